This design comes from an exercise in tuning for small area, a short achievable clock period and few clock cycles on the open sky130 flow, not from production work. At most, simulation tests tie the RTL to the original design; equivalence was not proved. The runs stand in the order in which they began. Some may have run side by side, so a run need not build on the results above it, and the first need not be the original design. The series may have gaps, and a smaller design here may also do less where the tests do not look. No functional check of the RTL was part of runs 5, 6, 16, 17, 23, 24, 28, 29, 36 to 39, 42, 48 and 49.

`flow/config.mk`:
```
export PLATFORM = sky130hd
export DESIGN_NAME = gfce_codec
export DESIGN_NICKNAME = gfce_codec
export VERILOG_FILES = /design/flow/design.v
export SDC_FILE = /design/flow/constraint.sdc
export NUM_CORES = 4
export LEC_CHECK = 0
export CAP_MARGIN = 20
export CORE_MARGIN = 2
export CORE_UTILIZATION = 40
export SLEW_MARGIN = 20
```
`flow/constraint.sdc`:
```
create_clock -name core_clock -period 4.0 [get_ports {clk}]
set_input_delay 0.8000 -clock core_clock [delete_from_list [all_inputs] [get_ports {clk}]]
set_output_delay 0.8000 -clock core_clock [all_outputs]
set_load 0.01 [all_outputs]
```
`flow/design.v`:
```
module gfce_crc_byte (
    input  wire [15:0] crc_in,
    input  wire [7:0]  data,
    output reg  [15:0] crc_out
);
    integer i;
    always @(*) begin
        crc_out = crc_in ^ {8'h00, data};
        for (i = 0; i < 8; i = i + 1) begin
            if (crc_out[0])
                crc_out = (crc_out >> 1) ^ 16'h8408;
            else
                crc_out = crc_out >> 1;
        end
    end
endmodule
module gfce_tx #(
    parameter [7:0] LOCAL_ADDR = 8'h42
) (
    input  wire       clk,
    input  wire       rst,
    input  wire       req_valid,
    output wire       req_ready,
    input  wire [7:0] req_dest,
    input  wire [7:0] req_cmd,
    input  wire [7:0] req_plen,
    input  wire       pl_valid,
    output wire       pl_ready,
    input  wire [7:0] pl_data,
    output reg        out_valid,
    input  wire       out_ready,
    output reg  [7:0] out_data,
    output reg        done,
    output reg  [3:0] done_status,
    output reg  [7:0] done_inserted
);
    localparam [7:0] ESC = 8'hE0, ACK = 8'hE1, SOF = 8'hE2, EOF = 8'hE3;
    localparam [7:0] MAX_PAYLOAD = 8'd247;
    localparam [3:0] S_IDLE = 4'd0, S_SOF = 4'd1, S_DEST = 4'd2, S_LEN = 4'd3,
                     S_SRC = 4'd4, S_CMD = 4'd5, S_PAY = 4'd6, S_CRCH = 4'd7,
                     S_CRCL = 4'd8, S_EOF = 4'd9, S_ACK = 4'd10;
    reg [3:0]  state;
    reg [7:0]  dest, cmd, plen;
    reg [7:0]  count;       
    reg [7:0]  inserted;    
    reg [15:0] crc;
    reg        esc_sent;    
    reg [7:0] frame_byte;
    always @(*) begin
        case (state)
            S_SOF:   frame_byte = SOF;
            S_DEST:  frame_byte = dest;
            S_LEN:   frame_byte = plen + 8'd8;
            S_SRC:   frame_byte = LOCAL_ADDR;
            S_CMD:   frame_byte = cmd;
            S_PAY:   frame_byte = pl_data;
            S_CRCH:  frame_byte = crc[15:8];
            S_CRCL:  frame_byte = crc[7:0];
            S_EOF:   frame_byte = EOF;
            S_ACK:   frame_byte = ACK;
            default: frame_byte = 8'h00;
        endcase
    end
    wire interior = (state >= S_DEST) && (state <= S_CRCL);
    wire reserved = (frame_byte[7:2] == 6'b111000);
    wire need_esc = interior && reserved && !esc_sent;
    wire byte_avail = (state != S_IDLE) && (state != S_PAY || pl_valid);
    always @(*) begin
        out_valid = byte_avail;
        if (need_esc)
            out_data = ESC;
        else if (interior && reserved)
            out_data = frame_byte ^ 8'h20;
        else
            out_data = frame_byte;
    end
    wire fire      = out_valid && out_ready;
    wire byte_done = fire && !need_esc;
    assign req_ready = (state == S_IDLE);
    assign pl_ready  = (state == S_PAY) && out_ready && !need_esc;
    wire [15:0] crc_next;
    gfce_crc_byte u_crc (.crc_in(crc), .data(frame_byte), .crc_out(crc_next));
    always @(posedge clk) begin
        if (rst) begin
            state         <= S_IDLE;
            esc_sent      <= 1'b0;
            done          <= 1'b0;
            done_status   <= 4'd0;
            done_inserted <= 8'd0;
            count         <= 8'd0;
            inserted      <= 8'd0;
            crc           <= 16'hE300;
            dest          <= 8'd0;
            cmd           <= 8'd0;
            plen          <= 8'd0;
        end else begin
            done <= 1'b0;
            if (state == S_IDLE) begin
                if (req_valid) begin
                    if (req_plen > MAX_PAYLOAD) begin
                        done          <= 1'b1;
                        done_status   <= 4'h8;    
                        done_inserted <= 8'd0;
                    end else begin
                        dest     <= req_dest;
                        cmd      <= req_cmd;
                        plen     <= req_plen;
                        count    <= 8'd0;
                        inserted <= 8'd0;
                        crc      <= 16'hE300;
                        state    <= S_SOF;
                    end
                end
            end else begin
                if (fire && need_esc) begin
                    esc_sent <= 1'b1;
                    inserted <= inserted + 8'd1;
                end
                if (byte_done) begin
                    esc_sent <= 1'b0;
                    if (state <= S_PAY)
                        crc <= crc_next;
                    case (state)
                        S_SOF:  state <= S_DEST;
                        S_DEST: state <= S_LEN;
                        S_LEN:  state <= S_SRC;
                        S_SRC:  state <= S_CMD;
                        S_CMD:  state <= (plen == 8'd0) ? S_CRCH : S_PAY;
                        S_PAY: begin
                            count <= count + 8'd1;
                            if (count + 8'd1 == plen)
                                state <= S_CRCH;
                        end
                        S_CRCH: state <= S_CRCL;
                        S_CRCL: state <= S_EOF;
                        S_EOF:  state <= S_ACK;
                        S_ACK: begin
                            state         <= S_IDLE;
                            done          <= 1'b1;
                            done_status   <= 4'h0;
                            done_inserted <= inserted;
                        end
                        default: state <= S_IDLE;
                    endcase
                end
            end
        end
    end
endmodule
module gfce_rx (
    input  wire       clk,
    input  wire       rst,
    input  wire       in_valid,
    output wire       in_ready,
    input  wire [7:0] in_data,
    output reg        pl_valid,
    output reg  [7:0] pl_data,
    output reg        done,
    output reg  [3:0] status,
    output reg  [7:0] msg_dest,
    output reg  [7:0] msg_len,
    output reg  [7:0] msg_src,
    output reg  [7:0] msg_cmd
);
    localparam [7:0] ESC = 8'hE0, SOF = 8'hE2, EOF = 8'hE3;
    localparam [7:0] RX_LIMIT = 8'd255;    
    localparam [3:0] ST_OK = 4'h0, ST_LENGTH = 4'h3, ST_CHECKSUM = 4'h4,
                     ST_TRUNC = 4'h6, ST_UNREC = 4'h7;
    reg [7:0]  idx;         
    reg        escp;        
    reg        escerr;      
    reg [15:0] crc;         
    reg [7:0]  d1, d2;      
    reg [7:0]  b_dest, b_len, b_src, b_cmd;
    wire [15:0] crc_sof;
    gfce_crc_byte u_crc_sof (.crc_in(16'hE300), .data(SOF), .crc_out(crc_sof));
    wire [15:0] crc_next;
    gfce_crc_byte u_crc (.crc_in(crc), .data(d2), .crc_out(crc_next));
    assign in_ready = 1'b1;
    wire take = in_valid && in_ready;
    wire [7:0] value    = escp ? (in_data ^ 8'h20) : in_data;
    wire       reserved = (value[7:2] == 6'b111000);
    wire       can_store = (idx < RX_LIMIT);
    reg [3:0] eof_status;
    always @(*) begin
        if (escerr)
            eof_status = ST_UNREC;
        else if (escp)
            eof_status = ST_TRUNC;
        else if (idx < 8'd2)
            eof_status = ST_LENGTH;
        else if ({1'b0, b_len} != {1'b0, idx} + 9'd2)
            eof_status = ST_LENGTH;
        else if (crc != {d2, d1})
            eof_status = ST_CHECKSUM;
        else if (b_len < 8'd8)
            eof_status = ST_LENGTH;
        else
            eof_status = ST_OK;
    end
    always @(posedge clk) begin
        if (rst) begin
            idx      <= 8'd0;
            escp     <= 1'b0;
            escerr   <= 1'b0;
            crc      <= crc_sof;
            d1       <= 8'd0;
            d2       <= 8'd0;
            b_dest   <= 8'd0;
            b_len    <= 8'd0;
            b_src    <= 8'd0;
            b_cmd    <= 8'd0;
            pl_valid <= 1'b0;
            pl_data  <= 8'd0;
            done     <= 1'b0;
            status   <= 4'd0;
            msg_dest <= 8'd0;
            msg_len  <= 8'd0;
            msg_src  <= 8'd0;
            msg_cmd  <= 8'd0;
        end else begin
            pl_valid <= 1'b0;
            done     <= 1'b0;
            if (take) begin
                if (in_data == SOF) begin
                    idx    <= 8'd0;
                    escp   <= 1'b0;
                    escerr <= 1'b0;
                    crc    <= crc_sof;
                end else if (in_data == EOF) begin
                    done     <= 1'b1;
                    status   <= eof_status;
                    msg_dest <= b_dest;
                    msg_len  <= b_len;
                    msg_src  <= b_src;
                    msg_cmd  <= b_cmd;
                    idx      <= 8'd0;
                    escp     <= 1'b0;
                    escerr   <= 1'b0;
                    crc      <= crc_sof;
                end else if (in_data == ESC) begin
                    if (escp)
                        escerr <= 1'b1;
                    escp <= 1'b1;
                end else begin
                    if (escp) begin
                        escp <= 1'b0;
                        if (!reserved)
                            escerr <= 1'b1;
                    end
                    if (can_store) begin
                        idx <= idx + 8'd1;
                        d1  <= value;
                        d2  <= d1;
                        if (idx >= 8'd2)
                            crc <= crc_next;
                        case (idx)
                            8'd0: b_dest <= value;
                            8'd1: b_len  <= value;
                            8'd2: b_src  <= value;
                            8'd3: b_cmd  <= value;
                            default: ;
                        endcase
                        if (idx >= 8'd6) begin
                            pl_valid <= 1'b1;
                            pl_data  <= d2;
                        end
                    end
                end
            end
        end
    end
endmodule
module gfce_codec (
    input  wire       clk,
    input  wire       rst,
    input  wire       tx_req_valid,
    output wire       tx_req_ready,
    input  wire [7:0] tx_req_dest,
    input  wire [7:0] tx_req_cmd,
    input  wire [7:0] tx_req_plen,
    input  wire       tx_pl_valid,
    output wire       tx_pl_ready,
    input  wire [7:0] tx_pl_data,
    output wire       tx_out_valid,
    input  wire       tx_out_ready,
    output wire [7:0] tx_out_data,
    output wire       tx_done,
    output wire [3:0] tx_done_status,
    output wire [7:0] tx_done_inserted,
    input  wire       rx_in_valid,
    output wire       rx_in_ready,
    input  wire [7:0] rx_in_data,
    output wire       rx_pl_valid,
    output wire [7:0] rx_pl_data,
    output wire       rx_done,
    output wire [3:0] rx_status,
    output wire [7:0] rx_dest,
    output wire [7:0] rx_len,
    output wire [7:0] rx_src,
    output wire [7:0] rx_cmd
);
    gfce_tx #(.LOCAL_ADDR(8'h42)) u_tx (
        .clk(clk), .rst(rst),
        .req_valid(tx_req_valid), .req_ready(tx_req_ready),
        .req_dest(tx_req_dest), .req_cmd(tx_req_cmd), .req_plen(tx_req_plen),
        .pl_valid(tx_pl_valid), .pl_ready(tx_pl_ready), .pl_data(tx_pl_data),
        .out_valid(tx_out_valid), .out_ready(tx_out_ready), .out_data(tx_out_data),
        .done(tx_done), .done_status(tx_done_status), .done_inserted(tx_done_inserted)
    );
    gfce_rx u_rx (
        .clk(clk), .rst(rst),
        .in_valid(rx_in_valid), .in_ready(rx_in_ready), .in_data(rx_in_data),
        .pl_valid(rx_pl_valid), .pl_data(rx_pl_data),
        .done(rx_done), .status(rx_status),
        .msg_dest(rx_dest), .msg_len(rx_len), .msg_src(rx_src), .msg_cmd(rx_cmd)
    );
endmodule
```
`flow/run.sh`:
```
#!/bin/bash
# synth_recipe.tcl (not shown) runs the flow's synth.tcl, then flattens the netlist and writes it again
# the make line also repeats each setting of config.mk as NAME=value (left out here)
make -C /OpenROAD-flow-scripts/flow DESIGN_CONFIG=/design/flow/config.mk WORK_HOME=/design/flow/orfs CLKGATE_MAP_FILE= SYNTH_SCRIPT=/design/flow/synth_recipe.tcl finish
```
==> impl_results.md, run 1 <==
- Starting Density: 40.59%
- Site row count: 56
- Hold Crit Class: flip-flop to flip-flop
- Worst Tran Pin Value: 0.8222 ns
- Final WL: about 27000 µm
- CP Data Required Time: about 3.2 ns
- CTS H-tree depth: 4
- Routed Antenna Nets: 0
- Async SR Flop Fraction: 0%
- Overall routing resource usage: 21.58%
- Fin. max-slew vios: 0
- Count of boundary I/O pins: 117
- Wire per inst: about 17 µm
- Max cap viols: 0
- Routed via count: ~8.3k
- Hold-fix buffers, CTS: 0
- Clock Latency Late Sink: 0.45 ns
- Maximum clock skew at final layout: roughly 0.016 ns
- GRT overflow: 0
- Avg Vias per Cell: 5.365
- Largest cells by area after synthesis: dfxtp_1, nand2_1, a21oi_1
- Setup-failing EPs final: 0
- Total Nets Final: 1267
- Register bit count reported by yosys: between 150 and 200
- Buf/Inv on CP: 3
- RePlAce Congestion: 0.9251
- CP peak stage delay: 0.58 ns
- Kind of critical path: flip-flop to output port
- Crit path DAT: approximately 3.1 ns
- Largest area contributor in the netlist: dfxtp_1
- Post-synth EDFFs: 0
- TNS Setup: 0 ns
- CTS tree: done
- Largest net degree at the start of global routing: 80
- CP Max Fanout: 12
- Register area share after synthesis: 40.16%
- Max Buffers Root-to-Sink: 2
- Number of distinct library cells after synthesis: 96
- Max_slew headroom: 45.19%
- CP delay by family, top: buffers and inverters
- Antenna violations before repair: 0
- Most frequent cells in the layout: dfxtp_1, nand2_1, clkdlybuf4s50_1, a21oi_1, nor2_1
- Clock root buffer: clkbuf_16
- Final hold vios: 0
- Post-Synthesis Cell Area: 9470 µm²
- CP cell instances: buf_4 > and4bb_1 > nor4b_1 > a311o_2 > o31ai_4 > nor3_4 > buf_12 > nor2_1 > clkdlybuf4s50_1
- Share of cells above drive strength 1: between 10% and 20%
- Clock Sinks: 190
- Critical path startpoint category: flip-flop
- Mapped Cells: around 1.1k
- Ys flop type: dfxtp_1
- Fmax: 257.9 MHz
- Port bufs: between 100 and 150
- CTS Buf Count: 17
- RSZ-0062 raised after global routing: false
- Reg clk slew, reported paths: 0.09 ns
- Pre-antenna DRT Iters: 5
- Mean Syn Cell Area: approximately 8.6 µm²
- Die area: 24920 µm²
- Crit path max-delay cell type: dfxtp_1
- Final Critical Period: 3.878 ns
- Die width: roughly 160 µm
- Yosys Warn Count: 3
- Fin crit share: 96.95%
- FILL cells: 2272
- First-pass GRT wire length: between 40000 and 50000 µm
- DRC: 0
- Dpl hpwl: 18750 µm
- Core Area: 23330 µm²
- CP Capture Type: output port
- Post-synth top area share: 40.16%
- N_diodes: 0
- Status: complete, no violations
- Starting DRT DRC Count: between 700 and 800
- Area delta synth->final: 22.84%
- Die Span Y: 157.9 µm
- Commonest non-fill, non-tap cell in the layout: dfxtp_1
- Vias in the first global route: 7835
## final timing paths
| path | start | endpoint | slack, ns | depth (start not counted) |
|---|---|---|---|---|
| worst max register to register | u_tx.state[1] | u_tx.crc[8] | 0.98 | 11 |
| worst min-delay path | u_rx.b_dest[6] | u_rx.msg_dest[6] | 0.45 | 2 |
| worst max-delay path | u_tx.state[1] | tx_out_data[0] | 0.12 | 9 |
| worst min register to register | u_rx.b_dest[6] | u_rx.msg_dest[6] | 0.45 | 2 |
## worst min-delay path, cell delays in order (launching register included)
cell and delay, ns:
dfxtp_1 0.32, nand2_1 0.06, a21oi_1 0.05
## cells by family (layout without fill, tap and decap cells)
family / after synthesis / after routing / synth area share [%]
compound gates: 244 / 244 / 18.14
xor+xnor: 85 / 85 / 8.455
fa+ha+maj: 9 / 9 / 1.189
buf+inv: 108 / 223 / 5.351
flops: 190 / 190 / 40.16
mux: 54 / 54 / 5.932
other cells: 2 / 5 / 0.07930
simple gates: 415 / 415 / 20.69
## state kept, by name, summed over array words and instances, names as in the netlist, 8 cells and up
name,cells
u_rx.b_cmd,8
u_rx.b_dest,8
u_rx.b_len,8
u_rx.b_src,8
u_rx.crc,16
u_rx.d1,8
u_rx.d2,8
u_rx.idx,8
u_rx.msg_cmd,8
u_rx.msg_dest,8
u_rx.msg_len,8
u_rx.msg_src,8
u_rx.pl_data,8
u_tx.cmd,8
u_tx.count,8
u_tx.crc,16
u_tx.dest,8
u_tx.done_inserted,8
u_tx.inserted,8
u_tx.plen,8
## per-layer routing
layer | up-vias | routed length, µm | GRT usage, %
met5 | - | 0 | 0
met4 | 0 | 337 | 5.541
met3 | 28 | 1377 | 3.613
met2 | 228 | 12280 | 34.12
met1 | 3949 | 12550 | 30.52
li1 | 4079 | - | -
## repair_timing
item                                    in CTS  in global routing
setup buffers                                0                  2
endpoints found under the setup margin       2                  4
gates resized for setup                      1                  2
pin swaps                                    0                  1
## per-stage QoR
| step | cells | setup WS [ns] | utilization (%) | hold slack, ns | instance area, µm² |
|---|---|---|---|---|---|
| 4_1_cts | 1542 | 0.01906 | 49.73 | 0.4590 | 11600 |
| 3_3_place_gp | 1510 | -0.05106 | 46.95 | 0.4421 | 10960 |
| 3_5_place_dp | 1510 | -0.07719 | 46.95 | 0.4485 | 10960 |
| 6_report | 1544 | 0.1221 | 49.86 | 0.4498 | 11630 |
| 2_1_floorplan | 1110 | 0.9364 | - | 0.4313 | 9482 |
| 5_1_grt | 1544 | 0.02364 | 49.86 | 0.4736 | 11630 |
## cell usage after synthesis (all sizes together), types with 9 or more instances
master	number
o32ai	15
dfxtp	190
mux2i	49
nand2	186
nand3	28
inv	34
a21oi	99
ha	9
nand4	19
nand2b	9
nor3	25
xor2	30
buf	26
o21ai	39
nor2	87
clkbuf	48
xnor2	51
o211ai	9
## final cells by class
| cell class | instances | area (µm²) | area share (%) |
|---|---|---|---|
| clock buffers | 17 | 425.4 | 3.657 |
| repair buffers | 157 | 1479 | 12.71 |
| well taps | 319 | 399.1 | 3.431 |
| inverters | 34 | 127.6 | 1.097 |
| multi-input cells | 812 | 5180 | 44.53 |
| flip-flops and latches | 190 | 3806 | 32.72 |
| clock inverters | 15 | 216.5 | 1.861 |
Testbench counts, summed over its fixed seeds: cycles 18,389.
Power of run 1 is not shown: the default activity estimate is doubtful for this run.
==> run 2: changes to the inputs <==
==> flow/design.v (replaced) <==
module gfce_crc_byte (
    input  wire [15:0] crc_in,
    input  wire [7:0]  data,
    output reg  [15:0] crc_out
);
    integer i;
    always @(*) begin
        crc_out = crc_in ^ {8'h00, data};
        for (i = 0; i < 8; i = i + 1) begin
            if (crc_out[0])
                crc_out = (crc_out >> 1) ^ 16'h8408;
            else
                crc_out = crc_out >> 1;
        end
    end
endmodule
module gfce_tx #(
    parameter [7:0] LOCAL_ADDR = 8'h42
) (
    input  wire       clk,
    input  wire       rst,
    input  wire       req_valid,
    output wire       req_ready,
    input  wire [7:0] req_dest,
    input  wire [7:0] req_cmd,
    input  wire [7:0] req_plen,
    input  wire       pl_valid,
    output wire       pl_ready,
    input  wire [7:0] pl_data,
    output wire       out_valid,
    input  wire       out_ready,
    output wire [7:0] out_data,
    output reg        done,
    output wire [3:0] done_status,
    output wire [7:0] done_inserted
);
    localparam [7:0] ESC = 8'hE0, ACK = 8'hE1, SOF = 8'hE2, EOF = 8'hE3;
    localparam [7:0] MAX_PAYLOAD = 8'd247;
    localparam [15:0] CRC_SOF = 16'hC4FF;    
    localparam [3:0] S_START = 4'd0, S_DEST = 4'd1, S_LEN = 4'd2, S_SRC = 4'd3,
                     S_CMD = 4'd4, S_PAY = 4'd5, S_CRCH = 4'd6, S_CRCL = 4'd7,
                     S_EOF = 4'd8, S_ACK = 4'd9, S_WAIT = 4'd10, S_REJ = 4'd11;
    reg [3:0]  state;
    reg        hv, sv;         
    reg [7:0]  h, s;
    reg        pend;           
    reg [1:0]  pend_lo;        
    reg [15:0] crc;            
    reg [7:0]  count;          
    reg [7:0]  inserted;       
    reg        rej;            
    wire gen = !sv;                  
    wire pop = hv && out_ready;
    assign out_valid     = hv;
    assign out_data      = h;
    assign done_status   = {rej, 3'b000};
    assign done_inserted = inserted;
    reg [7:0] fb;
    always @(*) begin
        case (state)
            S_DEST:  fb = req_dest;
            S_LEN:   fb = {req_plen[7:3] + 5'd1, req_plen[2:0]};
            S_SRC:   fb = LOCAL_ADDR;
            S_CMD:   fb = req_cmd;
            S_PAY:   fb = pl_data;
            S_CRCH:  fb = crc[15:8];
            S_CRCL:  fb = crc[7:0];
            default: fb = pl_data;
        endcase
    end
    wire res = (fb[7:2] == 6'b111000);
    wire [15:0] crc_in = (state == S_DEST) ? CRC_SOF : crc;
    wire [15:0] crc_next;
    gfce_crc_byte u_crc (.crc_in(crc_in), .data(fb), .crc_out(crc_next));
    assign req_ready = ((state == S_CMD) && gen && !pend) || (state == S_REJ);
    assign pl_ready  = (state == S_PAY) && gen && !pend;
    reg       push, proc;
    reg [7:0] pb;
    always @(*) begin
        proc = 1'b0;
        pb   = res ? ESC : fb;
        if (pend)
            pb = {6'b110000, pend_lo};
        else case (state)
            S_START: begin proc = req_valid && (req_plen <= MAX_PAYLOAD); pb = SOF; end
            S_DEST, S_LEN, S_SRC, S_CMD, S_CRCH, S_CRCL: proc = 1'b1;
            S_PAY:   proc = pl_valid;
            S_EOF:   begin proc = 1'b1; pb = EOF; end
            S_ACK:   begin proc = 1'b1; pb = ACK; end
            default: proc = 1'b0;
        endcase
        push = gen && (pend || proc);
        proc = gen && !pend && proc;
    end
    wire interior = (state >= S_DEST) && (state <= S_CRCL);
    wire esc_now  = proc && interior && res;
    wire ack_gone = (state == S_WAIT) && pop && !sv;
    always @(posedge clk) begin
        if (rst) begin
            state <= S_START;
            hv    <= 1'b0;
            sv    <= 1'b0;
            pend  <= 1'b0;
            done  <= 1'b0;
        end else begin
            done <= ack_gone || (state == S_REJ);
            if (pop) begin
                if (sv) sv <= 1'b0;
                else if (!push) hv <= 1'b0;
            end else if (push) begin
                if (hv) sv <= 1'b1;
                else hv <= 1'b1;
            end
            if (gen) begin
                if (pend) pend <= 1'b0;
                else if (esc_now) pend <= 1'b1;
            end
            if (proc) begin
                case (state)
                    S_START: state <= S_DEST;
                    S_DEST:  state <= S_LEN;
                    S_LEN:   state <= S_SRC;
                    S_SRC:   state <= S_CMD;
                    S_CMD:   state <= (req_plen == 8'd0) ? S_CRCH : S_PAY;
                    S_PAY:   if (count == 8'd1) state <= S_CRCH;
                    S_CRCH:  state <= S_CRCL;
                    S_CRCL:  state <= S_EOF;
                    S_EOF:   state <= S_ACK;
                    S_ACK:   state <= S_WAIT;
                    default: state <= S_START;
                endcase
            end else if (state == S_START) begin
                if (req_valid) state <= S_REJ;
            end else if (state == S_REJ || ack_gone) begin
                state <= S_START;
            end
        end
    end
    always @(posedge clk) begin
        rej <= (state == S_REJ);
        if (pop) begin
            if (sv) h <= s;
            else if (push) h <= pb;
        end else if (push) begin
            if (hv) s <= pb;
            else h <= pb;
        end
        if (esc_now) pend_lo <= fb[1:0];
        if (proc) begin
            if (state == S_START)
                inserted <= 8'd0;
            else if (esc_now)
                inserted <= inserted + 8'd1;
            if (state >= S_DEST && state <= S_PAY)
                crc <= crc_next;
            if (state == S_CMD)
                count <= req_plen;
            else if (state == S_PAY)
                count <= count - 8'd1;
        end
    end
endmodule
module gfce_rx (
    input  wire       clk,
    input  wire       rst,
    input  wire       in_valid,
    output wire       in_ready,
    input  wire [7:0] in_data,
    output reg        pl_valid,
    output reg  [7:0] pl_data,
    output reg        done,
    output wire [3:0] status,
    output wire [7:0] msg_dest,
    output wire [7:0] msg_len,
    output wire [7:0] msg_src,
    output wire [7:0] msg_cmd
);
    localparam [7:0] ESC = 8'hE0, SOF = 8'hE2, EOF = 8'hE3;
    localparam [7:0] RX_LIMIT = 8'd255;    
    localparam [15:0] CRC_SOF = 16'hC4FF;  
    localparam [2:0] ST_OK = 3'h0, ST_LENGTH = 3'h3, ST_CHECKSUM = 3'h4,
                     ST_TRUNC = 3'h6, ST_UNREC = 3'h7;
    reg [7:0]  idx;         
    reg        escp;        
    reg        escerr;      
    reg [15:0] crc;         
    reg [7:0]  d1, d2;      
    reg [7:0]  b_dest, b_len, b_src, b_cmd;
    reg [2:0]  st;
    assign in_ready = 1'b1;
    assign status   = {1'b0, st};
    assign msg_dest = b_dest;
    assign msg_len  = b_len;
    assign msg_src  = b_src;
    assign msg_cmd  = b_cmd;
    wire [15:0] crc_cur = (idx == 8'd2) ? CRC_SOF : crc;
    wire [15:0] crc_next;
    gfce_crc_byte u_crc (.crc_in(crc_cur), .data(d2), .crc_out(crc_next));
    wire is_sof = (in_data == SOF);
    wire is_eof = (in_data == EOF);
    wire is_esc = (in_data == ESC);
    wire [7:0] value    = {in_data[7:6], in_data[5] ^ escp, in_data[4:0]};
    wire       reserved = (value[7:2] == 6'b111000);
    wire       other    = in_valid && !is_sof && !is_eof && !is_esc;
    wire       store    = other && (idx != RX_LIMIT);
    reg [2:0] eof_status;
    always @(*) begin
        if (escerr)
            eof_status = ST_UNREC;
        else if (escp)
            eof_status = ST_TRUNC;
        else if (idx < 8'd2)
            eof_status = ST_LENGTH;
        else if ({1'b0, b_len} != {1'b0, idx} + 9'd2)
            eof_status = ST_LENGTH;
        else if (crc_cur != {d2, d1})
            eof_status = ST_CHECKSUM;
        else if (b_len < 8'd8)
            eof_status = ST_LENGTH;
        else
            eof_status = ST_OK;
    end
    always @(posedge clk) begin
        if (rst) begin
            idx      <= 8'd0;
            escp     <= 1'b0;
            escerr   <= 1'b0;
            pl_valid <= 1'b0;
            done     <= 1'b0;
        end else begin
            done     <= in_valid && is_eof;
            pl_valid <= store && (idx >= 8'd6);
            if (in_valid) begin
                if (is_sof || is_eof) begin
                    idx    <= 8'd0;
                    escp   <= 1'b0;
                    escerr <= 1'b0;
                end else if (is_esc) begin
                    if (escp)
                        escerr <= 1'b1;
                    escp <= 1'b1;
                end else begin
                    escp <= 1'b0;
                    if (escp && !reserved)
                        escerr <= 1'b1;
                    if (store)
                        idx <= idx + 8'd1;
                end
            end
        end
    end
    always @(posedge clk) begin
        pl_data <= d2;
        if (in_valid && is_eof)
            st <= eof_status;
        if (store) begin
            d1 <= value;
            d2 <= d1;
            if (idx >= 8'd2)
                crc <= crc_next;
            case (idx)
                8'd0: b_dest <= value;
                8'd1: b_len  <= value;
                8'd2: b_src  <= value;
                8'd3: b_cmd  <= value;
                default: ;
            endcase
        end
    end
endmodule
module gfce_codec (
    input  wire       clk,
    input  wire       rst,
    input  wire       tx_req_valid,
    output wire       tx_req_ready,
    input  wire [7:0] tx_req_dest,
    input  wire [7:0] tx_req_cmd,
    input  wire [7:0] tx_req_plen,
    input  wire       tx_pl_valid,
    output wire       tx_pl_ready,
    input  wire [7:0] tx_pl_data,
    output wire       tx_out_valid,
    input  wire       tx_out_ready,
    output wire [7:0] tx_out_data,
    output wire       tx_done,
    output wire [3:0] tx_done_status,
    output wire [7:0] tx_done_inserted,
    input  wire       rx_in_valid,
    output wire       rx_in_ready,
    input  wire [7:0] rx_in_data,
    output wire       rx_pl_valid,
    output wire [7:0] rx_pl_data,
    output wire       rx_done,
    output wire [3:0] rx_status,
    output wire [7:0] rx_dest,
    output wire [7:0] rx_len,
    output wire [7:0] rx_src,
    output wire [7:0] rx_cmd
);
    gfce_tx #(.LOCAL_ADDR(8'h42)) u_tx (
        .clk(clk), .rst(rst),
        .req_valid(tx_req_valid), .req_ready(tx_req_ready),
        .req_dest(tx_req_dest), .req_cmd(tx_req_cmd), .req_plen(tx_req_plen),
        .pl_valid(tx_pl_valid), .pl_ready(tx_pl_ready), .pl_data(tx_pl_data),
        .out_valid(tx_out_valid), .out_ready(tx_out_ready), .out_data(tx_out_data),
        .done(tx_done), .done_status(tx_done_status), .done_inserted(tx_done_inserted)
    );
    gfce_rx u_rx (
        .clk(clk), .rst(rst),
        .in_valid(rx_in_valid), .in_ready(rx_in_ready), .in_data(rx_in_data),
        .pl_valid(rx_pl_valid), .pl_data(rx_pl_data),
        .done(rx_done), .status(rx_status),
        .msg_dest(rx_dest), .msg_len(rx_len), .msg_src(rx_src), .msg_cmd(rx_cmd)
    );
endmodule
==> run 2 against run 1 <==
Still clean. Cell count shrank 28%. Critical endpoint is now tx_req_ready. Sequential share of layout area up 8.8 points. Global-route usage down 2.1 points. Die area is 16% lower. Cell area shrank 15%. Clock-buffer cell count is the same. Largest cell class is now registers. Utilization up 0.75 points. Sequential cell count decreased by 44.
==> impl_results.md, run 2 <==
- Hold-fix buffers, CTS: 0 (unchanged)
- Antenna violations before repair: 0 (unchanged)
- Overall routing resource usage: 19.46% (-2.1 points)
- Worst R2R Start: u_tx.state[1]
- Wire per inst: 17.96 µm (+4.5%)
- CP delay by family, top: flip-flops
- FILL cells: 1718 (-24%)
- Post-synth top area share: 44.41% (+4.2 points)
- RePlAce Congestion: 0.9104 (-1.6%)
- Starting Density: 40.65% (+0.061 points)
- Most common cell in the synthesized netlist: edfxtp_1
- Number of distinct library cells after synthesis: 83 (-14%)
- Most frequent cells in the layout: edfxtp_1, clkdlybuf4s50_1, nor2_1, xnor2_1, nand2_1
- Post-Synthesis Cell Area: 7911 µm² (-16%)
- Max Buffers Root-to-Sink: 2 (unchanged)
- Total Nets Final: 882 (-30%)
- Worst R2R Setup Slack: 0.75 ns (-0.23 ns)
- Placed cell count: 1072 (-29%)
- Count of boundary I/O pins: 117 (unchanged)
- Pre-antenna DRT Iters: 5 (unchanged)
- Site row count: 51 (-8.9%)
- Hold Crit Class: flip-flop to flip-flop
- Largest regs: u_rx.crc x16, u_tx.crc x16
- Post-CTS sizing: 0 (-1)
- Ys flop type: edfxtp_1
- Final Critical Period: 3.425 ns (-0.4524 ns)
- Area delta synth->final: 24.50%
- Crit path DAT: 2.63 ns (-0.45 ns)
- Setup-failing EPs final: 0 (unchanged)
- Avg Vias per Cell: 5.400 (+0.65%)
- Die width: 144.6 µm (-8.4%)
- Register bit count reported by yosys: 146 (-23%)
- CP Max Fanout: 29 (+17)
- Finished Layout Cells: 1104 (-28%)
- Clock root buffer: clkbuf_16
- Die area: 20920 µm² (-16%)
- Worst Min Path Start: u_rx.d2[5]
- Largest net degree at the start of global routing: 30 (-63%)
- Largest cells by area after synthesis: edfxtp_1, dfxtp_1, xnor2_1
- Register area share after synthesis: 51.75% (+12 points)
- CTS tree: done
- Largest area contributor in the netlist: edfxtp_1
- CTS Buf Count: 17 (unchanged)
- Share of cells above drive strength 1: 9.178% (-1.4 points)
- Fmax: 291.9 MHz (+13%)
- Post-synth EDFFs: 117 (+117)
- DRC: 0 (unchanged)
- Crit path max-delay cell type: dfxtp_1
- Dpl hpwl: 14570 µm (-22%)
- First-pass GRT wire length: 31330 µm (-26%)
- CTS H-tree depth: 4 (unchanged)
- Fin crit share: 85.64% (-11 points)
- Port bufs: 111 (unchanged)
- GRT overflow: 0 (unchanged)
- Commonest non-fill, non-tap cell in the layout: edfxtp_1
- CP Capture Type: output port
- Post-synth top cells: edfxtp_1, nor2_1, xnor2_1, nand2_1, xor2_1
- Maximum clock skew at final layout: 0.01236 ns (-0.003909 ns)
- Vias in the first global route: 5855 (-25%)
- Yosys Warn Count: 3 (unchanged)
- Critical path startpoint category: flip-flop
- Async SR Flop Fraction: 0% (unchanged)
- CP cell instances: inv_1 > nand2_1 > nor3_1 > buf_4 > a21o_1 > clkdlybuf4s50_1
- Mapped Cells: 720 (-35%)
- Core Area: 19460 µm² (-17%)
- Postcts setup bufs: 0 (unchanged)
- CP peak stage delay: 0.94 ns (+0.36 ns)
- Reg clk slew, reported paths: 0.06 ns (-0.03 ns)
- TNS Setup: 0 ns (unchanged)
- Critical R2R Capture: u_tx.inserted[3]
- Buf/Inv on CP: 3 (unchanged)
- Worst Tran Pin Value: 0.9566 ns (+0.1344 ns)
- Kind of critical path: flip-flop to output port
- Worst r2r path cells: 5 (-6)
- Die Span Y: 144.6 µm (-8.4%)
- Worst Hold Path EP: u_rx.pl_data[5]
- Mean Syn Cell Area: 10.99 µm² (+28%)
- Final hold vios: 0 (unchanged)
- Clock Latency Late Sink: 0.42 ns (-0.03 ns)
- Max_slew headroom: 36.14% (-9.0 points)
- RSZ-0062 raised after global routing: false
- Status: complete, no violations
- Final WL: 19830 µm (-25%)
- Routed Antenna Nets: 0 (unchanged)
- Worst hold path depth: 0 (-2)
- Starting DRT DRC Count: 429 (-41%)
- Fin. max-slew vios: 0 (unchanged)
- Max cap viols: 0 (unchanged)
- CP Data Required Time: 3.20 ns (about the same)
- Routed via count: 5962 (-28%)
- Clock Sinks: 146 (-23%)
- N_diodes: 0 (unchanged)
[run 2: cell count changes after synthesis, moves of 12 or more]
cell | before | now
dfxtp_1 | 190 | 29
nand2_1 | 184 | 50
edfxtp_1 | 0 | 117
a21oi_1 | 98 | 19
mux2i_1 | 49 | 5
clkbuf_1 | 48 | 15
o32ai_1 | 15 | 0
xnor2_1 | 51 | 65
inv_1 | 33 | 20
nand4_1 | 18 | 6
[run 2: per-layer routing]
metal | global-route usage [%] | part of all wire, %
met3 | 4.636 | 5.6
met2 | 30.78 | 47
met4 | 5.927 | 1.4
met1 | 26.57 | 46
met5 | 0 | 0
[run 2: final cells by class]
class / count / area, µm² / share of cell area (%)
clock inverter: 15 / 185.2 / 1.880
multi-input combinational: 511 / 3485 / 35.38
sequential: 146 / 4094 / 41.57
timing repair buffer: 130 / 1254 / 12.73
inverter: 20 / 75.07 / 0.7622
tap: 265 / 331.6 / 3.366
clock buffer: 17 / 425.4 / 4.319
[run 2: through the flow]
| step | hold slack [ns] | util [%] | area, µm² | setup slack, ns |
|---|---|---|---|---|
| finish | 0.5094 | 50.61 | 9849 | 0.5745 |
| floorplan | 0.3462 | - | 7929 | 0.3559 |
| global placement | 0.4845 | 47.47 | 9239 | 0.5797 |
| CTS | 0.5157 | 50.61 | 9849 | 0.6099 |
| global route | 0.5272 | 50.61 | 9849 | 0.4550 |
| detailed placement | 0.4964 | 47.47 | 9239 | 0.4576 |
[run 2: worst reg2reg max path, cell delays in order, from the launching register on]
cell and delay (ns):
dfxtp_1 0.94, o21ai_1 0.48, a221oi_2 0.53, nor4bb_1 0.36, and3b_1 0.25, a2bb2o_1 0.37
[run 2: worst max-delay path by stage]
stage / from / to / depth (start not counted)
after floorplan: rx_in_valid / u_rx.crc[0] / 4
after global placement: tx_req_plen[3] / u_tx.inserted[3] / 7
after detailed placement: tx_req_plen[3] / u_tx.inserted[3] / 7
after CTS: u_tx.state[1] / tx_req_ready / 6
after global routing: u_tx.state[1] / tx_req_ready / 6
final: u_tx.state[1] / tx_req_ready / 6
[run 2: cells by family (layout without fill, tap and decap cells)]
family,after synthesis,in the layout,synth area share [%]
simple gates,261,261,17.48
flops,146,146,51.75
compound gates,123,123,11.58
xor+xnor,99,99,11.15
buf+inv,66,182,4.428
mux,13,13,1.945
fa+ha+maj,10,10,1.582
other cells,2,5,0.09493
Testbench counts for the RTL of run 2, summed over its fixed seeds: cycles 18,389.
Power of run 2 is not shown: the default activity estimate is doubtful for this run.
==> run 3: changes to the inputs <==
--- a/flow/config.mk
+++ b/flow/config.mk
@@ -9,3 +9,4 @@
 export CORE_MARGIN = 2
 export CORE_UTILIZATION = 40
+export SETUP_SLACK_MARGIN = 2.0
 export SLEW_MARGIN = 20
==> run 3 against run 2 <==
First-iteration DRC count up 19%. Register-to-register slack gained 0.62 ns. Worst setup slack better by 0.80 ns. Global-route usage rose by 2.8 points.
==> impl_results.md, run 3 <==
- Status: complete, no violations
- Core Area: 19460 µm² (unchanged)
- Most common cell in the synthesized netlist: edfxtp_1
- Vias in the first global route: 6461 (+10%)
- Yosys Warn Count: 3 (unchanged)
- Crit path DAT: 2.76 ns (+0.13 ns)
- Count of boundary I/O pins: 117 (unchanged)
- RePlAce Congestion: 0.8959 (-1.6%)
- Die Span Y: 144.6 µm (unchanged)
- Fin crit share: 65.73% (-20 points)
- CTS H-tree depth: 4 (unchanged)
- Register area share after synthesis: 51.75% (unchanged)
- Critical path startpoint category: flip-flop
- Min Hold Slack: 0.5003 ns (-0.009196 ns)
- Fin area: 12090 µm² (+23%)
- Largest area contributor in the netlist: edfxtp_1
- DRC: 0 (unchanged)
- Hold Crit Class: flip-flop to flip-flop
- Max Buffers Root-to-Sink: 2 (unchanged)
- CP Capture Type: flip-flop
- Area delta synth->final: 52.87%
- Max cap viols: 0 (unchanged)
- Die area: 20920 µm² (unchanged)
- Async SR Flop Fraction: 0% (unchanged)
- Area of the multi-input gates: 4373 µm² (+25%)
- Commonest non-fill, non-tap cell in the layout: edfxtp_1
- Largest net degree at the start of global routing: 27 (-10%)
- Starting Density: 40.65% (unchanged)
- Final hold vios: 0 (unchanged)
- Clock root buffer: clkbuf_16
- First-pass GRT wire length: 35290 µm (+13%)
- Port bufs: 111 (unchanged)
- Overall routing resource usage: 22.27% (+2.8 points)
- Post-synth top cells: edfxtp_1, nor2_1, xnor2_1, nand2_1, xor2_1
- Final Critical Period: 2.629 ns (-0.7962 ns)
- RSZ-0062 raised after global routing: true
- Routed via count: 6806 (+14%)
- Starting DRT DRC Count: 511 (+19%)
- CTS tree: done
- Fin. max-slew vios: 0 (unchanged)
- Post-synth top area share: 44.41% (unchanged)
- Most frequent cells in the layout: edfxtp_1, buf_4, dlygate4sd2_1, nor2_1, buf_6
- Mapped Cells: 720 (unchanged)
- TNS Setup: 0 ns (unchanged)
- Post-synth EDFFs: 117 (unchanged)
- Antenna violations before repair: 0 (unchanged)
- Util after Layout: 62.14% (+12 points)
- GRT overflow: 0 (unchanged)
- CP Data Required Time: 4.13 ns (+0.93 ns)
- Maximum clock skew at final layout: 0.01289 ns (+0.0005298 ns)
- Die width: 144.6 µm (unchanged)
- Max_slew headroom: 37.33% (+1.2 points)
- Ys flop type: edfxtp_1
- Dpl hpwl: 14370 µm (-1.4%)
- Final WL: 24900 µm (+26%)
- Reg clk slew, reported paths: 0.06 ns (about the same)
- Setup-failing EPs final: 0 (unchanged)
- Routed Antenna Nets: 0 (unchanged)
- Share of cells above drive strength 1: 35.63% (+26 points)
- FF/Latch Area: 4135 µm² (+1.0%)
- Kind of critical path: flip-flop to flip-flop
- Largest cells by area after synthesis: edfxtp_1, dfxtp_1, xnor2_1
- Clock Sinks: 146 (unchanged)
- Register bit count reported by yosys: 146 (unchanged)
- Worst Tran Pin Value: 0.9371 ns (-0.01947 ns)
- Number of distinct library cells after synthesis: 83 (unchanged)
- Mean Syn Cell Area: 10.99 µm² (unchanged)
- Total Nets Final: 1017 (+15%)
- FILL cells: 1483 (-14%)
- Post-Synthesis Cell Area: 7911 µm² (unchanged)
- Site row count: 51 (unchanged)
- Avg Vias per Cell: 5.493 (+1.7%)
- CP Max Fanout: 8 (-72%)
- Largest regs: u_rx.crc x16, u_tx.crc x16
- Clock Latency Late Sink: 0.43 ns (about the same)
- Pre-antenna DRT Iters: 5 (unchanged)
- N_diodes: 0 (unchanged)
- Wire per inst: 20.09 µm (+12%)
- Placed instance area: 9445 µm² (+2.2%)
- CTS Buf Count: 17 (unchanged)
- Fmax: 380.3 MHz (+30%)
## run 3: cell types whose count changed in the layout (fill, tap and decap cells not counted), moves of 15 or more
cell             delta
clkdlybuf4s50_1    -89
dlygate4sd2_1      +70
buf_4              +63
buf_6              +54
dfxtp_1            -15
xnor2_1            -15
## run 3: routing by layer
layer	track usage [%]	share of wire (%)
met1	29.32	42
met2	36.07	49
met3	5.695	6.9
met4	7.154	2.4
met5	0	0
## run 3: timing repair
item	4_1_cts	5_1_grt
gates cloned	2	3
pin swaps	45	52
setup buffers	93	44
hold buffers	0	0
endpoints found under the setup margin	254	182
gates resized for setup	254	80
## run 3: critical path, stage by stage (launching register included)
cell and delay, ns:
dfxtp_4 0.36, buf_12 0.13, buf_12 0.12, or4b_4 0.54, nor2_4 0.15, nor4_4 0.05, buf_4 0.16, nor4bb_2 0.27
and3b_2 0.32, a2bb2o_4 0.21
## run 3: metrics by stage
step | setup slack [ns] | std cells
2_1_floorplan | 1.422 | 723
3_3_place_gp | 0.6534 | 1065
3_5_place_dp | 0.5968 | 1065
4_1_cts | 1.475 | 1192
5_1_grt | 1.309 | 1239
6_report | 1.371 | 1239
## run 3: worst paths after layout
path / start / cells past startpoint / end / slack [ns]
worst max register to register: u_tx.state[0] / 9 / u_tx.inserted[0] / 1.37
worst min register to register: u_rx.d2[6] / 0 / u_rx.pl_data[6] / 0.50
worst max-delay path: u_tx.state[0] / 9 / u_tx.inserted[0] / 1.37
worst min-delay path: u_rx.d2[6] / 0 / u_rx.pl_data[6] / 0.50
## run 3: kinds of logic after synthesis
kind of cell	count (synthesis)	synth area share, %
other	2	0.09493
XOR/XNOR	99	11.15
AO/OA/AOI/OAI	123	11.58
adder cells (fa/ha/maj)	10	1.582
multiplexers	13	1.945
buffers and inverters	66	4.428
AND/OR/NAND/NOR	261	17.48
flip-flops	146	51.75
## run 3: final cells by class
type	instances	area share, %
clock buffers	17	3.517
inverters	20	0.7449
multi-input cells	513	36.16
repair buffers	263	21.08
clock inverters	15	1.562
well taps	265	2.742
flip-flops and latches	146	34.19
Power of run 3 is not shown: the default activity estimate is doubtful for this run.
==> run 4: changes to the inputs <==
--- a/flow/config.mk
+++ b/flow/config.mk
@@ -9,4 +9,4 @@
 export CORE_MARGIN = 2
 export CORE_UTILIZATION = 40
-export SETUP_SLACK_MARGIN = 2.0
+export SETUP_SLACK_MARGIN = 1.5
 export SLEW_MARGIN = 20
==> run 4 against run 3 <==
Global-route usage shrank 1.8 points. Wire length shrank 15%. Register-to-register slack gained 0.08 ns. Cell area shrank 11%. Sequential cell count is the same. Critical path depth grew 1. Synthesized cell count is the same. Non-clock buffer count shrank 83. Worst hold slack gained 0.019 ns. Utilization shrank 6.6 points. Critical path type unchanged.
==> impl_results.md, run 4 <==
- Register area share after synthesis: 51.75% (unchanged)
- Critical path origin: u_rx.idx[2]
- Core Area: 19460 µm² (unchanged)
- Ys flop type: edfxtp_1
- Worst Hold Path EP: u_rx.pl_data[4]
- Post-synth top area share: 44.41% (unchanged)
- Wire per inst: 18.36 µm (-8.6%)
- Post-synth EDFFs: 117 (unchanged)
- Most frequent cells in the layout: edfxtp_1, clkdlybuf4s50_1, nor2_1, xnor2_1, buf_4
- Async SR Flop Fraction: 0% (unchanged)
- CP Max Fanout: 5 (-3)
- Final hold vios: 0 (unchanged)
- Clock Sinks: 146 (unchanged)
- Worst Min Path Start: u_rx.d2[4]
- CTS tree: done
- Antenna violations before repair: 0 (unchanged)
- Port bufs: 111 (unchanged)
- Mapped Cells: 720 (unchanged)
- Largest area contributor in the netlist: edfxtp_1
- RePlAce Congestion: 0.8506 (-5.1%)
- Critical path startpoint category: flip-flop
- Worst R2R Setup Slack: 1.45 ns (+0.08 ns)
- Clock Latency Late Sink: 0.43 ns (about the same)
- Maximum clock skew at final layout: 0.01788 ns (+0.004991 ns)
- GRT overflow: 0 (unchanged)
- Max Buffers Root-to-Sink: 2 (unchanged)
- Share of cells above drive strength 1: 20.45% (-15 points)
- CP Capture Type: flip-flop
- TNS Setup: 0 ns (unchanged)
- Site row count: 51 (unchanged)
- Fin. max-slew vios: 0 (unchanged)
- Pre-antenna DRT Iters: 5 (unchanged)
- Die width: 144.6 µm (unchanged)
- Hold-fix buffers, CTS: 0 (unchanged)
- Status: complete, no violations
- Starting DRT DRC Count: 446 (-13%)
- Count of boundary I/O pins: 117 (unchanged)
- Setup-failing EPs final: 0 (unchanged)
- Worst R2R Start: u_rx.idx[2]
- Util after Layout: 55.49% (-6.6 points)
- DRC: 0 (unchanged)
- Overall routing resource usage: 20.43% (-1.8 points)
- Fin crit share: 63.76% (-2.0 points)
- Worst r2r path cells: 10 (+1)
- Kind of critical path: flip-flop to flip-flop
- Final WL: 21210 µm (-15%)
- Pre-CTS setup slack: 0.4721 ns (-0.1247 ns)
- Dpl hpwl: 14270 µm (-0.69%)
- RSZ-0062 raised after global routing: true
- Clock root buffer: clkbuf_16
- Fmax: 392.1 MHz (+3.1%)
- Vias in the first global route: 6284 (-2.7%)
- Crit path DAT: 2.73 ns (-0.03 ns)
- N_diodes: 0 (unchanged)
- Yosys Warn Count: 3 (unchanged)
- Post-Synthesis Cell Area: 7911 µm² (unchanged)
- CTS Buf Count: 17 (unchanged)
- Mean Syn Cell Area: 10.99 µm² (unchanged)
- Routed via count: 6259 (-8.0%)
- CP Data Required Time: 4.18 ns (+0.05 ns)
- Reg clk slew, reported paths: 0.07 ns (about the same)
- Most common cell in the synthesized netlist: edfxtp_1
- Fin worst setup slack: 1.450 ns (+0.07884 ns)
- Largest regs: u_rx.crc x16, u_tx.crc x16
- Critical R2R Capture: u_rx.st[2]
- Final Critical Period: 2.550 ns (-0.07884 ns)
- Largest cells by area after synthesis: edfxtp_1, dfxtp_1, xnor2_1
- Routed Antenna Nets: 0 (unchanged)
- Total Nets Final: 933 (-8.3%)
- Post-synth top cells: edfxtp_1, nor2_1, xnor2_1, nand2_1, xor2_1
- First-pass GRT wire length: 32950 µm (-6.6%)
- CTS H-tree depth: 4 (unchanged)
- Max cap viols: 0 (unchanged)
- Worst hold path depth: 0 (unchanged)
- Area delta synth->final: 36.52%
- Commonest non-fill, non-tap cell in the layout: edfxtp_1
- Die Span Y: 144.6 µm (unchanged)
- Die area: 20920 µm² (unchanged)
- Number of distinct library cells after synthesis: 83 (unchanged)
- Starting Density: 40.65% (unchanged)
- Avg Vias per Cell: 5.419 (-1.3%)
- Worst Tran Pin Value: 0.8113 ns (-0.1258 ns)
- Hold Crit Class: flip-flop to flip-flop
- Largest net degree at the start of global routing: 26 (-3.7%)
- Max_slew headroom: 45.75% (+8.4 points)
- Register bit count reported by yosys: 146 (unchanged)
## run 4: area by class of cell
class / instances / area (µm²)
well taps: 265 / 331.6
inverters: 20 / 77.57
clock inverters: 15 / 209.0
repair buffers: 180 / 1805
fillers: 1631 / 8662
flip-flops and latches: 146 / 4121
multi-input cells: 512 / 3830
clock buffers: 17 / 425.4
## run 4: metal layers
layer / up-vias / track usage [%] / part of all wire, % / wire length (µm)
met1: 3080 / 27.69 / 45 / 9446
met2: 233 / 32.85 / 47 / 10000
li1: 2919 / - / - / -
met4: 0 / 5.365 / 1.4 / 303
met3: 27 / 5.033 / 6.9 / 1453
met5: - / 0 / 0 / 0
## run 4: repair_timing
action	in CTS	in global routing
gates resized for setup	53	45
setup endpoints to repair	123	69
gates cloned	1	2
endpoints found under the hold margin	0	0
setup buffers	37	20
pin swaps	19	20
## run 4: metrics by stage
stage               hold WS, ns  area, µm²  instances
finish                   0.5196      10800       1155
global route             0.5454      10800       1155
CTS                      0.5095      10380       1133
detailed placement       0.4918       9270       1063
global placement         0.4979       9270       1063
floorplan                0.3462       8045        723
## run 4: kinds of logic after synthesis
| group | count (synthesis) | synth area share, % |
|---|---|---|
| simple gates | 261 | 17.48 |
| flops | 146 | 51.75 |
| compound gates | 123 | 11.58 |
| xor+xnor | 99 | 11.15 |
| buf+inv | 66 | 4.428 |
| mux | 13 | 1.945 |
| fa+ha+maj | 10 | 1.582 |
| other cells | 2 | 0.09493 |
## run 4: worst max path at each step
stage / endpoint / slack, ns / cells past startpoint
global route: u_rx.st[2] / 1.34 / 10
floorplan: u_tx.inserted[0] / 1.42 / 7
global placement: u_tx.inserted[7] / 0.60 / 7
finish: u_rx.st[2] / 1.45 / 10
CTS: tx_req_ready / 1.28 / 4
detailed placement: u_tx.inserted[6] / 0.47 / 7
## run 4: worst max-delay path: stages (launching register included)
cell and delay (ns):
dfxtp_4 0.36, inv_4 0.04, ha_4 0.14, nor2b_4 0.12, buf_6 0.12, and3_4 0.19, buf_6 0.13, or4_4 0.53
a22oi_2 0.16, nand4_1 0.21, a211o_1 0.31
Power of run 4 is not shown: the default activity estimate is doubtful for this run.
==> run 5: changes to the inputs <==
--- a/flow/design.v
+++ b/flow/design.v
@@ -31,17 +31,13 @@
     input  wire       out_ready,
     output wire [7:0] out_data,
-    output reg        done,
+    output wire       done,
     output wire [3:0] done_status,
     output wire [7:0] done_inserted
 );
     localparam [7:0] ESC = 8'hE0, ACK = 8'hE1, SOF = 8'hE2, EOF = 8'hE3;
-    localparam [7:0] MAX_PAYLOAD = 8'd247;
     localparam [15:0] CRC_SOF = 16'hC4FF;    
-    localparam [3:0] S_START = 4'd0, S_DEST = 4'd1, S_LEN = 4'd2, S_SRC = 4'd3,
-                     S_CMD = 4'd4, S_PAY = 4'd5, S_CRCH = 4'd6, S_CRCL = 4'd7,
-                     S_EOF = 4'd8, S_ACK = 4'd9, S_WAIT = 4'd10, S_REJ = 4'd11;
-    reg [3:0]  state;
-    reg        hv, sv;         
-    reg [7:0]  h, s;
+    reg s_start, s_dest, s_len, s_src, s_cmd, s_pay, s_crch, s_crcl, s_eof, s_ack, s_rej;
+    reg        hv;             
+    reg [7:0]  h;
     reg        pend;           
     reg [1:0]  pend_lo;        
@@ -49,114 +45,118 @@
     reg [7:0]  count;          
     reg [7:0]  inserted;       
-    reg        rej;            
-    wire gen = !sv;                  
+    wire gen = !hv || out_ready;     
     wire pop = hv && out_ready;
     assign out_valid     = hv;
     assign out_data      = h;
-    assign done_status   = {rej, 3'b000};
+    assign done          = (s_start && pop) || s_rej;
+    assign done_status   = {s_rej, 3'b000};
     assign done_inserted = inserted;
-    reg [7:0] fb;
-    always @(*) begin
-        case (state)
-            S_DEST:  fb = req_dest;
-            S_LEN:   fb = {req_plen[7:3] + 5'd1, req_plen[2:0]};
-            S_SRC:   fb = LOCAL_ADDR;
-            S_CMD:   fb = req_cmd;
-            S_PAY:   fb = pl_data;
-            S_CRCH:  fb = crc[15:8];
-            S_CRCL:  fb = crc[7:0];
-            default: fb = pl_data;
-        endcase
-    end
-    wire res = (fb[7:2] == 6'b111000);
-    wire [15:0] crc_in = (state == S_DEST) ? CRC_SOF : crc;
+    function automatic is_res(input [7:0] b);
+        is_res = (b[7:2] == 6'b111000);
+    endfunction
+    wire [7:0] len_byte = {req_plen[7:3] + 5'd1, req_plen[2:0]};
+    wire       too_long = (req_plen[7:3] == 5'b11111);    
+    wire [7:0] fc = ({8{s_dest}} & req_dest) | ({8{s_len}} & len_byte) |
+                    ({8{s_src}} & LOCAL_ADDR) | ({8{s_cmd}} & req_cmd) |
+                    ({8{s_pay}} & pl_data);
+    wire [7:0] fb = fc | ({8{s_crch}} & crc[15:8]) | ({8{s_crcl}} & crc[7:0]);
+    wire res = (s_dest && is_res(req_dest)) || (s_len && (req_plen[7:2] == 6'b110110)) ||
+               (s_cmd && is_res(req_cmd)) || (s_pay && is_res(pl_data)) ||
+               (s_crch && is_res(crc[15:8])) || (s_crcl && is_res(crc[7:0]));
     wire [15:0] crc_next;
-    gfce_crc_byte u_crc (.crc_in(crc_in), .data(fb), .crc_out(crc_next));
-    assign req_ready = ((state == S_CMD) && gen && !pend) || (state == S_REJ);
-    assign pl_ready  = (state == S_PAY) && gen && !pend;
-    reg       push, proc;
+    gfce_crc_byte u_crc (.crc_in(crc), .data(fc), .crc_out(crc_next));
+    wire interior = s_dest || s_len || s_src || s_cmd || s_pay || s_crch || s_crcl;
+    wire ready_st = (interior && !s_pay) || (s_pay && pl_valid) || s_eof || s_ack;
+    wire go       = gen && !pend;
+    wire proc     = go && ready_st;                           
+    wire start    = gen && s_start && req_valid && !too_long;  
+    wire reject   = s_start && !hv && req_valid && too_long;
+    wire esc_now  = proc && res;
+    wire push     = gen && (pend || ready_st || (s_start && req_valid && !too_long));
+    assign req_ready = (s_cmd && go) || s_rej;
+    assign pl_ready  = s_pay && go;
     reg [7:0] pb;
     always @(*) begin
-        proc = 1'b0;
-        pb   = res ? ESC : fb;
         if (pend)
             pb = {6'b110000, pend_lo};
-        else case (state)
-            S_START: begin proc = req_valid && (req_plen <= MAX_PAYLOAD); pb = SOF; end
-            S_DEST, S_LEN, S_SRC, S_CMD, S_CRCH, S_CRCL: proc = 1'b1;
-            S_PAY:   proc = pl_valid;
-            S_EOF:   begin proc = 1'b1; pb = EOF; end
-            S_ACK:   begin proc = 1'b1; pb = ACK; end
-            default: proc = 1'b0;
-        endcase
-        push = gen && (pend || proc);
-        proc = gen && !pend && proc;
+        else if (s_start)
+            pb = SOF;
+        else if (s_eof)
+            pb = EOF;
+        else if (s_ack)
+            pb = ACK;
+        else if (res)
+            pb = ESC;
+        else
+            pb = fb;
     end
-    wire interior = (state >= S_DEST) && (state <= S_CRCL);
-    wire esc_now  = proc && interior && res;
-    wire ack_gone = (state == S_WAIT) && pop && !sv;
     always @(posedge clk) begin
         if (rst) begin
-            state <= S_START;
-            hv    <= 1'b0;
-            sv    <= 1'b0;
-            pend  <= 1'b0;
-            done  <= 1'b0;
+            s_start <= 1'b1;
+            s_dest  <= 1'b0;
+            s_len   <= 1'b0;
+            s_src   <= 1'b0;
+            s_cmd   <= 1'b0;
+            s_pay   <= 1'b0;
+            s_crch  <= 1'b0;
+            s_crcl  <= 1'b0;
+            s_eof   <= 1'b0;
+            s_ack   <= 1'b0;
+            s_rej   <= 1'b0;
+            hv      <= 1'b0;
+            pend    <= 1'b0;
         end else begin
-            done <= ack_gone || (state == S_REJ);
-            if (pop) begin
-                if (sv) sv <= 1'b0;
-                else if (!push) hv <= 1'b0;
-            end else if (push) begin
-                if (hv) sv <= 1'b1;
-                else hv <= 1'b1;
-            end
+            if (push) hv <= 1'b1;
+            else if (pop) hv <= 1'b0;
             if (gen) begin
                 if (pend) pend <= 1'b0;
                 else if (esc_now) pend <= 1'b1;
             end
+            if (start) begin
+                s_start <= 1'b0;
+                s_dest  <= 1'b1;
+            end
+            if (reject) begin
+                s_start <= 1'b0;
+                s_rej   <= 1'b1;
+            end
+            if (s_rej) begin
+                s_rej   <= 1'b0;
+                s_start <= 1'b1;
+            end
             if (proc) begin
-                case (state)
-                    S_START: state <= S_DEST;
-                    S_DEST:  state <= S_LEN;
-                    S_LEN:   state <= S_SRC;
-                    S_SRC:   state <= S_CMD;
-                    S_CMD:   state <= (req_plen == 8'd0) ? S_CRCH : S_PAY;
-                    S_PAY:   if (count == 8'd1) state <= S_CRCH;
-                    S_CRCH:  state <= S_CRCL;
-                    S_CRCL:  state <= S_EOF;
-                    S_EOF:   state <= S_ACK;
-                    S_ACK:   state <= S_WAIT;
-                    default: state <= S_START;
-                endcase
-            end else if (state == S_START) begin
-                if (req_valid) state <= S_REJ;
-            end else if (state == S_REJ || ack_gone) begin
-                state <= S_START;
+                s_dest <= 1'b0;
+                s_len  <= s_dest;
+                s_src  <= s_len;
+                s_cmd  <= s_src;
+                s_crcl <= s_crch;
+                s_eof  <= s_crcl;
+                s_ack  <= s_eof;
+                if (s_ack) s_start <= 1'b1;
+                if (s_cmd) begin
+                    s_pay  <= (req_plen != 8'd0);
+                    s_crch <= (req_plen == 8'd0);
+                end else begin
+                    s_pay  <= s_pay && (count != 8'd1);
+                    s_crch <= s_pay && (count == 8'd1);
+                end
             end
         end
     end
     always @(posedge clk) begin
-        rej <= (state == S_REJ);
-        if (pop) begin
-            if (sv) h <= s;
-            else if (push) h <= pb;
-        end else if (push) begin
-            if (hv) s <= pb;
-            else h <= pb;
-        end
+        if (push) h <= pb;
         if (esc_now) pend_lo <= fb[1:0];
-        if (proc) begin
-            if (state == S_START)
-                inserted <= 8'd0;
-            else if (esc_now)
-                inserted <= inserted + 8'd1;
-            if (state >= S_DEST && state <= S_PAY)
-                crc <= crc_next;
-            if (state == S_CMD)
-                count <= req_plen;
-            else if (state == S_PAY)
-                count <= count - 8'd1;
-        end
+        if (start)
+            crc <= CRC_SOF;
+        else if (proc && (s_dest || s_len || s_src || s_cmd || s_pay))
+            crc <= crc_next;
+        if (start)
+            inserted <= 8'd0;
+        else if (esc_now)
+            inserted <= inserted + 8'd1;
+        if (proc && s_cmd)
+            count <= req_plen;
+        else if (proc && s_pay)
+            count <= count - 8'd1;
     end
 endmodule
==> run 5 against run 4 <==
Still clean. Maximum frequency is 2.9% higher. Non-clock buffer count is 33 lower. Cell area is 12% lower. Worst setup slack better by 0.072 ns.
==> impl_results.md, run 5 <==
- First-pass GRT wire length: 30310 µm (-8.0%)
- Final WL: 19040 µm (-10%)
- Largest cells by area after synthesis: edfxtp_1, dfxtp_1, xnor2_1
- Most common cell in the synthesized netlist: edfxtp_1
- Routed Antenna Nets: 0 (unchanged)
- Port bufs: 111 (unchanged)
- Die area: 18550 µm² (-11%)
- Mean Syn Cell Area: 10.46 µm² (-4.8%)
- Maximum clock skew at final layout: 0.009212 ns (-0.008668 ns)
- Pre-CTS setup slack: 0.5018 ns (+0.02970 ns)
- Final hold vios: 0 (unchanged)
- Critical path startpoint category: flip-flop
- Placed cell count: 981 (-7.7%)
- Kind of critical path: flip-flop to flip-flop
- Pre-antenna DRT Iters: 5 (unchanged)
- Post-synth top cells: edfxtp_1, nor2_1, dfxtp_1, nand2_1, xnor2_1
- Clock Sinks: 142 (-2.7%)
- Starting Density: 40.70% (+0.049 points)
- RSZ-0062 raised after global routing: true
- Clock root buffer: clkbuf_16
- CTS Buf Count: 17 (unchanged)
- Ys flop type: edfxtp_1
- Hold Crit Class: flip-flop to flip-flop
- Fin crit share: 61.96% (-1.8 points)
- RePlAce Congestion: 0.8836 (+3.9%)
- Total Nets Final: 859 (-7.9%)
- CTS tree: done
- Yosys Warn Count: 3 (unchanged)
- Die Span Y: 136.2 µm (-5.8%)
- Register area share after synthesis: 52.84% (+1.1 points)
- Finished Layout Cells: 1040 (-10%)
- Commonest non-fill, non-tap cell in the layout: clkdlybuf4s50_1
- Area delta synth->final: 35.33%
- Max_slew headroom: 42.79% (-3.0 points)
- Vias in the first global route: 5670 (-9.8%)
- Wire per inst: 18.30 µm (-0.31%)
- CTS H-tree depth: 4 (unchanged)
- Status: complete, no violations
- Fmax: 403.5 MHz (+2.9%)
- Routed via count: 5760 (-8.0%)
- Avg Vias per Cell: 5.538 (+2.2%)
- Mapped Cells: 668 (-7.2%)
- Starting DRT DRC Count: 469 (+5.2%)
- Fin. max-slew vios: 0 (unchanged)
- Setup-failing EPs final: 0 (unchanged)
- Dpl hpwl: 13570 µm (-4.9%)
- Count of boundary I/O pins: 117 (unchanged)
- Number of distinct library cells after synthesis: 64 (-23%)
- Clock Latency Late Sink: 0.43 ns (about the same)
- Post-Synthesis Cell Area: 6990 µm² (-12%)
- Die width: 136.2 µm (-5.8%)
- Fin worst setup slack: 1.521 ns (+0.07191 ns)
- Max Buffers Root-to-Sink: 2 (unchanged)
- Core Area: 17180 µm² (-12%)
- CP Capture Type: flip-flop
- Reg clk slew, reported paths: 0.06 ns (about the same)
- Most frequent cells in the layout: clkdlybuf4s50_1, edfxtp_1, nor2_1, nand2_1, xnor2_1
- Async SR Flop Fraction: 0% (unchanged)
- Worst Tran Pin Value: 0.8555 ns (+0.04426 ns)
- CP Data Required Time: 4.18 ns (about the same)
- DRC: 0 (unchanged)
- Site row count: 48 (-5.9%)
- CP Max Fanout: 7 (+2)
- Hold-fix buffers, CTS: 0 (unchanged)
- Largest regs: u_rx.crc x16, u_tx.crc x16
- Largest net degree at the start of global routing: 21 (-19%)
- Antenna violations before repair: 0 (unchanged)
- Overall routing resource usage: 21.17% (+0.74 points)
- Share of cells above drive strength 1: 17.67% (-2.8 points)
- Final Critical Period: 2.479 ns (-0.07191 ns)
- Largest area contributor in the netlist: edfxtp_1
- TNS Setup: 0 ns (unchanged)
- GRT overflow: 0 (unchanged)
- Post-synth top area share: 36.51% (-7.9 points)
- Max cap viols: 0 (unchanged)
- Post-synth EDFFs: 85 (-27%)
- Register bit count reported by yosys: 142 (-2.7%)
- N_diodes: 0 (unchanged)
- Crit path DAT: 2.66 ns (-0.07 ns)
==> run 5: changes by cell type in the layout (fill, tap and decap cells not counted), moves of 9 or more <==
| cell | delta |
|---|---|
| a21oi_1 | +20 |
| and3_1 | -12 |
| buf_4 | -20 |
| dfxtp_1 | +26 |
| edfxtp_1 | -32 |
| nand2b_1 | -9 |
| nor4_1 | +9 |
| o21ai_1 | -9 |
| xnor2_1 | -13 |
==> run 5: path summary, 6_finish.rpt <==
check | cells past startpoint | slack [ns] | end | start
min | 2 | 0.49 | u_tx.inserted[7] | u_tx.inserted[7]
min reg2reg | 2 | 0.49 | u_tx.inserted[7] | u_tx.inserted[7]
max reg2reg | 8 | 1.52 | u_rx.st[2] | u_rx.idx[5]
max | 8 | 1.52 | u_rx.st[2] | u_rx.idx[5]
==> run 5: metal layers <==
metal	up-vias	track usage, %	routed length [µm]
met5	-	0	0
met4	0	6.192	257
met3	23	5.108	1107
met2	191	33.42	9042
met1	2821	28.92	8628
li1	2725	-	-
==> run 5: final cells by class <==
type / count / area (µm²)
inverter: 15 / 60.06
fill: 1492 / 7716
multi-input combinational: 479 / 3452
timing repair buffer: 147 / 1388
sequential: 142 / 3724
clock inverter: 14 / 126.4
tap: 225 / 281.5
clock buffer: 18 / 429.2
==> run 5: worst max-delay path: stages, from the launching register on <==
cell     delay [ns]
dfxtp_4        0.34
buf_4          0.15
nor4_4         0.32
buf_6          0.19
a31oi_1        0.10
o32ai_2        0.24
nand2_1        0.08
or4_4          0.60
o21a_1         0.21
==> run 5: cell families (layout without fill, tap and decap cells) <==
family | count (synthesis) | in the layout | share of synthesized area [%]
xor+xnor | 85 | 85 | 10.85
simple gates | 232 | 232 | 16.72
compound gates | 142 | 142 | 13.67
other cells | 2 | 5 | 0.1074
mux | 4 | 4 | 0.5907
flops | 142 | 142 | 52.84
fa+ha+maj | 11 | 11 | 1.969
buf+inv | 50 | 194 | 3.257
==> run 5: what timing repair did <==
item                                    4_1_cts  5_1_grt
gates resized for setup                      54       54
endpoints found under the setup margin      106       91
setup buffers                                17       10
pin swaps                                    11       20
==> run 5: per-stage QoR <==
stage / cell area, µm² / hold slack [ns] / util (%)
floorplan: 7051 / 0.3462 / -
CTS: 9176 / 0.4921 / 53.42
finish: 9460 / 0.4917 / 55.08
detailed placement: 8344 / 0.4842 / 48.58
global placement: 8344 / 0.4636 / 48.58
global route: 9460 / 0.5299 / 55.08
Power of run 5 is not shown: the default activity estimate is doubtful for this run.
==> run 6: changes to the inputs <==
--- a/flow/config.mk
+++ b/flow/config.mk
@@ -9,4 +9,4 @@
 export CORE_MARGIN = 2
 export CORE_UTILIZATION = 40
-export SETUP_SLACK_MARGIN = 1.5
+export SETUP_SLACK_MARGIN = 2.0
 export SLEW_MARGIN = 20
==> run 6 against run 5 <==
Sequential share of layout area down 3.9 points. Sequential cell count stayed put. Critical path depth decreased by 1. Non-clock buffer count is 59 higher. Clock skew is essentially flat. Worst hold slack better by 0.0060 ns. Critical endpoint unchanged.
==> impl_results.md, run 6 <==
- Max Buffers Root-to-Sink: 2 (unchanged)
- RSZ-0062 raised after global routing: true
- CTS Buf Count: 17 (unchanged)
- CP Data Required Time: 4.19 ns (about the same)
- Avg Vias per Cell: 5.535 (about the same)
- GRT overflow: 0 (unchanged)
- Post-synth top cells: edfxtp_1, nor2_1, dfxtp_1, nand2_1, xnor2_1
- Setup-failing EPs final: 0 (unchanged)
- CTS tree: done
- XOR/XNOR Fraction of Synth Area: 10.85% (unchanged)
- First-pass GRT wire length: 31800 µm (+4.9%)
- CP Max Fanout: 8 (+1)
- Mean Syn Cell Area: 10.46 µm² (unchanged)
- Die Span Y: 136.2 µm (unchanged)
- Yosys Warn Count: 3 (unchanged)
- Worst Tran Pin Value: 0.6767 ns (-0.1788 ns)
- Wire per inst: 18.94 µm (+3.5%)
- Placed cell count: 980 (-0.10%)
- Placed instance area: 8650 µm² (+3.7%)
- Util after Layout: 61.54% (+6.5 points)
- Post-Synthesis Cell Area: 6990 µm² (unchanged)
- Site row count: 48 (unchanged)
- Mux cell area share after synthesis: 0.5907% (unchanged)
- Finished Layout Cells: 1100 (+5.8%)
- Most common cell in the synthesized netlist: edfxtp_1
- DRC: 0 (unchanged)
- Reg clk slew, reported paths: 0.07 ns (about the same)
- Mapped Cells: 668 (unchanged)
- Port bufs: 111 (unchanged)
- Overall routing resource usage: 22.57% (+1.4 points)
- Async SR Flop Fraction: 0% (unchanged)
- Register area share after synthesis: 52.84% (unchanged)
- Starting DRT DRC Count: 494 (+5.3%)
- Vias in the first global route: 6024 (+6.2%)
- Final Critical Period: 2.565 ns (+0.08668 ns)
- Starting Density: 40.70% (unchanged)
- Largest regs: u_rx.crc x16, u_tx.crc x16
- Post-synth top area share: 36.51% (unchanged)
- Post-synthesis compound-gate area fraction: 13.67% (unchanged)
- Clock Sinks: 142 (unchanged)
- Die area: 18550 µm² (unchanged)
- Antenna violations before repair: 0 (unchanged)
- Fmax: 389.8 MHz (-3.4%)
- Maximum clock skew at final layout: 0.008764 ns (-0.0004485 ns)
- Largest family of logic cells by synthesized area: simple AND/OR/NAND/NOR gates
- Register bit count reported by yosys: 142 (unchanged)
- Post-synth EDFFs: 85 (unchanged)
- CP peak stage delay: 0.54 ns (-0.06 ns)
- Share of cells above drive strength 1: 35.20% (+18 points)
- CTS H-tree depth: 4 (unchanged)
- Status: complete, no violations
- Routed Antenna Nets: 0 (unchanged)
- Clock Latency Late Sink: 0.43 ns (about the same)
- Die width: 136.2 µm (unchanged)
- Hold Crit Class: flip-flop to flip-flop
- FILL cells: 1395 (-6.5%)
- Largest cells by area after synthesis: edfxtp_1, dfxtp_1, xnor2_1
- CP Capture Type: flip-flop
- Total Nets Final: 919 (+7.0%)
- Hold-fix buffers, CTS: 0 (unchanged)
- Routed via count: 6088 (+5.7%)
- TNS Setup: 0 ns (unchanged)
- Pre-antenna DRT Iters: 5 (unchanged)
- Crit path DAT: 2.75 ns (+0.09 ns)
- Kind of critical path: flip-flop to flip-flop
- Final hold vios: 0 (unchanged)
- Number of distinct library cells after synthesis: 64 (unchanged)
- Final WL: 20830 µm (+9.4%)
- Dpl hpwl: 13870 µm (+2.2%)
- Ys flop type: edfxtp_1
- Crit path max-delay cell type: or4_4
- Fin crit share: 64.13% (+2.2 points)
- Simple-gate share of the synthesized area: 16.72% (unchanged)
- RePlAce Congestion: 0.9039 (+2.3%)
- Max_slew headroom: 54.75% (+12 points)
- Critical path startpoint category: flip-flop
- N_diodes: 0 (unchanged)
- Adder-Cell Fraction of Synth Area: 1.969% (unchanged)
- Count of boundary I/O pins: 117 (unchanged)
- Worst path most repeated cell: or4_4
- Fin. max-slew vios: 0 (unchanged)
- Fin area: 10570 µm² (+12%)
- Clock root buffer: clkbuf_16
- Most frequent cells in the layout: edfxtp_1, buf_4, dlygate4sd2_1, nor2_1, nand2_1
- Largest net degree at the start of global routing: 18 (-14%)
- Largest area contributor in the netlist: edfxtp_1
- Core Area: 17180 µm² (unchanged)
- Max cap viols: 0 (unchanged)
- CP cell instances: or4_4 > nor3_4 > buf_6 > mux2i_1 > a31oi_1 > or4_4 > o21a_1
- Commonest non-fill, non-tap cell in the layout: edfxtp_1
- Area delta synth->final: 51.21%
## run 6: cell count changes in the layout (fill, tap and decap cells not counted), sizes merged
cell and delta:
clkdlybuf4s15 +8, clkinv -2, buf +83, dlymetal6s2s -6
inv +4, dlygate4sd2 +59, clkbuf +2, clkdlybuf4s50 -87
clkinvlp -1
## run 6: stage by stage
step,setup WS (ns),hold slack (ns)
after detailed placement,0.6074,0.4788
after global routing,1.384,0.5177
after CTS,1.400,0.4882
after floorplan,1.534,0.3462
final,1.435,0.4977
after global placement,0.7018,0.4703
## run 6: logic make-up (layout without fill, tap and decap cells)
logic type               count (synthesis)  count (layout)
buffers and inverters                   50             254
AO/OA/AOI/OAI                          142             142
XOR/XNOR                                85              85
multiplexers                             4               4
other                                    2               5
adder cells (fa/ha/maj)                 11              11
flip-flops                             142             142
AND/OR/NAND/NOR                        232             232
## run 6: final timing paths
kind	depth (start not counted)	from	slack, ns	endpoint
max	7	u_rx.idx[6]	1.43	u_rx.st[2]
min	2	u_tx.inserted[7]	0.50	u_tx.inserted[7]
max reg2reg	7	u_rx.idx[6]	1.43	u_rx.st[2]
min reg2reg	2	u_tx.inserted[7]	0.50	u_tx.inserted[7]
## run 6: final cells by class
class / instances / area (µm²) / share of cell area (%)
timing repair buffer: 206 / 1846 / 17.46
multi-input combinational: 479 / 4049 / 38.31
timing repair inverter: 1 / 11.26 / 0.1065
tap: 225 / 281.5 / 2.663
inverter: 15 / 70.07 / 0.6629
sequential: 142 / 3752 / 35.50
clock inverter: 14 / 121.4 / 1.148
clock buffer: 18 / 439.2 / 4.155
## run 6: what timing repair did
action                     CTS  global route
setup endpoints to repair  233           124
pin swaps                   52            55
resized for setup          319            86
gates cloned                 1             0
setup buffers               59            28
## run 6: metal layers
metal / up-vias / routed length, µm / track usage (%) / part of all wire [%]
met4: 0 / 318 / 8.507 / 1.5
met1: 2971 / 8761 / 28.54 / 42
li1: 2853 / - / - / -
met2: 236 / 10550 / 37.63 / 51
met5: - / 0 / 0 / 0
met3: 28 / 1201 / 5.183 / 5.8
## run 6: critical path: cells and delay by family, from the launching register on
kind                   cells  cell delay [ns]
flip-flops                 1             0.38
buffers and inverters      1             0.16
AND/OR/NAND/NOR            3             1.32
AO/OA/AOI/OAI              2             0.27
multiplexers               1             0.17
Power of run 6 is not shown: the default activity estimate is doubtful for this run.
==> run 7: changes to the inputs <==
--- a/flow/design.v
+++ b/flow/design.v
@@ -179,9 +179,8 @@
     localparam [7:0] RX_LIMIT = 8'd255;    
     localparam [15:0] CRC_SOF = 16'hC4FF;  
-    localparam [2:0] ST_OK = 3'h0, ST_LENGTH = 3'h3, ST_CHECKSUM = 3'h4,
-                     ST_TRUNC = 3'h6, ST_UNREC = 3'h7;
     reg [7:0]  idx;         
     reg        escp;        
     reg        escerr;      
+    reg        len_ok;      
     reg [15:0] crc;         
     reg [7:0]  d1, d2;      
@@ -194,7 +193,6 @@
     assign msg_src  = b_src;
     assign msg_cmd  = b_cmd;
-    wire [15:0] crc_cur = (idx == 8'd2) ? CRC_SOF : crc;
     wire [15:0] crc_next;
-    gfce_crc_byte u_crc (.crc_in(crc_cur), .data(d2), .crc_out(crc_next));
+    gfce_crc_byte u_crc (.crc_in(crc), .data(d2), .crc_out(crc_next));
     wire is_sof = (in_data == SOF);
     wire is_eof = (in_data == EOF);
@@ -204,21 +202,12 @@
     wire       other    = in_valid && !is_sof && !is_eof && !is_esc;
     wire       store    = other && (idx != RX_LIMIT);
-    reg [2:0] eof_status;
-    always @(*) begin
-        if (escerr)
-            eof_status = ST_UNREC;
-        else if (escp)
-            eof_status = ST_TRUNC;
-        else if (idx < 8'd2)
-            eof_status = ST_LENGTH;
-        else if ({1'b0, b_len} != {1'b0, idx} + 9'd2)
-            eof_status = ST_LENGTH;
-        else if (crc_cur != {d2, d1})
-            eof_status = ST_CHECKSUM;
-        else if (b_len < 8'd8)
-            eof_status = ST_LENGTH;
-        else
-            eof_status = ST_OK;
-    end
+    wire       restart  = in_valid && (is_sof || is_eof);
+    wire len_bad = (idx[7:1] == 7'd0) || !len_ok;
+    wire crc_bad = (crc != {d2, d1});
+    wire lowlen   = (b_len[7:3] == 5'd0);
+    wire lsmall  = len_bad || (!crc_bad && lowlen);
+    wire [2:0] eof_status = {escerr || escp || (!len_bad && crc_bad),
+                             escerr || escp || lsmall,
+                             escerr || (!escp && lsmall)};
     always @(posedge clk) begin
         if (rst) begin
@@ -231,20 +220,18 @@
             done     <= in_valid && is_eof;
             pl_valid <= store && (idx >= 8'd6);
-            if (in_valid) begin
-                if (is_sof || is_eof) begin
-                    idx    <= 8'd0;
-                    escp   <= 1'b0;
-                    escerr <= 1'b0;
-                end else if (is_esc) begin
-                    if (escp)
-                        escerr <= 1'b1;
-                    escp <= 1'b1;
-                end else begin
-                    escp <= 1'b0;
-                    if (escp && !reserved)
-                        escerr <= 1'b1;
-                    if (store)
-                        idx <= idx + 8'd1;
-                end
+            if (restart) begin
+                idx    <= 8'd0;
+                escp   <= 1'b0;
+                escerr <= 1'b0;
+            end else if (in_valid && is_esc) begin
+                if (escp)
+                    escerr <= 1'b1;
+                escp <= 1'b1;
+            end else if (other) begin
+                escp <= 1'b0;
+                if (escp && !reserved)
+                    escerr <= 1'b1;
+                if (store)
+                    idx <= idx + 8'd1;
             end
         end
@@ -254,9 +241,15 @@
         if (in_valid && is_eof)
             st <= eof_status;
+        if (rst || restart)
+            crc <= CRC_SOF;
+        else if (store && (idx >= 8'd2))
+            crc <= crc_next;
         if (store) begin
             d1 <= value;
             d2 <= d1;
-            if (idx >= 8'd2)
-                crc <= crc_next;
+            if (idx == 8'd1)
+                len_ok <= (value == 8'd4);
+            else
+                len_ok <= ({1'b0, b_len} == {1'b0, idx} + 9'd3);
             case (idx)
                 8'd0: b_dest <= value;
==> flow/flow/run.sh (new file) <==
#!/bin/bash
set -euo pipefail
export BUFFER_PORTS_ARGS="-buffer_cell sky130_fd_sc_hd__buf_2"
bash standard.sh > standard_flow.log 2>&1
==> flow/standard.sh (new file) <==
#!/bin/bash
# synth_recipe.tcl (not shown) runs the flow's synth.tcl, then flattens the netlist and writes it again
# the make line also repeats each setting of config.mk as NAME=value (left out here)
make -C /OpenROAD-flow-scripts/flow DESIGN_CONFIG=/design/flow/config.mk WORK_HOME=/design/flow/orfs CLKGATE_MAP_FILE= SYNTH_SCRIPT=/design/flow/synth_recipe.tcl "${@:-finish}"
--- a/flow/config.mk
+++ b/flow/config.mk
@@ -9,4 +9,4 @@
 export CORE_MARGIN = 2
 export CORE_UTILIZATION = 40
-export SETUP_SLACK_MARGIN = 2.0
+export SETUP_SLACK_MARGIN = 1.5
 export SLEW_MARGIN = 20
removed: flow/run.sh
==> run 7 against run 6 <==
Sequential share of layout area grew 7.9 points. Cell area is 22% lower. Register-to-register slack improved by 0.22 ns. Non-clock buffer count fell by 91. Maximum frequency up 4.9%. Sequential cell count up 1. First-iteration DRC count decreased by 29%. Wire length down 19%. Clock-buffer cell count up 3. Critical path type is now input port to output port. Critical endpoint is now tx_pl_ready. Largest cell class is now registers. Highest routed layer unchanged.
==> impl_results.md, run 7 <==
- Number of distinct library cells after synthesis: 74 (+16%)
- Worst Min Path Start: u_rx.d2[2]
- Crit path DAT: 1.64 ns (-1.11 ns)
- Mapped Cells: 634 (-5.1%)
- Max Buffers Root-to-Sink: 2 (unchanged)
- Overall routing resource usage: 18.69% (-3.9 points)
- Die Span Y: 134.9 µm (-0.98%)
- Mean Syn Cell Area: 10.80 µm² (+3.3%)
- Core Area: 16640 µm² (-3.1%)
- Largest regs: u_rx.crc x16, u_tx.crc x16
- Worst Tran Pin Value: 0.8646 ns (+0.1879 ns)
- Wire per inst: 17.32 µm (-8.5%)
- First-pass GRT wire length: 26570 µm (-16%)
- Final WL: 16840 µm (-19%)
- Antenna violations before repair: 0 (unchanged)
- CTS H-tree depth: 4 (unchanged)
- Critical path startpoint category: input port
- N_diodes: 0 (unchanged)
- Site row count: 47 (-2.1%)
- TNS Setup: 0 ns (unchanged)
- Pre-antenna DRT Iters: 4 (-1)
- Post-synth EDFFs: 70 (-18%)
- Final hold vios: 0 (unchanged)
- Maximum clock skew at final layout: 0.01002 ns (+0.001259 ns)
- Ys flop type: dfxtp_1
- Vias in the first global route: 4984 (-17%)
- Register bit count reported by yosys: 143 (+0.70%)
- GRT overflow: 0 (unchanged)
- CP Capture Type: output port
- Reg clk slew, reported paths: 0.06 ns (about the same)
- Worst R2R Setup Slack: 1.65 ns (+0.22 ns)
- Post-synth top area share: 30.68% (-5.8 points)
- Final Critical Period: 2.445 ns (-0.1205 ns)
- Worst r2r path cells: 6 (-1)
- RSZ-0062 raised after global routing: false
- Register area share after synthesis: 52.02% (-0.82 points)
- Most common cell in the synthesized netlist: dfxtp_1
- Worst R2R Start: u_tx.s_pay
- Fin. max-slew vios: 0 (unchanged)
- Commonest non-fill, non-tap cell in the layout: buf_2
- Routed via count: 5230 (-14%)
- Max Used Layer: met4
- CP Data Required Time: 3.20 ns (-0.99 ns)
- Yosys Warn Count: 3 (unchanged)
- Share of cells above drive strength 1: 25.40% (-9.8 points)
- Starting DRT DRC Count: 350 (-29%)
- Fin crit share: 61.12% (-3.0 points)
- Setup-failing EPs final: 0 (unchanged)
- Worst Hold Path EP: u_rx.pl_data[2]
- Largest area contributor in the netlist: edfxtp_1
- Worst hold path depth: 0 (-2)
- Most frequent cells in the layout: buf_2, dfxtp_1, edfxtp_1, nand2_1, nor2_1
- Largest cells by area after synthesis: edfxtp_1, dfxtp_1, xnor2_1
- Count of boundary I/O pins: 117 (unchanged)
- Status: complete, no violations
- DRC: 0 (unchanged)
- Largest net degree at the start of global routing: 25 (+7)
- Met3 routed WL: 698 µm (-42%)
- Die area: 18190 µm² (-1.9%)
- Avg Vias per Cell: 5.381 (-2.8%)
- Routed Antenna Nets: 0 (unchanged)
- Clock root buffer: clkbuf_16
- Met1 WL: 7315 µm (-17%)
- Post-Synthesis Cell Area: 6850 µm² (-2.0%)
- Critical R2R Capture: u_tx.inserted[6]
- Max_slew headroom: 42.35% (-12 points)
- Max cap viols: 0 (unchanged)
- CTS tree: done
- Post-synth top cells: dfxtp_1, edfxtp_1, nand2_1, nor2_1, xnor2_1
- Area delta synth->final: 19.80%
- Port bufs: 111 (unchanged)
- RePlAce Congestion: 0.8623 (-4.6%)
- Dpl hpwl: 12420 µm (-10%)
- Fmax: 409.0 MHz (+4.9%)
- Total Nets Final: 795 (-13%)
- Kind of critical path: input port to output port
- CP Max Fanout: 9 (+1)
- Async SR Flop Fraction: 0% (unchanged)
- DR WL met2: 8664 µm (-18%)
- Starting Density: 41.16% (+0.46 points)
- Clock Sinks: 143 (+0.70%)
- Hold Crit Class: flip-flop to flip-flop
- Die width: 134.9 µm (-0.98%)
- CTS Buf Count: 17 (unchanged)
- Clock Latency Late Sink: 0.42 ns (about the same)
run 7: worst max-delay path, cell delays in order:
cell     delay (ns)
buf_2          0.12
nor2b_2        0.27
nor2_4         0.11
and2_1         0.20
buf_2          0.14
run 7: how the worst max path moves through the flow:
stage / start / endpoint / slack, ns / cells past startpoint
6_report: tx_out_ready / tx_pl_ready / 1.56 / 5
5_1_grt: u_tx.s_pay / u_tx.inserted[6] / 1.51 / 6
4_1_cts: u_tx.s_cmd / u_tx.count[3] / 1.53 / 4
3_5_place_dp: tx_req_plen[3] / u_tx.crc[10] / 1.20 / 10
3_3_place_gp: tx_req_plen[3] / u_tx.crc[10] / 1.23 / 10
2_1_floorplan: tx_req_plen[3] / u_tx.crc[3] / 1.50 / 9
run 7: cell families (layout without fill, tap and decap cells):
family / count (synthesis) / after routing / share of synthesized area [%]
other: 2 / 5 / 0.1096
DFF: 143 / 143 / 52.02
adders and majority gates: 10 / 10 / 1.826
buffers and inverters: 41 / 156 / 3.233
and+or+nand+nor: 218 / 218 / 15.98
xor gates and xnor gates: 91 / 91 / 12.66
AOI/OAI and AO/OA: 126 / 126 / 13.74
muxes: 3 / 3 / 0.4384
run 7: metrics by stage:
| stage | cells | util, % | worst slack [ns] | hold WS, ns | cell area, µm² |
|---|---|---|---|---|---|
| after global placement | 940 | 45.51 | 1.228 | 0.4321 | 7574 |
| after global routing | 972 | 49.31 | 1.513 | 0.4650 | 8207 |
| after floorplan | 637 | - | 1.503 | 0.4086 | 6898 |
| after CTS | 972 | 49.22 | 1.535 | 0.4531 | 8192 |
| after detailed placement | 940 | 45.51 | 1.197 | 0.4364 | 7574 |
| final | 972 | 49.31 | 1.555 | 0.4524 | 8207 |
run 7: cell type report:
class	count	area, µm²
Sequential cell	143	3565
Multi-Input combinational cell	453	3132
Clock buffer	21	450.4
Clock inverter	11	165.2
Timing Repair Buffer	115	585.6
Inverter	9	33.78
Fill cell	1518	8436
Tap cell	220	275.3
run 7: repair_timing:
action,in CTS,in global routing
gates resized for setup,1,3
setup buffers,0,0
gates cloned,0,0
endpoints found under the setup margin,2,10
hold buffers,0,0
pin swaps,0,0
run 7: layer usage:
layer / vias up / GRT usage [%]
met5: - / 0
met4: 0 / 5.556
met3: 13 / 4.354
met2: 136 / 31.39
met1: 2574 / 24.08
li1: 2507 / -
Testbench counts for the RTL of run 7, summed over its fixed seeds: cycles 18,293.
Power of run 7 is not shown: the default activity estimate is doubtful for this run.
==> run 8: changes to the inputs <==
==> flow/run.sh (new file) <==
#!/bin/bash
# synth_recipe.tcl (not shown) runs the flow's synth.tcl, then flattens the netlist and writes it again
# the make line also repeats each setting of config.mk as NAME=value (left out here)
make -C /OpenROAD-flow-scripts/flow DESIGN_CONFIG=/design/flow/config.mk WORK_HOME=/design/flow/orfs CLKGATE_MAP_FILE= SYNTH_SCRIPT=/design/flow/synth_recipe.tcl finish
removed: flow/flow/run.sh
removed: flow/standard.sh
==> run 8 against run 7 <==
Clock-buffer cell count down 4. Wire length rose by 2.0%. Area after synthesis unchanged. First-iteration DRC count is 2.0% higher. Clock skew fell by 0.0043 ns. Sequential cell count stayed put. Non-clock buffer count up 17. Utilization rose by 4.0 points. Largest cell class unchanged. Die area unchanged. Synthesized cell count did not move. Still clean. Worst setup slack worse by 0.011 ns.
==> impl_results.md, run 8 <==
- Fin worst setup slack: 1.545 ns (-0.01076 ns)
- Post-synth top area share: 30.68% (unchanged)
- Ys flop type: dfxtp_1
- Final Critical Period: 2.456 ns (+0.01076 ns)
- Largest net degree at the start of global routing: 25 (unchanged)
- Mapped Cells: 634 (unchanged)
- Fin. max-slew vios: 0 (unchanged)
- Yosys Warn Count: 3 (unchanged)
- Worst Hold Path EP: u_rx.pl_data[5]
- Port bufs: 111 (unchanged)
- CTS Buf Count: 17 (unchanged)
- Max Buffers Root-to-Sink: 2 (unchanged)
- RePlAce Congestion: 0.8877 (+2.9%)
- Fin crit share: 61.39% (+0.27 points)
- Post-synth top cells: dfxtp_1, edfxtp_1, nand2_1, nor2_1, xnor2_1
- CTS H-tree depth: 4 (unchanged)
- Starting DRT DRC Count: 357 (+2.0%)
- Kind of critical path: input port to output port
- Worst R2R Setup Slack: 1.70 ns (+0.05 ns)
- Largest regs: u_rx.crc x16, u_tx.crc x16
- Share of cells above drive strength 1: 14.06% (-11 points)
- Most common cell in the synthesized netlist: dfxtp_1
- GR peak layer: met2
- Register bit count reported by yosys: 143 (unchanged)
- Routed via count: 5266 (+0.69%)
- Grt met3 use: 4.204% (-0.15 points)
- Crit path DAT: 1.66 ns (+0.02 ns)
- Clock root buffer: clkbuf_16
- Met1 WL: 7624 µm (+4.2%)
- CP Capture Type: output port
- CP Data Required Time: 3.20 ns (about the same)
- Final WL: 17180 µm (+2.0%)
- Starting Density: 41.16% (unchanged)
- Worst hold path depth: 0 (unchanged)
- Antenna violations before repair: 0 (unchanged)
- DR WL met2: 8363 µm (-3.5%)
- Total Nets Final: 812 (+2.1%)
- Async SR Flop Fraction: 0% (unchanged)
- Maximum clock skew at final layout: 0.005768 ns (-0.004255 ns)
- Number of distinct library cells after synthesis: 74 (unchanged)
- Worst R2R Start: u_tx.s_pay
- Clock Latency Late Sink: 0.42 ns (about the same)
- TNS Setup: 0 ns (unchanged)
- Area of the multi-input gates: 3193 µm² (+2.0%)
- DRC: 0 (unchanged)
- Hold-fix buffers, CTS: 0 (unchanged)
- Die width: 134.9 µm (unchanged)
- Count of boundary I/O pins: 117 (unchanged)
- Status: complete, no violations
- Clock Sinks: 143 (unchanged)
- Routed Antenna Nets: 0 (unchanged)
- Hold Crit Class: flip-flop to flip-flop
- Site row count: 47 (unchanged)
- Die Span Y: 134.9 µm (unchanged)
- FF/Latch Area: 3565 µm² (unchanged)
- RSZ-0062 raised after global routing: false
- Critical path startpoint category: input port
- Final hold vios: 0 (unchanged)
- Reg clk slew, reported paths: 0.06 ns (about the same)
- Register area share after synthesis: 52.02% (unchanged)
- Overall routing resource usage: 19.63% (+0.93 points)
- Commonest non-fill, non-tap cell in the layout: clkdlybuf4s50_1
- Core Area: 16640 µm² (unchanged)
- Worst r2r path cells: 4 (-2)
- Fmax: 407.2 MHz (-0.44%)
- Worst Tran Pin Value: 0.7385 ns (-0.1261 ns)
- Avg Vias per Cell: 5.330 (-0.94%)
- Area delta synth->final: 29.48%
- Post-Synthesis Cell Area: 6850 µm² (unchanged)
- Max_slew headroom: 50.58% (+8.2 points)
- Pre-antenna DRT Iters: 5 (+1)
- Wire per inst: 17.39 µm (+0.38%)
- Largest area contributor in the netlist: edfxtp_1
- CTS tree: done
- Met1 usage: 25.98% (+1.9 points)
- FILL cells: 1422 (-6.3%)
- Most frequent cells in the layout: clkdlybuf4s50_1, dfxtp_1, edfxtp_1, nand2_1, nor2_1
- Setup-failing EPs final: 0 (unchanged)
- Largest cells by area after synthesis: edfxtp_1, dfxtp_1, xnor2_1
- Max cap viols: 0 (unchanged)
- CP Max Fanout: 3 (-6)
- N_diodes: 0 (unchanged)
- Mean Syn Cell Area: 10.80 µm² (unchanged)
- Pre-CTS setup slack: 0.6655 ns (-0.5317 ns)
- Die area: 18190 µm² (unchanged)
- Critical R2R Capture: u_tx.h[7]
- GRT overflow: 0 (unchanged)
- Dpl hpwl: 12720 µm (+2.4%)
- Max Used Layer: met4
- Vias in the first global route: 5117 (+2.7%)
- First-pass GRT wire length: 27540 µm (+3.7%)
- Worst Min Path Start: u_rx.d2[5]
- Post-synth EDFFs: 70 (unchanged)
- Met2 Track Usage GR: 31.70% (+0.31 points)
- Met3 routed WL: 839 µm (+20%)
==> run 8: cell count changes in the layout (fill, tap and decap cells not counted), sizes merged <==
| cell | change |
|---|---|
| clkdlybuf4s50 | +100 |
| dlygate4sd2 | +1 |
| clkbuf | -2 |
| dlymetal6s2s | +3 |
| clkdlybuf4s15 | +3 |
| bufinv | -4 |
| clkinvlp | +5 |
| clkinv | -3 |
| buf | -92 |
| inv | +5 |
==> run 8: kinds of logic after synthesis <==
group,count (synthesis),synth area share [%]
AOI/OAI and AO/OA,126,13.74
DFF,143,52.02
muxes,3,0.4384
adders and majority gates,10,1.826
other,2,0.1096
xor gates and xnor gates,91,12.66
buffers and inverters,41,3.233
and+or+nand+nor,218,15.98
==> run 8: per-stage QoR <==
| step | utilization (%) | cells | area (µm²) | hold slack (ns) |
|---|---|---|---|---|
| 3_3_place_gp | 49.00 | 944 | 8154 | 0.4315 |
| 4_1_cts | 52.97 | 983 | 8816 | 0.4492 |
| 6_report | 53.30 | 988 | 8870 | 0.4443 |
| 3_5_place_dp | 49.00 | 944 | 8154 | 0.4352 |
| 5_1_grt | 53.30 | 988 | 8870 | 0.4690 |
| 2_1_floorplan | - | 637 | 6898 | 0.4086 |
==> run 8: layout make-up <==
class                           instances  share of cell area (%)
Sequential cell                       143                   40.19
Multi-Input combinational cell        453                   36.00
Timing Repair Buffer                  132                   14.30
Clock buffer                           17                   4.796
Tap cell                              220                   3.103
Clock inverter                         14                   1.227
Inverter                                9                  0.3809
==> run 8: timing repair <==
| action | 4_1_cts | 5_1_grt |
|---|---|---|
| endpoints found under the setup margin | 95 | 76 |
| hold endpoints to repair | 0 | 0 |
| pin swaps | 6 | 4 |
| setup buffers | 8 | 5 |
| gates resized for setup | 25 | 18 |
==> run 8: worst max-delay path, cell delays in order <==
cell	delay (ns)
clkdlybuf4s15_2	0.22
nor2b_4	0.15
nor2_4	0.07
a21o_1	0.19
clkdlybuf4s15_1	0.23
==> run 8: how the worst max path moves through the flow <==
| stage | to | from | cells after the start | slack [ns] |
|---|---|---|---|---|
| 2_1_floorplan | u_tx.crc[3] | tx_req_plen[3] | 9 | 1.50 |
| 3_3_place_gp | tx_pl_ready | tx_out_ready | 5 | 0.70 |
| 3_5_place_dp | u_rx.b_src[0] | rx_in_data[2] | 6 | 0.67 |
| 4_1_cts | tx_pl_ready | tx_out_ready | 5 | 1.50 |
| 5_1_grt | u_tx.inserted[1] | u_tx.s_pay | 6 | 1.50 |
| 6_report | tx_req_ready | tx_out_ready | 5 | 1.54 |
Power of run 8 is not shown: the default activity estimate is doubtful for this run.
==> run 9: changes to the inputs <==
==> flow/flow/run.sh (new file) <==
#!/bin/bash
set -euo pipefail
export BUFFER_PORTS_ARGS="-buffer_cell sky130_fd_sc_hd__buf_2"
bash standard.sh > standard_flow.log 2>&1
==> flow/standard.sh (new file) <==
#!/bin/bash
# synth_recipe.tcl (not shown) runs the flow's synth.tcl, then flattens the netlist and writes it again
# the make line also repeats each setting of config.mk as NAME=value (left out here)
make -C /OpenROAD-flow-scripts/flow DESIGN_CONFIG=/design/flow/config.mk WORK_HOME=/design/flow/orfs CLKGATE_MAP_FILE= SYNTH_SCRIPT=/design/flow/synth_recipe.tcl "${@:-finish}"
--- a/flow/config.mk
+++ b/flow/config.mk
@@ -9,4 +9,4 @@
 export CORE_MARGIN = 2
 export CORE_UTILIZATION = 40
-export SETUP_SLACK_MARGIN = 1.5
+export SETUP_SLACK_MARGIN = 1.8
 export SLEW_MARGIN = 20
removed: flow/run.sh
==> run 9 against run 8 <==
Still clean on timing, DRC and antenna. Sequential share of layout area increased by 1.7 points. Cell count is 0.10% higher. Area after synthesis is the same. Global-route usage fell by 0.14 points. Critical endpoint is now u_tx.crc[10].
==> impl_results.md, run 9 <==
- Routed Antenna Nets: 0 (unchanged)
- FILL cells: 1484 (+4.4%)
- Post-synth top area share: 30.68% (unchanged)
- Wire per inst: 17.98 µm (+3.4%)
- CTS H-tree depth: 4 (unchanged)
- Overall routing resource usage: 19.49% (-0.14 points)
- GR peak layer: met2
- Maximum clock skew at final layout: 0.008895 ns (+0.003127 ns)
- Vias in the first global route: 5059 (-1.1%)
- Avg Vias per Cell: 5.345 (+0.28%)
- Die Span Y: 134.9 µm (unchanged)
- Routed via count: 5286 (+0.38%)
- Hold Crit Class: flip-flop to flip-flop
- Pre-antenna DRT Iters: 5 (unchanged)
- First-pass GRT wire length: 27440 µm (-0.37%)
- Core Area: 16640 µm² (unchanged)
- Clock Latency Late Sink: 0.42 ns (about the same)
- Starting Density: 41.16% (unchanged)
- CP Capture Type: flip-flop
- Most frequent cells in the layout: buf_2, edfxtp_1, dfxtp_1, nand2_1
- RePlAce Congestion: 0.9052 (+2.0%)
- Antenna violations before repair: 0 (unchanged)
- RSZ-0062 raised after global routing: true
- Final hold vios: 0 (unchanged)
- N_diodes: 0 (unchanged)
- Kind of critical path: input port to flip-flop
- Max Buffers Root-to-Sink: 2 (unchanged)
- Max_slew headroom: 24.83% (-26 points)
- Fin crit share: 55.78% (-5.6 points)
- Count of boundary I/O pins: 117 (unchanged)
- Setup-failing EPs final: 0 (unchanged)
- Met2 Track Usage GR: 31.81% (+0.11 points)
- Port bufs: 111 (unchanged)
- Die area: 18190 µm² (unchanged)
- Register area share after synthesis: 52.02% (unchanged)
- FF/Latch Area: 3578 µm² (+0.39%)
- Async SR Flop Fraction: 0% (unchanged)
- Post-Synthesis Cell Area: 6850 µm² (unchanged)
- Ys flop type: dfxtp_1
- Die width: 134.9 µm (unchanged)
- CTS tree: done
- Number of distinct library cells after synthesis: 74 (unchanged)
- Status: complete, no violations
- Post-synth EDFFs: 70 (unchanged)
- Clock Sinks: 143 (unchanged)
- Mapped Cells: 634 (unchanged)
- Site row count: 47 (unchanged)
- Max cap viols: 0 (unchanged)
- Met1 usage: 26.01% (+0.027 points)
- Largest cells by area after synthesis: edfxtp_1, dfxtp_1, xnor2_1
- Grt met3 use: 4.580% (+0.38 points)
- CP Data Required Time: 4.31 ns (+1.11 ns)
- Fmax: 448.2 MHz (+10%)
- Total Nets Final: 812 (unchanged)
- Hold-fix buffers, CTS: 0 (unchanged)
- DRC: 0 (unchanged)
- GRT overflow: 0 (unchanged)
- Yosys Warn Count: 3 (unchanged)
- Starting DRT DRC Count: 324 (-9.2%)
- Largest regs: u_rx.crc x16, u_tx.crc x16
- Share of cells above drive strength 1: 29.39% (+15 points)
- Critical path startpoint category: input port
- Area of the multi-input gates: 3267 µm² (+2.3%)
- Fin. max-slew vios: 0 (unchanged)
- Dpl hpwl: 12530 µm (-1.4%)
- TNS Setup: 0 ns (unchanged)
- Final Critical Period: 2.231 ns (-0.2242 ns)
- Mean Syn Cell Area: 10.80 µm² (unchanged)
- CP Max Fanout: 3 (unchanged)
- Register bit count reported by yosys: 143 (unchanged)
- Largest area contributor in the netlist: edfxtp_1
- Clock root buffer: clkbuf_16
- Worst Tran Pin Value: 1.122 ns (+0.3837 ns)
- Final WL: 17780 µm (+3.5%)
- Reg clk slew, reported paths: 0.06 ns (about the same)
- Commonest non-fill, non-tap cell in the layout: buf_2
- CTS Buf Count: 17 (unchanged)
- Most common cell in the synthesized netlist: dfxtp_1
- Crit path DAT: 2.54 ns (+0.88 ns)
- Post-synth top cells: dfxtp_1, edfxtp_1, nand2_1, nor2_1, xnor2_1
- Area delta synth->final: 24.80%
- Largest net degree at the start of global routing: 26 (+4.0%)
[run 9: path summary, 6_finish.rpt]
check,startpoint,to,slack (ns),cells past startpoint
worst max-delay path,tx_req_plen[4],u_tx.crc[10],1.77,10
worst min-delay path,u_rx.d2[0],u_rx.pl_data[0],0.45,0
worst max register to register,u_rx.idx[4],u_rx.b_dest[7],1.85,3
worst min register to register,u_rx.d2[0],u_rx.pl_data[0],0.45,0
[run 9: cells by family (layout without fill, tap and decap cells)]
group,Yosys count,count (layout),synth area share (%)
other,2,5,0.1096
adder cells (fa/ha/maj),10,10,1.826
multiplexers,3,3,0.4384
flip-flops,143,143,52.02
AND/OR/NAND/NOR,218,218,15.98
buffers and inverters,41,172,3.233
XOR/XNOR,91,91,12.66
AO/OA/AOI/OAI,126,127,13.74
[run 9: final cells by class]
| type | instances | share of cell area (%) |
|---|---|---|
| clock buffers | 24 | 6.015 |
| flip-flops and latches | 143 | 41.86 |
| multi-input cells | 454 | 38.21 |
| well taps | 220 | 3.220 |
| repair buffers | 131 | 9.396 |
| inverters | 9 | 0.3951 |
| clock inverters | 8 | 0.9074 |
[run 9: timing repair]
action / CTS / global route
pin swaps: 8 / 7
setup endpoints to repair: 72 / 56
resized for setup: 24 / 18
setup buffers: 6 / 10
gates cloned: 0 / 2
[run 9: critical path, cell delays in order]
cell and delay, ns:
buf_8 0.10, ha_4 0.15, and3_4 0.15, ha_4 0.21
a22o_4 0.25, a221oi_4 0.25, xnor2_2 0.12, xnor2_2 0.23
xor2_1 0.20, o21ai_1 0.08
[run 9: through the flow]
step	setup slack [ns]	cell area (µm²)	std cells	utilization [%]	hold slack, ns
6_report	1.769	8549	989	51.37	0.4536
5_1_grt	1.724	8549	989	51.37	0.4704
4_1_cts	1.781	8348	977	50.16	0.4600
3_5_place_dp	1.223	7616	939	45.76	0.4461
3_3_place_gp	1.276	7616	939	45.76	0.4376
2_1_floorplan	1.551	6965	637	-	0.4086
[run 9: routing by layer]
layer,vias up,routed length [µm]
met5,-,0
met4,0,216
met3,20,801
met2,149,8933
met1,2578,7827
li1,2539,-
Power of run 9 is not shown: the default activity estimate is doubtful for this run.
==> run 10: changes to the inputs <==
--- a/flow/config.mk
+++ b/flow/config.mk
@@ -9,4 +9,4 @@
 export CORE_MARGIN = 2
 export CORE_UTILIZATION = 40
-export SETUP_SLACK_MARGIN = 1.8
+export SETUP_SLACK_MARGIN = 2.1
 export SLEW_MARGIN = 20
==> run 10 against run 9 <==
Still clean on timing, DRC and antenna. Cell area grew 10%. Synthesized cell count is the same. Via count grew 6.2%. Worst setup slack gained 0.015 ns. Critical path depth shrank 5. Sequential cell count is the same. Largest cell class is now multi-input combinational cells.
==> impl_results.md, run 10 <==
- Status: complete, no violations
- Worst R2R Start: u_tx.s_len
- Setup-failing EPs final: 0 (unchanged)
- CP Max Fanout: 3 (unchanged)
- Kind of critical path: input port to output port
- RePlAce Congestion: 0.9048 (about the same)
- Critical R2R Capture: u_tx.h[1]
- Finished Layout Cells: 1038 (+5.0%)
- Post-synth top cells: dfxtp_1, edfxtp_1, nand2_1, nor2_1, xnor2_1
- Maximum clock skew at final layout: 0.009475 ns (+0.0005800 ns)
- TNS Setup: 0 ns (unchanged)
- Pre-CTS setup slack: 1.244 ns (+0.02108 ns)
- Hold Crit Class: flip-flop to flip-flop
- CP peak stage delay: 0.18 ns (-0.07 ns)
- Final hold vios: 0 (unchanged)
- Fin. max-slew vios: 0 (unchanged)
- Fin crit share: 55.41% (-0.37 points)
- Routed via count: 5612 (+6.2%)
- Clock Latency Late Sink: 0.43 ns (about the same)
- Share of cells above drive strength 1: 39.12% (+9.7 points)
- Post-synth EDFFs: 70 (unchanged)
- Routed Antenna Nets: 0 (unchanged)
- Max_slew headroom: 58.77% (+34 points)
- Mapped Cells: 634 (unchanged)
- Register area share after synthesis: 52.02% (unchanged)
- GRT overflow: 0 (unchanged)
- Wire per inst: 18.09 µm (+0.65%)
- Starting DRT DRC Count: 425 (+31%)
- CTS H-tree depth: 4 (unchanged)
- Number of distinct library cells after synthesis: 74 (unchanged)
- Post-synth top area share: 30.68% (unchanged)
- Register bit count reported by yosys: 143 (unchanged)
- Reg clk slew, reported paths: 0.06 ns (about the same)
- Ys flop type: dfxtp_1
- Util after Layout: 56.67% (+5.3 points)
- Placed cell count: 938 (-0.11%)
- Die Span Y: 134.9 µm (unchanged)
- Site row count: 47 (unchanged)
- Final WL: 18780 µm (+5.6%)
- Largest net degree at the start of global routing: 25 (-3.8%)
- Total Nets Final: 861 (+6.0%)
- CP Capture Type: output port
- First-pass GRT wire length: 28570 µm (+4.1%)
- Critical path origin: tx_out_ready
- Most frequent cells in the layout: buf_2, edfxtp_1, dfxtp_1, xnor2_1
- Commonest non-fill, non-tap cell in the layout: buf_2
- Die width: 134.9 µm (unchanged)
- Crit path DAT: 1.42 ns (-1.12 ns)
- CP cell instances: buf_8 > nor2b_4 > nor2_4 > a21o_1 > buf_6
- Final Critical Period: 2.217 ns (-0.01471 ns)
- Largest cells by area after synthesis: edfxtp_1, dfxtp_1, xnor2_1
- Async SR Flop Fraction: 0% (unchanged)
- Starting Density: 41.16% (unchanged)
- Port bufs: 111 (unchanged)
- Overall routing resource usage: 20.27% (+0.78 points)
- Worst Tran Pin Value: 0.6165 ns (-0.5058 ns)
- Die area: 18190 µm² (unchanged)
- Fmax: 451.2 MHz (+0.66%)
- Worst r2r path cells: 5 (+2)
- Max Buffers Root-to-Sink: 2 (unchanged)
- Vias in the first global route: 5446 (+7.6%)
- Fin worst setup slack: 1.783 ns (+0.01471 ns)
- Clock root buffer: clkbuf_16
- Crit path max-delay cell type: a21o_1
- Pre-antenna DRT Iters: 6 (+1)
- CP Capture Point: tx_req_ready
- N_diodes: 0 (unchanged)
- Yosys Warn Count: 3 (unchanged)
- Max cap viols: 0 (unchanged)
- Post-Synthesis Cell Area: 6850 µm² (unchanged)
- Dpl hpwl: 12450 µm (-0.70%)
- Antenna violations before repair: 0 (unchanged)
- Worst R2R Setup Slack: 2.00 ns (+0.15 ns)
- CTS tree: done
- Mean Syn Cell Area: 10.80 µm² (unchanged)
- Count of boundary I/O pins: 117 (unchanged)
- Most common cell in the synthesized netlist: dfxtp_1
- Clock Sinks: 143 (unchanged)
- Core Area: 16640 µm² (unchanged)
- Largest regs: u_rx.crc x16, u_tx.crc x16
- Critical path startpoint category: input port
- CTS Buf Count: 17 (unchanged)
- Avg Vias per Cell: 5.407 (+1.2%)
- Largest area contributor in the netlist: edfxtp_1
- CP Data Required Time: 3.20 ns (-1.11 ns)
- Area delta synth->final: 37.68%
- DRC: 0 (unchanged)
- RSZ-0062 raised after global routing: true
[run 10: cell types whose count changed in the layout (fill, tap and decap cells not counted), moves of 8 or more]
cell     change
buf_6       +11
dfxtp_4      +8
buf_4       +37
buf_2        -8
[run 10: layout make-up]
| type | instances | area [µm²] |
|---|---|---|
| Inverter | 9 | 37.54 |
| Timing Repair Buffer | 179 | 1318 |
| Fill cell | 1355 | 7211 |
| Multi-Input combinational cell | 455 | 3621 |
| Tap cell | 220 | 275.3 |
| Sequential cell | 143 | 3607 |
| Clock buffer | 18 | 429.2 |
| Clock inverter | 14 | 143.9 |
[run 10: how the worst min path moves through the flow]
stage | startpoint | end | slack (ns) | cells after the start
5_1_grt | u_rx.d2[7] | u_rx.pl_data[7] | 0.48 | 0
4_1_cts | u_rx.d2[7] | u_rx.pl_data[7] | 0.46 | 0
3_5_place_dp | u_rx.d2[7] | u_rx.pl_data[7] | 0.45 | 0
2_1_floorplan | u_rx.d2[3] | u_rx.pl_data[3] | 0.41 | 0
6_report | u_rx.d2[7] | u_rx.pl_data[7] | 0.46 | 0
3_3_place_gp | u_rx.d2[0] | u_rx.pl_data[0] | 0.45 | 0
[run 10: routing by layer]
layer	global-route usage (%)	wire (µm)	up-vias
met5	0	0	-
met4	6.374	276	0
met3	5.593	1216	30
met2	33.47	9496	215
met1	25.87	7793	2723
li1	-	-	2644
[run 10: timing repair]
item	CTS	global route
endpoints found under the hold margin	0	0
pin swaps	32	19
hold buffers	0	0
endpoints found under the setup margin	142	79
cloned	1	3
resized for setup	74	35
setup buffers	46	18
[run 10: through the flow]
| step | hold slack (ns) | area, µm² |
|---|---|---|
| 6_report | 0.4629 | 9432 |
| 5_1_grt | 0.4797 | 9432 |
| 4_1_cts | 0.4628 | 9062 |
| 3_5_place_dp | 0.4496 | 7721 |
| 3_3_place_gp | 0.4482 | 7721 |
| 2_1_floorplan | 0.4086 | 7098 |
[run 10: worst max-delay path: cells and delay by family]
family	cells	cell delay, ns
simple gates	2	0.21
buf+inv	2	0.22
compound gates	1	0.18
[run 10: kinds of logic after synthesis]
kind of cell             synth area share, %
AND/OR/NAND/NOR                        15.98
buffers and inverters                  3.233
adder cells (fa/ha/maj)                1.826
multiplexers                          0.4384
flip-flops                             52.02
AO/OA/AOI/OAI                          13.74
other                                 0.1096
XOR/XNOR                               12.66
Power of run 10 is not shown: the default activity estimate is doubtful for this run.
==> run 11: changes to the inputs <==
--- a/flow/config.mk
+++ b/flow/config.mk
@@ -9,4 +9,6 @@
 export CORE_MARGIN = 2
 export CORE_UTILIZATION = 40
-export SETUP_SLACK_MARGIN = 2.1
+export CTS_CLUSTER_DIAMETER = 100
+export CTS_CLUSTER_SIZE = 40
+export SETUP_SLACK_MARGIN = 1.8
 export SLEW_MARGIN = 20
==> run 11 against run 10 <==
Highest routed layer unchanged. Utilization down 5.3 points. Wire length down 5.3%. Worst setup slack worse by 0.015 ns. Via count down 5.8%. Sequential cell count unchanged. Area after synthesis unchanged. Worst hold slack worse by 0.0093 ns. Maximum frequency down 0.66%.
==> impl_results.md, run 11 <==
- Wire per inst: 17.98 µm (-0.65%)
- First-pass GRT wire length: 27440 µm (-3.9%)
- CTS Buf Count: 17 (unchanged)
- Vias in the first global route: 5059 (-7.1%)
- Starting Density: 41.16% (unchanged)
- CTS tree: done
- DRC: 0 (unchanged)
- Fin crit share: 55.78% (+0.37 points)
- Crit path max-delay cell type: a22o_4
- Final WL: 17780 µm (-5.3%)
- Dpl hpwl: 12530 µm (+0.70%)
- Yosys Warn Count: 3 (unchanged)
- Mean Syn Cell Area: 10.80 µm² (unchanged)
- Critical path startpoint category: input port
- Hold-fix buffers, CTS: 0 (unchanged)
- CP Capture Type: flip-flop
- CP Data Required Time: 4.31 ns (+1.11 ns)
- Largest net degree at the start of global routing: 26 (+4.0%)
- N_diodes: 0 (unchanged)
- Final Critical Period: 2.231 ns (+0.01471 ns)
- Max cap viols: 0 (unchanged)
- Post-Synthesis Cell Area: 6850 µm² (unchanged)
- RePlAce Congestion: 0.9052 (about the same)
- Clock root buffer: clkbuf_16
- Port bufs: 111 (unchanged)
- Avg Vias per Cell: 5.345 (-1.1%)
- Fmax: 448.2 MHz (-0.66%)
- Adder-Cell Fraction of Synth Area: 1.826% (unchanged)
- Starting DRT DRC Count: 324 (-24%)
- Ys flop type: dfxtp_1
- XOR/XNOR Fraction of Synth Area: 12.66% (unchanged)
- Die Span Y: 134.9 µm (unchanged)
- Fin. max-slew vios: 0 (unchanged)
- Post-synth EDFFs: 70 (unchanged)
- Max_slew headroom: 24.83% (-34 points)
- Mux cell area share after synthesis: 0.4384% (unchanged)
- Most common cell in the synthesized netlist: dfxtp_1
- Clock Latency Late Sink: 0.42 ns (about the same)
- Hold Crit Class: flip-flop to flip-flop
- Final hold vios: 0 (unchanged)
- Antenna violations before repair: 0 (unchanged)
- Routed Antenna Nets: 0 (unchanged)
- Largest regs: u_rx.crc x16, u_tx.crc x16
- Worst Tran Pin Value: 1.122 ns (+0.5058 ns)
- Maximum clock skew at final layout: 0.008895 ns (-0.0005800 ns)
- Setup-failing EPs final: 0 (unchanged)
- Overall routing resource usage: 19.49% (-0.78 points)
- CP peak stage delay: 0.25 ns (+0.07 ns)
- TNS Setup: 0 ns (unchanged)
- Core Area: 16640 µm² (unchanged)
- GRT overflow: 0 (unchanged)
- Simple-gate share of the synthesized area: 15.98% (unchanged)
- Largest family of logic cells by synthesized area: simple AND/OR/NAND/NOR gates
- Die width: 134.9 µm (unchanged)
- Area delta synth->final: 24.80%
- Count of boundary I/O pins: 117 (unchanged)
- Async SR Flop Fraction: 0% (unchanged)
- Commonest non-fill, non-tap cell in the layout: buf_2
- CTS H-tree depth: 4 (unchanged)
- Most frequent cells in the layout: buf_2, edfxtp_1, dfxtp_1, nand2_1
- Status: complete, no violations
- Register area share after synthesis: 52.02% (unchanged)
- Total Nets Final: 812 (-5.7%)
- Die area: 18190 µm² (unchanged)
- Share of cells above drive strength 1: 29.39% (-9.7 points)
- Largest cells by area after synthesis: edfxtp_1, dfxtp_1, xnor2_1
- Kind of critical path: input port to flip-flop
- Max Buffers Root-to-Sink: 2 (unchanged)
- Largest area contributor in the netlist: edfxtp_1
- Number of distinct library cells after synthesis: 74 (unchanged)
- RSZ-0062 raised after global routing: true
- Register bit count reported by yosys: 143 (unchanged)
- Worst R2R Setup Slack: 1.85 ns (-0.15 ns)
- Site row count: 47 (unchanged)
- Post-synthesis compound-gate area fraction: 13.74% (unchanged)
- Mapped Cells: 634 (unchanged)
- Routed via count: 5286 (-5.8%)
- Crit path DAT: 2.54 ns (+1.12 ns)
- CP cell instances: buf_8 > ha_4 > and3_4 > ha_4 > a22o_4 > a221oi_4 > xnor2_2 > xnor2_2 > xor2_1 > o21ai_1
- Post-synth top cells: dfxtp_1, edfxtp_1, nand2_1, nor2_1, xnor2_1
- CP Max Fanout: 3 (unchanged)
- Clock Sinks: 143 (unchanged)
- Post-synth top area share: 30.68% (unchanged)
- Reg clk slew, reported paths: 0.06 ns (about the same)
- Pre-antenna DRT Iters: 5 (-1)
==> run 11: layer usage <==
metal	vias up	part of all wire (%)	track usage, %
li1	2539	-	-
met1	2578	44	26.01
met2	149	50	31.81
met3	20	4.5	4.580
met4	0	1.2	5.380
met5	-	0	0
==> run 11: worst max-delay path: cells and delay by family <==
family          cells  cell delay (ns)
compound gates      3             0.58
xor+xnor            3             0.55
fa+ha+maj           2             0.36
buf+inv             1             0.10
simple gates        1             0.15
==> run 11: final timing paths <==
path / from / to / cells after the start
setup / recovery: tx_req_plen[4] / u_tx.crc[10] / 10
hold / removal: u_rx.d2[0] / u_rx.pl_data[0] / 0
setup reg to reg: u_rx.idx[4] / u_rx.b_dest[7] / 3
hold reg to reg: u_rx.d2[0] / u_rx.pl_data[0] / 0
==> run 11: stage by stage <==
step / hold slack (ns) / setup WS [ns] / cell area [µm²] / util (%) / std cells
2_1_floorplan: 0.4086 / 1.551 / 6965 / - / 637
3_3_place_gp: 0.4376 / 1.276 / 7616 / 45.76 / 939
3_5_place_dp: 0.4461 / 1.223 / 7616 / 45.76 / 939
4_1_cts: 0.4600 / 1.781 / 8348 / 50.16 / 977
5_1_grt: 0.4704 / 1.724 / 8549 / 51.37 / 989
6_report: 0.4536 / 1.769 / 8549 / 51.37 / 989
==> run 11: what timing repair did <==
item | in CTS | in global routing
gates resized for setup | 24 | 18
endpoints found under the setup margin | 72 | 56
gates cloned | 0 | 2
pin swaps | 8 | 7
setup buffers | 6 | 10
==> run 11: cell type report <==
| cell class | count | area [µm²] |
|---|---|---|
| multi-input combinational | 454 | 3267 |
| clock buffer | 24 | 514.2 |
| inverter | 9 | 33.78 |
| timing repair buffer | 131 | 803.3 |
| clock inverter | 8 | 77.57 |
| sequential | 143 | 3578 |
| tap | 220 | 275.3 |
| fill | 1484 | 8093 |
==> run 11: logic make-up (layout without fill, tap and decap cells) <==
kind of cell / after synthesis / in the layout
and+or+nand+nor: 218 / 218
AOI/OAI and AO/OA: 126 / 127
muxes: 3 / 3
adders and majority gates: 10 / 10
xor gates and xnor gates: 91 / 91
buffers and inverters: 41 / 172
other: 2 / 5
DFF: 143 / 143
Power of run 11 is not shown: the default activity estimate is doubtful for this run.
==> run 12: changes to the inputs <==
--- a/flow/design.v
+++ b/flow/design.v
@@ -55,11 +55,10 @@
         is_res = (b[7:2] == 6'b111000);
     endfunction
-    wire [7:0] len_byte = {req_plen[7:3] + 5'd1, req_plen[2:0]};
     wire       too_long = (req_plen[7:3] == 5'b11111);    
-    wire [7:0] fc = ({8{s_dest}} & req_dest) | ({8{s_len}} & len_byte) |
+    wire [7:0] fc = ({8{s_dest}} & req_dest) | ({8{s_len}} & count) |
                     ({8{s_src}} & LOCAL_ADDR) | ({8{s_cmd}} & req_cmd) |
                     ({8{s_pay}} & pl_data);
     wire [7:0] fb = fc | ({8{s_crch}} & crc[15:8]) | ({8{s_crcl}} & crc[7:0]);
-    wire res = (s_dest && is_res(req_dest)) || (s_len && (req_plen[7:2] == 6'b110110)) ||
+    wire res = (s_dest && is_res(req_dest)) || (s_len && is_res(count)) ||
                (s_cmd && is_res(req_cmd)) || (s_pay && is_res(pl_data)) ||
                (s_crch && is_res(crc[15:8])) || (s_crcl && is_res(crc[7:0]));
@@ -135,9 +134,9 @@
                 if (s_ack) s_start <= 1'b1;
                 if (s_cmd) begin
-                    s_pay  <= (req_plen != 8'd0);
-                    s_crch <= (req_plen == 8'd0);
+                    s_pay  <= (count != 8'd8);
+                    s_crch <= (count == 8'd8);
                 end else begin
-                    s_pay  <= s_pay && (count != 8'd1);
-                    s_crch <= s_pay && (count == 8'd1);
+                    s_pay  <= s_pay && (count != 8'd9);
+                    s_crch <= s_pay && (count == 8'd9);
                 end
             end
@@ -146,5 +145,5 @@
     always @(posedge clk) begin
         if (push) h <= pb;
-        if (esc_now) pend_lo <= fb[1:0];
+        if (!pend) pend_lo <= fb[1:0];
         if (start)
             crc <= CRC_SOF;
@@ -153,8 +152,8 @@
         if (start)
             inserted <= 8'd0;
-        else if (esc_now)
+        else if (pend && gen)
             inserted <= inserted + 8'd1;
-        if (proc && s_cmd)
-            count <= req_plen;
+        if (s_start)
+            count <= {req_plen[7:3] + 5'd1, req_plen[2:0]};
         else if (proc && s_pay)
             count <= count - 8'd1;
@@ -183,4 +182,5 @@
     reg        escerr;      
     reg        len_ok;      
+    reg        early;       
     reg [15:0] crc;         
     reg [7:0]  d1, d2;      
@@ -217,8 +217,10 @@
             pl_valid <= 1'b0;
             done     <= 1'b0;
+            early    <= 1'b1;
         end else begin
             done     <= in_valid && is_eof;
             pl_valid <= store && (idx >= 8'd6);
             if (restart) begin
+                early  <= 1'b1;
                 idx    <= 8'd0;
                 escp   <= 1'b0;
@@ -234,4 +236,6 @@
                 if (store)
                     idx <= idx + 8'd1;
+                if (store && idx[1:0] == 2'd3)
+                    early <= 1'b0;
             end
         end
@@ -252,11 +256,12 @@
             else
                 len_ok <= ({1'b0, b_len} == {1'b0, idx} + 9'd3);
-            case (idx)
-                8'd0: b_dest <= value;
-                8'd1: b_len  <= value;
-                8'd2: b_src  <= value;
-                8'd3: b_cmd  <= value;
-                default: ;
-            endcase
+            if (early) begin
+                case (idx[1:0])
+                    2'd0: b_dest <= value;
+                    2'd1: b_len  <= value;
+                    2'd2: b_src  <= value;
+                    2'd3: b_cmd  <= value;
+                endcase
+            end
         end
     end
==> flow/flow/run.sh (replaced) <==
#!/bin/bash
set -euo pipefail
export BUFFER_PORTS_ARGS="-buffer_cell sky130_fd_sc_hd__buf_1"
bash standard.sh > standard_flow.log 2>&1
--- a/flow/config.mk
+++ b/flow/config.mk
@@ -9,6 +9,4 @@
 export CORE_MARGIN = 2
 export CORE_UTILIZATION = 40
-export CTS_CLUSTER_DIAMETER = 100
-export CTS_CLUSTER_SIZE = 40
 export SETUP_SLACK_MARGIN = 1.8
 export SLEW_MARGIN = 20
==> run 12 against run 11 <==
Still clean. Sequential cell count up 1. Worst hold slack worse by 0.014 ns. Non-clock buffer count up 4. Synthesized cell count down 3.8%. Via count down 1.7%. First-iteration DRC count down 3.1%. Critical endpoint is now u_tx.crc[7]. Highest routed layer unchanged.
==> impl_results.md, run 12 <==
- Status: complete, no violations
- TNS Setup: 0 ns (unchanged)
- First-pass GRT wire length: 26070 µm (-5.0%)
- DRC: 0 (unchanged)
- Largest net degree at the start of global routing: 25 (-3.8%)
- Hold Crit Class: flip-flop to flip-flop
- Wire per inst: 17.24 µm (-4.1%)
- Dpl hpwl: 11960 µm (-4.5%)
- Worst path most repeated cell: xnor2_1
- Critical path startpoint category: input port
- Max cap viols: 0 (unchanged)
- CTS tree: done
- Avg Vias per Cell: 5.366 (+0.39%)
- Clock Sinks: 144 (+0.70%)
- Clock Latency Late Sink: 0.43 ns (about the same)
- Most common cell in the synthesized netlist: dfxtp_1
- CP Capture Type: flip-flop
- Post-synth EDFFs: 70 (unchanged)
- RePlAce Congestion: 0.8804 (-2.7%)
- Fin. max-slew vios: 0 (unchanged)
- Final Critical Period: 2.247 ns (+0.01623 ns)
- Starting Density: 40.36% (-0.80 points)
- Placed instance area: 7262 µm² (-4.6%)
- Routed Antenna Nets: 0 (unchanged)
- CTS H-tree depth: 4 (unchanged)
- Overall routing resource usage: 18.87% (-0.61 points)
- Min Hold Slack: 0.4400 ns (-0.01358 ns)
- Worst R2R Start: u_tx.count[4]
- Antenna violations before repair: 0 (unchanged)
- Port bufs: 111 (unchanged)
- Pre-antenna DRT Iters: 5 (unchanged)
- Crit path DAT: 2.54 ns (about the same)
- Largest area contributor in the netlist: edfxtp_1
- Final hold vios: 0 (unchanged)
- Post-synth top area share: 31.74% (+1.1 points)
- Core Area: 16410 µm² (-1.4%)
- Hold-fix buffers, CTS: 0 (unchanged)
- Max Buffers Root-to-Sink: 2 (unchanged)
- Total Nets Final: 792 (-2.5%)
- N_diodes: 0 (unchanged)
- Count of boundary I/O pins: 117 (unchanged)
- Ys flop type: dfxtp_1
- Largest regs: u_rx.crc x16, u_tx.crc x16
- Worst Tran Pin Value: 0.6644 ns (-0.4579 ns)
- Max_slew headroom: 55.50% (+31 points)
- Routed via count: 5194 (-1.7%)
- Worst r2r path cells: 6 (+3)
- Post-synth top cells: dfxtp_1, edfxtp_1, nand2_1, xor2_1, nor2_1
- GRT overflow: 0 (unchanged)
- Async SR Flop Fraction: 0% (unchanged)
- Final WL: 16690 µm (-6.1%)
- Worst hold path depth: 0 (unchanged)
- Fmax: 444.9 MHz (-0.72%)
- Number of distinct library cells after synthesis: 59 (-20%)
- Yosys Warn Count: 3 (unchanged)
- Area delta synth->final: 22.39%
- Die width: 132.7 µm (-1.6%)
- Critical R2R Capture: u_tx.crc[7]
- Post-Synthesis Cell Area: 6623 µm² (-3.3%)
- Die area: 17600 µm² (-3.2%)
- Worst Min Path Start: u_rx.d2[6]
- Die Span Y: 132.7 µm (-1.6%)
- Commonest non-fill, non-tap cell in the layout: buf_1
- Worst R2R Setup Slack: 1.80 ns (-0.05 ns)
- Fin crit share: 56.19% (+0.41 points)
- Crit path max-delay cell type: a221oi_1
- CP Max Fanout: 3 (unchanged)
- Maximum clock skew at final layout: 0.01741 ns (+0.008513 ns)
- CP Data Required Time: 4.29 ns (-0.02 ns)
- RSZ-0062 raised after global routing: true
- Clock root buffer: clkbuf_16
- Reg clk slew, reported paths: 0.06 ns (about the same)
- Starting DRT DRC Count: 314 (-3.1%)
- Register bit count reported by yosys: 144 (+0.70%)
- Setup-failing EPs final: 0 (unchanged)
- Most frequent cells in the layout: buf_1, edfxtp_1, dfxtp_1, xor2_1, nand2_1
- CP peak stage delay: 0.54 ns (+0.29 ns)
- Kind of critical path: input port to flip-flop
- Mapped Cells: 610 (-3.8%)
- Worst Hold Path EP: u_rx.pl_data[6]
- Vias in the first global route: 4964 (-1.9%)
- Site row count: 47 (unchanged)
- Fin area: 8105 µm² (-5.2%)
- Share of cells above drive strength 1: 14.71% (-15 points)
- Largest cells by area after synthesis: edfxtp_1, dfxtp_1, xor2_1
- CP cell instances: buf_1 > a22o_1 > a221oi_1 > xor2_1 > xnor2_1 > xnor2_1 > o21ai_0
- Mean Syn Cell Area: 10.86 µm² (+0.48%)
- CTS Buf Count: 17 (unchanged)
- Register area share after synthesis: 54.11% (+2.1 points)
## run 12: worst max path at each step
stage                               end            from  slack (ns)
after floorplan           u_rx.b_cmd[0]   rx_in_data[7]        1.78
after global placement      u_rx.crc[8]   rx_in_data[3]        1.09
after detailed placement    u_rx.crc[5]   rx_in_data[3]        0.95
after CTS                  tx_req_ready         u_tx.hv        1.74
after global routing        u_tx.crc[8]   u_tx.count[1]        1.75
final                       u_tx.crc[7]  tx_req_dest[4]        1.75
## run 12: what timing repair did
action / CTS / global route
gates resized for setup: 20 / 27
pin swaps: 2 / 5
gates cloned: 1 / 1
endpoints found under the setup margin: 100 / 43
setup buffers: 4 / 14
## run 12: critical path: cells and delay by family
family	cells	cell delay (ns)
XOR/XNOR	3	0.77
AO/OA/AOI/OAI	3	0.87
buffers and inverters	1	0.10
## run 12: per-stage QoR
stage	instances	worst slack, ns	util, %
after detailed placement	916	0.9527	44.26
final	968	1.753	49.40
after floorplan	613	1.781	-
after CTS	953	1.740	48.17
after global placement	916	1.091	44.26
after global routing	968	1.749	49.40
## run 12: layer usage
metal,vias up,track usage [%],share of wire (%)
met2,206,31.49,49
li1,2454,-,-
met5,-,0,0
met4,0,5.795,1.5
met3,20,4.981,5.7
met1,2514,24.05,44
## run 12: layout make-up
cell class / instances / area (µm²)
Clock buffer: 19 / 432.9
Multi-Input combinational cell: 431 / 3023
Fill cell: 1497 / 8302
Clock inverter: 13 / 115.1
Sequential cell: 144 / 3611
Timing Repair Buffer: 135 / 625.6
Inverter: 6 / 22.52
Tap cell: 220 / 275.3
## run 12: cell families (layout without fill, tap and decap cells)
kind of cell	Yosys count	in the layout	share of synthesized area, %
AOI/OAI and AO/OA	111	113	11.83
xor gates and xnor gates	94	94	12.43
adders and majority gates	11	11	2.078
buffers and inverters	40	173	2.966
DFF	144	144	54.11
muxes	6	6	0.9069
other	2	5	0.1134
and+or+nand+nor	202	202	15.57
Testbench counts for the RTL of run 12, summed over its fixed seeds: cycles 18,293.
Power of run 12 is not shown: the default activity estimate is doubtful for this run.
==> run 13: changes to the inputs <==
==> flow/design.v: back to that of run 7 <==
--- a/flow/config.mk
+++ b/flow/config.mk
@@ -9,4 +9,6 @@
 export CORE_MARGIN = 2
 export CORE_UTILIZATION = 40
+export CTS_CLUSTER_DIAMETER = 100
+export CTS_CLUSTER_SIZE = 40
 export SETUP_SLACK_MARGIN = 1.8
 export SLEW_MARGIN = 20
==> run 13 against run 12 <==
Critical path type unchanged. First-iteration DRC count increased by 17%. Maximum frequency increased by 1.7%. Utilization increased by 1.1 points. Still clean. Largest cell class unchanged. Global-route usage increased by 0.59 points.
==> impl_results.md, run 13 <==
- CTS tree: done
- Async SR Flop Fraction: 0% (unchanged)
- Final WL: 17370 µm (+4.1%)
- Largest regs: u_rx.crc x16, u_tx.crc x16
- TNS Setup: 0 ns (unchanged)
- First-pass GRT wire length: 27340 µm (+4.9%)
- CP delay by family, top: compound AO/OA/AOI/OAI gates
- CP cell instances: buf_8 > ha_4 > and3_4 > ha_4 > a22o_1 > a221oi_4 > xnor2_2 > xnor2_2 > xnor2_1 > a31oi_1
- Most frequent cells in the layout: buf_1, edfxtp_1, dfxtp_1, nand2_1
- Largest net degree at the start of global routing: 25 (unchanged)
- Starting Density: 41.16% (+0.80 points)
- Mapped Cells: 634 (+3.9%)
- Largest area contributor in the netlist: edfxtp_1
- Register bit count reported by yosys: 143 (-0.69%)
- CP peak stage delay: 0.25 ns (-0.29 ns)
- Antenna violations before repair: 0 (unchanged)
- Maximum clock skew at final layout: 0.01673 ns (-0.0006790 ns)
- Post-synth top area share: 30.68% (-1.1 points)
- Buf/Inv on CP: 1 (unchanged)
- Clock Sinks: 143 (-0.69%)
- Commonest non-fill, non-tap cell in the layout: buf_1
- Most common cell in the synthesized netlist: dfxtp_1
- Share of cells above drive strength 1: 16.28% (+1.6 points)
- Hold Crit Class: flip-flop to flip-flop
- Reg clk slew, reported paths: 0.07 ns (about the same)
- GRT overflow: 0 (unchanged)
- Number of distinct library cells after synthesis: 74 (+25%)
- Count of boundary I/O pins: 117 (unchanged)
- Total Nets Final: 811 (+2.4%)
- CP Capture Type: flip-flop
- Clock Latency Late Sink: 0.43 ns (about the same)
- Hold-fix buffers, CTS: 0 (unchanged)
- CP Data Required Time: 4.31 ns (+0.02 ns)
- Mean Syn Cell Area: 10.80 µm² (-0.48%)
- Starting DRT DRC Count: 367 (+17%)
- Fin crit share: 55.23% (-0.96 points)
- Post-Synthesis Cell Area: 6850 µm² (+3.4%)
- CTS Buf Count: 17 (unchanged)
- Post-synth EDFFs: 70 (unchanged)
- Setup-failing EPs final: 0 (unchanged)
- Max cap viols: 0 (unchanged)
- Crit path DAT: 2.51 ns (-0.03 ns)
- CP Max Fanout: 4 (+1)
- DRC: 0 (unchanged)
- Final hold vios: 0 (unchanged)
- Worst Tran Pin Value: 0.9649 ns (+0.3005 ns)
- Post-synth top cells: dfxtp_1, edfxtp_1, nand2_1, nor2_1, xnor2_1
- Fmax: 452.7 MHz (+1.7%)
- Register area share after synthesis: 52.02% (-2.1 points)
- Fin area: 8406 µm² (+3.7%)
- Port bufs: 111 (unchanged)
- Pre-antenna DRT Iters: 4 (-1)
- Max_slew headroom: 35.67% (-20 points)
- Ys flop type: dfxtp_1
- Avg Vias per Cell: 5.356 (-0.18%)
- Wire per inst: 17.58 µm (+2.0%)
- Critical path startpoint category: input port
- Die area: 18190 µm² (+3.3%)
- RePlAce Congestion: 0.8840 (+0.41%)
- Crit path max-delay cell type: a221oi_4
- N_diodes: 0 (unchanged)
- Overall routing resource usage: 19.46% (+0.59 points)
- Routed Antenna Nets: 0 (unchanged)
- Area delta synth->final: 22.70%
- Core Area: 16640 µm² (+1.4%)
- Largest cells by area after synthesis: edfxtp_1, dfxtp_1, xnor2_1
- Vias in the first global route: 5040 (+1.5%)
- Pre-CTS setup slack: 1.089 ns (+0.1366 ns)
- Placed instance area: 7477 µm² (+3.0%)
- Clock root buffer: clkbuf_16
- Die Span Y: 134.9 µm (+1.7%)
- Final Critical Period: 2.209 ns (-0.03837 ns)
- Fin. max-slew vios: 0 (unchanged)
- Site row count: 47 (unchanged)
- Status: complete, no violations
- Max Buffers Root-to-Sink: 2 (unchanged)
- CTS H-tree depth: 4 (unchanged)
- Dpl hpwl: 12500 µm (+4.5%)
- Routed via count: 5292 (+1.9%)
- Util after Layout: 50.51% (+1.1 points)
- Kind of critical path: input port to flip-flop
- Die width: 134.9 µm (+1.7%)
- Fin worst setup slack: 1.791 ns (+0.03837 ns)
- RSZ-0062 raised after global routing: true
- Yosys Warn Count: 3 (unchanged)
-- run 13: cells by family (layout without fill, tap and decap cells) --
logic type,Yosys count,in the layout,synth area share (%)
and+or+nand+nor,218,218,15.98
DFF,143,143,52.02
AOI/OAI and AO/OA,126,128,13.74
xor gates and xnor gates,91,91,12.66
buffers and inverters,41,170,3.233
adders and majority gates,10,10,1.826
muxes,3,3,0.4384
other,2,5,0.1096
-- run 13: per-layer routing --
metal	wire length [µm]	vias to the layer above	track usage, %
met4	185	0	6.257
met1	7654	2575	25.90
li1	-	2535	-
met2	8702	165	31.78
met3	828	17	4.129
met5	0	-	0
-- run 13: path summary, 6_finish.rpt --
path	slack, ns	endpoint	start	cells past startpoint
worst min register to register	0.45	u_rx.pl_data[5]	u_rx.d2[5]	0
worst min-delay path	0.45	u_rx.pl_data[5]	u_rx.d2[5]	0
worst max-delay path	1.79	u_tx.crc[3]	tx_req_plen[4]	10
worst max register to register	1.89	u_rx.crc[5]	u_rx.idx[5]	5
-- run 13: final cells by class --
class | count | area (µm²)
well taps | 220 | 275.3
clock inverters | 15 | 181.4
multi-input cells | 455 | 3288
inverters | 9 | 33.78
repair buffers | 129 | 623.1
fillers | 1500 | 8237
flip-flops and latches | 143 | 3578
clock buffers | 17 | 425.4
-- run 13: stage by stage --
step,cells,hold slack (ns)
final,988,0.4536
after global routing,988,0.4745
after CTS,979,0.4572
after detailed placement,939,0.4453
after global placement,939,0.4389
after floorplan,637,0.4086
-- run 13: repair_timing --
item,4_1_cts,5_1_grt
pin swaps,6,6
resized for setup,29,18
setup endpoints to repair,84,74
setup buffers,7,8
cloned,1,1
-- run 13: worst reg2reg max path, cell delays in order, from the launching register on --
cell	delay, ns
dfxtp_1	0.41
or4_4	0.59
nor2_2	0.12
nand2_1	0.27
o21ai_4	0.42
o211ai_1	0.14
Testbench counts for the RTL of run 13, summed over its fixed seeds: cycles 18,293.
Power of run 13 is not shown: the default activity estimate is doubtful for this run.
==> run 14: changes to the inputs <==
==> flow/design.v: back to that of run 12 <==
--- a/flow/config.mk
+++ b/flow/config.mk
@@ -9,6 +9,5 @@
 export CORE_MARGIN = 2
 export CORE_UTILIZATION = 40
-export CTS_CLUSTER_DIAMETER = 100
-export CTS_CLUSTER_SIZE = 40
-export SETUP_SLACK_MARGIN = 1.8
+export CTS_BUF_LIST = sky130_fd_sc_hd__clkbuf_8
+export SETUP_SLACK_MARGIN = 2.0
 export SLEW_MARGIN = 20
==> run 14 against run 13 <==
Still clean. Wire length rose by 5.4%. Die area down 3.2%. Cell count grew 2.2%. Clock-buffer cell count is 1 higher. Clock skew is 0.0034 ns lower. Area after synthesis is 3.3% lower.
==> impl_results.md, run 14 <==
- Status: complete, no violations
- Yosys Warn Count: 3 (unchanged)
- Setup-failing EPs final: 0 (unchanged)
- Core Area: 16410 µm² (-1.4%)
- CP cell instances: buf_8 > nor2b_4 > nor2_4 > a21o_1 > buf_2
- Crit path DAT: 1.41 ns (-1.10 ns)
- Fin worst setup slack: 1.792 ns (+0.0009100 ns)
- Post-synth top area share: 31.74% (+1.1 points)
- Max Used Layer: met4
- Reg clk slew, reported paths: 0.08 ns (about the same)
- GRT overflow: 0 (unchanged)
- Pre-antenna DRT Iters: 4 (unchanged)
- Post-synth EDFFs: 70 (unchanged)
- Area delta synth->final: 31.36%
- Worst Hold Path EP: u_rx.pl_data[0]
- Clock Sinks: 144 (+0.70%)
- Register bit count reported by yosys: 144 (+0.70%)
- Critical path origin: tx_out_ready
- Hold-fix buffers, CTS: 0 (unchanged)
- Final Critical Period: 2.208 ns (-0.0009100 ns)
- Met1 WL: 7426 µm (-3.0%)
- Site row count: 47 (unchanged)
- Kind of critical path: input port to output port
- DRC: 0 (unchanged)
- Overall routing resource usage: 20.24% (+0.77 points)
- Clock Latency Late Sink: 0.45 ns (+0.02 ns)
- Mean Syn Cell Area: 10.86 µm² (+0.48%)
- CTS H-tree depth: 4 (unchanged)
- Number of distinct library cells after synthesis: 59 (-20%)
- Port bufs: 111 (unchanged)
- Fin crit share: 55.21% (about the same)
- Max cap viols: 0 (unchanged)
- Die area: 17600 µm² (-3.2%)
- Fin. max-slew vios: 0 (unchanged)
- Worst R2R Start: u_tx.s_pay
- Largest regs: u_rx.crc x16, u_tx.crc x16
- Largest cells by area after synthesis: edfxtp_1, dfxtp_1, xor2_1
- Largest area contributor in the netlist: edfxtp_1
- Mapped Cells: 610 (-3.8%)
- Final WL: 18310 µm (+5.4%)
- Hold Crit Class: flip-flop to flip-flop
- Routed Antenna Nets: 0 (unchanged)
- CP peak stage delay: 0.17 ns (-0.08 ns)
- CP delay by family, top: buffers and inverters
- CTS tree: done
- Crit path max-delay cell type: a21o_1
- Worst Min Path Start: u_rx.d2[0]
- Avg Vias per Cell: 5.368 (+0.22%)
- RePlAce Congestion: 0.8475 (-4.1%)
- Final hold vios: 0 (unchanged)
- Buf/Inv on CP: 2 (+1)
- Maximum clock skew at final layout: 0.01337 ns (-0.003354 ns)
- Met3 routed WL: 967 µm (+17%)
- Worst r2r path cells: 7 (+2)
- Fin area: 8700 µm² (+3.5%)
- CP Max Fanout: 3 (-1)
- Share of cells above drive strength 1: 25.06% (+8.8 points)
- Critical R2R Capture: u_tx.h[6]
- Vias in the first global route: 5200 (+3.2%)
- DR WL met2: 9358 µm (+7.5%)
- Min Hold Slack: 0.4523 ns (-0.001338 ns)
- Routed via count: 5422 (+2.5%)
- Worst Tran Pin Value: 0.9090 ns (-0.05590 ns)
- Worst hold path depth: 0 (unchanged)
- Max Buffers Root-to-Sink: 2 (unchanged)
- Fmax: 452.9 MHz (about the same)
- Die Span Y: 132.7 µm (-1.6%)
- Commonest non-fill, non-tap cell in the layout: buf_1
- CP Data Required Time: 3.20 ns (-1.11 ns)
- Post-Synthesis Cell Area: 6623 µm² (-3.3%)
- Die width: 132.7 µm (-1.6%)
- Max_slew headroom: 39.40% (+3.7 points)
- Wire per inst: 18.13 µm (+3.1%)
- Starting DRT DRC Count: 259 (-29%)
- Ys flop type: dfxtp_1
- Count of boundary I/O pins: 117 (unchanged)
- TNS Setup: 0 ns (unchanged)
- Pre-CTS setup slack: 1.233 ns (+0.1432 ns)
- CP Capture Type: output port
- CTS Buf Count: 17 (unchanged)
- Async SR Flop Fraction: 0% (unchanged)
- Largest net degree at the start of global routing: 25 (unchanged)
- Placed instance area: 7342 µm² (-1.8%)
- Register area share after synthesis: 54.11% (+2.1 points)
- Worst R2R Setup Slack: 1.92 ns (+0.03 ns)
- Most common cell in the synthesized netlist: dfxtp_1
- Total Nets Final: 834 (+2.8%)
- Clock root buffer: clkbuf_8
- N_diodes: 0 (unchanged)
- RSZ-0062 raised after global routing: true
- Most frequent cells in the layout: buf_1, edfxtp_1, dfxtp_1, nand2_1, buf_4
- Post-synth top cells: dfxtp_1, edfxtp_1, nand2_1, xor2_1, nor2_1
- Critical path startpoint category: input port
- Antenna violations before repair: 0 (unchanged)
- First-pass GRT wire length: 27740 µm (+1.5%)
- Dpl hpwl: 12110 µm (-3.2%)
- Starting Density: 40.36% (-0.80 points)
## run 14: changes by cell type after synthesis, moves of 6 or more
| cell | change |
|---|---|
| nand3_1 | -7 |
| xnor2_1 | -16 |
| o21ai_0 | +15 |
| and3_1 | +6 |
| xor2_1 | +26 |
| nand2_1 | -6 |
| o21ai_1 | -8 |
| a21oi_1 | -11 |
| nor2_1 | -10 |
## run 14: kinds of logic after synthesis
family | synth area share (%)
buffers and inverters | 2.966
other | 0.1134
AND/OR/NAND/NOR | 15.57
multiplexers | 0.9069
AO/OA/AOI/OAI | 11.83
flip-flops | 54.11
XOR/XNOR | 12.43
adder cells (fa/ha/maj) | 2.078
## run 14: repair_timing
item                       in CTS  in global routing
setup buffers                  34                 27
setup endpoints to repair     131                 89
pin swaps                      17                 24
resized for setup              62                 45
cloned                          5                  0
## run 14: worst register-to-register path, delay by kind of cell, from the launching register on
| kind | cells | cell delay, ns |
|---|---|---|
| simple gates | 6 | 1.36 |
| buf+inv | 1 | 0.13 |
| flops | 1 | 0.35 |
## run 14: how the worst max path moves through the flow
| stage | end | slack [ns] | cells after the start |
|---|---|---|---|
| after floorplan | u_rx.b_cmd[0] | 1.78 | 5 |
| after global placement | u_rx.b_cmd[3] | 1.28 | 6 |
| after detailed placement | u_rx.b_cmd[3] | 1.23 | 6 |
| after CTS | tx_req_ready | 1.80 | 5 |
| after global routing | tx_req_ready | 1.76 | 5 |
| final | tx_req_ready | 1.79 | 5 |
## run 14: per-layer routing
layer / GRT usage [%] / vias to the layer above
met5: 0 / -
li1: - / 2540
met2: 35.20 / 207
met4: 7.885 / 0
met3: 4.598 / 47
met1: 24.36 / 2628
## run 14: cell type report
type	instances	area (µm²)
Clock inverter	14	146.4
Multi-Input combinational cell	433	3344
Inverter	6	22.52
Tap cell	220	275.3
Sequential cell	144	3636
Timing Repair Buffer	175	1027
Clock buffer	18	247.7
Fill cell	1395	7707
## run 14: per-stage QoR
step,instances,utilization [%]
after floorplan,613,-
after global placement,912,44.75
after detailed placement,912,44.75
after CTS,983,50.24
after global routing,1010,53.02
final,1010,53.02
Testbench counts for the RTL of run 14, summed over its fixed seeds: cycles 18,293.
Power of run 14 is not shown: the default activity estimate is doubtful for this run.
==> run 15: changes to the inputs <==
--- a/flow/config.mk
+++ b/flow/config.mk
@@ -10,4 +10,4 @@
 export CORE_UTILIZATION = 40
 export CTS_BUF_LIST = sky130_fd_sc_hd__clkbuf_8
-export SETUP_SLACK_MARGIN = 2.0
+export SETUP_SLACK_MARGIN = 2.2
 export SLEW_MARGIN = 20
==> run 15 against run 14 <==
Sequential share of layout area down 4.4 points. Worst setup slack barely moved. Cell count is 5.4% higher. Global-route usage increased by 1.2 points. Die area unchanged. Still clean on timing, DRC and antenna.
==> impl_results.md, run 15 <==
- Status: complete, no violations
- Hold Crit Class: flip-flop to flip-flop
- FILL cells: 1340 (-3.9%)
- Clock root buffer: clkbuf_8
- Critical R2R Capture: u_tx.s_src
- Crit path DAT: 1.41 ns (about the same)
- CP Data Required Time: 3.20 ns (about the same)
- Die width: 132.7 µm (unchanged)
- Share of cells above drive strength 1: 43.79% (+19 points)
- Area delta synth->final: 47.69%
- Max cap viols: 0 (unchanged)
- Starting Density: 40.36% (unchanged)
- CP Max Fanout: 3 (unchanged)
- Post-synth top area share: 31.74% (unchanged)
- Largest area contributor in the netlist: edfxtp_1
- CTS tree: done
- Hold-fix buffers, CTS: 0 (unchanged)
- Largest net degree at the start of global routing: 25 (unchanged)
- Most common cell in the synthesized netlist: dfxtp_1
- Ys flop type: dfxtp_1
- Critical path startpoint category: input port
- CP peak stage delay: 0.18 ns (about the same)
- Grt met3 use: 5.709% (+1.1 points)
- Wire per inst: 18.84 µm (+3.9%)
- Antenna violations before repair: 0 (unchanged)
- CP Capture Type: output port
- Commonest non-fill, non-tap cell in the layout: buf_4
- Clock Sinks: 144 (unchanged)
- Starting DRT DRC Count: 471 (+82%)
- Clock Latency Late Sink: 0.46 ns (about the same)
- Met2 Track Usage GR: 35.03% (-0.17 points)
- Async SR Flop Fraction: 0% (unchanged)
- Setup-failing EPs final: 0 (unchanged)
- Reg clk slew, reported paths: 0.07 ns (about the same)
- Total Nets Final: 889 (+6.6%)
- Die Span Y: 132.7 µm (unchanged)
- Register bit count reported by yosys: 144 (unchanged)
- CTS H-tree depth: 4 (unchanged)
- Number of distinct library cells after synthesis: 59 (unchanged)
- Mean Syn Cell Area: 10.86 µm² (unchanged)
- Avg Vias per Cell: 5.456 (+1.6%)
- Final hold vios: 0 (unchanged)
- Routed Antenna Nets: 0 (unchanged)
- Worst r2r path cells: 6 (-1)
- Site row count: 47 (unchanged)
- CTS Buf Count: 17 (unchanged)
- Max_slew headroom: 55.73% (+16 points)
- Worst Hold Path EP: u_rx.pl_data[2]
- Fin crit share: 55.20% (about the same)
- Maximum clock skew at final layout: 0.01737 ns (+0.003993 ns)
- Crit path max-delay cell type: a21o_1
- Largest regs: u_rx.crc x16, u_tx.crc x16
- First-pass GRT wire length: 29390 µm (+5.9%)
- Mapped Cells: 610 (unchanged)
- Worst R2R Setup Slack: 1.99 ns (+0.07 ns)
- DRC: 0 (unchanged)
- GRT overflow: 0 (unchanged)
- CP cell instances: buf_8 > nor2b_4 > nor2_4 > a21o_1 > buf_2
- Placed cell count: 915 (+0.33%)
- Largest cells by area after synthesis: edfxtp_1, dfxtp_1, xor2_1
- Register area share after synthesis: 54.11% (unchanged)
- Final WL: 20060 µm (+9.6%)
- Core Area: 16410 µm² (unchanged)
- Fin. max-slew vios: 0 (unchanged)
- Routed via count: 5811 (+7.2%)
- Pre-antenna DRT Iters: 5 (+1)
- N_diodes: 0 (unchanged)
- Final Critical Period: 2.208 ns (-0.00006000 ns)
- Overall routing resource usage: 21.40% (+1.2 points)
- Dpl hpwl: 11780 µm (-2.7%)
- Util after Layout: 59.61% (+6.6 points)
- Most frequent cells in the layout: buf_4, edfxtp_1, dfxtp_1, xor2_1, buf_1
- Yosys Warn Count: 3 (unchanged)
- Worst Tran Pin Value: 0.6617 ns (-0.2473 ns)
- Port bufs: 111 (unchanged)
- Met1 usage: 26.74% (+2.4 points)
- Finished Layout Cells: 1065 (+5.4%)
- Post-synth EDFFs: 70 (unchanged)
- Worst Min Path Start: u_rx.d2[2]
- Kind of critical path: input port to output port
- Vias in the first global route: 5485 (+5.5%)
- Die area: 17600 µm² (unchanged)
- RSZ-0062 raised after global routing: true
- Post-synth top cells: dfxtp_1, edfxtp_1, nand2_1, xor2_1, nor2_1
- Post-Synthesis Cell Area: 6623 µm² (unchanged)
- RePlAce Congestion: 0.8435 (-0.47%)
- Worst hold path depth: 0 (unchanged)
- TNS Setup: 0 ns (unchanged)
- Count of boundary I/O pins: 117 (unchanged)
- Worst R2R Start: u_tx.s_src
- Max Buffers Root-to-Sink: 2 (unchanged)
- Fmax: 452.9 MHz (about the same)
- GR peak layer: met2
run 15: cell count changes in the layout (fill, tap and decap cells not counted), sizes merged:
cell    delta
and2       +1
clkbuf    +38
bufbuf     -1
clkinv     +4
inv        -4
buf       +17
run 15: area by class of cell:
| type | instances | area (µm²) | share of cell area (%) |
|---|---|---|---|
| Clock buffer | 18 | 247.7 | 2.533 |
| Sequential cell | 144 | 3662 | 37.44 |
| Clock inverter | 14 | 117.6 | 1.203 |
| Timing Repair Buffer | 229 | 1779 | 18.19 |
| Tap cell | 220 | 275.3 | 2.814 |
| Multi-Input combinational cell | 434 | 3672 | 37.55 |
| Inverter | 6 | 26.28 | 0.2686 |
run 15: repair_timing:
action                     in CTS  in global routing
resized for setup             166                112
setup buffers                  68                 38
gates cloned                   11                  1
pin swaps                      54                 54
setup endpoints to repair     163                176
run 15: metrics by stage:
step,cell area (µm²),hold WS [ns],setup WS [ns]
floorplan,6990,0.4075,1.783
global placement,7471,0.4472,1.218
detailed placement,7471,0.4510,1.150
CTS,9125,0.4679,1.803
global route,9781,0.4908,1.772
finish,9781,0.4591,1.792
run 15: cell families (layout without fill, tap and decap cells):
| family | Yosys count | after routing | share of synthesized area (%) |
|---|---|---|---|
| adders and majority gates | 11 | 11 | 2.078 |
| DFF | 144 | 144 | 54.11 |
| and+or+nand+nor | 202 | 203 | 15.57 |
| AOI/OAI and AO/OA | 111 | 115 | 11.83 |
| buffers and inverters | 40 | 267 | 2.966 |
| xor gates and xnor gates | 94 | 94 | 12.43 |
| muxes | 6 | 6 | 0.9069 |
| other | 2 | 5 | 0.1134 |
run 15: how the worst max path moves through the flow:
stage,from,to,slack [ns],depth (start not counted)
floorplan,rx_in_data[7],u_rx.b_cmd[0],1.78,5
global placement,rx_in_data[3],u_rx.crc[9],1.22,8
detailed placement,rx_in_data[4],u_rx.crc[9],1.15,8
CTS,tx_out_ready,tx_req_ready,1.80,5
global route,tx_out_ready,tx_req_ready,1.77,5
finish,tx_out_ready,tx_req_ready,1.79,5
run 15: per-layer routing:
layer	wire [µm]	vias to the layer above
met1	8071	2834
met3	1228	40
met2	10320	266
met4	435	0
met5	0	-
li1	-	2671
run 15: worst max-delay path, delay by kind of cell:
family,cells,cell delay [ns]
AOI/OAI and AO/OA,1,0.18
buffers and inverters,2,0.24
and+or+nand+nor,2,0.19
Power of run 15 is not shown: the default activity estimate is doubtful for this run.
==> run 16: changes to the inputs <==
--- a/flow/design.v
+++ b/flow/design.v
@@ -31,5 +31,5 @@
     input  wire       out_ready,
     output wire [7:0] out_data,
-    output wire       done,
+    output reg        done,
     output wire [3:0] done_status,
     output wire [7:0] done_inserted
@@ -37,7 +37,7 @@
     localparam [7:0] ESC = 8'hE0, ACK = 8'hE1, SOF = 8'hE2, EOF = 8'hE3;
     localparam [15:0] CRC_SOF = 16'hC4FF;    
-    reg s_start, s_dest, s_len, s_src, s_cmd, s_pay, s_crch, s_crcl, s_eof, s_ack, s_rej;
-    reg        hv;             
-    reg [7:0]  h;
+    reg s_start, s_dest, s_len, s_src, s_cmd, s_pay, s_crch, s_crcl, s_eof, s_ack, s_wait, s_rej;
+    reg        hv, sv;         
+    reg [7:0]  h, s;
     reg        pend;           
     reg [1:0]  pend_lo;        
@@ -45,10 +45,10 @@
     reg [7:0]  count;          
     reg [7:0]  inserted;       
-    wire gen = !hv || out_ready;     
+    reg        rej;            
+    wire gen = !sv;                  
     wire pop = hv && out_ready;
     assign out_valid     = hv;
     assign out_data      = h;
-    assign done          = (s_start && pop) || s_rej;
-    assign done_status   = {s_rej, 3'b000};
+    assign done_status   = {rej, 3'b000};
     assign done_inserted = inserted;
     function automatic is_res(input [7:0] b);
@@ -70,5 +70,6 @@
     wire proc     = go && ready_st;                           
     wire start    = gen && s_start && req_valid && !too_long;  
-    wire reject   = s_start && !hv && req_valid && too_long;
+    wire reject   = s_start && req_valid && too_long;
+    wire ack_gone = s_wait && pop && !sv;    
     wire esc_now  = proc && res;
     wire push     = gen && (pend || ready_st || (s_start && req_valid && !too_long));
@@ -103,9 +104,18 @@
             s_ack   <= 1'b0;
             s_rej   <= 1'b0;
+            s_wait  <= 1'b0;
             hv      <= 1'b0;
+            sv      <= 1'b0;
             pend    <= 1'b0;
+            done    <= 1'b0;
         end else begin
-            if (push) hv <= 1'b1;
-            else if (pop) hv <= 1'b0;
+            done <= ack_gone || s_rej;
+            if (pop) begin
+                if (sv) sv <= 1'b0;
+                else if (!push) hv <= 1'b0;
+            end else if (push) begin
+                if (hv) sv <= 1'b1;
+                else hv <= 1'b1;
+            end
             if (gen) begin
                 if (pend) pend <= 1'b0;
@@ -120,6 +130,7 @@
                 s_rej   <= 1'b1;
             end
-            if (s_rej) begin
+            if (s_rej || ack_gone) begin
                 s_rej   <= 1'b0;
+                s_wait  <= 1'b0;
                 s_start <= 1'b1;
             end
@@ -132,5 +143,5 @@
                 s_eof  <= s_crcl;
                 s_ack  <= s_eof;
-                if (s_ack) s_start <= 1'b1;
+                if (s_ack) s_wait <= 1'b1;
                 if (s_cmd) begin
                     s_pay  <= (count != 8'd8);
@@ -144,5 +155,12 @@
     end
     always @(posedge clk) begin
-        if (push) h <= pb;
+        rej <= s_rej;
+        if (pop) begin
+            if (sv) h <= s;
+            else if (push) h <= pb;
+        end else if (push) begin
+            if (hv) s <= pb;
+            else h <= pb;
+        end
         if (!pend) pend_lo <= fb[1:0];
         if (start)
--- a/flow/config.mk
+++ b/flow/config.mk
@@ -10,4 +10,4 @@
 export CORE_UTILIZATION = 40
 export CTS_BUF_LIST = sky130_fd_sc_hd__clkbuf_8
-export SETUP_SLACK_MARGIN = 2.2
+export SETUP_SLACK_MARGIN = 2.1
 export SLEW_MARGIN = 20
==> run 16 against run 15 <==
Still clean. First-iteration DRC count down 5.9%. Synthesized cell count up 10%. Die area grew 8.3%. Critical endpoint unchanged. Worst setup slack better by 0.16 ns. Cell count is 0.19% lower. Via count shrank 0.43%. Maximum frequency increased by 7.8%.
==> impl_results.md, run 16 <==
- Worst hold path depth: 0 (unchanged)
- Core Area: 17780 µm² (+8.4%)
- Number of distinct library cells after synthesis: 68 (+15%)
- Area delta synth->final: 25.70%
- CTS tree: done
- Commonest non-fill, non-tap cell in the layout: buf_1
- Worst Min Path Start: u_tx.s_rej
- Largest net degree at the start of global routing: 25 (unchanged)
- Mean Syn Cell Area: 10.66 µm² (-1.8%)
- Mapped Cells: 674 (+10%)
- Critical path startpoint category: flip-flop
- Max cap viols: 0 (unchanged)
- Reg clk slew, reported paths: 0.09 ns (+0.02 ns)
- Met3 routed WL: 1373 µm (+12%)
- FILL cells: 1625 (+21%)
- Crit path DAT: 1.25 ns (-0.16 ns)
- CP peak stage delay: 0.36 ns (+0.18 ns)
- Largest cells by area after synthesis: edfxtp_1, dfxtp_1, xnor2_1
- Final hold vios: 0 (unchanged)
- CP Max Fanout: 4 (+1)
- RSZ-0062 raised after global routing: true
- RePlAce Congestion: 0.8768 (+3.9%)
- Fin. max-slew vios: 0 (unchanged)
- Share of cells above drive strength 1: 22.90% (-21 points)
- CP cell instances: nor2_4 > a21o_1 > buf_2
- Vias in the first global route: 5623 (+2.5%)
- FF/Latch Area: 3951 µm² (+7.9%)
- Fmax: 488.3 MHz (+7.8%)
- Area of the multi-input gates: 3490 µm² (-5.0%)
- First-pass GRT wire length: 30610 µm (+4.1%)
- Worst Tran Pin Value: 0.6296 ns (-0.03216 ns)
- Wire per inst: 18.09 µm (-4.0%)
- Site row count: 49 (+4.3%)
- Post-synth top area share: 32.59% (+0.85 points)
- Fin crit share: 51.20% (-4.0 points)
- Routed Antenna Nets: 0 (unchanged)
- Clock Sinks: 156 (+8.3%)
- Worst r2r path cells: 8 (+2)
- Antenna violations before repair: 0 (unchanged)
- Final WL: 19230 µm (-4.1%)
- Post-Synthesis Cell Area: 7187 µm² (+8.5%)
- Worst R2R Setup Slack: 2.02 ns (+0.03 ns)
- Kind of critical path: flip-flop to output port
- Worst Hold Path EP: u_tx.rej
- DRC: 0 (unchanged)
- Largest regs: u_rx.crc x16, u_tx.crc x16
- Max Used Layer: met4
- Dpl hpwl: 13340 µm (+13%)
- CTS Buf Count: 17 (unchanged)
- GRT overflow: 0 (unchanged)
- Die Span Y: 138.0 µm (+4.0%)
- Pre-CTS setup slack: 1.092 ns (-0.05800 ns)
- Setup-failing EPs final: 0 (unchanged)
- Total Nets Final: 877 (-1.3%)
- Starting Density: 40.42% (+0.058 points)
- Maximum clock skew at final layout: 0.01620 ns (-0.001173 ns)
- Count of boundary I/O pins: 117 (unchanged)
- TNS Setup: 0 ns (unchanged)
- Ys flop type: edfxtp_1
- Min Hold Slack: 0.4092 ns (-0.04984 ns)
- Clock Latency Late Sink: 0.46 ns (about the same)
- Placed instance area: 7875 µm² (+5.4%)
- Starting DRT DRC Count: 443 (-5.9%)
- Met1 WL: 8746 µm (+8.4%)
- Port bufs: 111 (unchanged)
- Die width: 138.0 µm (+4.0%)
- Max_slew headroom: 57.83% (+2.1 points)
- Routed via count: 5786 (-0.43%)
- Avg Vias per Cell: 5.443 (-0.24%)
- CP Capture Type: output port
- Overall routing resource usage: 20.16% (-1.2 points)
- Most frequent cells in the layout: buf_1, edfxtp_1, nand2_1, dfxtp_1, xnor2_1
- Final Critical Period: 2.048 ns (-0.1603 ns)
- Hold-fix buffers, CTS: 0 (unchanged)
- CP Data Required Time: 3.20 ns (about the same)
- Crit path max-delay cell type: dfxtp_4
- Clock root buffer: clkbuf_8
- Yosys Warn Count: 3 (unchanged)
- Pre-antenna DRT Iters: 5 (unchanged)
- Die area: 19060 µm² (+8.3%)
- Most common cell in the synthesized netlist: nand2_1
- Status: complete, no violations
- Largest area contributor in the netlist: edfxtp_1
- Async SR Flop Fraction: 0% (unchanged)
- DR WL met2: 8755 µm (-15%)
- Hold Crit Class: flip-flop to flip-flop
- CTS H-tree depth: 4 (unchanged)
- Post-synth EDFFs: 78 (+11%)
- Register bit count reported by yosys: 156 (+8.3%)
- Post-synth top cells: nand2_1, dfxtp_1, edfxtp_1, xnor2_1, nor2_1
- Critical R2R Capture: u_tx.crc[8]
- Max Buffers Root-to-Sink: 2 (unchanged)
- N_diodes: 0 (unchanged)
- Fin area: 9034 µm² (-7.6%)
- Fin worst setup slack: 1.952 ns (+0.1603 ns)
- Register area share after synthesis: 54.32% (+0.21 points)
- Worst R2R Start: u_tx.s_cmd
==> run 16: cell type report <==
| cell class | instances | area share [%] |
|---|---|---|
| Sequential cell | 156 | 43.74 |
| Inverter | 12 | 0.4986 |
| Timing Repair Buffer | 162 | 9.654 |
| Tap cell | 229 | 3.172 |
| Clock inverter | 14 | 1.565 |
| Clock buffer | 18 | 2.742 |
| Multi-Input combinational cell | 472 | 38.63 |
==> run 16: worst max path at each step <==
stage	slack (ns)	to	cells past startpoint	startpoint
floorplan	1.68	u_tx.h[0]	6	tx_req_plen[3]
global placement	1.16	u_rx.crc[6]	7	rx_in_data[3]
detailed placement	1.09	u_rx.crc[0]	7	rx_in_data[2]
CTS	1.90	tx_req_ready	3	u_tx.sv
global route	1.89	tx_req_ready	3	u_tx.pend
finish	1.95	tx_req_ready	3	u_tx.pend
==> run 16: what timing repair did <==
action                                 CTS  global route
pin swaps                               15            24
setup buffers                           31            16
endpoints found under the hold margin    0             0
setup endpoints to repair              150            92
resized for setup                       57            48
cloned                                   1             0
==> run 16: cell families after synthesis <==
kind of cell	count (synthesis)	share of synthesized area (%)
AO/OA/AOI/OAI	131	12.59
XOR/XNOR	92	11.63
adder cells (fa/ha/maj)	10	1.741
buffers and inverters	50	3.465
flip-flops	156	54.32
multiplexers	7	1.062
other	2	0.1045
AND/OR/NAND/NOR	226	15.09
==> run 16: layer usage <==
layer / GRT usage (%) / up-vias
li1: - / 2726
met1: 28.72 / 2783
met2: 29.94 / 248
met3: 5.057 / 29
met4: 7.197 / 0
met5: 0 / -
==> run 16: through the flow <==
| step | std cells | util, % |
|---|---|---|
| after floorplan | 677 | - |
| after global placement | 983 | 44.29 |
| after detailed placement | 983 | 44.29 |
| after CTS | 1047 | 48.97 |
| after global routing | 1063 | 50.81 |
| final | 1063 | 50.81 |
==> run 16: worst max-delay path, delay by kind of cell, from the launching register on <==
family                 cells  cell delay (ns)
AND/OR/NAND/NOR            1             0.16
flip-flops                 1             0.36
buffers and inverters      1             0.13
AO/OA/AOI/OAI              1             0.15
Power of run 16 is not shown: the default activity estimate is doubtful for this run.
==> run 17: changes to the inputs <==
--- a/flow/config.mk
+++ b/flow/config.mk
@@ -10,4 +10,4 @@
 export CORE_UTILIZATION = 40
 export CTS_BUF_LIST = sky130_fd_sc_hd__clkbuf_8
-export SETUP_SLACK_MARGIN = 2.1
+export SETUP_SLACK_MARGIN = 1.8
 export SLEW_MARGIN = 20
==> run 17 against run 16 <==
Still clean on timing, DRC and antenna. Global-route usage is 1.2 points lower. Sequential cell count unchanged. Clock skew decreased by 0.0081 ns. Synthesized cell count unchanged. Via count fell by 4.8%.
==> impl_results.md, run 17 <==
- Post-synth EDFFs: 78 (unchanged)
- Post-synth top cells: nand2_1, dfxtp_1, edfxtp_1, xnor2_1, nor2_1
- Largest cells by area after synthesis: edfxtp_1, dfxtp_1, xnor2_1
- CP Max Fanout: 8 (+4)
- Fin crit share: 53.82% (+2.6 points)
- Fmax: 464.5 MHz (-4.9%)
- Max Buffers Root-to-Sink: 2 (unchanged)
- Crit path DAT: 2.39 ns (+1.14 ns)
- Post-synth top area share: 32.59% (unchanged)
- Max cap viols: 0 (unchanged)
- FILL cells: 1657 (+2.0%)
- GRT overflow: 0 (unchanged)
- Largest regs: u_rx.crc x16, u_tx.crc x16
- TNS Setup: 0 ns (unchanged)
- Final Critical Period: 2.153 ns (+0.1050 ns)
- RSZ-0062 raised after global routing: false
- Setup-failing EPs final: 0 (unchanged)
- Fin. max-slew vios: 0 (unchanged)
- Status: complete, no violations
- Site row count: 49 (unchanged)
- Post-Synthesis Cell Area: 7187 µm² (unchanged)
- Dpl hpwl: 13200 µm (-1.0%)
- Worst Tran Pin Value: 0.9645 ns (+0.3349 ns)
- Register bit count reported by yosys: 156 (unchanged)
- Commonest non-fill, non-tap cell in the layout: buf_1
- Most frequent cells in the layout: buf_1, nand2_1, edfxtp_1, dfxtp_1, xnor2_1
- CTS H-tree depth: 4 (unchanged)
- N_diodes: 0 (unchanged)
- CP Data Required Time: 4.23 ns (+1.03 ns)
- Largest area contributor in the netlist: edfxtp_1
- Kind of critical path: input port to flip-flop
- Register area share after synthesis: 54.32% (unchanged)
- RePlAce Congestion: 0.8876 (+1.2%)
- Hold Crit Class: flip-flop to flip-flop
- Critical path startpoint category: input port
- Ys flop type: edfxtp_1
- Wire per inst: 17.59 µm (-2.7%)
- Placed cell count: 985 (+0.20%)
- Antenna violations before repair: 0 (unchanged)
- Mapped Cells: 674 (unchanged)
- Starting DRT DRC Count: 506 (+14%)
- Most common cell in the synthesized netlist: nand2_1
- Overall routing resource usage: 18.98% (-1.2 points)
- CP Capture Type: flip-flop
- Total Nets Final: 840 (-4.2%)
- Clock Sinks: 156 (unchanged)
- CTS Buf Count: 17 (unchanged)
- Finished Layout Cells: 1026 (-3.5%)
- FF/Latch Area: 3928 µm² (-0.60%)
- Core Area: 17780 µm² (unchanged)
- Largest net degree at the start of global routing: 25 (unchanged)
- Maximum clock skew at final layout: 0.008126 ns (-0.008069 ns)
- Final WL: 18050 µm (-6.1%)
- Area delta synth->final: 16.30%
- Routed via count: 5507 (-4.8%)
- Avg Vias per Cell: 5.367 (-1.4%)
- DRC: 0 (unchanged)
- CTS tree: done
- Reg clk slew, reported paths: 0.08 ns (about the same)
- Die area: 19060 µm² (unchanged)
- Die Span Y: 138.0 µm (unchanged)
- Count of boundary I/O pins: 117 (unchanged)
- Number of distinct library cells after synthesis: 68 (unchanged)
- Starting Density: 40.42% (unchanged)
- Yosys Warn Count: 3 (unchanged)
- Share of cells above drive strength 1: 12.80% (-10 points)
- Clock root buffer: clkbuf_8
- Final hold vios: 0 (unchanged)
- Async SR Flop Fraction: 0% (unchanged)
- Port bufs: 111 (unchanged)
- Clock Latency Late Sink: 0.46 ns (about the same)
- Min Hold Slack: 0.3850 ns (-0.02426 ns)
- Die width: 138.0 µm (unchanged)
- Routed Antenna Nets: 0 (unchanged)
- Area of the multi-input gates: 3158 µm² (-9.5%)
- Util after Layout: 47.01% (-3.8 points)
- First-pass GRT wire length: 28570 µm (-6.7%)
- Mean Syn Cell Area: 10.66 µm² (unchanged)
- Max_slew headroom: 35.51% (-22 points)
- Vias in the first global route: 5177 (-7.9%)
- Pre-antenna DRT Iters: 5 (unchanged)
==> run 17: through the flow <==
stage | worst slack (ns) | cell area, µm²
3_3_place_gp | 1.244 | 7818
5_1_grt | 1.786 | 8358
6_report | 1.847 | 8358
2_1_floorplan | 1.676 | 7279
4_1_cts | 1.765 | 8280
3_5_place_dp | 1.126 | 7818
==> run 17: repair_timing <==
item / 4_1_cts / 5_1_grt
endpoints found under the setup margin: 76 / 31
resized for setup: 15 / 13
pin swaps: 2 / 3
setup buffers: 5 / 4
hold buffers: 0 / 0
==> run 17: final timing paths <==
| kind | slack, ns | endpoint | cells after the start | from |
|---|---|---|---|---|
| setup / recovery | 1.85 | u_tx.s[4] | 9 | tx_req_plen[4] |
| hold / removal | 0.38 | u_tx.rej | 0 | u_tx.s_rej |
| setup reg to reg | 1.89 | u_tx.crc[9] | 6 | u_tx.s_cmd |
| hold reg to reg | 0.38 | u_tx.rej | 0 | u_tx.s_rej |
==> run 17: kinds of logic after synthesis <==
family          share of synthesized area, %
flops                                  54.32
fa+ha+maj                              1.741
buf+inv                                3.465
compound gates                         12.59
simple gates                           15.09
xor+xnor                               11.63
other cells                           0.1045
mux                                    1.062
==> run 17: worst max-delay path, stage by stage <==
cell and delay, ns:
buf_1 0.14, ha_4 0.15, and3_4 0.18, ha_4 0.17, nor2_2 0.04, or4_4 0.56
nand2_2 0.12, nor3b_4 0.05, buf_12 0.15
==> run 17: area by class of cell <==
type	count	area share, %
clock buffer	17	2.799
clock inverter	15	1.931
inverter	12	0.5389
multi-input combinational	471	37.78
sequential	156	46.99
tap	229	3.428
timing repair buffer	126	6.527
==> run 17: layer usage <==
| metal | track usage, % | vias to the layer above | share of wire (%) |
|---|---|---|---|
| li1 | - | 2636 | - |
| met1 | 27.87 | 2648 | 48 |
| met2 | 27.72 | 199 | 44 |
| met3 | 4.641 | 24 | 6.3 |
| met4 | 5.908 | 0 | 1.7 |
| met5 | 0 | - | 0 |
Power of run 17 is not shown: the default activity estimate is doubtful for this run.
==> run 18: changes to the inputs <==
==> flow/design.v: back to that of run 12 <==
==> run 18 against run 17 <==
Critical path depth shrank 4. Non-clock buffer count grew 10. Global-route usage shrank 0.34 points. Critical endpoint is now tx_req_ready. Sequential cell count shrank 12. Still clean on timing, DRC and antenna. Critical path type is now input port to output port.
==> impl_results.md, run 18 <==
- Largest cells by area after synthesis: edfxtp_1, dfxtp_1, xor2_1
- CP Capture Type: output port
- CTS tree: done
- Hold Crit Class: flip-flop to flip-flop
- Final WL: 16560 µm (-8.2%)
- Overall routing resource usage: 18.63% (-0.34 points)
- Final hold vios: 0 (unchanged)
- TNS Setup: 0 ns (unchanged)
- Core Area: 16410 µm² (-7.7%)
- Ys flop type: dfxtp_1
- Worst Tran Pin Value: 0.6024 ns (-0.3621 ns)
- Post-Synthesis Cell Area: 6623 µm² (-7.9%)
- Most frequent cells in the layout: buf_1, edfxtp_1, dfxtp_1, xor2_1, nand2_1
- N_diodes: 0 (unchanged)
- Vias in the first global route: 4959 (-4.2%)
- Crit path DAT: 1.38 ns (-1.01 ns)
- Reg clk slew, reported paths: 0.08 ns (about the same)
- Final Critical Period: 2.185 ns (+0.03203 ns)
- Most common cell in the synthesized netlist: dfxtp_1
- FF/Latch Area: 3613 µm² (-8.0%)
- Total Nets Final: 793 (-5.6%)
- FILL cells: 1513 (-8.7%)
- Yosys Warn Count: 3 (unchanged)
- Critical path startpoint category: input port
- Routed Antenna Nets: 0 (unchanged)
- Post-synth top cells: dfxtp_1, edfxtp_1, nand2_1, xor2_1, nor2_1
- Die width: 132.7 µm (-3.9%)
- Register area share after synthesis: 54.11% (-0.21 points)
- Area delta synth->final: 19.67%
- Number of distinct library cells after synthesis: 59 (-13%)
- Clock root buffer: clkbuf_8
- Starting Density: 40.36% (-0.058 points)
- Worst R2R Start: u_tx.count[3]
- Starting DRT DRC Count: 348 (-31%)
- Hold-fix buffers, CTS: 0 (unchanged)
- RSZ-0062 raised after global routing: true
- Max cap viols: 0 (unchanged)
- Setup-failing EPs final: 0 (unchanged)
- Post-synth top area share: 31.74% (-0.85 points)
- Port bufs: 111 (unchanged)
- Clock Latency Late Sink: 0.44 ns (-0.02 ns)
- Clock Sinks: 144 (-7.7%)
- Largest regs: u_rx.crc x16, u_tx.crc x16
- CP Capture Point: tx_req_ready
- CP Data Required Time: 3.20 ns (-1.03 ns)
- Status: complete, no violations
- Fin crit share: 54.62% (+0.80 points)
- First-pass GRT wire length: 25830 µm (-9.6%)
- Wire per inst: 17.09 µm (-2.8%)
- Routed via count: 5148 (-6.5%)
- Count of boundary I/O pins: 117 (unchanged)
- Mean Syn Cell Area: 10.86 µm² (+1.8%)
- Die Span Y: 132.7 µm (-3.9%)
- Die area: 17600 µm² (-7.6%)
- Max Buffers Root-to-Sink: 2 (unchanged)
- Fmax: 457.7 MHz (-1.5%)
- Critical R2R Capture: u_tx.h[6]
- CTS Buf Count: 17 (unchanged)
- Dpl hpwl: 11960 µm (-9.4%)
- Async SR Flop Fraction: 0% (unchanged)
- Avg Vias per Cell: 5.313 (-1.0%)
- CP Max Fanout: 3 (-5)
- CTS H-tree depth: 4 (unchanged)
- Fin. max-slew vios: 0 (unchanged)
- GRT overflow: 0 (unchanged)
- Max_slew headroom: 59.65% (+24 points)
- Largest area contributor in the netlist: edfxtp_1
- Commonest non-fill, non-tap cell in the layout: buf_1
- Pre-antenna DRT Iters: 5 (unchanged)
- Worst r2r path cells: 6 (unchanged)
- RePlAce Congestion: 0.8804 (-0.81%)
- DRC: 0 (unchanged)
- Share of cells above drive strength 1: 14.95% (+2.2 points)
- Mapped Cells: 610 (-9.5%)
- Worst R2R Setup Slack: 1.90 ns (about the same)
- Kind of critical path: input port to output port
- Register bit count reported by yosys: 144 (-7.7%)
- Critical path origin: tx_out_ready
- Maximum clock skew at final layout: 0.01642 ns (+0.008289 ns)
- Largest net degree at the start of global routing: 25 (unchanged)
- Site row count: 47 (-4.1%)
- Antenna violations before repair: 0 (unchanged)
- Post-synth EDFFs: 70 (-10%)
- Area of the multi-input gates: 3029 µm² (-4.1%)
run 18: changes by cell type in the layout (fill, tap and decap cells not counted), sizes merged, moves of 6 or more:
cell	delta
edfxtp	-8
inv	-8
nand2	-27
a21oi	-8
xnor2	-17
nor4	+6
nor2	-6
xor2	+19
buf	+11
run 18: critical path, cell delays in order:
cell and delay (ns):
buf_6 0.10, nor2b_4 0.14, nor2_4 0.07, a21o_1 0.15
buf_2 0.13
run 18: layout make-up:
cell class	instances	area share, %
tap	220	3.473
multi-input combinational	431	38.22
sequential	144	45.60
inverter	6	0.2842
clock buffer	17	2.952
clock inverter	15	1.547
timing repair buffer	136	7.925
run 18: cell families after synthesis:
logic type | share of synthesized area (%)
simple gates | 15.57
flops | 54.11
compound gates | 11.83
xor+xnor | 12.43
buf+inv | 2.966
fa+ha+maj | 2.078
mux | 0.9069
other cells | 0.1134
run 18: per-stage QoR:
step                      utilization [%]  cell area [µm²]  cells  worst slack, ns  hold WS [ns]
after detailed placement            44.26             7262    916           0.9527        0.4324
after global routing                48.30             7925    969            1.775        0.4567
after global placement              44.26             7262    916            1.091        0.4280
after floorplan                         -             6709    613            1.781        0.4075
after CTS                           46.95             7704    953            1.702        0.4476
final                               48.30             7925    969            1.815        0.4421
run 18: repair_timing:
item | in CTS | in global routing
pin swaps | 1 | 4
resized for setup | 19 | 28
setup buffers | 4 | 15
setup endpoints to repair | 101 | 41
gates cloned | 1 | 1
run 18: worst min path at each step:
stage	from	end	slack, ns	cells after the start
final	u_rx.d2[3]	u_rx.pl_data[3]	0.44	0
after global routing	u_rx.d2[3]	u_rx.pl_data[3]	0.46	0
after CTS	u_rx.d2[6]	u_rx.pl_data[6]	0.45	0
after detailed placement	u_rx.d2[6]	u_rx.pl_data[6]	0.43	0
after global placement	u_rx.d2[6]	u_rx.pl_data[6]	0.43	0
after floorplan	u_rx.d2[3]	u_rx.pl_data[3]	0.41	0
run 18: per-layer routing:
metal | GRT usage (%) | part of all wire [%] | vias up
li1 | - | - | 2459
met1 | 23.66 | 43 | 2469
met2 | 30.86 | 49 | 196
met3 | 4.444 | 6.1 | 24
met4 | 7.168 | 1.9 | 0
met5 | 0 | 0 | -
Testbench counts for the RTL of run 18, summed over its fixed seeds: cycles 18,293.
Power of run 18 is not shown: the default activity estimate is doubtful for this run.
==> run 19: changes to the inputs <==
--- a/flow/config.mk
+++ b/flow/config.mk
@@ -8,5 +8,5 @@
 export CAP_MARGIN = 20
 export CORE_MARGIN = 2
-export CORE_UTILIZATION = 40
+export CORE_UTILIZATION = 60
 export CTS_BUF_LIST = sky130_fd_sc_hd__clkbuf_8
 export SETUP_SLACK_MARGIN = 1.8
==> run 19 against run 18 <==
Still clean on timing, DRC and antenna. Die area is 32% lower. Synthesized cell count stayed put. First-iteration DRC count is 18% lower. Worst setup slack worse by 0.018 ns. Sequential share of layout area stayed put. Sequential cell count stayed put. Global-route usage is 8.6 points higher. Critical path depth stayed put. Register-to-register slack worse by 0.04 ns. Cell area stayed put. Maximum frequency is 0.83% lower. Utilization is 25 points higher. Critical path type unchanged. Critical endpoint unchanged.
==> impl_results.md, run 19 <==
- Post-synthesis compound-gate area fraction: 11.83% (unchanged)
- Yosys Warn Count: 3 (unchanged)
- Max Buffers Root-to-Sink: 2 (unchanged)
- Die width: 109.1 µm (-18%)
- Worst R2R Start: u_tx.count[5]
- Status: complete, no violations
- Clock Sinks: 144 (unchanged)
- Die area: 11890 µm² (-32%)
- Register area share after synthesis: 54.11% (unchanged)
- Largest net degree at the start of global routing: 34 (+36%)
- Port bufs: 111 (unchanged)
- RSZ-0062 raised after global routing: true
- Total Nets Final: 795 (+0.25%)
- Hold Crit Class: flip-flop to flip-flop
- Maximum clock skew at final layout: 0.01014 ns (-0.006279 ns)
- Pre-antenna DRT Iters: 5 (unchanged)
- Kind of critical path: input port to output port
- Wire per inst: 17.71 µm (+3.6%)
- Worst Tran Pin Value: 0.8383 ns (+0.2359 ns)
- Fin. max-slew vios: 0 (unchanged)
- Number of distinct library cells after synthesis: 59 (unchanged)
- Buf/Inv on CP: 2 (unchanged)
- Most frequent cells in the layout: buf_1, edfxtp_1, dfxtp_1, xor2_1, nand2_1
- Largest area contributor in the netlist: edfxtp_1
- Clock root buffer: clkbuf_8
- Crit path max-delay cell type: a21o_1
- Largest cells by area after synthesis: edfxtp_1, dfxtp_1, xor2_1
- Reg clk slew, reported paths: 0.08 ns (about the same)
- Starting Density: 61.36% (+21 points)
- Clock Latency Late Sink: 0.45 ns (about the same)
- Final hold vios: 0 (unchanged)
- Max cap viols: 0 (unchanged)
- Mean Syn Cell Area: 10.86 µm² (unchanged)
- Largest family of logic cells by synthesized area: simple AND/OR/NAND/NOR gates
- CP Capture Type: output port
- First-pass GRT wire length: 24370 µm (-5.7%)
- Simple-gate share of the synthesized area: 15.57% (unchanged)
- CP Max Fanout: 3 (unchanged)
- FILL cells: 781 (-48%)
- CTS Buf Count: 17 (unchanged)
- Avg Vias per Cell: 5.764 (+8.5%)
- CP Data Required Time: 3.20 ns (about the same)
- Vias in the first global route: 4824 (-2.7%)
- Worst r2r path cells: 6 (unchanged)
- Dpl hpwl: 10680 µm (-11%)
- Mux cell area share after synthesis: 0.9069% (unchanged)
- Mapped Cells: 610 (unchanged)
- Max_slew headroom: 43.93% (-16 points)
- Adder-Cell Fraction of Synth Area: 2.078% (unchanged)
- Site row count: 38 (-19%)
- TNS Setup: 0 ns (unchanged)
- Fin crit share: 55.08% (+0.45 points)
- Register bit count reported by yosys: 144 (unchanged)
- Routed Antenna Nets: 0 (unchanged)
- GRT overflow: 0 (unchanged)
- Core Area: 10790 µm² (-34%)
- Post-Synthesis Cell Area: 6623 µm² (unchanged)
- Post-synth top area share: 31.74% (unchanged)
- CTS H-tree depth: 4 (unchanged)
- Most common cell in the synthesized netlist: dfxtp_1
- Setup-failing EPs final: 0 (unchanged)
- CP cell instances: buf_8 > nor2b_4 > nor2_4 > a21o_1 > buf_2
- Area delta synth->final: 19.67% (unchanged)
- Ys flop type: dfxtp_1
- Final WL: 15780 µm (-4.7%)
- Antenna violations before repair: 0 (unchanged)
- Post-synth top cells: dfxtp_1, edfxtp_1, nand2_1, xor2_1, nor2_1
- Critical R2R Capture: u_tx.h[6]
- Starting DRT DRC Count: 284 (-18%)
- XOR/XNOR Fraction of Synth Area: 12.43% (unchanged)
- Worst hold path depth: 0 (unchanged)
- Crit path DAT: 1.40 ns (+0.02 ns)
- Die Span Y: 109.1 µm (-18%)
- Worst R2R Setup Slack: 1.86 ns (-0.04 ns)
- Critical path startpoint category: input port
- Final Critical Period: 2.203 ns (+0.01818 ns)
- DRC: 0 (unchanged)
- RePlAce Congestion: 0.8751 (-0.60%)
- Largest regs: u_rx.crc x16, u_tx.crc x16
- N_diodes: 0 (unchanged)
- Async SR Flop Fraction: 0% (unchanged)
- CP delay by family, top: buffers and inverters
- Share of cells above drive strength 1: 15.31% (+0.36 points)
- Routed via count: 5136 (-0.23%)
- CP Capture Point: tx_req_ready
- Count of boundary I/O pins: 117 (unchanged)
- Fmax: 453.9 MHz (-0.83%)
- CP peak stage delay: 0.17 ns (+0.02 ns)
- Critical path origin: tx_out_ready
- Crit path depth: 5 (unchanged)
- Commonest non-fill, non-tap cell in the layout: buf_1
- Overall routing resource usage: 27.25% (+8.6 points)
- CTS tree: done
- Post-synth EDFFs: 70 (unchanged)
run 19: kinds of logic (layout without fill, tap and decap cells):
group / after synthesis / in the layout
XOR/XNOR: 94 / 94
flip-flops: 144 / 144
buffers and inverters: 40 / 177
AO/OA/AOI/OAI: 111 / 112
other: 2 / 5
multiplexers: 6 / 6
AND/OR/NAND/NOR: 202 / 202
adder cells (fa/ha/maj): 11 / 11
run 19: cell type report:
type	count	area, µm²	area share [%]
multi-input combinational	430	3013	38.02
inverter	6	22.52	0.2842
tap	140	175.2	2.210
clock buffer	19	261.5	3.300
clock inverter	13	166.4	2.100
sequential	144	3613	45.60
timing repair buffer	139	673.1	8.494
run 19: repair_timing:
item | 4_1_cts | 5_1_grt
resized for setup | 34 | 15
endpoints found under the setup margin | 85 | 35
hold buffers | 0 | 0
endpoints found under the hold margin | 0 | 0
pin swaps | 1 | 6
setup buffers | 1 | 20
cloned | 1 | 0
run 19: per-stage QoR:
step                      worst slack [ns]  cells  hold WS (ns)  cell area, µm²  util, %
final                                1.797    891        0.4607            7925    73.43
after global routing                 1.778    891        0.4663            7925    73.43
after global placement               1.097    837        0.4350            7169    66.43
after CTS                            1.755    871        0.4532            7705    71.39
after floorplan                      1.781    613        0.4075            6709        -
after detailed placement             1.003    837        0.4407            7169    66.43
run 19: worst min-delay path by stage:
| stage | startpoint | endpoint | slack, ns |
|---|---|---|---|
| floorplan | u_rx.d2[3] | u_rx.pl_data[3] | 0.41 |
| global placement | u_rx.d2[6] | u_rx.pl_data[6] | 0.44 |
| detailed placement | u_rx.d2[6] | u_rx.pl_data[6] | 0.44 |
| CTS | u_rx.d2[6] | u_rx.pl_data[6] | 0.45 |
| global route | u_rx.d2[6] | u_rx.pl_data[6] | 0.47 |
| finish | u_rx.d2[6] | u_rx.pl_data[6] | 0.46 |
run 19: per-layer routing:
metal	part of all wire [%]	up-vias	GRT usage [%]
li1	-	2461	-
met5	0	-	0
met3	5.7	38	6.515
met4	3.1	0	12.82
met1	41	2442	33.59
met2	50	195	45.08
Power of run 19 is not shown: the default activity estimate is doubtful for this run.
==> run 20: changes to the inputs <==
--- a/flow/config.mk
+++ b/flow/config.mk
@@ -8,5 +8,5 @@
 export CAP_MARGIN = 20
 export CORE_MARGIN = 2
-export CORE_UTILIZATION = 60
+export CORE_UTILIZATION = 75
 export CTS_BUF_LIST = sky130_fd_sc_hd__clkbuf_8
 export SETUP_SLACK_MARGIN = 1.8
==> run 20 against run 19 <==
Global-route usage rose by 9.3 points. Critical path depth fell by 1. Critical path type is now flip-flop to output port. Worst hold slack improved by 0.0015 ns. Clock skew rose by 0.015 ns. Maximum frequency fell by 2.2%. Synthesized cell count did not move. Non-clock buffer count fell by 3. Via count rose by 11%. Area after synthesis did not move. First-iteration DRC count rose by 96%. Still clean.
==> impl_results.md, run 20 <==
- Antenna violations before repair: 0 (unchanged)
- Share of cells above drive strength 1: 15.64% (+0.33 points)
- Yosys Warn Count: 3 (unchanged)
- Wire per inst: 22.13 µm (+25%)
- CP cell instances: nor2b_4 > nor2_4 > a21o_1 > clkbuf_2
- Final Critical Period: 2.253 ns (+0.04964 ns)
- Count of boundary I/O pins: 117 (unchanged)
- Overall routing resource usage: 36.54% (+9.3 points)
- Pre-antenna DRT Iters: 6 (+1)
- Worst R2R Start: u_tx.count[1]
- Mapped Cells: 610 (unchanged)
- Async SR Flop Fraction: 0% (unchanged)
- Avg Vias per Cell: 6.686 (+16%)
- Hold Crit Class: flip-flop to flip-flop
- Dpl hpwl: 11010 µm (+3.1%)
- CP Max Fanout: 5 (+2)
- Worst r2r path cells: 6 (unchanged)
- Clock Sinks: 144 (unchanged)
- Register bit count reported by yosys: 144 (unchanged)
- Worst Tran Pin Value: 1.062 ns (+0.2240 ns)
- Starting DRT DRC Count: 556 (+96%)
- Vias in the first global route: 5293 (+9.7%)
- Area delta synth->final: 18.40%
- Post-Synthesis Cell Area: 6623 µm² (unchanged)
- CTS tree: done
- First-pass GRT wire length: 27310 µm (+12%)
- Post-synth top area share: 31.74% (unchanged)
- Total Nets Final: 792 (-0.38%)
- Max cap viols: 0 (unchanged)
- Die area: 9598 µm² (-19%)
- Die width: 97.97 µm (-10%)
- Routed via count: 5723 (+11%)
- Critical path startpoint category: flip-flop
- Starting Density: 76.69% (+15 points)
- Core Area: 8636 µm² (-20%)
- Final hold vios: 0 (unchanged)
- Largest regs: u_rx.crc x16, u_tx.crc x16
- Max Buffers Root-to-Sink: 2 (unchanged)
- Max_slew headroom: 29.18% (-15 points)
- Fin crit share: 56.32% (+1.2 points)
- Crit path max-delay cell type: dfxtp_2
- DRC: 0 (unchanged)
- Most common cell in the synthesized netlist: dfxtp_1
- Critical R2R Capture: u_tx.crc[8]
- Ys flop type: dfxtp_1
- Fin. max-slew vios: 0 (unchanged)
- CP peak stage delay: 0.42 ns (+0.25 ns)
- N_diodes: 0 (unchanged)
- Die Span Y: 97.97 µm (-10%)
- Routed Antenna Nets: 0 (unchanged)
- Worst Hold Path EP: u_rx.pl_data[3]
- CTS H-tree depth: 4 (unchanged)
- Clock root buffer: clkbuf_8
- Reg clk slew, reported paths: 0.09 ns (about the same)
- Mean Syn Cell Area: 10.86 µm² (unchanged)
- Worst hold path depth: 0 (unchanged)
- Commonest non-fill, non-tap cell in the layout: buf_1
- Fmax: 443.9 MHz (-2.2%)
- CTS Buf Count: 17 (unchanged)
- Worst Min Path Start: u_rx.d2[3]
- Largest cells by area after synthesis: edfxtp_1, dfxtp_1, xor2_1
- Site row count: 34 (-11%)
- Largest net degree at the start of global routing: 25 (-26%)
- TNS Setup: 0 ns (unchanged)
- CP Capture Type: output port
- RePlAce Congestion: 0.8993 (+2.8%)
- Port bufs: 111 (unchanged)
- CP delay by family, top: flip-flops
- Kind of critical path: flip-flop to output port
- Most frequent cells in the layout: buf_1, edfxtp_1, dfxtp_1, xor2_1, nand2_1
- Buf/Inv on CP: 1 (-1)
- Setup-failing EPs final: 0 (unchanged)
- Worst R2R Setup Slack: 1.77 ns (-0.09 ns)
- Post-synth EDFFs: 70 (unchanged)
- CP Data Required Time: 3.20 ns (about the same)
- Final WL: 18950 µm (+20%)
- GRT overflow: 0 (unchanged)
- Number of distinct library cells after synthesis: 59 (unchanged)
- Crit path depth: 4 (-1)
- Maximum clock skew at final layout: 0.02527 ns (+0.01514 ns)
- Post-synth top cells: dfxtp_1, edfxtp_1, nand2_1, xor2_1, nor2_1
- RSZ-0062 raised after global routing: true
- Largest area contributor in the netlist: edfxtp_1
- Hold-fix buffers, CTS: 0 (unchanged)
- Crit path DAT: 1.45 ns (+0.05 ns)
- Clock Latency Late Sink: 0.46 ns (about the same)
- Status: complete, no violations
- Register area share after synthesis: 54.11% (unchanged)
-- run 20: cell count changes in the layout (fill, tap and decap cells not counted), sizes merged --
cell,change
inv,+4
clkinvlp,+1
clkinv,-3
clkbuf,+1
buf,-6
-- run 20: per-stage QoR --
stage	hold WS, ns	setup slack (ns)	instances	area (µm²)	util [%]
2_1_floorplan	0.4075	1.781	613	6709	-
3_3_place_gp	0.4278	1.169	801	7099	82.21
3_5_place_dp	0.4419	1.053	801	7106	82.28
4_1_cts	0.4500	1.565	841	7639	88.45
5_1_grt	0.4838	1.675	856	7841	90.80
6_report	0.4622	1.747	856	7841	90.80
-- run 20: worst max path at each step --
stage / startpoint / end / slack [ns]
4_1_cts: u_tx.hv / tx_req_ready / 1.57
3_5_place_dp: rx_in_data[3] / u_rx.idx[5] / 1.05
6_report: u_tx.hv / tx_req_ready / 1.75
5_1_grt: u_tx.count[1] / u_tx.crc[8] / 1.68
2_1_floorplan: rx_in_data[7] / u_rx.b_cmd[0] / 1.78
3_3_place_gp: rx_in_data[3] / u_rx.crc[9] / 1.17
-- run 20: cells by family (layout without fill, tap and decap cells) --
logic type | after synthesis | after routing | share of synthesized area (%)
fa+ha+maj | 11 | 11 | 2.078
compound gates | 111 | 112 | 11.83
other cells | 2 | 5 | 0.1134
buf+inv | 40 | 174 | 2.966
flops | 144 | 144 | 54.11
simple gates | 202 | 202 | 15.57
xor+xnor | 94 | 94 | 12.43
mux | 6 | 6 | 0.9069
-- run 20: worst reg2reg max path, stage by stage, from the launching register on --
cell and delay [ns]:
edfxtp_1 0.46, a222oi_1 0.39, nand2_1 0.17, xor2_1 0.45, xnor2_1 0.32, nor3b_1 0.24
nor3_1 0.08
-- run 20: final cells by class --
cell class                      instances  area (µm²)
Sequential cell                       144        3613
Multi-Input combinational cell        430        3018
Fill cell                             354       794.5
Timing Repair Buffer                  136       623.1
Clock buffer                           17       234.0
Clock inverter                         15       191.4
Tap cell                              108       135.1
Inverter                                6       26.28
-- run 20: metal layers --
| metal | share of wire, % | routed length [µm] | track usage [%] |
|---|---|---|---|
| met2 | 50 | 9556 | 63.33 |
| met1 | 35 | 6562 | 43.90 |
| met5 | 0 | 0 | 0 |
| met3 | 9.5 | 1795 | 8.447 |
| met4 | 5.4 | 1032 | 15.60 |
-- run 20: repair_timing --
item                                    CTS  global route
pin swaps                                 1             4
setup buffers                             7            15
gates cloned                              1             0
endpoints found under the setup margin  104            92
gates resized for setup                  18            29
Power of run 20 is not shown: the default activity estimate is doubtful for this run.
==> run 21: changes to the inputs <==
--- a/flow/config.mk
+++ b/flow/config.mk
@@ -8,6 +8,7 @@
 export CAP_MARGIN = 20
 export CORE_MARGIN = 2
-export CORE_UTILIZATION = 75
+export CORE_UTILIZATION = 40
 export CTS_BUF_LIST = sky130_fd_sc_hd__clkbuf_8
+export PLACE_DENSITY = 0.85
 export SETUP_SLACK_MARGIN = 1.8
 export SLEW_MARGIN = 20
==> run 21 against run 20 <==
Worst hold slack worse by 0.010 ns. Register-to-register slack better by 0.08 ns. Critical endpoint is now tx_pl_ready. Worst setup slack improved by 0.013 ns. Maximum frequency up 0.57%. Synthesized cell count unchanged. Critical path type is now input port to output port. Cell area up 0.21%.
==> impl_results.md, run 21 <==
- Clock Latency Late Sink: 0.46 ns (about the same)
- CP Data Required Time: 3.20 ns (about the same)
- Critical path startpoint category: input port
- Kind of critical path: input port to output port
- Port bufs: 111 (unchanged)
- FILL cells: 1421 (+300%)
- Largest family of logic cells by synthesized area: simple AND/OR/NAND/NOR gates
- Clock Sinks: 144 (unchanged)
- CP Capture Type: output port
- Mean Syn Cell Area: 10.86 µm² (unchanged)
- GRT overflow: 0 (unchanged)
- Avg Vias per Cell: 5.396 (-19%)
- Ys flop type: dfxtp_1
- Crit path DAT: 1.44 ns (about the same)
- Mux cell area share after synthesis: 0.9069% (unchanged)
- Post-synth top cells: dfxtp_1, edfxtp_1, nand2_1, xor2_1, nor2_1
- Register area share after synthesis: 54.11% (unchanged)
- Post-Synthesis Cell Area: 6623 µm² (unchanged)
- Clock root buffer: clkbuf_8
- CTS H-tree depth: 4 (unchanged)
- Yosys Warn Count: 3 (unchanged)
- RePlAce Congestion: 0.8878 (-1.3%)
- Worst Tran Pin Value: 0.9270 ns (-0.1353 ns)
- Post-synth top area share: 31.74% (unchanged)
- CTS tree: done
- Area delta synth->final: 18.65%
- Starting DRT DRC Count: 374 (-33%)
- Dpl hpwl: 10980 µm (-0.32%)
- First-pass GRT wire length: 25250 µm (-7.6%)
- Async SR Flop Fraction: 0% (unchanged)
- Most common cell in the synthesized netlist: dfxtp_1
- Die area: 17600 µm² (+83%)
- Adder-Cell Fraction of Synth Area: 2.078% (unchanged)
- CP Max Fanout: 3 (-2)
- Largest area contributor in the netlist: edfxtp_1
- Reg clk slew, reported paths: 0.08 ns (about the same)
- Final Critical Period: 2.240 ns (-0.01277 ns)
- Antenna violations before repair: 0 (unchanged)
- XOR/XNOR Fraction of Synth Area: 12.43% (unchanged)
- Largest net degree at the start of global routing: 33 (+32%)
- Pre-antenna DRT Iters: 5 (-1)
- Simple-gate share of the synthesized area: 15.57% (unchanged)
- Fin crit share: 56.00% (-0.32 points)
- Setup-failing EPs final: 0 (unchanged)
- Most frequent cells in the layout: buf_1, edfxtp_1, dfxtp_1, nand2_1, xor2_1
- Commonest non-fill, non-tap cell in the layout: buf_1
- Final hold vios: 0 (unchanged)
- Max cap viols: 0 (unchanged)
- Routed via count: 5169 (-9.7%)
- Max_slew headroom: 38.20% (+9.0 points)
- Status: complete, no violations
- Fmax: 446.4 MHz (+0.57%)
- Final WL: 16030 µm (-15%)
- Fin. max-slew vios: 0 (unchanged)
- Total Nets Final: 782 (-1.3%)
- RSZ-0062 raised after global routing: true
- DRC: 0 (unchanged)
- Register bit count reported by yosys: 144 (unchanged)
- Core Area: 16410 µm² (+90%)
- Post-synthesis compound-gate area fraction: 11.83% (unchanged)
- TNS Setup: 0 ns (unchanged)
- Wire per inst: 16.73 µm (-24%)
- Post-synth EDFFs: 70 (unchanged)
- Die Span Y: 132.7 µm (+35%)
- Starting Density: 40.36% (-36 points)
- Largest regs: u_rx.crc x16, u_tx.crc x16
- Max Buffers Root-to-Sink: 2 (unchanged)
- Overall routing resource usage: 18.09% (-18 points)
- Hold Crit Class: flip-flop to flip-flop
- Count of boundary I/O pins: 117 (unchanged)
- N_diodes: 0 (unchanged)
- Die width: 132.7 µm (+35%)
- Share of cells above drive strength 1: 13.41% (-2.2 points)
- Mapped Cells: 610 (unchanged)
- Maximum clock skew at final layout: 0.01666 ns (-0.008608 ns)
- CTS Buf Count: 17 (unchanged)
- Number of distinct library cells after synthesis: 59 (unchanged)
- Routed Antenna Nets: 0 (unchanged)
- Site row count: 47 (+38%)
- Hold-fix buffers, CTS: 0 (unchanged)
- Vias in the first global route: 4940 (-6.7%)
- Largest cells by area after synthesis: edfxtp_1, dfxtp_1, xor2_1
run 21: cell types whose count changed in the layout (fill, tap and decap cells not counted), sizes merged:
cell,before,now
buf,133,126
inv,10,17
bufinv,4,0
clkbuf,20,17
clkinv,5,2
run 21: area by class of cell:
type	count	area, µm²	share of cell area [%]
tap	220	275.3	3.503
multi-input combinational	430	3007	38.26
clock inverter	15	135.1	1.720
inverter	6	26.28	0.3344
clock buffer	17	234.0	2.978
timing repair buffer	126	568.0	7.229
sequential	144	3612	45.97
run 21: per-stage QoR:
stage,std cells,utilization (%),hold slack (ns),cell area (µm²),worst slack (ns)
after floorplan,613,-,0.4075,6709,1.781
after global placement,912,44.08,0.4303,7232,1.294
after detailed placement,912,44.08,0.4320,7232,1.169
after CTS,946,46.79,0.4525,7676,1.755
after global routing,958,47.89,0.4620,7858,1.738
final,958,47.89,0.4521,7858,1.760
run 21: repair_timing:
item | 4_1_cts | 5_1_grt
cloned | 1 | 0
pin swaps | 0 | 1
setup buffers | 1 | 12
resized for setup | 23 | 20
setup endpoints to repair | 86 | 38
run 21: kinds of logic (layout without fill, tap and decap cells):
| kind of cell | Yosys count | in the layout |
|---|---|---|
| buf+inv | 40 | 164 |
| other cells | 2 | 5 |
| fa+ha+maj | 11 | 11 |
| flops | 144 | 144 |
| compound gates | 111 | 112 |
| xor+xnor | 94 | 94 |
| mux | 6 | 6 |
| simple gates | 202 | 202 |
run 21: layer usage:
| layer | track usage, % | routed length, µm |
|---|---|---|
| met5 | 0 | 0 |
| met1 | 23.33 | 6593 |
| met2 | 29.39 | 7909 |
| met4 | 6.870 | 335 |
| met3 | 4.559 | 1193 |
run 21: critical path, cell delays in order:
cell and delay [ns]:
buf_2 0.12, nand2b_1 0.17, and3_4 0.20, buf_1 0.14
run 21: path summary, 6_finish.rpt:
path / slack [ns] / depth (start not counted) / start / end
min: 0.45 / 0 / u_rx.d2[1] / u_rx.pl_data[1]
max reg2reg: 1.85 / 6 / u_tx.s_dest / u_tx.crc[15]
max: 1.76 / 4 / tx_out_ready / tx_pl_ready
min reg2reg: 0.45 / 0 / u_rx.d2[1] / u_rx.pl_data[1]
Power of run 21 is not shown: the default activity estimate is doubtful for this run.
==> run 22: changes to the inputs <==
--- a/flow/design.v
+++ b/flow/design.v
@@ -45,9 +45,13 @@
     reg [7:0]  count;          
     reg [7:0]  inserted;       
+    reg        ack_wait;       
+    reg        rq_idle;        
+    reg        pay_go;         
+    reg        pay_idle;       
     wire gen = !hv || out_ready;     
     wire pop = hv && out_ready;
     assign out_valid     = hv;
     assign out_data      = h;
-    assign done          = (s_start && pop) || s_rej;
+    assign done          = s_rej || (ack_wait && out_ready);
     assign done_status   = {s_rej, 3'b000};
     assign done_inserted = inserted;
@@ -73,6 +77,6 @@
     wire esc_now  = proc && res;
     wire push     = gen && (pend || ready_st || (s_start && req_valid && !too_long));
-    assign req_ready = (s_cmd && go) || s_rej;
-    assign pl_ready  = s_pay && go;
+    assign req_ready = rq_idle || (s_cmd && out_ready);
+    assign pl_ready  = pay_idle || (pay_go && out_ready);
     reg [7:0] pb;
     always @(*) begin
@@ -90,55 +94,68 @@
             pb = fb;
     end
+    reg s_start_n, s_dest_n, s_len_n, s_src_n, s_cmd_n, s_pay_n, s_crch_n, s_crcl_n,
+        s_eof_n, s_ack_n, s_rej_n, hv_n, pend_n;
+    always @(*) begin
+        {s_start_n, s_dest_n, s_len_n, s_src_n, s_cmd_n, s_pay_n, s_crch_n, s_crcl_n,
+         s_eof_n, s_ack_n, s_rej_n} =
+            {s_start, s_dest, s_len, s_src, s_cmd, s_pay, s_crch, s_crcl, s_eof, s_ack, s_rej};
+        hv_n   = hv;
+        pend_n = pend;
+        if (push) hv_n = 1'b1;
+        else if (pop) hv_n = 1'b0;
+        if (gen) begin
+            if (pend) pend_n = 1'b0;
+            else if (esc_now) pend_n = 1'b1;
+        end
+        if (start) begin
+            s_start_n = 1'b0;
+            s_dest_n  = 1'b1;
+        end
+        if (reject) begin
+            s_start_n = 1'b0;
+            s_rej_n   = 1'b1;
+        end
+        if (s_rej) begin
+            s_rej_n   = 1'b0;
+            s_start_n = 1'b1;
+        end
+        if (proc) begin
+            s_dest_n = 1'b0;
+            s_len_n  = s_dest;
+            s_src_n  = s_len;
+            s_cmd_n  = s_src;
+            s_crcl_n = s_crch;
+            s_eof_n  = s_crcl;
+            s_ack_n  = s_eof;
+            if (s_ack) s_start_n = 1'b1;
+            if (s_cmd) begin
+                s_pay_n  = (count != 8'd8);
+                s_crch_n = (count == 8'd8);
+            end else begin
+                s_pay_n  = s_pay && (count != 8'd9);
+                s_crch_n = s_pay && (count == 8'd9);
+            end
+        end
+    end
     always @(posedge clk) begin
         if (rst) begin
-            s_start <= 1'b1;
-            s_dest  <= 1'b0;
-            s_len   <= 1'b0;
-            s_src   <= 1'b0;
-            s_cmd   <= 1'b0;
-            s_pay   <= 1'b0;
-            s_crch  <= 1'b0;
-            s_crcl  <= 1'b0;
-            s_eof   <= 1'b0;
-            s_ack   <= 1'b0;
-            s_rej   <= 1'b0;
-            hv      <= 1'b0;
-            pend    <= 1'b0;
+            {s_start, s_dest, s_len, s_src, s_cmd, s_pay, s_crch, s_crcl, s_eof, s_ack, s_rej} <=
+                11'b100_0000_0000;
+            hv       <= 1'b0;
+            pend     <= 1'b0;
+            ack_wait <= 1'b0;
+            rq_idle  <= 1'b0;
+            pay_go   <= 1'b0;
+            pay_idle <= 1'b0;
         end else begin
-            if (push) hv <= 1'b1;
-            else if (pop) hv <= 1'b0;
-            if (gen) begin
-                if (pend) pend <= 1'b0;
-                else if (esc_now) pend <= 1'b1;
-            end
-            if (start) begin
-                s_start <= 1'b0;
-                s_dest  <= 1'b1;
-            end
-            if (reject) begin
-                s_start <= 1'b0;
-                s_rej   <= 1'b1;
-            end
-            if (s_rej) begin
-                s_rej   <= 1'b0;
-                s_start <= 1'b1;
-            end
-            if (proc) begin
-                s_dest <= 1'b0;
-                s_len  <= s_dest;
-                s_src  <= s_len;
-                s_cmd  <= s_src;
-                s_crcl <= s_crch;
-                s_eof  <= s_crcl;
-                s_ack  <= s_eof;
-                if (s_ack) s_start <= 1'b1;
-                if (s_cmd) begin
-                    s_pay  <= (count != 8'd8);
-                    s_crch <= (count == 8'd8);
-                end else begin
-                    s_pay  <= s_pay && (count != 8'd9);
-                    s_crch <= s_pay && (count == 8'd9);
-                end
-            end
+            {s_start, s_dest, s_len, s_src, s_cmd, s_pay, s_crch, s_crcl, s_eof, s_ack, s_rej} <=
+                {s_start_n, s_dest_n, s_len_n, s_src_n, s_cmd_n, s_pay_n, s_crch_n, s_crcl_n,
+                 s_eof_n, s_ack_n, s_rej_n};
+            hv       <= hv_n;
+            pend     <= pend_n;
+            ack_wait <= s_start_n && hv_n;
+            rq_idle  <= s_rej_n || (s_cmd_n && !hv_n);
+            pay_go   <= s_pay_n && !pend_n;
+            pay_idle <= s_pay_n && !pend_n && !hv_n;
         end
     end
--- a/flow/config.mk
+++ b/flow/config.mk
@@ -10,5 +10,4 @@
 export CORE_UTILIZATION = 40
 export CTS_BUF_LIST = sky130_fd_sc_hd__clkbuf_8
-export PLACE_DENSITY = 0.85
-export SETUP_SLACK_MARGIN = 1.8
+export SETUP_SLACK_MARGIN = 2.0
 export SLEW_MARGIN = 20
==> run 22 against run 21 <==
Worst hold slack worse by 0.0048 ns. Cell count is 2.7% higher. Highest routed layer unchanged. Wire length is 0.80% higher. Cell area is 6.2% higher. Clock skew is 0.0087 ns lower. Worst setup slack better by 0.22 ns. Via count is 1.3% lower. Maximum frequency is 11% higher. Critical endpoint is now tx_done. Die area is 4.1% higher.
==> impl_results.md, run 22 <==
- Status: complete, no violations
- First-pass GRT wire length: 25450 µm (+0.79%)
- Mux cell area share after synthesis: 2.031% (+1.1 points)
- Count of boundary I/O pins: 117 (unchanged)
- Share of cells above drive strength 1: 17.13% (+3.7 points)
- Commonest non-fill, non-tap cell in the layout: buf_1
- TNS Setup: 0 ns (unchanged)
- CP Max Fanout: 4 (+1)
- Area of the multi-input gates: 3206 µm² (+6.6%)
- Clock Sinks: 148 (+2.8%)
- Dpl hpwl: 11810 µm (+7.6%)
- Hold Crit Class: flip-flop to flip-flop
- Setup-failing EPs final: 0 (unchanged)
- Worst r2r path cells: 5 (-1)
- Ys flop type: dfxtp_1
- Die Span Y: 135.3 µm (+2.0%)
- Post-Synthesis Cell Area: 6900 µm² (+4.2%)
- Routed Antenna Nets: 0 (unchanged)
- Number of distinct library cells after synthesis: 70 (+19%)
- CTS tree: done
- Avg Vias per Cell: 5.186 (-3.9%)
- Kind of critical path: input port to output port
- Final hold vios: 0 (unchanged)
- Largest family of logic cells by synthesized area: simple AND/OR/NAND/NOR gates
- Worst R2R Setup Slack: 2.09 ns (+0.24 ns)
- Post-synth EDFFs: 70 (unchanged)
- Routed via count: 5103 (-1.3%)
- Largest net degree at the start of global routing: 32 (-3.0%)
- Adder-Cell Fraction of Synth Area: 1.813% (-0.26 points)
- FILL cells: 1597 (+12%)
- Max Buffers Root-to-Sink: 2 (unchanged)
- GRT overflow: 0 (unchanged)
- Die area: 18320 µm² (+4.1%)
- Max cap viols: 0 (unchanged)
- Port bufs: 111 (unchanged)
- CP cell instances: buf_8 > a21o_1 > buf_2
- Register bit count reported by yosys: 148 (+2.8%)
- Fin. max-slew vios: 0 (unchanged)
- RePlAce Congestion: 0.8279 (-6.7%)
- Total Nets Final: 802 (+2.6%)
- Register area share after synthesis: 53.09% (-1.0 points)
- Crit path DAT: 1.22 ns (-0.22 ns)
- CP Capture Type: output port
- Async SR Flop Fraction: 0% (unchanged)
- Maximum clock skew at final layout: 0.007925 ns (-0.008739 ns)
- DRC: 0 (unchanged)
- Vias in the first global route: 4895 (-0.91%)
- Largest area contributor in the netlist: edfxtp_1
- Max_slew headroom: 34.39% (-3.8 points)
- Worst Tran Pin Value: 0.9841 ns (+0.05710 ns)
- Final Critical Period: 2.024 ns (-0.2162 ns)
- Reg clk slew, reported paths: 0.07 ns (about the same)
- Starting Density: 40.46% (+0.092 points)
- Pre-antenna DRT Iters: 5 (unchanged)
- Wire per inst: 16.42 µm (-1.9%)
- Worst hold path depth: 0 (unchanged)
- Area delta synth->final: 20.94%
- CTS H-tree depth: 4 (unchanged)
- Most frequent cells in the layout: buf_1, edfxtp_1, dfxtp_1, nand2_1, xnor2_1
- Yosys Warn Count: 3 (unchanged)
- Crit path max-delay cell type: a21o_1
- Overall routing resource usage: 17.87% (-0.22 points)
- Die width: 135.3 µm (+2.0%)
- Most common cell in the synthesized netlist: dfxtp_1
- Fin crit share: 50.59% (-5.4 points)
- Largest regs: u_rx.crc x16, u_tx.crc x16
- Final WL: 16160 µm (+0.80%)
- Clock root buffer: clkbuf_8
- Starting DRT DRC Count: 306 (-18%)
- Fmax: 494.1 MHz (+11%)
- CTS Buf Count: 17 (unchanged)
- N_diodes: 0 (unchanged)
- Site row count: 48 (+2.1%)
- RSZ-0062 raised after global routing: true
- Largest cells by area after synthesis: edfxtp_1, dfxtp_1, xnor2_1
- Critical path startpoint category: input port
- Post-synth top cells: dfxtp_1, edfxtp_1, nand2_1, xnor2_1, nor2_1
- CP peak stage delay: 0.18 ns (-0.02 ns)
- Clock Latency Late Sink: 0.43 ns (-0.03 ns)
- Hold-fix buffers, CTS: 0 (unchanged)
- CP Data Required Time: 3.20 ns (about the same)
- FF/Latch Area: 3687 µm² (+2.1%)
- Core Area: 17060 µm² (+4.0%)
- Antenna violations before repair: 0 (unchanged)
- Post-synthesis compound-gate area fraction: 12.08% (+0.25 points)
- Mapped Cells: 624 (+2.3%)
- XOR/XNOR Fraction of Synth Area: 12.58% (+0.15 points)
- Mean Syn Cell Area: 11.06 µm² (+1.9%)
- Post-synth top area share: 30.46% (-1.3 points)
- Simple-gate share of the synthesized area: 14.58% (-0.99 points)
## run 22: changes by cell type in the layout (fill, tap and decap cells not counted), moves of 8 or more
cell,previous run,this run
inv_6,8,0
buf_4,12,20
xnor2_1,40,51
buf_1,110,101
xor2_1,52,32
o211ai_1,14,5
## run 22: layout make-up
class | instances | area share [%]
Clock inverter | 15 | 2.279
Multi-Input combinational cell | 434 | 38.41
Sequential cell | 148 | 44.18
Inverter | 8 | 0.3598
Clock buffer | 17 | 2.804
Tap cell | 225 | 3.373
Timing Repair Buffer | 137 | 8.591
## run 22: through the flow
step	area, µm²	cells	util (%)	worst slack (ns)	hold slack (ns)
2_1_floorplan	7023	627	-	1.837	0.4086
3_3_place_gp	7513	931	44.05	1.284	0.4321
3_5_place_dp	7513	931	44.05	1.200	0.4329
4_1_cts	8082	967	47.38	1.933	0.4514
5_1_grt	8346	984	48.93	1.949	0.4791
6_report	8346	984	48.93	1.976	0.4473
## run 22: final timing paths
kind	startpoint	endpoint
worst max register to register	u_tx.count[1]	u_tx.h[1]
worst max-delay path	tx_out_ready	tx_done
worst min register to register	u_rx.d2[6]	u_rx.pl_data[6]
worst min-delay path	u_rx.d2[6]	u_rx.pl_data[6]
## run 22: per-layer routing
metal  track usage, %  share of wire (%)
met1            22.41                 43
met2            30.91                 51
met3            4.676                4.8
met4            4.282                1.3
met5                0                  0
## run 22: kinds of logic after synthesis
kind of cell | Yosys count
AND/OR/NAND/NOR | 196
flip-flops | 148
AO/OA/AOI/OAI | 118
XOR/XNOR | 91
buffers and inverters | 45
multiplexers | 14
adder cells (fa/ha/maj) | 10
other | 2
## run 22: critical path: cells and delay by family
kind | cells | cell delay [ns]
compound gates | 1 | 0.18
buf+inv | 2 | 0.24
## run 22: timing repair
| action | CTS | global route |
|---|---|---|
| pin swaps | 2 | 16 |
| resized for setup | 33 | 25 |
| setup endpoints to repair | 100 | 70 |
| cloned | 0 | 2 |
| setup buffers | 4 | 15 |
Testbench counts for the RTL of run 22, summed over its fixed seeds: cycles 18,293.
Power of run 22 is not shown: the default activity estimate is doubtful for this run.
==> run 23: changes to the inputs <==
--- a/flow/design.v
+++ b/flow/design.v
@@ -45,6 +45,5 @@
     reg [7:0]  count;          
     reg [7:0]  inserted;       
-    reg        ack_wait;       
-    reg        rq_idle;        
+    reg        ack_held;       
     reg        pay_go;         
     reg        pay_idle;       
@@ -53,5 +52,5 @@
     assign out_valid     = hv;
     assign out_data      = h;
-    assign done          = s_rej || (ack_wait && out_ready);
+    assign done          = s_rej || (ack_held && out_ready);
     assign done_status   = {s_rej, 3'b000};
     assign done_inserted = inserted;
@@ -77,5 +76,5 @@
     wire esc_now  = proc && res;
     wire push     = gen && (pend || ready_st || (s_start && req_valid && !too_long));
-    assign req_ready = rq_idle || (s_cmd && out_ready);
+    assign req_ready = s_rej || (s_cmd && out_ready);
     assign pl_ready  = pay_idle || (pay_go && out_ready);
     reg [7:0] pb;
@@ -144,6 +143,5 @@
             hv       <= 1'b0;
             pend     <= 1'b0;
-            ack_wait <= 1'b0;
-            rq_idle  <= 1'b0;
+            ack_held <= 1'b0;
             pay_go   <= 1'b0;
             pay_idle <= 1'b0;
@@ -154,8 +152,7 @@
             hv       <= hv_n;
             pend     <= pend_n;
-            ack_wait <= s_start_n && hv_n;
-            rq_idle  <= s_rej_n || (s_cmd_n && !hv_n);
+            ack_held <= (gen && s_ack && !pend) || (ack_held && !out_ready);
             pay_go   <= s_pay_n && !pend_n;
-            pay_idle <= s_pay_n && !pend_n && !hv_n;
+            pay_idle <= s_pay && !pend && gen && !pl_valid;
         end
     end
@@ -262,5 +259,5 @@
         if (in_valid && is_eof)
             st <= eof_status;
-        if (rst || restart)
+        if (store && (idx == 8'd1))
             crc <= CRC_SOF;
         else if (store && (idx >= 8'd2))
--- a/flow/config.mk
+++ b/flow/config.mk
@@ -10,4 +10,4 @@
 export CORE_UTILIZATION = 40
 export CTS_BUF_LIST = sky130_fd_sc_hd__clkbuf_8
-export SETUP_SLACK_MARGIN = 2.0
+export SETUP_SLACK_MARGIN = 1.9
 export SLEW_MARGIN = 20
==> run 23 against run 22 <==
Utilization is 1.1 points lower. Clock-buffer cell count stayed put. Area after synthesis increased by 1.4%. Register-to-register slack lost 0.14 ns. Cell count grew 1.2%. Sequential share of layout area is 0.35 points higher. Highest routed layer unchanged. First-iteration DRC count is 43% higher. Sequential cell count down 1. Largest cell class unchanged.
==> impl_results.md, run 23 <==
- Status: complete, no violations
- CTS Buf Count: 17 (unchanged)
- Largest area contributor in the netlist: edfxtp_1
- CP Capture Point: tx_req_ready
- Max cap viols: 0 (unchanged)
- Routed Antenna Nets: 0 (unchanged)
- Maximum clock skew at final layout: 0.01066 ns (+0.002733 ns)
- Largest cells by area after synthesis: edfxtp_1, dfxtp_1, xnor2_1
- Largest net degree at the start of global routing: 24 (-25%)
- Worst Tran Pin Value: 0.9751 ns (-0.008940 ns)
- Setup-failing EPs final: 0 (unchanged)
- Worst R2R Setup Slack: 1.95 ns (-0.14 ns)
- Port bufs: 111 (unchanged)
- DR WL met2: 8573 µm (+4.4%)
- Critical path origin: tx_out_ready
- Worst R2R Start: u_rx.idx[7]
- Reg clk slew, reported paths: 0.08 ns (about the same)
- Crit path DAT: 1.28 ns (+0.06 ns)
- Clock root buffer: clkbuf_8
- Final Critical Period: 2.079 ns (+0.05557 ns)
- Count of boundary I/O pins: 117 (unchanged)
- Routed via count: 5424 (+6.3%)
- Area delta synth->final: 17.49%
- CP Data Required Time: 3.20 ns (about the same)
- Worst r2r path cells: 5 (unchanged)
- Site row count: 48 (unchanged)
- Worst Min Path Start: u_rx.d2[2]
- Critical path startpoint category: input port
- Die area: 18570 µm² (+1.4%)
- Mean Syn Cell Area: 10.95 µm² (-0.98%)
- Clock Latency Late Sink: 0.46 ns (+0.03 ns)
- Commonest non-fill, non-tap cell in the layout: buf_1
- Mapped Cells: 639 (+2.4%)
- GRT overflow: 0 (unchanged)
- Most common cell in the synthesized netlist: dfxtp_1
- Wire per inst: 18.17 µm (+11%)
- Met1 WL: 8048 µm (+15%)
- CP Capture Type: output port
- Pre-antenna DRT Iters: 5 (unchanged)
- Vias in the first global route: 5240 (+7.0%)
- Core Area: 17180 µm² (+0.70%)
- Final WL: 18100 µm (+12%)
- DRC: 0 (unchanged)
- Antenna violations before repair: 0 (unchanged)
- First-pass GRT wire length: 27910 µm (+9.7%)
- Number of distinct library cells after synthesis: 73 (+4.3%)
- Die Span Y: 136.3 µm (+0.68%)
- Ys flop type: dfxtp_1
- Largest regs: u_rx.crc x16, u_tx.crc x16
- Post-synth top cells: dfxtp_1, edfxtp_1, nor2_1, xnor2_1, nand2_1
- Fin crit share: 51.98% (+1.4 points)
- Starting Density: 40.73% (+0.28 points)
- Starting DRT DRC Count: 438 (+43%)
- Max Used Layer: met4
- Share of cells above drive strength 1: 14.79% (-2.3 points)
- Async SR Flop Fraction: 0% (unchanged)
- Fin. max-slew vios: 0 (unchanged)
- Yosys Warn Count: 3 (unchanged)
- Avg Vias per Cell: 5.446 (+5.0%)
- Post-Synthesis Cell Area: 6997 µm² (+1.4%)
- N_diodes: 0 (unchanged)
- Max Buffers Root-to-Sink: 2 (unchanged)
- CTS tree: done
- Max_slew headroom: 34.99% (+0.60 points)
- Dpl hpwl: 13080 µm (+11%)
- Fmax: 480.9 MHz (-2.7%)
- CP Max Fanout: 6 (+2)
- Overall routing resource usage: 19.82% (+1.9 points)
- Kind of critical path: input port to output port
- Critical R2R Capture: u_rx.crc[4]
- Most frequent cells in the layout: buf_1, edfxtp_1, dfxtp_1, nor2_1, xnor2_1
- TNS Setup: 0 ns (unchanged)
- Register area share after synthesis: 52.07% (-1.0 points)
- CTS H-tree depth: 4 (unchanged)
- Post-synth top area share: 30.04% (-0.42 points)
- RSZ-0062 raised after global routing: true
- Final hold vios: 0 (unchanged)
- Total Nets Final: 815 (+1.6%)
- RePlAce Congestion: 0.8995 (+8.6%)
- Clock Sinks: 147 (-0.68%)
- Register bit count reported by yosys: 147 (-0.68%)
- Post-synth EDFFs: 70 (unchanged)
- Die width: 136.3 µm (+0.68%)
- Hold Crit Class: flip-flop to flip-flop
- Met3 routed WL: 1168 µm (+52%)
## run 23: changes by cell type after synthesis, sizes merged, moves of 7 or more
cell and delta:
a211o +8, mux2i -10, nand2 -17, nand3 +8, nand4 -7, nor2 +15
nor4 +9, xnor2 -11
## run 23: metrics by stage
stage	hold WS [ns]	instance area, µm²	setup slack [ns]	instances	util (%)
finish	0.4632	8220	1.921	996	47.86
detailed placement	0.4415	7596	1.037	947	44.22
global placement	0.4443	7596	1.115	947	44.22
CTS	0.4584	8064	1.901	991	46.95
global route	0.4739	8220	1.888	996	47.86
floorplan	0.4075	7093	1.632	642	-
## run 23: per-layer routing
metal  vias to the layer above  global-route usage (%)
li1                       2588                       -
met2                       197                   31.35
met3                        21                   5.183
met1                      2618                   26.19
met4                         0                   7.234
met5                         -                       0
## run 23: repair_timing
| action | CTS | global route |
|---|---|---|
| setup endpoints to repair | 77 | 33 |
| pin swaps | 4 | 7 |
| gates cloned | 1 | 1 |
| setup buffers | 11 | 4 |
| hold buffers | 0 | 0 |
| gates resized for setup | 11 | 24 |
| endpoints found under the hold margin | 0 | 0 |
## run 23: logic make-up (layout without fill, tap and decap cells)
kind of cell	count (synthesis)	count (layout)	synth area share, %
other	2	5	0.1073
flip-flops	147	147	52.07
AO/OA/AOI/OAI	127	128	12.55
AND/OR/NAND/NOR	217	217	16.63
buffers and inverters	43	171	3.541
adder cells (fa/ha/maj)	11	11	1.967
XOR/XNOR	87	87	12.39
multiplexers	5	5	0.7332
## run 23: worst max-delay path, cell delays in order
cell	delay [ns]
buf_2	0.14
a21o_1	0.21
buf_1	0.13
## run 23: area by class of cell
class                   instances  area, µm²
well taps                     225      281.5
fillers                      1610       8956
inverters                      10      45.04
multi-input cells             453       3326
repair buffers                128      545.5
flip-flops and latches        147       3661
clock inverters                15      120.1
clock buffers                  17      234.0
repair inverters                1      7.507
## run 23: worst min path at each step
| stage | end | slack (ns) | cells after the start |
|---|---|---|---|
| 5_1_grt | u_rx.pl_data[3] | 0.47 | 0 |
| 2_1_floorplan | u_rx.pl_data[0] | 0.41 | 0 |
| 6_report | u_rx.pl_data[2] | 0.46 | 0 |
| 3_3_place_gp | u_rx.pl_data[3] | 0.44 | 0 |
| 4_1_cts | u_rx.pl_data[6] | 0.46 | 0 |
| 3_5_place_dp | u_rx.pl_data[3] | 0.44 | 0 |
Power of run 23 is not shown: the default activity estimate is doubtful for this run.
==> run 24: changes to the inputs <==
--- a/flow/config.mk
+++ b/flow/config.mk
@@ -10,4 +10,4 @@
 export CORE_UTILIZATION = 40
 export CTS_BUF_LIST = sky130_fd_sc_hd__clkbuf_8
-export SETUP_SLACK_MARGIN = 1.9
+export SETUP_SLACK_MARGIN = 2.05
 export SLEW_MARGIN = 20
==> run 24 against run 23 <==
Non-clock buffer count grew 28. Still clean. Maximum frequency grew 4.3%. Via count grew 3.1%. Sequential share of layout area shrank 2.8 points. Die area is the same. Utilization grew 3.5 points.
==> impl_results.md, run 24 <==
- CTS tree: done
- GRT overflow: 0 (unchanged)
- Crit path max-delay cell type: or4_4
- Starting DRT DRC Count: 377 (-14%)
- N_diodes: 0 (unchanged)
- Final hold vios: 0 (unchanged)
- RePlAce Congestion: 0.8778 (-2.4%)
- Worst path most repeated cell: or4_4
- Final WL: 19020 µm (+5.1%)
- Starting Density: 40.73% (unchanged)
- Async SR Flop Fraction: 0% (unchanged)
- Area delta synth->final: 26.06%
- Register area share after synthesis: 52.07% (unchanged)
- Post-synth EDFFs: 70 (unchanged)
- Total Nets Final: 845 (+3.7%)
- Core Area: 17180 µm² (unchanged)
- Commonest non-fill, non-tap cell in the layout: buf_1
- Number of distinct library cells after synthesis: 73 (unchanged)
- TNS Setup: 0 ns (unchanged)
- Mean Syn Cell Area: 10.95 µm² (unchanged)
- Largest regs: u_rx.crc x16, u_tx.crc x16
- Overall routing resource usage: 20.51% (+0.69 points)
- Pre-antenna DRT Iters: 6 (+1)
- Most frequent cells in the layout: buf_1, edfxtp_1, dfxtp_1, nor2_1, buf_4
- Die Span Y: 136.3 µm (unchanged)
- Post-synth top area share: 30.04% (unchanged)
- CP delay by family, top: simple AND/OR/NAND/NOR gates
- Vias in the first global route: 5343 (+2.0%)
- Post-Synthesis Cell Area: 6997 µm² (unchanged)
- Max Buffers Root-to-Sink: 2 (unchanged)
- Max cap viols: 0 (unchanged)
- Register bit count reported by yosys: 147 (unchanged)
- Ys flop type: dfxtp_1
- DRC: 0 (unchanged)
- Kind of critical path: flip-flop to flip-flop
- Port bufs: 111 (unchanged)
- Util after Layout: 51.35% (+3.5 points)
- FILL cells: 1538 (-4.5%)
- CTS H-tree depth: 4 (unchanged)
- Hold-fix buffers, CTS: 0 (unchanged)
- CP Data Required Time: 4.34 ns (+1.14 ns)
- Largest cells by area after synthesis: edfxtp_1, dfxtp_1, xnor2_1
- Share of cells above drive strength 1: 24.09% (+9.3 points)
- Antenna violations before repair: 0 (unchanged)
- Maximum clock skew at final layout: 0.01301 ns (+0.002347 ns)
- Dpl hpwl: 13170 µm (+0.70%)
- Worst Tran Pin Value: 1.031 ns (+0.05633 ns)
- Worst Min Path Start: u_rx.d2[6]
- Largest net degree at the start of global routing: 24 (unchanged)
- CP Capture Type: flip-flop
- Status: complete, no violations
- Count of boundary I/O pins: 117 (unchanged)
- Clock root buffer: clkbuf_8
- Buf/Inv on CP: 0 (-2)
- Most common cell in the synthesized netlist: dfxtp_1
- Hold Crit Class: flip-flop to flip-flop
- Avg Vias per Cell: 5.448 (about the same)
- Die area: 18570 µm² (unchanged)
- Yosys Warn Count: 3 (unchanged)
- Fin. max-slew vios: 0 (unchanged)
- Worst R2R Start: u_rx.idx[7]
- Crit path DAT: 2.33 ns (+1.05 ns)
- CP peak stage delay: 0.54 ns (+0.33 ns)
- Fmax: 501.6 MHz (+4.3%)
- Reg clk slew, reported paths: 0.09 ns (about the same)
- Critical path origin: u_rx.idx[7]
- CP cell instances: or4_4 > or4_4 > nand3_4 > nor2_2 > a211o_1
- Max_slew headroom: 31.24% (-3.8 points)
- Clock Latency Late Sink: 0.46 ns (about the same)
- CP Max Fanout: 7 (+1)
- Site row count: 48 (unchanged)
- CTS Buf Count: 17 (unchanged)
- Setup-failing EPs final: 0 (unchanged)
- First-pass GRT wire length: 28960 µm (+3.8%)
- Routed via count: 5590 (+3.1%)
- Wire per inst: 18.54 µm (+2.0%)
- Final Critical Period: 1.994 ns (-0.08556 ns)
- Routed Antenna Nets: 0 (unchanged)
- Die width: 136.3 µm (unchanged)
- Mapped Cells: 639 (unchanged)
- Critical path startpoint category: flip-flop
- Fin crit share: 49.84% (-2.1 points)
- Largest area contributor in the netlist: edfxtp_1
- Post-synth top cells: dfxtp_1, edfxtp_1, nor2_1, xnor2_1, nand2_1
- RSZ-0062 raised after global routing: true
- Clock Sinks: 147 (unchanged)
## run 24: metal layers
layer	vias up	GRT usage (%)	share of wire (%)
met4	0	7.234	2.1
met3	30	4.884	5.6
li1	2653	-	-
met2	189	33.11	48
met5	-	0	0
met1	2718	26.94	44
## run 24: layout make-up
| cell class | instances | area [µm²] | area share [%] |
|---|---|---|---|
| clock buffer | 18 | 247.7 | 2.809 |
| clock inverter | 14 | 188.9 | 2.142 |
| inverter | 10 | 45.04 | 0.5107 |
| multi-input combinational | 454 | 3552 | 40.28 |
| sequential | 147 | 3684 | 41.76 |
| tap | 225 | 281.5 | 3.192 |
| timing repair buffer | 156 | 808.3 | 9.164 |
| timing repair inverter | 2 | 12.51 | 0.1419 |
## run 24: kinds of logic after synthesis
family	share of synthesized area, %
AOI/OAI and AO/OA	12.55
xor gates and xnor gates	12.39
adders and majority gates	1.967
buffers and inverters	3.541
other	0.1073
and+or+nand+nor	16.63
DFF	52.07
muxes	0.7332
## run 24: metrics by stage
stage,cells,hold slack [ns],cell area [µm²],setup WS [ns]
CTS,1015,0.4652,8577,1.999
global placement,946,0.4455,7670,1.132
global route,1026,0.4835,8820,1.951
finish,1026,0.4625,8820,2.006
detailed placement,946,0.4483,7670,1.027
floorplan,642,0.4075,7196,1.632
## run 24: repair_timing
item                       CTS  global route
resized for setup           54            40
pin swaps                   15            11
cloned                       3             1
setup endpoints to repair  123            93
setup buffers               34            10
## run 24: worst paths after layout
kind	slack, ns	depth (start not counted)	endpoint
worst max-delay path	2.01	5	u_rx.crc[4]
worst min-delay path	0.46	0	u_rx.pl_data[6]
worst max register to register	2.01	5	u_rx.crc[4]
worst min register to register	0.46	0	u_rx.pl_data[6]
Power of run 24 is not shown: the default activity estimate is doubtful for this run.
==> run 25: changes to the inputs <==
--- a/flow/design.v
+++ b/flow/design.v
@@ -45,5 +45,6 @@
     reg [7:0]  count;          
     reg [7:0]  inserted;       
-    reg        ack_held;       
+    reg        ack_wait;       
+    reg        rq_idle;        
     reg        pay_go;         
     reg        pay_idle;       
@@ -52,5 +53,5 @@
     assign out_valid     = hv;
     assign out_data      = h;
-    assign done          = s_rej || (ack_held && out_ready);
+    assign done          = s_rej || (ack_wait && out_ready);
     assign done_status   = {s_rej, 3'b000};
     assign done_inserted = inserted;
@@ -76,5 +77,5 @@
     wire esc_now  = proc && res;
     wire push     = gen && (pend || ready_st || (s_start && req_valid && !too_long));
-    assign req_ready = s_rej || (s_cmd && out_ready);
+    assign req_ready = rq_idle || (s_cmd && out_ready);
     assign pl_ready  = pay_idle || (pay_go && out_ready);
     reg [7:0] pb;
@@ -143,5 +144,6 @@
             hv       <= 1'b0;
             pend     <= 1'b0;
-            ack_held <= 1'b0;
+            ack_wait <= 1'b0;
+            rq_idle  <= 1'b0;
             pay_go   <= 1'b0;
             pay_idle <= 1'b0;
@@ -152,7 +154,8 @@
             hv       <= hv_n;
             pend     <= pend_n;
-            ack_held <= (gen && s_ack && !pend) || (ack_held && !out_ready);
+            ack_wait <= s_start_n && hv_n;
+            rq_idle  <= s_rej_n || (s_cmd_n && !hv_n);
             pay_go   <= s_pay_n && !pend_n;
-            pay_idle <= s_pay && !pend && gen && !pl_valid;
+            pay_idle <= s_pay_n && !pend_n && !hv_n;
         end
     end
@@ -259,5 +262,5 @@
         if (in_valid && is_eof)
             st <= eof_status;
-        if (store && (idx == 8'd1))
+        if (rst || restart)
             crc <= CRC_SOF;
         else if (store && (idx >= 8'd2))
--- a/flow/config.mk
+++ b/flow/config.mk
@@ -10,4 +10,4 @@
 export CORE_UTILIZATION = 40
 export CTS_BUF_LIST = sky130_fd_sc_hd__clkbuf_8
-export SETUP_SLACK_MARGIN = 2.05
+export SETUP_SLACK_MARGIN = 1.8
 export SLEW_MARGIN = 20
==> run 25 against run 24 <==
Worst hold slack lost 0.0072 ns. Critical path depth shrank 2. Die area shrank 1.3%. Via count shrank 10%. Worst setup slack lost 0.11 ns. Utilization shrank 5.0 points. Non-clock buffer count shrank 38. Wire length shrank 15%. Clock skew grew 0.0040 ns. Sequential cell count grew 1. Maximum frequency shrank 5.1%. Global-route usage shrank 2.3 points.
==> impl_results.md, run 25 <==
- CP Max Fanout: 17 (+10)
- N_diodes: 0 (unchanged)
- DRC: 0 (unchanged)
- Max_slew headroom: 29.57% (-1.7 points)
- RePlAce Congestion: 0.8465 (-3.6%)
- Avg Vias per Cell: 5.202 (-4.5%)
- CP Data Required Time: 3.20 ns (-1.14 ns)
- Commonest non-fill, non-tap cell in the layout: buf_1
- Post-synth top area share: 30.46% (+0.42 points)
- Yosys Warn Count: 3 (unchanged)
- Most frequent cells in the layout: buf_1, dfxtp_1, edfxtp_1, nand2_1, xnor2_1
- Vias in the first global route: 4906 (-8.2%)
- Most common cell in the synthesized netlist: dfxtp_1
- GRT overflow: 0 (unchanged)
- Reg clk slew, reported paths: 0.08 ns (about the same)
- Fin crit share: 52.50% (+2.7 points)
- TNS Setup: 0 ns (unchanged)
- Starting DRT DRC Count: 251 (-33%)
- Largest net degree at the start of global routing: 32 (+33%)
- Crit path DAT: 1.30 ns (-1.03 ns)
- First-pass GRT wire length: 25860 µm (-11%)
- Wire per inst: 16.73 µm (-9.8%)
- Hold Crit Class: flip-flop to flip-flop
- Number of distinct library cells after synthesis: 70 (-4.1%)
- Die area: 18320 µm² (-1.3%)
- Die width: 135.3 µm (-0.67%)
- Fin. max-slew vios: 0 (unchanged)
- Register bit count reported by yosys: 148 (+0.68%)
- Max Buffers Root-to-Sink: 2 (unchanged)
- Post-Synthesis Cell Area: 6900 µm² (-1.4%)
- Routed via count: 5020 (-10%)
- Largest area contributor in the netlist: edfxtp_1
- Clock root buffer: clkbuf_8
- Share of cells above drive strength 1: 11.62% (-12 points)
- Mean Syn Cell Area: 11.06 µm² (+0.99%)
- Critical path startpoint category: flip-flop
- Pre-antenna DRT Iters: 4 (-2)
- Core Area: 17060 µm² (-0.70%)
- CTS Buf Count: 17 (unchanged)
- Fmax: 476.2 MHz (-5.1%)
- FILL cells: 1636 (+6.4%)
- Worst Tran Pin Value: 1.056 ns (+0.02491 ns)
- Kind of critical path: flip-flop to output port
- Setup-failing EPs final: 0 (unchanged)
- Maximum clock skew at final layout: 0.01705 ns (+0.004043 ns)
- Register area share after synthesis: 53.09% (+1.0 points)
- Post-synth EDFFs: 70 (unchanged)
- Dpl hpwl: 11770 µm (-11%)
- Total Nets Final: 783 (-7.3%)
- Port bufs: 111 (unchanged)
- Routed Antenna Nets: 0 (unchanged)
- Post-synth top cells: dfxtp_1, edfxtp_1, nand2_1, xnor2_1, nor2_1
- Clock Latency Late Sink: 0.47 ns (about the same)
- Ys flop type: dfxtp_1
- Area delta synth->final: 14.45%
- Final WL: 16140 µm (-15%)
- Final Critical Period: 2.100 ns (+0.1061 ns)
- Hold-fix buffers, CTS: 0 (unchanged)
- Status: complete, no violations
- Starting Density: 40.46% (-0.28 points)
- Final hold vios: 0 (unchanged)
- Max cap viols: 0 (unchanged)
- Antenna violations before repair: 0 (unchanged)
- Count of boundary I/O pins: 117 (unchanged)
- CTS tree: done
- CTS H-tree depth: 4 (unchanged)
- Largest cells by area after synthesis: edfxtp_1, dfxtp_1, xnor2_1
- Clock Sinks: 148 (+0.68%)
- Largest regs: u_rx.crc x16, u_tx.crc x16
- Site row count: 48 (unchanged)
- Overall routing resource usage: 18.23% (-2.3 points)
- Async SR Flop Fraction: 0% (unchanged)
- CP Capture Type: output port
- RSZ-0062 raised after global routing: false
- Die Span Y: 135.3 µm (-0.67%)
- Mapped Cells: 624 (-2.3%)
==> run 25: layout make-up <==
class	instances	area, µm²	share of cell area, %
tap	225	281.5	3.565
timing repair buffer	118	476.7	6.036
clock buffer	18	247.7	3.137
sequential	148	3671	46.48
inverter	8	30.03	0.3802
clock inverter	14	126.4	1.600
multi-input combinational	434	3064	38.80
==> run 25: cell families (layout without fill, tap and decap cells) <==
logic type      after synthesis  after routing  share of synthesized area, %
xor+xnor                     91             91                         12.58
other cells                   2              5                        0.1088
buf+inv                      45            158                         3.717
compound gates              118            118                         12.08
fa+ha+maj                    10             10                         1.813
mux                          14             14                         2.031
simple gates                196            196                         14.58
flops                       148            148                         53.09
==> run 25: layer usage <==
metal / global-route usage, % / vias up / share of wire, %
met5: 0 / - / 0
met4: 7.118 / 0 / 2.0
met3: 3.966 / 23 / 5.1
met2: 29.58 / 130 / 49
met1: 23.86 / 2413 / 44
li1: - / 2454 / -
==> run 25: through the flow <==
stage | hold WS (ns) | area [µm²] | utilization [%] | cells | setup slack, ns
2_1_floorplan | 0.4086 | 6955 | - | 627 | 1.803
3_3_place_gp | 0.4328 | 7466 | 43.77 | 932 | 1.229
3_5_place_dp | 0.4399 | 7466 | 43.77 | 932 | 1.133
4_1_cts | 0.4591 | 7854 | 46.05 | 964 | 1.817
5_1_grt | 0.4739 | 7898 | 46.30 | 965 | 1.803
6_report | 0.4553 | 7898 | 46.30 | 965 | 1.900
==> run 25: worst max-delay path, cell delays in order (launching register included) <==
cell and delay, ns:
dfxtp_1 0.31, buf_4 0.24, a21o_1 0.14, buf_1 0.15
==> run 25: final timing paths <==
check | startpoint | to | slack (ns) | depth (start not counted)
worst max-delay path | u_tx.s_cmd | tx_req_ready | 1.90 | 3
worst min-delay path | u_rx.d2[3] | u_rx.pl_data[3] | 0.46 | 0
worst max register to register | u_tx.s_crcl | u_tx.h[4] | 1.93 | 6
worst min register to register | u_rx.d2[3] | u_rx.pl_data[3] | 0.46 | 0
==> run 25: timing repair <==
action,4_1_cts,5_1_grt
endpoints found under the setup margin,72,84
pin swaps,0,1
resized for setup,7,10
setup buffers,0,1
Testbench counts for the RTL of run 25, summed over its fixed seeds: cycles 18,293.
Power of run 25 is not shown: the default activity estimate is doubtful for this run.
==> run 26: changes to the inputs <==
--- a/flow/config.mk
+++ b/flow/config.mk
@@ -10,4 +10,6 @@
 export CORE_UTILIZATION = 40
 export CTS_BUF_LIST = sky130_fd_sc_hd__clkbuf_8
+export CTS_CLUSTER_DIAMETER = 300
+export CTS_CLUSTER_SIZE = 60
 export SETUP_SLACK_MARGIN = 1.8
 export SLEW_MARGIN = 20
==> run 26 against run 25 <==
Still clean. Non-clock buffer count did not move. Maximum frequency stayed put. Wire length unchanged.
==> impl_results.md, run 26 <==
- Status: complete, no violations
- CP Capture Type: output port
- Area delta synth->final: 14.45% (unchanged)
- Critical path startpoint category: flip-flop
- Final hold vios: 0 (unchanged)
- Register area share after synthesis: 53.09% (unchanged)
- Vias in the first global route: 4906 (unchanged)
- DRC: 0 (unchanged)
- Reg clk slew, reported paths: 0.08 ns (about the same)
- Post-Synthesis Cell Area: 6900 µm² (unchanged)
- Worst R2R Start: u_tx.s_crcl
- TNS Setup: 0 ns (unchanged)
- Wire per inst: 16.73 µm (unchanged)
- GRT overflow: 0 (unchanged)
- Antenna violations before repair: 0 (unchanged)
- Adder-Cell Fraction of Synth Area: 1.813% (unchanged)
- Routed Antenna Nets: 0 (unchanged)
- Clock Sinks: 148 (unchanged)
- Number of distinct library cells after synthesis: 70 (unchanged)
- Async SR Flop Fraction: 0% (unchanged)
- Simple-gate share of the synthesized area: 14.58% (unchanged)
- Kind of critical path: flip-flop to output port
- Post-synth top area share: 30.46% (unchanged)
- Die Span Y: 135.3 µm (unchanged)
- Starting DRT DRC Count: 251 (unchanged)
- Final Critical Period: 2.100 ns (unchanged)
- XOR/XNOR Fraction of Synth Area: 12.58% (unchanged)
- Commonest non-fill, non-tap cell in the layout: buf_1
- Hold Crit Class: flip-flop to flip-flop
- Placed cell count: 932 (unchanged)
- Starting Density: 40.46% (unchanged)
- Post-synth EDFFs: 70 (unchanged)
- Fmax: 476.2 MHz (unchanged)
- Worst r2r path cells: 6 (unchanged)
- Register bit count reported by yosys: 148 (unchanged)
- Die width: 135.3 µm (unchanged)
- Clock root buffer: clkbuf_8
- Site row count: 48 (unchanged)
- Clock Latency Late Sink: 0.47 ns (about the same)
- N_diodes: 0 (unchanged)
- Worst Min Path Start: u_rx.d2[3]
- Fin crit share: 52.50% (unchanged)
- Mapped Cells: 624 (unchanged)
- Mean Syn Cell Area: 11.06 µm² (unchanged)
- Fin. max-slew vios: 0 (unchanged)
- Count of boundary I/O pins: 117 (unchanged)
- Routed via count: 5020 (unchanged)
- CP Max Fanout: 17 (unchanged)
- Mux cell area share after synthesis: 2.031% (unchanged)
- Maximum clock skew at final layout: 0.01705 ns (unchanged)
- CP peak stage delay: 0.31 ns (about the same)
- Max_slew headroom: 29.57% (unchanged)
- CP Data Required Time: 3.20 ns (about the same)
- Worst hold path depth: 0 (unchanged)
- Largest area contributor in the netlist: edfxtp_1
- Largest family of logic cells by synthesized area: simple AND/OR/NAND/NOR gates
- Most common cell in the synthesized netlist: dfxtp_1
- Crit path max-delay cell type: dfxtp_1
- Max cap viols: 0 (unchanged)
- CP delay by family, top: buffers and inverters
- Pre-antenna DRT Iters: 4 (unchanged)
- Setup-failing EPs final: 0 (unchanged)
- Ys flop type: dfxtp_1
- Post-synth top cells: dfxtp_1, edfxtp_1, nand2_1, xnor2_1, nor2_1
- Overall routing resource usage: 18.23% (unchanged)
- RePlAce Congestion: 0.8465 (unchanged)
- Share of cells above drive strength 1: 11.62% (unchanged)
- CTS Buf Count: 17 (unchanged)
- Buf/Inv on CP: 2 (unchanged)
- RSZ-0062 raised after global routing: false
- Crit path DAT: 1.30 ns (about the same)
- Yosys Warn Count: 3 (unchanged)
- Critical R2R Capture: u_tx.h[4]
- Worst Tran Pin Value: 1.056 ns (unchanged)
- Worst Hold Path EP: u_rx.pl_data[3]
- Largest cells by area after synthesis: edfxtp_1, dfxtp_1, xnor2_1
- Total Nets Final: 783 (unchanged)
- Avg Vias per Cell: 5.202 (unchanged)
- Core Area: 17060 µm² (unchanged)
- CP cell instances: buf_4 > a21o_1 > buf_1
- Dpl hpwl: 11770 µm (unchanged)
- Most frequent cells in the layout: buf_1, dfxtp_1, edfxtp_1, nand2_1, xnor2_1
- Largest net degree at the start of global routing: 32 (unchanged)
- Max Buffers Root-to-Sink: 2 (unchanged)
- Min Hold Slack: 0.4553 ns (unchanged)
- Worst R2R Setup Slack: 1.93 ns (about the same)
- CTS H-tree depth: 4 (unchanged)
- Largest regs: u_rx.crc x16, u_tx.crc x16
- Finished Layout Cells: 965 (unchanged)
- CTS tree: done
- First-pass GRT wire length: 25860 µm (unchanged)
- Port bufs: 111 (unchanged)
- Post-synthesis compound-gate area fraction: 12.08% (unchanged)
- Die area: 18320 µm² (unchanged)
- Final WL: 16140 µm (unchanged)
- Hold-fix buffers, CTS: 0 (unchanged)
[run 26: cell counts after synthesis]
Identical to the previous run, type by type.
[run 26: area by class of cell]
| class | count | area [µm²] |
|---|---|---|
| flip-flops and latches | 148 | 3671 |
| fillers | 1636 | 9159 |
| well taps | 225 | 281.5 |
| multi-input cells | 434 | 3064 |
| repair buffers | 118 | 476.7 |
| clock buffers | 18 | 247.7 |
| inverters | 8 | 30.03 |
| clock inverters | 14 | 126.4 |
[run 26: repair_timing]
action | in CTS | in global routing
setup endpoints to repair | 72 | 84
pin swaps | 0 | 1
setup buffers | 0 | 1
gates resized for setup | 7 | 10
[run 26: worst max-delay path by stage]
stage                               from            end  slack, ns  cells past startpoint
after CTS                    u_tx.s_dest    u_tx.crc[9]       1.82                      7
after detailed placement   rx_in_data[1]   u_rx.crc[15]       1.13                      6
after global placement     rx_in_data[4]    u_rx.crc[1]       1.23                      7
after floorplan           tx_req_plen[3]  u_tx.ack_wait       1.80                      8
final                         u_tx.s_cmd   tx_req_ready       1.90                      3
after global routing         u_tx.s_crcl      u_tx.h[4]       1.80                      6
[run 26: metal layers]
metal | track usage [%] | vias up | share of wire (%)
met2 | 29.58 | 130 | 49
met1 | 23.86 | 2413 | 44
met5 | 0 | - | 0
li1 | - | 2454 | -
met3 | 3.966 | 23 | 5.1
met4 | 7.118 | 0 | 2.0
[run 26: cells by family (layout without fill, tap and decap cells)]
family / after synthesis / count (layout)
and+or+nand+nor: 196 / 196
DFF: 148 / 148
AOI/OAI and AO/OA: 118 / 118
xor gates and xnor gates: 91 / 91
buffers and inverters: 45 / 158
muxes: 14 / 14
adders and majority gates: 10 / 10
other: 2 / 5
[run 26: stage by stage]
step / area (µm²) / setup WS (ns) / util [%]
after floorplan: 6955 / 1.803 / -
after global placement: 7466 / 1.229 / 43.77
after detailed placement: 7466 / 1.133 / 43.77
after CTS: 7854 / 1.817 / 46.05
after global routing: 7898 / 1.803 / 46.30
final: 7898 / 1.900 / 46.30
Power of run 26 is not shown: the default activity estimate is doubtful for this run.
==> run 27: changes to the inputs <==
==> flow/flow/run.sh (replaced) <==
#!/bin/bash
set -euo pipefail
export BUFFER_PORTS_ARGS="-buffer_cell sky130_fd_sc_hd__buf_1"
export RECOVER_POWER=100
bash standard.sh > standard_flow.log 2>&1
--- a/flow/config.mk
+++ b/flow/config.mk
@@ -10,6 +10,4 @@
 export CORE_UTILIZATION = 40
 export CTS_BUF_LIST = sky130_fd_sc_hd__clkbuf_8
-export CTS_CLUSTER_DIAMETER = 300
-export CTS_CLUSTER_SIZE = 60
 export SETUP_SLACK_MARGIN = 1.8
 export SLEW_MARGIN = 20
==> run 27 against run 26 <==
Still clean. Cell area down 1.1%. Maximum frequency down 23%. Critical path depth up 5. Cell count unchanged. Worst hold slack about the same. Clock-buffer cell count unchanged. Critical endpoint is now u_tx.crc[8].
==> impl_results.md, run 27 <==
- Status: complete, no violations
- Max_slew headroom: 30.85% (+1.3 points)
- Pre-antenna DRT Iters: 5 (+1)
- Core Area: 17060 µm² (unchanged)
- Die width: 135.3 µm (unchanged)
- N_diodes: 0 (unchanged)
- Total Nets Final: 783 (unchanged)
- Wire per inst: 16.73 µm (about the same)
- CP Data Required Time: 4.38 ns (+1.18 ns)
- FILL cells: 1655 (+1.2%)
- Mean Syn Cell Area: 11.06 µm² (unchanged)
- DRC: 0 (unchanged)
- Fin. max-slew vios: 0 (unchanged)
- CP peak stage delay: 0.63 ns (+0.32 ns)
- Routed via count: 5046 (+0.52%)
- Critical path startpoint category: flip-flop
- RSZ-0062 raised after global routing: false
- CTS H-tree depth: 4 (unchanged)
- Register bit count reported by yosys: 148 (unchanged)
- Largest family of logic cells by synthesized area: simple AND/OR/NAND/NOR gates
- Crit path max-delay cell type: a21o_1
- Number of distinct library cells after synthesis: 70 (unchanged)
- Clock Latency Late Sink: 0.47 ns (about the same)
- Fin crit share: 68.43% (+16 points)
- Die Span Y: 135.3 µm (unchanged)
- Adder-Cell Fraction of Synth Area: 1.813% (unchanged)
- Util after Layout: 45.80% (-0.50 points)
- Site row count: 48 (unchanged)
- Clock Sinks: 148 (unchanged)
- CTS Buf Count: 17 (unchanged)
- Starting DRT DRC Count: 260 (+3.6%)
- Area delta synth->final: 13.22%
- Largest net degree at the start of global routing: 32 (unchanged)
- Min Hold Slack: 0.4551 ns (-0.0001580 ns)
- CP Max Fanout: 26 (+9)
- Yosys Warn Count: 3 (unchanged)
- Post-synth EDFFs: 70 (unchanged)
- Area of the multi-input gates: 2992 µm² (-2.4%)
- Max cap viols: 0 (unchanged)
- Count of boundary I/O pins: 117 (unchanged)
- Overall routing resource usage: 18.23% (unchanged)
- Simple-gate share of the synthesized area: 14.58% (unchanged)
- CP delay by family, top: compound AO/OA/AOI/OAI gates
- Clock root buffer: clkbuf_8
- Register area share after synthesis: 53.09% (unchanged)
- Port bufs: 111 (unchanged)
- Final Critical Period: 2.737 ns (+0.6372 ns)
- Most common cell in the synthesized netlist: dfxtp_1
- Routed Antenna Nets: 0 (unchanged)
- Post-Synthesis Cell Area: 6900 µm² (unchanged)
- Commonest non-fill, non-tap cell in the layout: buf_1
- Most frequent cells in the layout: buf_1, dfxtp_1, edfxtp_1, nand2_1, xnor2_1
- RePlAce Congestion: 0.8465 (unchanged)
- Mapped Cells: 624 (unchanged)
- Kind of critical path: flip-flop to flip-flop
- CTS tree: done
- Largest regs: u_rx.crc x16, u_tx.crc x16
- TNS Setup: 0 ns (unchanged)
- Avg Vias per Cell: 5.229 (+0.52%)
- Ys flop type: dfxtp_1
- Final hold vios: 0 (unchanged)
- GRT overflow: 0 (unchanged)
- Final WL: 16140 µm (about the same)
- Hold Crit Class: flip-flop to flip-flop
- Crit path DAT: 3.12 ns (+1.82 ns)
- XOR/XNOR Fraction of Synth Area: 12.58% (unchanged)
- First-pass GRT wire length: 25860 µm (unchanged)
- Worst path most repeated cell: clkbuf_1
- Async SR Flop Fraction: 0% (unchanged)
- Setup-failing EPs final: 0 (unchanged)
- Max Buffers Root-to-Sink: 2 (unchanged)
- FF/Latch Area: 3670 µm² (about the same)
- Mux cell area share after synthesis: 2.031% (unchanged)
- Largest cells by area after synthesis: edfxtp_1, dfxtp_1, xnor2_1
- Post-synth top area share: 30.46% (unchanged)
- Buf/Inv on CP: 2 (unchanged)
- Maximum clock skew at final layout: 0.01572 ns (-0.001328 ns)
- Worst Tran Pin Value: 1.037 ns (-0.01915 ns)
- CP Capture Type: flip-flop
- Fmax: 365.3 MHz (-23%)
- Post-synthesis compound-gate area fraction: 12.08% (unchanged)
- Placed cell count: 932 (unchanged)
- Largest area contributor in the netlist: edfxtp_1
- Post-synth top cells: dfxtp_1, edfxtp_1, nand2_1, xnor2_1, nor2_1
- CP cell instances: clkbuf_1 > nor4_1 > a2bb2oi_1 > o21ai_1 > clkbuf_1 > a21o_1 > nor3b_1 > nor3_1
- Starting Density: 40.46% (unchanged)
- Finished Layout Cells: 965 (unchanged)
- Dpl hpwl: 11770 µm (unchanged)
- Antenna violations before repair: 0 (unchanged)
- Reg clk slew, reported paths: 0.08 ns (about the same)
- Share of cells above drive strength 1: 8.649% (-3.0 points)
- Die area: 18320 µm² (unchanged)
- Vias in the first global route: 4906 (unchanged)
## run 27: area by class of cell
class	count	share of cell area, %
Clock inverter	14	1.618
Tap cell	225	3.603
Timing Repair Buffer	118	5.958
Clock buffer	18	3.171
Multi-Input combinational cell	434	38.29
Inverter	8	0.3844
Sequential cell	148	46.97
## run 27: worst reg2reg max path: stages (launching register included)
cell and delay (ns):
dfxtp_1 0.30, clkbuf_1 0.37, nor4_1 0.35, a2bb2oi_1 0.14, o21ai_1 0.13, clkbuf_1 0.39, a21o_1 0.63, nor3b_1 0.14
nor3_1 0.21
## run 27: repair_timing
| item | 4_1_cts | 5_1_grt |
|---|---|---|
| hold buffers | 0 | 0 |
| endpoints found under the setup margin | 72 | 84 |
| gates resized for setup | 7 | 10 |
| endpoints found under the hold margin | 0 | 0 |
| setup buffers | 0 | 1 |
| pin swaps | 0 | 1 |
## run 27: path summary, 6_finish.rpt
kind / start / cells past startpoint / slack [ns] / end
hold / removal: u_rx.d2[3] / 0 / 0.46 / u_rx.pl_data[3]
setup reg to reg: u_tx.s_cmd / 8 / 1.26 / u_tx.crc[8]
setup / recovery: u_tx.s_cmd / 8 / 1.26 / u_tx.crc[8]
hold reg to reg: u_rx.d2[3] / 0 / 0.46 / u_rx.pl_data[3]
## run 27: per-layer routing
metal,track usage (%),vias to the layer above,wire (µm)
met2,29.58,106,7842
li1,-,2458,-
met3,3.966,25,685
met1,23.86,2457,7280
met4,7.118,0,333
met5,0,-,0
## run 27: cells by family after synthesis
| group | Yosys count |
|---|---|
| xor gates and xnor gates | 91 |
| DFF | 148 |
| adders and majority gates | 10 |
| buffers and inverters | 45 |
| muxes | 14 |
| other | 2 |
| AOI/OAI and AO/OA | 118 |
| and+or+nand+nor | 196 |
## run 27: through the flow
| step | instance area (µm²) | worst slack, ns |
|---|---|---|
| after floorplan | 6955 | 1.803 |
| after global placement | 7466 | 1.229 |
| after detailed placement | 7466 | 1.133 |
| after CTS | 7854 | 1.817 |
| after global routing | 7812 | 0.9434 |
| final | 7812 | 1.263 |
Power of run 27 is not shown: the default activity estimate is doubtful for this run.
==> run 28: changes to the inputs <==
--- a/flow/design.v
+++ b/flow/design.v
@@ -67,6 +67,7 @@
                (s_cmd && is_res(req_cmd)) || (s_pay && is_res(pl_data)) ||
                (s_crch && is_res(crc[15:8])) || (s_crcl && is_res(crc[7:0]));
+    wire [15:0] crc_cur = s_dest ? CRC_SOF : crc;
     wire [15:0] crc_next;
-    gfce_crc_byte u_crc (.crc_in(crc), .data(fc), .crc_out(crc_next));
+    gfce_crc_byte u_crc (.crc_in(crc_cur), .data(fc), .crc_out(crc_next));
     wire interior = s_dest || s_len || s_src || s_cmd || s_pay || s_crch || s_crcl;
     wire ready_st = (interior && !s_pay) || (s_pay && pl_valid) || s_eof || s_ack;
@@ -163,7 +164,5 @@
         if (push) h <= pb;
         if (!pend) pend_lo <= fb[1:0];
-        if (start)
-            crc <= CRC_SOF;
-        else if (proc && (s_dest || s_len || s_src || s_cmd || s_pay))
+        if (proc && (s_dest || s_len || s_src || s_cmd || s_pay))
             crc <= crc_next;
         if (start)
@@ -210,6 +209,7 @@
     assign msg_src  = b_src;
     assign msg_cmd  = b_cmd;
+    wire [15:0] crc_cur = (idx == 8'd2) ? CRC_SOF : crc;
     wire [15:0] crc_next;
-    gfce_crc_byte u_crc (.crc_in(crc), .data(d2), .crc_out(crc_next));
+    gfce_crc_byte u_crc (.crc_in(crc_cur), .data(d2), .crc_out(crc_next));
     wire is_sof = (in_data == SOF);
     wire is_eof = (in_data == EOF);
@@ -221,5 +221,5 @@
     wire       restart  = in_valid && (is_sof || is_eof);
     wire len_bad = (idx[7:1] == 7'd0) || !len_ok;
-    wire crc_bad = (crc != {d2, d1});
+    wire crc_bad = (crc_cur != {d2, d1});
     wire lowlen   = (b_len[7:3] == 5'd0);
     wire lsmall  = len_bad || (!crc_bad && lowlen);
@@ -262,7 +262,5 @@
         if (in_valid && is_eof)
             st <= eof_status;
-        if (rst || restart)
-            crc <= CRC_SOF;
-        else if (store && (idx >= 8'd2))
+        if (store && (idx >= 8'd2))
             crc <= crc_next;
         if (store) begin
==> flow/flow/run.sh (replaced) <==
#!/bin/bash
set -euo pipefail
export BUFFER_PORTS_ARGS="-buffer_cell sky130_fd_sc_hd__buf_1"
bash standard.sh > standard_flow.log 2>&1
--- a/flow/config.mk
+++ b/flow/config.mk
@@ -10,4 +10,4 @@
 export CORE_UTILIZATION = 40
 export CTS_BUF_LIST = sky130_fd_sc_hd__clkbuf_8
-export SETUP_SLACK_MARGIN = 1.8
+export SETUP_SLACK_MARGIN = 1.9
 export SLEW_MARGIN = 20
==> run 28 against run 27 <==
Still clean. Worst hold slack improved by 0.048 ns. Wire length is 21% higher. Area after synthesis increased by 3.8%. Via count is 15% higher. Die area increased by 3.7%. Utilization is 5.7 points higher. Synthesized cell count rose by 5.1%. Cell count grew 8.0%. Highest routed layer unchanged.
==> impl_results.md, run 28 <==
- Kind of critical path: flip-flop to flip-flop
- CTS Buf Count: 17 (unchanged)
- Final hold vios: 0 (unchanged)
- Util after Layout: 51.55% (+5.7 points)
- Core Area: 17420 µm² (+2.1%)
- DRC: 0 (unchanged)
- Total Nets Final: 860 (+9.8%)
- Pre-CTS setup slack: 1.221 ns (+0.08845 ns)
- N_diodes: 0 (unchanged)
- Final Critical Period: 2.201 ns (-0.5362 ns)
- CP Max Fanout: 8 (-69%)
- Number of distinct library cells after synthesis: 66 (-5.7%)
- Most frequent cells in the layout: buf_1, edfxtp_1, nor2_1, xnor2_1, buf_4
- Mapped Cells: 656 (+5.1%)
- Largest area contributor in the netlist: edfxtp_1
- Min Hold Slack: 0.5035 ns (+0.04836 ns)
- Site row count: 48 (unchanged)
- Yosys Warn Count: 3 (unchanged)
- Post-Synthesis Cell Area: 7166 µm² (+3.8%)
- Max_slew headroom: 24.73% (-6.1 points)
- Clock root buffer: clkbuf_8
- Starting DRT DRC Count: 535 (+110%)
- Reg clk slew, reported paths: 0.07 ns (about the same)
- Hold Crit Class: flip-flop to flip-flop
- CP Data Required Time: 4.18 ns (-0.20 ns)
- Worst r2r path cells: 6 (-2)
- Register bit count reported by yosys: 148 (unchanged)
- Setup-failing EPs final: 0 (unchanged)
- Antenna violations before repair: 0 (unchanged)
- GRT overflow: 0 (unchanged)
- Port bufs: 111 (unchanged)
- Largest regs: u_rx.crc x16, u_tx.crc x16
- Count of boundary I/O pins: 117 (unchanged)
- Worst Hold Path EP: u_tx.inserted[7]
- Clock Latency Late Sink: 0.46 ns (about the same)
- Worst hold path depth: 2 (+2)
- Post-synth top area share: 42.74% (+12 points)
- Wire per inst: 18.70 µm (+12%)
- Worst Min Path Start: u_tx.inserted[7]
- FF/Latch Area: 4034 µm² (+9.9%)
- Routed Antenna Nets: 0 (unchanged)
- Fin area: 8979 µm² (+15%)
- Most common cell in the synthesized netlist: edfxtp_1
- Routed via count: 5798 (+15%)
- Status: complete, no violations
- Critical path startpoint category: flip-flop
- Overall routing resource usage: 20.45% (+2.2 points)
- Critical R2R Capture: u_tx.crc[0]
- Commonest non-fill, non-tap cell in the layout: buf_1
- Max Buffers Root-to-Sink: 2 (unchanged)
- Ys flop type: edfxtp_1
- Final WL: 19490 µm (+21%)
- Worst R2R Start: u_tx.s_len
- Largest cells by area after synthesis: edfxtp_1, dfxtp_1, xnor2_1
- Die Span Y: 137.8 µm (+1.9%)
- CTS tree: done
- First-pass GRT wire length: 29390 µm (+14%)
- Largest net degree at the start of global routing: 23 (-28%)
- Dpl hpwl: 13200 µm (+12%)
- CP delay by family, top: compound AO/OA/AOI/OAI gates
- Placed cell count: 957 (+2.7%)
- Async SR Flop Fraction: 0% (unchanged)
- Worst Tran Pin Value: 1.129 ns (+0.09178 ns)
- Max cap viols: 0 (unchanged)
- FILL cells: 1554 (-6.1%)
- Crit path DAT: 2.38 ns (-0.74 ns)
- Maximum clock skew at final layout: 0.01139 ns (-0.004331 ns)
- Mean Syn Cell Area: 10.92 µm² (-1.2%)
- Clock Sinks: 148 (unchanged)
- Post-synth top cells: edfxtp_1, nor2_1, xnor2_1, dfxtp_1, nand2_1
- Vias in the first global route: 5454 (+11%)
- Share of cells above drive strength 1: 21.66% (+13 points)
- CP Capture Type: flip-flop
- CP cell instances: or4_4 > o41a_4 > o31ai_4 > buf_4 > buf_6 > nor2_4
- Post-synth EDFFs: 102 (+46%)
- Area of the multi-input gates: 3291 µm² (+10%)
- Die area: 19000 µm² (+3.7%)
- CTS H-tree depth: 4 (unchanged)
- Fin worst setup slack: 1.799 ns (+0.5362 ns)
- Fin crit share: 55.02% (-13 points)
- CP peak stage delay: 0.53 ns (-0.10 ns)
- RSZ-0062 raised after global routing: true
- Register area share after synthesis: 55.60% (+2.5 points)
- Fmax: 454.4 MHz (+24%)
- Avg Vias per Cell: 5.564 (+6.4%)
- Starting Density: 41.14% (+0.69 points)
- Finished Layout Cells: 1042 (+8.0%)
- RePlAce Congestion: 0.8959 (+5.8%)
- Buf/Inv on CP: 2 (unchanged)
- Die width: 137.8 µm (+1.9%)
- Pre-antenna DRT Iters: 9 (+4)
- Worst R2R Setup Slack: 1.80 ns (+0.54 ns)
- Fin. max-slew vios: 0 (unchanged)
- Area delta synth->final: 25.30%
- TNS Setup: 0 ns (unchanged)
- Crit path max-delay cell type: or4_4
- Placed instance area: 7856 µm² (+5.2%)
run 28: cell types whose count changed in the layout (fill, tap and decap cells not counted), sizes merged, moves of 6 or more:
cell | before | now
inv | 14 | 24
edfxtp | 70 | 102
nor2b | 3 | 13
a222oi | 2 | 8
buf | 107 | 163
nand2 | 56 | 43
clkbuf | 29 | 19
xor2 | 36 | 28
mux2i | 14 | 2
nor2 | 45 | 68
dfxtp | 78 | 46
run 28: layout make-up:
type | instances | area share (%)
Clock buffer | 18 | 2.759
Tap cell | 225 | 3.135
Multi-Input combinational cell | 451 | 36.65
Timing Repair inverter | 1 | 0.05574
Clock inverter | 14 | 1.812
Sequential cell | 148 | 44.93
Timing Repair Buffer | 164 | 9.727
Inverter | 21 | 0.9337
run 28: worst max-delay path by stage:
stage                        startpoint             to  slack (ns)  cells after the start
after floorplan              u_tx.s_len  u_tx.pay_idle        1.80                      6
after global placement    rx_in_data[7]  u_rx.b_src[7]        1.33                      6
after detailed placement  rx_in_data[0]    u_rx.crc[2]        1.22                      4
after CTS                    u_tx.s_len    u_tx.pay_go        1.76                      6
after global routing         u_tx.s_len      u_tx.h[1]        1.76                      7
final                        u_tx.s_len    u_tx.crc[0]        1.80                      6
run 28: kinds of logic (layout without fill, tap and decap cells):
| family | count (synthesis) | count (layout) | synth area share (%) |
|---|---|---|---|
| muxes | 4 | 4 | 0.5937 |
| adders and majority gates | 10 | 10 | 1.746 |
| AOI/OAI and AO/OA | 124 | 124 | 11.79 |
| DFF | 148 | 148 | 55.60 |
| xor gates and xnor gates | 87 | 87 | 10.63 |
| other | 2 | 5 | 0.1048 |
| buffers and inverters | 61 | 218 | 3.719 |
| and+or+nand+nor | 220 | 221 | 15.82 |
run 28: metal layers:
metal | wire length [µm] | vias to the layer above | GRT usage [%]
met5 | 0 | - | 0
li1 | - | 2684 | -
met3 | 1577 | 35 | 4.857
met4 | 331 | 0 | 7.143
met1 | 9009 | 2802 | 29.79
met2 | 8572 | 277 | 29.68
run 28: timing repair:
| action | in CTS | in global routing |
|---|---|---|
| setup buffers | 26 | 25 |
| hold endpoints to repair | 0 | 0 |
| endpoints found under the setup margin | 154 | 74 |
| pin swaps | 17 | 19 |
| resized for setup | 41 | 50 |
| hold buffers | 0 | 0 |
| cloned | 2 | 0 |
run 28: worst min-delay path: stages (launching register included):
cell and delay, ns:
dfxtp_1 0.32, o21ai_0 0.07, a21oi_1 0.06
Power of run 28 is not shown: the default activity estimate is doubtful for this run.
==> run 29: changes to the inputs <==
--- a/flow/config.mk
+++ b/flow/config.mk
@@ -10,4 +10,4 @@
 export CORE_UTILIZATION = 40
 export CTS_BUF_LIST = sky130_fd_sc_hd__clkbuf_8
-export SETUP_SLACK_MARGIN = 1.9
+export SETUP_SLACK_MARGIN = 2.05
 export SLEW_MARGIN = 20
==> run 29 against run 28 <==
Still clean. Cell count up 2.6%. Utilization up 3.7 points. Via count up 3.3%. First-iteration DRC count down 12%. Worst hold slack worse by 0.0066 ns. Maximum frequency down 0.66%. Area after synthesis unchanged. Register-to-register slack about the same. Clock-buffer cell count down 1. Clock skew up 0.0032 ns. Synthesized cell count unchanged. Critical path type unchanged. Highest routed layer unchanged.
==> impl_results.md, run 29 <==
- Crit path DAT: 2.60 ns (+0.22 ns)
- Site row count: 48 (unchanged)
- Ys flop type: edfxtp_1
- Largest regs: u_rx.crc x16, u_tx.crc x16
- Register bit count reported by yosys: 148 (unchanged)
- Setup-failing EPs final: 0 (unchanged)
- Crit path max-delay cell type: or4_4
- CTS Buf Count: 17 (unchanged)
- Largest net degree at the start of global routing: 27 (+17%)
- Max Buffers Root-to-Sink: 2 (unchanged)
- Post-synth EDFFs: 102 (unchanged)
- Crit path depth: 6 (unchanged)
- Async SR Flop Fraction: 0% (unchanged)
- Post-Synthesis Cell Area: 7166 µm² (unchanged)
- Pre-CTS setup slack: 1.325 ns (+0.1037 ns)
- Status: complete, no violations
- CP Max Fanout: 3 (-5)
- Worst r2r path cells: 6 (unchanged)
- CTS H-tree depth: 4 (unchanged)
- First-pass GRT wire length: 30900 µm (+5.1%)
- Wire per inst: 19.29 µm (+3.1%)
- CP Data Required Time: 4.38 ns (+0.20 ns)
- Antenna violations before repair: 0 (unchanged)
- Largest area contributor in the netlist: edfxtp_1
- Largest cells by area after synthesis: edfxtp_1, dfxtp_1, xnor2_1
- Worst Tran Pin Value: 0.9348 ns (-0.1942 ns)
- Commonest non-fill, non-tap cell in the layout: edfxtp_1
- Dpl hpwl: 13210 µm (about the same)
- Final WL: 20620 µm (+5.8%)
- Register area share after synthesis: 55.60% (unchanged)
- Pre-antenna DRT Iters: 6 (-3)
- Maximum clock skew at final layout: 0.01461 ns (+0.003217 ns)
- Number of distinct library cells after synthesis: 66 (unchanged)
- Worst R2R Start: u_tx.s_len
- Die width: 137.8 µm (unchanged)
- Die area: 19000 µm² (unchanged)
- Hold-fix buffers, CTS: 0 (unchanged)
- Placed cell count: 958 (+0.10%)
- Hold Crit Class: flip-flop to flip-flop
- Area delta synth->final: 34.36%
- Kind of critical path: flip-flop to flip-flop
- Post-synth top area share: 42.74% (unchanged)
- RSZ-0062 raised after global routing: true
- CP Capture Type: flip-flop
- CTS tree: done
- Routed via count: 5990 (+3.3%)
- Fin area: 9628 µm² (+7.2%)
- Buf/Inv on CP: 0 (-2)
- Total Nets Final: 887 (+3.1%)
- Clock Sinks: 148 (unchanged)
- Most frequent cells in the layout: edfxtp_1, buf_1, buf_4, nor2_1, xnor2_1
- Finished Layout Cells: 1069 (+2.6%)
- Avg Vias per Cell: 5.603 (+0.70%)
- Fin. max-slew vios: 0 (unchanged)
- Overall routing resource usage: 21.50% (+1.0 points)
- Starting Density: 41.14% (unchanged)
- N_diodes: 0 (unchanged)
- Worst hold path depth: 2 (unchanged)
- Max_slew headroom: 37.68% (+13 points)
- Final Critical Period: 2.216 ns (+0.01460 ns)
- Worst R2R Setup Slack: 1.78 ns (about the same)
- TNS Setup: 0 ns (unchanged)
- Die Span Y: 137.8 µm (unchanged)
- Port bufs: 111 (unchanged)
- Routed Antenna Nets: 0 (unchanged)
- CP peak stage delay: 0.54 ns (about the same)
- Yosys Warn Count: 3 (unchanged)
- Share of cells above drive strength 1: 30.33% (+8.7 points)
- Worst Min Path Start: u_tx.inserted[7]
- Post-synth top cells: edfxtp_1, nor2_1, xnor2_1, dfxtp_1, nand2_1
- RePlAce Congestion: 0.8626 (-3.7%)
- Vias in the first global route: 5676 (+4.1%)
- Mapped Cells: 656 (unchanged)
- Worst Hold Path EP: u_tx.inserted[7]
- Fin worst setup slack: 1.784 ns (-0.01460 ns)
- GRT overflow: 0 (unchanged)
- Fmax: 451.4 MHz (-0.66%)
- Critical path startpoint category: flip-flop
- Count of boundary I/O pins: 117 (unchanged)
- CP delay by family, top: simple AND/OR/NAND/NOR gates
- Fin crit share: 55.39% (+0.37 points)
- Critical R2R Capture: u_tx.pay_idle
- Core Area: 17420 µm² (unchanged)
- Most common cell in the synthesized netlist: edfxtp_1
- Clock root buffer: clkbuf_8
- CP cell instances: or4_4 > o41a_4 > o31ai_4 > nor3_2 > or3_4 > nor2b_2
- Placed instance area: 7930 µm² (+0.94%)
- DRC: 0 (unchanged)
- Final hold vios: 0 (unchanged)
- Reg clk slew, reported paths: 0.09 ns (+0.02 ns)
- Starting DRT DRC Count: 470 (-12%)
- Clock Latency Late Sink: 0.44 ns (-0.02 ns)
- Max cap viols: 0 (unchanged)
- Mean Syn Cell Area: 10.92 µm² (unchanged)
-- run 29: changes by cell type in the layout (fill, tap and decap cells not counted), moves of 4 or more --
cell and change:
clkbuf_2 +4, nor2_1 -5, inv_2 +4, inv_1 -5, buf_8 +4, buf_4 +19, buf_1 -6, xnor2_2 +8
xnor2_1 -13, xnor2_4 +5
-- run 29: area by class of cell --
cell class | instances | area, µm²
Multi-Input combinational cell | 451 | 3654
Timing Repair Buffer | 192 | 1186
Fill cell | 1490 | 7789
Clock buffer | 17 | 234.0
Sequential cell | 148 | 4035
Tap cell | 225 | 281.5
Inverter | 21 | 91.34
Clock inverter | 15 | 146.4
-- run 29: how the worst max path moves through the flow --
stage / startpoint / endpoint
floorplan: u_tx.s_len / u_tx.pay_idle
global placement: rx_in_data[7] / u_rx.b_dest[4]
detailed placement: rx_in_data[7] / u_rx.b_dest[3]
CTS: u_tx.s_len / u_tx.pay_go
global route: u_tx.s_len / u_tx.rq_idle
finish: u_tx.s_len / u_tx.pay_idle
-- run 29: cell families (layout without fill, tap and decap cells) --
kind of cell	count (synthesis)	after routing	synth area share, %
simple gates	220	221	15.82
flops	148	148	55.60
compound gates	124	124	11.79
xor+xnor	87	87	10.63
buf+inv	61	245	3.719
fa+ha+maj	10	10	1.746
mux	4	4	0.5937
other cells	2	5	0.1048
-- run 29: timing repair --
action / CTS / global route
pin swaps: 33 / 45
gates cloned: 0 / 2
setup buffers: 53 / 24
resized for setup: 80 / 86
setup endpoints to repair: 166 / 145
-- run 29: per-layer routing --
| layer | track usage, % | routed length (µm) |
|---|---|---|
| met1 | 30.28 | 8990 |
| met3 | 4.746 | 1619 |
| met4 | 7.483 | 337 |
| met2 | 32.70 | 9674 |
| met5 | 0 | 0 |
-- run 29: worst reg2reg max path: stages, from the launching register on --
cell and delay [ns]:
dfxtp_4 0.35, or4_4 0.54, o41a_4 0.40, o31ai_4 0.29, nor3_2 0.09, or3_4 0.37, nor2b_2 0.11
-- run 29: per-stage QoR --
step                      hold slack, ns  utilization, %
after floorplan                   0.3462               -
final                             0.4968           55.28
after global routing              0.5244           55.28
after CTS                         0.5125           51.94
after detailed placement          0.5017           45.53
after global placement            0.4668           45.53
Power of run 29 is not shown: the default activity estimate is doubtful for this run.
==> run 30: changes to the inputs <==
--- a/flow/design.v
+++ b/flow/design.v
@@ -67,7 +67,6 @@
                (s_cmd && is_res(req_cmd)) || (s_pay && is_res(pl_data)) ||
                (s_crch && is_res(crc[15:8])) || (s_crcl && is_res(crc[7:0]));
-    wire [15:0] crc_cur = s_dest ? CRC_SOF : crc;
     wire [15:0] crc_next;
-    gfce_crc_byte u_crc (.crc_in(crc_cur), .data(fc), .crc_out(crc_next));
+    gfce_crc_byte u_crc (.crc_in(crc), .data(fc), .crc_out(crc_next));
     wire interior = s_dest || s_len || s_src || s_cmd || s_pay || s_crch || s_crcl;
     wire ready_st = (interior && !s_pay) || (s_pay && pl_valid) || s_eof || s_ack;
@@ -164,5 +163,7 @@
         if (push) h <= pb;
         if (!pend) pend_lo <= fb[1:0];
-        if (proc && (s_dest || s_len || s_src || s_cmd || s_pay))
+        if (start)
+            crc <= CRC_SOF;
+        else if (proc && (s_dest || s_len || s_src || s_cmd || s_pay))
             crc <= crc_next;
         if (start)
@@ -209,7 +210,6 @@
     assign msg_src  = b_src;
     assign msg_cmd  = b_cmd;
-    wire [15:0] crc_cur = (idx == 8'd2) ? CRC_SOF : crc;
     wire [15:0] crc_next;
-    gfce_crc_byte u_crc (.crc_in(crc_cur), .data(d2), .crc_out(crc_next));
+    gfce_crc_byte u_crc (.crc_in(crc), .data(d2), .crc_out(crc_next));
     wire is_sof = (in_data == SOF);
     wire is_eof = (in_data == EOF);
@@ -221,5 +221,5 @@
     wire       restart  = in_valid && (is_sof || is_eof);
     wire len_bad = (idx[7:1] == 7'd0) || !len_ok;
-    wire crc_bad = (crc_cur != {d2, d1});
+    wire crc_bad = (crc != {d2, d1});
     wire lowlen   = (b_len[7:3] == 5'd0);
     wire lsmall  = len_bad || (!crc_bad && lowlen);
@@ -262,5 +262,7 @@
         if (in_valid && is_eof)
             st <= eof_status;
-        if (store && (idx >= 8'd2))
+        if (rst || restart)
+            crc <= CRC_SOF;
+        else if (store && (idx >= 8'd2))
             crc <= crc_next;
         if (store) begin
--- a/flow/config.mk
+++ b/flow/config.mk
@@ -10,4 +10,4 @@
 export CORE_UTILIZATION = 40
 export CTS_BUF_LIST = sky130_fd_sc_hd__clkbuf_8
-export SETUP_SLACK_MARGIN = 2.05
+export SETUP_SLACK_MARGIN = 1.9
 export SLEW_MARGIN = 20
==> run 30 against run 29 <==
Cell area is 16% lower. Clock skew hardly changed. Clock-buffer cell count stayed put.
==> impl_results.md, run 30 <==
- Most frequent cells in the layout: buf_1, edfxtp_1, dfxtp_1, nand2_1, xnor2_1
- Fmax: 481.1 MHz (+6.6%)
- Maximum clock skew at final layout: 0.01442 ns (-0.0001841 ns)
- Critical path startpoint category: input port
- Kind of critical path: input port to output port
- Hold-fix buffers, CTS: 0 (unchanged)
- Die area: 18320 µm² (-3.6%)
- Overall routing resource usage: 18.37% (-3.1 points)
- Register bit count reported by yosys: 148 (unchanged)
- Mean Syn Cell Area: 11.06 µm² (+1.2%)
- Final WL: 16510 µm (-20%)
- GRT overflow: 0 (unchanged)
- CP peak stage delay: 0.21 ns (-0.33 ns)
- GR peak layer: met2
- First-pass GRT wire length: 25790 µm (-17%)
- CP Data Required Time: 3.20 ns (-1.18 ns)
- Met1 usage: 23.09% (-7.2 points)
- Number of distinct library cells after synthesis: 70 (+6.1%)
- DRC: 0 (unchanged)
- Crit path max-delay cell type: a21o_1
- Post-synth top area share: 30.46% (-12 points)
- CP delay by family, top: buffers and inverters
- Area delta synth->final: 16.66%
- Placed cell count: 934 (-2.5%)
- Worst R2R Start: u_tx.s_cmd
- Share of cells above drive strength 1: 13.65% (-17 points)
- Critical path origin: tx_out_ready
- Largest net degree at the start of global routing: 32 (+19%)
- Crit path DAT: 1.28 ns (-1.32 ns)
- CTS tree: done
- Fin worst setup slack: 1.921 ns (+0.1368 ns)
- Setup-failing EPs final: 0 (unchanged)
- Async SR Flop Fraction: 0% (unchanged)
- Final Critical Period: 2.079 ns (-0.1368 ns)
- Starting Density: 40.46% (-0.69 points)
- Largest cells by area after synthesis: edfxtp_1, dfxtp_1, xnor2_1
- Grt met3 use: 5.013% (+0.27 points)
- Max cap viols: 0 (unchanged)
- Total Nets Final: 790 (-11%)
- CP Capture Type: output port
- Count of boundary I/O pins: 117 (unchanged)
- CTS Buf Count: 17 (unchanged)
- Commonest non-fill, non-tap cell in the layout: buf_1
- CP Capture Point: tx_req_ready
- Finished Layout Cells: 972 (-9.1%)
- Hold Crit Class: flip-flop to flip-flop
- Worst Tran Pin Value: 1.002 ns (+0.06752 ns)
- Max Buffers Root-to-Sink: 2 (unchanged)
- Clock Sinks: 148 (unchanged)
- Antenna violations before repair: 0 (unchanged)
- Worst path most repeated cell: buf_2
- Ys flop type: dfxtp_1
- TNS Setup: 0 ns (unchanged)
- Pre-CTS setup slack: 1.238 ns (-0.08715 ns)
- RePlAce Congestion: 0.8469 (-1.8%)
- Max_slew headroom: 33.18% (-4.5 points)
- Dpl hpwl: 12060 µm (-8.7%)
- Met2 Track Usage GR: 30.88% (-1.8 points)
- RSZ-0062 raised after global routing: true
- Fin. max-slew vios: 0 (unchanged)
- Vias in the first global route: 4844 (-15%)
- Register area share after synthesis: 53.09% (-2.5 points)
- Buf/Inv on CP: 2 (+2)
- Clock root buffer: clkbuf_8
- Starting DRT DRC Count: 368 (-22%)
- Post-synth EDFFs: 70 (-31%)
- Crit path depth: 3 (-3)
- Avg Vias per Cell: 5.225 (-6.7%)
- CP Max Fanout: 4 (+1)
- Routed Antenna Nets: 0 (unchanged)
- FILL cells: 1616 (+8.5%)
- Worst r2r path cells: 8 (+2)
- Yosys Warn Count: 3 (unchanged)
- Port bufs: 111 (unchanged)
- Site row count: 48 (unchanged)
- Worst R2R Setup Slack: 1.98 ns (+0.20 ns)
- Reg clk slew, reported paths: 0.08 ns (about the same)
- Core Area: 17060 µm² (-2.1%)
- Critical R2R Capture: u_tx.crc[9]
- Die Span Y: 135.3 µm (-1.8%)
- Mapped Cells: 624 (-4.9%)
- Most common cell in the synthesized netlist: dfxtp_1
- Status: complete, no violations
- Final hold vios: 0 (unchanged)
- Fin crit share: 51.97% (-3.4 points)
- Pre-antenna DRT Iters: 4 (-2)
- Wire per inst: 16.99 µm (-12%)
- Largest regs: u_rx.crc x16, u_tx.crc x16
- Post-synth top cells: dfxtp_1, edfxtp_1, nand2_1, xnor2_1, nor2_1
- Routed via count: 5079 (-15%)
- Clock Latency Late Sink: 0.45 ns (about the same)
- Largest area contributor in the netlist: edfxtp_1
- CTS H-tree depth: 4 (unchanged)
- N_diodes: 0 (unchanged)
- Die width: 135.3 µm (-1.8%)
- CP cell instances: buf_2 > a21o_1 > buf_2
- Post-Synthesis Cell Area: 6900 µm² (-3.7%)
-- run 30: layout make-up --
cell class / count / area (µm²) / share of cell area [%]
tap: 225 / 281.5 / 3.497
clock inverter: 15 / 152.6 / 1.896
sequential: 148 / 3681 / 45.73
timing repair buffer: 125 / 533.0 / 6.621
clock buffer: 17 / 234.0 / 2.906
inverter: 8 / 30.03 / 0.3730
multi-input combinational: 434 / 3138 / 38.98
-- run 30: what timing repair did --
action,CTS,global route
gates resized for setup,14,15
pin swaps,1,3
setup endpoints to repair,64,96
setup buffers,4,2
-- run 30: through the flow --
stage               utilization [%]  instance area (µm²)  hold WS, ns
global route                  47.20                 8050       0.4843
CTS                           46.75                 7974       0.4601
finish                        47.20                 8050       0.4544
detailed placement            44.07                 7517       0.4397
global placement              44.07                 7517       0.4326
floorplan                         -                 7004       0.4086
-- run 30: worst min path at each step --
stage	from	end	slack (ns)	cells after the start
after CTS	u_rx.d2[0]	u_rx.pl_data[0]	0.46	0
after global routing	u_rx.d2[5]	u_rx.pl_data[5]	0.48	0
after global placement	u_rx.d2[4]	u_rx.pl_data[4]	0.43	0
after detailed placement	u_rx.d2[0]	u_rx.pl_data[0]	0.44	0
after floorplan	u_rx.d2[3]	u_rx.pl_data[3]	0.41	0
final	u_rx.d2[0]	u_rx.pl_data[0]	0.45	0
-- run 30: cells by family after synthesis --
family / synth area share, %
simple gates: 14.58
flops: 53.09
compound gates: 12.08
xor+xnor: 12.58
buf+inv: 3.717
mux: 2.031
fa+ha+maj: 1.813
other cells: 0.1088
-- run 30: metal layers --
metal	vias to the layer above	share of wire (%)	wire length [µm]
met3	21	4.5	744
li1	2466	-	-
met2	132	49	8116
met4	0	1.7	273
met1	2460	45	7377
met5	-	0	0
Testbench counts for the RTL of run 30, summed over its fixed seeds: cycles 18,293.
Power of run 30 is not shown: the default activity estimate is doubtful for this run.
==> run 31: changes to the inputs <==
--- a/flow/config.mk
+++ b/flow/config.mk
@@ -6,8 +6,8 @@
 export NUM_CORES = 4
 export LEC_CHECK = 0
-export CAP_MARGIN = 20
+export CAP_MARGIN = 0
 export CORE_MARGIN = 2
 export CORE_UTILIZATION = 40
 export CTS_BUF_LIST = sky130_fd_sc_hd__clkbuf_8
-export SETUP_SLACK_MARGIN = 1.9
-export SLEW_MARGIN = 20
+export SETUP_SLACK_MARGIN = 1.8
+export SLEW_MARGIN = 0
==> run 31 against run 30 <==
Non-clock buffer count down 7. Area after synthesis unchanged. Worst setup slack worse by 0.021 ns. Still clean on timing, DRC and antenna. Clock skew up 0.0026 ns. Critical path type is now flip-flop to output port.
==> impl_results.md, run 31 <==
- Pre-antenna DRT Iters: 4 (unchanged)
- Kind of critical path: flip-flop to output port
- Fin. max-slew vios: 0 (unchanged)
- Most common cell in the synthesized netlist: dfxtp_1
- Most frequent cells in the layout: buf_1, dfxtp_1, edfxtp_1, nand2_1, xnor2_1
- Hold Crit Class: flip-flop to flip-flop
- Max_slew headroom: 29.57% (-3.6 points)
- Largest area contributor in the netlist: edfxtp_1
- Post-synth top area share: 30.46% (unchanged)
- Ys flop type: dfxtp_1
- Adder-Cell Fraction of Synth Area: 1.813% (unchanged)
- GRT overflow: 0 (unchanged)
- DRC: 0 (unchanged)
- Avg Vias per Cell: 5.202 (-0.44%)
- Max Buffers Root-to-Sink: 2 (unchanged)
- CTS tree: done
- Share of cells above drive strength 1: 11.62% (-2.0 points)
- Routed Antenna Nets: 0 (unchanged)
- Mean Syn Cell Area: 11.06 µm² (unchanged)
- Largest cells by area after synthesis: edfxtp_1, dfxtp_1, xnor2_1
- Largest net degree at the start of global routing: 32 (unchanged)
- Vias in the first global route: 4906 (+1.3%)
- Register bit count reported by yosys: 148 (unchanged)
- Met3 routed WL: 820 µm (+10%)
- TNS Setup: 0 ns (unchanged)
- Largest family of logic cells by synthesized area: simple AND/OR/NAND/NOR gates
- Core Area: 17060 µm² (unchanged)
- Commonest non-fill, non-tap cell in the layout: buf_1
- Total Nets Final: 783 (-0.89%)
- Number of distinct library cells after synthesis: 70 (unchanged)
- RePlAce Congestion: 0.8465 (about the same)
- Worst R2R Start: u_tx.s_crcl
- Async SR Flop Fraction: 0% (unchanged)
- Post-synthesis compound-gate area fraction: 12.08% (unchanged)
- Site row count: 48 (unchanged)
- Mapped Cells: 624 (unchanged)
- DR WL met2: 7939 µm (-2.2%)
- CTS Buf Count: 17 (unchanged)
- XOR/XNOR Fraction of Synth Area: 12.58% (unchanged)
- Die Span Y: 135.3 µm (unchanged)
- Fin crit share: 52.50% (+0.53 points)
- Die area: 18320 µm² (unchanged)
- First-pass GRT wire length: 25860 µm (+0.27%)
- Largest regs: u_rx.crc x16, u_tx.crc x16
- Clock Latency Late Sink: 0.47 ns (+0.02 ns)
- Final WL: 16140 µm (-2.2%)
- CP Max Fanout: 17 (+13)
- Starting Density: 40.46% (unchanged)
- Routed via count: 5020 (-1.2%)
- Wire per inst: 16.73 µm (-1.5%)
- RSZ-0062 raised after global routing: false
- Dpl hpwl: 11770 µm (-2.5%)
- Max Used Layer: met4
- Final Critical Period: 2.100 ns (+0.02110 ns)
- Die width: 135.3 µm (unchanged)
- Clock Sinks: 148 (unchanged)
- Post-Synthesis Cell Area: 6900 µm² (unchanged)
- Clock root buffer: clkbuf_8
- CP Capture Type: output port
- Yosys Warn Count: 3 (unchanged)
- Simple-gate share of the synthesized area: 14.58% (unchanged)
- CTS H-tree depth: 4 (unchanged)
- Starting DRT DRC Count: 251 (-32%)
- Worst Min Path Start: u_rx.d2[3]
- N_diodes: 0 (unchanged)
- Hold-fix buffers, CTS: 0 (unchanged)
- Post-synth top cells: dfxtp_1, edfxtp_1, nand2_1, xnor2_1, nor2_1
- Fmax: 476.2 MHz (-1.0%)
- Count of boundary I/O pins: 117 (unchanged)
- Critical path startpoint category: flip-flop
- Reg clk slew, reported paths: 0.08 ns (about the same)
- Area delta synth->final: 14.45%
- Max cap viols: 0 (unchanged)
- Antenna violations before repair: 0 (unchanged)
- Setup-failing EPs final: 0 (unchanged)
- Overall routing resource usage: 18.23% (-0.14 points)
- Worst Tran Pin Value: 1.056 ns (+0.05406 ns)
- Post-synth EDFFs: 70 (unchanged)
- Status: complete, no violations
- CP Data Required Time: 3.20 ns (about the same)
- Maximum clock skew at final layout: 0.01705 ns (+0.002627 ns)
- Critical path origin: u_tx.s_cmd
- Crit path DAT: 1.30 ns (+0.02 ns)
- Mux cell area share after synthesis: 2.031% (unchanged)
- Met1 WL: 7055 µm (-4.4%)
- Port bufs: 111 (unchanged)
- Register area share after synthesis: 53.09% (unchanged)
- Final hold vios: 0 (unchanged)
==> run 31: cell counts after synthesis <==
No cell type changed its count.
==> run 31: kinds of logic (layout without fill, tap and decap cells) <==
group,Yosys count,after routing
flip-flops,148,148
XOR/XNOR,91,91
AO/OA/AOI/OAI,118,118
adder cells (fa/ha/maj),10,10
multiplexers,14,14
AND/OR/NAND/NOR,196,196
buffers and inverters,45,158
other,2,5
==> run 31: path summary, 6_finish.rpt <==
path                                        end  slack, ns  cells past startpoint
worst max-delay path               tx_req_ready       1.90                      3
worst min-delay path            u_rx.pl_data[3]       0.46                      0
worst max register to register        u_tx.h[4]       1.93                      6
worst min register to register  u_rx.pl_data[3]       0.46                      0
==> run 31: timing repair <==
| item | CTS | global route |
|---|---|---|
| setup buffers | 0 | 1 |
| gates resized for setup | 7 | 10 |
| setup endpoints to repair | 72 | 84 |
| pin swaps | 0 | 1 |
| endpoints found under the hold margin | 0 | 0 |
==> run 31: layout make-up <==
| type | count | area [µm²] |
|---|---|---|
| Clock buffer | 18 | 247.7 |
| Clock inverter | 14 | 126.4 |
| Fill cell | 1636 | 9159 |
| Inverter | 8 | 30.03 |
| Multi-Input combinational cell | 434 | 3064 |
| Sequential cell | 148 | 3671 |
| Tap cell | 225 | 281.5 |
| Timing Repair Buffer | 118 | 476.7 |
==> run 31: critical path, stage by stage, from the launching register on <==
cell     delay, ns
dfxtp_1       0.31
buf_4         0.24
a21o_1        0.14
buf_1         0.15
==> run 31: per-stage QoR <==
| step | area (µm²) | utilization [%] | setup WS [ns] | std cells | hold WS [ns] |
|---|---|---|---|---|---|
| 3_3_place_gp | 7466 | 43.77 | 1.229 | 932 | 0.4328 |
| 3_5_place_dp | 7466 | 43.77 | 1.133 | 932 | 0.4399 |
| 6_report | 7898 | 46.30 | 1.900 | 965 | 0.4553 |
| 5_1_grt | 7898 | 46.30 | 1.803 | 965 | 0.4739 |
| 4_1_cts | 7854 | 46.05 | 1.817 | 964 | 0.4591 |
| 2_1_floorplan | 6955 | - | 1.803 | 627 | 0.4086 |
==> run 31: per-layer routing <==
metal  track usage [%]  vias to the layer above
met5                 0                        -
met4             7.118                        0
met3             3.966                       23
met2             29.58                      130
met1             23.86                     2413
li1                  -                     2454
Power of run 31 is not shown: the default activity estimate is doubtful for this run.
==> run 32: changes to the inputs <==
--- a/flow/config.mk
+++ b/flow/config.mk
@@ -6,8 +6,9 @@
 export NUM_CORES = 4
 export LEC_CHECK = 0
-export CAP_MARGIN = 0
+export CAP_MARGIN = 20
 export CORE_MARGIN = 2
 export CORE_UTILIZATION = 40
 export CTS_BUF_LIST = sky130_fd_sc_hd__clkbuf_8
+export GPL_TIMING_DRIVEN = 0
 export SETUP_SLACK_MARGIN = 1.8
-export SLEW_MARGIN = 0
+export SLEW_MARGIN = 20
==> run 32 against run 31 <==
Still clean. Area after synthesis unchanged. Clock-buffer cell count down 1. Die area unchanged.
==> impl_results.md, run 32 <==
- Worst r2r path cells: 9 (+3)
- Post-synthesis compound-gate area fraction: 12.08% (unchanged)
- Util after Layout: 47.78% (+1.5 points)
- Simple-gate share of the synthesized area: 14.58% (unchanged)
- Critical path startpoint category: flip-flop
- N_diodes: 0 (unchanged)
- Adder-Cell Fraction of Synth Area: 1.813% (unchanged)
- Met1 WL: 7517 µm (+6.5%)
- Buf/Inv on CP: 3 (+1)
- Routed Antenna Nets: 0 (unchanged)
- Register area share after synthesis: 53.09% (unchanged)
- Fmax: 473.1 MHz (-0.66%)
- Setup-failing EPs final: 0 (unchanged)
- Area delta synth->final: 18.11%
- CTS H-tree depth: 4 (unchanged)
- First-pass GRT wire length: 27660 µm (+6.9%)
- Fin. max-slew vios: 0 (unchanged)
- Worst R2R Start: u_rx.idx[0]
- Fin crit share: 52.84% (+0.35 points)
- Max Buffers Root-to-Sink: 2 (unchanged)
- RSZ-0062 raised after global routing: true
- Most frequent cells in the layout: buf_1, dfxtp_1, edfxtp_1, nand2_1, xnor2_1
- Most common cell in the synthesized netlist: dfxtp_1
- Die Span Y: 135.3 µm (unchanged)
- Count of boundary I/O pins: 117 (unchanged)
- Antenna violations before repair: 0 (unchanged)
- Final WL: 17180 µm (+6.4%)
- GRT overflow: 0 (unchanged)
- Finished Layout Cells: 998 (+3.4%)
- Largest net degree at the start of global routing: 27 (-16%)
- Pre-antenna DRT Iters: 6 (+2)
- Share of cells above drive strength 1: 13.84% (+2.2 points)
- Hold Crit Class: flip-flop to flip-flop
- CP Data Required Time: 3.20 ns (about the same)
- CTS Buf Count: 17 (unchanged)
- XOR/XNOR Fraction of Synth Area: 12.58% (unchanged)
- Core Area: 17060 µm² (unchanged)
- Post-Synthesis Cell Area: 6900 µm² (unchanged)
- Starting DRT DRC Count: 386 (+54%)
- DR WL met2: 8377 µm (+5.5%)
- Ys flop type: dfxtp_1
- Mean Syn Cell Area: 11.06 µm² (unchanged)
- Die width: 135.3 µm (unchanged)
- Crit path depth: 4 (+1)
- Routed via count: 5295 (+5.5%)
- CP delay by family, top: buffers and inverters
- Post-synth top area share: 30.46% (unchanged)
- Met3 routed WL: 970 µm (+18%)
- Max Used Layer: met4
- CP Capture Point: tx_req_ready
- RePlAce Congestion: 0.8583 (+1.4%)
- Max cap viols: 0 (unchanged)
- Wire per inst: 17.22 µm (+2.9%)
- Final hold vios: 0 (unchanged)
- Site row count: 48 (unchanged)
- Largest cells by area after synthesis: edfxtp_1, dfxtp_1, xnor2_1
- Vias in the first global route: 5307 (+8.2%)
- DRC: 0 (unchanged)
- Mapped Cells: 624 (unchanged)
- Post-synth top cells: dfxtp_1, edfxtp_1, nand2_1, xnor2_1, nor2_1
- CTS tree: done
- Commonest non-fill, non-tap cell in the layout: buf_1
- CP Capture Type: output port
- Status: complete, no violations
- Crit path max-delay cell type: dfxtp_1
- Max_slew headroom: 57.88% (+28 points)
- Pre-CTS setup slack: 1.171 ns (+0.03841 ns)
- CP cell instances: buf_6 > buf_8 > a21o_1 > buf_2
- Clock Latency Late Sink: 0.46 ns (about the same)
- Maximum clock skew at final layout: 0.01037 ns (-0.006679 ns)
- Total Nets Final: 816 (+4.2%)
- TNS Setup: 0 ns (unchanged)
- Largest area contributor in the netlist: edfxtp_1
- Critical path origin: u_tx.s_cmd
- Overall routing resource usage: 19.49% (+1.3 points)
- Async SR Flop Fraction: 0% (unchanged)
- Clock Sinks: 148 (unchanged)
- Final Critical Period: 2.114 ns (+0.01390 ns)
- Critical R2R Capture: u_rx.len_ok
- CP Max Fanout: 8 (-9)
- Port bufs: 111 (unchanged)
- Number of distinct library cells after synthesis: 70 (unchanged)
- Yosys Warn Count: 3 (unchanged)
- Avg Vias per Cell: 5.306 (+2.0%)
- Worst Tran Pin Value: 0.6297 ns (-0.4267 ns)
- Fin worst setup slack: 1.886 ns (-0.01390 ns)
- Register bit count reported by yosys: 148 (unchanged)
- Starting Density: 40.46% (unchanged)
- Placed cell count: 963 (+3.3%)
- Kind of critical path: flip-flop to output port
- Post-synth EDFFs: 70 (unchanged)
- Mux cell area share after synthesis: 2.031% (unchanged)
- Largest family of logic cells by synthesized area: simple AND/OR/NAND/NOR gates
- CP peak stage delay: 0.32 ns (about the same)
- Largest regs: u_rx.crc x16, u_tx.crc x16
- Die area: 18320 µm² (unchanged)
- Crit path DAT: 1.31 ns (about the same)
- Reg clk slew, reported paths: 0.09 ns (about the same)
- Worst R2R Setup Slack: 1.92 ns (about the same)
- Dpl hpwl: 12630 µm (+7.4%)
- Clock root buffer: clkbuf_8
==> run 32: per-layer routing <==
metal  GRT usage, %  vias up
met2          31.84      175
met1          25.10     2570
li1               -     2523
met5              0        -
met3          5.051       27
met4          6.944        0
==> run 32: worst register-to-register path, cell delays in order, from the launching register on <==
cell and delay, ns:
dfxtp_1 0.36, clkbuf_2 0.23, inv_1 0.10, ha_1 0.25, nand3b_1 0.24, nor2b_1 0.17, a32oi_1 0.09, a22oi_1 0.21
nand4_1 0.13, o41ai_1 0.09
==> run 32: per-stage QoR <==
stage	instance area [µm²]	hold WS [ns]
after global routing	8150	0.4892
after detailed placement	7654	0.4431
after floorplan	6955	0.4086
after global placement	7654	0.4313
final	8150	0.4623
after CTS	8117	0.4650
==> run 32: cells by family after synthesis <==
group | count (synthesis)
xor gates and xnor gates | 91
DFF | 148
buffers and inverters | 45
adders and majority gates | 10
other | 2
AOI/OAI and AO/OA | 118
and+or+nand+nor | 196
muxes | 14
==> run 32: cell type report <==
class | instances | area, µm²
buffer | 37 | 251.5
clock buffer | 17 | 234.0
clock inverter | 15 | 178.9
fill | 1651 | 8906
inverter | 8 | 30.03
multi-input combinational | 434 | 3063
sequential | 148 | 3664
tap | 225 | 281.5
timing repair buffer | 114 | 447.9
==> run 32: timing repair <==
| action | in CTS | in global routing |
|---|---|---|
| gates resized for setup | 11 | 11 |
| endpoints found under the hold margin | 0 | 0 |
| setup endpoints to repair | 57 | 31 |
| setup buffers | 2 | 1 |
| hold buffers | 0 | 0 |
==> run 32: worst min path at each step <==
| stage | start | end | slack, ns | depth (start not counted) |
|---|---|---|---|---|
| after floorplan | u_rx.d2[3] | u_rx.pl_data[3] | 0.41 | 0 |
| after global placement | u_rx.d2[3] | u_rx.pl_data[3] | 0.43 | 0 |
| after detailed placement | u_rx.d2[3] | u_rx.pl_data[3] | 0.44 | 0 |
| after CTS | u_rx.d2[3] | u_rx.pl_data[3] | 0.46 | 0 |
| after global routing | u_rx.d2[3] | u_rx.pl_data[3] | 0.49 | 0 |
| final | u_rx.d2[3] | u_rx.pl_data[3] | 0.46 | 0 |
Power of run 32 is not shown: the default activity estimate is doubtful for this run.
==> run 33: changes to the inputs <==
--- a/flow/config.mk
+++ b/flow/config.mk
@@ -8,7 +8,6 @@
 export CAP_MARGIN = 20
 export CORE_MARGIN = 2
-export CORE_UTILIZATION = 40
+export CORE_UTILIZATION = 45
 export CTS_BUF_LIST = sky130_fd_sc_hd__clkbuf_8
-export GPL_TIMING_DRIVEN = 0
-export SETUP_SLACK_MARGIN = 1.8
+export SETUP_SLACK_MARGIN = 1.9
 export SLEW_MARGIN = 20
==> run 33 against run 32 <==
Synthesized cell count did not move. Clock skew about the same. Clock-buffer cell count did not move. Cell count fell by 6.7%. Global-route usage grew 1.0 points. Cell area shrank 1.8%. Non-clock buffer count down 30. Utilization up 5.3 points. First-iteration DRC count increased by 24%. Register-to-register slack improved by 0.05 ns. Largest cell class unchanged. Highest routed layer unchanged.
==> impl_results.md, run 33 <==
- Die Span Y: 127.8 µm (-5.5%)
- Mapped Cells: 624 (unchanged)
- Buf/Inv on CP: 2 (-1)
- Critical path startpoint category: input port
- CTS tree: done
- Max cap viols: 0 (unchanged)
- CP peak stage delay: 0.18 ns (-0.14 ns)
- TNS Setup: 0 ns (unchanged)
- DRC: 0 (unchanged)
- Crit path max-delay cell type: a21o_1
- Die width: 127.8 µm (-5.5%)
- Maximum clock skew at final layout: 0.01015 ns (-0.0002246 ns)
- Yosys Warn Count: 3 (unchanged)
- Hold Crit Class: flip-flop to flip-flop
- Reg clk slew, reported paths: 0.09 ns (about the same)
- Vias in the first global route: 5002 (-5.7%)
- Commonest non-fill, non-tap cell in the layout: buf_1
- Starting Density: 45.73% (+5.3 points)
- Util after Layout: 53.06% (+5.3 points)
- Crit path DAT: 1.23 ns (-0.08 ns)
- Fin area: 8006 µm² (-1.8%)
- Max_slew headroom: 34.10% (-24 points)
- Final Critical Period: 2.028 ns (-0.08530 ns)
- GRT overflow: 0 (unchanged)
- Site row count: 45 (-6.3%)
- Placed instance area: 7448 µm² (-2.7%)
- Most common cell in the synthesized netlist: dfxtp_1
- Largest net degree at the start of global routing: 32 (+19%)
- Post-synth top area share: 30.46% (unchanged)
- Port bufs: 111 (unchanged)
- Pre-antenna DRT Iters: 5 (-1)
- Routed via count: 5100 (-3.7%)
- Placed cell count: 894 (-7.2%)
- Register bit count reported by yosys: 148 (unchanged)
- Core Area: 15090 µm² (-12%)
- Mux cell area share after synthesis: 2.031% (unchanged)
- Clock Latency Late Sink: 0.44 ns (-0.02 ns)
- N_diodes: 0 (unchanged)
- Largest area contributor in the netlist: edfxtp_1
- Simple-gate share of the synthesized area: 14.58% (unchanged)
- First-pass GRT wire length: 26170 µm (-5.4%)
- Routed Antenna Nets: 0 (unchanged)
- Final hold vios: 0 (unchanged)
- Count of boundary I/O pins: 117 (unchanged)
- CP Max Fanout: 4 (-4)
- Die area: 16340 µm² (-11%)
- Ys flop type: dfxtp_1
- Dpl hpwl: 11780 µm (-6.8%)
- Max Buffers Root-to-Sink: 2 (unchanged)
- Antenna violations before repair: 0 (unchanged)
- Overall routing resource usage: 20.52% (+1.0 points)
- Finished Layout Cells: 931 (-6.7%)
- Share of cells above drive strength 1: 13.32% (-0.52 points)
- Largest cells by area after synthesis: edfxtp_1, dfxtp_1, xnor2_1
- Area delta synth->final: 16.03%
- RePlAce Congestion: 0.8564 (-0.22%)
- Starting DRT DRC Count: 479 (+24%)
- Adder-Cell Fraction of Synth Area: 1.813% (unchanged)
- Fmax: 493.0 MHz (+4.2%)
- Hold-fix buffers, CTS: 0 (unchanged)
- Worst Tran Pin Value: 0.9885 ns (+0.3588 ns)
- CP Data Required Time: 3.20 ns (about the same)
- Clock root buffer: clkbuf_8
- CP delay by family, top: buffers and inverters
- Number of distinct library cells after synthesis: 70 (unchanged)
- Avg Vias per Cell: 5.478 (+3.2%)
- Post-Synthesis Cell Area: 6900 µm² (unchanged)
- Mean Syn Cell Area: 11.06 µm² (unchanged)
- CP cell instances: buf_1 > a21o_1 > clkbuf_2
- Largest regs: u_rx.crc x16, u_tx.crc x16
- RSZ-0062 raised after global routing: false
- Fin. max-slew vios: 0 (unchanged)
- CTS H-tree depth: 4 (unchanged)
- Most frequent cells in the layout: buf_1, edfxtp_1, dfxtp_1, nand2_1, xnor2_1
- Post-synth top cells: dfxtp_1, edfxtp_1, nand2_1, xnor2_1, nor2_1
- Clock Sinks: 148 (unchanged)
- Final WL: 16140 µm (-6.1%)
- Setup-failing EPs final: 0 (unchanged)
- CTS Buf Count: 17 (unchanged)
- Wire per inst: 17.34 µm (+0.70%)
- Kind of critical path: input port to output port
- CP Capture Type: output port
- Fin crit share: 50.71% (-2.1 points)
- Total Nets Final: 786 (-3.7%)
- Post-synthesis compound-gate area fraction: 12.08% (unchanged)
- Register area share after synthesis: 53.09% (unchanged)
- Async SR Flop Fraction: 0% (unchanged)
- Largest family of logic cells by synthesized area: simple AND/OR/NAND/NOR gates
- Post-synth EDFFs: 70 (unchanged)
- XOR/XNOR Fraction of Synth Area: 12.58% (unchanged)
- Status: complete, no violations
[run 33: cell counts after synthesis]
No cell type changed its count.
[run 33: worst paths after layout]
kind / startpoint / to / slack, ns / depth (start not counted)
min: u_rx.d2[0] / u_rx.pl_data[0] / 0.46 / 0
max reg2reg: u_tx.count[5] / u_tx.crc[8] / 1.97 / 6
max: tx_out_ready / tx_req_ready / 1.97 / 3
min reg2reg: u_rx.d2[0] / u_rx.pl_data[0] / 0.46 / 0
[run 33: area by class of cell]
cell class / count / area, µm²
Sequential cell: 148 / 3685
Clock inverter: 15 / 181.4
Tap cell: 188 / 235.2
Fill cell: 1359 / 7083
Multi-Input combinational cell: 434 / 3124
Inverter: 8 / 30.03
Clock buffer: 17 / 234.0
Timing Repair Buffer: 121 / 516.7
[run 33: cell families after synthesis]
logic type,count (synthesis)
flops,148
buf+inv,45
mux,14
simple gates,196
xor+xnor,91
compound gates,118
fa+ha+maj,10
other cells,2
[run 33: timing repair]
item                       CTS  global route
resized for setup           13            21
setup buffers                3             2
setup endpoints to repair   71            98
pin swaps                    0             3
[run 33: metal layers]
layer  routed length [µm]  up-vias  GRT usage, %
li1                     -     2459             -
met1                 6928     2441         25.81
met2                 7963      173         34.41
met3                  873       27         5.092
met4                  377        0         7.434
met5                    0        -             0
[run 33: worst register-to-register path, stage by stage (launching register included)]
cell and delay, ns:
edfxtp_1 0.50, a22o_2 0.31, a221oi_2 0.33, xnor2_1 0.17, xnor2_2 0.27, nor3b_1 0.26, nor3_1 0.09
[run 33: per-stage QoR]
stage	setup WS (ns)	hold WS (ns)
floorplan	1.837	0.4086
global placement	1.296	0.4316
detailed placement	1.218	0.4473
CTS	1.907	0.4595
global route	1.902	0.4700
finish	1.972	0.4607
Power of run 33 is not shown: the default activity estimate is doubtful for this run.
==> run 34: changes to the inputs <==
--- a/flow/config.mk
+++ b/flow/config.mk
@@ -8,5 +8,5 @@
 export CAP_MARGIN = 20
 export CORE_MARGIN = 2
-export CORE_UTILIZATION = 45
+export CORE_UTILIZATION = 35
 export CTS_BUF_LIST = sky130_fd_sc_hd__clkbuf_8
 export SETUP_SLACK_MARGIN = 1.9
==> run 34 against run 33 <==
Still clean. Via count fell by 3.0%. Utilization decreased by 11 points. Sequential share of layout area is 0.53 points lower. Sequential cell count unchanged. Synthesized cell count stayed put. Wire length grew 2.0%. Area after synthesis unchanged. Cell count is 8.6% higher. Global-route usage down 4.2 points. Register-to-register slack improved by 0.03 ns. First-iteration DRC count is 27% lower. Critical endpoint is now tx_pl_ready. Largest cell class unchanged.
==> impl_results.md, run 34 <==
- Worst path most repeated cell: buf_1
- Area delta synth->final: 17.14%
- Starting Density: 35.57% (-10 points)
- Yosys Warn Count: 3 (unchanged)
- Largest area contributor in the netlist: edfxtp_1
- Largest family of logic cells by synthesized area: simple AND/OR/NAND/NOR gates
- Mean Syn Cell Area: 11.06 µm² (unchanged)
- Final hold vios: 0 (unchanged)
- Adder-Cell Fraction of Synth Area: 1.813% (unchanged)
- Async SR Flop Fraction: 0% (unchanged)
- Vias in the first global route: 4695 (-6.1%)
- Max cap viols: 0 (unchanged)
- Most common cell in the synthesized netlist: dfxtp_1
- Met2 Track Usage GR: 27.21% (-7.2 points)
- Fmax: 489.8 MHz (-0.65%)
- Pre-antenna DRT Iters: 4 (-1)
- Max_slew headroom: 53.13% (+19 points)
- GR peak layer: met2
- Maximum clock skew at final layout: 0.01723 ns (+0.007083 ns)
- Clock Latency Late Sink: 0.46 ns (+0.02 ns)
- Critical path startpoint category: input port
- Setup-failing EPs final: 0 (unchanged)
- Port bufs: 111 (unchanged)
- CP delay by family, top: buffers and inverters
- Routed via count: 4948 (-3.0%)
- Register area share after synthesis: 53.09% (unchanged)
- Worst Tran Pin Value: 0.7007 ns (-0.2878 ns)
- Fin. max-slew vios: 0 (unchanged)
- Crit path DAT: 1.24 ns (about the same)
- Reg clk slew, reported paths: 0.09 ns (about the same)
- CP Capture Point: tx_pl_ready
- CTS H-tree depth: 4 (unchanged)
- Worst R2R Setup Slack: 2.00 ns (+0.03 ns)
- CP Capture Type: output port
- Die area: 20850 µm² (+28%)
- Grt met3 use: 3.709% (-1.4 points)
- Post-synth top cells: dfxtp_1, edfxtp_1, nand2_1, xnor2_1, nor2_1
- Final WL: 16470 µm (+2.0%)
- Met1 usage: 20.42% (-5.4 points)
- Clock Sinks: 148 (unchanged)
- Mapped Cells: 624 (unchanged)
- XOR/XNOR Fraction of Synth Area: 12.58% (unchanged)
- Ys flop type: dfxtp_1
- DRC: 0 (unchanged)
- CTS Buf Count: 17 (unchanged)
- RSZ-0062 raised after global routing: true
- Final Critical Period: 2.042 ns (+0.01323 ns)
- RePlAce Congestion: 0.8460 (-1.2%)
- CTS tree: done
- Simple-gate share of the synthesized area: 14.58% (unchanged)
- N_diodes: 0 (unchanged)
- Number of distinct library cells after synthesis: 70 (unchanged)
- Largest cells by area after synthesis: edfxtp_1, dfxtp_1, xnor2_1
- Critical R2R Capture: u_tx.crc[8]
- Starting DRT DRC Count: 348 (-27%)
- Hold-fix buffers, CTS: 0 (unchanged)
- Worst R2R Start: u_tx.count[5]
- Largest net degree at the start of global routing: 27 (-16%)
- Worst r2r path cells: 6 (unchanged)
- Routed Antenna Nets: 0 (unchanged)
- Mux cell area share after synthesis: 2.031% (unchanged)
- Post-synthesis compound-gate area fraction: 12.08% (unchanged)
- Overall routing resource usage: 16.32% (-4.2 points)
- Wire per inst: 16.29 µm (-6.1%)
- Critical path origin: tx_out_ready
- GRT overflow: 0 (unchanged)
- Antenna violations before repair: 0 (unchanged)
- Crit path max-delay cell type: a21o_1
- Post-synth top area share: 30.46% (unchanged)
- Status: complete, no violations
- Count of boundary I/O pins: 117 (unchanged)
- TNS Setup: 0 ns (unchanged)
- Share of cells above drive strength 1: 14.08% (+0.75 points)
- Fin crit share: 51.04% (+0.33 points)
- First-pass GRT wire length: 25630 µm (-2.1%)
- Crit path depth: 3 (unchanged)
- Avg Vias per Cell: 4.894 (-11%)
- Largest regs: u_rx.crc x16, u_tx.crc x16
- Commonest non-fill, non-tap cell in the layout: buf_1
- Die width: 144.4 µm (+13%)
- Register bit count reported by yosys: 148 (unchanged)
- CP Data Required Time: 3.20 ns (about the same)
- Most frequent cells in the layout: buf_1, edfxtp_1, dfxtp_1, nand2_1, xnor2_1
- CP peak stage delay: 0.15 ns (-0.03 ns)
- Clock root buffer: clkbuf_8
- Hold Crit Class: flip-flop to flip-flop
- Total Nets Final: 789 (+0.38%)
- Dpl hpwl: 11890 µm (+0.93%)
- Max Buffers Root-to-Sink: 2 (unchanged)
- Post-synth EDFFs: 70 (unchanged)
- Site row count: 51 (+13%)
- Min Hold Slack: 0.4752 ns (+0.01456 ns)
- Post-Synthesis Cell Area: 6900 µm² (unchanged)
- Kind of critical path: input port to output port
- Core Area: 19400 µm² (+29%)
- CP Max Fanout: 4 (unchanged)
- Buf/Inv on CP: 2 (unchanged)
- Die Span Y: 144.4 µm (+13%)
- CP cell instances: buf_1 > a21o_1 > buf_1
==> run 34: timing repair <==
item	4_1_cts	5_1_grt
pin swaps	0	4
endpoints found under the setup margin	46	61
setup buffers	3	2
gates cloned	0	0
gates resized for setup	14	20
==> run 34: area by class of cell <==
type                            instances  area [µm²]
Tap cell                              265       331.6
Timing Repair Buffer                  124       543.0
Fill cell                            1907       11320
Clock buffer                           18       247.7
Multi-Input combinational cell        434        3138
Clock inverter                         14       115.1
Inverter                                8       30.03
Sequential cell                       148        3677
==> run 34: cell families after synthesis <==
kind of cell | Yosys count
flip-flops | 148
AO/OA/AOI/OAI | 118
other | 2
multiplexers | 14
buffers and inverters | 45
adder cells (fa/ha/maj) | 10
XOR/XNOR | 91
AND/OR/NAND/NOR | 196
==> run 34: metrics by stage <==
stage | area [µm²] | worst slack [ns] | util (%) | cells
final | 8083 | 1.958 | 41.67 | 1011
after CTS | 7981 | 1.889 | 41.14 | 1009
after global routing | 8083 | 1.886 | 41.67 | 1011
after global placement | 7567 | 1.255 | 39.01 | 974
after detailed placement | 7567 | 1.234 | 39.01 | 974
after floorplan | 7004 | 1.837 | - | 627
==> run 34: worst min-delay path by stage <==
stage,from,end,cells past startpoint
after CTS,u_rx.d2[1],u_rx.pl_data[1],0
after floorplan,u_rx.d2[3],u_rx.pl_data[3],0
after global routing,u_rx.d2[1],u_rx.pl_data[1],0
after detailed placement,u_rx.d2[1],u_rx.pl_data[1],0
final,u_rx.d2[1],u_rx.pl_data[1],0
after global placement,u_rx.d2[1],u_rx.pl_data[1],0
==> run 34: routing by layer <==
layer / vias up / wire length [µm]
li1: 2459 / -
met1: 2334 / 7248
met2: 130 / 8123
met3: 25 / 698
met4: 0 / 399
met5: - / 0
Power of run 34 is not shown: the default activity estimate is doubtful for this run.
==> run 35: changes to the inputs <==
--- a/flow/config.mk
+++ b/flow/config.mk
@@ -8,5 +8,5 @@
 export CAP_MARGIN = 20
 export CORE_MARGIN = 2
-export CORE_UTILIZATION = 35
+export CORE_UTILIZATION = 30
 export CTS_BUF_LIST = sky130_fd_sc_hd__clkbuf_8
 export SETUP_SLACK_MARGIN = 1.9
==> run 35 against run 34 <==
Highest routed layer unchanged. Synthesized cell count is the same. First-iteration DRC count grew 5.2%. Cell area rose by 1.2%. Critical endpoint is now u_tx.ack_wait. Via count is 2.6% higher.
==> impl_results.md, run 35 <==
- Crit path DAT: 2.38 ns (+1.14 ns)
- Largest cells by area after synthesis: edfxtp_1, dfxtp_1, xnor2_1
- Critical path startpoint category: input port
- Ys flop type: dfxtp_1
- N_diodes: 0 (unchanged)
- Die width: 155.7 µm (+7.8%)
- RePlAce Congestion: 0.7798 (-7.8%)
- Antenna violations before repair: 1 (+1)
- Count of boundary I/O pins: 117 (unchanged)
- Reg clk slew, reported paths: 0.09 ns (about the same)
- CTS Buf Count: 17 (unchanged)
- CP delay by family, top: simple AND/OR/NAND/NOR gates
- Avg Vias per Cell: 4.900 (+0.11%)
- Routed Antenna Nets: 0 (unchanged)
- Dpl hpwl: 12070 µm (+1.6%)
- Clock Sinks: 148 (unchanged)
- Most common cell in the synthesized netlist: dfxtp_1
- Worst Tran Pin Value: 0.7926 ns (+0.09192 ns)
- Register area share after synthesis: 53.09% (unchanged)
- Final WL: 16890 µm (+2.6%)
- CP Max Fanout: 9 (+5)
- Status: complete, no violations
- XOR/XNOR Fraction of Synth Area: 12.58% (unchanged)
- Die area: 24230 µm² (+16%)
- Max_slew headroom: 46.98% (-6.1 points)
- Max Buffers Root-to-Sink: 2 (unchanged)
- Core Area: 22640 µm² (+17%)
- Wire per inst: 16.31 µm (+0.11%)
- TNS Setup: 0 ns (unchanged)
- CTS H-tree depth: 4 (unchanged)
- Mux cell area share after synthesis: 2.031% (unchanged)
- Final Critical Period: 2.056 ns (+0.01462 ns)
- Site row count: 55 (+7.8%)
- Maximum clock skew at final layout: 0.01712 ns (-0.0001060 ns)
- Max cap viols: 0 (unchanged)
- Largest regs: u_rx.crc x16, u_tx.crc x16
- Area delta synth->final: 18.59%
- Post-synth EDFFs: 70 (unchanged)
- Port bufs: 111 (unchanged)
- Clock root buffer: clkbuf_8
- Critical R2R Capture: u_tx.h[1]
- Post-Synthesis Cell Area: 6900 µm² (unchanged)
- Crit path max-delay cell type: or3_1
- Simple-gate share of the synthesized area: 14.58% (unchanged)
- Worst Hold Path EP: u_rx.pl_data[4]
- Largest net degree at the start of global routing: 32 (+19%)
- Starting Density: 30.48% (-5.1 points)
- Fin. max-slew vios: 0 (unchanged)
- Register bit count reported by yosys: 148 (unchanged)
- Fmax: 486.3 MHz (-0.71%)
- Largest family of logic cells by synthesized area: simple AND/OR/NAND/NOR gates
- Most frequent cells in the layout: buf_1, edfxtp_1, dfxtp_1, nand2_1, xnor2_1
- Adder-Cell Fraction of Synth Area: 1.813% (unchanged)
- CTS tree: done
- GRT overflow: 0 (unchanged)
- Post-synthesis compound-gate area fraction: 12.08% (unchanged)
- Mapped Cells: 624 (unchanged)
- Total Nets Final: 794 (+0.63%)
- Crit path depth: 8 (+5)
- CP Data Required Time: 4.33 ns (+1.13 ns)
- RSZ-0062 raised after global routing: true
- Final hold vios: 0 (unchanged)
- Clock Latency Late Sink: 0.46 ns (about the same)
- Yosys Warn Count: 3 (unchanged)
- Mean Syn Cell Area: 11.06 µm² (unchanged)
- Worst hold path depth: 0 (unchanged)
- Buf/Inv on CP: 1 (-1)
- Setup-failing EPs final: 0 (unchanged)
- Routed via count: 5076 (+2.6%)
- CP peak stage delay: 0.49 ns (+0.34 ns)
- Async SR Flop Fraction: 0% (unchanged)
- Pre-antenna DRT Iters: 5 (+1)
- CP Capture Type: flip-flop
- Worst R2R Start: u_tx.count[5]
- Post-synth top cells: dfxtp_1, edfxtp_1, nand2_1, xnor2_1, nor2_1
- First-pass GRT wire length: 26360 µm (+2.9%)
- Vias in the first global route: 4758 (+1.3%)
- CP cell instances: buf_1 > ha_4 > and3_4 > ha_4 > or3_1 > a21o_1 > a22oi_2 > nor3_1
- Overall routing resource usage: 14.03% (-2.3 points)
- Commonest non-fill, non-tap cell in the layout: buf_1
- DRC: 0 (unchanged)
- Worst R2R Setup Slack: 1.97 ns (-0.03 ns)
- Share of cells above drive strength 1: 14.25% (+0.17 points)
- Worst r2r path cells: 5 (-1)
- Die Span Y: 155.7 µm (+7.8%)
- Worst Min Path Start: u_rx.d2[4]
- Fin crit share: 51.41% (+0.37 points)
- Post-synth top area share: 30.46% (unchanged)
- Worst path most repeated cell: ha_4
- Hold Crit Class: flip-flop to flip-flop
- Starting DRT DRC Count: 366 (+5.2%)
- Largest area contributor in the netlist: edfxtp_1
- Number of distinct library cells after synthesis: 70 (unchanged)
- Kind of critical path: input port to flip-flop
## run 35: cell counts after synthesis
No cell type changed its count.
## run 35: routing by layer
layer	track usage (%)	up-vias	wire length, µm
li1	-	2478	-
met1	17.90	2430	7460
met3	3.528	21	856
met2	23.45	147	8277
met4	4.325	0	299
met5	0	-	0
## run 35: worst max-delay path by stage
| stage | slack, ns | end | startpoint |
|---|---|---|---|
| floorplan | 1.84 | u_tx.ack_wait | tx_req_plen[3] |
| global placement | 1.24 | u_tx.crc[8] | tx_out_ready |
| detailed placement | 1.17 | u_tx.crc[9] | tx_out_ready |
| CTS | 1.90 | u_tx.h[1] | u_tx.count[5] |
| global route | 1.86 | u_tx.h[1] | u_tx.count[5] |
| finish | 1.94 | u_tx.ack_wait | tx_req_plen[3] |
## run 35: cell type report
class                      count  area (µm²)
clock buffer                  17       234.0
clock inverter                15       158.9
fill                        2271       14460
inverter                       8       30.03
multi-input combinational    434        3154
sequential                   148        3675
tap                          285       356.6
timing repair buffer         129       574.3
## run 35: kinds of logic (layout without fill, tap and decap cells)
family,after synthesis,in the layout
AND/OR/NAND/NOR,196,196
flip-flops,148,148
AO/OA/AOI/OAI,118,118
XOR/XNOR,91,91
buffers and inverters,45,169
multiplexers,14,14
adder cells (fa/ha/maj),10,10
other,2,5
## run 35: through the flow
step / hold slack (ns) / util (%) / instances / setup WS (ns) / instance area, µm²
floorplan: 0.4086 / - / 627 / 1.837 / 7004
global placement: 0.4478 / 33.60 / 996 / 1.236 / 7607
detailed placement: 0.4384 / 33.60 / 996 / 1.172 / 7607
CTS: 0.4589 / 35.63 / 1031 / 1.904 / 8066
global route: 0.4832 / 36.14 / 1036 / 1.860 / 8183
finish: 0.4684 / 36.14 / 1036 / 1.944 / 8183
## run 35: repair_timing
action,in CTS,in global routing
setup buffers,3,5
endpoints found under the setup margin,61,92
pin swaps,0,5
hold buffers,0,0
resized for setup,11,20
Power of run 35 is not shown: the default activity estimate is doubtful for this run.
==> run 36: changes to the inputs <==
--- a/flow/design.v
+++ b/flow/design.v
@@ -35,25 +35,23 @@
     output wire [7:0] done_inserted
 );
-    localparam [7:0] ESC = 8'hE0, ACK = 8'hE1, SOF = 8'hE2, EOF = 8'hE3;
+    localparam [7:0] ACK = 8'hE1, SOF = 8'hE2, EOF = 8'hE3;
     localparam [15:0] CRC_SOF = 16'hC4FF;    
     reg s_start, s_dest, s_len, s_src, s_cmd, s_pay, s_crch, s_crcl, s_eof, s_ack, s_rej;
     reg        hv;             
-    reg [7:0]  h;
-    reg        pend;           
-    reg [1:0]  pend_lo;        
+    reg [7:0]  h;              
+    reg        e0;             
+    reg        e1;             
     reg [15:0] crc;            
     reg [7:0]  count;          
     reg [7:0]  inserted;       
-    reg        ack_wait;       
-    reg        rq_idle;        
+    reg        ack_held;       
     reg        pay_go;         
     reg        pay_idle;       
-    wire gen = !hv || out_ready;     
-    wire pop = hv && out_ready;
     assign out_valid     = hv;
-    assign out_data      = h;
-    assign done          = s_rej || (ack_wait && out_ready);
+    assign out_data      = {h[7:6], h[5] & !e1, h[4:2], h[1:0] & {2{!e0}}};
+    assign done          = s_rej || (ack_held && out_ready);
     assign done_status   = {s_rej, 3'b000};
     assign done_inserted = inserted;
+    wire gen = !hv || (out_ready && !e0);
     function automatic is_res(input [7:0] b);
         is_res = (b[7:2] == 6'b111000);
@@ -63,5 +61,6 @@
                     ({8{s_src}} & LOCAL_ADDR) | ({8{s_cmd}} & req_cmd) |
                     ({8{s_pay}} & pl_data);
-    wire [7:0] fb = fc | ({8{s_crch}} & crc[15:8]) | ({8{s_crcl}} & crc[7:0]);
+    wire [7:0] fb = fc | ({8{s_crch}} & crc[15:8]) | ({8{s_crcl}} & crc[7:0]) |
+                    ({8{s_start}} & SOF) | ({8{s_eof}} & EOF) | ({8{s_ack}} & ACK);
     wire res = (s_dest && is_res(req_dest)) || (s_len && is_res(count)) ||
                (s_cmd && is_res(req_cmd)) || (s_pay && is_res(pl_data)) ||
@@ -71,42 +70,33 @@
     wire interior = s_dest || s_len || s_src || s_cmd || s_pay || s_crch || s_crcl;
     wire ready_st = (interior && !s_pay) || (s_pay && pl_valid) || s_eof || s_ack;
-    wire go       = gen && !pend;
-    wire proc     = go && ready_st;                           
-    wire start    = gen && s_start && req_valid && !too_long;  
+    wire start    = s_start && req_valid && !too_long;    
+    wire push     = gen && (ready_st || start);            
+    wire proc     = gen && ready_st;
     wire reject   = s_start && !hv && req_valid && too_long;
-    wire esc_now  = proc && res;
-    wire push     = gen && (pend || ready_st || (s_start && req_valid && !too_long));
-    assign req_ready = rq_idle || (s_cmd && out_ready);
+    assign req_ready = s_rej || (s_cmd && out_ready);
     assign pl_ready  = pay_idle || (pay_go && out_ready);
-    reg [7:0] pb;
-    always @(*) begin
-        if (pend)
-            pb = {6'b110000, pend_lo};
-        else if (s_start)
-            pb = SOF;
-        else if (s_eof)
-            pb = EOF;
-        else if (s_ack)
-            pb = ACK;
-        else if (res)
-            pb = ESC;
-        else
-            pb = fb;
-    end
     reg s_start_n, s_dest_n, s_len_n, s_src_n, s_cmd_n, s_pay_n, s_crch_n, s_crcl_n,
-        s_eof_n, s_ack_n, s_rej_n, hv_n, pend_n;
+        s_eof_n, s_ack_n, s_rej_n, hv_n, e0_n, e1_n;
     always @(*) begin
         {s_start_n, s_dest_n, s_len_n, s_src_n, s_cmd_n, s_pay_n, s_crch_n, s_crcl_n,
          s_eof_n, s_ack_n, s_rej_n} =
             {s_start, s_dest, s_len, s_src, s_cmd, s_pay, s_crch, s_crcl, s_eof, s_ack, s_rej};
-        hv_n   = hv;
-        pend_n = pend;
-        if (push) hv_n = 1'b1;
-        else if (pop) hv_n = 1'b0;
-        if (gen) begin
-            if (pend) pend_n = 1'b0;
-            else if (esc_now) pend_n = 1'b1;
+        hv_n = hv;
+        e0_n = e0;
+        e1_n = e1;
+        if (push) begin
+            hv_n = 1'b1;
+            e0_n = res;
+            e1_n = 1'b0;
+        end else if (hv && out_ready) begin
+            if (e0) begin
+                e0_n = 1'b0;
+                e1_n = 1'b1;
+            end else begin
+                hv_n = 1'b0;
+                e1_n = 1'b0;
+            end
         end
-        if (start) begin
+        if (gen && start) begin
             s_start_n = 1'b0;
             s_dest_n  = 1'b1;
@@ -143,7 +133,7 @@
                 11'b100_0000_0000;
             hv       <= 1'b0;
-            pend     <= 1'b0;
-            ack_wait <= 1'b0;
-            rq_idle  <= 1'b0;
+            e0       <= 1'b0;
+            e1       <= 1'b0;
+            ack_held <= 1'b0;
             pay_go   <= 1'b0;
             pay_idle <= 1'b0;
@@ -153,21 +143,20 @@
                  s_eof_n, s_ack_n, s_rej_n};
             hv       <= hv_n;
-            pend     <= pend_n;
-            ack_wait <= s_start_n && hv_n;
-            rq_idle  <= s_rej_n || (s_cmd_n && !hv_n);
-            pay_go   <= s_pay_n && !pend_n;
-            pay_idle <= s_pay_n && !pend_n && !hv_n;
+            e0       <= e0_n;
+            e1       <= e1_n;
+            ack_held <= (gen && s_ack) || (ack_held && !out_ready);
+            pay_go   <= s_pay_n && !e0_n;
+            pay_idle <= s_pay_n && !hv_n;
         end
     end
     always @(posedge clk) begin
-        if (push) h <= pb;
-        if (!pend) pend_lo <= fb[1:0];
-        if (start)
+        if (push) h <= fb;
+        if (gen && start)
             crc <= CRC_SOF;
         else if (proc && (s_dest || s_len || s_src || s_cmd || s_pay))
             crc <= crc_next;
-        if (start)
+        if (gen && start)
             inserted <= 8'd0;
-        else if (pend && gen)
+        else if (hv && e0 && out_ready)
             inserted <= inserted + 8'd1;
         if (s_start)
--- a/flow/config.mk
+++ b/flow/config.mk
@@ -8,5 +8,5 @@
 export CAP_MARGIN = 20
 export CORE_MARGIN = 2
-export CORE_UTILIZATION = 30
+export CORE_UTILIZATION = 35
 export CTS_BUF_LIST = sky130_fd_sc_hd__clkbuf_8
 export SETUP_SLACK_MARGIN = 1.9
==> run 36 against run 35 <==
Clock skew is 0.0016 ns lower. Still clean on timing, DRC and antenna. Sequential share of layout area is 1.1 points lower. First-iteration DRC count is 10% higher. Worst hold slack worse by 0.023 ns. Critical path type unchanged. Clock-buffer cell count stayed put. Sequential cell count is 2 lower. Register-to-register slack better by 0.04 ns. Via count is 3.1% higher. Utilization is 6.3 points higher. Highest routed layer unchanged. Area after synthesis is 0.53% higher. Cell count is 0.39% lower.
==> impl_results.md, run 36 <==
- Number of distinct library cells after synthesis: 65 (-7.1%)
- Pre-CTS setup slack: 0.9570 ns (-0.2146 ns)
- GRT overflow: 0 (unchanged)
- Die width: 144.8 µm (-7.0%)
- Site row count: 51 (-7.3%)
- Clock Sinks: 146 (-1.4%)
- Count of boundary I/O pins: 117 (unchanged)
- Yosys Warn Count: 3 (unchanged)
- Fin crit share: 52.27% (+0.86 points)
- Post-synth top area share: 29.44% (-1.0 points)
- Dpl hpwl: 12400 µm (+2.7%)
- Largest cells by area after synthesis: edfxtp_1, dfxtp_1, xnor2_1
- Critical path startpoint category: input port
- Fin worst setup slack: 1.909 ns (-0.03428 ns)
- Starting DRT DRC Count: 403 (+10%)
- Async SR Flop Fraction: 0% (unchanged)
- Die Span Y: 144.8 µm (-7.0%)
- Largest net degree at the start of global routing: 25 (-22%)
- DRC: 0 (unchanged)
- Register area share after synthesis: 51.95% (-1.1 points)
- CP Capture Type: flip-flop
- Mapped Cells: 636 (+1.9%)
- CTS Buf Count: 17 (unchanged)
- Starting Density: 35.64% (+5.2 points)
- RSZ-0062 raised after global routing: true
- CTS tree: done
- Post-Synthesis Cell Area: 6937 µm² (+0.53%)
- Routed Antenna Nets: 0 (unchanged)
- Final Critical Period: 2.091 ns (+0.03428 ns)
- CTS H-tree depth: 4 (unchanged)
- Ys flop type: dfxtp_1
- Worst Tran Pin Value: 0.5416 ns (-0.2510 ns)
- Worst r2r path cells: 6 (+1)
- Clock Latency Late Sink: 0.46 ns (about the same)
- Fin area: 8262 µm² (+0.96%)
- Core Area: 19460 µm² (-14%)
- Wire per inst: 16.82 µm (+3.2%)
- Worst Min Path Start: u_rx.d2[4]
- Hold Crit Class: flip-flop to flip-flop
- CP Max Fanout: 11 (+2)
- Routed via count: 5231 (+3.1%)
- Post-synth top cells: dfxtp_1, edfxtp_1, nand2_1, xnor2_1, nor2_1
- Port bufs: 111 (unchanged)
- Total Nets Final: 810 (+2.0%)
- TNS Setup: 0 ns (unchanged)
- Placed instance area: 7586 µm² (-0.28%)
- Max_slew headroom: 63.56% (+17 points)
- Vias in the first global route: 5029 (+5.7%)
- Largest area contributor in the netlist: edfxtp_1
- Commonest non-fill, non-tap cell in the layout: buf_1
- Most common cell in the synthesized netlist: dfxtp_1
- Fin. max-slew vios: 0 (unchanged)
- Crit path DAT: 2.46 ns (+0.08 ns)
- Final WL: 17360 µm (+2.8%)
- Worst Hold Path EP: u_rx.pl_data[4]
- Pre-antenna DRT Iters: 4 (-1)
- Overall routing resource usage: 17.23% (+3.2 points)
- RePlAce Congestion: 0.8128 (+4.2%)
- Antenna violations before repair: 0 (-1)
- Fmax: 478.3 MHz (-1.6%)
- Critical path origin: tx_req_plen[3]
- Worst R2R Setup Slack: 2.01 ns (+0.04 ns)
- Reg clk slew, reported paths: 0.09 ns (about the same)
- Largest regs: u_rx.crc x16, u_tx.crc x16
- Die area: 20960 µm² (-13%)
- Post-synth EDFFs: 68 (-2.9%)
- Setup-failing EPs final: 0 (unchanged)
- Share of cells above drive strength 1: 13.17% (-1.1 points)
- Worst R2R Start: u_rx.idx[3]
- CP Data Required Time: 4.36 ns (+0.03 ns)
- First-pass GRT wire length: 27460 µm (+4.2%)
- Kind of critical path: input port to flip-flop
- Max Buffers Root-to-Sink: 2 (unchanged)
- Max cap viols: 0 (unchanged)
- Final hold vios: 0 (unchanged)
- N_diodes: 0 (unchanged)
- Mean Syn Cell Area: 10.91 µm² (-1.4%)
- Maximum clock skew at final layout: 0.01549 ns (-0.001628 ns)
- Avg Vias per Cell: 5.069 (+3.5%)
- Status: complete, no violations
- Most frequent cells in the layout: buf_1, dfxtp_1, edfxtp_1, xnor2_1, nand2_1
- Clock root buffer: clkbuf_8
- Worst hold path depth: 0 (unchanged)
- Register bit count reported by yosys: 146 (-1.4%)
- Area delta synth->final: 19.10%
- FILL cells: 1916 (-16%)
- Critical R2R Capture: u_rx.crc[6]
run 36: per-layer routing:
layer | GRT usage [%] | up-vias | wire (µm)
li1 | - | 2531 | -
met1 | 23.42 | 2524 | 8054
met2 | 27.51 | 157 | 8137
met3 | 3.982 | 19 | 906
met4 | 4.957 | 0 | 263
met5 | 0 | - | 0
run 36: worst max-delay path by stage:
| stage | end | slack (ns) | cells after the start |
|---|---|---|---|
| floorplan | u_rx.b_cmd[0] | 1.61 | 5 |
| global placement | u_rx.b_dest[1] | 1.03 | 6 |
| detailed placement | u_rx.b_src[6] | 0.96 | 6 |
| CTS | u_tx.pay_go | 1.88 | 5 |
| global route | u_tx.pay_go | 1.78 | 8 |
| finish | u_tx.pay_go | 1.91 | 8 |
run 36: layout make-up:
cell class / instances / area, µm² / share of cell area (%)
sequential: 146 / 3621 / 43.83
multi-input combinational: 446 / 3238 / 39.19
timing repair buffer: 132 / 600.6 / 7.269
tap: 265 / 331.6 / 4.013
clock buffer: 17 / 234.0 / 2.832
clock inverter: 15 / 187.7 / 2.272
inverter: 10 / 41.29 / 0.4998
timing repair inverter: 1 / 7.507 / 0.09087
run 36: cells by family after synthesis:
kind of cell             count (synthesis)  share of synthesized area, %
buffers and inverters                   49                         3.878
multiplexers                            20                         2.886
adder cells (fa/ha/maj)                 10                         1.804
AO/OA/AOI/OAI                          104                         10.62
other                                    2                        0.1083
AND/OR/NAND/NOR                        216                         16.00
XOR/XNOR                                89                         12.75
flip-flops                             146                         51.95
run 36: critical path: stages:
cell and delay (ns):
buf_1 0.10, ha_1 0.22, and3_1 0.20, ha_2 0.21, nor2_1 0.14, nand2_2 0.22, and4_1 0.25, a2111oi_2 0.31
run 36: stage by stage:
step / std cells / hold slack, ns / utilization, %
final: 1032 / 0.4450 / 42.45
after floorplan: 639 / 0.4086 / -
after CTS: 1025 / 0.4507 / 42.06
after global placement: 980 / 0.4332 / 38.98
after global routing: 1032 / 0.4631 / 42.45
after detailed placement: 980 / 0.4313 / 38.98
run 36: what timing repair did:
item / 4_1_cts / 5_1_grt
pin swaps: 4 / 5
hold buffers: 0 / 0
endpoints found under the setup margin: 112 / 75
gates cloned: 2 / 1
resized for setup: 22 / 11
setup buffers: 11 / 6
Power of run 36 is not shown: the default activity estimate is doubtful for this run.
==> run 37: changes to the inputs <==
--- a/flow/config.mk
+++ b/flow/config.mk
@@ -10,4 +10,4 @@
 export CORE_UTILIZATION = 35
 export CTS_BUF_LIST = sky130_fd_sc_hd__clkbuf_8
-export SETUP_SLACK_MARGIN = 1.9
+export SETUP_SLACK_MARGIN = 2.0
 export SLEW_MARGIN = 20
==> run 37 against run 36 <==
Still clean on timing, DRC and antenna. Synthesized cell count unchanged. Clock-buffer cell count unchanged. Worst hold slack got worse by 0.014 ns. Wire length increased by 0.79%. Maximum frequency is 3.0% higher. Sequential share of layout area down 1.0 points. Clock skew increased by 0.0064 ns. Sequential cell count did not move. Area after synthesis did not move. Largest cell class unchanged.
==> impl_results.md, run 37 <==
- Avg Vias per Cell: 5.040 (-0.56%)
- Fin worst setup slack: 1.970 ns (+0.06096 ns)
- Fin. max-slew vios: 0 (unchanged)
- Fin crit share: 50.74% (-1.5 points)
- GRT overflow: 0 (unchanged)
- DRC: 0 (unchanged)
- Max_slew headroom: 63.10% (-0.46 points)
- Die area: 20960 µm² (unchanged)
- Placed instance area: 7630 µm² (+0.58%)
- Mapped Cells: 636 (unchanged)
- Clock Latency Late Sink: 0.46 ns (about the same)
- Die Span Y: 144.8 µm (unchanged)
- Die width: 144.8 µm (unchanged)
- Hold Crit Class: flip-flop to flip-flop
- Most common cell in the synthesized netlist: dfxtp_1
- Vias in the first global route: 5134 (+2.1%)
- Mean Syn Cell Area: 10.91 µm² (unchanged)
- Dpl hpwl: 12130 µm (-2.2%)
- Max cap viols: 0 (unchanged)
- Number of distinct library cells after synthesis: 65 (unchanged)
- Routed Antenna Nets: 0 (unchanged)
- Ys flop type: dfxtp_1
- Post-Synthesis Cell Area: 6937 µm² (unchanged)
- Register area share after synthesis: 51.95% (unchanged)
- Post-synth EDFFs: 68 (unchanged)
- Routed via count: 5262 (+0.59%)
- Overall routing resource usage: 17.33% (+0.095 points)
- CTS tree: done
- FF/Latch Area: 3627 µm² (+0.17%)
- Clock Sinks: 146 (unchanged)
- Starting Density: 35.64% (unchanged)
- Async SR Flop Fraction: 0% (unchanged)
- TNS Setup: 0 ns (unchanged)
- Kind of critical path: input port to output port
- Final WL: 17500 µm (+0.79%)
- Final hold vios: 0 (unchanged)
- N_diodes: 0 (unchanged)
- Largest net degree at the start of global routing: 25 (unchanged)
- Area of the multi-input gates: 3314 µm² (+2.4%)
- Wire per inst: 16.76 µm (-0.36%)
- Largest area contributor in the netlist: edfxtp_1
- Largest cells by area after synthesis: edfxtp_1, dfxtp_1, xnor2_1
- Total Nets Final: 822 (+1.5%)
- Reg clk slew, reported paths: 0.10 ns (about the same)
- RSZ-0062 raised after global routing: true
- Commonest non-fill, non-tap cell in the layout: buf_1
- Yosys Warn Count: 3 (unchanged)
- CP Max Fanout: 7 (-4)
- Fin area: 8477 µm² (+2.6%)
- CTS H-tree depth: 4 (unchanged)
- Register bit count reported by yosys: 146 (unchanged)
- Port bufs: 111 (unchanged)
- Antenna violations before repair: 0 (unchanged)
- Setup-failing EPs final: 0 (unchanged)
- Util after Layout: 43.56% (+1.1 points)
- FILL cells: 1899 (-0.89%)
- Core Area: 19460 µm² (unchanged)
- RePlAce Congestion: 0.8152 (+0.30%)
- Crit path DAT: 1.23 ns (-1.23 ns)
- Largest regs: u_rx.crc x16, u_tx.crc x16
- CP Capture Type: output port
- Site row count: 51 (unchanged)
- Starting DRT DRC Count: 291 (-28%)
- Most frequent cells in the layout: buf_1, edfxtp_1, dfxtp_1, xnor2_1, nand2_1
- Fmax: 492.7 MHz (+3.0%)
- Critical path startpoint category: input port
- Clock root buffer: clkbuf_8
- Pre-antenna DRT Iters: 5 (+1)
- Status: complete, no violations
- Final Critical Period: 2.030 ns (-0.06096 ns)
- Maximum clock skew at final layout: 0.02186 ns (+0.006368 ns)
- Worst Tran Pin Value: 0.5516 ns (+0.01003 ns)
- First-pass GRT wire length: 27690 µm (+0.83%)
- Count of boundary I/O pins: 117 (unchanged)
- Area delta synth->final: 22.20%
- Max Buffers Root-to-Sink: 2 (unchanged)
- Post-synth top area share: 29.44% (unchanged)
- Share of cells above drive strength 1: 16.69% (+3.5 points)
- Pre-CTS setup slack: 0.9886 ns (+0.03155 ns)
- CTS Buf Count: 17 (unchanged)
- Post-synth top cells: dfxtp_1, edfxtp_1, nand2_1, xnor2_1, nor2_1
- CP Data Required Time: 3.20 ns (-1.16 ns)
## run 37: area by class of cell
class	count	area share, %
tap	265	3.911
clock buffer	17	2.760
timing repair buffer	144	8.399
inverter	10	0.4871
sequential	146	42.79
clock inverter	15	2.465
multi-input combinational	446	39.10
timing repair inverter	1	0.08856
## run 37: repair_timing
item,in CTS,in global routing
setup buffers,17,13
hold endpoints to repair,0,0
setup endpoints to repair,117,110
pin swaps,4,9
cloned,3,0
hold buffers,0,0
gates resized for setup,25,36
## run 37: cell families (layout without fill, tap and decap cells)
family	Yosys count	in the layout	synth area share (%)
simple gates	216	218	16.00
flops	146	146	51.95
buf+inv	49	187	3.878
mux	20	20	2.886
compound gates	104	104	10.62
fa+ha+maj	10	10	1.804
other cells	2	5	0.1083
xor+xnor	89	89	12.75
## run 37: metrics by stage
step	hold WS, ns	cells
3_3_place_gp	0.4293	979
6_report	0.4314	1044
5_1_grt	0.4570	1044
3_5_place_dp	0.4316	979
4_1_cts	0.4396	1031
2_1_floorplan	0.4086	639
## run 37: final timing paths
check / endpoint / from / cells after the start / slack (ns)
max reg2reg: u_tx.crc[7] / u_tx.count[0] / 5 / 2.07
max: tx_pl_ready / tx_out_ready / 3 / 1.97
min reg2reg: u_rx.pl_data[6] / u_rx.d2[6] / 0 / 0.43
min: u_rx.pl_data[6] / u_rx.d2[6] / 0 / 0.43
## run 37: layer usage
metal,global-route usage [%],vias up,routed length (µm)
met5,0,-,0
met3,3.883,14,736
met1,22.96,2561,7990
met2,28.30,133,8569
met4,5.314,0,201
li1,-,2554,-
## run 37: worst max-delay path: stages
cell	delay, ns
buf_8	0.11
a21o_1	0.18
clkbuf_2	0.13
Power of run 37 is not shown: the default activity estimate is doubtful for this run.
==> run 38: changes to the inputs <==
--- a/flow/design.v
+++ b/flow/design.v
@@ -35,33 +35,34 @@
     output wire [7:0] done_inserted
 );
-    localparam [7:0] ACK = 8'hE1, SOF = 8'hE2, EOF = 8'hE3;
+    localparam [7:0] ESC = 8'hE0, ACK = 8'hE1, SOF = 8'hE2, EOF = 8'hE3;
     localparam [15:0] CRC_SOF = 16'hC4FF;    
     reg s_start, s_dest, s_len, s_src, s_cmd, s_pay, s_crch, s_crcl, s_eof, s_ack, s_rej;
     reg        hv;             
-    reg [7:0]  h;              
-    reg        e0;             
-    reg        e1;             
+    reg [7:0]  h;
+    reg        pend;           
+    reg [1:0]  pend_lo;        
     reg [15:0] crc;            
     reg [7:0]  count;          
     reg [7:0]  inserted;       
-    reg        ack_held;       
+    reg        ack_wait;       
+    reg        rq_idle;        
     reg        pay_go;         
     reg        pay_idle;       
+    wire gen = !hv || out_ready;     
+    wire pop = hv && out_ready;
     assign out_valid     = hv;
-    assign out_data      = {h[7:6], h[5] & !e1, h[4:2], h[1:0] & {2{!e0}}};
-    assign done          = s_rej || (ack_held && out_ready);
+    assign out_data      = h;
+    assign done          = s_rej || (ack_wait && out_ready);
     assign done_status   = {s_rej, 3'b000};
     assign done_inserted = inserted;
-    wire gen = !hv || (out_ready && !e0);
     function automatic is_res(input [7:0] b);
         is_res = (b[7:2] == 6'b111000);
     endfunction
     wire       too_long = (req_plen[7:3] == 5'b11111);    
-    wire [7:0] fc = ({8{s_dest}} & req_dest) | ({8{s_len}} & count) |
+    wire [7:0] fc = ({8{s_dest}} & req_dest) | ({8{s_len}} & {count[7:3] + 5'd1, count[2:0]}) |
                     ({8{s_src}} & LOCAL_ADDR) | ({8{s_cmd}} & req_cmd) |
                     ({8{s_pay}} & pl_data);
-    wire [7:0] fb = fc | ({8{s_crch}} & crc[15:8]) | ({8{s_crcl}} & crc[7:0]) |
-                    ({8{s_start}} & SOF) | ({8{s_eof}} & EOF) | ({8{s_ack}} & ACK);
-    wire res = (s_dest && is_res(req_dest)) || (s_len && is_res(count)) ||
+    wire [7:0] fb = fc | ({8{s_crch}} & crc[15:8]) | ({8{s_crcl}} & crc[7:0]);
+    wire res = (s_dest && is_res(req_dest)) || (s_len && (count[7:2] == 6'b110110)) ||
                (s_cmd && is_res(req_cmd)) || (s_pay && is_res(pl_data)) ||
                (s_crch && is_res(crc[15:8])) || (s_crcl && is_res(crc[7:0]));
@@ -70,33 +71,42 @@
     wire interior = s_dest || s_len || s_src || s_cmd || s_pay || s_crch || s_crcl;
     wire ready_st = (interior && !s_pay) || (s_pay && pl_valid) || s_eof || s_ack;
-    wire start    = s_start && req_valid && !too_long;    
-    wire push     = gen && (ready_st || start);            
-    wire proc     = gen && ready_st;
+    wire go       = gen && !pend;
+    wire proc     = go && ready_st;                           
+    wire start    = gen && s_start && req_valid && !too_long;  
     wire reject   = s_start && !hv && req_valid && too_long;
-    assign req_ready = s_rej || (s_cmd && out_ready);
+    wire esc_now  = proc && res;
+    wire push     = gen && (pend || ready_st || (s_start && req_valid && !too_long));
+    assign req_ready = rq_idle || (s_cmd && out_ready);
     assign pl_ready  = pay_idle || (pay_go && out_ready);
+    reg [7:0] pb;
+    always @(*) begin
+        if (pend)
+            pb = {6'b110000, pend_lo};
+        else if (s_start)
+            pb = SOF;
+        else if (s_eof)
+            pb = EOF;
+        else if (s_ack)
+            pb = ACK;
+        else if (res)
+            pb = ESC;
+        else
+            pb = fb;
+    end
     reg s_start_n, s_dest_n, s_len_n, s_src_n, s_cmd_n, s_pay_n, s_crch_n, s_crcl_n,
-        s_eof_n, s_ack_n, s_rej_n, hv_n, e0_n, e1_n;
+        s_eof_n, s_ack_n, s_rej_n, hv_n, pend_n;
     always @(*) begin
         {s_start_n, s_dest_n, s_len_n, s_src_n, s_cmd_n, s_pay_n, s_crch_n, s_crcl_n,
          s_eof_n, s_ack_n, s_rej_n} =
             {s_start, s_dest, s_len, s_src, s_cmd, s_pay, s_crch, s_crcl, s_eof, s_ack, s_rej};
-        hv_n = hv;
-        e0_n = e0;
-        e1_n = e1;
-        if (push) begin
-            hv_n = 1'b1;
-            e0_n = res;
-            e1_n = 1'b0;
-        end else if (hv && out_ready) begin
-            if (e0) begin
-                e0_n = 1'b0;
-                e1_n = 1'b1;
-            end else begin
-                hv_n = 1'b0;
-                e1_n = 1'b0;
-            end
+        hv_n   = hv;
+        pend_n = pend;
+        if (push) hv_n = 1'b1;
+        else if (pop) hv_n = 1'b0;
+        if (gen) begin
+            if (pend) pend_n = 1'b0;
+            else if (esc_now) pend_n = 1'b1;
         end
-        if (gen && start) begin
+        if (start) begin
             s_start_n = 1'b0;
             s_dest_n  = 1'b1;
@@ -120,9 +130,9 @@
             if (s_ack) s_start_n = 1'b1;
             if (s_cmd) begin
-                s_pay_n  = (count != 8'd8);
-                s_crch_n = (count == 8'd8);
+                s_pay_n  = (count != 8'd0);
+                s_crch_n = (count == 8'd0);
             end else begin
-                s_pay_n  = s_pay && (count != 8'd9);
-                s_crch_n = s_pay && (count == 8'd9);
+                s_pay_n  = s_pay && (count != 8'd1);
+                s_crch_n = s_pay && (count == 8'd1);
             end
         end
@@ -133,7 +143,7 @@
                 11'b100_0000_0000;
             hv       <= 1'b0;
-            e0       <= 1'b0;
-            e1       <= 1'b0;
-            ack_held <= 1'b0;
+            pend     <= 1'b0;
+            ack_wait <= 1'b0;
+            rq_idle  <= 1'b0;
             pay_go   <= 1'b0;
             pay_idle <= 1'b0;
@@ -143,23 +153,24 @@
                  s_eof_n, s_ack_n, s_rej_n};
             hv       <= hv_n;
-            e0       <= e0_n;
-            e1       <= e1_n;
-            ack_held <= (gen && s_ack) || (ack_held && !out_ready);
-            pay_go   <= s_pay_n && !e0_n;
-            pay_idle <= s_pay_n && !hv_n;
+            pend     <= pend_n;
+            ack_wait <= s_start_n && hv_n;
+            rq_idle  <= s_rej_n || (s_cmd_n && !hv_n);
+            pay_go   <= s_pay_n && !pend_n;
+            pay_idle <= s_pay_n && !pend_n && !hv_n;
         end
     end
     always @(posedge clk) begin
-        if (push) h <= fb;
-        if (gen && start)
+        if (push) h <= pb;
+        if (!pend) pend_lo <= fb[1:0];
+        if (start)
             crc <= CRC_SOF;
         else if (proc && (s_dest || s_len || s_src || s_cmd || s_pay))
             crc <= crc_next;
-        if (gen && start)
+        if (start)
             inserted <= 8'd0;
-        else if (hv && e0 && out_ready)
+        else if (pend && gen)
             inserted <= inserted + 8'd1;
         if (s_start)
-            count <= {req_plen[7:3] + 5'd1, req_plen[2:0]};
+            count <= req_plen;
         else if (proc && s_pay)
             count <= count - 8'd1;
==> flow/flow/run.sh (replaced) <==
#!/bin/bash
set -euo pipefail
export BUFFER_PORTS_ARGS="-buffer_cell sky130_fd_sc_hd__buf_1"
export CTS_ARGS="-sink_clustering_enable -repair_clock_nets -buf_list sky130_fd_sc_hd__clkbuf_8 -dont_use_dummy_load"
bash standard.sh > standard_flow.log 2>&1
--- a/flow/config.mk
+++ b/flow/config.mk
@@ -10,4 +10,4 @@
 export CORE_UTILIZATION = 35
 export CTS_BUF_LIST = sky130_fd_sc_hd__clkbuf_8
-export SETUP_SLACK_MARGIN = 2.0
+export SETUP_SLACK_MARGIN = 1.9
 export SLEW_MARGIN = 20
==> run 38 against run 37 <==
Still clean. First-iteration DRC count grew 59%. Critical path depth rose by 5. Clock-buffer cell count unchanged. Utilization down 1.2 points. Clock skew grew 0.0087 ns. Non-clock buffer count is 6 lower. Global-route usage fell by 0.65 points. Via count is 2.3% lower. Sequential cell count increased by 2. Worst hold slack better by 0.011 ns. Wire length decreased by 3.6%. Largest cell class unchanged. Highest routed layer unchanged.
==> impl_results.md, run 38 <==
- Placed cell count: 990 (+1.1%)
- Worst R2R Start: u_tx.s_cmd
- FF/Latch Area: 3674 µm² (+1.3%)
- Clock Latency Late Sink: 0.45 ns (about the same)
- Commonest non-fill, non-tap cell in the layout: buf_1
- Worst R2R Setup Slack: 1.88 ns (-0.19 ns)
- Status: complete, no violations
- CP peak stage delay: 0.50 ns (+0.32 ns)
- Hold Crit Class: flip-flop to flip-flop
- Overall routing resource usage: 16.67% (-0.65 points)
- Hold-fix buffers, CTS: 0 (unchanged)
- Yosys Warn Count: 3 (unchanged)
- Buf/Inv on CP: 2 (unchanged)
- Final WL: 16880 µm (-3.6%)
- CTS H-tree depth: 4 (unchanged)
- FILL cells: 1823 (-4.0%)
- GRT overflow: 0 (unchanged)
- CP cell instances: buf_8 > or4_4 > o41ai_4 > a21oi_2 > buf_6 > a21oi_2 > a311o_1 > nor2b_1
- Async SR Flop Fraction: 0% (unchanged)
- Final hold vios: 0 (unchanged)
- Count of boundary I/O pins: 117 (unchanged)
- Ys flop type: dfxtp_1
- Area delta synth->final: 18.22%
- Register bit count reported by yosys: 148 (+1.4%)
- Site row count: 50 (-2.0%)
- Number of distinct library cells after synthesis: 56 (-14%)
- Max_slew headroom: 60.67% (-2.4 points)
- Routed via count: 5139 (-2.3%)
- N_diodes: 0 (unchanged)
- Crit path max-delay cell type: or4_4
- Post-synth EDFFs: 70 (+2.9%)
- Post-synth top area share: 31.13% (+1.7 points)
- Worst Min Path Start: u_rx.d2[2]
- Critical R2R Capture: u_tx.pay_go
- Routed Antenna Nets: 0 (unchanged)
- Finished Layout Cells: 1027 (-1.6%)
- Share of cells above drive strength 1: 11.60% (-5.1 points)
- Post-synth top cells: dfxtp_1, nand2_1, edfxtp_1, xnor2_1, nor2_1
- Avg Vias per Cell: 5.004 (-0.72%)
- DRC: 0 (unchanged)
- Clock root buffer: clkbuf_8
- CP Capture Type: flip-flop
- TNS Setup: 0 ns (unchanged)
- Largest net degree at the start of global routing: 26 (+4.0%)
- Register area share after synthesis: 54.26% (+2.3 points)
- Die width: 142.9 µm (-1.3%)
- Area of the multi-input gates: 3050 µm² (-8.0%)
- Worst r2r path cells: 8 (+3)
- CP Max Fanout: 15 (+8)
- Wire per inst: 16.43 µm (-2.0%)
- Fin. max-slew vios: 0 (unchanged)
- Port bufs: 111 (unchanged)
- Post-Synthesis Cell Area: 6751 µm² (-2.7%)
- Die area: 20420 µm² (-2.6%)
- Worst hold path depth: 0 (unchanged)
- CTS tree: done
- Most frequent cells in the layout: buf_1, dfxtp_1, edfxtp_1, nand2_1, xnor2_1
- Largest area contributor in the netlist: edfxtp_1
- Kind of critical path: flip-flop to flip-flop
- Critical path startpoint category: flip-flop
- Max Buffers Root-to-Sink: 2 (unchanged)
- Crit path DAT: 2.43 ns (+1.20 ns)
- Mean Syn Cell Area: 10.53 µm² (-3.4%)
- Die Span Y: 142.9 µm (-1.3%)
- CTS Buf Count: 17 (unchanged)
- Most common cell in the synthesized netlist: dfxtp_1
- RSZ-0062 raised after global routing: true
- Pre-antenna DRT Iters: 6 (+1)
- Core Area: 18830 µm² (-3.2%)
- Antenna violations before repair: 0 (unchanged)
- Worst Hold Path EP: u_rx.pl_data[2]
- Fmax: 471.9 MHz (-4.2%)
- Largest regs: u_rx.crc x16, u_tx.crc x16
- Setup-failing EPs final: 0 (unchanged)
- CP delay by family, top: compound AO/OA/AOI/OAI gates
- Reg clk slew, reported paths: 0.08 ns (-0.02 ns)
- Starting Density: 35.85% (+0.21 points)
- CP Data Required Time: 4.31 ns (+1.11 ns)
- Mapped Cells: 641 (+0.79%)
- Worst Tran Pin Value: 0.5880 ns (+0.03634 ns)
- Max cap viols: 0 (unchanged)
- Maximum clock skew at final layout: 0.03051 ns (+0.008653 ns)
- Clock Sinks: 148 (+1.4%)
- Worst path most repeated cell: a21oi_2
- Fin crit share: 52.98% (+2.2 points)
- Dpl hpwl: 12070 µm (-0.50%)
- First-pass GRT wire length: 25900 µm (-6.5%)
- Largest cells by area after synthesis: edfxtp_1, dfxtp_1, xnor2_1
- Starting DRT DRC Count: 463 (+59%)
- Total Nets Final: 824 (+0.24%)
- Vias in the first global route: 4719 (-8.1%)
- RePlAce Congestion: 0.8449 (+3.6%)
- Final Critical Period: 2.119 ns (+0.08937 ns)
-- run 38: cell types whose count changed in the layout (fill, tap and decap cells not counted), sizes merged, moves of 4 or more --
| cell | change |
|---|---|
| a221oi | +4 |
| and2 | -4 |
| nor4 | -5 |
| nand2 | +16 |
| nor2 | +7 |
| xnor3 | -4 |
| mux2i | -17 |
| a21oi | +7 |
| nor3 | +6 |
| xor2 | +9 |
-- run 38: per-layer routing --
metal	vias up	routed length [µm]	global-route usage [%]	share of wire [%]
met4	0	225	5.419	1.3
met3	20	948	4.359	5.6
li1	2517	-	-	-
met5	-	0	0	0
met2	164	7658	25.00	45
met1	2438	8044	23.49	48
-- run 38: logic make-up after synthesis --
group / count (synthesis) / share of synthesized area (%)
buffers and inverters: 50 / 3.410
flip-flops: 148 / 54.26
other: 2 / 0.1112
multiplexers: 3 / 0.4448
XOR/XNOR: 96 / 12.86
AND/OR/NAND/NOR: 221 / 15.60
adder cells (fa/ha/maj): 9 / 1.668
AO/OA/AOI/OAI: 112 / 11.64
-- run 38: layout make-up --
| type | instances | share of cell area (%) |
|---|---|---|
| multi-input cells | 447 | 38.22 |
| inverters | 17 | 0.7995 |
| clock buffers | 17 | 2.931 |
| flip-flops and latches | 148 | 46.03 |
| repair buffers | 138 | 7.948 |
| well taps | 260 | 4.076 |
-- run 38: timing repair --
item	in CTS	in global routing
resized for setup	16	26
gates cloned	0	1
setup buffers	7	12
pin swaps	2	7
endpoints found under the setup margin	88	54
-- run 38: worst reg2reg max path, stage by stage, from the launching register on --
cell     delay [ns]
dfxtp_1        0.31
buf_8          0.15
or4_4          0.50
o41ai_4        0.30
a21oi_2        0.11
buf_6          0.16
a21oi_2        0.14
a311o_1        0.25
nor2b_1        0.08
-- run 38: worst max-delay path by stage --
stage                        from     endpoint  slack, ns  cells past startpoint
floorplan           tx_req_cmd[3]  u_tx.crc[3]       1.84                      6
global placement    rx_in_data[4]  u_rx.crc[7]       1.24                      7
detailed placement  rx_in_data[4]  u_rx.crc[7]       1.18                      7
CTS                 u_tx.count[4]  u_tx.crc[0]       1.87                      8
global route          u_rx.idx[1]  u_rx.len_ok       1.78                      8
finish                 u_tx.s_cmd  u_tx.pay_go       1.88                      8
-- run 38: per-stage QoR --
| step | hold slack [ns] | instance area [µm²] | util (%) | setup slack, ns |
|---|---|---|---|---|
| floorplan | 0.4086 | 6819 | - | 1.844 |
| global placement | 0.4195 | 7445 | 39.53 | 1.238 |
| detailed placement | 0.4238 | 7445 | 39.53 | 1.182 |
| CTS | 0.4420 | 7794 | 41.39 | 1.872 |
| global route | 0.4721 | 7981 | 42.39 | 1.776 |
| finish | 0.4426 | 7981 | 42.39 | 1.881 |
Power of run 38 is not shown: the default activity estimate is doubtful for this run.
==> run 39: changes to the inputs <==
--- a/flow/config.mk
+++ b/flow/config.mk
@@ -10,4 +10,4 @@
 export CORE_UTILIZATION = 35
 export CTS_BUF_LIST = sky130_fd_sc_hd__clkbuf_8
-export SETUP_SLACK_MARGIN = 1.9
+export SETUP_SLACK_MARGIN = 2.0
 export SLEW_MARGIN = 20
==> run 39 against run 38 <==
Cell area grew 4.8%. Critical endpoint unchanged. Critical path type unchanged. Clock-buffer cell count is the same. Die area is the same. Global-route usage grew 0.54 points. Via count grew 2.5%. Largest cell class unchanged. Worst hold slack gained 0.027 ns. First-iteration DRC count shrank 22%.
==> impl_results.md, run 39 <==
- Site row count: 50 (unchanged)
- Hold-fix buffers, CTS: 0 (unchanged)
- Pre-antenna DRT Iters: 5 (-1)
- GRT overflow: 0 (unchanged)
- Die Span Y: 142.9 µm (unchanged)
- Final hold vios: 0 (unchanged)
- Final WL: 17230 µm (+2.1%)
- Starting DRT DRC Count: 362 (-22%)
- Area of the multi-input gates: 3204 µm² (+5.0%)
- Max Buffers Root-to-Sink: 2 (unchanged)
- Post-synth top cells: dfxtp_1, nand2_1, edfxtp_1, xnor2_1, nor2_1
- Number of distinct library cells after synthesis: 56 (unchanged)
- Fin crit share: 50.83% (-2.1 points)
- Mean Syn Cell Area: 10.53 µm² (unchanged)
- Post-Synthesis Cell Area: 6751 µm² (unchanged)
- Vias in the first global route: 4941 (+4.7%)
- Largest net degree at the start of global routing: 26 (unchanged)
- Post-synthesis compound-gate area fraction: 11.64% (unchanged)
- Count of boundary I/O pins: 117 (unchanged)
- Setup-failing EPs final: 0 (unchanged)
- Kind of critical path: flip-flop to flip-flop
- Die width: 142.9 µm (unchanged)
- RePlAce Congestion: 0.8285 (-1.9%)
- Port bufs: 111 (unchanged)
- Die area: 20420 µm² (unchanged)
- Placed instance area: 7461 µm² (+0.22%)
- Crit path DAT: 2.33 ns (-0.10 ns)
- Fin. max-slew vios: 0 (unchanged)
- Final Critical Period: 2.033 ns (-0.08564 ns)
- Hold Crit Class: flip-flop to flip-flop
- Ys flop type: dfxtp_1
- Status: complete, no violations
- Register area share after synthesis: 54.26% (unchanged)
- CP Capture Type: flip-flop
- Largest regs: u_rx.crc x16, u_tx.crc x16
- FILL cells: 1809 (-0.77%)
- Routed via count: 5268 (+2.5%)
- Maximum clock skew at final layout: 0.02889 ns (-0.001621 ns)
- Clock Latency Late Sink: 0.44 ns (about the same)
- Largest family of logic cells by synthesized area: simple AND/OR/NAND/NOR gates
- FF/Latch Area: 3687 µm² (+0.37%)
- Adder-Cell Fraction of Synth Area: 1.668% (unchanged)
- Antenna violations before repair: 0 (unchanged)
- Critical path startpoint category: flip-flop
- Async SR Flop Fraction: 0% (unchanged)
- Dpl hpwl: 12090 µm (+0.11%)
- XOR/XNOR Fraction of Synth Area: 12.86% (unchanged)
- RSZ-0062 raised after global routing: true
- Commonest non-fill, non-tap cell in the layout: buf_1
- Reg clk slew, reported paths: 0.07 ns (about the same)
- Register bit count reported by yosys: 148 (unchanged)
- N_diodes: 0 (unchanged)
- Mux cell area share after synthesis: 0.4448% (unchanged)
- DRC: 0 (unchanged)
- Worst Tran Pin Value: 0.5686 ns (-0.01939 ns)
- Wire per inst: 16.36 µm (-0.45%)
- Largest cells by area after synthesis: edfxtp_1, dfxtp_1, xnor2_1
- Starting Density: 35.85% (unchanged)
- Max cap viols: 0 (unchanged)
- Fmax: 491.8 MHz (+4.2%)
- Max_slew headroom: 61.97% (+1.3 points)
- Post-synth top area share: 31.13% (unchanged)
- Clock root buffer: clkbuf_8
- Fin area: 8367 µm² (+4.8%)
- Yosys Warn Count: 3 (unchanged)
- CTS H-tree depth: 4 (unchanged)
- CP Data Required Time: 4.30 ns (about the same)
- Avg Vias per Cell: 5.003 (about the same)
- Simple-gate share of the synthesized area: 15.60% (unchanged)
- TNS Setup: 0 ns (unchanged)
- Placed cell count: 989 (-0.10%)
- First-pass GRT wire length: 27100 µm (+4.6%)
- CTS tree: done
- Share of cells above drive strength 1: 17.53% (+5.9 points)
- Area delta synth->final: 23.93%
- Most frequent cells in the layout: buf_1, edfxtp_1, dfxtp_1, nand2_1, xnor2_1
- Mapped Cells: 641 (unchanged)
- CTS Buf Count: 17 (unchanged)
- Post-synth EDFFs: 70 (unchanged)
- Total Nets Final: 850 (+3.2%)
- Largest area contributor in the netlist: edfxtp_1
- Overall routing resource usage: 17.22% (+0.54 points)
- Finished Layout Cells: 1053 (+2.5%)
- Most common cell in the synthesized netlist: dfxtp_1
- Clock Sinks: 148 (unchanged)
- CP Max Fanout: 8 (-7)
- Min Hold Slack: 0.4700 ns (+0.02745 ns)
- Routed Antenna Nets: 0 (unchanged)
- Core Area: 18830 µm² (unchanged)
[run 39: logic make-up after synthesis]
group,after synthesis
AND/OR/NAND/NOR,221
buffers and inverters,50
flip-flops,148
adder cells (fa/ha/maj),9
multiplexers,3
other,2
AO/OA/AOI/OAI,112
XOR/XNOR,96
[run 39: layout make-up]
cell class / instances / share of cell area, %
flip-flops and latches: 148 / 44.07
inverters: 17 / 0.7627
clock buffers: 17 / 2.796
well taps: 260 / 3.888
repair buffers: 162 / 10.18
multi-input cells: 449 / 38.30
[run 39: worst paths after layout]
| path | from | end | slack (ns) | cells past startpoint |
|---|---|---|---|---|
| setup / recovery | u_tx.s_len | u_tx.pay_go | 1.97 | 7 |
| hold / removal | u_rx.d2[5] | u_rx.pl_data[5] | 0.47 | 0 |
| setup reg to reg | u_tx.s_len | u_tx.pay_go | 1.97 | 7 |
| hold reg to reg | u_rx.d2[5] | u_rx.pl_data[5] | 0.47 | 0 |
[run 39: per-layer routing]
layer,wire length [µm],track usage [%]
met5,0,0
met4,242,4.742
met2,8216,26.54
met1,8103,24.49
met3,665,3.756
[run 39: worst max-delay path, stage by stage, from the launching register on]
cell     delay [ns]
dfxtp_4        0.35
or4_4          0.54
o41ai_4        0.31
a21oi_2        0.11
buf_6          0.17
a21oi_2        0.11
a311o_1        0.24
nor2b_1        0.07
[run 39: timing repair]
| item | 4_1_cts | 5_1_grt |
|---|---|---|
| gates resized for setup | 49 | 35 |
| pin swaps | 17 | 20 |
| setup buffers | 25 | 19 |
| hold endpoints to repair | 0 | 0 |
| gates cloned | 0 | 3 |
| setup endpoints to repair | 115 | 103 |
[run 39: stage by stage]
| step | util [%] | setup WS [ns] |
|---|---|---|
| 2_1_floorplan | - | 1.844 |
| 3_3_place_gp | 39.62 | 0.9139 |
| 3_5_place_dp | 39.62 | 0.8623 |
| 4_1_cts | 42.75 | 1.897 |
| 5_1_grt | 44.43 | 1.860 |
| 6_report | 44.43 | 1.967 |
Power of run 39 is not shown: the default activity estimate is doubtful for this run.
==> run 40: changes to the inputs <==
--- a/flow/design.v
+++ b/flow/design.v
@@ -60,9 +60,9 @@
     endfunction
     wire       too_long = (req_plen[7:3] == 5'b11111);    
-    wire [7:0] fc = ({8{s_dest}} & req_dest) | ({8{s_len}} & {count[7:3] + 5'd1, count[2:0]}) |
+    wire [7:0] fc = ({8{s_dest}} & req_dest) | ({8{s_len}} & count) |
                     ({8{s_src}} & LOCAL_ADDR) | ({8{s_cmd}} & req_cmd) |
                     ({8{s_pay}} & pl_data);
     wire [7:0] fb = fc | ({8{s_crch}} & crc[15:8]) | ({8{s_crcl}} & crc[7:0]);
-    wire res = (s_dest && is_res(req_dest)) || (s_len && (count[7:2] == 6'b110110)) ||
+    wire res = (s_dest && is_res(req_dest)) || (s_len && is_res(count)) ||
                (s_cmd && is_res(req_cmd)) || (s_pay && is_res(pl_data)) ||
                (s_crch && is_res(crc[15:8])) || (s_crcl && is_res(crc[7:0]));
@@ -130,9 +130,9 @@
             if (s_ack) s_start_n = 1'b1;
             if (s_cmd) begin
-                s_pay_n  = (count != 8'd0);
-                s_crch_n = (count == 8'd0);
+                s_pay_n  = (count != 8'd8);
+                s_crch_n = (count == 8'd8);
             end else begin
-                s_pay_n  = s_pay && (count != 8'd1);
-                s_crch_n = s_pay && (count == 8'd1);
+                s_pay_n  = s_pay && (count != 8'd9);
+                s_crch_n = s_pay && (count == 8'd9);
             end
         end
@@ -172,5 +172,5 @@
             inserted <= inserted + 8'd1;
         if (s_start)
-            count <= req_plen;
+            count <= {req_plen[7:3] + 5'd1, req_plen[2:0]};
         else if (proc && s_pay)
             count <= count - 8'd1;
--- a/flow/config.mk
+++ b/flow/config.mk
@@ -10,4 +10,4 @@
 export CORE_UTILIZATION = 35
 export CTS_BUF_LIST = sky130_fd_sc_hd__clkbuf_8
-export SETUP_SLACK_MARGIN = 2.0
+export SETUP_SLACK_MARGIN = 1.9
 export SLEW_MARGIN = 20
==> run 40 against run 39 <==
Cell count fell by 5.2%. First-iteration DRC count is 1.9% higher. Critical path depth down 4. Critical path type is now input port to output port.
==> impl_results.md, run 40 <==
- Port bufs: 111 (unchanged)
- Site row count: 51 (+2.0%)
- Register area share after synthesis: 53.09% (-1.2 points)
- Fin. max-slew vios: 0 (unchanged)
- Commonest non-fill, non-tap cell in the layout: buf_1
- Worst R2R Start: u_tx.s_cmd
- Antenna violations before repair: 0 (unchanged)
- Setup-failing EPs final: 0 (unchanged)
- Share of cells above drive strength 1: 12.55% (-5.0 points)
- Async SR Flop Fraction: 0% (unchanged)
- Clock Sinks: 148 (unchanged)
- Total Nets Final: 791 (-6.9%)
- CTS H-tree depth: 4 (unchanged)
- Crit path DAT: 1.24 ns (-1.09 ns)
- RSZ-0062 raised after global routing: true
- Status: complete, no violations
- Critical path origin: tx_out_ready
- Crit path depth: 3 (-4)
- Die width: 144.4 µm (+1.1%)
- Reg clk slew, reported paths: 0.08 ns (about the same)
- Wire per inst: 16.37 µm (about the same)
- CP Capture Type: output port
- TNS Setup: 0 ns (unchanged)
- Starting DRT DRC Count: 369 (+1.9%)
- Worst Min Path Start: u_rx.d1[2]
- Count of boundary I/O pins: 117 (unchanged)
- Post-synth top area share: 30.46% (-0.67 points)
- RePlAce Congestion: 0.8460 (+2.1%)
- Hold Crit Class: flip-flop to flip-flop
- Dpl hpwl: 11890 µm (-1.6%)
- Area of the multi-input gates: 3143 µm² (-1.9%)
- Area delta synth->final: 15.54%
- Max cap viols: 0 (unchanged)
- Starting Density: 35.57% (-0.28 points)
- Largest cells by area after synthesis: edfxtp_1, dfxtp_1, xnor2_1
- FF/Latch Area: 3676 µm² (-0.31%)
- Kind of critical path: input port to output port
- Yosys Warn Count: 3 (unchanged)
- Buf/Inv on CP: 2 (+1)
- CP cell instances: buf_1 > a21o_1 > buf_1
- Clock root buffer: clkbuf_8
- First-pass GRT wire length: 25330 µm (-6.5%)
- Worst r2r path cells: 7 (unchanged)
- Clock Latency Late Sink: 0.45 ns (about the same)
- Crit path max-delay cell type: buf_1
- Vias in the first global route: 4628 (-6.3%)
- Most frequent cells in the layout: buf_1, edfxtp_1, dfxtp_1, nand2_1, xnor2_1
- Fin crit share: 51.10% (+0.27 points)
- Routed Antenna Nets: 0 (unchanged)
- Mean Syn Cell Area: 11.06 µm² (+5.0%)
- Max_slew headroom: 54.04% (-7.9 points)
- CTS tree: done
- Ys flop type: dfxtp_1
- Die Span Y: 144.4 µm (+1.1%)
- Largest regs: u_rx.crc x16, u_tx.crc x16
- Final Critical Period: 2.044 ns (+0.01070 ns)
- Overall routing resource usage: 16.14% (-1.1 points)
- Register bit count reported by yosys: 148 (unchanged)
- Largest area contributor in the netlist: edfxtp_1
- Post-Synthesis Cell Area: 6900 µm² (+2.2%)
- N_diodes: 0 (unchanged)
- Routed via count: 4985 (-5.4%)
- GRT overflow: 0 (unchanged)
- CP peak stage delay: 0.15 ns (-0.39 ns)
- DRC: 0 (unchanged)
- CP Max Fanout: 4 (-4)
- Core Area: 19400 µm² (+3.0%)
- Worst Tran Pin Value: 0.6871 ns (+0.1185 ns)
- Largest net degree at the start of global routing: 27 (+3.8%)
- Fmax: 489.2 MHz (-0.52%)
- Number of distinct library cells after synthesis: 70 (+25%)
- Post-synth top cells: dfxtp_1, edfxtp_1, nand2_1, xnor2_1, nor2_1
- CP Data Required Time: 3.20 ns (-1.10 ns)
- Final WL: 16340 µm (-5.1%)
- Worst path most repeated cell: buf_1
- Final hold vios: 0 (unchanged)
- Max Buffers Root-to-Sink: 2 (unchanged)
- Pre-antenna DRT Iters: 5 (unchanged)
- Critical path startpoint category: input port
- Post-synth EDFFs: 70 (unchanged)
- Most common cell in the synthesized netlist: dfxtp_1
- Die area: 20850 µm² (+2.1%)
- FILL cells: 1917 (+6.0%)
- Maximum clock skew at final layout: 0.02655 ns (-0.002338 ns)
- CTS Buf Count: 17 (unchanged)
- Avg Vias per Cell: 4.995 (-0.16%)
- Worst hold path depth: 0 (unchanged)
- Mapped Cells: 624 (-2.7%)
- CP delay by family, top: buffers and inverters
==> run 40: metal layers <==
layer	GRT usage, %	vias up	wire length (µm)	share of wire, %
li1	-	2448	-	-
met1	20.44	2364	7146	44
met2	26.81	155	8123	50
met3	3.709	18	792	4.8
met4	6.183	0	278	1.7
met5	0	-	0	0
==> run 40: path summary, 6_finish.rpt <==
path,to,slack (ns)
worst min-delay path,u_rx.d2[2],0.48
worst max register to register,u_tx.crc[9],2.03
worst min register to register,u_rx.d2[2],0.48
worst max-delay path,tx_pl_ready,1.96
==> run 40: area by class of cell <==
type	count	area share, %
Sequential cell	148	46.11
Inverter	8	0.3766
Timing Repair Buffer	126	6.999
Clock buffer	17	2.935
Tap cell	265	4.159
Multi-Input combinational cell	434	39.42
==> run 40: kinds of logic (layout without fill, tap and decap cells) <==
logic type	Yosys count	after routing	synth area share (%)
AND/OR/NAND/NOR	196	196	14.58
flip-flops	148	148	53.09
AO/OA/AOI/OAI	118	118	12.08
XOR/XNOR	91	91	12.58
buffers and inverters	45	151	3.717
multiplexers	14	14	2.031
adder cells (fa/ha/maj)	10	10	1.813
other	2	5	0.1088
==> run 40: timing repair <==
item / in CTS / in global routing
setup endpoints to repair: 46 / 80
pin swaps: 0 / 5
setup buffers: 5 / 2
resized for setup: 15 / 19
hold buffers: 0 / 0
==> run 40: through the flow <==
step | utilization [%] | cells | worst slack [ns] | hold WS (ns) | cell area [µm²]
5_1_grt | 41.10 | 998 | 1.891 | 0.4964 | 7973
3_5_place_dp | 39.01 | 974 | 1.234 | 0.4447 | 7567
4_1_cts | 40.62 | 996 | 1.907 | 0.4872 | 7880
6_report | 41.10 | 998 | 1.956 | 0.4817 | 7973
2_1_floorplan | - | 627 | 1.837 | 0.4086 | 7004
3_3_place_gp | 39.01 | 974 | 1.255 | 0.4356 | 7567
Testbench counts for the RTL of run 40, summed over its fixed seeds: cycles 18,293.
Power of run 40 is not shown: the default activity estimate is doubtful for this run.
==> run 41: changes to the inputs <==
--- a/flow/config.mk
+++ b/flow/config.mk
@@ -8,5 +8,5 @@
 export CAP_MARGIN = 20
 export CORE_MARGIN = 2
-export CORE_UTILIZATION = 35
+export CORE_UTILIZATION = 40
 export CTS_BUF_LIST = sky130_fd_sc_hd__clkbuf_8
 export SETUP_SLACK_MARGIN = 1.9
==> run 41 against run 40 <==
Maximum frequency fell by 2.0%. Critical path depth is the same. Global-route usage increased by 2.0 points. Sequential share of layout area grew 0.39 points. Die area is 12% lower. Worst hold slack got worse by 0.029 ns. Via count grew 1.2%. Register-to-register slack got worse by 0.03 ns. Worst setup slack got worse by 0.042 ns. Sequential cell count did not move. Critical endpoint is now tx_req_ready. Highest routed layer unchanged.
==> impl_results.md, run 41 <==
- Site row count: 48 (-5.9%)
- Crit path DAT: 1.29 ns (+0.05 ns)
- N_diodes: 0 (unchanged)
- Final hold vios: 0 (unchanged)
- Core Area: 17060 µm² (-12%)
- Dpl hpwl: 12060 µm (+1.5%)
- Hold-fix buffers, CTS: 0 (unchanged)
- Post-Synthesis Cell Area: 6900 µm² (unchanged)
- Worst Tran Pin Value: 0.9962 ns (+0.3091 ns)
- Status: complete, no violations
- Setup-failing EPs final: 0 (unchanged)
- Routed Antenna Nets: 0 (unchanged)
- Final Critical Period: 2.087 ns (+0.04246 ns)
- Max cap viols: 0 (unchanged)
- FILL cells: 1618 (-16%)
- Final WL: 16380 µm (+0.26%)
- Worst Min Path Start: u_rx.d2[5]
- CP Max Fanout: 4 (unchanged)
- CTS H-tree depth: 4 (unchanged)
- Fin crit share: 52.16% (+1.1 points)
- Ys flop type: dfxtp_1
- Largest cells by area after synthesis: edfxtp_1, dfxtp_1, xnor2_1
- Worst R2R Start: u_tx.s_cmd
- Starting DRT DRC Count: 376 (+1.9%)
- Post-synth top area share: 30.46% (unchanged)
- Largest area contributor in the netlist: edfxtp_1
- Critical path origin: tx_out_ready
- FF/Latch Area: 3679 µm² (about the same)
- Hold Crit Class: flip-flop to flip-flop
- Reg clk slew, reported paths: 0.08 ns (about the same)
- Port bufs: 111 (unchanged)
- First-pass GRT wire length: 25520 µm (+0.77%)
- CTS tree: done
- RSZ-0062 raised after global routing: false
- Most common cell in the synthesized netlist: dfxtp_1
- Number of distinct library cells after synthesis: 70 (unchanged)
- Clock Latency Late Sink: 0.45 ns (about the same)
- Area of the multi-input gates: 3157 µm² (+0.44%)
- RePlAce Congestion: 0.8469 (+0.11%)
- Mapped Cells: 624 (unchanged)
- Die width: 135.3 µm (-6.3%)
- Post-synth top cells: dfxtp_1, edfxtp_1, nand2_1, xnor2_1, nor2_1
- Async SR Flop Fraction: 0% (unchanged)
- Count of boundary I/O pins: 117 (unchanged)
- Post-synth EDFFs: 70 (unchanged)
- Clock root buffer: clkbuf_8
- Wire per inst: 17.15 µm (+4.8%)
- Pre-antenna DRT Iters: 5 (unchanged)
- Vias in the first global route: 4773 (+3.1%)
- GRT overflow: 0 (unchanged)
- Commonest non-fill, non-tap cell in the layout: buf_1
- Maximum clock skew at final layout: 0.03025 ns (+0.003698 ns)
- Share of cells above drive strength 1: 11.78% (-0.77 points)
- Register area share after synthesis: 53.09% (unchanged)
- Total Nets Final: 788 (-0.38%)
- CTS Buf Count: 17 (unchanged)
- Register bit count reported by yosys: 148 (unchanged)
- Fin. max-slew vios: 0 (unchanged)
- Clock Sinks: 148 (unchanged)
- Die area: 18320 µm² (-12%)
- Most frequent cells in the layout: buf_1, edfxtp_1, dfxtp_1, nand2_1, xnor2_1
- Yosys Warn Count: 3 (unchanged)
- Avg Vias per Cell: 5.281 (+5.7%)
- Routed via count: 5043 (+1.2%)
- Antenna violations before repair: 0 (unchanged)
- Mean Syn Cell Area: 11.06 µm² (unchanged)
- CP Capture Type: output port
- Die Span Y: 135.3 µm (-6.3%)
- CP Data Required Time: 3.20 ns (about the same)
- Largest regs: u_rx.crc x16, u_tx.crc x16
- Kind of critical path: input port to output port
- DRC: 0 (unchanged)
- TNS Setup: 0 ns (unchanged)
- Critical path startpoint category: input port
- Overall routing resource usage: 18.15% (+2.0 points)
- Fmax: 479.3 MHz (-2.0%)
- Area delta synth->final: 14.65%
- Max Buffers Root-to-Sink: 2 (unchanged)
- Largest net degree at the start of global routing: 32 (+19%)
- Starting Density: 40.46% (+4.9 points)
- Max_slew headroom: 33.59% (-20 points)
[run 41: layout make-up]
| class | count | share of cell area [%] |
|---|---|---|
| timing repair buffer | 123 | 6.706 |
| multi-input combinational | 434 | 39.90 |
| sequential | 148 | 46.50 |
| inverter | 8 | 0.3796 |
| clock buffer | 17 | 2.957 |
| tap | 225 | 3.558 |
[run 41: logic make-up after synthesis]
logic type	synth area share, %
fa+ha+maj	1.813
compound gates	12.08
flops	53.09
other cells	0.1088
mux	2.031
xor+xnor	12.58
buf+inv	3.717
simple gates	14.58
[run 41: path summary, 6_finish.rpt]
kind                                   endpoint  slack, ns  cells past startpoint
worst max register to register        u_tx.h[1]       2.00                      8
worst max-delay path               tx_req_ready       1.91                      3
worst min-delay path            u_rx.pl_data[5]       0.45                      0
worst min register to register  u_rx.pl_data[5]       0.45                      0
[run 41: through the flow]
step                      area (µm²)  worst slack, ns  utilization (%)  hold WS [ns]  instances
final                           7911            1.913            46.38        0.4529        955
after global routing            7911            1.903            46.38        0.4602        955
after CTS                       7824            1.907            45.87        0.4491        953
after detailed placement        7517            1.238            44.07        0.4397        934
after global placement          7517            1.306            44.07        0.4326        934
after floorplan                 7004            1.837                -        0.4086        627
[run 41: routing by layer]
| layer | wire length (µm) | global-route usage [%] | share of wire [%] | up-vias |
|---|---|---|---|---|
| met3 | 701 | 4.564 | 4.3 | 17 |
| met5 | 0 | 0 | 0 | - |
| met2 | 8163 | 29.98 | 50 | 140 |
| li1 | - | - | - | 2447 |
| met1 | 7270 | 23.23 | 44 | 2439 |
| met4 | 247 | 6.366 | 1.5 | 0 |
[run 41: what timing repair did]
| item | 4_1_cts | 5_1_grt |
|---|---|---|
| pin swaps | 1 | 3 |
| endpoints found under the setup margin | 65 | 96 |
| resized for setup | 15 | 15 |
| setup buffers | 2 | 2 |
[run 41: critical path, cell delays in order]
cell and delay, ns:
buf_2 0.12, a21o_1 0.21, buf_2 0.15
Power of run 41 is not shown: the default activity estimate is doubtful for this run.
==> run 42: changes to the inputs <==
--- a/flow/design.v
+++ b/flow/design.v
@@ -69,6 +69,5 @@
     wire [15:0] crc_next;
     gfce_crc_byte u_crc (.crc_in(crc), .data(fc), .crc_out(crc_next));
-    wire interior = s_dest || s_len || s_src || s_cmd || s_pay || s_crch || s_crcl;
-    wire ready_st = (interior && !s_pay) || (s_pay && pl_valid) || s_eof || s_ack;
+    wire ready_st = !(s_start || s_pay || s_rej) || (s_pay && pl_valid);
     wire go       = gen && !pend;
     wire proc     = go && ready_st;                           
--- a/flow/config.mk
+++ b/flow/config.mk
@@ -8,5 +8,5 @@
 export CAP_MARGIN = 20
 export CORE_MARGIN = 2
-export CORE_UTILIZATION = 40
+export CORE_UTILIZATION = 35
 export CTS_BUF_LIST = sky130_fd_sc_hd__clkbuf_8
 export SETUP_SLACK_MARGIN = 1.9
==> run 42 against run 41 <==
Non-clock buffer count increased by 8. Sequential cell count unchanged. Critical path depth unchanged. Worst setup slack improved by 0.015 ns. Still clean.
==> impl_results.md, run 42 <==
- Status: complete, no violations
- Vias in the first global route: 5178 (+8.5%)
- Register bit count reported by yosys: 148 (unchanged)
- Setup-failing EPs final: 0 (unchanged)
- Share of cells above drive strength 1: 14.51% (+2.7 points)
- CP Max Fanout: 6 (+2)
- Critical path startpoint category: input port
- Number of distinct library cells after synthesis: 74 (+5.7%)
- GRT overflow: 0 (unchanged)
- Post-synth top cells: dfxtp_1, edfxtp_1, xnor2_1, nor2_1, nand2_1
- CP peak stage delay: 0.17 ns (-0.04 ns)
- Mapped Cells: 644 (+3.2%)
- Max Buffers Root-to-Sink: 2 (unchanged)
- Max_slew headroom: 50.58% (+17 points)
- Crit path max-delay cell type: a21o_1
- Clock Sinks: 148 (unchanged)
- N_diodes: 0 (unchanged)
- TNS Setup: 0 ns (unchanged)
- Async SR Flop Fraction: 0% (unchanged)
- DRC: 0 (unchanged)
- Die Span Y: 145.4 µm (+7.4%)
- Commonest non-fill, non-tap cell in the layout: buf_1
- Die area: 21150 µm² (+15%)
- RePlAce Congestion: 0.8070 (-4.7%)
- Post-synth EDFFs: 70 (unchanged)
- Post-Synthesis Cell Area: 6999 µm² (+1.4%)
- Fmax: 482.7 MHz (+0.72%)
- Hold Crit Class: flip-flop to flip-flop
- Worst Tran Pin Value: 0.7388 ns (-0.2574 ns)
- Starting Density: 35.85% (-4.6 points)
- Dpl hpwl: 12490 µm (+3.5%)
- Post-synth top area share: 30.03% (-0.43 points)
- CP Data Required Time: 3.20 ns (about the same)
- Yosys Warn Count: 3 (unchanged)
- CTS H-tree depth: 4 (unchanged)
- Port bufs: 111 (unchanged)
- Largest regs: u_rx.crc x16, u_tx.crc x16
- First-pass GRT wire length: 28470 µm (+12%)
- Max cap viols: 0 (unchanged)
- Ys flop type: dfxtp_1
- Count of boundary I/O pins: 117 (unchanged)
- Largest net degree at the start of global routing: 25 (-22%)
- Most common cell in the synthesized netlist: dfxtp_1
- Register area share after synthesis: 52.34% (-0.75 points)
- Area delta synth->final: 19.50%
- Antenna violations before repair: 0 (unchanged)
- Wire per inst: 17.54 µm (+2.3%)
- FILL cells: 1933 (+19%)
- CP cell instances: clkbuf_4 > a21o_1 > buf_4
- Maximum clock skew at final layout: 0.02920 ns (-0.001056 ns)
- Die width: 145.4 µm (+7.4%)
- Pre-antenna DRT Iters: 5 (unchanged)
- Total Nets Final: 824 (+4.6%)
- Reg clk slew, reported paths: 0.07 ns (about the same)
- Most frequent cells in the layout: buf_1, dfxtp_1, edfxtp_1, xnor2_1, nor2_1
- RSZ-0062 raised after global routing: true
- CTS tree: done
- CTS Buf Count: 17 (unchanged)
- Fin. max-slew vios: 0 (unchanged)
- Final hold vios: 0 (unchanged)
- Final WL: 18070 µm (+10%)
- Avg Vias per Cell: 5.195 (-1.6%)
- Site row count: 51 (+6.3%)
- Clock Latency Late Sink: 0.46 ns (about the same)
- Fin crit share: 51.79% (-0.37 points)
- Routed via count: 5351 (+6.1%)
- Clock root buffer: clkbuf_8
- Largest area contributor in the netlist: edfxtp_1
- Largest cells by area after synthesis: edfxtp_1, dfxtp_1, xnor2_1
- Routed Antenna Nets: 0 (unchanged)
- Starting DRT DRC Count: 335 (-11%)
- Core Area: 19530 µm² (+14%)
- Final Critical Period: 2.072 ns (-0.01494 ns)
- Overall routing resource usage: 16.83% (-1.3 points)
- Kind of critical path: input port to output port
- Crit path DAT: 1.27 ns (-0.02 ns)
- Mean Syn Cell Area: 10.87 µm² (-1.7%)
- CP Capture Type: output port
run 42: cell types whose count changed in the layout (fill, tap and decap cells not counted), moves of 8 or more:
cell      change
nand2_1      -11
nand3_1      +10
nor3_1        +8
xnor2_1      +11
xor2_1       -15
o211ai_1     +10
run 42: final timing paths:
path,from,end,slack (ns),cells past startpoint
min,u_rx.d2[3],u_rx.pl_data[3],0.43,0
max reg2reg,u_tx.s_start,u_tx.crc[9],1.96,6
max,tx_out_ready,tx_req_ready,1.93,3
min reg2reg,u_rx.d2[3],u_rx.pl_data[3],0.43,0
run 42: worst max-delay path: cells and delay by family:
family	cells	cell delay, ns
AO/OA/AOI/OAI	1	0.17
buffers and inverters	2	0.29
run 42: timing repair:
| action | 4_1_cts | 5_1_grt |
|---|---|---|
| setup endpoints to repair | 116 | 37 |
| setup buffers | 8 | 8 |
| pin swaps | 5 | 13 |
| gates cloned | 2 | 3 |
| hold buffers | 0 | 0 |
| resized for setup | 21 | 47 |
run 42: routing by layer:
| layer | routed length [µm] | track usage [%] | vias up |
|---|---|---|---|
| met2 | 8149 | 25.09 | 155 |
| li1 | - | - | 2578 |
| met5 | 0 | 0 | - |
| met3 | 1057 | 4.545 | 16 |
| met1 | 8667 | 24.03 | 2602 |
| met4 | 195 | 4.853 | 0 |
run 42: metrics by stage:
stage / std cells / hold WS [ns] / worst slack, ns / utilization (%) / instance area [µm²]
finish: 1030 / 0.4339 / 1.928 / 42.84 / 8364
global route: 1030 / 0.4647 / 1.866 / 42.84 / 8364
CTS: 1019 / 0.4469 / 1.882 / 41.59 / 8120
detailed placement: 992 / 0.4390 / 0.9936 / 39.63 / 7739
global placement: 992 / 0.4372 / 1.039 / 39.63 / 7739
floorplan: 647 / 0.4086 / 1.620 / - / 7164
run 42: kinds of logic after synthesis:
family,count (synthesis),share of synthesized area (%)
simple gates,215,15.82
mux,7,1.001
fa+ha+maj,11,1.966
xor+xnor,89,12.82
buf+inv,48,3.361
other cells,2,0.1073
compound gates,124,12.59
flops,148,52.34
run 42: final cells by class:
class | instances | area [µm²] | area share [%]
multi-input combinational | 455 | 3415 | 40.82
clock buffer | 17 | 234.0 | 2.797
timing repair buffer | 131 | 651.9 | 7.794
sequential | 148 | 3680 | 43.99
inverter | 14 | 52.55 | 0.6283
tap | 265 | 331.6 | 3.964
Power of run 42 is not shown: the default activity estimate is doubtful for this run.
==> run 43: changes to the inputs <==
--- a/flow/design.v
+++ b/flow/design.v
@@ -69,5 +69,6 @@
     wire [15:0] crc_next;
     gfce_crc_byte u_crc (.crc_in(crc), .data(fc), .crc_out(crc_next));
-    wire ready_st = !(s_start || s_pay || s_rej) || (s_pay && pl_valid);
+    wire interior = s_dest || s_len || s_src || s_cmd || s_pay || s_crch || s_crcl;
+    wire ready_st = (interior && !s_pay) || (s_pay && pl_valid) || s_eof || s_ack;
     wire go       = gen && !pend;
     wire proc     = go && ready_st;                           
--- a/flow/config.mk
+++ b/flow/config.mk
@@ -10,4 +10,5 @@
 export CORE_UTILIZATION = 35
 export CTS_BUF_LIST = sky130_fd_sc_hd__clkbuf_8
-export SETUP_SLACK_MARGIN = 1.9
+export SETUP_SLACK_MARGIN = 2.0
 export SLEW_MARGIN = 20
+export TNS_END_PERCENT = 0
==> run 43 against run 42 <==
Cell count is 3.3% lower. Die area is 1.4% lower. Via count is 5.6% lower. Critical path depth is 5 higher. Area after synthesis is 1.4% lower. Synthesized cell count is 3.1% lower.
==> impl_results.md, run 43 <==
- RSZ-0062 raised after global routing: true
- CTS H-tree depth: 4 (unchanged)
- Mean Syn Cell Area: 11.06 µm² (+1.7%)
- Final hold vios: 0 (unchanged)
- N_diodes: 0 (unchanged)
- Number of distinct library cells after synthesis: 70 (-5.4%)
- RePlAce Congestion: 0.8505 (+5.4%)
- CP delay by family, top: simple AND/OR/NAND/NOR gates
- Placed cell count: 975 (-1.7%)
- Largest cells by area after synthesis: edfxtp_1, dfxtp_1, xnor2_1
- Largest net degree at the start of global routing: 27 (+8.0%)
- GRT overflow: 0 (unchanged)
- Status: complete, no violations
- Kind of critical path: input port to flip-flop
- Async SR Flop Fraction: 0% (unchanged)
- Clock root buffer: clkbuf_8
- Worst Tran Pin Value: 0.5706 ns (-0.1682 ns)
- Worst path most repeated cell: ha_4
- Starting Density: 35.57% (-0.27 points)
- Port bufs: 111 (unchanged)
- Largest regs: u_rx.crc x16, u_tx.crc x16
- Site row count: 51 (unchanged)
- Yosys Warn Count: 3 (unchanged)
- Largest area contributor in the netlist: edfxtp_1
- Crit path max-delay cell type: or3_1
- CP Capture Type: flip-flop
- Post-Synthesis Cell Area: 6900 µm² (-1.4%)
- Mapped Cells: 624 (-3.1%)
- Post-synth EDFFs: 70 (unchanged)
- Hold Crit Class: flip-flop to flip-flop
- Fin. max-slew vios: 0 (unchanged)
- Final Critical Period: 2.063 ns (-0.008900 ns)
- Crit path DAT: 2.39 ns (+1.12 ns)
- Max_slew headroom: 61.61% (+11 points)
- Overall routing resource usage: 16.44% (-0.39 points)
- Post-synth top area share: 30.46% (+0.43 points)
- Die area: 20850 µm² (-1.4%)
- Register area share after synthesis: 53.09% (+0.75 points)
- Routed via count: 5053 (-5.6%)
- CP Data Required Time: 4.32 ns (+1.12 ns)
- Core Area: 19400 µm² (-0.65%)
- Max Buffers Root-to-Sink: 2 (unchanged)
- Fmax: 484.8 MHz (+0.43%)
- CP peak stage delay: 0.50 ns (+0.33 ns)
- Pre-antenna DRT Iters: 5 (unchanged)
- Die width: 144.4 µm (-0.69%)
- CTS tree: done
- Post-synth top cells: dfxtp_1, edfxtp_1, nand2_1, xnor2_1, nor2_1
- Area delta synth->final: 14.81%
- Reg clk slew, reported paths: 0.08 ns (about the same)
- Total Nets Final: 789 (-4.2%)
- CTS Buf Count: 17 (unchanged)
- Dpl hpwl: 11950 µm (-4.3%)
- Count of boundary I/O pins: 117 (unchanged)
- TNS Setup: 0 ns (unchanged)
- Routed Antenna Nets: 0 (unchanged)
- Vias in the first global route: 4745 (-8.4%)
- Setup-failing EPs final: 0 (unchanged)
- Commonest non-fill, non-tap cell in the layout: buf_1
- CP cell instances: buf_1 > ha_4 > and3_4 > ha_4 > or3_1 > a21o_1 > a22oi_2 > nor3_1
- Clock Sinks: 148 (unchanged)
- Fin crit share: 51.57% (-0.22 points)
- DRC: 0 (unchanged)
- First-pass GRT wire length: 26040 µm (-8.5%)
- Clock Latency Late Sink: 0.45 ns (about the same)
- Die Span Y: 144.4 µm (-0.69%)
- CP Max Fanout: 9 (+3)
- Maximum clock skew at final layout: 0.04935 ns (+0.02016 ns)
- Share of cells above drive strength 1: 11.76% (-2.7 points)
- Most common cell in the synthesized netlist: dfxtp_1
- Buf/Inv on CP: 1 (-1)
- Wire per inst: 16.62 µm (-5.3%)
- Max cap viols: 0 (unchanged)
- Final WL: 16550 µm (-8.4%)
- Hold-fix buffers, CTS: 0 (unchanged)
- Starting DRT DRC Count: 362 (+8.1%)
- Finished Layout Cells: 996 (-3.3%)
- Antenna violations before repair: 0 (unchanged)
- Most frequent cells in the layout: buf_1, edfxtp_1, dfxtp_1, nand2_1, xnor2_1
- Register bit count reported by yosys: 148 (unchanged)
- Critical path startpoint category: input port
- Ys flop type: dfxtp_1
- Avg Vias per Cell: 5.073 (-2.3%)
run 43: changes by cell type after synthesis, sizes merged, moves of 5 or more:
cell | previous run | this run
inv | 14 | 8
mux2i | 7 | 14
nor3 | 21 | 14
o211ai | 15 | 5
buf | 21 | 26
nor2 | 54 | 45
nand3 | 18 | 8
xor2 | 18 | 36
nand2 | 48 | 56
xnor2 | 64 | 55
a21oi | 22 | 29
xnor3 | 5 | 0
o21ai | 29 | 24
run 43: path summary, 6_finish.rpt:
path | cells past startpoint | startpoint | end | slack (ns)
setup reg to reg | 5 | u_tx.count[5] | u_tx.h[1] | 1.95
hold reg to reg | 0 | u_rx.d2[4] | u_rx.pl_data[4] | 0.44
setup / recovery | 8 | tx_req_plen[3] | u_tx.ack_wait | 1.94
hold / removal | 0 | u_rx.d2[4] | u_rx.pl_data[4] | 0.44
run 43: repair_timing:
action                                  CTS  global route
setup buffers                             2             2
endpoints found under the setup margin  114           113
pin swaps                                 0             2
gates resized for setup                  15            15
hold endpoints to repair                  0             0
run 43: layer usage:
metal / up-vias / global-route usage [%] / wire [µm]
met3: 15 / 4.040 / 1013
met2: 176 / 26.27 / 8110
met1: 2418 / 21.74 / 7171
met5: - / 0 / 0
li1: 2444 / - / -
met4: 0 / 5.825 / 257
run 43: logic make-up (layout without fill, tap and decap cells):
kind of cell,count (synthesis),in the layout,share of synthesized area [%]
simple gates,196,196,14.58
flops,148,148,53.09
compound gates,118,118,12.08
xor+xnor,91,91,12.58
buf+inv,45,149,3.717
mux,14,14,2.031
fa+ha+maj,10,10,1.813
other cells,2,5,0.1088
run 43: final cells by class:
cell class                      instances  area (µm²)
Timing Repair Buffer                  124       525.5
Fill cell                            1916       11480
Clock buffer                           17       234.0
Tap cell                              265       331.6
Multi-Input combinational cell        434        3123
Inverter                                8       30.03
Sequential cell                       148        3679
run 43: through the flow:
step / setup slack (ns) / cell area, µm² / utilization [%] / hold WS, ns
2_1_floorplan: 1.837 / 6969 / - / 0.4086
3_3_place_gp: 0.9882 / 7552 / 38.93 / 0.4220
3_5_place_dp: 0.9157 / 7552 / 38.93 / 0.4210
4_1_cts: 1.909 / 7849 / 40.46 / 0.4376
5_1_grt: 1.871 / 7923 / 40.84 / 0.4571
6_report: 1.937 / 7923 / 40.84 / 0.4386
Testbench counts for the RTL of run 43, summed over its fixed seeds: cycles 18,293.
Power of run 43 is not shown: the default activity estimate is doubtful for this run.
==> run 44: changes to the inputs <==
--- a/flow/config.mk
+++ b/flow/config.mk
@@ -10,5 +10,5 @@
 export CORE_UTILIZATION = 35
 export CTS_BUF_LIST = sky130_fd_sc_hd__clkbuf_8
-export SETUP_SLACK_MARGIN = 2.0
+export SETUP_SLACK_MARGIN = 1.9
 export SLEW_MARGIN = 20
 export TNS_END_PERCENT = 0
==> run 44 against run 43 <==
Synthesized cell count stayed put. Critical endpoint is now tx_done. Largest cell class unchanged. Highest routed layer unchanged. Critical path depth is 5 lower. Area after synthesis stayed put.
==> impl_results.md, run 44 <==
- FILL cells: 1921 (+0.26%)
- Critical path origin: tx_out_ready
- XOR/XNOR Fraction of Synth Area: 12.58% (unchanged)
- Setup-failing EPs final: 0 (unchanged)
- Area delta synth->final: 14.05%
- Routed Antenna Nets: 0 (unchanged)
- Post-synth top area share: 30.46% (unchanged)
- Reg clk slew, reported paths: 0.07 ns (about the same)
- Total Nets Final: 787 (-0.25%)
- Wire per inst: 16.63 µm (about the same)
- Port bufs: 111 (unchanged)
- RSZ-0062 raised after global routing: true
- Register bit count reported by yosys: 148 (unchanged)
- DRC: 0 (unchanged)
- Worst Min Path Start: u_rx.d2[3]
- Worst r2r path cells: 5 (unchanged)
- Largest area contributor in the netlist: edfxtp_1
- Fin crit share: 52.63% (+1.1 points)
- CTS H-tree depth: 4 (unchanged)
- Core Area: 19400 µm² (unchanged)
- Share of cells above drive strength 1: 10.97% (-0.79 points)
- Worst R2R Setup Slack: 1.94 ns (about the same)
- CP Max Fanout: 4 (-5)
- Mean Syn Cell Area: 11.06 µm² (unchanged)
- Commonest non-fill, non-tap cell in the layout: buf_1
- Ys flop type: dfxtp_1
- Pre-antenna DRT Iters: 5 (unchanged)
- Kind of critical path: input port to output port
- Max_slew headroom: 59.04% (-2.6 points)
- N_diodes: 0 (unchanged)
- Mapped Cells: 624 (unchanged)
- Max cap viols: 0 (unchanged)
- Clock Latency Late Sink: 0.45 ns (about the same)
- Vias in the first global route: 4748 (+0.063%)
- Status: complete, no violations
- Largest regs: u_rx.crc x16, u_tx.crc x16
- Post-synth top cells: dfxtp_1, edfxtp_1, nand2_1, xnor2_1, nor2_1
- Largest net degree at the start of global routing: 27 (unchanged)
- Dpl hpwl: 11950 µm (unchanged)
- Post-Synthesis Cell Area: 6900 µm² (unchanged)
- GRT overflow: 0 (unchanged)
- Antenna violations before repair: 0 (unchanged)
- Clock Sinks: 148 (unchanged)
- Post-synth EDFFs: 70 (unchanged)
- CP Capture Type: output port
- Die area: 20850 µm² (unchanged)
- Adder-Cell Fraction of Synth Area: 1.813% (unchanged)
- Overall routing resource usage: 16.43% (about the same)
- Mux cell area share after synthesis: 2.031% (unchanged)
- Final Critical Period: 2.105 ns (+0.04258 ns)
- TNS Setup: 0 ns (unchanged)
- Fin. max-slew vios: 0 (unchanged)
- Site row count: 51 (unchanged)
- Critical R2R Capture: u_tx.h[1]
- Crit path DAT: 1.31 ns (-1.08 ns)
- Worst Tran Pin Value: 0.6088 ns (+0.03821 ns)
- First-pass GRT wire length: 26030 µm (about the same)
- Hold-fix buffers, CTS: 0 (unchanged)
- Largest family of logic cells by synthesized area: simple AND/OR/NAND/NOR gates
- Starting Density: 35.57% (unchanged)
- Clock root buffer: clkbuf_8
- Most common cell in the synthesized netlist: dfxtp_1
- Largest cells by area after synthesis: edfxtp_1, dfxtp_1, xnor2_1
- Post-synthesis compound-gate area fraction: 12.08% (unchanged)
- Simple-gate share of the synthesized area: 14.58% (unchanged)
- Maximum clock skew at final layout: 0.04754 ns (-0.001809 ns)
- RePlAce Congestion: 0.8505 (unchanged)
- Final hold vios: 0 (unchanged)
- Routed via count: 5014 (-0.77%)
- CTS tree: done
- Fmax: 475.0 MHz (-2.0%)
- Max Buffers Root-to-Sink: 2 (unchanged)
- Die width: 144.4 µm (unchanged)
- Hold Crit Class: flip-flop to flip-flop
- Final WL: 16530 µm (-0.16%)
- CP Data Required Time: 3.20 ns (-1.12 ns)
- Most frequent cells in the layout: buf_1, edfxtp_1, dfxtp_1, nand2_1, xnor2_1
- Yosys Warn Count: 3 (unchanged)
- Number of distinct library cells after synthesis: 70 (unchanged)
- Count of boundary I/O pins: 117 (unchanged)
- Starting DRT DRC Count: 355 (-1.9%)
- Avg Vias per Cell: 5.044 (-0.57%)
- Register area share after synthesis: 53.09% (unchanged)
- Async SR Flop Fraction: 0% (unchanged)
- Critical path startpoint category: input port
- Worst R2R Start: u_tx.count[5]
- Die Span Y: 144.4 µm (unchanged)
- CP Capture Point: tx_done
- CTS Buf Count: 17 (unchanged)
==> run 44: routing by layer <==
| layer | wire length [µm] | global-route usage (%) |
|---|---|---|
| met1 | 7199 | 21.82 |
| met2 | 8003 | 25.94 |
| met3 | 1018 | 4.139 |
| met4 | 307 | 6.081 |
| met5 | 0 | 0 |
==> run 44: cell families after synthesis <==
kind of cell | Yosys count
compound gates | 118
xor+xnor | 91
fa+ha+maj | 10
buf+inv | 45
flops | 148
mux | 14
other cells | 2
simple gates | 196
==> run 44: metrics by stage <==
stage	instance area, µm²	hold slack (ns)	cells	utilization [%]	worst slack, ns
2_1_floorplan	6969	0.4086	627	-	1.837
3_3_place_gp	7552	0.4220	975	38.93	0.9882
3_5_place_dp	7552	0.4210	975	38.93	0.9157
4_1_cts	7821	0.4376	994	40.32	1.790
6_report	7870	0.4390	994	40.57	1.895
5_1_grt	7870	0.4571	994	40.57	1.823
==> run 44: worst min path at each step <==
stage                                 end  slack (ns)  cells after the start
final                     u_rx.pl_data[3]        0.44                      0
after floorplan           u_rx.pl_data[3]        0.41                      0
after global placement    u_rx.pl_data[3]        0.42                      0
after detailed placement  u_rx.pl_data[4]        0.42                      0
after CTS                 u_rx.pl_data[4]        0.44                      0
after global routing      u_rx.pl_data[4]        0.46                      0
==> run 44: final cells by class <==
class / instances / area (µm²) / share of cell area (%)
Tap cell: 265 / 331.6 / 4.213
Inverter: 8 / 30.03 / 0.3816
Multi-Input combinational cell: 434 / 3094 / 39.32
Sequential cell: 148 / 3676 / 46.71
Timing Repair Buffer: 122 / 504.2 / 6.407
Clock buffer: 17 / 234.0 / 2.973
==> run 44: worst max-delay path, stage by stage <==
cell and delay [ns]:
buf_1 0.17, a21o_1 0.18, buf_1 0.16
==> run 44: repair_timing <==
item,CTS,global route
setup buffers,2,0
resized for setup,8,14
gates cloned,0,0
setup endpoints to repair,91,102
Power of run 44 is not shown: the default activity estimate is doubtful for this run.
==> run 45: changes to the inputs <==
--- a/flow/config.mk
+++ b/flow/config.mk
@@ -10,5 +10,4 @@
 export CORE_UTILIZATION = 35
 export CTS_BUF_LIST = sky130_fd_sc_hd__clkbuf_8
-export SETUP_SLACK_MARGIN = 1.9
+export SETUP_SLACK_MARGIN = 1.95
 export SLEW_MARGIN = 20
-export TNS_END_PERCENT = 0
==> run 45 against run 44 <==
Still clean on timing, DRC and antenna. Non-clock buffer count is 6 higher. Worst hold slack better by 0.012 ns. Critical endpoint is now tx_req_ready. Critical path type unchanged. Register-to-register slack better by 0.07 ns.
==> impl_results.md, run 45 <==
- Register area share after synthesis: 53.09% (unchanged)
- Crit path max-delay cell type: a21o_1
- Register bit count reported by yosys: 148 (unchanged)
- Status: complete, no violations
- Total Nets Final: 793 (+0.76%)
- CP Data Required Time: 3.20 ns (about the same)
- CP Max Fanout: 4 (unchanged)
- Overall routing resource usage: 16.24% (-0.19 points)
- Number of distinct library cells after synthesis: 70 (unchanged)
- Reg clk slew, reported paths: 0.07 ns (about the same)
- Async SR Flop Fraction: 0% (unchanged)
- Ys flop type: dfxtp_1
- Fin. max-slew vios: 0 (unchanged)
- Largest net degree at the start of global routing: 27 (unchanged)
- Maximum clock skew at final layout: 0.02713 ns (-0.02041 ns)
- Post-synth top cells: dfxtp_1, edfxtp_1, nand2_1, xnor2_1, nor2_1
- Avg Vias per Cell: 5.026 (-0.36%)
- Largest area contributor in the netlist: edfxtp_1
- Wire per inst: 16.52 µm (-0.65%)
- Fmax: 493.1 MHz (+3.8%)
- CP Capture Point: tx_req_ready
- N_diodes: 0 (unchanged)
- Largest regs: u_rx.crc x16, u_tx.crc x16
- Worst path most repeated cell: buf_2
- Most common cell in the synthesized netlist: dfxtp_1
- Worst R2R Start: u_tx.s_cmd
- Kind of critical path: input port to output port
- Yosys Warn Count: 3 (unchanged)
- Clock Sinks: 148 (unchanged)
- Antenna violations before repair: 0 (unchanged)
- CTS Buf Count: 17 (unchanged)
- CP cell instances: buf_2 > a21o_1 > buf_2
- RePlAce Congestion: 0.7703 (-9.4%)
- Core Area: 19400 µm² (unchanged)
- Worst Tran Pin Value: 0.6809 ns (+0.07209 ns)
- Final Critical Period: 2.028 ns (-0.07708 ns)
- Routed Antenna Nets: 0 (unchanged)
- Mapped Cells: 624 (unchanged)
- Worst r2r path cells: 7 (+2)
- Hold-fix buffers, CTS: 0 (unchanged)
- Commonest non-fill, non-tap cell in the layout: buf_1
- Clock Latency Late Sink: 0.44 ns (about the same)
- CTS H-tree depth: 4 (unchanged)
- Critical R2R Capture: u_tx.crc[9]
- Share of cells above drive strength 1: 13.61% (+2.6 points)
- Post-synth EDFFs: 70 (unchanged)
- Starting Density: 35.57% (unchanged)
- Routed via count: 5026 (+0.24%)
- Starting DRT DRC Count: 330 (-7.0%)
- First-pass GRT wire length: 25520 µm (-1.9%)
- Largest cells by area after synthesis: edfxtp_1, dfxtp_1, xnor2_1
- Post-synth top area share: 30.46% (unchanged)
- Crit path DAT: 1.23 ns (-0.08 ns)
- Critical path origin: tx_out_ready
- DRC: 0 (unchanged)
- Vias in the first global route: 4697 (-1.1%)
- Max cap viols: 0 (unchanged)
- Die Span Y: 144.4 µm (unchanged)
- TNS Setup: 0 ns (unchanged)
- Max_slew headroom: 54.46% (-4.6 points)
- Final WL: 16520 µm (about the same)
- Area delta synth->final: 16.14%
- Die width: 144.4 µm (unchanged)
- Mean Syn Cell Area: 11.06 µm² (unchanged)
- Pre-antenna DRT Iters: 5 (unchanged)
- Count of boundary I/O pins: 117 (unchanged)
- Dpl hpwl: 12010 µm (+0.51%)
- Hold Crit Class: flip-flop to flip-flop
- Site row count: 51 (unchanged)
- Die area: 20850 µm² (unchanged)
- Post-Synthesis Cell Area: 6900 µm² (unchanged)
- Critical path startpoint category: input port
- Setup-failing EPs final: 0 (unchanged)
- Max Buffers Root-to-Sink: 2 (unchanged)
- Port bufs: 111 (unchanged)
- CP Capture Type: output port
- Worst R2R Setup Slack: 2.01 ns (+0.07 ns)
- GRT overflow: 0 (unchanged)
- Worst Min Path Start: u_rx.d2[1]
- Final hold vios: 0 (unchanged)
- Fin crit share: 50.70% (-1.9 points)
- Clock root buffer: clkbuf_8
- Most frequent cells in the layout: buf_1, edfxtp_1, dfxtp_1, nand2_1, xnor2_1
- RSZ-0062 raised after global routing: true
- CTS tree: done
- CP peak stage delay: 0.17 ns (about the same)
## run 45: changes by cell type in the layout (fill, tap and decap cells not counted), moves of 3 or more
cell	before	now
buf_1	110	105
buf_2	1	6
and3_2	4	0
and3_4	1	5
buf_4	10	14
a211oi_1	6	3
a211oi_2	0	3
## run 45: layout make-up
type | instances | area [µm²]
fill | 1918 | 11380
sequential | 148 | 3684
multi-input combinational | 434 | 3159
timing repair buffer | 128 | 575.6
tap | 265 | 331.6
clock buffer | 17 | 234.0
inverter | 8 | 30.03
## run 45: layer usage
layer	GRT usage, %	wire length, µm	vias to the layer above
li1	-	-	2458
met1	20.15	7099	2412
met2	28.49	8408	140
met3	3.543	797	16
met4	4.497	214	0
met5	0	0	-
## run 45: worst min path at each step
stage          depth (start not counted)  slack, ns               to
6_report                               0       0.45  u_rx.pl_data[1]
5_1_grt                                0       0.47  u_rx.pl_data[1]
4_1_cts                                0       0.45  u_rx.pl_data[1]
2_1_floorplan                          0       0.41  u_rx.pl_data[3]
3_3_place_gp                           0       0.43  u_rx.pl_data[1]
3_5_place_dp                           0       0.43  u_rx.pl_data[1]
## run 45: cell families after synthesis
group	count (synthesis)	share of synthesized area (%)
AO/OA/AOI/OAI	118	12.08
multiplexers	14	2.031
AND/OR/NAND/NOR	196	14.58
XOR/XNOR	91	12.58
adder cells (fa/ha/maj)	10	1.813
flip-flops	148	53.09
buffers and inverters	45	3.717
other	2	0.1088
## run 45: timing repair
| action | 4_1_cts | 5_1_grt |
|---|---|---|
| pin swaps | 1 | 8 |
| setup buffers | 3 | 6 |
| gates resized for setup | 25 | 15 |
| endpoints found under the setup margin | 55 | 61 |
## run 45: through the flow
| stage | instances | util (%) | setup WS [ns] | cell area (µm²) | hold slack (ns) |
|---|---|---|---|---|---|
| after global placement | 974 | 39.09 | 1.241 | 7582 | 0.4326 |
| after global routing | 1000 | 41.31 | 1.893 | 8014 | 0.4653 |
| after floorplan | 627 | - | 1.837 | 7019 | 0.4086 |
| after detailed placement | 974 | 39.09 | 1.202 | 7582 | 0.4349 |
| final | 1000 | 41.31 | 1.972 | 8014 | 0.4507 |
| after CTS | 994 | 40.81 | 1.930 | 7916 | 0.4535 |
## run 45: critical path: cells and delay by family
family	cells	cell delay, ns
buffers and inverters	2	0.27
AOI/OAI and AO/OA	1	0.17
Power of run 45 is not shown: the default activity estimate is doubtful for this run.
==> run 46: changes to the inputs <==
--- a/flow/config.mk
+++ b/flow/config.mk
@@ -8,5 +8,5 @@
 export CAP_MARGIN = 20
 export CORE_MARGIN = 2
-export CORE_UTILIZATION = 35
+export CORE_UTILIZATION = 38
 export CTS_BUF_LIST = sky130_fd_sc_hd__clkbuf_8
 export SETUP_SLACK_MARGIN = 1.95
==> run 46 against run 45 <==
Via count rose by 3.1%. Global-route usage rose by 1.6 points. Clock-buffer cell count did not move. Maximum frequency barely moved. Cell area rose by 1.1%. Area after synthesis did not move. Register-to-register slack got worse by 0.03 ns. Critical path depth did not move. Critical path type unchanged. Utilization rose by 3.9 points. Critical endpoint unchanged. Synthesized cell count did not move.
==> impl_results.md, run 46 <==
- Port bufs: 111 (unchanged)
- Crit path max-delay cell type: a21o_1
- Largest cells by area after synthesis: edfxtp_1, dfxtp_1, xnor2_1
- CTS Buf Count: 17 (unchanged)
- Avg Vias per Cell: 5.337 (+6.2%)
- Setup-failing EPs final: 0 (unchanged)
- Hold Crit Class: flip-flop to flip-flop
- Util after Layout: 45.25% (+3.9 points)
- Placed instance area: 7543 µm² (-0.51%)
- Post-synth top cells: dfxtp_1, edfxtp_1, nand2_1, xnor2_1, nor2_1
- Most frequent cells in the layout: buf_1, edfxtp_1, dfxtp_1, nand2_1, xnor2_1
- DRC: 0 (unchanged)
- Number of distinct library cells after synthesis: 70 (unchanged)
- Yosys Warn Count: 3 (unchanged)
- Fin crit share: 50.69% (about the same)
- Max Buffers Root-to-Sink: 2 (unchanged)
- CP Max Fanout: 4 (unchanged)
- Worst R2R Start: u_rx.idx[0]
- Kind of critical path: input port to output port
- Post-Synthesis Cell Area: 6900 µm² (unchanged)
- Worst Min Path Start: u_rx.d2[7]
- Finished Layout Cells: 971 (-2.9%)
- Total Nets Final: 800 (+0.88%)
- Fin. max-slew vios: 0 (unchanged)
- Critical path startpoint category: input port
- Largest regs: u_rx.crc x16, u_tx.crc x16
- Largest net degree at the start of global routing: 27 (unchanged)
- Core Area: 17900 µm² (-7.7%)
- Max cap viols: 0 (unchanged)
- Die Span Y: 138.8 µm (-3.9%)
- Buf/Inv on CP: 2 (unchanged)
- Async SR Flop Fraction: 0% (unchanged)
- Register bit count reported by yosys: 148 (unchanged)
- CP Capture Type: output port
- Dpl hpwl: 12240 µm (+1.9%)
- Starting Density: 38.54% (+3.0 points)
- Area delta synth->final: 17.41%
- RSZ-0062 raised after global routing: true
- Wire per inst: 17.77 µm (+7.6%)
- Largest area contributor in the netlist: edfxtp_1
- RePlAce Congestion: 0.8849 (+15%)
- Clock Sinks: 148 (unchanged)
- Register area share after synthesis: 53.09% (unchanged)
- Ys flop type: dfxtp_1
- GRT overflow: 0 (unchanged)
- Antenna violations before repair: 0 (unchanged)
- Site row count: 49 (-3.9%)
- Most common cell in the synthesized netlist: dfxtp_1
- Clock Latency Late Sink: 0.44 ns (about the same)
- Routed via count: 5182 (+3.1%)
- Critical path origin: tx_out_ready
- Post-synth EDFFs: 70 (unchanged)
- Overall routing resource usage: 17.86% (+1.6 points)
- CTS tree: done
- Status: complete, no violations
- TNS Setup: 0 ns (unchanged)
- Routed Antenna Nets: 0 (unchanged)
- Die area: 19250 µm² (-7.7%)
- Pre-antenna DRT Iters: 5 (unchanged)
- Fin area: 8102 µm² (+1.1%)
- N_diodes: 0 (unchanged)
- Final Critical Period: 2.027 ns (-0.0007800 ns)
- First-pass GRT wire length: 27230 µm (+6.7%)
- CP cell instances: buf_2 > a21o_1 > buf_1
- Mean Syn Cell Area: 11.06 µm² (unchanged)
- Mapped Cells: 624 (unchanged)
- Crit path DAT: 1.23 ns (about the same)
- Reg clk slew, reported paths: 0.07 ns (about the same)
- Vias in the first global route: 5130 (+9.2%)
- Max_slew headroom: 29.19% (-25 points)
- Count of boundary I/O pins: 117 (unchanged)
- CTS H-tree depth: 4 (unchanged)
- Commonest non-fill, non-tap cell in the layout: buf_1
- Die width: 138.8 µm (-3.9%)
- CP peak stage delay: 0.18 ns (about the same)
- Starting DRT DRC Count: 464 (+41%)
- Placed cell count: 938 (-3.7%)
- CP Data Required Time: 3.20 ns (about the same)
- Post-synth top area share: 30.46% (unchanged)
- Fmax: 493.2 MHz (about the same)
- Final WL: 17260 µm (+4.5%)
- Worst Tran Pin Value: 1.062 ns (+0.3813 ns)
- Maximum clock skew at final layout: 0.02300 ns (-0.004133 ns)
- CP delay by family, top: buffers and inverters
- Share of cells above drive strength 1: 14.42% (+0.82 points)
- Final hold vios: 0 (unchanged)
- Hold-fix buffers, CTS: 0 (unchanged)
- Clock root buffer: clkbuf_8
## run 46: cell counts after synthesis
No cell type changed its count.
## run 46: final cells by class
cell class,count,area (µm²)
Clock buffer,17,234.0
Tap cell,229,286.5
Sequential cell,148,3684
Fill cell,1713,9801
Inverter,8,30.03
Multi-Input combinational cell,434,3167
Timing Repair Buffer,135,700.7
## run 46: final timing paths
path / endpoint / slack, ns / depth (start not counted)
worst max-delay path: tx_req_ready / 1.97 / 3
worst min-delay path: u_rx.pl_data[7] / 0.46 / 0
worst max register to register: u_rx.crc[14] / 1.98 / 10
worst min register to register: u_rx.pl_data[7] / 0.46 / 0
## run 46: through the flow
stage / setup WS [ns] / hold slack, ns
2_1_floorplan: 1.837 / 0.4086
3_3_place_gp: 1.235 / 0.4358
3_5_place_dp: 1.152 / 0.4351
4_1_cts: 1.960 / 0.4585
5_1_grt: 1.851 / 0.4748
6_report: 1.973 / 0.4615
## run 46: kinds of logic after synthesis
logic type	Yosys count	synth area share (%)
AOI/OAI and AO/OA	118	12.08
and+or+nand+nor	196	14.58
other	2	0.1088
buffers and inverters	45	3.717
xor gates and xnor gates	91	12.58
muxes	14	2.031
adders and majority gates	10	1.813
DFF	148	53.09
## run 46: timing repair
action,CTS,global route
gates cloned,1,2
pin swaps,0,2
resized for setup,25,14
setup buffers,4,9
setup endpoints to repair,90,61
## run 46: routing by layer
layer  GRT usage (%)  part of all wire, %
met1           21.23                   42
met2           32.52                   52
met3           3.729                  4.3
met4           5.423                  1.7
met5               0                    0
Power of run 46 is not shown: the default activity estimate is doubtful for this run.
==> run 47: changes to the inputs <==
--- a/flow/config.mk
+++ b/flow/config.mk
@@ -8,5 +8,5 @@
 export CAP_MARGIN = 20
 export CORE_MARGIN = 2
-export CORE_UTILIZATION = 38
+export CORE_UTILIZATION = 32
 export CTS_BUF_LIST = sky130_fd_sc_hd__clkbuf_8
 export SETUP_SLACK_MARGIN = 1.95
==> run 47 against run 46 <==
Still clean. Cell area decreased by 0.63%. Non-clock buffer count decreased by 1. Critical path depth unchanged. Via count decreased by 3.0%. Sequential cell count unchanged. Critical path type unchanged. Highest routed layer unchanged.
==> impl_results.md, run 47 <==
- Share of cells above drive strength 1: 14.04% (-0.39 points)
- TNS Setup: 0 ns (unchanged)
- Die Span Y: 150.8 µm (+8.7%)
- Starting Density: 32.72% (-5.8 points)
- Post-synth top area share: 30.46% (unchanged)
- Count of boundary I/O pins: 117 (unchanged)
- Post-synth top cells: dfxtp_1, edfxtp_1, nand2_1, xnor2_1, nor2_1
- CP peak stage delay: 0.17 ns (about the same)
- Starting DRT DRC Count: 298 (-36%)
- Setup-failing EPs final: 0 (unchanged)
- Ys flop type: dfxtp_1
- Final WL: 16570 µm (-4.0%)
- Async SR Flop Fraction: 0% (unchanged)
- Die area: 22750 µm² (+18%)
- Commonest non-fill, non-tap cell in the layout: buf_1
- Number of distinct library cells after synthesis: 70 (unchanged)
- Port bufs: 111 (unchanged)
- Antenna violations before repair: 0 (unchanged)
- Buf/Inv on CP: 2 (unchanged)
- CP Max Fanout: 4 (unchanged)
- Max cap viols: 0 (unchanged)
- Hold Crit Class: flip-flop to flip-flop
- Pre-antenna DRT Iters: 4 (-1)
- Worst R2R Setup Slack: 2.03 ns (+0.05 ns)
- Fin. max-slew vios: 0 (unchanged)
- CP Capture Type: output port
- Critical path startpoint category: input port
- Fin crit share: 50.84% (+0.15 points)
- Largest cells by area after synthesis: edfxtp_1, dfxtp_1, xnor2_1
- Total Nets Final: 799 (-0.13%)
- Register area share after synthesis: 53.09% (unchanged)
- Core Area: 21090 µm² (+18%)
- Mapped Cells: 624 (unchanged)
- Wire per inst: 16.30 µm (-8.3%)
- Max Buffers Root-to-Sink: 2 (unchanged)
- Clock Sinks: 148 (unchanged)
- Dpl hpwl: 12050 µm (-1.6%)
- N_diodes: 0 (unchanged)
- CTS tree: done
- Worst Tran Pin Value: 0.8707 ns (-0.1914 ns)
- Die width: 150.8 µm (+8.7%)
- GRT overflow: 0 (unchanged)
- Hold-fix buffers, CTS: 0 (unchanged)
- Maximum clock skew at final layout: 0.03206 ns (+0.009064 ns)
- CP Data Required Time: 3.20 ns (about the same)
- RSZ-0062 raised after global routing: true
- Crit path max-delay cell type: a21o_1
- CTS H-tree depth: 4 (unchanged)
- Max_slew headroom: 41.76% (+13 points)
- Crit path DAT: 1.23 ns (about the same)
- Routed Antenna Nets: 0 (unchanged)
- Final hold vios: 0 (unchanged)
- Vias in the first global route: 4802 (-6.4%)
- Most frequent cells in the layout: buf_1, edfxtp_1, dfxtp_1, nand2_1, xnor2_1
- Fmax: 491.8 MHz (-0.30%)
- CP cell instances: buf_2 > a21o_1 > buf_2
- Overall routing resource usage: 14.87% (-3.0 points)
- Post-synth EDFFs: 70 (unchanged)
- Area delta synth->final: 16.66%
- Largest regs: u_rx.crc x16, u_tx.crc x16
- Worst path most repeated cell: buf_2
- Routed via count: 5026 (-3.0%)
- First-pass GRT wire length: 26010 µm (-4.5%)
- Final Critical Period: 2.033 ns (+0.006000 ns)
- CP delay by family, top: buffers and inverters
- Largest net degree at the start of global routing: 32 (+19%)
- Register bit count reported by yosys: 148 (unchanged)
- Clock root buffer: clkbuf_8
- Post-Synthesis Cell Area: 6900 µm² (unchanged)
- Site row count: 53 (+8.2%)
- DRC: 0 (unchanged)
- Kind of critical path: input port to output port
- Avg Vias per Cell: 4.947 (-7.3%)
- Status: complete, no violations
- RePlAce Congestion: 0.7679 (-13%)
- Largest area contributor in the netlist: edfxtp_1
- Most common cell in the synthesized netlist: dfxtp_1
- Clock Latency Late Sink: 0.45 ns (about the same)
- Mean Syn Cell Area: 11.06 µm² (unchanged)
- Yosys Warn Count: 3 (unchanged)
- CTS Buf Count: 17 (unchanged)
- Reg clk slew, reported paths: 0.09 ns (+0.02 ns)
- Min Hold Slack: 0.4542 ns (-0.007336 ns)
## run 47: area by class of cell
type                    instances  area, µm²
fillers                      2108      13040
flip-flops and latches        148       3680
multi-input cells             434       3151
repair buffers                134      611.8
well taps                     275      344.1
clock buffers                  17      234.0
inverters                       8      30.03
## run 47: cell families (layout without fill, tap and decap cells)
family | count (synthesis) | in the layout | synth area share [%]
other cells | 2 | 5 | 0.1088
buf+inv | 45 | 159 | 3.717
fa+ha+maj | 10 | 10 | 1.813
mux | 14 | 14 | 2.031
simple gates | 196 | 196 | 14.58
xor+xnor | 91 | 91 | 12.58
flops | 148 | 148 | 53.09
compound gates | 118 | 118 | 12.08
## run 47: path summary, 6_finish.rpt
| kind | start | endpoint | cells after the start |
|---|---|---|---|
| setup / recovery | tx_out_ready | tx_req_ready | 3 |
| hold reg to reg | u_rx.d2[6] | u_rx.pl_data[6] | 0 |
| hold / removal | u_rx.d2[6] | u_rx.pl_data[6] | 0 |
| setup reg to reg | u_tx.count[5] | u_tx.h[1] | 5 |
## run 47: repair_timing
item / 4_1_cts / 5_1_grt
hold endpoints to repair: 0 / 0
pin swaps: 1 / 5
setup buffers: 4 / 9
gates resized for setup: 17 / 16
cloned: 0 / 0
setup endpoints to repair: 70 / 97
## run 47: per-layer routing
layer | global-route usage, % | part of all wire, %
met3 | 3.705 | 5.2
met4 | 3.598 | 1.0
met1 | 19.61 | 45
met5 | 0 | 0
met2 | 24.61 | 49
## run 47: stage by stage
| step | utilization [%] | std cells | instance area (µm²) | setup WS (ns) |
|---|---|---|---|---|
| global route | 38.17 | 1016 | 8050 | 1.911 |
| detailed placement | 36.09 | 986 | 7610 | 1.177 |
| CTS | 37.62 | 1007 | 7934 | 1.911 |
| global placement | 36.09 | 986 | 7610 | 1.225 |
| finish | 38.17 | 1016 | 8050 | 1.967 |
| floorplan | - | 627 | 7019 | 1.837 |
Power of run 47 is not shown: the default activity estimate is doubtful for this run.
==> run 48: changes to the inputs <==
--- a/flow/design.v
+++ b/flow/design.v
@@ -2,16 +2,9 @@
     input  wire [15:0] crc_in,
     input  wire [7:0]  data,
-    output reg  [15:0] crc_out
+    output wire [15:0] crc_out
 );
-    integer i;
-    always @(*) begin
-        crc_out = crc_in ^ {8'h00, data};
-        for (i = 0; i < 8; i = i + 1) begin
-            if (crc_out[0])
-                crc_out = (crc_out >> 1) ^ 16'h8408;
-            else
-                crc_out = crc_out >> 1;
-        end
-    end
+    wire [7:0] x0 = crc_in[7:0] ^ data;
+    wire [7:0] x  = {x0[7:4] ^ x0[3:0], x0[3:0]};
+    assign crc_out = {8'h00, crc_in[15:8]} ^ {x, 8'h00} ^ {5'h00, x, 3'h0} ^ {12'h000, x[7:4]};
 endmodule
 module gfce_tx #(
--- a/flow/config.mk
+++ b/flow/config.mk
@@ -8,5 +8,5 @@
 export CAP_MARGIN = 20
 export CORE_MARGIN = 2
-export CORE_UTILIZATION = 32
+export CORE_UTILIZATION = 35
 export CTS_BUF_LIST = sky130_fd_sc_hd__clkbuf_8
 export SETUP_SLACK_MARGIN = 1.95
==> run 48 against run 47 <==
Highest routed layer unchanged. Still clean. Register-to-register slack worse by 0.02 ns. Worst setup slack worse by 0.0064 ns. Worst hold slack worse by 0.025 ns. Clock-buffer cell count stayed put.
==> impl_results.md, run 48 <==
- Status: complete, no violations
- Final Critical Period: 2.040 ns (+0.006370 ns)
- Routed via count: 5187 (+3.2%)
- Pre-antenna DRT Iters: 5 (+1)
- Max cap viols: 0 (unchanged)
- Mean Syn Cell Area: 10.61 µm² (-4.0%)
- Fin crit share: 50.99% (+0.16 points)
- Largest net degree at the start of global routing: 28 (-13%)
- CP cell instances: buf_8 > a21o_1 > buf_2
- Mux cell area share after synthesis: 0.6117% (-1.4 points)
- Fin area: 8105 µm² (+0.68%)
- Largest family of logic cells by synthesized area: simple AND/OR/NAND/NOR gates
- Post-synthesis compound-gate area fraction: 11.96% (-0.12 points)
- Die area: 20410 µm² (-10%)
- CTS tree: done
- Fin. max-slew vios: 0 (unchanged)
- TNS Setup: 0 ns (unchanged)
- Post-synth EDFFs: 70 (unchanged)
- Area delta synth->final: 20.07%
- Max Buffers Root-to-Sink: 2 (unchanged)
- CP Data Required Time: 3.20 ns (about the same)
- Die width: 142.9 µm (-5.3%)
- Async SR Flop Fraction: 0% (unchanged)
- Post-Synthesis Cell Area: 6750 µm² (-2.2%)
- Vias in the first global route: 4918 (+2.4%)
- Register area share after synthesis: 54.27% (+1.2 points)
- Total Nets Final: 814 (+1.9%)
- N_diodes: 0 (unchanged)
- Site row count: 50 (-5.7%)
- Die Span Y: 142.9 µm (-5.3%)
- Yosys Warn Count: 2 (-1)
- CP delay by family, top: buffers and inverters
- Clock Sinks: 148 (unchanged)
- Kind of critical path: input port to output port
- Register bit count reported by yosys: 148 (unchanged)
- Hold Crit Class: flip-flop to flip-flop
- Count of boundary I/O pins: 117 (unchanged)
- Simple-gate share of the synthesized area: 16.22% (+1.6 points)
- Ys flop type: dfxtp_1
- Post-synth top cells: dfxtp_1, edfxtp_1, nand2_1, xnor2_1, nor2_1
- Port bufs: 111 (unchanged)
- Commonest non-fill, non-tap cell in the layout: buf_1
- XOR/XNOR Fraction of Synth Area: 12.05% (-0.54 points)
- Buf/Inv on CP: 2 (unchanged)
- DRC: 0 (unchanged)
- Util after Layout: 43.04% (+4.9 points)
- Crit path max-delay cell type: a21o_1
- Critical path startpoint category: input port
- Reg clk slew, reported paths: 0.08 ns (about the same)
- Dpl hpwl: 12200 µm (+1.2%)
- RePlAce Congestion: 0.8301 (+8.1%)
- CP Max Fanout: 4 (unchanged)
- CTS Buf Count: 17 (unchanged)
- Largest area contributor in the netlist: edfxtp_1
- Clock root buffer: clkbuf_8
- Final WL: 17130 µm (+3.4%)
- Setup-failing EPs final: 0 (unchanged)
- Starting Density: 35.85% (+3.1 points)
- Antenna violations before repair: 0 (unchanged)
- FILL cells: 1804 (-14%)
- Share of cells above drive strength 1: 14.15% (+0.12 points)
- Adder-Cell Fraction of Synth Area: 1.854% (+0.040 points)
- Fmax: 490.2 MHz (-0.31%)
- Overall routing resource usage: 16.82% (+1.9 points)
- Max_slew headroom: 61.32% (+20 points)
- RSZ-0062 raised after global routing: true
- Worst Tran Pin Value: 0.5783 ns (-0.2924 ns)
- Mapped Cells: 636 (+1.9%)
- Avg Vias per Cell: 5.105 (+3.2%)
- Maximum clock skew at final layout: 0.03368 ns (+0.001615 ns)
- CTS H-tree depth: 4 (unchanged)
- Number of distinct library cells after synthesis: 58 (-17%)
- Routed Antenna Nets: 0 (unchanged)
- CP peak stage delay: 0.18 ns (about the same)
- Largest regs: u_rx.crc x16, u_tx.crc x16
- Placed instance area: 7468 µm² (-1.9%)
- Clock Latency Late Sink: 0.44 ns (about the same)
- Crit path DAT: 1.24 ns (about the same)
- Wire per inst: 16.86 µm (+3.4%)
- Largest cells by area after synthesis: edfxtp_1, dfxtp_1, xnor2_1
- GRT overflow: 0 (unchanged)
- Post-synth top area share: 31.14% (+0.68 points)
- Final hold vios: 0 (unchanged)
- Starting DRT DRC Count: 299 (+0.34%)
- Core Area: 18830 µm² (-11%)
- Most frequent cells in the layout: buf_1, edfxtp_1, dfxtp_1, nand2_1, xnor2_1
- First-pass GRT wire length: 26370 µm (+1.4%)
- Most common cell in the synthesized netlist: dfxtp_1
- CP Capture Type: output port
-- run 48: changes by cell type after synthesis, moves of 5 or more --
cell,delta
xnor2_1,+7
nor2_1,+8
o21ai_1,-5
clkbuf_1,+6
o211ai_1,+8
mux2i_1,-11
nor3_1,+9
nand2_1,+10
buf_6,-5
-- run 48: per-layer routing --
layer  share of wire, %  global-route usage [%]  up-vias
li1                   -                       -     2518
met1                 46                   22.52     2447
met2                 44                   25.68      207
met3                8.2                   5.869       15
met4                1.5                   5.055        0
met5                  0                       0        -
-- run 48: kinds of logic after synthesis --
family	count (synthesis)
and+or+nand+nor	221
DFF	148
AOI/OAI and AO/OA	116
xor gates and xnor gates	92
buffers and inverters	43
adders and majority gates	10
muxes	4
other	2
-- run 48: worst paths after layout --
path                      from              end  slack, ns  cells past startpoint
setup / recovery  tx_out_ready      tx_pl_ready       1.96                      3
hold reg to reg     u_rx.d2[1]  u_rx.pl_data[1]       0.43                      0
hold / removal      u_rx.d2[1]  u_rx.pl_data[1]       0.43                      0
setup reg to reg   u_tx.s_crch        u_tx.h[7]       2.01                      5
-- run 48: what timing repair did --
action,in CTS,in global routing
resized for setup,30,38
setup buffers,3,13
gates cloned,0,2
setup endpoints to repair,107,98
hold buffers,0,0
pin swaps,2,7
-- run 48: worst reg2reg max path, stage by stage, from the launching register on --
cell and delay, ns:
dfxtp_2 0.41, and4b_1 0.23, a31oi_1 0.29, nand3_1 0.21, or3_4 0.44, nand3b_1 0.17
-- run 48: area by class of cell --
class,instances,area [µm²],share of cell area [%]
Inverter,9,33.78,0.4168
Tap cell,260,325.3,4.014
Timing Repair Buffer,133,654.4,8.073
Sequential cell,148,3681,45.42
Multi-Input combinational cell,449,3177,39.19
Clock buffer,17,234.0,2.887
-- run 48: metrics by stage --
step                worst slack (ns)  std cells  hold WS (ns)
floorplan                      1.745        639        0.4086
global placement               1.095        981        0.4427
detailed placement             1.023        981        0.4398
CTS                            1.863       1001        0.4373
global route                   1.900       1016        0.4539
finish                         1.960       1016        0.4294
Power of run 48 is not shown: the default activity estimate is doubtful for this run.
==> run 49: changes to the inputs <==
--- a/flow/config.mk
+++ b/flow/config.mk
@@ -10,4 +10,4 @@
 export CORE_UTILIZATION = 35
 export CTS_BUF_LIST = sky130_fd_sc_hd__clkbuf_8
-export SETUP_SLACK_MARGIN = 1.95
+export SETUP_SLACK_MARGIN = 1.9
 export SLEW_MARGIN = 20
==> run 49 against run 48 <==
Still clean on timing, DRC and antenna. First-iteration DRC count shrank 13%. Maximum frequency decreased by 2.0%. Sequential share of layout area up 0.83 points. Utilization shrank 0.74 points. Critical path depth unchanged. Sequential cell count stayed put. Non-clock buffer count is 2 lower.
==> impl_results.md, run 49 <==
- Count of boundary I/O pins: 117 (unchanged)
- Number of distinct library cells after synthesis: 58 (unchanged)
- GRT overflow: 0 (unchanged)
- CTS Buf Count: 17 (unchanged)
- Largest cells by area after synthesis: edfxtp_1, dfxtp_1, xnor2_1
- Max_slew headroom: 55.28% (-6.0 points)
- Async SR Flop Fraction: 0% (unchanged)
- Fin crit share: 52.02% (+1.0 points)
- Kind of critical path: input port to output port
- Post-synth top cells: dfxtp_1, edfxtp_1, nand2_1, xnor2_1, nor2_1
- Routed via count: 5089 (-1.9%)
- Crit path max-delay cell type: a21o_1
- Wire per inst: 16.54 µm (-1.9%)
- Mean Syn Cell Area: 10.61 µm² (unchanged)
- Worst Tran Pin Value: 0.6685 ns (+0.09022 ns)
- Maximum clock skew at final layout: 0.03801 ns (+0.004335 ns)
- Post-synth EDFFs: 70 (unchanged)
- Largest regs: u_rx.crc x16, u_tx.crc x16
- Die width: 142.9 µm (unchanged)
- Mux cell area share after synthesis: 0.6117% (unchanged)
- DRC: 0 (unchanged)
- Commonest non-fill, non-tap cell in the layout: buf_1
- Area delta synth->final: 18.00%
- Fin. max-slew vios: 0 (unchanged)
- Critical path startpoint category: input port
- Max Buffers Root-to-Sink: 2 (unchanged)
- Fmax: 480.6 MHz (-2.0%)
- Setup-failing EPs final: 0 (unchanged)
- CP Data Required Time: 3.20 ns (about the same)
- Port bufs: 111 (unchanged)
- Hold-fix buffers, CTS: 0 (unchanged)
- Register bit count reported by yosys: 148 (unchanged)
- Clock root buffer: clkbuf_8
- XOR/XNOR Fraction of Synth Area: 12.05% (unchanged)
- Reg clk slew, reported paths: 0.07 ns (about the same)
- Total Nets Final: 811 (-0.37%)
- RePlAce Congestion: 0.8146 (-1.9%)
- Ys flop type: dfxtp_1
- N_diodes: 0 (unchanged)
- Vias in the first global route: 4916 (-0.041%)
- Starting DRT DRC Count: 261 (-13%)
- Fin area: 7965 µm² (-1.7%)
- Mapped Cells: 636 (unchanged)
- Placed instance area: 7468 µm² (unchanged)
- CP Max Fanout: 4 (unchanged)
- Final Critical Period: 2.081 ns (+0.04109 ns)
- Clock Sinks: 148 (unchanged)
- Overall routing resource usage: 16.91% (+0.097 points)
- Avg Vias per Cell: 5.024 (-1.6%)
- Largest area contributor in the netlist: edfxtp_1
- Most frequent cells in the layout: buf_1, edfxtp_1, dfxtp_1, nand2_1, xnor2_1
- Register area share after synthesis: 54.27% (unchanged)
- Adder-Cell Fraction of Synth Area: 1.854% (unchanged)
- Starting Density: 35.85% (unchanged)
- CP Capture Type: output port
- CP peak stage delay: 0.16 ns (-0.02 ns)
- Post-Synthesis Cell Area: 6750 µm² (unchanged)
- Post-synthesis compound-gate area fraction: 11.96% (unchanged)
- Antenna violations before repair: 0 (unchanged)
- Clock Latency Late Sink: 0.45 ns (about the same)
- Largest net degree at the start of global routing: 25 (-11%)
- Hold Crit Class: flip-flop to flip-flop
- Post-synth top area share: 31.14% (unchanged)
- Yosys Warn Count: 2 (unchanged)
- Die area: 20410 µm² (unchanged)
- Max cap viols: 0 (unchanged)
- RSZ-0062 raised after global routing: true
- Routed Antenna Nets: 0 (unchanged)
- Status: complete, no violations
- CP cell instances: buf_2 > a21o_1 > buf_1
- Worst R2R Setup Slack: 1.96 ns (-0.05 ns)
- Die Span Y: 142.9 µm (unchanged)
- First-pass GRT wire length: 26600 µm (+0.86%)
- Largest family of logic cells by synthesized area: simple AND/OR/NAND/NOR gates
- Final hold vios: 0 (unchanged)
- Simple-gate share of the synthesized area: 16.22% (unchanged)
- Crit path DAT: 1.28 ns (+0.04 ns)
- CTS tree: done
- CTS H-tree depth: 4 (unchanged)
- Core Area: 18830 µm² (unchanged)
- Most common cell in the synthesized netlist: dfxtp_1
- TNS Setup: 0 ns (unchanged)
- Share of cells above drive strength 1: 12.88% (-1.3 points)
- Pre-antenna DRT Iters: 5 (unchanged)
- Dpl hpwl: 11990 µm (-1.7%)
- Final WL: 16750 µm (-2.2%)
- Site row count: 50 (unchanged)
-- run 49: logic make-up after synthesis --
family	count (synthesis)
adder cells (fa/ha/maj)	10
multiplexers	4
flip-flops	148
other	2
AO/OA/AOI/OAI	116
XOR/XNOR	92
buffers and inverters	43
AND/OR/NAND/NOR	221
-- run 49: what timing repair did --
item                                    CTS  global route
endpoints found under the hold margin     0             0
pin swaps                                 1             3
setup buffers                             6             9
resized for setup                        19            24
endpoints found under the setup margin   84            68
-- run 49: per-layer routing --
metal  global-route usage [%]  vias to the layer above  wire [µm]
li1                         -                     2503          -
met1                    23.31                     2409       8020
met2                    25.56                      157       7373
met3                    4.863                       20       1067
met4                    5.628                        0        290
met5                        0                        -          0
-- run 49: through the flow --
step	util, %	cells	hold slack [ns]	worst slack [ns]
after floorplan	-	639	0.4086	1.745
after global placement	39.66	981	0.4437	1.156
after detailed placement	39.66	981	0.4519	1.067
after CTS	41.45	1004	0.4684	1.855
after global routing	42.30	1013	0.4938	1.895
final	42.30	1013	0.4676	1.919
-- run 49: path summary, 6_finish.rpt --
check,from,to,cells after the start
worst max-delay path,tx_out_ready,tx_done,3
worst min-delay path,u_rx.d2[5],u_rx.pl_data[5],0
worst max register to register,u_tx.count[3],u_tx.h[7],6
worst min register to register,u_rx.d2[5],u_rx.pl_data[5],0
-- run 49: layout make-up --
type	instances	area (µm²)
fillers	1903	10870
repair buffers	131	579.3
flip-flops and latches	148	3684
inverters	9	33.78
multi-input cells	448	3109
clock buffers	17	234.0
well taps	260	325.3
-- run 49: critical path, delay by kind of cell --
family | cells | cell delay [ns]
buffers and inverters | 2 | 0.31
AOI/OAI and AO/OA | 1 | 0.16
Power of run 49 is not shown: the default activity estimate is doubtful for this run.

what the ideal ports hide:
In the flow no input, the clock included, has a driving cell. The finished layouts below were timed again as built, in two steps.
Step 1 sets driving cells, clkbuf_16 on the clock port and buf_2 on the other inputs (assumed; they add their load-dependent delay and slew).
Step 2 times the ports against the registers' clock, not the clock port: input delays grow and output delays shrink by t, the midpoint of the rising clock arrivals with the driver on.
a / b / c = no drivers / after step 1 / after step 2; a / b = the first two.
run | shift t [ns] | slack for setup (ns) | worst setup path after step 2
run 1 | 0.486 | 0.122 / 0.077 / 0.112 | input to output
run 2 | 0.461 | 0.575 / 0.529 / 0.443 | input to register
run 3 | 0.472 | 1.371 / 1.371 / 0.922 | input to register
run 4 | 0.462 | 1.450 / 1.450 / 1.048 | input to register
run 5 | 0.470 | 1.521 / 1.521 / 1.133 | input to register
run 6 | 0.472 | 1.435 / 1.435 / 1.380 | input to register
run 7 | 0.455 | 1.555 / 1.515 / 1.201 | input to register
run 8 | 0.462 | 1.545 / 1.512 / 1.106 | input to register
run 9 | 0.456 | 1.769 / 1.764 / 1.315 | input to register
run 10 | 0.467 | 1.783 / 1.734 / 1.353 | input to register
run 11 | 0.456 | 1.769 / 1.764 / 1.315 | input to register
run 12 | 0.462 | 1.753 / 1.772 / 1.311 | input to register
run 13 | 0.461 | 1.791 / 1.750 / 1.327 | input to register
run 14 | 0.481 | 1.792 / 1.753 / 1.434 | input to register
run 15 | 0.492 | 1.792 / 1.753 / 1.557 | input to register
run 16 | 0.498 | 1.952 / 1.911 / 1.567 | input to register
run 17 | 0.500 | 1.847 / 1.833 / 1.365 | input to register
run 18 | 0.474 | 1.815 / 1.783 / 1.437 | input to register
run 19 | 0.477 | 1.797 / 1.759 / 1.376 | input to register
run 20 | 0.485 | 1.747 / 1.714 / 1.355 | input to register
run 21 | 0.487 | 1.760 / 1.737 / 1.325 | input to register
run 22 | 0.465 | 1.976 / 1.913 / 1.558 | input to register
run 23 | 0.487 | 1.921 / 1.896 / 1.456 | input to register
run 24 | 0.494 | 2.006 / 1.954 / 1.544 | input to register
run 25 | 0.498 | 1.900 / 1.860 / 1.442 | input to register
run 26 | 0.498 | 1.900 / 1.860 / 1.442 | input to register
run 27 | 0.499 | 1.263 / 1.263 / 0.932 | input to register
run 28 | 0.489 | 1.799 / 1.799 / 1.501 | input to register
run 29 | 0.478 | 1.784 / 1.784 / 1.410 | input to register
run 30 | 0.478 | 1.921 / 1.872 / 1.524 | input to register
run 31 | 0.498 | 1.900 / 1.860 / 1.442 | input to register
run 32 | 0.489 | 1.886 / 1.847 / 1.464 | input to register
run 33 | 0.477 | 1.972 / 1.917 / 1.535 | input to register
run 34 | 0.492 | 1.958 / 1.913 / 1.492 | input to register
run 35 | 0.483 | 1.944 / 1.925 / 1.473 | input to register
run 36 | 0.494 | 1.909 / 1.910 / 1.432 | input to register
run 37 | 0.484 | 1.970 / 1.932 / 1.542 | input to register
run 38 | 0.472 | 1.881 / 1.881 / 1.484 | input to register
run 39 | 0.469 | 1.967 / 1.938 / 1.614 | input to register
run 40 | 0.476 | 1.956 / 1.910 / 1.574 | input to register
run 41 | 0.467 | 1.913 / 1.870 / 1.519 | input to register
run 42 | 0.481 | 1.928 / 1.901 / 1.450 | input to register
run 43 | 0.472 | 1.937 / 1.917 / 1.488 | input to register
run 44 | 0.473 | 1.895 / 1.852 / 1.477 | input to register
run 45 | 0.468 | 1.972 / 1.950 / 1.570 | input to register
run 46 | 0.460 | 1.973 / 1.954 / 1.530 | input to register
run 47 | 0.465 | 1.967 / 1.945 / 1.566 | input to register
run 48 | 0.463 | 1.960 / 1.920 / 1.515 | input to register
run 49 | 0.469 | 1.919 / 1.895 / 1.501 | input to register
After both steps setup and hold are still met in every run listed. The setup slack of run 17, which loses most, moves by -0.014 ns with the drivers and by -0.482 ns with both steps.
